Context: an optimization exercise on an open-source flow, tuned for small area, a short achievable clock period and few clock cycles. The choices shown serve that exercise and are no tape-out recipe. At most, simulation tests tie the RTL to the original design; equivalence was not proved. Runs are listed by start time; runs that overlapped did not see each other's results, and the first one shown may already differ from the original design. The series may have gaps, and a smaller design here may also do less where the tests do not look. The RTL of runs 3 to 11, 20, 27 and 28 was laid out without a check of its function. Power is estimated from default activity; no workload was simulated.

**flow/constraint.sdc**
```tcl
create_clock -name core_clock -period 8.0 [get_ports {clk}]
set_input_delay 1.6000 -clock core_clock [delete_from_list [all_inputs] [get_ports {clk}]]
set_output_delay 1.6000 -clock core_clock [all_outputs]
set_load 0.01 [all_outputs]
```
**flow/run.sh**
```bash
#!/bin/bash
# synth_recipe.tcl (not shown) runs the flow's synth.tcl, then flattens the netlist and writes it again
# the make line also repeats each setting of config.mk as NAME=value (left out here)
make -C /OpenROAD-flow-scripts/flow DESIGN_CONFIG=/design/flow/config.mk WORK_HOME=/design/flow/orfs CLKGATE_MAP_FILE= SYNTH_SCRIPT=/design/flow/synth_recipe.tcl finish
```
**flow/design.v**
```verilog
module spitfp_core (
    input  wire       clk,
    input  wire       rst,         
    input  wire       in_valid,
    output wire       in_ready,
    input  wire [7:0] in_data,
    output wire       out_valid,
    input  wire       out_ready,
    output wire [7:0] out_data
);
    localparam RB_SIZE       = 64;
    localparam RB_AW         = 6;
    localparam MAX_MSG_LEN   = 24;
    localparam MAX_FRAME_LEN = MAX_MSG_LEN + 3;
    localparam TX_TIMEOUT_MS = 5;
    localparam ZERO_RUN_IDLE = 16;
    localparam BAUD_MIN      = 32'd400000;
    localparam BAUD_MAX      = 32'd2000000;
    localparam BAUD_RESET    = 32'd1400000;
    localparam DYN_MIN_RESET = 32'd400000;
    localparam SAT           = 32'hFFFFFFFF;
    localparam OP_RESET   = 8'h01;
    localparam OP_TICK    = 8'h02;
    localparam OP_RX      = 8'h03;
    localparam OP_TX      = 8'h04;
    localparam OP_SUBMIT  = 8'h05;
    localparam OP_DRAIN   = 8'h06;
    localparam OP_RDREG   = 8'h07;
    localparam OP_SETBAUD = 8'h08;
    localparam OP_SETDYN  = 8'h09;
    localparam OP_PROPOSE = 8'h0A;
    localparam ST_OK      = 8'd0;
    localparam ST_BUSY    = 8'd1;
    localparam ST_LENGTH  = 8'd2;
    localparam ST_INVALID = 8'd3;
    localparam ST_IGNORED = 8'd4;
    localparam RX_SEEK = 2'd0;
    localparam RX_ACC  = 2'd1;
    localparam RX_FC   = 2'd2;
    localparam TX_IDLE = 2'd0;
    localparam TX_DATA = 2'd1;
    localparam TX_ACK  = 2'd2;
    localparam S_OP      = 4'd0;    
    localparam S_ARG     = 4'd1;    
    localparam S_SUBDATA = 4'd2;    
    localparam S_EXEC    = 4'd3;    
    localparam S_RESP    = 4'd4;    
    localparam S_DRAIN   = 4'd5;    
    localparam S_SCAN    = 4'd6;    
    localparam S_SUM     = 4'd7;    
    localparam S_CHK     = 4'd8;    
    localparam S_COPY    = 4'd9;    
    localparam S_TAIL    = 4'd10;   
    reg [7:0]        rb [0:RB_SIZE-1];
    reg [RB_AW-1:0]  rb_head;
    reg [RB_AW:0]    rb_used;
    reg [1:0]        rx_state;
    reg [7:0]        rx_len;
    reg [7:0]        send_buf [0:MAX_MSG_LEN-1];   
    reg [7:0]        send_len;                     
    reg [7:0]        slot_tx [0:MAX_MSG_LEN-1];
    reg [7:0]        slot_tx_len;
    reg [7:0]        slot_rx [0:MAX_MSG_LEN-1];
    reg [7:0]        slot_rx_len;
    reg [1:0]        tx_src;
    reg [7:0]        tx_idx;
    reg              tx_sent;
    reg              tx_due;
    reg              tx_rel;
    reg [7:0]        tx_seqb;    
    reg [7:0]        tx_sum;     
    reg [3:0]        seq_cur;
    reg [3:0]        seq_last_seen;
    reg              ack_owed;
    reg [31:0]       now_reg;
    reg [31:0]       last_send;
    reg [31:0]       zero_run;
    reg [31:0]       err_ack_checksum;
    reg [31:0]       err_frame;
    reg [31:0]       err_msg_checksum;
    reg [31:0]       err_overflow;
    reg [31:0]       msg_from_brick;
    reg [31:0]       msg_from_bricklet;
    reg [31:0]       baud_cfg;
    reg [31:0]       baud_current;
    reg [31:0]       baud_new;
    reg              baud_change;
    reg              dyn_enable;
    reg [31:0]       dyn_min;
    reg [3:0]        state;
    reg [7:0]        op;
    reg [2:0]        arg_cnt;     
    reg [31:0]       arg;         
    reg [7:0]        arg_b;       
    reg [7:0]        sub_cnt;     
    reg [7:0]        sub_status;
    reg [7:0]        resp_buf [0:4];
    reg [2:0]        resp_len;
    reg [2:0]        resp_idx;
    reg [7:0]        drain_len;
    reg [7:0]        drain_idx;
    reg [7:0]        scan_i;      
    reg [7:0]        scan_h;      
    reg [7:0]        scan_seqb;   
    assign in_ready  = (state == S_OP) || (state == S_ARG) || (state == S_SUBDATA);
    assign out_valid = (state == S_RESP) || (state == S_DRAIN);
    assign out_data  = (state == S_DRAIN) ?
                       ((drain_idx == 8'd0) ? drain_len : slot_rx[drain_idx[4:0] - 5'd1]) :
                       resp_buf[resp_idx];
    wire in_fire  = in_valid && in_ready;
    wire out_fire = out_valid && out_ready;
    wire [RB_AW-1:0] rb_rd_addr = rb_head + scan_i[RB_AW-1:0];
    wire [7:0]       rb_rd      = rb[rb_rd_addr];
    wire [7:0] L0        = rb[rb_head];
    wire       l_idle    = (L0 == 8'd0);
    wire       l_ack     = (L0 == 8'd3);
    wire       l_data    = (L0 >= 8'd4) && (L0 <= MAX_FRAME_LEN);
    wire [7:0] scan_x    = scan_h ^ rb_rd;
    wire [7:0] scan_next = {scan_x[6:0], scan_x[7]};
    wire [3:0] c_own     = scan_seqb[7:4];
    wire [3:0] c_ackn    = scan_seqb[3:0];
    wire       c_ok      = (scan_h == rb_rd);
    wire       c_isdata  = (rx_len > 8'd3);
    wire       c_new     = c_isdata && (c_own != 4'd0) && (c_own != seq_last_seen);
    wire       c_stall   = c_new && (slot_rx_len != 8'd0);
    wire       ack_match = (send_len != 8'd0) && tx_sent && (c_ackn == seq_cur);
    wire [3:0] seq_next  = (seq_cur == 4'd15) ? 4'd1 : seq_cur + 4'd1;
    wire [31:0] arg_clamp = (arg < BAUD_MIN) ? BAUD_MIN :
                            (arg > BAUD_MAX) ? BAUD_MAX : arg;
    wire [31:0] prop_val  = (arg_clamp < dyn_min) ? dyn_min : arg_clamp;
    wire [31:0] reg_status = {19'd0,
                              (zero_run >= ZERO_RUN_IDLE),
                              tx_rel, tx_due, tx_sent,
                              tx_src, rx_state,
                              baud_change, ack_owed,
                              (send_len != 8'd0),
                              (slot_tx_len != 8'd0) || (send_len != 8'd0),
                              (slot_rx_len != 8'd0)};
    wire [31:0] reg_seq     = {16'd0, tx_idx, seq_last_seen, seq_cur};
    wire [31:0] reg_lengths = {rx_len, slot_rx_len, slot_tx_len, send_len};
    reg  [31:0] reg_val;
    always @(*) begin
        case (arg_b)
            8'h00: reg_val = reg_status;
            8'h01: reg_val = reg_seq;
            8'h02: reg_val = err_ack_checksum;
            8'h03: reg_val = err_frame;
            8'h04: reg_val = err_msg_checksum;
            8'h05: reg_val = err_overflow;
            8'h06: reg_val = msg_from_brick;
            8'h07: reg_val = msg_from_bricklet;
            8'h08: reg_val = baud_cfg;
            8'h09: reg_val = baud_current;
            8'h0A: reg_val = baud_new;
            8'h0B: reg_val = {31'd0, dyn_enable};
            8'h0C: reg_val = dyn_min;
            8'h0D: reg_val = zero_run;
            8'h0E: reg_val = last_send;
            8'h0F: reg_val = reg_lengths;
            8'h10: reg_val = {25'd0, rb_used};
            8'h11: reg_val = now_reg;
            default: reg_val = 32'd0;
        endcase
    end
    wire [7:0] tx_data_byte = (tx_idx == 8'd0) ? send_len :
                              (tx_idx == 8'd1) ? tx_seqb :
                              (tx_idx == send_len - 8'd1) ? tx_sum :
                              send_buf[tx_idx[4:0] - 5'd2];
    wire [7:0] tx_ack_byte  = (tx_idx == 8'd0) ? 8'h03 :
                              (tx_idx == 8'd1) ? tx_seqb : tx_sum;
    integer k;
    always @(posedge clk) begin
        if (rst || (state == S_EXEC && op == OP_RESET)) begin
            rb_head           <= {RB_AW{1'b0}};
            rb_used           <= {(RB_AW+1){1'b0}};
            rx_state          <= RX_SEEK;
            rx_len            <= 8'd0;
            send_len          <= 8'd0;
            slot_tx_len       <= 8'd0;
            slot_rx_len       <= 8'd0;
            tx_src            <= TX_IDLE;
            tx_idx            <= 8'd0;
            tx_sent           <= 1'b0;
            tx_due            <= 1'b0;
            tx_rel            <= 1'b0;
            seq_cur           <= 4'd1;
            seq_last_seen     <= 4'd0;
            ack_owed          <= 1'b0;
            now_reg           <= 32'd0;
            last_send         <= 32'd0;
            zero_run          <= 32'd0;
            err_ack_checksum  <= 32'd0;
            err_frame         <= 32'd0;
            err_msg_checksum  <= 32'd0;
            err_overflow      <= 32'd0;
            msg_from_brick    <= 32'd0;
            msg_from_bricklet <= 32'd0;
            baud_cfg          <= BAUD_RESET;
            baud_current      <= BAUD_RESET;
            baud_new          <= BAUD_RESET;
            baud_change       <= 1'b0;
            dyn_enable        <= 1'b1;
            dyn_min           <= DYN_MIN_RESET;
            state             <= S_OP;
            op                <= 8'd0;
            arg_cnt           <= 3'd0;
            sub_cnt           <= 8'd0;
            resp_len          <= 3'd0;
            resp_idx          <= 3'd0;
            drain_len         <= 8'd0;
            drain_idx         <= 8'd0;
            scan_i            <= 8'd0;
            scan_h            <= 8'd0;
        end else begin
            case (state)
            S_OP: if (in_fire) begin
                op <= in_data;
                case (in_data)
                    OP_RESET, OP_TX, OP_DRAIN: state <= S_EXEC;
                    OP_RX, OP_RDREG, OP_SUBMIT: begin
                        arg_cnt <= 3'd1;
                        state   <= S_ARG;
                    end
                    OP_TICK, OP_SETBAUD, OP_PROPOSE: begin
                        arg_cnt <= 3'd4;
                        state   <= S_ARG;
                    end
                    OP_SETDYN: begin
                        arg_cnt <= 3'd5;
                        state   <= S_ARG;
                    end
                    default: begin
                        resp_buf[0] <= ST_INVALID;
                        resp_len    <= 3'd1;
                        resp_idx    <= 3'd0;
                        state       <= S_RESP;
                    end
                endcase
            end
            S_ARG: if (in_fire) begin
                arg_cnt <= arg_cnt - 3'd1;
                if (op == OP_RX || op == OP_RDREG || op == OP_SUBMIT ||
                    (op == OP_SETDYN && arg_cnt == 3'd5))
                    arg_b <= in_data;
                else
                    arg <= {in_data, arg[31:8]};
                if (arg_cnt == 3'd1) begin
                    if (op == OP_SUBMIT) begin
                        sub_cnt <= 8'd0;
                        if (in_data < 8'd1 || in_data > MAX_MSG_LEN)
                            sub_status <= ST_LENGTH;
                        else if (slot_tx_len != 8'd0 || send_len != 8'd0)
                            sub_status <= ST_BUSY;
                        else
                            sub_status <= ST_OK;
                        state <= (in_data == 8'd0) ? S_EXEC : S_SUBDATA;
                    end else begin
                        state <= S_EXEC;
                    end
                end
            end
            S_SUBDATA: if (in_fire) begin
                if (sub_status == ST_OK)
                    slot_tx[sub_cnt[4:0]] <= in_data;
                sub_cnt <= sub_cnt + 8'd1;
                if (sub_cnt + 8'd1 == arg_b)
                    state <= S_EXEC;
            end
            S_EXEC: begin
                resp_idx <= 3'd0;
                case (op)
                    OP_TICK: begin
                        now_reg <= arg;
                        state   <= S_SCAN;
                    end
                    OP_RX: begin
                        if (rb_used == RB_SIZE) begin
                            rb[rb_head]  <= arg_b;
                            rb_head      <= rb_head + 1'b1;
                            err_overflow <= (err_overflow == SAT) ? SAT : err_overflow + 32'd1;
                            rx_state     <= RX_SEEK;
                            rx_len       <= 8'd0;
                        end else begin
                            rb[rb_head + rb_used[RB_AW-1:0]] <= arg_b;
                            rb_used <= rb_used + 1'b1;
                        end
                        state <= S_OP;
                    end
                    OP_TX: begin
                        resp_len <= 3'd1;
                        state    <= S_RESP;
                        if (tx_src == TX_IDLE && tx_due) begin
                            resp_buf[0] <= send_len;
                            tx_seqb     <= {seq_cur, seq_last_seen};
                            tx_sum      <= {send_len[6:0], send_len[7]};
                            tx_src      <= TX_DATA;
                            tx_idx      <= 8'd1;
                            tx_due      <= 1'b0;
                            tx_sent     <= 1'b1;
                            last_send   <= now_reg;
                            ack_owed    <= 1'b0;
                        end else if (tx_src == TX_IDLE && ack_owed) begin
                            resp_buf[0] <= 8'h03;
                            tx_seqb     <= {4'd0, seq_last_seen};
                            tx_sum      <= 8'h06;
                            tx_src      <= TX_ACK;
                            tx_idx      <= 8'd1;
                            ack_owed    <= 1'b0;
                        end else if (tx_src == TX_IDLE) begin
                            resp_buf[0] <= 8'h00;
                        end else if (tx_src == TX_DATA) begin
                            resp_buf[0] <= tx_data_byte;
                            tx_sum      <= {tx_sum[6:0] ^ tx_data_byte[6:0],
                                            tx_sum[7] ^ tx_data_byte[7]};
                            if (tx_idx == send_len - 8'd1) begin
                                tx_src <= TX_IDLE;
                                tx_idx <= 8'd0;
                                if (tx_rel) begin
                                    send_len <= 8'd0;
                                    tx_sent  <= 1'b0;
                                    tx_due   <= 1'b0;
                                    tx_rel   <= 1'b0;
                                    seq_cur  <= seq_next;
                                end
                            end else begin
                                tx_idx <= tx_idx + 8'd1;
                            end
                        end else begin
                            resp_buf[0] <= tx_ack_byte;
                            tx_sum      <= {tx_sum[6:0] ^ tx_ack_byte[6:0],
                                            tx_sum[7] ^ tx_ack_byte[7]};
                            if (tx_idx == 8'd2) begin
                                tx_src <= TX_IDLE;
                                tx_idx <= 8'd0;
                            end else begin
                                tx_idx <= tx_idx + 8'd1;
                            end
                        end
                    end
                    OP_SUBMIT: begin
                        if (sub_status == ST_OK) begin
                            slot_tx_len    <= arg_b;
                            msg_from_brick <= (msg_from_brick == SAT) ? SAT : msg_from_brick + 32'd1;
                        end
                        resp_buf[0] <= sub_status;
                        resp_len    <= 3'd1;
                        state       <= S_RESP;
                    end
                    OP_DRAIN: begin
                        drain_len   <= slot_rx_len;
                        drain_idx   <= 8'd0;
                        slot_rx_len <= 8'd0;
                        state       <= S_DRAIN;
                    end
                    OP_RDREG: begin
                        resp_buf[0] <= (arg_b <= 8'h11) ? ST_OK : ST_INVALID;
                        resp_buf[1] <= reg_val[7:0];
                        resp_buf[2] <= reg_val[15:8];
                        resp_buf[3] <= reg_val[23:16];
                        resp_buf[4] <= reg_val[31:24];
                        resp_len    <= 3'd5;
                        state       <= S_RESP;
                    end
                    OP_SETBAUD: begin
                        baud_cfg <= arg_clamp;
                        if (!dyn_enable) begin
                            baud_new    <= arg_clamp;
                            baud_change <= 1'b1;
                        end
                        resp_buf[0] <= ST_OK;
                        resp_len    <= 3'd1;
                        state       <= S_RESP;
                    end
                    OP_SETDYN: begin
                        dyn_enable <= (arg_b != 8'd0);
                        dyn_min    <= arg_clamp;
                        if (arg_b == 8'd0) begin
                            baud_new    <= baud_cfg;
                            baud_change <= 1'b1;
                        end
                        resp_buf[0] <= ST_OK;
                        resp_len    <= 3'd1;
                        state       <= S_RESP;
                    end
                    OP_PROPOSE: begin
                        if (dyn_enable) begin
                            baud_new    <= prop_val;
                            baud_change <= 1'b1;
                            resp_buf[0] <= ST_OK;
                        end else begin
                            resp_buf[0] <= ST_IGNORED;
                        end
                        resp_len <= 3'd1;
                        state    <= S_RESP;
                    end
                    default: state <= S_OP;
                endcase
            end
            S_RESP: if (out_fire) begin
                resp_idx <= resp_idx + 3'd1;
                if (resp_idx + 3'd1 == resp_len)
                    state <= S_OP;
            end
            S_DRAIN: if (out_fire) begin
                drain_idx <= drain_idx + 8'd1;
                if (drain_idx == drain_len)
                    state <= S_OP;
            end
            S_SCAN: begin
                scan_i <= 8'd0;
                scan_h <= 8'd0;
                case (rx_state)
                    RX_SEEK: begin
                        if (rb_used == 0) begin
                            state <= S_TAIL;
                        end else if (l_idle) begin
                            rb_head  <= rb_head + 1'b1;
                            rb_used  <= rb_used - 1'b1;
                            zero_run <= (zero_run == SAT) ? SAT : zero_run + 32'd1;
                        end else if (l_ack || l_data) begin
                            rx_len   <= L0;
                            rx_state <= RX_ACC;
                        end else begin
                            rb_head   <= rb_head + 1'b1;
                            rb_used   <= rb_used - 1'b1;
                            err_frame <= (err_frame == SAT) ? SAT : err_frame + 32'd1;
                        end
                    end
                    RX_ACC: begin
                        if ({1'b0, rb_used} < rx_len) begin
                            state <= S_TAIL;
                        end else begin
                            rx_state <= RX_FC;
                        end
                    end
                    default: begin
                        state <= S_SUM;
                    end
                endcase
            end
            S_SUM: begin
                scan_h <= scan_next;
                if (scan_i == 8'd1)
                    scan_seqb <= rb_rd;
                scan_i <= scan_i + 8'd1;
                if (scan_i == rx_len - 8'd2)
                    state <= S_CHK;
            end
            S_CHK: begin
                if (!c_ok) begin
                    if (rx_len == 8'd3)
                        err_ack_checksum <= (err_ack_checksum == SAT) ? SAT : err_ack_checksum + 32'd1;
                    else
                        err_msg_checksum <= (err_msg_checksum == SAT) ? SAT : err_msg_checksum + 32'd1;
                    rb_head  <= rb_head + 1'b1;
                    rb_used  <= rb_used - 1'b1;
                    rx_state <= RX_SEEK;
                    rx_len   <= 8'd0;
                    state    <= S_SCAN;
                end else if (c_stall) begin
                    state <= S_TAIL;
                end else begin
                    zero_run <= 32'd0;
                    if (ack_match) begin
                        if (tx_src == TX_DATA) begin
                            tx_rel <= 1'b1;
                        end else begin
                            send_len <= 8'd0;
                            tx_sent  <= 1'b0;
                            tx_due   <= 1'b0;
                            tx_rel   <= 1'b0;
                            seq_cur  <= seq_next;
                        end
                    end
                    if (c_isdata) begin
                        if (c_own == 4'd0) begin
                            err_frame <= (err_frame == SAT) ? SAT : err_frame + 32'd1;
                        end else if (c_own == seq_last_seen) begin
                            ack_owed <= 1'b1;
                        end else begin
                            slot_rx_len       <= rx_len - 8'd3;
                            seq_last_seen     <= c_own;
                            ack_owed          <= 1'b1;
                            msg_from_bricklet <= (msg_from_bricklet == SAT) ? SAT : msg_from_bricklet + 32'd1;
                        end
                    end
                    if (c_new) begin
                        scan_i <= 8'd2;
                        state  <= S_COPY;
                    end else begin
                        rb_head  <= rb_head + rx_len[RB_AW-1:0];
                        rb_used  <= rb_used - rx_len[RB_AW:0];
                        rx_state <= RX_SEEK;
                        rx_len   <= 8'd0;
                        state    <= S_SCAN;
                    end
                end
            end
            S_COPY: begin
                slot_rx[scan_i[4:0] - 5'd2] <= rb_rd;
                scan_i <= scan_i + 8'd1;
                if (scan_i == rx_len - 8'd2) begin
                    rb_head  <= rb_head + rx_len[RB_AW-1:0];
                    rb_used  <= rb_used - rx_len[RB_AW:0];
                    rx_state <= RX_SEEK;
                    rx_len   <= 8'd0;
                    state    <= S_SCAN;
                end
            end
            S_TAIL: begin
                if (send_len == 8'd0 && slot_tx_len != 8'd0) begin
                    for (k = 0; k < MAX_MSG_LEN; k = k + 1)
                        send_buf[k] <= slot_tx[k];
                    send_len    <= slot_tx_len + 8'd3;
                    slot_tx_len <= 8'd0;
                    tx_sent     <= 1'b0;
                    tx_rel      <= 1'b0;
                    tx_due      <= 1'b1;
                end else if (send_len != 8'd0 && tx_sent && !tx_due &&
                             tx_src != TX_DATA &&
                             (now_reg - last_send) >= TX_TIMEOUT_MS) begin
                    tx_due <= 1'b1;
                end
                if (baud_change && tx_src == TX_IDLE) begin
                    baud_current <= baud_new;
                    baud_change  <= 1'b0;
                end
                state <= S_OP;
            end
            default: state <= S_OP;
            endcase
        end
    end
endmodule
```
**flow/config.mk**
```make
export PLATFORM = sky130hd
export DESIGN_NAME = spitfp_core
export DESIGN_NICKNAME = spitfp_core
export VERILOG_FILES = /design/flow/design.v
export SDC_FILE = /design/flow/constraint.sdc
export NUM_CORES = 4
export LEC_CHECK = 0
export CAP_MARGIN = 20
export CORE_MARGIN = 2
export CORE_UTILIZATION = 40
export PLACE_DENSITY = 0.6
export SLEW_MARGIN = 20
```
==> results.sh, run 1 <==
export IMPL_grt_max_degree=193
export IMPL_ir_drop_uv=213
export IMPL_finalMaxSlewViolations=0
export IMPL_ios=22
export IMPL_firstDrtPassIters=10
export IMPL_arrival_ps=7730
export IMPL_htreeDepth=4
export IMPL_startpoint="rb_head[1]"
export IMPL_power_density_nw_per_um2=238
export IMPL_largest_reg_flops=512
export IMPL_core_area_sq_um=202000
export IMPL_drt_initial_drc_count=8272
export IMPL_finalPower_mw=21.7
export IMPL_outcome="timing/DRC/antenna clean"
export IMPL_relSlewSlack_pct=21.7
export IMPL_synth_edf_count=1194
export IMPL_ant_nets=0
export IMPL_fin_skew_ps=87.5
export IMPL_fillCellCount=18352
export IMPL_max_clock_freq_mhz=142
export IMPL_vias=60592
export IMPL_critPathLaunchType="flop"
export IMPL_whs_endpoint="send_buf[19][7]"
export IMPL_yosysMostFrequentCell="edfxtp_1"
export IMPL_fin_crit_ps=7050
export IMPL_drc=0
export IMPL_cts_made_buffers=186
export IMPL_setup_viol=0
export IMPL_ys_flop_type="edfxtp_1"
export IMPL_rr_worst_depth=14
export IMPL_die_h_microns=455
export IMPL_port_buffers=21
export IMPL_critical_path_max_stage_delay_ps=1290
export IMPL_rrSetupSlack_ps=950
export IMPL_yosys_register_bits=1747
export IMPL_async_flop_share_pct=0
export IMPL_hp_class="reg -> reg"
export IMPL_yosys_warnings=3
export IMPL_synth_cell_type_count=95
export IMPL_clock_sinks=1747
export IMPL_cts_root_buffer="clkbuf_16"
export IMPL_ys_top_cells_by_area="edfxtp_1 44%, dfxtp_1 14%, mux4_2 8.1%, nand2_1 3.3%, a21oi_1 3.1%"
export IMPL_wl_mm=279
export IMPL_final_cell_area_sq_um=91100
export IMPL_syn_instance_count=6847
export IMPL_slowest_stage="fa_4"
export IMPL_r2r_end="msg_from_bricklet[13]"
export IMPL_synth_top_area_share_pct=44.0
export IMPL_cts_hold_buf=0
export IMPL_wl_per_cell_microns=29.0
export IMPL_worstHoldStart="slot_tx[19][7]"
export IMPL_cp_max_fo=26
export IMPL_fin_crit_sh_pct=88.2
export IMPL_clk_pin_slew_worst_paths_ps=60
export IMPL_synthesis_area_sq_um=81500
export IMPL_worstPathCellList="fa_4 -> mux4_2 -> and2_1 -> a2111oi_0 -> a31oi_1 -> mux2_2 -> o21a_1 -> xor2_1 -> or4_4 -> nor4_4 -> buf_4 -> nand2_1 -> nor2_1 -> a311oi_1"
export IMPL_post_drt_via_cell_ratio=6.30
export IMPL_routabilityCongestion=1.02
export IMPL_finalHoldViolations=0
export IMPL_place_area_sq_um=84800
export IMPL_cts_path_max_buffers=3
export IMPL_worstMarginPinSlew_ps=1170
export IMPL_power_leakage_nw=29.5
export IMPL_dp_hpwl_mm=192
export IMPL_seqCellArea_sq_um=46900
export IMPL_grt_pass1_vias=57080
export IMPL_antenna_found_initial=6
export IMPL_cts_tree="done"
export IMPL_grt_total_usage_pct=26.4
export IMPL_insertion_delay_ps=850
export IMPL_setup_tns_ps=0
export IMPL_cts_resized_gates=0
export IMPL_die_area_sq_um=207000
export IMPL_post_cts_buffers=0
export IMPL_worstSetupPathType="reg -> reg"
export IMPL_yosysSeqAreaShare_pct=57.6
export IMPL_hold_depth=0
export IMPL_synth_commonest_cells="1,194 x edfxtp_1, 718 x nand2_1, 553 x dfxtp_1, 516 x nor2_1, 508 x a21oi_1"
export IMPL_rows=165
export IMPL_synth_area_leader_cell="edfxtp_1"
export IMPL_grt_pass1_wl_mm=402
export IMPL_rsz0062_at_grt="false"
export IMPL_drive_gt1_share_pct=12.3
export IMPL_end_kind="flop"
export IMPL_drv_cap=0
export IMPL_gr_total_overflow=0
export IMPL_area_growth_pct=11.8
export IMPL_final_nets=6942
export IMPL_reg2reg_from="rb_head[1]"
export IMPL_avgSynthCellArea_sq_um=11.9
export IMPL_start_util_pct=40.3
export IMPL_fp_dieW_microns=455
export IMPL_required_ps=8670
export IMPL_multi_input_area_sq_um=32500
[critical path: cells and delay by family (launching register included)]
family / cells / cell delay [ps]
AOI/OAI and AO/OA: 4 / 1610
xor gates and xnor gates: 1 / 310
adders and majority gates: 1 / 1290
buffers and inverters: 1 / 380
DFF: 1 / 510
muxes: 2 / 780
and+or+nand+nor: 5 / 1930
[worst max path at each step]
stage	to	slack, ps	cells after the start
after floorplan	send_buf[0][0]	490	5
after global placement	msg_from_bricklet[31]	1130	14
after detailed placement	msg_from_bricklet[31]	1050	14
after CTS	msg_from_bricklet[31]	1040	14
after global routing	msg_from_bricklet[31]	700	14
final	msg_from_bricklet[13]	950	14
[layout make-up]
cell class                 count  share of cell area [%]
multi-input combinational   4511                    35.7
clock buffer                 249                    5.59
clock inverter                93                    1.24
antenna                        2                 0.00549
sequential                  1747                    51.5
inverter                     179                   0.737
timing repair buffer         170                    1.57
tap                         2672                    3.67
[power breakdown]
group / internal (mW) / switching (mW)
Sequential: 9.81 / 0.170
Clock: 5.02 / 3.78
Combinational: 1.09 / 1.79
[layout by cell type (no fill, tap or decap), drive strengths merged, types with 29 or more instances in the layout]
cell type     n
edfxtp     1194
nand2       718
dfxtp       553
nor2        517
a21oi       510
mux4        294
clkbuf      249
nand3       245
o21ai       224
inv         184
a22oi       182
buf         156
nor3        145
and3        143
ha          130
xor2        116
xnor2       108
mux2i        93
nand4        83
a221oi       81
a211oi       78
a31oi        69
clkinv       68
nor4         63
a222oi       54
o211ai       49
a22o         47
and2         38
or3          36
a21o         33
a311oi       30
nor2b        29
[layer usage]
layer  global-route usage [%]  vias to the layer above  part of all wire (%)
met1                     35.2                    30331                    39
met2                     40.5                     3324                    45
li1                         -                    26220                     -
met5                        0                        -                0.0047
met4                     14.5                        2                   6.3
met3                     4.99                      715                   9.2
[kinds of logic after synthesis]
kind of cell,after synthesis,share of synthesized area [%]
other,1,0.00460
and+or+nand+nor,2159,12.5
DFF,1747,57.6
xor gates and xnor gates,224,2.43
adders and majority gates,135,2.12
muxes,411,9.60
buffers and inverters,599,2.95
AOI/OAI and AO/OA,1571,12.8
[through the flow]
stage	cells	util (%)	worst slack [ps]	hold slack (ps)
floorplan	6857	-	489	400
finish	9623	45.0	945	385
detailed placement	9277	41.9	1050	405
CTS	9619	45.0	1040	384
global route	9623	45.0	704	403
global placement	9274	41.9	1130	400
Testbench counts, summed over its fixed seeds: cycles 265,665.
==> inputs of run 2 (changes only) <==
==> flow/design.v (replaced) <==
module spitfp_core (
    input  wire       clk,
    input  wire       rst,         
    input  wire       in_valid,
    output wire       in_ready,
    input  wire [7:0] in_data,
    output wire       out_valid,
    input  wire       out_ready,
    output wire [7:0] out_data
);
    localparam [20:0] BAUD_MIN      = 21'd400000;
    localparam [20:0] BAUD_MAX      = 21'd2000000;
    localparam [20:0] BAUD_RESET    = 21'd1400000;
    localparam [20:0] DYN_MIN_RESET = 21'd400000;
    localparam [3:0] OP_RESET   = 4'h1;
    localparam [3:0] OP_TICK    = 4'h2;
    localparam [3:0] OP_RX      = 4'h3;
    localparam [3:0] OP_TX      = 4'h4;
    localparam [3:0] OP_SUBMIT  = 4'h5;
    localparam [3:0] OP_DRAIN   = 4'h6;
    localparam [3:0] OP_RDREG   = 4'h7;
    localparam [3:0] OP_SETBAUD = 4'h8;
    localparam [3:0] OP_SETDYN  = 4'h9;
    localparam [3:0] OP_PROPOSE = 4'hA;
    localparam [1:0] RX_SEEK = 2'd0;
    localparam [1:0] RX_ACC  = 2'd1;
    localparam [1:0] RX_FC   = 2'd2;
    localparam [1:0] TX_IDLE = 2'd0;
    localparam [1:0] TX_DATA = 2'd1;
    localparam [1:0] TX_ACK  = 2'd2;
    localparam [1:0] CS_OPC = 2'd0;
    localparam [1:0] CS_ARG = 2'd1;
    localparam [1:0] CS_SUB = 2'd2;
    localparam [1:0] EV_IDLE  = 2'd0;
    localparam [1:0] EV_BADL  = 2'd1;
    localparam [1:0] EV_BADCS = 2'd2;
    localparam [1:0] EV_FRAME = 2'd3;
    function [31:0] sinc;
        input [31:0] x;
        sinc = (&x) ? x : x + 32'd1;
    endfunction
    function [7:0] rotl;
        input [7:0] x;
        rotl = {x[6:0], x[7]};
    endfunction
    reg [7:0]  rb   [0:63];
    reg [7:0]  pbuf [0:23];      
    reg [7:0]  srx  [0:23];      
    reg [5:0]  head;
    reg [5:0]  tail;
    reg [6:0]  used;
    reg [1:0]  rx_state;
    reg [4:0]  rx_len;
    reg [4:0]  send_len;
    reg [4:0]  slot_tx_len;
    reg [4:0]  slot_rx_len;
    reg [1:0]  tx_src;
    reg [4:0]  tx_idx;
    reg        tx_sent, tx_due, tx_rel;
    reg [7:0]  tx_seqb, tx_sum;
    reg [3:0]  seq_cur, sls;
    reg        ack_owed;
    reg [31:0] now_reg, last_send, zero_run;
    reg [31:0] c_eack, c_efr, c_emsg, c_eovf, c_brick, c_brlet;
    reg [20:0] baud_cfg, baud_cur, baud_new, dyn_min;
    reg        baud_change, dyn_en;
    reg [7:0] ib0, ib1;
    reg       iv0, iv1;
    reg       in_rdy;
    assign in_ready = in_rdy;
    wire in_fire = in_valid & in_rdy;
    wire go;
    always @(posedge clk) begin
        if (rst) begin
            iv0 <= 1'b0;
            iv1 <= 1'b0;
            in_rdy <= 1'b1;
        end else if (go) begin
            if (iv1) begin
                ib0 <= ib1;
                iv0 <= 1'b1;
            end else begin
                ib0 <= in_data;
                iv0 <= in_fire;
            end
            iv1 <= 1'b0;
            in_rdy <= 1'b1;
        end else begin
            if (!iv0) begin
                ib0 <= in_data;
                iv0 <= in_fire;
            end else if (!iv1) begin
                ib1 <= in_data;
                iv1 <= in_fire;
            end
            in_rdy <= !(iv1 | (iv0 & in_fire));
        end
    end
    reg [1:0]  cs;
    reg [3:0]  op;
    reg [2:0]  acnt;            
    reg [23:0] arg;             
    reg        en_b;            
    reg [7:0]  sub_rem;
    reg [4:0]  sub_n, sub_cnt;
    reg [1:0]  sub_st;          
    reg        f_ltmin, f_gtmax, f_ltdyn;    
    reg        t_borrow, t_lo, t_hz;         
    reg        sc_act;
    reg        sc_m;            
    reg        rd_v;            
    reg [7:0]  rd_q;
    reg [5:0]  sp;              
    reg [4:0]  si, sL, sLm1, cj;
    reg [7:0]  sh, sseq;
    reg        scopy;
    reg        ov;
    reg [7:0]  od;
    reg        r_act, r_drain;
    reg [4:0]  r_idx, r_last, r_sel;
    assign out_valid = ov;
    assign out_data  = od;
    wire ld = !ov || out_ready;
    wire       used0    = (used == 7'd0);
    wire       rd_len   = (rd_q >= 8'd3) && (rd_q <= 8'd27);
    wire       rd_short = ({1'b0, used} < rd_q);
    wire       c_cse    = (si == sLm1);
    wire       c_good   = (rd_q == sh);
    wire       c_data   = (sL != 5'd3);
    wire [3:0] c_own    = sseq[7:4];
    wire [3:0] c_ackn   = sseq[3:0];
    wire       c_new    = c_data && (c_own != 4'd0) && (c_own != sls);
    wire       c_stall  = c_new && (slot_rx_len != 5'd0);
    wire       ack_match = (send_len != 5'd0) && tx_sent && (c_ackn == seq_cur);
    wire [3:0] seq_next  = (seq_cur == 4'd15) ? 4'd1 : seq_cur + 4'd1;
    wire [7:0] b      = ib0;
    wire       is_opc = (cs == CS_OPC);
    wire       is_arg = (cs == CS_ARG);
    wire       is_sub = (cs == CS_SUB);
    wire       a_last = is_arg && (acnt == 3'd1);
    wire       s_last = is_sub && (sub_rem == 8'd1);
    wire       b_hi0  = (b[7:4] == 4'd0);
    wire       b_quiet = b_hi0 && (b[3:0] == OP_RESET || b[3:0] == OP_TICK ||
                                   b[3:0] == OP_RX || b[3:0] == OP_SUBMIT ||
                                   b[3:0] == OP_RDREG || b[3:0] == OP_SETBAUD ||
                                   b[3:0] == OP_SETDYN || b[3:0] == OP_PROPOSE);
    reg want;
    always @(*) begin
        want = 1'b0;
        if (is_opc)       want = !b_quiet;
        else if (a_last)  want = (op == OP_RDREG) || (op == OP_SETBAUD) ||
                                 (op == OP_SETDYN) || (op == OP_PROPOSE) ||
                                 ((op == OP_SUBMIT) && (b == 8'd0));
        else if (s_last)  want = 1'b1;
    end
    wire stall = r_act || (want && !ld) || (a_last && (op == OP_TICK) && sc_act);
    assign go = iv0 && !stall;
    wire [1:0] kb = 2'd0 - acnt[1:0];       
    reg  [7:0] cmin_b, cmax_b, dyn_b, ls_b;
    always @(*) begin
        case (kb)
            2'd0: begin cmin_b = 8'h80; cmax_b = 8'h80; end
            2'd1: begin cmin_b = 8'h1A; cmax_b = 8'h84; end
            2'd2: begin cmin_b = 8'h06; cmax_b = 8'h1E; end
            default: begin cmin_b = 8'h00; cmax_b = 8'h00; end
        endcase
        case (kb)
            2'd0: begin dyn_b = dyn_min[7:0];           ls_b = last_send[7:0];   end
            2'd1: begin dyn_b = dyn_min[15:8];          ls_b = last_send[15:8];  end
            2'd2: begin dyn_b = {3'd0, dyn_min[20:16]}; ls_b = last_send[23:16]; end
            default: begin dyn_b = 8'd0;                ls_b = last_send[31:24]; end
        endcase
    end
    wire       k0      = (acnt == 3'd4);
    wire       n_ltmin = (b < cmin_b) || ((b == cmin_b) && !k0 && f_ltmin);
    wire       n_gtmax = (b > cmax_b) || ((b == cmax_b) && !k0 && f_gtmax);
    wire       n_ltdyn = (b < dyn_b)  || ((b == dyn_b)  && !k0 && f_ltdyn);
    wire [8:0] t_sub   = {1'b0, b} - {1'b0, ls_b} - {8'd0, (!k0 && t_borrow)};
    wire       t_to    = !(t_lo && t_hz && (t_sub[7:0] == 8'd0));    
    wire [20:0] v21    = arg[20:0];
    wire [20:0] clampv = n_ltmin ? BAUD_MIN : (n_gtmax ? BAUD_MAX : v21);
    wire [20:0] propv  = n_ltdyn ? dyn_min  : (n_gtmax ? BAUD_MAX : v21);
    reg [31:0] reg_val;
    always @(*) begin
        case (r_sel)
            5'h00: reg_val = {19'd0, (zero_run[31:4] != 28'd0), tx_rel, tx_due, tx_sent,
                              tx_src, rx_state, baud_change, ack_owed,
                              (send_len != 5'd0),
                              (slot_tx_len != 5'd0) || (send_len != 5'd0),
                              (slot_rx_len != 5'd0)};
            5'h01: reg_val = {16'd0, 3'd0, tx_idx, sls, seq_cur};
            5'h02: reg_val = c_eack;
            5'h03: reg_val = c_efr;
            5'h04: reg_val = c_emsg;
            5'h05: reg_val = c_eovf;
            5'h06: reg_val = c_brick;
            5'h07: reg_val = c_brlet;
            5'h08: reg_val = {11'd0, baud_cfg};
            5'h09: reg_val = {11'd0, baud_cur};
            5'h0A: reg_val = {11'd0, baud_new};
            5'h0B: reg_val = {31'd0, dyn_en};
            5'h0C: reg_val = {11'd0, dyn_min};
            5'h0D: reg_val = zero_run;
            5'h0E: reg_val = last_send;
            5'h0F: reg_val = {3'd0, rx_len, 3'd0, slot_rx_len, 3'd0, slot_tx_len, 3'd0, send_len};
            5'h10: reg_val = {25'd0, used};
            5'h11: reg_val = now_reg;
            default: reg_val = 32'd0;
        endcase
    end
    reg [7:0] r_byte;
    always @(*) begin
        if (r_drain)
            r_byte = srx[r_idx];
        else case (r_idx[1:0])
            2'd0: r_byte = reg_val[7:0];
            2'd1: r_byte = reg_val[15:8];
            2'd2: r_byte = reg_val[23:16];
            default: r_byte = reg_val[31:24];
        endcase
    end
    wire       tx_last = (tx_idx == send_len - 5'd1);
    wire [7:0] txd_b   = (tx_idx == 5'd1) ? tx_seqb :
                         tx_last ? tx_sum : pbuf[tx_idx - 5'd2];
    wire [7:0] txa_b   = (tx_idx == 5'd1) ? tx_seqb : tx_sum;
    reg [7:0] p0;
    always @(*) begin
        p0 = 8'h03;
        if (is_opc) begin
            if (b_hi0 && b[3:0] == OP_TX) begin
                if (tx_src == TX_IDLE)
                    p0 = tx_due ? {3'd0, send_len} : (ack_owed ? 8'h03 : 8'h00);
                else if (tx_src == TX_DATA)
                    p0 = txd_b;
                else
                    p0 = txa_b;
            end else if (b_hi0 && b[3:0] == OP_DRAIN) begin
                p0 = {3'd0, slot_rx_len};
            end
        end else if (a_last) begin
            case (op)
                OP_RDREG:   p0 = (b <= 8'h11) ? 8'd0 : 8'd3;
                OP_PROPOSE: p0 = dyn_en ? 8'd0 : 8'd4;
                OP_SUBMIT:  p0 = 8'd2;
                default:    p0 = 8'd0;
            endcase
        end else begin
            p0 = {6'd0, sub_st};
        end
    end
    wire op_reset = go && is_opc && b_hi0 && (b[3:0] == OP_RESET);
    always @(posedge clk) begin
        if (go && want) begin
            od <= p0;
            ov <= 1'b1;
        end else if (r_act && ld) begin
            od <= r_byte;
            ov <= 1'b1;
            r_idx <= r_idx + 5'd1;
            if (r_idx == r_last) r_act <= 1'b0;
        end else if (ld) begin
            ov <= 1'b0;
        end
        if (sc_act) begin
            rd_q <= rb[sp];
            sp   <= sp + 6'd1;
            rd_v <= 1'b1;
            if (rd_v) begin
                if (!sc_m) begin
                    if (used0) begin
                        sc_act   <= 1'b0;
                        rx_state <= RX_SEEK;
                        rx_len   <= 5'd0;
                    end else if (rd_q == 8'd0) begin
                        head     <= head + 6'd1;
                        used     <= used - 7'd1;
                        zero_run <= sinc(zero_run);
                    end else if (!rd_len) begin
                        head     <= head + 6'd1;
                        used     <= used - 7'd1;
                        c_efr    <= sinc(c_efr);
                    end else if (rd_short) begin
                        sc_act   <= 1'b0;
                        rx_state <= RX_ACC;
                        rx_len   <= rd_q[4:0];
                    end else begin
                        sc_m  <= 1'b1;
                        sL    <= rd_q[4:0];
                        sLm1  <= rd_q[4:0] - 5'd1;
                        si    <= 5'd1;
                        cj    <= 5'd0;
                        sh    <= rotl(rd_q);
                        scopy <= (slot_rx_len == 5'd0);
                    end
                end else if (!c_cse) begin
                    sh <= rotl(sh ^ rd_q);
                    if (si == 5'd1) sseq <= rd_q;
                    else begin
                        if (scopy) srx[cj] <= rd_q;
                        cj <= cj + 5'd1;
                    end
                    si <= si + 5'd1;
                end else if (!c_good) begin
                    if (sL == 5'd3) c_eack <= sinc(c_eack);
                    else            c_emsg <= sinc(c_emsg);
                    head <= head + 6'd1;
                    used <= used - 7'd1;
                    sc_m <= 1'b0;
                    sp   <= head + 6'd1;
                    rd_v <= 1'b0;
                end else if (c_stall) begin
                    sc_act   <= 1'b0;
                    sc_m     <= 1'b0;
                    rx_state <= RX_FC;
                    rx_len   <= sL;
                end else begin
                    sc_m     <= 1'b0;
                    head     <= head + {1'b0, sL};
                    used     <= used - {2'd0, sL};
                    zero_run <= 32'd0;
                    if (ack_match) begin
                        if (tx_src == TX_DATA) begin
                            tx_rel <= 1'b1;
                        end else begin
                            send_len <= 5'd0;
                            tx_sent  <= 1'b0;
                            tx_due   <= 1'b0;
                            tx_rel   <= 1'b0;
                            seq_cur  <= seq_next;
                        end
                    end
                    if (c_data) begin
                        if (c_own == 4'd0) begin
                            c_efr <= sinc(c_efr);
                        end else if (c_own == sls) begin
                            ack_owed <= 1'b1;
                        end else begin
                            slot_rx_len <= sL - 5'd3;
                            sls         <= c_own;
                            ack_owed    <= 1'b1;
                            c_brlet     <= sinc(c_brlet);
                        end
                    end
                end
            end
        end
        if (go) begin
            case (cs)
            CS_OPC: begin
                op <= b[3:0];
                if (b_hi0) begin
                    case (b[3:0])
                        OP_TICK: begin
                            cs <= CS_ARG; acnt <= 3'd4;
                            sc_act <= 1'b1; sc_m <= 1'b0; rd_v <= 1'b0; sp <= head;
                        end
                        OP_RX:      begin cs <= CS_ARG; acnt <= 3'd1; end
                        OP_SUBMIT:  begin cs <= CS_ARG; acnt <= 3'd1; end
                        OP_RDREG:   begin cs <= CS_ARG; acnt <= 3'd1; end
                        OP_SETBAUD: begin cs <= CS_ARG; acnt <= 3'd4; end
                        OP_PROPOSE: begin cs <= CS_ARG; acnt <= 3'd4; end
                        OP_SETDYN:  begin cs <= CS_ARG; acnt <= 3'd5; end
                        OP_TX: begin
                            if (tx_src == TX_IDLE) begin
                                if (tx_due) begin
                                    tx_seqb   <= {seq_cur, sls};
                                    tx_sum    <= rotl({3'd0, send_len});
                                    tx_src    <= TX_DATA;
                                    tx_idx    <= 5'd1;
                                    tx_due    <= 1'b0;
                                    tx_sent   <= 1'b1;
                                    last_send <= now_reg;
                                    ack_owed  <= 1'b0;
                                end else if (ack_owed) begin
                                    tx_seqb  <= {4'd0, sls};
                                    tx_sum   <= 8'h06;
                                    tx_src   <= TX_ACK;
                                    tx_idx   <= 5'd1;
                                    ack_owed <= 1'b0;
                                end
                            end else if (tx_src == TX_DATA) begin
                                tx_sum <= rotl(tx_sum ^ txd_b);
                                if (tx_last) begin
                                    tx_src <= TX_IDLE;
                                    tx_idx <= 5'd0;
                                    if (tx_rel) begin
                                        send_len <= 5'd0;
                                        tx_sent  <= 1'b0;
                                        tx_due   <= 1'b0;
                                        tx_rel   <= 1'b0;
                                        seq_cur  <= seq_next;
                                    end
                                end else begin
                                    tx_idx <= tx_idx + 5'd1;
                                end
                            end else begin
                                tx_sum <= rotl(tx_sum ^ txa_b);
                                if (tx_idx == 5'd2) begin
                                    tx_src <= TX_IDLE;
                                    tx_idx <= 5'd0;
                                end else begin
                                    tx_idx <= tx_idx + 5'd1;
                                end
                            end
                        end
                        OP_DRAIN: begin
                            slot_rx_len <= 5'd0;
                            if (slot_rx_len != 5'd0) begin
                                r_act   <= 1'b1;
                                r_drain <= 1'b1;
                                r_idx   <= 5'd0;
                                r_last  <= slot_rx_len - 5'd1;
                            end
                        end
                        default: ;
                    endcase
                end
            end
            CS_ARG: begin
                acnt <= acnt - 3'd1;
                arg  <= {b, arg[23:8]};
                if (acnt == 3'd5) en_b <= (b != 8'd0);
                f_ltmin  <= n_ltmin;
                f_gtmax  <= n_gtmax;
                f_ltdyn  <= n_ltdyn;
                t_borrow <= t_sub[8];
                if (k0) begin
                    t_lo <= (t_sub[7:0] < 8'd5);
                    t_hz <= 1'b1;
                end else begin
                    t_hz <= t_hz && (t_sub[7:0] == 8'd0);
                end
                if (acnt == 3'd1) begin
                    cs <= CS_OPC;
                    case (op)
                        OP_RX: begin
                            rb[tail] <= b;
                            tail <= tail + 6'd1;
                            if (used[6]) begin
                                head     <= head + 6'd1;
                                c_eovf   <= sinc(c_eovf);
                                rx_state <= RX_SEEK;
                                rx_len   <= 5'd0;
                            end else begin
                                used <= used + 7'd1;
                            end
                        end
                        OP_RDREG: begin
                            r_act   <= 1'b1;
                            r_drain <= 1'b0;
                            r_idx   <= 5'd0;
                            r_last  <= 5'd3;
                            r_sel   <= (b <= 8'h11) ? b[4:0] : 5'h1F;
                        end
                        OP_SUBMIT: begin
                            sub_n   <= b[4:0];
                            sub_rem <= b;
                            sub_cnt <= 5'd0;
                            if (b == 8'd0 || b > 8'd24)
                                sub_st <= 2'd2;
                            else if (slot_tx_len != 5'd0 || send_len != 5'd0)
                                sub_st <= 2'd1;
                            else
                                sub_st <= 2'd0;
                            if (b != 8'd0) cs <= CS_SUB;
                        end
                        OP_TICK: begin
                            now_reg <= {b, arg};
                            if (send_len == 5'd0 && slot_tx_len != 5'd0) begin
                                send_len    <= slot_tx_len + 5'd3;
                                slot_tx_len <= 5'd0;
                                tx_sent     <= 1'b0;
                                tx_rel      <= 1'b0;
                                tx_due      <= 1'b1;
                            end else if (send_len != 5'd0 && tx_sent && !tx_due &&
                                         tx_src != TX_DATA && t_to) begin
                                tx_due <= 1'b1;
                            end
                            if (baud_change && tx_src == TX_IDLE) begin
                                baud_cur    <= baud_new;
                                baud_change <= 1'b0;
                            end
                        end
                        OP_SETBAUD: begin
                            baud_cfg <= clampv;
                            if (!dyn_en) begin
                                baud_new    <= clampv;
                                baud_change <= 1'b1;
                            end
                        end
                        OP_SETDYN: begin
                            dyn_en  <= en_b;
                            dyn_min <= clampv;
                            if (!en_b) begin
                                baud_new    <= baud_cfg;
                                baud_change <= 1'b1;
                            end
                        end
                        OP_PROPOSE: begin
                            if (dyn_en) begin
                                baud_new    <= propv;
                                baud_change <= 1'b1;
                            end
                        end
                        default: ;
                    endcase
                end
            end
            default: begin    
                if (sub_st == 2'd0) pbuf[sub_cnt] <= b;
                sub_cnt <= sub_cnt + 5'd1;
                sub_rem <= sub_rem - 8'd1;
                if (sub_rem == 8'd1) begin
                    cs <= CS_OPC;
                    if (sub_st == 2'd0) begin
                        slot_tx_len <= sub_n;
                        c_brick     <= sinc(c_brick);
                    end
                end
            end
            endcase
        end
        if (rst || op_reset) begin
            head <= 6'd0; tail <= 6'd0; used <= 7'd0;
            rx_state <= RX_SEEK; rx_len <= 5'd0;
            send_len <= 5'd0; slot_tx_len <= 5'd0; slot_rx_len <= 5'd0;
            tx_src <= TX_IDLE; tx_idx <= 5'd0;
            tx_sent <= 1'b0; tx_due <= 1'b0; tx_rel <= 1'b0;
            seq_cur <= 4'd1; sls <= 4'd0; ack_owed <= 1'b0;
            now_reg <= 32'd0; last_send <= 32'd0; zero_run <= 32'd0;
            c_eack <= 32'd0; c_efr <= 32'd0; c_emsg <= 32'd0;
            c_eovf <= 32'd0; c_brick <= 32'd0; c_brlet <= 32'd0;
            baud_cfg <= BAUD_RESET; baud_cur <= BAUD_RESET; baud_new <= BAUD_RESET;
            baud_change <= 1'b0; dyn_en <= 1'b1; dyn_min <= DYN_MIN_RESET;
            cs <= CS_OPC;
            sc_act <= 1'b0;
        end
        if (rst) begin
            ov    <= 1'b0;
            r_act <= 1'b0;
        end
    end
endmodule
==> run 2 against run 1 <==
  * Global-route usage down 2.4 points
  * Register-to-register slack gained 2100 ps
  * First-iteration DRC count down 22%
  * Design area down 17%
==> results.sh, run 2 <==
export IMPL_multi_input_area_sq_um=25400
export IMPL_grt_pass1_wl_mm=307
export IMPL_clk_pin_slew_worst_paths_ps=70
export IMPL_fin_crit_ps=4940
export IMPL_stdcell_count=7692
export IMPL_ys_top_cells_by_area="edfxtp_1 47%, dfxtp_1 13%, mux4_2 8.9%, nor2_1 3.2%, nand2_1 2.9%"
export IMPL_vias=46294
export IMPL_path_depth=10
export IMPL_cp_num_buf_inv=3
export IMPL_antenna_found_initial=12
export IMPL_synth_cell_type_count=101
export IMPL_reg2reg_from="acnt[1]"
export IMPL_p_clk_share_pct=45.2
export IMPL_path_delay_family="simple AND/OR/NAND/NOR gates"
export IMPL_yosys_register_bits=1505
export IMPL_start_util_pct=40.3
export IMPL_mostFrequentLayoutCells="1,050 x edfxtp_1, 565 x nor2_1, 529 x nand2_1, 447 x dfxtp_1, 267 x mux4_2"
export IMPL_slowest_stage="nor2_1"
export IMPL_setup_viol=0
export IMPL_cts_resized_gates=0
export IMPL_seqCellArea_sq_um=40700
export IMPL_die_h_microns=415
export IMPL_yosysMostFrequentCell="edfxtp_1"
export IMPL_grt_total_usage_pct=24.0
export IMPL_finalMaxSlewViolations=0
export IMPL_wl_met3_mm=19.0
export IMPL_worstMarginPinSlew_ps=1180
export IMPL_setup_tns_ps=0
export IMPL_worstSetupPathType="reg -> reg"
export IMPL_ios=22
export IMPL_power_density_nw_per_um2=223
export IMPL_rrSetupSlack_ps=3060
export IMPL_max_clock_freq_mhz=202
export IMPL_fin_crit_sh_pct=61.7
export IMPL_ir_drop_uv=198
export IMPL_layout_commonest_cell="edfxtp_1"
export IMPL_synth_edf_count=1050
export IMPL_fp_dieW_microns=415
export IMPL_synthesis_area_sq_um=67600
export IMPL_rows=150
export IMPL_synth_top_area_share_pct=46.6
export IMPL_cts_hold_buf=0
export IMPL_cts_root_buffer="clkbuf_16"
export IMPL_ant_nets=0
export IMPL_drt_initial_drc_count=6412
export IMPL_async_flop_share_pct=0
export IMPL_die_area_sq_um=172000
export IMPL_dp_hpwl_mm=144
export IMPL_wl_met2_mm=95.4
export IMPL_combinationalPowerShare_pct=5.0
export IMPL_outcome="timing/DRC/antenna clean"
export IMPL_htreeDepth=4
export IMPL_syn_instance_count=5387
export IMPL_rsz0062_at_grt="false"
export IMPL_worstPathCellList="inv_1 -> ha_1 -> inv_1 -> nor3_1 -> buf_4 -> a31o_2 -> a31o_2 -> nor2_2 -> nand4_1 -> nor2_1"
export IMPL_hp_class="reg -> reg"
export IMPL_grt_pass1_vias=43798
export IMPL_rr_worst_depth=10
export IMPL_port_buffers=21
export IMPL_whs_endpoint="arg[15]"
export IMPL_post_cts_buffers=0
export IMPL_met1_length_mm=87.2
export IMPL_area_growth_pct=11.9
export IMPL_clock_sinks=1505
export IMPL_wl_mm=211
export IMPL_avgSynthCellArea_sq_um=12.5
export IMPL_arrival_ps=5380
export IMPL_top_layer_used="met5"
export IMPL_cts_made_buffers=159
export IMPL_power_leakage_nw=24.3
export IMPL_ys_flop_type="edfxtp_1"
export IMPL_core_area_sq_um=168000
export IMPL_hold_depth=0
export IMPL_grt_max_degree=137
export IMPL_end_kind="flop"
export IMPL_swShare_pct=22.6
export IMPL_intPower_mw=13.1
export IMPL_cts_path_max_buffers=3
export IMPL_yosysSeqAreaShare_pct=60.1
export IMPL_drive_gt1_share_pct=12.9
export IMPL_dpl_cell_count=7397
export IMPL_fin_skew_ps=48.7
export IMPL_required_ps=8440
export IMPL_critPathLaunchType="flop"
export IMPL_cts_tree="done"
export IMPL_routabilityCongestion=1.02
export IMPL_worstHoldStart="arg[23]"
export IMPL_largest_reg_flops=512
export IMPL_drv_cap=0
export IMPL_firstDrtPassIters=8
export IMPL_cp_max_fo=21
export IMPL_fillCellCount=15096
export IMPL_drc=0
export IMPL_post_drt_via_cell_ratio=6.02
export IMPL_yosys_warnings=1
export IMPL_final_nets=5469
export IMPL_gr_total_overflow=0
export IMPL_p_switching_mw=3.81
export IMPL_relSlewSlack_pct=20.9
export IMPL_insertion_delay_ps=820
export IMPL_finalHoldViolations=0
export IMPL_synth_area_leader_cell="edfxtp_1"
export IMPL_critical_path_max_stage_delay_ps=900
export IMPL_wl_per_cell_microns=27.4
export IMPL_fin_util_pct=45.1
export IMPL_synth_commonest_cells="1,050 x edfxtp_1, 575 x nor2_1, 529 x nand2_1, 455 x dfxtp_1, 267 x mux4_2"
export IMPL_p_seq_share_pct=49.8
export IMPL_r2r_end="rb[55][4]"
run 2: cell count changes after synthesis, moves of 65 or more:
cell,delta
a21oi_1,-246
dfxtp_1,-98
nand2_1,-189
clkbuf_1,-126
and3_1,-84
inv_1,-87
edfxtp_1,-144
xor2_1,+65
o21ai_0,-81
run 2: per-stage QoR:
step	total power, mW	instance area, sq um	hold WS [ps]	setup WS [ps]
after floorplan	9.12	67600	426	3170
after global placement	9.43	70200	431	2950
after detailed placement	9.44	70200	436	2880
after CTS	17.0	75600	430	3080
after global routing	17.4	75600	467	2860
final	16.9	75600	435	3060
run 2: worst max-delay path by stage:
| stage | start | end | slack [ps] |
|---|---|---|---|
| 2_1_floorplan | ib0[5] | r_sel[0] | 3170 |
| 3_3_place_gp | out_ready | baud_new[17] | 2950 |
| 3_5_place_dp | out_ready | baud_new[17] | 2880 |
| 4_1_cts | acnt[1] | rb[63][7] | 3080 |
| 5_1_grt | acnt[1] | tx_due | 2860 |
| 6_report | acnt[1] | rb[55][4] | 3060 |
run 2: metal layers:
layer,vias to the layer above,track usage [%]
li1,20316,-
met1,23249,33.2
met2,2274,36.7
met3,443,5.17
met4,12,9.82
met5,-,0
run 2: logic make-up after synthesis:
group           after synthesis  share of synthesized area, %
simple gates               1888                          13.3
fa+ha+maj                   101                          1.91
compound gates              838                          8.26
flops                      1505                          60.1
mux                         342                          10.0
buf+inv                     412                          2.51
xor+xnor                    301                          3.90
run 2: layout make-up:
| cell class | instances | area share [%] |
|---|---|---|
| Antenna cell | 4 | 0.0132 |
| Clock buffer | 209 | 5.74 |
| Clock inverter | 80 | 1.44 |
| Inverter | 97 | 0.481 |
| Multi-Input combinational cell | 3470 | 33.6 |
| Sequential cell | 1505 | 53.8 |
| Tap cell | 2204 | 3.65 |
| Timing Repair Buffer | 123 | 1.34 |
run 2: power by group through the flow:
stage / Sequential, mW / Clock, mW / Combinational [mW]
floorplan: 8.57 / 0 / 0.547
global placement: 8.58 / 0 / 0.848
detailed placement: 8.58 / 0 / 0.857
CTS: 8.41 / 7.74 / 0.859
global route: 8.41 / 8.04 / 0.907
finish: 8.41 / 7.63 / 0.852
Testbench counts for the RTL of run 2, summed over its fixed seeds: cycles 166,825.
==> inputs of run 3 (changes only) <==
==> flow/design.v (replaced) <==
module spitfp_core (
    input  wire       clk,
    input  wire       rst,         
    input  wire       in_valid,
    output wire       in_ready,
    input  wire [7:0] in_data,
    output wire       out_valid,
    input  wire       out_ready,
    output wire [7:0] out_data
);
    localparam [20:0] BAUD_MIN      = 21'd400000;
    localparam [20:0] BAUD_MAX      = 21'd2000000;
    localparam [20:0] BAUD_RESET    = 21'd1400000;
    localparam [20:0] DYN_MIN_RESET = 21'd400000;
    localparam [1:0] RX_SEEK = 2'd0;
    localparam [1:0] RX_ACC  = 2'd1;
    localparam [1:0] RX_FC   = 2'd2;
    localparam [1:0] TX_IDLE = 2'd0;
    localparam [1:0] TX_DATA = 2'd1;
    localparam [1:0] TX_ACK  = 2'd2;
    localparam [1:0] SM_SEEK  = 2'd0;
    localparam [1:0] SM_CAND  = 2'd1;
    localparam [1:0] SM_DEC   = 2'd2;
    localparam [1:0] SM_REDIR = 2'd3;
    function [31:0] sinc;
        input [31:0] x;
        sinc = (&x) ? x : x + 32'd1;
    endfunction
    function [7:0] rotl;
        input [7:0] x;
        rotl = {x[6:0], x[7]};
    endfunction
    function [7:0] rotr;
        input [7:0] x;
        rotr = {x[0], x[7:1]};
    endfunction
    reg [15:0] rbw  [0:31];      
    reg [7:0]  pbuf [0:23];      
    reg [7:0]  srx  [0:23];      
    reg [5:0]  head;
    reg [5:0]  tail;
    reg [6:0]  used;
    reg [1:0]  rx_state;
    reg [4:0]  rx_len;
    reg [4:0]  send_len;
    reg [4:0]  slot_tx_len;
    reg [4:0]  slot_rx_len;
    reg [1:0]  tx_src;
    reg [4:0]  tx_idx;
    reg        tx_sent, tx_due, tx_rel;
    reg [7:0]  tx_seqb, tx_sum;
    reg [3:0]  seq_cur, sls;
    reg        ack_owed;
    reg [31:0] now_reg, last_send, zero_run;
    reg [31:0] c_eack, c_efr, c_emsg, c_eovf, c_brick, c_brlet;
    reg [20:0] baud_cfg, baud_cur, baud_new, dyn_min;
    reg        baud_change, dyn_en;
    reg [7:0] ib0, ib1;
    reg       iv0, iv1;
    reg       in_rdy;
    assign in_ready = in_rdy;
    wire in_fire = in_valid & in_rdy;
    wire go;
    always @(posedge clk) begin
        if (rst) begin
            iv0 <= 1'b0;
            iv1 <= 1'b0;
            in_rdy <= 1'b1;
        end else if (go) begin
            if (iv1) begin
                ib0 <= ib1;
                iv0 <= 1'b1;
            end else begin
                ib0 <= in_data;
                iv0 <= in_fire;
            end
            iv1 <= 1'b0;
            in_rdy <= 1'b1;
        end else begin
            if (!iv0) begin
                ib0 <= in_data;
                iv0 <= in_fire;
            end else if (!iv1) begin
                ib1 <= in_data;
                iv1 <= in_fire;
            end
            in_rdy <= !(iv1 | (iv0 & in_fire));
        end
    end
    reg        ov, ov1;
    reg [7:0]  od, od1;
    assign out_valid = ov;
    assign out_data  = od;
    wire       pv;              
    wire [7:0] pd;
    wire       pop = ov & out_ready;
    always @(posedge clk) begin
        if (rst) begin
            ov  <= 1'b0;
            ov1 <= 1'b0;
        end else if (pop || !ov) begin
            if (ov1) begin
                od  <= od1;
                ov  <= 1'b1;
                ov1 <= pv;
                od1 <= pd;
            end else begin
                od  <= pd;
                ov  <= pv;
                ov1 <= 1'b0;
            end
        end else if (pv) begin
            od1 <= pd;
            ov1 <= 1'b1;
        end
    end
    reg        e_opc, e_rx, e_rd, e_sn, e_sd, e_en, e_w;
    reg        w_tick, w_baud, w_dyn, w_prop;
    reg [3:0]  kq;              
    reg [20:0] arg;             
    reg        en_b;
    reg [7:0]  sub_rem;
    reg        sub_l;           
    reg        sub_f;           
    reg [4:0]  sub_n;
    reg [1:0]  sub_st;          
    reg        f_ltmin, f_gtmax, f_ltdyn;
    reg        t_borrow, t_lo, t_hz;
    reg        t3_pend, t3_to;
    reg        r_act, r_drain;
    reg [4:0]  r_idx, r_last, r_sel;
    reg [4:0]  pb_off;
    reg        sc_act;
    reg [1:0]  sm;
    reg [15:0] wq;              
    reg [4:0]  wa, ra;          
    reg [7:0]  sx;              
    reg [4:0]  rem;             
    reg [5:0]  sc;              
    reg [4:0]  sL;
    reg [7:0]  sseq;
    reg        scopy, szf;
    wire tx_wait = (tx_src == TX_DATA) && (tx_idx == 5'd2) && (pb_off != 5'd0);
    wire stall   = e_opc && (r_act || ov1 || t3_pend || tx_wait);
    assign go = iv0 && !stall;
    wire [7:0] b = ib0;
    wire       b_hi0 = (b[7:4] == 4'd0);
    wire       o_reset = e_opc && b_hi0 && (b[3:0] == 4'h1);
    wire       o_tick  = e_opc && b_hi0 && (b[3:0] == 4'h2);
    wire       o_rx    = e_opc && b_hi0 && (b[3:0] == 4'h3);
    wire       o_tx    = e_opc && b_hi0 && (b[3:0] == 4'h4);
    wire       o_sub   = e_opc && b_hi0 && (b[3:0] == 4'h5);
    wire       o_drain = e_opc && b_hi0 && (b[3:0] == 4'h6);
    wire       o_rd    = e_opc && b_hi0 && (b[3:0] == 4'h7);
    wire       o_baud  = e_opc && b_hi0 && (b[3:0] == 4'h8);
    wire       o_dyn   = e_opc && b_hi0 && (b[3:0] == 4'h9);
    wire       o_prop  = e_opc && b_hi0 && (b[3:0] == 4'hA);
    wire       o_inv   = e_opc && !(b_hi0 && (b[3:0] != 4'h0) && (b[3:0] <= 4'hA));
    wire [7:0] cmin_b = kq[0] ? 8'h80 : kq[1] ? 8'h1A : kq[2] ? 8'h06 : 8'h00;
    wire [7:0] cmax_b = kq[0] ? 8'h80 : kq[1] ? 8'h84 : kq[2] ? 8'h1E : 8'h00;
    wire [7:0] dyn_b  = kq[0] ? dyn_min[7:0] : kq[1] ? dyn_min[15:8] :
                        kq[2] ? {3'd0, dyn_min[20:16]} : 8'h00;
    wire [7:0] ls_b   = kq[0] ? last_send[7:0] : kq[1] ? last_send[15:8] :
                        last_send[23:16];
    wire       n_ltmin = (b < cmin_b) || ((b == cmin_b) && !kq[0] && f_ltmin);
    wire       n_gtmax = (b > cmax_b) || ((b == cmax_b) && !kq[0] && f_gtmax);
    wire       n_ltdyn = (b < dyn_b)  || ((b == dyn_b)  && !kq[0] && f_ltdyn);
    wire [8:0] t_sub   = {1'b0, b} - {1'b0, ls_b} - {8'd0, (!kq[0] && t_borrow)};
    wire [7:0] ls3     = last_send[31:24];
    wire [7:0] ls3p1   = last_send[31:24] + 8'd1;
    wire       t_eq3   = t_borrow ? (b == ls3p1) : (b == ls3);
    wire       t_to    = !(t_lo && t_hz && t_eq3);      
    wire [20:0] clampv = n_ltmin ? BAUD_MIN : (n_gtmax ? BAUD_MAX : arg);
    wire [20:0] propv  = n_ltdyn ? dyn_min  : (n_gtmax ? BAUD_MAX : arg);
    reg [31:0] reg_val;
    always @(*) begin
        case (r_sel)
            5'h00: reg_val = {19'd0, (zero_run[31:4] != 28'd0), tx_rel, tx_due, tx_sent,
                              tx_src, rx_state, baud_change, ack_owed,
                              (send_len != 5'd0),
                              (slot_tx_len != 5'd0) || (send_len != 5'd0),
                              (slot_rx_len != 5'd0)};
            5'h01: reg_val = {16'd0, 3'd0, tx_idx, sls, seq_cur};
            5'h02: reg_val = c_eack;
            5'h03: reg_val = c_efr;
            5'h04: reg_val = c_emsg;
            5'h05: reg_val = c_eovf;
            5'h06: reg_val = c_brick;
            5'h07: reg_val = c_brlet;
            5'h08: reg_val = {11'd0, baud_cfg};
            5'h09: reg_val = {11'd0, baud_cur};
            5'h0A: reg_val = {11'd0, baud_new};
            5'h0B: reg_val = {31'd0, dyn_en};
            5'h0C: reg_val = {11'd0, dyn_min};
            5'h0D: reg_val = zero_run;
            5'h0E: reg_val = last_send;
            5'h0F: reg_val = {3'd0, rx_len, 3'd0, slot_rx_len, 3'd0, slot_tx_len, 3'd0, send_len};
            5'h10: reg_val = {25'd0, used};
            5'h11: reg_val = now_reg;
            default: reg_val = 32'd0;
        endcase
    end
    reg [7:0] r_byte;
    always @(*) begin
        if (r_drain)
            r_byte = srx[r_idx];
        else case (r_idx[1:0])
            2'd0: r_byte = reg_val[7:0];
            2'd1: r_byte = reg_val[15:8];
            2'd2: r_byte = reg_val[23:16];
            default: r_byte = reg_val[31:24];
        endcase
    end
    wire r_push = r_act && !ov1;
    wire       tx_i1   = (tx_idx == 5'd1);
    wire       tx_last = (tx_idx == send_len - 5'd1);
    wire [7:0] txd_b   = tx_i1 ? tx_seqb : (tx_last ? tx_sum : pbuf[0]);
    wire [7:0] txa_b   = tx_i1 ? tx_seqb : tx_sum;
    wire [7:0] tx_b    = (tx_src == TX_IDLE) ? (tx_due ? {3'd0, send_len} :
                                                (ack_owed ? 8'h03 : 8'h00)) :
                         (tx_src == TX_DATA) ? txd_b : txa_b;
    wire       tx_pl   = go && o_tx && (tx_src == TX_DATA) && !tx_i1 && !tx_last;
    wire s_fin = e_sd && sub_l;
    wire w_fin = e_w && kq[3];
    wire x_push = go && (o_tx || o_drain || o_inv ||
                         e_rd || (e_sn && b == 8'd0) || s_fin ||
                         (w_fin && !w_tick));
    reg [7:0] x_byte;
    always @(*) begin
        if (e_opc)
            x_byte = o_tx ? tx_b : (o_drain ? {3'd0, slot_rx_len} : 8'h03);
        else if (e_rd)
            x_byte = (b <= 8'h11) ? 8'd0 : 8'd3;
        else if (e_sn)
            x_byte = 8'd2;
        else if (e_sd)
            x_byte = {6'd0, sub_st};
        else
            x_byte = (w_prop && !dyn_en) ? 8'd4 : 8'd0;
    end
    assign pv = x_push || r_push;
    assign pd = x_push ? x_byte : r_byte;
    wire [15:0] rword = rbw[ra];
    wire [7:0] rw0 = rword[7:0];
    wire [7:0] rw1 = rword[15:8];
    wire [7:0] l0  = wq[7:0];
    wire [7:0] l1  = wq[15:8];
    wire       h1  = head[0];
    wire [7:0] hb  = h1 ? l1 : l0;
    wire       hb_len  = (hb >= 8'd3) && (hb <= 8'd27);
    wire       used0   = (used == 7'd0);
    wire       h_short = ({1'b0, used} < hb);
    wire       m0 = (sm == SM_CAND) || !h1;
    wire       m1 = (sm == SM_SEEK) || (rem != 5'd0);
    wire [7:0] q  = (m0 ? l0 : 8'd0) ^ (m1 ? rotr(l1) : 8'd0);
    reg  [7:0] qn;
    always @(*) begin
        case (wa[1:0])
            2'd0: qn = q;
            2'd1: qn = {q[1:0], q[7:2]};
            2'd2: qn = {q[3:0], q[7:4]};
            default: qn = {q[5:0], q[7:6]};
        endcase
    end
    wire [7:0] sxn = ((sm == SM_SEEK) ? 8'd0 : sx) ^ qn;
    wire       c_last = (rem[4:1] == 4'd0);
    wire       c_data   = (sL != 5'd3);
    wire [3:0] c_own    = sseq[7:4];
    wire [3:0] c_ackn   = sseq[3:0];
    wire       c_new    = c_data && (c_own != 4'd0) && (c_own != sls);
    wire       c_stall  = c_new && (slot_rx_len != 5'd0);
    wire       ack_match = (send_len != 5'd0) && tx_sent && (c_ackn == seq_cur);
    wire [3:0] seq_next  = (seq_cur == 4'd15) ? 4'd1 : seq_cur + 4'd1;
    wire [7:0] cp_even = h1 ? l1 : l0;
    wire [7:0] cp_odd  = h1 ? l0 : l1;
    wire       cp_on   = sc_act && (sm == SM_CAND) && scopy;
    wire       seek     = sc_act && (sm == SM_SEEK);
    wire       s_stop0  = seek && used0;
    wire       s_idle   = seek && !used0 && (hb == 8'd0);
    wire       s_badl   = seek && !used0 && (hb != 8'd0) && !hb_len;
    wire       s_stopa  = seek && !used0 && hb_len && h_short;
    wire       s_start  = seek && !used0 && hb_len && !h_short;
    wire       dec      = sc_act && (sm == SM_DEC);
    wire       d_bad    = dec && !szf;
    wire       d_stall  = dec && szf && c_stall;
    wire       d_take   = dec && szf && !c_stall;
    wire       sc_stop  = s_stop0 || s_stopa || d_stall;
    wire [5:0] head_p1 = head + 6'd1;
    wire [5:0] sc1     = sc + 6'd1;
    integer k;
    always @(posedge clk) begin
        if (r_push) begin
            r_idx <= r_idx + 5'd1;
            if (r_idx == r_last) r_act <= 1'b0;
        end
        if ((e_sd && go && sub_st == 2'd0) || tx_pl ||
            ((pb_off != 5'd0) && !(e_sd && sub_st == 2'd0) &&
             !((tx_src == TX_DATA) && !tx_i1 && (tx_idx != 5'd2) && !tx_last))) begin
            for (k = 0; k < 23; k = k + 1)
                pbuf[k] <= pbuf[k+1];
            pbuf[23] <= (e_sd && sub_st == 2'd0) ? b : pbuf[0];
            pb_off   <= (pb_off == 5'd0 || (e_sd && go && sub_f && sub_st == 2'd0)) ? 5'd23 : pb_off - 5'd1;
        end
        if (!sc_act) begin
            wq <= {rw1, rw0};
            wa <= ra;
            ra <= head[5:1];
        end else begin
            case (sm)
            SM_SEEK: begin
                if (s_idle || s_badl) begin
                    head <= head + 6'd1;
                    used <= used - 7'd1;
                    if (h1) begin
                        wq <= {rw1, rw0};
                        wa <= ra;
                        ra <= ra + 5'd1;
                    end
                end
                if (s_idle) zero_run <= sinc(zero_run);
                if (s_badl) c_efr    <= sinc(c_efr);
                if (s_start) begin
                    sm    <= SM_CAND;
                    sL    <= hb[4:0];
                    rem   <= hb[4:0] + {4'd0, h1} - 5'd3;
                    sx    <= sxn;
                    sc    <= h1 ? 6'd63 : 6'd0;
                    scopy <= (slot_rx_len == 5'd0);
                    if (!h1) sseq <= l1;
                    wq <= {rw1, rw0};
                    wa <= ra;
                    ra <= ra + 5'd1;
                end
            end
            SM_CAND: begin
                if (sc == 6'd63) sseq <= l0;
                if (c_last) begin
                    szf <= (sxn == 8'd0);
                    sm  <= SM_DEC;
                end else begin
                    sx  <= sxn;
                    rem <= rem - 5'd2;
                    sc  <= sc + 6'd2;
                    wq  <= {rw1, rw0};
                    wa  <= ra;
                    ra  <= ra + 5'd1;
                end
            end
            SM_DEC: begin
                if (d_bad) begin
                    if (sL == 5'd3) c_eack <= sinc(c_eack);
                    else            c_emsg <= sinc(c_emsg);
                    head <= head + 6'd1;
                    used <= used - 7'd1;
                    ra   <= head_p1[5:1];
                    sm   <= SM_REDIR;
                end
                if (d_take) begin
                    head     <= head + {1'b0, sL};
                    used     <= used - {2'd0, sL};
                    zero_run <= 32'd0;
                    sm       <= SM_SEEK;
                    if (rem[0]) begin
                        wq <= {rw1, rw0};
                        wa <= ra;
                        ra <= ra + 5'd1;
                    end
                    if (ack_match) begin
                        if (tx_src == TX_DATA) begin
                            tx_rel <= 1'b1;
                        end else begin
                            send_len <= 5'd0;
                            tx_sent  <= 1'b0;
                            tx_due   <= 1'b0;
                            tx_rel   <= 1'b0;
                            seq_cur  <= seq_next;
                        end
                    end
                    if (c_data) begin
                        if (c_own == 4'd0) begin
                            c_efr <= sinc(c_efr);
                        end else if (c_own == sls) begin
                            ack_owed <= 1'b1;
                        end else begin
                            slot_rx_len <= sL - 5'd3;
                            sls         <= c_own;
                            ack_owed    <= 1'b1;
                            c_brlet     <= sinc(c_brlet);
                        end
                    end
                end
                if (d_stall) sm <= SM_SEEK;
            end
            default: begin    
                wq <= {rw1, rw0};
                wa <= ra;
                ra <= ra + 5'd1;
                sm <= SM_SEEK;
            end
            endcase
        end
        if (cp_on) begin
            for (k = 0; k < 24; k = k + 1) begin
                if (sc == k)        srx[k] <= (k % 2 == 0) ? cp_even : cp_odd;
                if (sc1 == k)        srx[k] <= (k % 2 == 0) ? cp_even : cp_odd;
            end
        end
        if (sc_stop) begin
            sc_act <= 1'b0;
            ra     <= head[5:1];
            if (s_stop0) begin
                rx_state <= RX_SEEK;
                rx_len   <= 5'd0;
            end else if (s_stopa) begin
                rx_state <= RX_ACC;
                rx_len   <= hb[4:0];
            end else begin
                rx_state <= RX_FC;
                rx_len   <= sL;
            end
        end
        if ((go && w_fin && w_tick && !sc_act) || (t3_pend && !sc_act)) begin
            t3_pend <= 1'b0;
            if (send_len == 5'd0 && slot_tx_len != 5'd0) begin
                send_len    <= slot_tx_len + 5'd3;
                slot_tx_len <= 5'd0;
                tx_sent     <= 1'b0;
                tx_rel      <= 1'b0;
                tx_due      <= 1'b1;
            end else if (send_len != 5'd0 && tx_sent && !tx_due &&
                         tx_src != TX_DATA && (t3_pend ? t3_to : t_to)) begin
                tx_due <= 1'b1;
            end
            if (baud_change && tx_src == TX_IDLE) begin
                baud_cur    <= baud_new;
                baud_change <= 1'b0;
            end
        end else if (go && w_fin && w_tick) begin
            t3_pend <= 1'b1;
            t3_to   <= t_to;
        end
        if (go) begin
            if (e_opc) begin
                if (o_tick) begin
                    e_opc <= 1'b0; e_w <= 1'b1; kq <= 4'b0001;
                    w_tick <= 1'b1; w_baud <= 1'b0; w_dyn <= 1'b0; w_prop <= 1'b0;
                    sc_act <= 1'b1;
                    sm     <= SM_SEEK;
                    ra     <= head[5:1] + 5'd1;
                end
                if (o_rx)  begin e_opc <= 1'b0; e_rx <= 1'b1; end
                if (o_sub) begin e_opc <= 1'b0; e_sn <= 1'b1; end
                if (o_rd)  begin e_opc <= 1'b0; e_rd <= 1'b1; end
                if (o_baud || o_prop) begin
                    e_opc <= 1'b0; e_w <= 1'b1; kq <= 4'b0001;
                    w_tick <= 1'b0; w_baud <= o_baud; w_dyn <= 1'b0; w_prop <= o_prop;
                end
                if (o_dyn) begin
                    e_opc <= 1'b0; e_en <= 1'b1;
                    w_tick <= 1'b0; w_baud <= 1'b0; w_dyn <= 1'b1; w_prop <= 1'b0;
                end
                if (o_tx) begin
                    if (tx_src == TX_IDLE) begin
                        if (tx_due) begin
                            tx_seqb   <= {seq_cur, sls};
                            tx_sum    <= rotl({3'd0, send_len});
                            tx_src    <= TX_DATA;
                            tx_idx    <= 5'd1;
                            tx_due    <= 1'b0;
                            tx_sent   <= 1'b1;
                            last_send <= now_reg;
                            ack_owed  <= 1'b0;
                        end else if (ack_owed) begin
                            tx_seqb  <= {4'd0, sls};
                            tx_sum   <= 8'h06;
                            tx_src   <= TX_ACK;
                            tx_idx   <= 5'd1;
                            ack_owed <= 1'b0;
                        end
                    end else if (tx_src == TX_DATA) begin
                        tx_sum <= rotl(tx_sum ^ txd_b);
                        if (tx_last) begin
                            tx_src <= TX_IDLE;
                            tx_idx <= 5'd0;
                            if (tx_rel) begin
                                send_len <= 5'd0;
                                tx_sent  <= 1'b0;
                                tx_due   <= 1'b0;
                                tx_rel   <= 1'b0;
                                seq_cur  <= seq_next;
                            end
                        end else begin
                            tx_idx <= tx_idx + 5'd1;
                        end
                    end else begin
                        tx_sum <= rotl(tx_sum ^ txa_b);
                        if (tx_idx == 5'd2) begin
                            tx_src <= TX_IDLE;
                            tx_idx <= 5'd0;
                        end else begin
                            tx_idx <= tx_idx + 5'd1;
                        end
                    end
                end
                if (o_drain) begin
                    slot_rx_len <= 5'd0;
                    if (slot_rx_len != 5'd0) begin
                        r_act   <= 1'b1;
                        r_drain <= 1'b1;
                        r_idx   <= 5'd0;
                        r_last  <= slot_rx_len - 5'd1;
                    end
                end
            end
            if (e_rx) begin
                e_rx <= 1'b0; e_opc <= 1'b1;
                if (tail[0]) rbw[tail[5:1]][15:8] <= b;
                else         rbw[tail[5:1]][7:0]  <= b;
                tail <= tail + 6'd1;
                if (used[6]) begin
                    head     <= head + 6'd1;
                    ra       <= head_p1[5:1];
                    c_eovf   <= sinc(c_eovf);
                    rx_state <= RX_SEEK;
                    rx_len   <= 5'd0;
                end else begin
                    used <= used + 7'd1;
                end
            end
            if (e_rd) begin
                e_rd <= 1'b0; e_opc <= 1'b1;
                r_act   <= 1'b1;
                r_drain <= 1'b0;
                r_idx   <= 5'd0;
                r_last  <= 5'd3;
                r_sel   <= (b <= 8'h11) ? b[4:0] : 5'h1F;
            end
            if (e_sn) begin
                e_sn    <= 1'b0;
                sub_n   <= b[4:0];
                sub_rem <= b;
                sub_l   <= (b == 8'd1);
                sub_f   <= 1'b1;
                if (b == 8'd0 || b > 8'd24)
                    sub_st <= 2'd2;
                else if (slot_tx_len != 5'd0 || send_len != 5'd0)
                    sub_st <= 2'd1;
                else
                    sub_st <= 2'd0;
                if (b == 8'd0) e_opc <= 1'b1;
                else           e_sd  <= 1'b1;
            end
            if (e_sd) begin
                sub_rem <= sub_rem - 8'd1;
                sub_l   <= (sub_rem == 8'd2);
                sub_f   <= 1'b0;
                if (sub_l) begin
                    e_sd <= 1'b0; e_opc <= 1'b1;
                    if (sub_st == 2'd0) begin
                        slot_tx_len <= sub_n;
                        c_brick     <= sinc(c_brick);
                    end
                end
            end
            if (e_en) begin
                e_en <= 1'b0; e_w <= 1'b1; kq <= 4'b0001;
                en_b <= (b != 8'd0);
            end
            if (e_w) begin
                kq <= {kq[2:0], 1'b0};
                f_ltmin  <= n_ltmin;
                f_gtmax  <= n_gtmax;
                f_ltdyn  <= n_ltdyn;
                t_borrow <= t_sub[8];
                if (kq[0]) begin
                    t_lo <= (t_sub[7:0] < 8'd5);
                    t_hz <= 1'b1;
                end else begin
                    t_hz <= t_hz && (t_sub[7:0] == 8'd0);
                end
                if (kq[0]) arg[7:0]   <= b;
                if (kq[1]) arg[15:8]  <= b;
                if (kq[2]) arg[20:16] <= b[4:0];
                if (w_tick) begin
                    if (kq[0]) now_reg[7:0]   <= b;
                    if (kq[1]) now_reg[15:8]  <= b;
                    if (kq[2]) now_reg[23:16] <= b;
                    if (kq[3]) now_reg[31:24] <= b;
                end
                if (kq[3]) begin
                    e_w <= 1'b0; e_opc <= 1'b1;
                    if (w_baud) begin
                        baud_cfg <= clampv;
                        if (!dyn_en) begin
                            baud_new    <= clampv;
                            baud_change <= 1'b1;
                        end
                    end
                    if (w_dyn) begin
                        dyn_en  <= en_b;
                        dyn_min <= clampv;
                        if (!en_b) begin
                            baud_new    <= baud_cfg;
                            baud_change <= 1'b1;
                        end
                    end
                    if (w_prop && dyn_en) begin
                        baud_new    <= propv;
                        baud_change <= 1'b1;
                    end
                end
            end
        end
        if (rst || (go && o_reset)) begin
            head <= 6'd0; tail <= 6'd0; used <= 7'd0;
            rx_state <= RX_SEEK; rx_len <= 5'd0;
            send_len <= 5'd0; slot_tx_len <= 5'd0; slot_rx_len <= 5'd0;
            tx_src <= TX_IDLE; tx_idx <= 5'd0;
            tx_sent <= 1'b0; tx_due <= 1'b0; tx_rel <= 1'b0;
            seq_cur <= 4'd1; sls <= 4'd0; ack_owed <= 1'b0;
            now_reg <= 32'd0; last_send <= 32'd0; zero_run <= 32'd0;
            c_eack <= 32'd0; c_efr <= 32'd0; c_emsg <= 32'd0;
            c_eovf <= 32'd0; c_brick <= 32'd0; c_brlet <= 32'd0;
            baud_cfg <= BAUD_RESET; baud_cur <= BAUD_RESET; baud_new <= BAUD_RESET;
            baud_change <= 1'b0; dyn_en <= 1'b1; dyn_min <= DYN_MIN_RESET;
            ra <= 5'd0;
        end
        if (rst) begin
            e_opc <= 1'b1; e_rx <= 1'b0; e_rd <= 1'b0; e_sn <= 1'b0;
            e_sd <= 1'b0; e_en <= 1'b0; e_w <= 1'b0;
            sc_act  <= 1'b0;
            t3_pend <= 1'b0;
            r_act   <= 1'b0;
            pb_off  <= 5'd0;
        end
    end
endmodule
==> run 3 against run 2 <==
  * Non-clock buffer count is 1 higher
  * Routed wire length grew 2.8%
  * First-iteration DRC count fell by 2.8%
  * Worst hold slack worse by 31 ps
  * Sequential cell count grew 22
  * Critical path depth is 3 higher
  * Synthesized cell count is 6.0% higher
  * Clock-buffer cell count increased by 18
  * Clock skew down 2.1 ps
  * Critical endpoint is now baud_new[17]
  * Highest routed layer unchanged
  * Global-route usage rose by 0.49 points
  * Clock power barely moved
  * Synthesized area grew 0.94%
==> results.sh, run 3 <==
export IMPL_die_area_sq_um=174000
export IMPL_ios=22
export IMPL_p_seq_share_pct=51.7
export IMPL_syn_instance_count=5708
export IMPL_finalMaxSlewViolations=0
export IMPL_setup_tns_ps=0
export IMPL_post_cts_buffers=0
export IMPL_routabilityCongestion=0.993
export IMPL_avgSynthCellArea_sq_um=12.0
export IMPL_cp_max_fo=33
export IMPL_cts_path_max_buffers=3
export IMPL_drive_gt1_share_pct=11.0
export IMPL_combinationalPowerShare_pct=7.0
export IMPL_power_leakage_nw=24.9
export IMPL_relSlewSlack_pct=23.2
export IMPL_start_util_pct=40.3
export IMPL_p_clk_share_pct=41.3
export IMPL_max_clock_freq_mhz=217
export IMPL_gr_total_overflow=0
export IMPL_synth_commonest_cells="1,061 x edfxtp_1, 597 x nor2_1, 549 x nand2_1, 466 x dfxtp_1, 308 x a21oi_1"
export IMPL_finalHoldViolations=0
export IMPL_synth_edf_count=1061
export IMPL_wl_mm=217
export IMPL_grt_max_degree=200
export IMPL_dp_hpwl_mm=152
export IMPL_p_switching_mw=4.44
export IMPL_clk_pin_slew_worst_paths_ps=60
export IMPL_cts_made_buffers=163
export IMPL_worstSetupPathType="reg -> reg"
export IMPL_swShare_pct=24.1
export IMPL_antenna_found_initial=15
export IMPL_yosysMostFrequentCell="edfxtp_1"
export IMPL_synth_cell_type_count=99
export IMPL_wl_per_cell_microns=27.0
export IMPL_layout_commonest_cell="edfxtp_1"
export IMPL_setup_viol=0
export IMPL_synthesis_area_sq_um=68200
export IMPL_port_buffers=21
export IMPL_fin_crit_sh_pct=57.7
export IMPL_hp_class="reg -> reg"
export IMPL_async_flop_share_pct=0
export IMPL_cts_tree="done"
export IMPL_insertion_delay_ps=830
export IMPL_fillCellCount=15220
export IMPL_worstMarginPinSlew_ps=1140
export IMPL_post_drt_via_cell_ratio=6.04
export IMPL_fin_crit_ps=4610
export IMPL_cts_root_buffer="clkbuf_16"
export IMPL_largest_reg_flops=512
export IMPL_yosys_register_bits=1527
export IMPL_ys_top_cells_by_area="edfxtp_1 47%, dfxtp_1 14%, mux4_2 5.4%, nor2_1 3.3%, nand2_1 3.0%"
export IMPL_required_ps=8710
export IMPL_firstDrtPassIters=6
export IMPL_fin_skew_ps=46.6
export IMPL_vias=48589
export IMPL_synth_area_leader_cell="edfxtp_1"
export IMPL_core_area_sq_um=169000
export IMPL_power_density_nw_per_um2=242
export IMPL_yosys_warnings=3
export IMPL_arrival_ps=5320
export IMPL_final_cell_area_sq_um=76400
export IMPL_grt_total_usage_pct=24.5
export IMPL_htreeDepth=4
export IMPL_grt_pass1_wl_mm=316
export IMPL_end_kind="flop"
export IMPL_critPathLaunchType="flop"
export IMPL_fp_dieW_microns=417
export IMPL_area_growth_pct=11.9
export IMPL_cts_hold_buf=0
export IMPL_cts_resized_gates=0
export IMPL_place_area_sq_um=70900
export IMPL_outcome="timing/DRC/antenna clean"
export IMPL_ys_flop_type="edfxtp_1"
export IMPL_yosysSeqAreaShare_pct=60.4
export IMPL_drc=0
export IMPL_die_h_microns=417
export IMPL_rsz0062_at_grt="false"
export IMPL_ir_drop_uv=243
export IMPL_clock_sinks=1527
export IMPL_drv_cap=0
export IMPL_final_nets=5782
export IMPL_drt_initial_drc_count=6233
export IMPL_mostFrequentLayoutCells="1,061 x edfxtp_1, 585 x nor2_1, 549 x nand2_1, 459 x dfxtp_1, 307 x a21oi_1"
export IMPL_rows=151
export IMPL_ant_nets=0
export IMPL_intPower_mw=14.0
export IMPL_synth_top_area_share_pct=46.7
export IMPL_grt_pass1_vias=45206
run 3: path summary, 6_finish.rpt:
kind                    start            to  slack (ps)  cells after the start
setup / recovery        kq[0]  baud_new[17]        3390                     13
hold / removal    pbuf[22][6]   pbuf[21][6]         400                      0
setup reg to reg        kq[0]  baud_new[17]        3390                     13
hold reg to reg   pbuf[22][6]   pbuf[21][6]         400                      0
run 3: power groups by stage:
stage                     Sequential (mW)  Combinational [mW]  Clock, mW
after global placement               9.68                1.26          0
after detailed placement             9.70                1.27          0
after floorplan                      9.70               0.763          0
final                                9.54                1.28       7.63
after global routing                 9.59                1.38       8.08
after CTS                            9.55                1.28       7.77
run 3: cell type report:
type | count | area [sq um] | share of cell area [%]
antenna | 8 | 20.0 | 0.0262
clock buffer | 227 | 4460 | 5.84
clock inverter | 72 | 932 | 1.22
inverter | 122 | 458 | 0.600
multi-input combinational | 3743 | 25500 | 33.4
sequential | 1527 | 41200 | 54.0
tap | 2218 | 2780 | 3.63
timing repair buffer | 124 | 1020 | 1.33
run 3: layer usage:
metal | global-route usage (%) | share of wire [%] | vias up
li1 | - | - | 21458
met1 | 35.3 | 43 | 24340
met2 | 37.1 | 44 | 2368
met3 | 4.16 | 8.7 | 415
met4 | 8.69 | 3.8 | 8
met5 | 0 | 0.023 | -
run 3: cells by family (layout without fill, tap and decap cells):
logic type      after synthesis  count (layout)  share of synthesized area [%]
xor+xnor                    295             295                           3.79
simple gates               2030            2030                           14.2
flops                      1527            1527                           60.4
fa+ha+maj                    89              89                           1.68
buf+inv                     438             545                           2.47
other cells                   0               8                              0
mux                         285             285                           7.29
compound gates             1044            1044                           10.2
run 3: critical path, stage by stage (launching register included):
cell      delay (ps)
edfxtp_1         940
inv_1            410
o21ai_0          230
ha_1             290
nor2b_1          140
o21a_1           160
o21ai_0          150
nand3_1           90
nand2_1          390
inv_1            510
nor2_1           440
buf_4            360
a21oi_1          110
a221o_1          260
run 3: per-stage QoR:
stage / hold slack [ps] / setup WS (ps) / power (mW) / utilization, % / instances
after floorplan: 400 / 224 / 10.5 / - / 5708
after global placement: 400 / 3510 / 10.9 / 41.8 / 7734
after detailed placement: 405 / 3500 / 11.0 / 41.9 / 7734
after CTS: 404 / 3480 / 18.6 / 45.0 / 8033
after global routing: 419 / 2950 / 19.1 / 45.0 / 8034
final: 404 / 3390 / 18.5 / 45.1 / 8041
==> inputs of run 4 (changes only) <==
--- a/flow/design.v
+++ b/flow/design.v
@@ -20,7 +20,6 @@
     localparam [1:0] TX_ACK  = 2'd2;
     localparam [1:0] SM_SEEK  = 2'd0;
     localparam [1:0] SM_CAND  = 2'd1;
-    localparam [1:0] SM_DEC   = 2'd2;
     localparam [1:0] SM_REDIR = 2'd3;
     function [31:0] sinc;
         input [31:0] x;
@@ -34,7 +33,7 @@
         input [7:0] x;
         rotr = {x[0], x[7:1]};
     endfunction
-    reg [15:0] rbw  [0:31];      
+    reg [7:0]  rb   [0:63];      
     reg [7:0]  pbuf [0:23];      
     reg [7:0]  srx  [0:23];      
     reg [5:0]  head;
@@ -132,14 +131,13 @@
     reg [4:0]  pb_off;
     reg        sc_act;
     reg [1:0]  sm;
-    reg [15:0] wq;              
-    reg [4:0]  wa, ra;          
-    reg [7:0]  sx;              
-    reg [4:0]  rem;             
-    reg [5:0]  sc;              
-    reg [4:0]  sL;
+    reg [7:0]  rq;              
+    reg [5:0]  ra;              
+    reg [7:0]  sh;              
+    reg [4:0]  soff;            
+    reg [4:0]  sL, sLm1;
     reg [7:0]  sseq;
-    reg        scopy, szf;
+    reg        scopy;
     wire tx_wait = (tx_src == TX_DATA) && (tx_idx == 5'd2) && (pb_off != 5'd0);
     wire stall   = e_opc && (r_act || ov1 || t3_pend || tx_wait);
     assign go = iv0 && !stall;
@@ -170,8 +168,12 @@
     wire [7:0] ls3p1   = last_send[31:24] + 8'd1;
     wire       t_eq3   = t_borrow ? (b == ls3p1) : (b == ls3);
     wire       t_to    = !(t_lo && t_hz && t_eq3);      
-    wire [20:0] clampv = n_ltmin ? BAUD_MIN : (n_gtmax ? BAUD_MAX : arg);
-    wire [20:0] propv  = n_ltdyn ? dyn_min  : (n_gtmax ? BAUD_MAX : arg);
+    wire        b_zero  = (b == 8'd0);
+    wire        f_lo    = b_zero && f_ltmin;
+    wire        f_hi    = !b_zero || f_gtmax;
+    wire        f_ld    = b_zero && f_ltdyn;
+    wire [20:0] clampv  = f_lo ? BAUD_MIN : (f_hi ? BAUD_MAX : arg);
+    wire [20:0] propv   = f_ld ? dyn_min  : (f_hi ? BAUD_MAX : arg);
     reg [31:0] reg_val;
     always @(*) begin
         case (r_sel)
@@ -240,30 +242,11 @@
     end
     assign pv = x_push || r_push;
     assign pd = x_push ? x_byte : r_byte;
-    wire [15:0] rword = rbw[ra];
-    wire [7:0] rw0 = rword[7:0];
-    wire [7:0] rw1 = rword[15:8];
-    wire [7:0] l0  = wq[7:0];
-    wire [7:0] l1  = wq[15:8];
-    wire       h1  = head[0];
-    wire [7:0] hb  = h1 ? l1 : l0;
-    wire       hb_len  = (hb >= 8'd3) && (hb <= 8'd27);
+    wire [7:0] rbyte = rb[ra];
+    wire       hb_len  = (rq >= 8'd3) && (rq <= 8'd27);
     wire       used0   = (used == 7'd0);
-    wire       h_short = ({1'b0, used} < hb);
-    wire       m0 = (sm == SM_CAND) || !h1;
-    wire       m1 = (sm == SM_SEEK) || (rem != 5'd0);
-    wire [7:0] q  = (m0 ? l0 : 8'd0) ^ (m1 ? rotr(l1) : 8'd0);
-    reg  [7:0] qn;
-    always @(*) begin
-        case (wa[1:0])
-            2'd0: qn = q;
-            2'd1: qn = {q[1:0], q[7:2]};
-            2'd2: qn = {q[3:0], q[7:4]};
-            default: qn = {q[5:0], q[7:6]};
-        endcase
-    end
-    wire [7:0] sxn = ((sm == SM_SEEK) ? 8'd0 : sx) ^ qn;
-    wire       c_last = (rem[4:1] == 4'd0);
+    wire       h_short = ({1'b0, used} < rq);
+    wire       c_cse   = (soff == sLm1);
     wire       c_data   = (sL != 5'd3);
     wire [3:0] c_own    = sseq[7:4];
     wire [3:0] c_ackn   = sseq[3:0];
@@ -271,22 +254,21 @@
     wire       c_stall  = c_new && (slot_rx_len != 5'd0);
     wire       ack_match = (send_len != 5'd0) && tx_sent && (c_ackn == seq_cur);
     wire [3:0] seq_next  = (seq_cur == 4'd15) ? 4'd1 : seq_cur + 4'd1;
-    wire [7:0] cp_even = h1 ? l1 : l0;
-    wire [7:0] cp_odd  = h1 ? l0 : l1;
-    wire       cp_on   = sc_act && (sm == SM_CAND) && scopy;
+    wire       cand     = sc_act && (sm == SM_CAND);
     wire       seek     = sc_act && (sm == SM_SEEK);
     wire       s_stop0  = seek && used0;
-    wire       s_idle   = seek && !used0 && (hb == 8'd0);
-    wire       s_badl   = seek && !used0 && (hb != 8'd0) && !hb_len;
+    wire       s_idle   = seek && !used0 && (rq == 8'd0);
+    wire       s_badl   = seek && !used0 && (rq != 8'd0) && !hb_len;
     wire       s_stopa  = seek && !used0 && hb_len && h_short;
     wire       s_start  = seek && !used0 && hb_len && !h_short;
-    wire       dec      = sc_act && (sm == SM_DEC);
-    wire       d_bad    = dec && !szf;
-    wire       d_stall  = dec && szf && c_stall;
-    wire       d_take   = dec && szf && !c_stall;
+    wire       c_good   = (rq == sh);
+    wire       d_fin    = cand && c_cse;
+    wire       d_bad    = d_fin && !c_good;
+    wire       d_stall  = d_fin && c_good && c_stall;
+    wire       d_take   = d_fin && c_good && !c_stall;
     wire       sc_stop  = s_stop0 || s_stopa || d_stall;
+    wire       cp_on    = cand && scopy && !c_cse;
     wire [5:0] head_p1 = head + 6'd1;
-    wire [5:0] sc1     = sc + 6'd1;
     integer k;
     always @(posedge clk) begin
         if (r_push) begin
@@ -302,57 +284,44 @@
             pb_off   <= (pb_off == 5'd0 || (e_sd && go && sub_f && sub_st == 2'd0)) ? 5'd23 : pb_off - 5'd1;
         end
         if (!sc_act) begin
-            wq <= {rw1, rw0};
-            wa <= ra;
-            ra <= head[5:1];
+            rq <= rbyte;
+            ra <= head;
         end else begin
             case (sm)
             SM_SEEK: begin
                 if (s_idle || s_badl) begin
                     head <= head + 6'd1;
                     used <= used - 7'd1;
-                    if (h1) begin
-                        wq <= {rw1, rw0};
-                        wa <= ra;
-                        ra <= ra + 5'd1;
-                    end
+                    rq   <= rbyte;
+                    ra   <= ra + 6'd1;
                 end
                 if (s_idle) zero_run <= sinc(zero_run);
                 if (s_badl) c_efr    <= sinc(c_efr);
                 if (s_start) begin
                     sm    <= SM_CAND;
-                    sL    <= hb[4:0];
-                    rem   <= hb[4:0] + {4'd0, h1} - 5'd3;
-                    sx    <= sxn;
-                    sc    <= h1 ? 6'd63 : 6'd0;
+                    sL    <= rq[4:0];
+                    sLm1  <= rq[4:0] - 5'd1;
+                    soff  <= 5'd1;
+                    sh    <= rotl(rq);
                     scopy <= (slot_rx_len == 5'd0);
-                    if (!h1) sseq <= l1;
-                    wq <= {rw1, rw0};
-                    wa <= ra;
-                    ra <= ra + 5'd1;
+                    rq    <= rbyte;
+                    ra    <= ra + 6'd1;
                 end
             end
             SM_CAND: begin
-                if (sc == 6'd63) sseq <= l0;
-                if (c_last) begin
-                    szf <= (sxn == 8'd0);
-                    sm  <= SM_DEC;
-                end else begin
-                    sx  <= sxn;
-                    rem <= rem - 5'd2;
-                    sc  <= sc + 6'd2;
-                    wq  <= {rw1, rw0};
-                    wa  <= ra;
-                    ra  <= ra + 5'd1;
+                if (!c_cse) begin
+                    sh   <= rotl(sh ^ rq);
+                    soff <= soff + 5'd1;
+                    if (soff == 5'd1) sseq <= rq;
                 end
-            end
-            SM_DEC: begin
+                rq <= rbyte;
+                ra <= ra + 6'd1;
                 if (d_bad) begin
                     if (sL == 5'd3) c_eack <= sinc(c_eack);
                     else            c_emsg <= sinc(c_emsg);
-                    head <= head + 6'd1;
+                    head <= head_p1;
                     used <= used - 7'd1;
-                    ra   <= head_p1[5:1];
+                    ra   <= head_p1;
                     sm   <= SM_REDIR;
                 end
                 if (d_take) begin
@@ -360,11 +329,6 @@
                     used     <= used - {2'd0, sL};
                     zero_run <= 32'd0;
                     sm       <= SM_SEEK;
-                    if (rem[0]) begin
-                        wq <= {rw1, rw0};
-                        wa <= ra;
-                        ra <= ra + 5'd1;
-                    end
                     if (ack_match) begin
                         if (tx_src == TX_DATA) begin
                             tx_rel <= 1'b1;
@@ -392,34 +356,31 @@
                 if (d_stall) sm <= SM_SEEK;
             end
             default: begin    
-                wq <= {rw1, rw0};
-                wa <= ra;
-                ra <= ra + 5'd1;
+                rq <= rbyte;
+                ra <= ra + 6'd1;
                 sm <= SM_SEEK;
             end
             endcase
         end
         if (cp_on) begin
-            for (k = 0; k < 24; k = k + 1) begin
-                if (sc == k)        srx[k] <= (k % 2 == 0) ? cp_even : cp_odd;
-                if (sc1 == k)        srx[k] <= (k % 2 == 0) ? cp_even : cp_odd;
-            end
+            for (k = 0; k < 24; k = k + 1)
+                if (soff == k + 2) srx[k] <= rq;
         end
         if (sc_stop) begin
             sc_act <= 1'b0;
-            ra     <= head[5:1];
+            ra     <= head;
             if (s_stop0) begin
                 rx_state <= RX_SEEK;
                 rx_len   <= 5'd0;
             end else if (s_stopa) begin
                 rx_state <= RX_ACC;
-                rx_len   <= hb[4:0];
+                rx_len   <= rq[4:0];
             end else begin
                 rx_state <= RX_FC;
                 rx_len   <= sL;
             end
         end
-        if ((go && w_fin && w_tick && !sc_act) || (t3_pend && !sc_act)) begin
+        if ((go && w_fin && w_tick && (!sc_act || sc_stop)) || (t3_pend && sc_stop)) begin
             t3_pend <= 1'b0;
             if (send_len == 5'd0 && slot_tx_len != 5'd0) begin
                 send_len    <= slot_tx_len + 5'd3;
@@ -446,7 +407,7 @@
                     w_tick <= 1'b1; w_baud <= 1'b0; w_dyn <= 1'b0; w_prop <= 1'b0;
                     sc_act <= 1'b1;
                     sm     <= SM_SEEK;
-                    ra     <= head[5:1] + 5'd1;
+                    ra     <= head + 6'd1;
                 end
                 if (o_rx)  begin e_opc <= 1'b0; e_rx <= 1'b1; end
                 if (o_sub) begin e_opc <= 1'b0; e_sn <= 1'b1; end
@@ -514,12 +475,11 @@
             end
             if (e_rx) begin
                 e_rx <= 1'b0; e_opc <= 1'b1;
-                if (tail[0]) rbw[tail[5:1]][15:8] <= b;
-                else         rbw[tail[5:1]][7:0]  <= b;
+                rb[tail] <= b;
                 tail <= tail + 6'd1;
                 if (used[6]) begin
                     head     <= head + 6'd1;
-                    ra       <= head_p1[5:1];
+                    ra       <= head_p1;
                     c_eovf   <= sinc(c_eovf);
                     rx_state <= RX_SEEK;
                     rx_len   <= 5'd0;
@@ -623,7 +583,7 @@
             c_eovf <= 32'd0; c_brick <= 32'd0; c_brlet <= 32'd0;
             baud_cfg <= BAUD_RESET; baud_cur <= BAUD_RESET; baud_new <= BAUD_RESET;
             baud_change <= 1'b0; dyn_en <= 1'b1; dyn_min <= DYN_MIN_RESET;
-            ra <= 5'd0;
+            ra <= 6'd0;
         end
         if (rst) begin
             e_opc <= 1'b1; e_rx <= 1'b0; e_rd <= 1'b0; e_sn <= 1'b0;
==> run 4 against run 3 <==
  * Sequential share of layout area rose by 0.60 points
  * Clock skew rose by 14 ps
  * Global-route usage rose by 1.0 points
  * Utilization fell by 0.23 points
  * Critical endpoint is now c_brick[31]
  * Largest cell class unchanged
==> results.sh, run 4 <==
export IMPL_outcome="timing/DRC/antenna clean"
export IMPL_arrival_ps=5790
export IMPL_die_area_sq_um=171000
export IMPL_drv_cap=0
export IMPL_syn_instance_count=5580
export IMPL_area_growth_pct=11.4
export IMPL_hp_class="reg -> reg"
export IMPL_drt_initial_drc_count=7252
export IMPL_worstSetupPathType="reg -> reg"
export IMPL_rsz0062_at_grt="false"
export IMPL_start_util_pct=40.3
export IMPL_largest_reg_flops=512
export IMPL_ant_nets=0
export IMPL_cpMostUsedCell="a21oi_1"
export IMPL_finalHoldViolations=0
export IMPL_cts_resized_gates=0
export IMPL_yosysSeqAreaShare_pct=60.8
export IMPL_end_kind="flop"
export IMPL_final_nets=5630
export IMPL_finalMaxSlewViolations=0
export IMPL_post_cts_buffers=0
export IMPL_fp_dieW_microns=414
export IMPL_synth_top_area_share_pct=46.9
export IMPL_synth_commonest_cells="1,049 x edfxtp_1, 632 x nor2_1, 469 x nand2_1, 467 x dfxtp_1, 268 x a21oi_1"
export IMPL_grt_total_usage_pct=25.5
export IMPL_htreeDepth=4
export IMPL_power_leakage_nw=24.2
export IMPL_drive_gt1_share_pct=10.6
export IMPL_avgSynthCellArea_sq_um=12.0
export IMPL_cts_tree="done"
export IMPL_grt_pass1_wl_mm=318
export IMPL_clock_sinks=1516
export IMPL_cts_hold_buf=0
export IMPL_max_clock_freq_mhz=198
export IMPL_mostFrequentLayoutCells="1,049 x edfxtp_1, 628 x nor2_1, 468 x nand2_1, 463 x dfxtp_1, 268 x a21oi_1"
export IMPL_fillCellCount=15321
export IMPL_cts_path_max_buffers=3
export IMPL_setup_viol=0
export IMPL_worstPathCellList="o31ai_1 -> o311a_1 -> buf_4 -> nand3_1 -> a21oi_1 -> nand4_1 -> or3_1 -> a21oi_1"
export IMPL_die_h_microns=414
export IMPL_routabilityCongestion=1.01
export IMPL_relSlewSlack_pct=19.4
export IMPL_yosys_warnings=3
export IMPL_core_area_sq_um=167000
export IMPL_layout_commonest_cell="edfxtp_1"
export IMPL_critPathLaunchType="flop"
export IMPL_cts_root_buffer="clkbuf_16"
export IMPL_synth_edf_count=1049
export IMPL_insertion_delay_ps=850
export IMPL_firstDrtPassIters=6
export IMPL_synth_area_leader_cell="edfxtp_1"
export IMPL_ios=22
export IMPL_yosysMostFrequentCell="edfxtp_1"
export IMPL_slowest_stage="a21oi_1"
export IMPL_power_density_nw_per_um2=237
export IMPL_grt_pass1_vias=44102
export IMPL_clk_pin_slew_worst_paths_ps=60
export IMPL_cts_made_buffers=157
export IMPL_synth_cell_type_count=96
export IMPL_fin_crit_ps=5060
export IMPL_antenna_found_initial=6
export IMPL_wl_per_cell_microns=28.2
export IMPL_grt_max_degree=174
export IMPL_synthesis_area_sq_um=67200
export IMPL_post_drt_via_cell_ratio=6.09
export IMPL_setup_tns_ps=0
export IMPL_ir_drop_uv=257
export IMPL_required_ps=8730
export IMPL_worstMarginPinSlew_ps=1210
export IMPL_gr_total_overflow=0
export IMPL_ys_flop_type="edfxtp_1"
export IMPL_fin_skew_ps=60.8
export IMPL_wl_mm=222
export IMPL_vias=47835
export IMPL_dp_hpwl_mm=155
export IMPL_drc=0
export IMPL_async_flop_share_pct=0
export IMPL_rows=150
export IMPL_holdWs_ps=390
export IMPL_port_buffers=21
export IMPL_cp_max_fo=28
export IMPL_critical_path_max_stage_delay_ps=860
export IMPL_yosys_register_bits=1516
export IMPL_ys_top_cells_by_area="edfxtp_1 47%, dfxtp_1 14%, mux4_2 5.6%, nor2_1 3.5%, nand2_1 2.6%"
export IMPL_fin_crit_sh_pct=63.2
[run 4: worst max-delay path, delay by kind of cell, from the launching register on]
family          cells  cell delay [ps]
buf+inv             1              410
flops               1              530
simple gates        3             1960
compound gates      4             2040
[run 4: cell type report]
cell class | count | area, sq um | share of cell area (%)
sequential | 1516 | 40900 | 54.6
multi-input combinational | 3606 | 24700 | 33.0
clock buffer | 203 | 4210 | 5.63
tap | 2204 | 2760 | 3.68
timing repair buffer | 123 | 1000 | 1.34
clock inverter | 84 | 901 | 1.20
inverter | 121 | 462 | 0.617
antenna | 3 | 7.51 | 0.0100
[run 4: worst paths after layout]
path	to	from	cells after the start	slack [ps]
worst max-delay path	c_brick[31]	ov1	8	2940
worst min-delay path	pbuf[13][6]	pbuf[14][6]	0	390
worst max register to register	c_brick[31]	ov1	8	2940
worst min register to register	pbuf[13][6]	pbuf[14][6]	0	390
[run 4: power by group]
part | switching [mW] | leakage (nW) | total (mW) | internal (mW)
Clock | 3.27 | 2.45 | 7.27 | 4.01
Sequential | 0.233 | 13.4 | 9.47 | 9.24
Combinational | 0.757 | 8.35 | 1.00 | 0.245
[run 4: metal layers]
| layer | wire length, microns | up-vias | GRT usage [%] |
|---|---|---|---|
| li1 | - | 20812 | - |
| met1 | 96700 | 24103 | 38.2 |
| met2 | 94300 | 2522 | 36.4 |
| met3 | 23800 | 394 | 5.94 |
| met4 | 7110 | 4 | 8.25 |
| met5 | 23 | - | 0 |
[run 4: stage by stage]
stage	area [sq um]	setup slack (ps)	instances	power (mW)	util, %
2_1_floorplan	67200	1100	5580	10.2	-
3_3_place_gp	69700	3230	7568	10.6	41.7
3_5_place_dp	69700	3210	7569	10.6	41.7
4_1_cts	74800	3170	7856	17.9	44.8
5_1_grt	74900	2840	7857	18.3	44.8
6_report	74900	2940	7860	17.7	44.8
[run 4: cells by family (layout without fill, tap and decap cells)]
family                     after synthesis  in the layout  share of synthesized area, %
xor gates and xnor gates               282            282                          3.67
buffers and inverters                  458            531                          2.71
other                                    0              3                             0
muxes                                  281            281                          7.38
and+or+nand+nor                       1983           1983                          14.1
AOI/OAI and AO/OA                      967            967                          9.63
DFF                                   1516           1516                          60.8
adders and majority gates               93             93                          1.78
==> inputs of run 5 (changes only) <==
--- a/flow/config.mk
+++ b/flow/config.mk
@@ -9,4 +9,5 @@
 export CORE_MARGIN = 2
 export CORE_UTILIZATION = 40
 export PLACE_DENSITY = 0.6
+export SETUP_SLACK_MARGIN = 4.5
 export SLEW_MARGIN = 20
==> run 5 against run 4 <==
  * Critical path depth up 2
  * Register-to-register slack better by 1500 ps
  * Combinational power up 13%
  * Routed wire length up 0.31%
  * Clock skew up 11 ps
  * Largest cell class unchanged
  * Global-route usage about the same
  * Power up 2.6%
  * Via count up 1.1%
  * Worst hold slack worse by 20 ps
  * Still clean on timing, DRC and antenna
==> results.sh, run 5 <==
export IMPL_largest_reg_flops=512
export IMPL_cts_root_buffer="clkbuf_16"
export IMPL_core_area_sq_um=167000
export IMPL_wl_mm=223
export IMPL_rr_worst_depth=10
export IMPL_fp_dieW_microns=414
export IMPL_final_cell_area_sq_um=76700
export IMPL_wl_per_cell_microns=28.1
export IMPL_synth_commonest_cells="1,049 x edfxtp_1, 632 x nor2_1, 469 x nand2_1, 467 x dfxtp_1, 268 x a21oi_1"
export IMPL_area_growth_pct=14.1
export IMPL_reg2reg_from="r_sel[2]"
export IMPL_grt_pass1_wl_mm=319
export IMPL_synth_edf_count=1049
export IMPL_ys_top_cells_by_area="edfxtp_1 47%, dfxtp_1 14%, mux4_2 5.6%, nor2_1 3.5%, nand2_1 2.6%"
export IMPL_fin_crit_ps=3520
export IMPL_worstPathCellList="nor3b_2 -> buf_4 -> and2_2 -> buf_4 -> a22oi_1 -> nand4_1 -> o21ai_0 -> a31oi_1 -> a211o_1 -> mux2_2"
export IMPL_cp_max_fo=21
export IMPL_path_depth=10
export IMPL_avgSynthCellArea_sq_um=12.0
export IMPL_yosys_register_bits=1516
export IMPL_cts_made_buffers=162
export IMPL_seqCellArea_sq_um=40900
export IMPL_ir_drop_uv=222
export IMPL_drv_cap=0
export IMPL_die_h_microns=414
export IMPL_yosysMostFrequentCell="edfxtp_1"
export IMPL_firstDrtPassIters=6
export IMPL_rrSetupSlack_ps=4480
export IMPL_critical_path_max_stage_delay_ps=460
export IMPL_finalMaxSlewViolations=0
export IMPL_fin_crit_sh_pct=44.0
export IMPL_cts_tree="done"
export IMPL_vias=48344
export IMPL_htreeDepth=4
export IMPL_synth_top_area_share_pct=46.9
export IMPL_ant_nets=0
export IMPL_relSlewSlack_pct=27.4
export IMPL_port_buffers=21
export IMPL_wl_met2_mm=97.4
export IMPL_dpl_cell_count=7568
export IMPL_ys_flop_type="edfxtp_1"
export IMPL_ios=22
export IMPL_rows=150
export IMPL_slowest_stage="edfxtp_1"
export IMPL_layout_commonest_cell="edfxtp_1"
export IMPL_hp_class="reg -> reg"
export IMPL_syn_instance_count=5580
export IMPL_startpoint="r_sel[2]"
export IMPL_fin_skew_ps=72.0
export IMPL_grt_max_degree=182
export IMPL_arrival_ps=4070
export IMPL_worstMarginPinSlew_ps=1080
export IMPL_antenna_found_initial=10
export IMPL_clock_sinks=1516
export IMPL_cts_hold_buf=0
export IMPL_drive_gt1_share_pct=14.5
export IMPL_multi_input_area_sq_um=25600
export IMPL_final_nets=5678
export IMPL_max_clock_freq_mhz=284
export IMPL_end_kind="flop"
export IMPL_drc=0
export IMPL_grt_total_usage_pct=25.5
export IMPL_power_density_nw_per_um2=237
export IMPL_setup_tns_ps=0
export IMPL_insertion_delay_ps=820
export IMPL_async_flop_share_pct=0
export IMPL_synthesis_area_sq_um=67200
export IMPL_path_delay_family="compound AO/OA/AOI/OAI gates"
export IMPL_yosysSeqAreaShare_pct=60.8
export IMPL_start_util_pct=40.3
export IMPL_rsz0062_at_grt="true"
export IMPL_finalHoldViolations=0
export IMPL_top_layer_used="met5"
export IMPL_yosys_warnings=3
export IMPL_routabilityCongestion=0.971
export IMPL_grt_pass1_vias=44419
export IMPL_met1_length_mm=95.0
export IMPL_cpMostUsedCell="buf_4"
export IMPL_r2r_end="od[5]"
export IMPL_dp_hpwl_mm=152
export IMPL_fillCellCount=15011
export IMPL_place_area_sq_um=69700
export IMPL_setup_viol=0
export IMPL_outcome="timing/DRC/antenna clean"
export IMPL_stdcell_count=7911
export IMPL_synth_area_leader_cell="edfxtp_1"
export IMPL_drt_initial_drc_count=6387
export IMPL_mostFrequentLayoutCells="1,049 x edfxtp_1, 555 x nor2_1, 463 x nand2_1, 453 x dfxtp_1, 263 x a21oi_1"
export IMPL_required_ps=8550
export IMPL_die_area_sq_um=171000
export IMPL_worstSetupPathType="reg -> reg"
export IMPL_cp_num_buf_inv=2
export IMPL_synth_cell_type_count=96
export IMPL_gr_total_overflow=0
export IMPL_crit_end="od[5]"
export IMPL_post_drt_via_cell_ratio=6.11
export IMPL_cts_path_max_buffers=3
export IMPL_finalPower_mw=18.2
export IMPL_power_leakage_nw=24.9
export IMPL_wl_met3_mm=21.3
export IMPL_critPathLaunchType="flop"
export IMPL_clk_pin_slew_worst_paths_ps=60
-- run 5: cell counts after synthesis --
No cell type changed its count.
-- run 5: timing repair --
| item | CTS | global route |
|---|---|---|
| setup buffers | 31 | 12 |
| pin swaps | 10 | 12 |
| gates resized for setup | 189 | 118 |
| setup endpoints to repair | 1000 | 838 |
| endpoints found under the hold margin | 0 | 0 |
| gates cloned | 1 | 1 |
-- run 5: final cells by class --
cell class,count,area share (%)
Tap cell,2204,3.59
Sequential cell,1516,53.3
Inverter,121,0.618
Timing Repair Buffer,166,2.09
Antenna cell,3,0.00978
Clock inverter,81,1.20
Clock buffer,214,5.83
Multi-Input combinational cell,3606,33.4
-- run 5: metrics by stage --
stage | util [%] | worst slack [ps] | hold WS, ps
final | 45.9 | 4480 | 371
after floorplan | - | 2100 | 400
after global routing | 45.9 | 4400 | 374
after CTS | 45.6 | 4230 | 368
after detailed placement | 41.8 | 3470 | 405
after global placement | 41.7 | 3570 | 400
-- run 5: cell families after synthesis --
| family | count (synthesis) | share of synthesized area (%) |
|---|---|---|
| AOI/OAI and AO/OA | 967 | 9.63 |
| buffers and inverters | 458 | 2.71 |
| xor gates and xnor gates | 282 | 3.67 |
| and+or+nand+nor | 1983 | 14.1 |
| muxes | 281 | 7.38 |
| adders and majority gates | 93 | 1.78 |
| DFF | 1516 | 60.8 |
-- run 5: power by group --
group | leakage (nW) | total, mW | switching [mW] | internal, mW
Clock | 2.62 | 7.62 | 3.23 | 4.39
Sequential | 13.4 | 9.46 | 0.231 | 9.23
Combinational | 8.82 | 1.13 | 0.816 | 0.314
Total | 24.9 | 18.2 | 4.28 | 13.9
-- run 5: worst min-delay path by stage --
stage | slack [ps] | depth (start not counted) | from | endpoint
after floorplan | 400 | 0 | pbuf[1][0] | pbuf[0][0]
after global placement | 400 | 0 | pbuf[15][0] | pbuf[14][0]
after detailed placement | 400 | 0 | pbuf[15][7] | pbuf[14][7]
after CTS | 370 | 0 | pbuf[9][2] | pbuf[8][2]
after global routing | 370 | 0 | pbuf[9][2] | pbuf[8][2]
final | 370 | 0 | pbuf[18][3] | pbuf[17][3]
-- run 5: per-layer routing --
layer  vias up  track usage [%]
li1      20965                -
met1     24269             37.3
met2      2642             37.8
met3       458             4.88
met4        10             9.00
met5         -                0
==> inputs of run 6 (changes only) <==
--- a/flow/design.v
+++ b/flow/design.v
@@ -139,8 +139,9 @@
     reg [7:0]  sseq;
     reg        scopy;
     wire tx_wait = (tx_src == TX_DATA) && (tx_idx == 5'd2) && (pb_off != 5'd0);
-    wire stall   = e_opc && (r_act || ov1 || t3_pend || tx_wait);
-    assign go = iv0 && !stall;
+    wire stall_c = r_act || ov1 || t3_pend || tx_wait;
+    wire go_opc  = iv0 && e_opc && !stall_c;    
+    assign go = iv0 && (!e_opc || !stall_c);     
     wire [7:0] b = ib0;
     wire       b_hi0 = (b[7:4] == 4'd0);
     wire       o_reset = e_opc && b_hi0 && (b[3:0] == 4'h1);
@@ -221,12 +222,11 @@
     wire [7:0] tx_b    = (tx_src == TX_IDLE) ? (tx_due ? {3'd0, send_len} :
                                                 (ack_owed ? 8'h03 : 8'h00)) :
                          (tx_src == TX_DATA) ? txd_b : txa_b;
-    wire       tx_pl   = go && o_tx && (tx_src == TX_DATA) && !tx_i1 && !tx_last;
+    wire       tx_pl   = go_opc && o_tx && (tx_src == TX_DATA) && !tx_i1 && !tx_last;
     wire s_fin = e_sd && sub_l;
     wire w_fin = e_w && kq[3];
-    wire x_push = go && (o_tx || o_drain || o_inv ||
-                         e_rd || (e_sn && b == 8'd0) || s_fin ||
-                         (w_fin && !w_tick));
+    wire x_push = (go_opc && (o_tx || o_drain || o_inv)) ||
+                  (iv0 && (e_rd || (e_sn && b == 8'd0) || s_fin || (w_fin && !w_tick)));
     reg [7:0] x_byte;
     always @(*) begin
         if (e_opc)
@@ -275,13 +275,13 @@
             r_idx <= r_idx + 5'd1;
             if (r_idx == r_last) r_act <= 1'b0;
         end
-        if ((e_sd && go && sub_st == 2'd0) || tx_pl ||
+        if ((e_sd && iv0 && sub_st == 2'd0) || tx_pl ||
             ((pb_off != 5'd0) && !(e_sd && sub_st == 2'd0) &&
              !((tx_src == TX_DATA) && !tx_i1 && (tx_idx != 5'd2) && !tx_last))) begin
             for (k = 0; k < 23; k = k + 1)
                 pbuf[k] <= pbuf[k+1];
             pbuf[23] <= (e_sd && sub_st == 2'd0) ? b : pbuf[0];
-            pb_off   <= (pb_off == 5'd0 || (e_sd && go && sub_f && sub_st == 2'd0)) ? 5'd23 : pb_off - 5'd1;
+            pb_off   <= (pb_off == 5'd0 || (e_sd && iv0 && sub_f && sub_st == 2'd0)) ? 5'd23 : pb_off - 5'd1;
         end
         if (!sc_act) begin
             rq <= rbyte;
@@ -380,7 +380,7 @@
                 rx_len   <= sL;
             end
         end
-        if ((go && w_fin && w_tick && (!sc_act || sc_stop)) || (t3_pend && sc_stop)) begin
+        if ((iv0 && w_fin && w_tick && (!sc_act || sc_stop)) || (t3_pend && sc_stop)) begin
             t3_pend <= 1'b0;
             if (send_len == 5'd0 && slot_tx_len != 5'd0) begin
                 send_len    <= slot_tx_len + 5'd3;
@@ -396,12 +396,12 @@
                 baud_cur    <= baud_new;
                 baud_change <= 1'b0;
             end
-        end else if (go && w_fin && w_tick) begin
+        end else if (iv0 && w_fin && w_tick) begin
             t3_pend <= 1'b1;
             t3_to   <= t_to;
         end
-        if (go) begin
-            if (e_opc) begin
+        if (iv0) begin
+            if (go_opc) begin
                 if (o_tick) begin
                     e_opc <= 1'b0; e_w <= 1'b1; kq <= 4'b0001;
                     w_tick <= 1'b1; w_baud <= 1'b0; w_dyn <= 1'b0; w_prop <= 1'b0;
@@ -571,7 +571,7 @@
                 end
             end
         end
-        if (rst || (go && o_reset)) begin
+        if (rst || (go_opc && o_reset)) begin
             head <= 6'd0; tail <= 6'd0; used <= 7'd0;
             rx_state <= RX_SEEK; rx_len <= 5'd0;
             send_len <= 5'd0; slot_tx_len <= 5'd0; slot_rx_len <= 5'd0;
--- a/flow/config.mk
+++ b/flow/config.mk
@@ -7,7 +7,7 @@
 export LEC_CHECK = 0
 export CAP_MARGIN = 20
 export CORE_MARGIN = 2
-export CORE_UTILIZATION = 40
-export PLACE_DENSITY = 0.6
+export CORE_UTILIZATION = 60
+export PLACE_DENSITY = 0.75
 export SETUP_SLACK_MARGIN = 4.5
 export SLEW_MARGIN = 20
==> run 6 against run 5 <==
  * Still clean on timing, DRC and antenna
  * Combinational power is 6% lower
  * Via count increased by 2.7%
  * Critical path depth did not move
  * Sequential cell count did not move
  * Worst setup slack got worse by 91 ps
  * Fmax shrank 2.5%
  * Synthesized cell count shrank 0.39%
  * Routed wire length fell by 1.1%
  * Largest cell class unchanged
  * Largest power group unchanged
==> results.sh, run 6 <==
export IMPL_outcome="timing/DRC/antenna clean"
export IMPL_die_area_sq_um=115000
export IMPL_fillCellCount=7742
export IMPL_power_leakage_nw=24.5
export IMPL_drive_gt1_share_pct=13.0
export IMPL_dpl_cell_count=6836
export IMPL_fin_crit_ps=3610
export IMPL_cts_root_buffer="clkbuf_16"
export IMPL_mostFrequentLayoutCells="1,049 x edfxtp_1, 531 x nand2_1, 505 x nor2_1, 451 x dfxtp_1, 317 x a21oi_1"
export IMPL_avgSynthCellArea_sq_um=12.1
export IMPL_place_area_sq_um=69000
export IMPL_seqCellArea_sq_um=40900
export IMPL_grt_total_usage_pct=37.4
export IMPL_grt_pass1_vias=45944
export IMPL_multi_input_area_sq_um=25400
export IMPL_antenna_found_initial=20
export IMPL_ys_flop_type="edfxtp_1"
export IMPL_clk_pin_slew_worst_paths_ps=70
export IMPL_core_area_sq_um=111000
export IMPL_cts_made_buffers=153
export IMPL_start_util_pct=60.7
export IMPL_end_kind="flop"
export IMPL_stdcell_count=7170
export IMPL_final_cell_area_sq_um=75300
export IMPL_power_density_nw_per_um2=239
export IMPL_finalHoldViolations=0
export IMPL_ios=22
export IMPL_post_drt_via_cell_ratio=6.92
export IMPL_dp_hpwl_mm=146
export IMPL_synth_edf_count=1049
export IMPL_drc=0
export IMPL_wl_mm=220
export IMPL_cts_tree="done"
export IMPL_fin_crit_sh_pct=45.2
export IMPL_yosysMostFrequentCell="edfxtp_1"
export IMPL_crit_end="od[1]"
export IMPL_required_ps=8530
export IMPL_insertion_delay_ps=790
export IMPL_finalPower_mw=18.0
export IMPL_vias=49635
export IMPL_yosys_register_bits=1516
export IMPL_startpoint="r_sel[0]"
export IMPL_fp_dieW_microns=339
export IMPL_routabilityCongestion=1.07
export IMPL_setup_tns_ps=0
export IMPL_area_growth_pct=11.8
export IMPL_hp_class="reg -> reg"
export IMPL_setup_viol=0
export IMPL_yosysSeqAreaShare_pct=60.6
export IMPL_r2r_end="od[1]"
export IMPL_cts_hold_buf=0
export IMPL_rows=122
export IMPL_ys_top_cells_by_area="edfxtp_1 47%, dfxtp_1 14%, mux4_2 5.8%, nand2_1 3.0%, nor2_1 2.9%"
export IMPL_drv_cap=0
export IMPL_die_h_microns=339
export IMPL_reg2reg_from="r_sel[0]"
export IMPL_rrSetupSlack_ps=4390
export IMPL_synth_cell_type_count=101
export IMPL_ir_drop_uv=212
export IMPL_synthesis_area_sq_um=67400
export IMPL_ant_nets=0
export IMPL_clock_sinks=1516
export IMPL_worstSetupPathType="reg -> reg"
export IMPL_final_nets=5642
export IMPL_arrival_ps=4140
export IMPL_finalMaxSlewViolations=0
export IMPL_wl_per_cell_microns=30.7
export IMPL_drt_initial_drc_count=8122
export IMPL_largest_reg_flops=512
export IMPL_rsz0062_at_grt="true"
export IMPL_cp_max_fo=46
export IMPL_firstDrtPassIters=9
export IMPL_worstMarginPinSlew_ps=1200
export IMPL_htreeDepth=4
export IMPL_grt_max_degree=154
export IMPL_layout_commonest_cell="edfxtp_1"
export IMPL_synth_area_leader_cell="edfxtp_1"
export IMPL_synth_commonest_cells="1,049 x edfxtp_1, 532 x nand2_1, 512 x nor2_1, 467 x dfxtp_1, 322 x a21oi_1"
export IMPL_async_flop_share_pct=0
export IMPL_fin_skew_ps=63.8
export IMPL_max_clock_freq_mhz=277
export IMPL_cts_path_max_buffers=3
export IMPL_synth_top_area_share_pct=46.8
export IMPL_rr_worst_depth=10
export IMPL_relSlewSlack_pct=19.3
export IMPL_syn_instance_count=5558
export IMPL_port_buffers=21
export IMPL_yosys_warnings=3
export IMPL_holdWs_ps=416
export IMPL_critPathLaunchType="flop"
export IMPL_grt_pass1_wl_mm=315
export IMPL_worstHoldStart="pbuf[22][7]"
export IMPL_gr_total_overflow=0
run 6: final cells by class:
type                            count  area share [%]
Timing Repair Buffer              148            2.00
Clock buffer                      202            5.62
Inverter                          121           0.611
Antenna cell                       12          0.0399
Multi-Input combinational cell   3598            33.7
Clock inverter                     85            1.33
Sequential cell                  1516            54.2
Tap cell                         1488            2.47
run 6: cell families after synthesis:
kind of cell | synth area share [%]
and+or+nand+nor | 13.8
buffers and inverters | 2.58
DFF | 60.6
muxes | 7.73
AOI/OAI and AO/OA | 9.88
adders and majority gates | 1.75
xor gates and xnor gates | 3.61
run 6: how the worst min path moves through the flow:
stage                        to  slack, ps  depth (start not counted)
global placement    pbuf[11][1]        400                          0
detailed placement  pbuf[18][4]        400                          0
CTS                 pbuf[10][1]        420                          0
finish              pbuf[21][7]        420                          0
floorplan            pbuf[0][0]        400                          0
global route        pbuf[17][3]        430                          0
run 6: repair_timing:
item / 4_1_cts / 5_1_grt
pin swaps: 12 / 13
setup buffers: 18 / 11
setup endpoints to repair: 649 / 444
gates resized for setup: 86 / 68
cloned: 1 / 5
run 6: per-layer routing:
metal	vias to the layer above	wire length, microns	track usage [%]
met4	14	12700	17.0
met5	-	204	0.694
met3	758	30000	10.8
met2	3681	93400	53.6
li1	20917	-	-
met1	24265	83900	52.9
run 6: metrics by stage:
step / setup WS, ps / util, %
2_1_floorplan: 1950 / -
4_1_cts: 4470 / 67.4
3_3_place_gp: 3390 / 62.2
5_1_grt: 4360 / 67.9
3_5_place_dp: 3400 / 62.2
6_report: 4390 / 67.9
run 6: worst max-delay path, stage by stage, from the launching register on:
cell      delay (ps)
edfxtp_1         380
buf_12           280
nand2b_1         340
nor3_2           160
buf_4            230
a22o_1           190
a221oi_1         590
a31oi_1          280
o31ai_4          390
a32oi_1          180
mux2_2           290
run 6: power by group:
group | switching [mW] | total, mW | internal [mW]
clock network | 3.21 | 7.45 | 4.24
registers | 0.256 | 9.50 | 9.25
logic | 0.771 | 1.06 | 0.290
==> inputs of run 7 (changes only) <==
--- a/flow/config.mk
+++ b/flow/config.mk
@@ -7,7 +7,7 @@
 export LEC_CHECK = 0
 export CAP_MARGIN = 20
 export CORE_MARGIN = 2
-export CORE_UTILIZATION = 60
-export PLACE_DENSITY = 0.75
-export SETUP_SLACK_MARGIN = 4.5
+export CORE_UTILIZATION = 40
+export PLACE_DENSITY = 0.6
+export SETUP_SLACK_MARGIN = 5.0
 export SLEW_MARGIN = 20
==> run 7 against run 6 <==
  * Still clean
  * Fmax is 7.0% higher
  * Routed wire length is 6.4% higher
  * Clock power is 0.9% higher
  * Critical path depth is 2 higher
  * Synthesized cell count stayed put
==> results.sh, run 7 <==
export IMPL_syn_instance_count=5558
export IMPL_hold_depth=0
export IMPL_place_area_sq_um=70100
export IMPL_avgSynthCellArea_sq_um=12.1
export IMPL_fp_dieW_microns=414
export IMPL_arrival_ps=3950
export IMPL_setup_viol=0
export IMPL_slowest_stage="o211ai_1"
export IMPL_synth_commonest_cells="1,049 x edfxtp_1, 532 x nand2_1, 512 x nor2_1, 467 x dfxtp_1, 322 x a21oi_1"
export IMPL_drv_cap=0
export IMPL_grt_total_usage_pct=25.9
export IMPL_synth_cell_type_count=101
export IMPL_synth_edf_count=1049
export IMPL_critical_path_max_stage_delay_ps=590
export IMPL_ant_nets=0
export IMPL_power_leakage_nw=26.4
export IMPL_final_nets=5866
export IMPL_critPathLaunchType="flop"
export IMPL_required_ps=8570
export IMPL_rrSetupSlack_ps=4620
export IMPL_cp_max_fo=8
export IMPL_grt_pass1_vias=45601
export IMPL_dp_hpwl_mm=153
export IMPL_post_drt_via_cell_ratio=6.16
export IMPL_setup_tns_ps=0
export IMPL_mostFrequentLayoutCells="1,049 x edfxtp_1, 521 x nand2_1, 464 x nor2_1, 439 x dfxtp_1, 307 x a21oi_1"
export IMPL_drc=0
export IMPL_rows=150
export IMPL_grt_pass1_wl_mm=326
export IMPL_yosys_register_bits=1516
export IMPL_port_buffers=21
export IMPL_area_growth_pct=19.5
export IMPL_dpl_cell_count=7564
export IMPL_synth_top_area_share_pct=46.8
export IMPL_fin_crit_ps=3380
export IMPL_end_kind="flop"
export IMPL_routabilityCongestion=1.02
export IMPL_cts_made_buffers=161
export IMPL_cts_root_buffer="clkbuf_16"
export IMPL_rr_worst_depth=12
export IMPL_die_area_sq_um=172000
export IMPL_cts_path_max_buffers=3
export IMPL_yosysMostFrequentCell="edfxtp_1"
export IMPL_gr_total_overflow=0
export IMPL_final_cell_area_sq_um=80500
export IMPL_grt_max_degree=88
export IMPL_yosysSeqAreaShare_pct=60.6
export IMPL_hp_class="reg -> reg"
export IMPL_drt_initial_drc_count=6446
export IMPL_outcome="timing/DRC/antenna clean"
export IMPL_rsz0062_at_grt="true"
export IMPL_layout_commonest_cell="edfxtp_1"
export IMPL_fillCellCount=14611
export IMPL_fin_skew_ps=71.0
export IMPL_wl_mm=234
export IMPL_start_util_pct=40.3
export IMPL_worstMarginPinSlew_ps=1170
export IMPL_finalHoldViolations=0
export IMPL_relSlewSlack_pct=22.1
export IMPL_htreeDepth=4
export IMPL_max_clock_freq_mhz=296
export IMPL_fin_crit_sh_pct=42.2
export IMPL_wl_per_cell_microns=28.9
export IMPL_worstSetupPathType="reg -> reg"
export IMPL_power_density_nw_per_um2=227
export IMPL_ys_top_cells_by_area="edfxtp_1 47%, dfxtp_1 14%, mux4_2 5.8%, nand2_1 3.0%, nor2_1 2.9%"
export IMPL_r2r_end="od[0]"
export IMPL_clk_pin_slew_worst_paths_ps=60
export IMPL_finalPower_mw=18.3
export IMPL_clock_sinks=1516
export IMPL_antenna_found_initial=8
export IMPL_insertion_delay_ps=840
export IMPL_vias=49901
export IMPL_cts_tree="done"
export IMPL_reg2reg_from="r_sel[2]"
export IMPL_yosys_warnings=3
export IMPL_finalMaxSlewViolations=0
export IMPL_largest_reg_flops=512
export IMPL_ir_drop_uv=224
export IMPL_ios=22
export IMPL_async_flop_share_pct=0
export IMPL_drive_gt1_share_pct=20.5
export IMPL_synthesis_area_sq_um=67400
export IMPL_synth_area_leader_cell="edfxtp_1"
export IMPL_firstDrtPassIters=7
export IMPL_worstPathCellList="buf_6 -> buf_12 -> nand3b_1 -> buf_6 -> nor2_4 -> buf_12 -> a22oi_2 -> nand4_1 -> o31a_1 -> o211ai_1 -> o311ai_2 -> mux2_4"
export IMPL_core_area_sq_um=167000
export IMPL_ys_flop_type="edfxtp_1"
export IMPL_worstHoldStart="pbuf[2][0]"
export IMPL_whs_endpoint="pbuf[1][0]"
export IMPL_stdcell_count=8101
export IMPL_die_h_microns=414
-- run 7: cell counts after synthesis --
Identical to the previous run, type by type.
-- run 7: logic make-up after synthesis --
logic type / count (synthesis) / synth area share [%]
compound gates: 1015 / 9.88
buf+inv: 445 / 2.58
mux: 296 / 7.73
simple gates: 1916 / 13.8
fa+ha+maj: 92 / 1.75
flops: 1516 / 60.6
xor+xnor: 278 / 3.61
-- run 7: worst max path at each step --
stage / from / endpoint / slack, ps / cells past startpoint
floorplan: ib0[2] / pb_off[4] / 1950 / 8
global placement: rst / c_eack[27] / 3540 / 8
detailed placement: rst / c_eack[27] / 3540 / 8
CTS: od[3] / out_data[3] / 4730 / 1
global route: kq[1] / t_hz / 4690 / 15
finish: r_sel[2] / od[0] / 4620 / 12
-- run 7: worst max-delay path, delay by kind of cell, from the launching register on --
family	cells	cell delay, ps
buffers and inverters	4	600
AO/OA/AOI/OAI	4	1450
flip-flops	1	440
AND/OR/NAND/NOR	3	330
multiplexers	1	310
-- run 7: layout make-up --
type | count | area [sq um] | area share (%)
Antenna cell | 1 | 2.50 | 0.00311
Clock buffer | 211 | 4400 | 5.46
Clock inverter | 86 | 961 | 1.19
Inverter | 121 | 470 | 0.584
Multi-Input combinational cell | 3602 | 26900 | 33.4
Sequential cell | 1516 | 40900 | 50.8
Tap cell | 2204 | 2760 | 3.43
Timing Repair Buffer | 360 | 4130 | 5.14
-- run 7: stage by stage --
| step | hold WS, ps | setup slack [ps] | utilization, % |
|---|---|---|---|
| finish | 393 | 4620 | 48.1 |
| global route | 407 | 4690 | 48.1 |
| CTS | 381 | 4730 | 47.0 |
| detailed placement | 405 | 3540 | 41.9 |
| global placement | 400 | 3540 | 41.9 |
| floorplan | 400 | 1950 | - |
-- run 7: power breakdown --
| group | switching, mW | internal, mW |
|---|---|---|
| Sequential | 0.257 | 9.24 |
| Combinational | 0.849 | 0.428 |
| Clock | 3.29 | 4.23 |
| Total | 4.40 | 13.9 |
-- run 7: layer usage --
layer  up-vias  global-route usage [%]  wire, microns  part of all wire (%)
met5         -                       0             44                 0.019
met4         8                    11.1          11700                   5.0
met3       594                    6.29          26300                    11
met2      2885                    37.4          99800                    43
met1     24997                    36.9          96400                    41
li1      21417                       -              -                     -
-- run 7: what timing repair did --
item,4_1_cts,5_1_grt
gates cloned,15,19
setup buffers,116,89
hold buffers,0,0
endpoints found under the setup margin,925,712
pin swaps,98,89
resized for setup,460,195
==> inputs of run 8 (changes only) <==
--- a/flow/design.v
+++ b/flow/design.v
@@ -55,10 +55,25 @@
     reg [20:0] baud_cfg, baud_cur, baud_new, dyn_min;
     reg        baud_change, dyn_en;
     reg [7:0] ib0, ib1;
+    reg [11:0] id0, id1;        
     reg       iv0, iv1;
     reg       in_rdy;
     assign in_ready = in_rdy;
     wire in_fire = in_valid & in_rdy;
+    wire in_hi0  = (in_data[7:4] == 4'd0);
+    wire [11:0] in_dec;
+    assign in_dec[0]  = in_hi0 && (in_data[3:0] == 4'h1);
+    assign in_dec[1]  = in_hi0 && (in_data[3:0] == 4'h2);
+    assign in_dec[2]  = in_hi0 && (in_data[3:0] == 4'h3);
+    assign in_dec[3]  = in_hi0 && (in_data[3:0] == 4'h4);
+    assign in_dec[4]  = in_hi0 && (in_data[3:0] == 4'h5);
+    assign in_dec[5]  = in_hi0 && (in_data[3:0] == 4'h6);
+    assign in_dec[6]  = in_hi0 && (in_data[3:0] == 4'h7);
+    assign in_dec[7]  = in_hi0 && (in_data[3:0] == 4'h8);
+    assign in_dec[8]  = in_hi0 && (in_data[3:0] == 4'h9);
+    assign in_dec[9]  = in_hi0 && (in_data[3:0] == 4'hA);
+    assign in_dec[10] = !(in_hi0 && (in_data[3:0] != 4'h0) && (in_data[3:0] <= 4'hA));
+    assign in_dec[11] = (in_data == 8'd0);
     wire go;
     always @(posedge clk) begin
         if (rst) begin
@@ -68,9 +83,11 @@
         end else if (go) begin
             if (iv1) begin
                 ib0 <= ib1;
+                id0 <= id1;
                 iv0 <= 1'b1;
             end else begin
                 ib0 <= in_data;
+                id0 <= in_dec;
                 iv0 <= in_fire;
             end
             iv1 <= 1'b0;
@@ -78,9 +95,11 @@
         end else begin
             if (!iv0) begin
                 ib0 <= in_data;
+                id0 <= in_dec;
                 iv0 <= in_fire;
             end else if (!iv1) begin
                 ib1 <= in_data;
+                id1 <= in_dec;
                 iv1 <= in_fire;
             end
             in_rdy <= !(iv1 | (iv0 & in_fire));
@@ -126,12 +145,15 @@
     reg        f_ltmin, f_gtmax, f_ltdyn;
     reg        t_borrow, t_lo, t_hz;
     reg        t3_pend, t3_to;
+    integer k;
     reg        r_act, r_drain;
-    reg [4:0]  r_idx, r_last, r_sel;
+    reg [4:0]  r_idx, r_last;
+    reg [17:0] r_oh;            
     reg [4:0]  pb_off;
     reg        sc_act;
     reg [1:0]  sm;
     reg [7:0]  rq;              
+    reg        rz, rl;          
     reg [5:0]  ra;              
     reg [7:0]  sh;              
     reg [4:0]  soff;            
@@ -143,18 +165,18 @@
     wire go_opc  = iv0 && e_opc && !stall_c;    
     assign go = iv0 && (!e_opc || !stall_c);     
     wire [7:0] b = ib0;
-    wire       b_hi0 = (b[7:4] == 4'd0);
-    wire       o_reset = e_opc && b_hi0 && (b[3:0] == 4'h1);
-    wire       o_tick  = e_opc && b_hi0 && (b[3:0] == 4'h2);
-    wire       o_rx    = e_opc && b_hi0 && (b[3:0] == 4'h3);
-    wire       o_tx    = e_opc && b_hi0 && (b[3:0] == 4'h4);
-    wire       o_sub   = e_opc && b_hi0 && (b[3:0] == 4'h5);
-    wire       o_drain = e_opc && b_hi0 && (b[3:0] == 4'h6);
-    wire       o_rd    = e_opc && b_hi0 && (b[3:0] == 4'h7);
-    wire       o_baud  = e_opc && b_hi0 && (b[3:0] == 4'h8);
-    wire       o_dyn   = e_opc && b_hi0 && (b[3:0] == 4'h9);
-    wire       o_prop  = e_opc && b_hi0 && (b[3:0] == 4'hA);
-    wire       o_inv   = e_opc && !(b_hi0 && (b[3:0] != 4'h0) && (b[3:0] <= 4'hA));
+    wire       b_zero  = id0[11];
+    wire       o_reset = e_opc && id0[0];
+    wire       o_tick  = e_opc && id0[1];
+    wire       o_rx    = e_opc && id0[2];
+    wire       o_tx    = e_opc && id0[3];
+    wire       o_sub   = e_opc && id0[4];
+    wire       o_drain = e_opc && id0[5];
+    wire       o_rd    = e_opc && id0[6];
+    wire       o_baud  = e_opc && id0[7];
+    wire       o_dyn   = e_opc && id0[8];
+    wire       o_prop  = e_opc && id0[9];
+    wire       o_inv   = e_opc && id0[10];
     wire [7:0] cmin_b = kq[0] ? 8'h80 : kq[1] ? 8'h1A : kq[2] ? 8'h06 : 8'h00;
     wire [7:0] cmax_b = kq[0] ? 8'h80 : kq[1] ? 8'h84 : kq[2] ? 8'h1E : 8'h00;
     wire [7:0] dyn_b  = kq[0] ? dyn_min[7:0] : kq[1] ? dyn_min[15:8] :
@@ -164,44 +186,50 @@
     wire       n_ltmin = (b < cmin_b) || ((b == cmin_b) && !kq[0] && f_ltmin);
     wire       n_gtmax = (b > cmax_b) || ((b == cmax_b) && !kq[0] && f_gtmax);
     wire       n_ltdyn = (b < dyn_b)  || ((b == dyn_b)  && !kq[0] && f_ltdyn);
-    wire [8:0] t_sub   = {1'b0, b} - {1'b0, ls_b} - {8'd0, (!kq[0] && t_borrow)};
+    wire       t_bin   = !kq[0] && t_borrow;
+    wire [7:0] ls_b1   = ls_b + 8'd1;
+    wire       t_zero  = t_bin ? (b == ls_b1) : (b == ls_b);       
+    wire       t_bout  = t_bin ? (b <= ls_b) : (b < ls_b);        
+    wire [7:0] ls0     = last_send[7:0];
+    wire       t_small = (b == ls0) || (b == ls0 + 8'd1) || (b == ls0 + 8'd2) ||
+                         (b == ls0 + 8'd3) || (b == ls0 + 8'd4);   
     wire [7:0] ls3     = last_send[31:24];
     wire [7:0] ls3p1   = last_send[31:24] + 8'd1;
     wire       t_eq3   = t_borrow ? (b == ls3p1) : (b == ls3);
     wire       t_to    = !(t_lo && t_hz && t_eq3);      
-    wire        b_zero  = (b == 8'd0);
     wire        f_lo    = b_zero && f_ltmin;
     wire        f_hi    = !b_zero || f_gtmax;
     wire        f_ld    = b_zero && f_ltdyn;
     wire [20:0] clampv  = f_lo ? BAUD_MIN : (f_hi ? BAUD_MAX : arg);
     wire [20:0] propv   = f_ld ? dyn_min  : (f_hi ? BAUD_MAX : arg);
+    wire [31:0] rv [0:17];
+    assign rv[0]  = {19'd0, (zero_run[31:4] != 28'd0), tx_rel, tx_due, tx_sent,
+                     tx_src, rx_state, baud_change, ack_owed,
+                     (send_len != 5'd0),
+                     (slot_tx_len != 5'd0) || (send_len != 5'd0),
+                     (slot_rx_len != 5'd0)};
+    assign rv[1]  = {16'd0, 3'd0, tx_idx, sls, seq_cur};
+    assign rv[2]  = c_eack;
+    assign rv[3]  = c_efr;
+    assign rv[4]  = c_emsg;
+    assign rv[5]  = c_eovf;
+    assign rv[6]  = c_brick;
+    assign rv[7]  = c_brlet;
+    assign rv[8]  = {11'd0, baud_cfg};
+    assign rv[9]  = {11'd0, baud_cur};
+    assign rv[10] = {11'd0, baud_new};
+    assign rv[11] = {31'd0, dyn_en};
+    assign rv[12] = {11'd0, dyn_min};
+    assign rv[13] = zero_run;
+    assign rv[14] = last_send;
+    assign rv[15] = {3'd0, rx_len, 3'd0, slot_rx_len, 3'd0, slot_tx_len, 3'd0, send_len};
+    assign rv[16] = {25'd0, used};
+    assign rv[17] = now_reg;
     reg [31:0] reg_val;
     always @(*) begin
-        case (r_sel)
-            5'h00: reg_val = {19'd0, (zero_run[31:4] != 28'd0), tx_rel, tx_due, tx_sent,
-                              tx_src, rx_state, baud_change, ack_owed,
-                              (send_len != 5'd0),
-                              (slot_tx_len != 5'd0) || (send_len != 5'd0),
-                              (slot_rx_len != 5'd0)};
-            5'h01: reg_val = {16'd0, 3'd0, tx_idx, sls, seq_cur};
-            5'h02: reg_val = c_eack;
-            5'h03: reg_val = c_efr;
-            5'h04: reg_val = c_emsg;
-            5'h05: reg_val = c_eovf;
-            5'h06: reg_val = c_brick;
-            5'h07: reg_val = c_brlet;
-            5'h08: reg_val = {11'd0, baud_cfg};
-            5'h09: reg_val = {11'd0, baud_cur};
-            5'h0A: reg_val = {11'd0, baud_new};
-            5'h0B: reg_val = {31'd0, dyn_en};
-            5'h0C: reg_val = {11'd0, dyn_min};
-            5'h0D: reg_val = zero_run;
-            5'h0E: reg_val = last_send;
-            5'h0F: reg_val = {3'd0, rx_len, 3'd0, slot_rx_len, 3'd0, slot_tx_len, 3'd0, send_len};
-            5'h10: reg_val = {25'd0, used};
-            5'h11: reg_val = now_reg;
-            default: reg_val = 32'd0;
-        endcase
+        reg_val = 32'd0;
+        for (k = 0; k < 18; k = k + 1)
+            if (r_oh[k]) reg_val = reg_val | rv[k];
     end
     reg [7:0] r_byte;
     always @(*) begin
@@ -226,7 +254,7 @@
     wire s_fin = e_sd && sub_l;
     wire w_fin = e_w && kq[3];
     wire x_push = (go_opc && (o_tx || o_drain || o_inv)) ||
-                  (iv0 && (e_rd || (e_sn && b == 8'd0) || s_fin || (w_fin && !w_tick)));
+                  (iv0 && (e_rd || (e_sn && b_zero) || s_fin || (w_fin && !w_tick)));
     reg [7:0] x_byte;
     always @(*) begin
         if (e_opc)
@@ -243,25 +271,35 @@
     assign pv = x_push || r_push;
     assign pd = x_push ? x_byte : r_byte;
     wire [7:0] rbyte = rb[ra];
-    wire       hb_len  = (rq >= 8'd3) && (rq <= 8'd27);
+    wire       rb_z    = (rbyte == 8'd0);
+    wire       rb_l    = (rbyte >= 8'd3) && (rbyte <= 8'd27);
+    wire       hb_len  = rl;
     wire       used0   = (used == 7'd0);
     wire       h_short = ({1'b0, used} < rq);
     wire       c_cse   = (soff == sLm1);
     wire       c_data   = (sL != 5'd3);
     wire [3:0] c_own    = sseq[7:4];
     wire [3:0] c_ackn   = sseq[3:0];
-    wire       c_new    = c_data && (c_own != 4'd0) && (c_own != sls);
-    wire       c_stall  = c_new && (slot_rx_len != 5'd0);
-    wire       ack_match = (send_len != 5'd0) && tx_sent && (c_ackn == seq_cur);
+    wire [7:0] sseq_n   = (cand && !c_cse && soff == 5'd1) ? rq : sseq;
+    wire       c_new_c  = c_data && (sseq_n[7:4] != 4'd0) && (sseq_n[7:4] != sls);
+    reg        c_new, c_stall, ack_match, c_dup, c_own0, cg;
+    always @(posedge clk) begin
+        c_new     <= c_new_c;
+        c_stall   <= c_new_c && (slot_rx_len != 5'd0);
+        ack_match <= (send_len != 5'd0) && tx_sent && (sseq_n[3:0] == seq_cur);
+        c_own0    <= (sseq_n[7:4] == 4'd0);
+        c_dup     <= (sseq_n[7:4] == sls);
+        cg        <= (rbyte == rotl(sh ^ rq));    
+    end
     wire [3:0] seq_next  = (seq_cur == 4'd15) ? 4'd1 : seq_cur + 4'd1;
     wire       cand     = sc_act && (sm == SM_CAND);
     wire       seek     = sc_act && (sm == SM_SEEK);
     wire       s_stop0  = seek && used0;
-    wire       s_idle   = seek && !used0 && (rq == 8'd0);
-    wire       s_badl   = seek && !used0 && (rq != 8'd0) && !hb_len;
+    wire       s_idle   = seek && !used0 && rz;
+    wire       s_badl   = seek && !used0 && !rz && !hb_len;
     wire       s_stopa  = seek && !used0 && hb_len && h_short;
     wire       s_start  = seek && !used0 && hb_len && !h_short;
-    wire       c_good   = (rq == sh);
+    wire       c_good   = cg;
     wire       d_fin    = cand && c_cse;
     wire       d_bad    = d_fin && !c_good;
     wire       d_stall  = d_fin && c_good && c_stall;
@@ -269,7 +307,6 @@
     wire       sc_stop  = s_stop0 || s_stopa || d_stall;
     wire       cp_on    = cand && scopy && !c_cse;
     wire [5:0] head_p1 = head + 6'd1;
-    integer k;
     always @(posedge clk) begin
         if (r_push) begin
             r_idx <= r_idx + 5'd1;
@@ -285,6 +322,8 @@
         end
         if (!sc_act) begin
             rq <= rbyte;
+            rz <= rb_z;
+            rl <= rb_l;
             ra <= head;
         end else begin
             case (sm)
@@ -293,6 +332,8 @@
                     head <= head + 6'd1;
                     used <= used - 7'd1;
                     rq   <= rbyte;
+                    rz   <= rb_z;
+                    rl   <= rb_l;
                     ra   <= ra + 6'd1;
                 end
                 if (s_idle) zero_run <= sinc(zero_run);
@@ -305,6 +346,8 @@
                     sh    <= rotl(rq);
                     scopy <= (slot_rx_len == 5'd0);
                     rq    <= rbyte;
+                    rz    <= rb_z;
+                    rl    <= rb_l;
                     ra    <= ra + 6'd1;
                 end
             end
@@ -315,6 +358,8 @@
                     if (soff == 5'd1) sseq <= rq;
                 end
                 rq <= rbyte;
+                rz <= rb_z;
+                rl <= rb_l;
                 ra <= ra + 6'd1;
                 if (d_bad) begin
                     if (sL == 5'd3) c_eack <= sinc(c_eack);
@@ -341,9 +386,9 @@
                         end
                     end
                     if (c_data) begin
-                        if (c_own == 4'd0) begin
+                        if (c_own0) begin
                             c_efr <= sinc(c_efr);
-                        end else if (c_own == sls) begin
+                        end else if (c_dup) begin
                             ack_owed <= 1'b1;
                         end else begin
                             slot_rx_len <= sL - 5'd3;
@@ -357,6 +402,8 @@
             end
             default: begin    
                 rq <= rbyte;
+                rz <= rb_z;
+                rl <= rb_l;
                 ra <= ra + 6'd1;
                 sm <= SM_SEEK;
             end
@@ -493,7 +540,8 @@
                 r_drain <= 1'b0;
                 r_idx   <= 5'd0;
                 r_last  <= 5'd3;
-                r_sel   <= (b <= 8'h11) ? b[4:0] : 5'h1F;
+                for (k = 0; k < 18; k = k + 1)
+                    r_oh[k] <= (b == k);
             end
             if (e_sn) begin
                 e_sn    <= 1'b0;
@@ -531,12 +579,12 @@
                 f_ltmin  <= n_ltmin;
                 f_gtmax  <= n_gtmax;
                 f_ltdyn  <= n_ltdyn;
-                t_borrow <= t_sub[8];
+                t_borrow <= t_bout;
                 if (kq[0]) begin
-                    t_lo <= (t_sub[7:0] < 8'd5);
+                    t_lo <= t_small;
                     t_hz <= 1'b1;
                 end else begin
-                    t_hz <= t_hz && (t_sub[7:0] == 8'd0);
+                    t_hz <= t_hz && t_zero;
                 end
                 if (kq[0]) arg[7:0]   <= b;
                 if (kq[1]) arg[15:8]  <= b;
--- a/flow/config.mk
+++ b/flow/config.mk
@@ -7,7 +7,7 @@
 export LEC_CHECK = 0
 export CAP_MARGIN = 20
 export CORE_MARGIN = 2
-export CORE_UTILIZATION = 40
-export PLACE_DENSITY = 0.6
+export CORE_UTILIZATION = 30
+export PLACE_DENSITY = 0.5
 export SETUP_SLACK_MARGIN = 5.0
 export SLEW_MARGIN = 20
==> run 8 against run 7 <==
  * Synthesized cell count is 4.4% higher
  * Routed wire length is 5.6% higher
  * Still clean
  * Non-clock buffer count is 2 lower
  * Die area is 37% higher
  * Highest routed layer unchanged
  * First-iteration DRC count is 2.9% lower
  * Clock power is 3.9% higher
  * Combinational power is 73% higher
  * Via count is 2.0% higher
  * Largest power group unchanged
  * Worst setup slack better by 180 ps
==> results.sh, run 8 <==
export IMPL_synth_area_leader_cell="edfxtp_1"
export IMPL_drt_initial_drc_count=6258
export IMPL_grt_busiest_layer="met2"
export IMPL_relSlewSlack_pct=25.3
export IMPL_yosys_register_bits=1560
export IMPL_grt_total_usage_pct=20.1
export IMPL_hp_class="reg -> reg"
export IMPL_critical_path_max_stage_delay_ps=530
export IMPL_layout_commonest_cell="edfxtp_1"
export IMPL_met2_usage_pct=30.4
export IMPL_ant_nets=0
export IMPL_yosysMostFrequentCell="edfxtp_1"
export IMPL_mostFrequentLayoutCells="1,088 x edfxtp_1, 520 x nand2_1, 476 x nor2_1, 438 x dfxtp_1, 266 x a21oi_1"
export IMPL_wl_per_cell_microns=27.0
export IMPL_post_drt_via_cell_ratio=5.56
export IMPL_insertion_delay_ps=870
export IMPL_antenna_found_initial=12
export IMPL_routabilityCongestion=0.933
export IMPL_grt_use_met3_pct=4.65
export IMPL_die_area_sq_um=235000
export IMPL_largest_reg_flops=512
export IMPL_grt_pass1_wl_mm=349
export IMPL_htreeDepth=4
export IMPL_cp_max_fo=1
export IMPL_drc=0
export IMPL_fin_crit_sh_pct=40.0
export IMPL_grt_max_degree=148
export IMPL_core_area_sq_um=230000
export IMPL_rows=176
export IMPL_cp_num_buf_inv=1
export IMPL_synthesis_area_sq_um=69400
export IMPL_path_delay_family="flip-flops"
export IMPL_firstDrtPassIters=7
export IMPL_fp_dieW_microns=485
export IMPL_cts_root_buffer="clkbuf_16"
export IMPL_synth_commonest_cells="1,088 x edfxtp_1, 552 x nor2_1, 532 x nand2_1, 472 x dfxtp_1, 280 x a21oi_1"
export IMPL_max_clock_freq_mhz=313
export IMPL_synth_cell_type_count=108
export IMPL_met1_usage_pct=28.3
export IMPL_clk_pin_slew_worst_paths_ps=60
export IMPL_final_nets=6082
export IMPL_async_flop_share_pct=0
export IMPL_end_kind="output pin"
export IMPL_gr_total_overflow=0
export IMPL_dp_hpwl_mm=159
export IMPL_finalMaxSlewViolations=0
export IMPL_synth_edf_count=1088
export IMPL_worstMarginPinSlew_ps=1120
export IMPL_cts_tree="done"
export IMPL_grt_pass1_vias=47937
export IMPL_yosys_warnings=3
export IMPL_avgSynthCellArea_sq_um=12.0
export IMPL_cts_path_max_buffers=3
export IMPL_fillCellCount=22435
export IMPL_setup_viol=0
export IMPL_worstPathCellList="buf_2"
export IMPL_port_buffers=21
export IMPL_finalPower_mw=19.9
export IMPL_ios=22
export IMPL_required_ps=6400
export IMPL_drive_gt1_share_pct=19.0
export IMPL_ir_drop_uv=238
export IMPL_power_leakage_nw=26.7
export IMPL_drv_cap=0
export IMPL_fin_crit_ps=3200
export IMPL_fin_skew_ps=65.4
export IMPL_ys_flop_type="edfxtp_1"
export IMPL_critPathLaunchType="flop"
export IMPL_setup_tns_ps=0
export IMPL_rsz0062_at_grt="true"
export IMPL_clock_sinks=1560
export IMPL_slowest_stage="edfxtp_1"
export IMPL_synth_top_area_share_pct=47.1
export IMPL_worstSetupPathType="reg -> out"
export IMPL_start_util_pct=30.2
export IMPL_finalHoldViolations=0
export IMPL_cts_made_buffers=168
export IMPL_ys_top_cells_by_area="edfxtp_1 47%, dfxtp_1 14%, mux4_2 3.3%, nor2_1 3.0%, nand2_1 2.9%"
export IMPL_arrival_ps=1600
export IMPL_seqCellArea_sq_um=42200
export IMPL_wl_mm=247
export IMPL_multi_input_area_sq_um=27400
export IMPL_power_density_nw_per_um2=239
export IMPL_die_h_microns=485
export IMPL_yosysSeqAreaShare_pct=60.7
export IMPL_area_growth_pct=19.9
export IMPL_outcome="timing/DRC/antenna clean"
export IMPL_syn_instance_count=5804
export IMPL_vias=50884
-- run 8: cell families after synthesis --
logic type | after synthesis | share of synthesized area [%]
compound gates | 1158 | 11.5
simple gates | 1935 | 13.5
xor+xnor | 309 | 3.90
buf+inv | 475 | 2.87
fa+ha+maj | 88 | 1.61
mux | 279 | 5.96
flops | 1560 | 60.7
-- run 8: per-layer routing --
layer  share of wire (%)  up-vias
li1                    -    22305
met1                  43    25865
met2                  44     2289
met3                 9.2      413
met4                 3.6       12
met5               0.034        -
-- run 8: through the flow --
stage               area (sq um)  util, %  hold slack (ps)  std cells  setup WS (ps)
floorplan                  69500        -              400       5804           4810
global placement           72900     31.7              402       8604           3350
detailed placement         72900     31.7              405       8605           3660
CTS                        81300     35.3              418       9032           4740
global route               83200     36.2              419       9151           4790
finish                     83200     36.2              397       9154           4800
-- run 8: report_power, final --
group          switching (mW)  internal (mW)  leakage, nW
clock network            3.45           4.35         2.69
registers               0.277           9.57         13.9
logic                    1.43          0.798         10.2
-- run 8: worst paths after layout --
check / startpoint / endpoint / slack, ps / cells past startpoint
max: od[3] / out_data[3] / 4800 / 1
max reg2reg: send_len[0] / od[1] / 4860 / 11
min reg2reg: pbuf[9][7] / pbuf[8][7] / 400 / 0
min: pbuf[9][7] / pbuf[8][7] / 400 / 0
-- run 8: layout make-up --
class,instances,share of cell area [%]
antenna,5,0.0150
clock buffer,228,5.54
multi-input combinational,3774,32.9
inverter,118,0.589
timing repair inverter,2,0.0331
sequential,1560,50.7
tap,3026,4.55
timing repair buffer,358,4.57
clock inverter,83,1.07
-- run 8: worst register-to-register path: cells and delay by family (launching register included) --
kind            cells  cell delay [ps]
mux                 2              520
fa+ha+maj           1              160
compound gates      4             1180
flops               1              380
simple gates        2              490
buf+inv             2              200
-- run 8: what timing repair did --
| item | CTS | global route |
|---|---|---|
| gates cloned | 16 | 10 |
| hold endpoints to repair | 0 | 0 |
| setup buffers | 100 | 107 |
| resized for setup | 445 | 192 |
| pin swaps | 80 | 69 |
| hold buffers | 0 | 0 |
| endpoints found under the setup margin | 1380 | 674 |
==> inputs of run 9 (changes only) <==
--- a/flow/config.mk
+++ b/flow/config.mk
@@ -7,7 +7,7 @@
 export LEC_CHECK = 0
 export CAP_MARGIN = 20
 export CORE_MARGIN = 2
-export CORE_UTILIZATION = 30
-export PLACE_DENSITY = 0.5
+export CORE_UTILIZATION = 40
+export PLACE_DENSITY = 0.6
 export SETUP_SLACK_MARGIN = 5.0
 export SLEW_MARGIN = 20
==> run 9 against run 8 <==
  * Clock skew down 39 ps
  * Worst hold slack better by 8.8 ps
  * Power about the same
  * Clock-buffer cell count down 11
  * Sequential cell count unchanged
  * Global-route usage up 5.6 points
  * Largest cell class unchanged
==> results.sh, run 9 <==
export IMPL_ys_flop_type="edfxtp_1"
export IMPL_relSlewSlack_pct=24.7
export IMPL_yosys_warnings=3
export IMPL_fin_util_pct=47.3
export IMPL_final_cell_area_sq_um=81300
export IMPL_gr_total_overflow=0
export IMPL_critPathLaunchType="flop"
export IMPL_holdWs_ps=405
export IMPL_ys_top_cells_by_area="edfxtp_1 47%, dfxtp_1 14%, mux4_2 3.3%, nor2_1 3.0%, nand2_1 2.9%"
export IMPL_power_leakage_nw=26.4
export IMPL_rows=152
export IMPL_core_area_sq_um=172000
export IMPL_cts_hold_buf=0
export IMPL_drv_cap=0
export IMPL_antenna_found_initial=9
export IMPL_ir_drop_uv=229
export IMPL_grt_pass1_wl_mm=333
export IMPL_synth_cell_type_count=108
export IMPL_clock_sinks=1560
export IMPL_required_ps=8580
export IMPL_cts_root_buffer="clkbuf_16"
export IMPL_drive_gt1_share_pct=17.5
export IMPL_synth_top_area_share_pct=47.1
export IMPL_die_area_sq_um=177000
export IMPL_place_area_sq_um=72000
export IMPL_fin_crit_sh_pct=41.1
export IMPL_synth_edf_count=1088
export IMPL_port_buffers=21
export IMPL_cts_path_max_buffers=3
export IMPL_swShare_pct=25.7
export IMPL_wl_mm=234
export IMPL_finalHoldViolations=0
export IMPL_grt_total_usage_pct=25.7
export IMPL_avgSynthCellArea_sq_um=12.0
export IMPL_final_nets=6039
export IMPL_synth_area_leader_cell="edfxtp_1"
export IMPL_yosys_register_bits=1560
export IMPL_wl_per_cell_microns=27.9
export IMPL_grt_pass1_vias=47247
export IMPL_fp_dieW_microns=421
export IMPL_fin_skew_ps=26.4
export IMPL_yosysMostFrequentCell="edfxtp_1"
export IMPL_setup_tns_ps=0
export IMPL_routabilityCongestion=1.02
export IMPL_htreeDepth=4
export IMPL_max_clock_freq_mhz=304
export IMPL_post_drt_via_cell_ratio=6.08
export IMPL_ant_nets=0
export IMPL_cts_tree="done"
export IMPL_cp_max_fo=21
export IMPL_yosysSeqAreaShare_pct=60.7
export IMPL_drc=0
export IMPL_fin_crit_ps=3290
export IMPL_firstDrtPassIters=6
export IMPL_syn_instance_count=5804
export IMPL_arrival_ps=3860
export IMPL_die_h_microns=421
export IMPL_p_seq_share_pct=49.4
export IMPL_start_util_pct=40.4
export IMPL_synth_commonest_cells="1,088 x edfxtp_1, 552 x nor2_1, 532 x nand2_1, 472 x dfxtp_1, 280 x a21oi_1"
export IMPL_combinationalPowerShare_pct=11.9
export IMPL_area_growth_pct=17.1
export IMPL_ios=22
export IMPL_vias=51051
export IMPL_synthesis_area_sq_um=69400
export IMPL_p_switching_mw=5.10
export IMPL_layout_commonest_cell="edfxtp_1"
export IMPL_finalPower_mw=19.9
export IMPL_async_flop_share_pct=0
export IMPL_cts_made_buffers=162
export IMPL_dp_hpwl_mm=152
export IMPL_rsz0062_at_grt="true"
export IMPL_end_kind="flop"
export IMPL_worstSetupPathType="reg -> reg"
export IMPL_largest_reg_flops=512
export IMPL_intPower_mw=14.8
export IMPL_power_density_nw_per_um2=245
export IMPL_clk_pin_slew_worst_paths_ps=60
export IMPL_setup_viol=0
export IMPL_p_clk_share_pct=38.8
export IMPL_finalMaxSlewViolations=0
export IMPL_worstMarginPinSlew_ps=1130
export IMPL_outcome="timing/DRC/antenna clean"
export IMPL_insertion_delay_ps=830
export IMPL_mostFrequentLayoutCells="1,088 x edfxtp_1, 522 x nand2_1, 488 x nor2_1, 444 x dfxtp_1, 266 x a21oi_1"
export IMPL_hp_class="reg -> reg"
export IMPL_drt_initial_drc_count=7331
export IMPL_grt_max_degree=97
-- run 9: cell counts after synthesis --
No cell type changed its count.
-- run 9: critical path, cell delays in order (launching register included) --
cell,delay (ps)
edfxtp_1,390
buf_4,270
a22oi_1,600
and3_1,280
nand4_1,140
a221o_1,420
o221ai_1,210
o311a_4,320
a31oi_1,100
mux2_2,290
-- run 9: timing repair --
action                                   CTS  global route
endpoints found under the setup margin  1425           493
pin swaps                                 60            57
gates cloned                              17            10
endpoints found under the hold margin      0             0
resized for setup                        361           146
setup buffers                             92            79
-- run 9: cells by family (layout without fill, tap and decap cells) --
logic type                 Yosys count  in the layout  synth area share [%]
xor gates and xnor gates           309            309                  3.90
AOI/OAI and AO/OA                 1158           1161                  11.5
adders and majority gates           88             88                  1.61
buffers and inverters              475            746                  2.87
muxes                              279            279                  5.96
and+or+nand+nor                   1935           1936                  13.5
DFF                               1560           1560                  60.7
other                                0              3                     0
-- run 9: per-layer routing --
metal | vias to the layer above | GRT usage (%) | share of wire (%)
met5 | - | 0 | 0.0056
met4 | 2 | 11.2 | 4.8
met3 | 562 | 6.66 | 11
met2 | 2844 | 37.0 | 42
met1 | 25418 | 36.3 | 42
li1 | 22225 | - | -
-- run 9: area by class of cell --
class                   count  area [sq um]
diodes                      3          7.51
clock buffers             217          4480
clock inverters            87           910
fillers                 15309         90700
inverters                 118           478
multi-input cells        3773         27000
flip-flops and latches   1560         42200
well taps                2310          2890
repair buffers            319          3280
repair inverters            5          65.1
-- run 9: final timing paths --
path                    start          end  slack, ps  cells after the start
setup / recovery      r_oh[9]        od[2]       4710                      9
hold / removal    pbuf[15][7]  pbuf[14][7]        410                      0
setup reg to reg      r_oh[9]        od[2]       4710                      9
hold reg to reg   pbuf[15][7]  pbuf[14][7]        410                      0
-- run 9: through the flow --
stage,std cells,worst slack [ps]
floorplan,5804,4810
global placement,7885,3740
detailed placement,7886,3740
CTS,8299,4780
global route,8389,4760
finish,8392,4710
-- run 9: power by group through the flow --
stage,Combinational [mW],Clock (mW),Sequential [mW]
after floorplan,1.01,0,9.91
after global placement,1.73,0,9.96
after detailed placement,1.75,0,9.99
after CTS,2.18,7.81,9.82
after global routing,2.46,8.12,9.87
final,2.36,7.71,9.82
==> inputs of run 10 (changes only) <==
--- a/flow/design.v
+++ b/flow/design.v
@@ -47,7 +47,8 @@
     reg [1:0]  tx_src;
     reg [4:0]  tx_idx;
     reg        tx_sent, tx_due, tx_rel;
-    reg [7:0]  tx_seqb, tx_sum;
+    reg [3:0]  tx_sl;           
+    reg [7:0]  tx_sum;
     reg [3:0]  seq_cur, sls;
     reg        ack_owed;
     reg [31:0] now_reg, last_send, zero_run;
@@ -55,25 +56,30 @@
     reg [20:0] baud_cfg, baud_cur, baud_new, dyn_min;
     reg        baud_change, dyn_en;
     reg [7:0] ib0, ib1;
-    reg [11:0] id0, id1;        
+    reg [11:0] id0;             
     reg       iv0, iv1;
     reg       in_rdy;
     assign in_ready = in_rdy;
     wire in_fire = in_valid & in_rdy;
-    wire in_hi0  = (in_data[7:4] == 4'd0);
-    wire [11:0] in_dec;
-    assign in_dec[0]  = in_hi0 && (in_data[3:0] == 4'h1);
-    assign in_dec[1]  = in_hi0 && (in_data[3:0] == 4'h2);
-    assign in_dec[2]  = in_hi0 && (in_data[3:0] == 4'h3);
-    assign in_dec[3]  = in_hi0 && (in_data[3:0] == 4'h4);
-    assign in_dec[4]  = in_hi0 && (in_data[3:0] == 4'h5);
-    assign in_dec[5]  = in_hi0 && (in_data[3:0] == 4'h6);
-    assign in_dec[6]  = in_hi0 && (in_data[3:0] == 4'h7);
-    assign in_dec[7]  = in_hi0 && (in_data[3:0] == 4'h8);
-    assign in_dec[8]  = in_hi0 && (in_data[3:0] == 4'h9);
-    assign in_dec[9]  = in_hi0 && (in_data[3:0] == 4'hA);
-    assign in_dec[10] = !(in_hi0 && (in_data[3:0] != 4'h0) && (in_data[3:0] <= 4'hA));
-    assign in_dec[11] = (in_data == 8'd0);
+    function [11:0] opdec;
+        input [7:0] x;
+        begin
+            opdec[0]  = (x == 8'h01);
+            opdec[1]  = (x == 8'h02);
+            opdec[2]  = (x == 8'h03);
+            opdec[3]  = (x == 8'h04);
+            opdec[4]  = (x == 8'h05);
+            opdec[5]  = (x == 8'h06);
+            opdec[6]  = (x == 8'h07);
+            opdec[7]  = (x == 8'h08);
+            opdec[8]  = (x == 8'h09);
+            opdec[9]  = (x == 8'h0A);
+            opdec[10] = (x == 8'h00) || (x > 8'h0A);
+            opdec[11] = (x == 8'h00);
+        end
+    endfunction
+    wire [11:0] in_dec  = opdec(in_data);
+    wire [11:0] ib1_dec = opdec(ib1);
     wire go;
     always @(posedge clk) begin
         if (rst) begin
@@ -83,7 +89,7 @@
         end else if (go) begin
             if (iv1) begin
                 ib0 <= ib1;
-                id0 <= id1;
+                id0 <= ib1_dec;
                 iv0 <= 1'b1;
             end else begin
                 ib0 <= in_data;
@@ -99,7 +105,6 @@
                 iv0 <= in_fire;
             end else if (!iv1) begin
                 ib1 <= in_data;
-                id1 <= in_dec;
                 iv1 <= in_fire;
             end
             in_rdy <= !(iv1 | (iv0 & in_fire));
@@ -161,7 +166,7 @@
     reg [7:0]  sseq;
     reg        scopy;
     wire tx_wait = (tx_src == TX_DATA) && (tx_idx == 5'd2) && (pb_off != 5'd0);
-    wire stall_c = r_act || ov1 || t3_pend || tx_wait;
+    wire stall_c = (r_act && !(r_drain && id0[2])) || ov1 || t3_pend || tx_wait;
     wire go_opc  = iv0 && e_opc && !stall_c;    
     assign go = iv0 && (!e_opc || !stall_c);     
     wire [7:0] b = ib0;
@@ -243,6 +248,7 @@
         endcase
     end
     wire r_push = r_act && !ov1;
+    wire [7:0] tx_seqb = (tx_src == TX_DATA) ? {seq_cur, tx_sl} : {4'd0, tx_sl};
     wire       tx_i1   = (tx_idx == 5'd1);
     wire       tx_last = (tx_idx == send_len - 5'd1);
     wire [7:0] txd_b   = tx_i1 ? tx_seqb : (tx_last ? tx_sum : pbuf[0]);
@@ -282,8 +288,9 @@
     wire [3:0] c_ackn   = sseq[3:0];
     wire [7:0] sseq_n   = (cand && !c_cse && soff == 5'd1) ? rq : sseq;
     wire       c_new_c  = c_data && (sseq_n[7:4] != 4'd0) && (sseq_n[7:4] != sls);
-    reg        c_new, c_stall, ack_match, c_dup, c_own0, cg;
+    reg        c_new, c_stall, ack_match, c_dup, c_own0, cg, ue;
     always @(posedge clk) begin
+        ue        <= (used == {2'd0, sL});
         c_new     <= c_new_c;
         c_stall   <= c_new_c && (slot_rx_len != 5'd0);
         ack_match <= (send_len != 5'd0) && tx_sent && (sseq_n[3:0] == seq_cur);
@@ -304,7 +311,9 @@
     wire       d_bad    = d_fin && !c_good;
     wire       d_stall  = d_fin && c_good && c_stall;
     wire       d_take   = d_fin && c_good && !c_stall;
-    wire       sc_stop  = s_stop0 || s_stopa || d_stall;
+    wire       used1    = (used == 7'd1);
+    wire       s_empty  = ((s_idle || s_badl) && used1) || (d_take && ue && !ack_match);
+    wire       sc_stop  = s_stop0 || s_stopa || d_stall || s_empty;
     wire       cp_on    = cand && scopy && !c_cse;
     wire [5:0] head_p1 = head + 6'd1;
     always @(posedge clk) begin
@@ -416,7 +425,7 @@
         if (sc_stop) begin
             sc_act <= 1'b0;
             ra     <= head;
-            if (s_stop0) begin
+            if (s_stop0 || s_empty) begin
                 rx_state <= RX_SEEK;
                 rx_len   <= 5'd0;
             end else if (s_stopa) begin
@@ -470,7 +479,7 @@
                 if (o_tx) begin
                     if (tx_src == TX_IDLE) begin
                         if (tx_due) begin
-                            tx_seqb   <= {seq_cur, sls};
+                            tx_sl     <= sls;
                             tx_sum    <= rotl({3'd0, send_len});
                             tx_src    <= TX_DATA;
                             tx_idx    <= 5'd1;
@@ -479,7 +488,7 @@
                             last_send <= now_reg;
                             ack_owed  <= 1'b0;
                         end else if (ack_owed) begin
-                            tx_seqb  <= {4'd0, sls};
+                            tx_sl    <= sls;
                             tx_sum   <= 8'h06;
                             tx_src   <= TX_ACK;
                             tx_idx   <= 5'd1;
--- a/flow/config.mk
+++ b/flow/config.mk
@@ -7,7 +7,7 @@
 export LEC_CHECK = 0
 export CAP_MARGIN = 20
 export CORE_MARGIN = 2
-export CORE_UTILIZATION = 40
-export PLACE_DENSITY = 0.6
+export CORE_UTILIZATION = 20
+export PLACE_DENSITY = 0.4
 export SETUP_SLACK_MARGIN = 5.0
 export SLEW_MARGIN = 20
==> run 10 against run 9 <==
  * Via count is 2.7% lower
  * Clock skew is 47 ps higher
  * Cell count is 26% higher
  * Non-clock buffer count rose by 67
  * Critical endpoint is now out_data[6]
==> results.sh, run 10 <==
export IMPL_hold_depth=0
export IMPL_relSlewSlack_pct=21.8
export IMPL_finalPower_mw=20.3
export IMPL_die_h_microns=589
export IMPL_port_buffers=21
export IMPL_gr_total_overflow=0
export IMPL_wl_per_cell_microns=24.8
export IMPL_finalHoldViolations=0
export IMPL_path_delay_family="flip-flops"
export IMPL_synthesis_area_sq_um=68400
export IMPL_fillCellCount=35733
export IMPL_mostFrequentLayoutCells="1,072 x edfxtp_1, 536 x nor2_1, 439 x dfxtp_1, 418 x nand2_1, 247 x buf_4"
export IMPL_power_leakage_nw=27.7
export IMPL_rr_worst_depth=9
export IMPL_start_util_pct=20.1
export IMPL_critical_path_max_stage_delay_ps=700
export IMPL_yosys_warnings=3
export IMPL_synth_edf_count=1072
export IMPL_setup_viol=0
export IMPL_drc=0
export IMPL_worstSetupPathType="reg -> out"
export IMPL_slowest_stage="edfxtp_1"
export IMPL_vias=49652
export IMPL_synth_area_leader_cell="edfxtp_1"
export IMPL_largest_reg_flops=512
export IMPL_yosysSeqAreaShare_pct=60.9
export IMPL_antenna_found_initial=21
export IMPL_required_ps=6400
export IMPL_wl_mm=262
export IMPL_cts_hold_buf=0
export IMPL_synth_top_area_share_pct=47.1
export IMPL_insertion_delay_ps=880
export IMPL_async_flop_share_pct=0
export IMPL_fin_crit_sh_pct=42.5
export IMPL_syn_instance_count=5660
export IMPL_end_kind="output pin"
export IMPL_grt_pass1_wl_mm=368
export IMPL_htreeDepth=4
export IMPL_drt_initial_drc_count=4805
export IMPL_outcome="timing/DRC/antenna clean"
export IMPL_reg2reg_from="r_oh[3]"
export IMPL_routabilityCongestion=0.877
export IMPL_cts_tree="done"
export IMPL_whs_endpoint="pbuf[3][0]"
export IMPL_die_area_sq_um=347000
export IMPL_worstMarginPinSlew_ps=1170
export IMPL_layout_commonest_cell="edfxtp_1"
export IMPL_finalMaxSlewViolations=0
export IMPL_worstPathCellList="buf_2"
export IMPL_rrSetupSlack_ps=4930
export IMPL_avgSynthCellArea_sq_um=12.1
export IMPL_dpl_cell_count=9985
export IMPL_yosys_register_bits=1545
export IMPL_ir_drop_uv=167
export IMPL_rsz0062_at_grt="true"
export IMPL_yosysMostFrequentCell="edfxtp_1"
export IMPL_ys_flop_type="edfxtp_1"
export IMPL_power_density_nw_per_um2=239
export IMPL_cts_made_buffers=176
export IMPL_rows=214
export IMPL_core_area_sq_um=340000
export IMPL_critPathLaunchType="flop"
export IMPL_cp_num_buf_inv=1
export IMPL_fin_skew_ps=73.2
export IMPL_max_clock_freq_mhz=294
export IMPL_drive_gt1_share_pct=20.1
export IMPL_final_nets=5987
export IMPL_arrival_ps=1800
export IMPL_cts_root_buffer="clkbuf_16"
export IMPL_synth_cell_type_count=106
export IMPL_synth_commonest_cells="1,072 x edfxtp_1, 559 x nor2_1, 473 x dfxtp_1, 453 x nand2_1, 270 x a21oi_1"
export IMPL_ys_top_cells_by_area="edfxtp_1 47%, dfxtp_1 14%, mux4_2 3.4%, nor2_1 3.1%, nand2_1 2.5%"
export IMPL_worstHoldStart="pbuf[4][0]"
export IMPL_r2r_end="od[0]"
export IMPL_grt_total_usage_pct=14.5
export IMPL_stdcell_count=10557
export IMPL_ant_nets=0
export IMPL_clk_pin_slew_worst_paths_ps=60
export IMPL_grt_max_degree=91
export IMPL_dp_hpwl_mm=170
export IMPL_fin_crit_ps=3400
export IMPL_drv_cap=0
export IMPL_cp_max_fo=1
export IMPL_area_growth_pct=24.4
export IMPL_hp_class="reg -> reg"
export IMPL_fp_dieW_microns=589
export IMPL_ios=22
export IMPL_grt_pass1_vias=47761
export IMPL_cts_path_max_buffers=4
export IMPL_clock_sinks=1545
export IMPL_firstDrtPassIters=7
export IMPL_setup_tns_ps=0
export IMPL_post_drt_via_cell_ratio=4.70
[run 10: timing repair]
item / CTS / global route
gates resized for setup: 389 / 273
cloned: 27 / 10
setup buffers: 119 / 103
endpoints found under the setup margin: 943 / 617
pin swaps: 59 / 122
[run 10: cell type report]
class	count	area (sq um)	share of cell area (%)
inverters	111	454	0.534
clock buffers	222	4820	5.67
flip-flops and latches	1545	41700	49.1
multi-input cells	3660	27100	31.9
repair inverters	6	103	0.121
diodes	5	12.5	0.0147
clock inverters	86	865	1.02
repair buffers	386	4240	4.99
well taps	4536	5680	6.67
[run 10: metal layers]
layer	vias to the layer above	share of wire [%]	global-route usage (%)
met5	-	0.016	0
met4	6	4.3	5.53
met3	449	6.0	1.99
met2	1742	45	23.2
met1	25498	44	19.8
li1	21957	-	-
[run 10: cell families (layout without fill, tap and decap cells)]
logic type	Yosys count	count (layout)	synth area share [%]
simple gates	1850	1851	13.3
flops	1545	1545	60.9
compound gates	1116	1122	11.3
buf+inv	462	811	2.66
xor+xnor	313	313	4.01
mux	285	285	6.14
fa+ha+maj	89	89	1.65
other cells	0	5	0
[run 10: worst max-delay path by stage]
stage | to | from | cells after the start | slack, ps
finish | out_data[6] | od[6] | 1 | 4600
global placement | cg | ra[0] | 8 | 3520
CTS | out_data[6] | od[6] | 1 | 4560
floorplan | pb_off[2] | tx_idx[0] | 11 | 4800
detailed placement | rz | ra[0] | 8 | 3470
global route | out_data[5] | od[5] | 1 | 4570
[run 10: power breakdown]
group	switching [mW]	internal [mW]	total, mW
clock	3.46	4.75	8.20
combinational	1.50	0.801	2.30
sequential	0.314	9.48	9.79
[run 10: metrics by stage]
stage	hold WS, ps	cell area (sq um)	worst slack, ps	utilization, %
6_report	409	85100	4600	25.0
5_1_grt	404	85000	4570	25.0
4_1_cts	405	82800	4560	24.3
3_5_place_dp	405	74000	3470	21.8
3_3_place_gp	401	74000	3520	21.8
2_1_floorplan	400	68600	4800	-
==> inputs of run 11 (changes only) <==
--- a/flow/config.mk
+++ b/flow/config.mk
@@ -7,7 +7,7 @@
 export LEC_CHECK = 0
 export CAP_MARGIN = 20
 export CORE_MARGIN = 2
-export CORE_UTILIZATION = 20
-export PLACE_DENSITY = 0.4
+export CORE_UTILIZATION = 25
+export PLACE_DENSITY = 0.45
 export SETUP_SLACK_MARGIN = 5.0
 export SLEW_MARGIN = 20
==> run 11 against run 10 <==
  * Utilization grew 5.8 points
  * Clock skew increased by 7.7 ps
  * Register-to-register slack got worse by 150 ps
  * Largest power group unchanged
  * Combinational power grew 17%
  * Clock-buffer cell count down 4
  * Critical path type unchanged
==> results.sh, run 11 <==
export IMPL_ys_top_cells_by_area="edfxtp_1 47%, dfxtp_1 14%, mux4_2 3.4%, nor2_1 3.1%, nand2_1 2.5%"
export IMPL_worstPathCellList="buf_2"
export IMPL_rsz0062_at_grt="true"
export IMPL_setup_tns_ps=0
export IMPL_drc=0
export IMPL_clock_sinks=1545
export IMPL_hold_depth=0
export IMPL_hp_class="reg -> reg"
export IMPL_startpoint="od[6]"
export IMPL_whs_endpoint="pbuf[1][2]"
export IMPL_synth_area_leader_cell="edfxtp_1"
export IMPL_dpl_cell_count=9021
export IMPL_p_clk_share_pct=39.6
export IMPL_rows=191
export IMPL_fp_dieW_microns=527
export IMPL_p_switching_mw=5.29
export IMPL_wl_mm=257
export IMPL_arrival_ps=1960
export IMPL_swShare_pct=25.7
export IMPL_worstSetupPathType="reg -> out"
export IMPL_ant_nets=0
export IMPL_synth_top_area_share_pct=47.1
export IMPL_grt_pass1_wl_mm=358
export IMPL_slowest_stage="edfxtp_1"
export IMPL_required_ps=6400
export IMPL_wl_per_cell_microns=26.8
export IMPL_grt_total_usage_pct=17.6
export IMPL_htreeDepth=4
export IMPL_cts_tree="done"
export IMPL_largest_reg_flops=512
export IMPL_end_kind="output pin"
export IMPL_drt_initial_drc_count=6018
export IMPL_fin_crit_ps=3560
export IMPL_ios=22
export IMPL_ys_flop_type="edfxtp_1"
export IMPL_power_leakage_nw=27.5
export IMPL_combinationalPowerShare_pct=13.0
export IMPL_start_util_pct=25.2
export IMPL_r2r_end="od[7]"
export IMPL_layout_commonest_cell="edfxtp_1"
export IMPL_synth_edf_count=1072
export IMPL_reg2reg_from="r_idx[0]"
export IMPL_antenna_found_initial=9
export IMPL_drv_cap=0
export IMPL_yosysMostFrequentCell="edfxtp_1"
export IMPL_synth_commonest_cells="1,072 x edfxtp_1, 559 x nor2_1, 473 x dfxtp_1, 453 x nand2_1, 270 x a21oi_1"
export IMPL_power_density_nw_per_um2=246
export IMPL_rr_worst_depth=11
export IMPL_routabilityCongestion=0.982
export IMPL_gr_total_overflow=0
export IMPL_yosys_warnings=3
export IMPL_core_area_sq_um=271000
export IMPL_yosys_register_bits=1545
export IMPL_post_place_ws_ps=3360
export IMPL_finalHoldViolations=0
export IMPL_final_cell_area_sq_um=83600
export IMPL_relSlewSlack_pct=26.4
export IMPL_setup_viol=0
export IMPL_firstDrtPassIters=9
export IMPL_worstHoldStart="pbuf[2][2]"
export IMPL_post_drt_via_cell_ratio=5.23
export IMPL_worst_slack_ps=4440
export IMPL_fin_skew_ps=80.9
export IMPL_cts_path_max_buffers=4
export IMPL_critical_path_max_stage_delay_ps=850
export IMPL_yosysSeqAreaShare_pct=60.9
export IMPL_cts_root_buffer="clkbuf_16"
export IMPL_place_area_sq_um=72800
export IMPL_cts_made_buffers=175
export IMPL_die_area_sq_um=278000
export IMPL_outcome="timing/DRC/antenna clean"
export IMPL_vias=50243
export IMPL_cp_num_buf_inv=1
export IMPL_cts_hold_buf=0
export IMPL_ir_drop_uv=156
export IMPL_grt_max_degree=99
export IMPL_mostFrequentLayoutCells="1,072 x edfxtp_1, 497 x nor2_1, 443 x nand2_1, 440 x dfxtp_1, 255 x buf_4"
export IMPL_path_delay_family="flip-flops"
export IMPL_insertion_delay_ps=870
export IMPL_final_nets=5990
export IMPL_drive_gt1_share_pct=19.4
export IMPL_critPathLaunchType="flop"
export IMPL_stdcell_count=9600
export IMPL_die_h_microns=527
export IMPL_p_seq_share_pct=47.4
export IMPL_worstMarginPinSlew_ps=1100
export IMPL_rrSetupSlack_ps=4780
export IMPL_async_flop_share_pct=0
export IMPL_finalPower_mw=20.6
export IMPL_avgSynthCellArea_sq_um=12.1
export IMPL_finalMaxSlewViolations=0
export IMPL_fin_crit_sh_pct=44.5
export IMPL_intPower_mw=15.3
export IMPL_dp_hpwl_mm=169
export IMPL_clk_pin_slew_worst_paths_ps=70
export IMPL_port_buffers=21
export IMPL_synth_cell_type_count=106
export IMPL_cp_max_fo=2
export IMPL_area_growth_pct=22.3
export IMPL_grt_pass1_vias=47532
export IMPL_syn_instance_count=5660
export IMPL_synthesis_area_sq_um=68400
export IMPL_max_clock_freq_mhz=281
-- run 11: layout make-up --
type,count,area (sq um)
clock inverters,94,983
inverters,111,457
well taps,3570,4470
flip-flops and latches,1545,41700
multi-input cells,3658,26900
diodes,6,15.0
repair inverters,15,239
clock buffers,218,4670
fillers,27381,188000
repair buffers,383,4180
-- run 11: per-layer routing --
layer,part of all wire (%),GRT usage [%],wire [microns],up-vias
met4,4.4,7.08,11300,2
met1,45,24.9,115000,25693
li1,-,-,-,22012
met2,44,26.7,112000,2076
met5,0.0051,0,13,-
met3,7.4,2.71,18900,460
-- run 11: metrics by stage --
| stage | hold WS (ps) | util, % |
|---|---|---|
| after floorplan | 400 | - |
| after global placement | 402 | 26.8 |
| after detailed placement | 405 | 26.8 |
| after CTS | 410 | 30.2 |
| after global routing | 421 | 30.8 |
| final | 404 | 30.8 |
-- run 11: logic make-up (layout without fill, tap and decap cells) --
logic type                 after synthesis  count (layout)  synth area share (%)
AOI/OAI and AO/OA                     1116            1120                  11.3
buffers and inverters                  462             821                  2.66
and+or+nand+nor                       1850            1851                  13.3
xor gates and xnor gates               313             313                  4.01
DFF                                   1545            1545                  60.9
other                                    0               6                     0
muxes                                  285             285                  6.14
adders and majority gates               89              89                  1.65
-- run 11: how the worst max path moves through the flow --
stage / depth (start not counted) / slack [ps] / end
2_1_floorplan: 11 / 4800 / pb_off[2]
3_3_place_gp: 9 / 3520 / cg
3_5_place_dp: 9 / 3360 / cg
4_1_cts: 1 / 4460 / out_data[6]
5_1_grt: 1 / 4510 / out_data[6]
6_report: 1 / 4440 / out_data[6]
-- run 11: power by group through the flow --
stage          logic [mW]  registers [mW]  clock network [mW]
3_5_place_dp         1.68            9.92                   0
2_1_floorplan       0.955            9.82                   0
4_1_cts              2.34            9.75                8.32
5_1_grt              2.84            9.81                8.60
6_report             2.68            9.75                8.15
3_3_place_gp         1.65            9.91                   0
-- run 11: repair_timing --
action	in CTS	in global routing
setup buffers	149	66
resized for setup	448	170
setup endpoints to repair	1265	757
pin swaps	76	49
gates cloned	26	20
==> inputs of run 12 (changes only) <==
--- a/flow/design.v
+++ b/flow/design.v
@@ -112,8 +112,9 @@
     end
     reg        ov, ov1;
     reg [7:0]  od, od1;
+    reg [7:0]  od_o;            
     assign out_valid = ov;
-    assign out_data  = od;
+    assign out_data  = od_o;
     wire       pv;              
     wire [7:0] pd;
     wire       pop = ov & out_ready;
@@ -124,11 +125,13 @@
         end else if (pop || !ov) begin
             if (ov1) begin
                 od  <= od1;
+                od_o <= od1;
                 ov  <= 1'b1;
                 ov1 <= pv;
                 od1 <= pd;
             end else begin
                 od  <= pd;
+                od_o <= pd;
                 ov  <= pv;
                 ov1 <= 1'b0;
             end
@@ -145,6 +148,8 @@
     reg [7:0]  sub_rem;
     reg        sub_l;           
     reg        sub_f;           
+    reg        sw;              
+    reg        txp;             
     reg [4:0]  sub_n;
     reg [1:0]  sub_st;          
     reg        f_ltmin, f_gtmax, f_ltdyn;
@@ -165,7 +170,7 @@
     reg [4:0]  sL, sLm1;
     reg [7:0]  sseq;
     reg        scopy;
-    wire tx_wait = (tx_src == TX_DATA) && (tx_idx == 5'd2) && (pb_off != 5'd0);
+    wire tx_wait = (tx_src == TX_IDLE) && tx_due && (pb_off != 5'd0);
     wire stall_c = (r_act && !(r_drain && id0[2])) || ov1 || t3_pend || tx_wait;
     wire go_opc  = iv0 && e_opc && !stall_c;    
     assign go = iv0 && (!e_opc || !stall_c);     
@@ -256,7 +261,7 @@
     wire [7:0] tx_b    = (tx_src == TX_IDLE) ? (tx_due ? {3'd0, send_len} :
                                                 (ack_owed ? 8'h03 : 8'h00)) :
                          (tx_src == TX_DATA) ? txd_b : txa_b;
-    wire       tx_pl   = go_opc && o_tx && (tx_src == TX_DATA) && !tx_i1 && !tx_last;
+    wire       tx_pl   = go_opc && o_tx && txp;
     wire s_fin = e_sd && sub_l;
     wire w_fin = e_w && kq[3];
     wire x_push = (go_opc && (o_tx || o_drain || o_inv)) ||
@@ -321,13 +326,12 @@
             r_idx <= r_idx + 5'd1;
             if (r_idx == r_last) r_act <= 1'b0;
         end
-        if ((e_sd && iv0 && sub_st == 2'd0) || tx_pl ||
-            ((pb_off != 5'd0) && !(e_sd && sub_st == 2'd0) &&
-             !((tx_src == TX_DATA) && !tx_i1 && (tx_idx != 5'd2) && !tx_last))) begin
+        if ((sw && iv0) || tx_pl ||
+            ((pb_off != 5'd0) && !sw && (tx_src != TX_DATA))) begin
             for (k = 0; k < 23; k = k + 1)
                 pbuf[k] <= pbuf[k+1];
-            pbuf[23] <= (e_sd && sub_st == 2'd0) ? b : pbuf[0];
-            pb_off   <= (pb_off == 5'd0 || (e_sd && iv0 && sub_f && sub_st == 2'd0)) ? 5'd23 : pb_off - 5'd1;
+            pbuf[23] <= sw ? b : pbuf[0];
+            pb_off   <= (pb_off == 5'd0 || (sw && iv0 && sub_f)) ? 5'd23 : pb_off - 5'd1;
         end
         if (!sc_act) begin
             rq <= rbyte;
@@ -509,6 +513,7 @@
                         end else begin
                             tx_idx <= tx_idx + 5'd1;
                         end
+                        txp <= tx_i1 || (txp && (tx_idx != send_len - 5'd2));
                     end else begin
                         tx_sum <= rotl(tx_sum ^ txa_b);
                         if (tx_idx == 5'd2) begin
@@ -566,6 +571,7 @@
                     sub_st <= 2'd0;
                 if (b == 8'd0) e_opc <= 1'b1;
                 else           e_sd  <= 1'b1;
+                sw <= (b != 8'd0) && (b <= 8'd24) && (slot_tx_len == 5'd0) && (send_len == 5'd0);
             end
             if (e_sd) begin
                 sub_rem <= sub_rem - 8'd1;
@@ -573,6 +579,7 @@
                 sub_f   <= 1'b0;
                 if (sub_l) begin
                     e_sd <= 1'b0; e_opc <= 1'b1;
+                    sw   <= 1'b0;
                     if (sub_st == 2'd0) begin
                         slot_tx_len <= sub_n;
                         c_brick     <= sinc(c_brick);
@@ -632,7 +639,7 @@
             head <= 6'd0; tail <= 6'd0; used <= 7'd0;
             rx_state <= RX_SEEK; rx_len <= 5'd0;
             send_len <= 5'd0; slot_tx_len <= 5'd0; slot_rx_len <= 5'd0;
-            tx_src <= TX_IDLE; tx_idx <= 5'd0;
+            tx_src <= TX_IDLE; tx_idx <= 5'd0; txp <= 1'b0;
             tx_sent <= 1'b0; tx_due <= 1'b0; tx_rel <= 1'b0;
             seq_cur <= 4'd1; sls <= 4'd0; ack_owed <= 1'b0;
             now_reg <= 32'd0; last_send <= 32'd0; zero_run <= 32'd0;
@@ -644,7 +651,7 @@
         end
         if (rst) begin
             e_opc <= 1'b1; e_rx <= 1'b0; e_rd <= 1'b0; e_sn <= 1'b0;
-            e_sd <= 1'b0; e_en <= 1'b0; e_w <= 1'b0;
+            e_sd <= 1'b0; e_en <= 1'b0; e_w <= 1'b0; sw <= 1'b0;
             sc_act  <= 1'b0;
             t3_pend <= 1'b0;
             r_act   <= 1'b0;
--- a/flow/config.mk
+++ b/flow/config.mk
@@ -7,7 +7,7 @@
 export LEC_CHECK = 0
 export CAP_MARGIN = 20
 export CORE_MARGIN = 2
-export CORE_UTILIZATION = 25
-export PLACE_DENSITY = 0.45
+export CORE_UTILIZATION = 40
+export PLACE_DENSITY = 0.6
 export SETUP_SLACK_MARGIN = 5.0
 export SLEW_MARGIN = 20
==> run 12 against run 11 <==
  * Die area shrank 37%
  * Critical endpoint is now rl
  * Global-route usage up 7.4 points
  * Non-clock buffer count down 108
  * Worst hold slack improved by 9.7 ps
  * Via count down 0.63%
==> results.sh, run 12 <==
export IMPL_hp_class="reg -> reg"
export IMPL_cts_path_max_buffers=3
export IMPL_cts_root_buffer="clkbuf_16"
export IMPL_fp_dieW_microns=418
export IMPL_grt_pass1_vias=46139
export IMPL_async_flop_share_pct=0
export IMPL_dp_hpwl_mm=145
export IMPL_core_area_sq_um=171000
export IMPL_antenna_found_initial=3
export IMPL_ys_flop_type="edfxtp_1"
export IMPL_rsz0062_at_grt="true"
export IMPL_cts_tree="done"
export IMPL_firstDrtPassIters=8
export IMPL_relSlewSlack_pct=21.7
export IMPL_rows=152
export IMPL_fillCellCount=15239
export IMPL_start_util_pct=40.1
export IMPL_post_drt_via_cell_ratio=6.12
export IMPL_required_ps=8650
export IMPL_fin_crit_ps=3160
export IMPL_fin_crit_sh_pct=39.5
export IMPL_setup_viol=0
export IMPL_synth_edf_count=1072
export IMPL_avgSynthCellArea_sq_um=12.1
export IMPL_cts_hold_buf=0
export IMPL_mostFrequentLayoutCells="1,072 x edfxtp_1, 540 x nor2_1, 445 x dfxtp_1, 428 x nand2_1, 262 x a21oi_1"
export IMPL_max_clock_freq_mhz=317
export IMPL_syn_instance_count=5664
export IMPL_yosysMostFrequentCell="edfxtp_1"
export IMPL_ys_top_cells_by_area="edfxtp_1 47%, dfxtp_1 14%, mux4_2 3.4%, nor2_1 3.1%, nand2_1 2.4%"
export IMPL_synth_area_leader_cell="edfxtp_1"
export IMPL_cp_max_fo=6
export IMPL_final_nets=5886
export IMPL_area_growth_pct=16.2
export IMPL_holdWs_ps=414
export IMPL_setup_tns_ps=0
export IMPL_finalHoldViolations=0
export IMPL_yosys_warnings=3
export IMPL_grt_pass1_wl_mm=323
export IMPL_synth_top_area_share_pct=46.9
export IMPL_port_buffers=21
export IMPL_outcome="timing/DRC/antenna clean"
export IMPL_ir_drop_uv=248
export IMPL_grt_total_usage_pct=25.0
export IMPL_synthesis_area_sq_um=68700
export IMPL_synth_cell_type_count=102
export IMPL_drv_cap=0
export IMPL_clk_pin_slew_worst_paths_ps=60
export IMPL_yosys_register_bits=1547
export IMPL_power_density_nw_per_um2=246
export IMPL_fin_skew_ps=66.9
export IMPL_ios=22
export IMPL_worstMarginPinSlew_ps=1170
export IMPL_antennaDiodeCount=0
export IMPL_yosysSeqAreaShare_pct=60.7
export IMPL_drive_gt1_share_pct=16.1
export IMPL_wl_mm=226
export IMPL_drc=0
export IMPL_insertion_delay_ps=850
export IMPL_largest_reg_flops=512
export IMPL_routabilityCongestion=1.00
export IMPL_htreeDepth=4
export IMPL_critPathLaunchType="flop"
export IMPL_synth_commonest_cells="1,072 x edfxtp_1, 561 x nor2_1, 475 x dfxtp_1, 435 x nand2_1, 283 x a21oi_1"
export IMPL_die_area_sq_um=175000
export IMPL_finalMaxSlewViolations=0
export IMPL_ant_nets=0
export IMPL_clock_sinks=1547
export IMPL_vias=49925
export IMPL_drt_initial_drc_count=6552
export IMPL_arrival_ps=3810
export IMPL_wl_per_cell_microns=27.7
export IMPL_grt_max_degree=100
export IMPL_cts_made_buffers=162
export IMPL_die_h_microns=418
export IMPL_gr_total_overflow=0
export IMPL_layout_commonest_cell="edfxtp_1"
export IMPL_worstSetupPathType="reg -> reg"
export IMPL_power_leakage_nw=26.4
export IMPL_end_kind="flop"
[run 12: cell types whose count changed after synthesis, sizes merged, moves of 16 or more]
cell	previous run	this run
nand2	453	435
xor2	162	143
nand3	199	224
nor3	95	120
buf	85	124
a221oi	97	66
clkbuf	266	202
or3	44	64
xnor2	151	167
[run 12: area by class of cell]
cell class,count,area (sq um),area share [%]
clock buffer,199,4310,5.41
clock inverter,102,1020,1.28
inverter,112,440,0.552
multi-input combinational,3685,26400,33.1
sequential,1547,41800,52.3
tap,2233,2790,3.50
timing repair buffer,275,3020,3.79
[run 12: timing repair]
action | 4_1_cts | 5_1_grt
gates cloned | 20 | 6
setup endpoints to repair | 896 | 504
hold endpoints to repair | 0 | 0
setup buffers | 85 | 55
gates resized for setup | 315 | 118
pin swaps | 47 | 51
[run 12: worst max-delay path, stage by stage, from the launching register on]
cell and delay, ps:
dfxtp_4 410, buf_16 150, buf_12 150, buf_6 110, mux4_2 480, a32o_2 260, or4_4 600, nor2_4 130
a21oi_2 60, or3_4 450, a311oi_2 190
[run 12: metrics by stage]
step / setup WS [ps] / utilization, % / total power, mW / std cells / instance area [sq um]
floorplan: 4770 / - / 10.9 / 5664 / 68800
global placement: 3710 / 41.6 / 11.7 / 7686 / 71200
detailed placement: 3660 / 41.6 / 11.7 / 7686 / 71200
CTS: 4880 / 46.0 / 19.6 / 8092 / 78700
global route: 4790 / 46.6 / 20.2 / 8153 / 79800
finish: 4840 / 46.6 / 19.7 / 8153 / 79800
[run 12: report_power, final]
part	internal, mW	leakage, nW	switching [mW]
sequential	9.51	13.7	0.260
clock	4.22	2.61	3.35
combinational	0.843	10.1	1.46
total	14.6	26.4	5.08
[run 12: per-layer routing]
layer	part of all wire (%)	global-route usage, %	vias up
met3	9.4	4.86	581
li1	-	-	21763
met2	44	37.8	2733
met4	5.9	13.1	2
met1	40	34.2	24846
met5	0.0088	0	-
[run 12: cell families after synthesis]
family,Yosys count,synth area share (%)
buf+inv,438,2.69
fa+ha+maj,91,1.68
xor+xnor,310,3.95
simple gates,1870,13.2
mux,313,6.85
compound gates,1095,10.9
flops,1547,60.7
[run 12: worst paths after layout]
| check | slack [ps] | cells after the start | to | start |
|---|---|---|---|---|
| hold reg to reg | 410 | 0 | pbuf[13][7] | pbuf[14][7] |
| setup reg to reg | 4840 | 10 | rl | ra[0] |
| hold / removal | 410 | 0 | pbuf[13][7] | pbuf[14][7] |
| setup / recovery | 4840 | 10 | rl | ra[0] |
Testbench counts for the RTL of run 12, summed over its fixed seeds: cycles 160,687.
==> inputs of run 13 (changes only) <==
--- a/flow/config.mk
+++ b/flow/config.mk
@@ -7,7 +7,7 @@
 export LEC_CHECK = 0
 export CAP_MARGIN = 20
 export CORE_MARGIN = 2
-export CORE_UTILIZATION = 40
-export PLACE_DENSITY = 0.6
+export CORE_UTILIZATION = 30
+export PLACE_DENSITY = 0.5
 export SETUP_SLACK_MARGIN = 5.0
 export SLEW_MARGIN = 20
==> run 13 against run 12 <==
  * Non-clock buffer count increased by 3
  * First-iteration DRC count decreased by 5.9%
  * Fmax up 0.86%
  * Worst hold slack got worse by 13 ps
  * Via count shrank 0.56%
  * Critical path depth fell by 1
  * Global-route usage down 4.9 points
==> results.sh, run 13 <==
export IMPL_cts_root_buffer="clkbuf_16"
export IMPL_synth_cell_type_count=102
export IMPL_die_h_microns=482
export IMPL_outcome="timing/DRC/antenna clean"
export IMPL_routabilityCongestion=0.937
export IMPL_gr_total_overflow=0
export IMPL_critical_path_max_stage_delay_ps=440
export IMPL_async_flop_share_pct=0
export IMPL_slowest_stage="edfxtp_1"
export IMPL_clock_sinks=1547
export IMPL_vias=49644
export IMPL_yosysMostFrequentCell="edfxtp_1"
export IMPL_ios=22
export IMPL_final_cell_area_sq_um=81300
export IMPL_fp_dieW_microns=482
export IMPL_cts_made_buffers=164
export IMPL_ys_flop_type="edfxtp_1"
export IMPL_arrival_ps=3680
export IMPL_worstSetupPathType="reg -> reg"
export IMPL_finalMaxSlewViolations=0
export IMPL_finalPower_mw=19.8
export IMPL_intPower_mw=14.7
export IMPL_dpl_cell_count=8473
export IMPL_synth_edf_count=1072
export IMPL_antennaDiodeCount=0
export IMPL_worstMarginPinSlew_ps=1100
export IMPL_rows=175
export IMPL_clk_pin_slew_worst_paths_ps=60
export IMPL_cts_hold_buf=0
export IMPL_drt_initial_drc_count=6168
export IMPL_drv_cap=0
export IMPL_area_growth_pct=18.3
export IMPL_setup_tns_ps=0
export IMPL_antenna_found_initial=5
export IMPL_core_area_sq_um=227000
export IMPL_synthesis_area_sq_um=68700
export IMPL_final_nets=5889
export IMPL_p_switching_mw=5.09
export IMPL_p_clk_share_pct=39.2
export IMPL_post_drt_via_cell_ratio=5.56
export IMPL_synth_area_leader_cell="edfxtp_1"
export IMPL_power_leakage_nw=26.6
export IMPL_place_area_sq_um=72200
export IMPL_rsz0062_at_grt="true"
export IMPL_drive_gt1_share_pct=16.6
export IMPL_grt_pass1_wl_mm=343
export IMPL_ir_drop_uv=209
export IMPL_syn_instance_count=5664
export IMPL_grt_max_degree=77
export IMPL_worstHoldStart="pbuf[4][4]"
export IMPL_fin_util_pct=35.7
export IMPL_required_ps=8550
export IMPL_grt_pass1_vias=46623
export IMPL_yosys_register_bits=1547
export IMPL_avgSynthCellArea_sq_um=12.1
export IMPL_synth_commonest_cells="1,072 x edfxtp_1, 561 x nor2_1, 475 x dfxtp_1, 435 x nand2_1, 283 x a21oi_1"
export IMPL_stdcell_count=8933
export IMPL_relSlewSlack_pct=26.6
export IMPL_swShare_pct=25.7
export IMPL_max_clock_freq_mhz=319
export IMPL_combinationalPowerShare_pct=11.4
export IMPL_die_area_sq_um=233000
export IMPL_fin_skew_ps=35.4
export IMPL_synth_top_area_share_pct=46.9
export IMPL_ys_top_cells_by_area="edfxtp_1 47%, dfxtp_1 14%, mux4_2 3.4%, nor2_1 3.1%, nand2_1 2.4%"
export IMPL_dp_hpwl_mm=158
export IMPL_end_kind="flop"
export IMPL_start_util_pct=30.2
export IMPL_drc=0
export IMPL_p_seq_share_pct=49.4
export IMPL_setup_viol=0
export IMPL_mostFrequentLayoutCells="1,072 x edfxtp_1, 525 x nor2_1, 449 x dfxtp_1, 426 x nand2_1, 266 x a21oi_1"
export IMPL_port_buffers=21
export IMPL_startpoint="r_oh[4]"
export IMPL_largest_reg_flops=512
export IMPL_fin_crit_ps=3130
export IMPL_wl_per_cell_microns=27.1
export IMPL_worstPathCellList="buf_12 -> a22o_1 -> a221oi_4 -> nand4_1 -> a21oi_2 -> a31oi_4 -> o211ai_1 -> o211ai_2 -> mux2_2"
export IMPL_hp_class="reg -> reg"
export IMPL_fin_crit_sh_pct=39.2
export IMPL_yosysSeqAreaShare_pct=60.7
export IMPL_critPathLaunchType="flop"
export IMPL_grt_total_usage_pct=20.1
export IMPL_layout_commonest_cell="edfxtp_1"
export IMPL_firstDrtPassIters=6
export IMPL_power_density_nw_per_um2=243
export IMPL_cts_path_max_buffers=3
export IMPL_cp_max_fo=16
export IMPL_reg2reg_from="r_oh[4]"
export IMPL_htreeDepth=4
export IMPL_yosys_warnings=3
export IMPL_ant_nets=0
export IMPL_wl_mm=242
export IMPL_cts_tree="done"
export IMPL_insertion_delay_ps=820
export IMPL_finalHoldViolations=0
-- run 13: changes by cell type in the layout (fill, tap and decap cells not counted), sizes merged --
cell / change
clkinv: -21
clkbuf: +11
clkinvlp: +8
bufbuf: +5
buf: +2
bufinv: +2
a21oi: -1
a221o: -1
clkdlybuf4s50: -1
-- run 13: final cells by class --
type | instances | area (sq um)
fill | 21952 | 146000
sequential | 1547 | 41800
multi-input combinational | 3683 | 26600
clock buffer | 213 | 4490
tap | 3009 | 3760
timing repair buffer | 278 | 3340
clock inverter | 91 | 921
inverter | 112 | 448
-- run 13: worst max-delay path, delay by kind of cell (launching register included) --
kind / cells / cell delay [ps]
compound gates: 6 / 1600
buf+inv: 1 / 200
flops: 1 / 440
mux: 1 / 310
simple gates: 1 / 320
-- run 13: logic make-up (layout without fill, tap and decap cells) --
kind of cell / count (synthesis) / in the layout / share of synthesized area (%)
compound gates: 1095 / 1099 / 10.9
buf+inv: 438 / 694 / 2.69
xor+xnor: 310 / 310 / 3.95
simple gates: 1870 / 1870 / 13.2
mux: 313 / 313 / 6.85
flops: 1547 / 1547 / 60.7
fa+ha+maj: 91 / 91 / 1.68
-- run 13: path summary, 6_finish.rpt --
path,to,slack [ps],cells after the start
worst min register to register,pbuf[3][4],400,0
worst min-delay path,pbuf[3][4],400,0
worst max register to register,od_o[5],4870,9
worst max-delay path,od_o[5],4870,9
-- run 13: routing by layer --
layer / GRT usage [%] / vias to the layer above / routed length, microns
met3: 3.57 / 436 / 18100
met4: 8.08 / 2 / 10100
li1: - / 21762 / -
met5: 0 / - / 10
met2: 30.5 / 2183 / 107000
met1: 28.4 / 25261 / 106000
-- run 13: metrics by stage --
step	worst slack (ps)	hold slack, ps
floorplan	4770	400
global placement	3860	401
detailed placement	3780	405
CTS	4800	407
global route	4790	409
finish	4870	401
-- run 13: power by group through the flow --
stage,registers [mW],logic (mW),clock network (mW)
2_1_floorplan,9.84,1.07,0
3_3_place_gp,9.91,1.80,0
3_5_place_dp,9.92,1.82,0
4_1_cts,9.76,2.22,7.88
5_1_grt,9.81,2.39,8.18
6_report,9.76,2.25,7.74
-- run 13: timing repair --
| item | CTS | global route |
|---|---|---|
| setup buffers | 98 | 31 |
| gates cloned | 23 | 4 |
| pin swaps | 53 | 33 |
| endpoints found under the setup margin | 899 | 737 |
| gates resized for setup | 362 | 147 |
==> inputs of run 14 (changes only) <==
--- a/flow/config.mk
+++ b/flow/config.mk
@@ -7,7 +7,8 @@
 export LEC_CHECK = 0
 export CAP_MARGIN = 20
 export CORE_MARGIN = 2
-export CORE_UTILIZATION = 30
-export PLACE_DENSITY = 0.5
+export CORE_UTILIZATION = 40
+export PLACE_DENSITY = 0.6
 export SETUP_SLACK_MARGIN = 5.0
 export SLEW_MARGIN = 20
+export TNS_END_PERCENT = 10
==> run 14 against run 13 <==
  * Still clean on timing, DRC and antenna
  * Sequential cell count unchanged
  * Sequential power about the same
  * Die area down 25%
  * Design area down 2.7%
  * First-iteration DRC count increased by 1.4%
  * Utilization up 10 points
  * Non-clock buffer count fell by 40
  * Global-route usage grew 4.4 points
  * Synthesized area unchanged
  * Routed wire length fell by 6.9%
  * Clock power down 2.7%
  * Highest routed layer unchanged
==> results.sh, run 14 <==
export IMPL_outcome="timing/DRC/antenna clean"
export IMPL_required_ps=8530
export IMPL_slowest_stage="a221oi_1"
export IMPL_fin_util_pct=46.2
export IMPL_ir_drop_uv=202
export IMPL_setup_viol=0
export IMPL_vias=49258
export IMPL_async_flop_share_pct=0
export IMPL_rows=152
export IMPL_finalMaxSlewViolations=0
export IMPL_hp_class="reg -> reg"
export IMPL_fin_crit_ps=3300
export IMPL_die_area_sq_um=175000
export IMPL_yosys_area_share_simple_pct=13.2
export IMPL_syn_instance_count=5664
export IMPL_htreeDepth=4
export IMPL_relSlewSlack_pct=21.3
export IMPL_setup_tns_ps=0
export IMPL_firstDrtPassIters=8
export IMPL_worstPathCellList="buf_4 -> a22o_1 -> a221oi_1 -> nand4_1 -> a21oi_1 -> a31oi_1 -> o21ai_0 -> o22ai_1 -> mux2_2"
export IMPL_power_density_nw_per_um2=247
export IMPL_synth_top_area_share_pct=46.9
export IMPL_wl_per_cell_microns=27.7
export IMPL_ios=22
export IMPL_port_buffers=21
export IMPL_fin_skew_ps=29.9
export IMPL_critPathLaunchType="flop"
export IMPL_wl_mm=225
export IMPL_power_leakage_nw=26.1
export IMPL_mostFrequentLayoutCells="1,072 x edfxtp_1, 551 x nor2_1, 452 x dfxtp_1, 431 x nand2_1, 273 x a21oi_1"
export IMPL_synth_compound_area_share_pct=10.9
export IMPL_worstMarginPinSlew_ps=1170
export IMPL_yosysSeqAreaShare_pct=60.7
export IMPL_cts_root_buffer="clkbuf_16"
export IMPL_area_growth_pct=15.1
export IMPL_cp_num_buf_inv=1
export IMPL_synthXorXnorAreaFrac_pct=3.95
export IMPL_largest_reg_flops=512
export IMPL_gr_total_overflow=0
export IMPL_rsz0062_at_grt="true"
export IMPL_drv_cap=0
export IMPL_yosysMostFrequentCell="edfxtp_1"
export IMPL_synth_edf_count=1072
export IMPL_grt_total_usage_pct=24.6
export IMPL_drc=0
export IMPL_fp_dieW_microns=418
export IMPL_synth_cell_type_count=102
export IMPL_core_area_sq_um=171000
export IMPL_antennaDiodeCount=0
export IMPL_yosys_register_bits=1547
export IMPL_dp_hpwl_mm=146
export IMPL_end_kind="flop"
export IMPL_grt_pass1_wl_mm=318
export IMPL_insertion_delay_ps=820
export IMPL_start_util_pct=40.1
export IMPL_avgSynthCellArea_sq_um=12.1
export IMPL_cts_path_max_buffers=3
export IMPL_cp_max_fo=32
export IMPL_synth_fa_ha_area_share_pct=1.68
export IMPL_finalHoldViolations=0
export IMPL_cts_tree="done"
export IMPL_antenna_found_initial=1
export IMPL_routabilityCongestion=0.953
export IMPL_ys_flop_type="edfxtp_1"
export IMPL_clock_sinks=1547
export IMPL_max_clock_freq_mhz=303
export IMPL_die_h_microns=418
export IMPL_critical_path_max_stage_delay_ps=580
export IMPL_worstSetupPathType="reg -> reg"
export IMPL_ys_top_cells_by_area="edfxtp_1 47%, dfxtp_1 14%, mux4_2 3.4%, nor2_1 3.1%, nand2_1 2.4%"
export IMPL_synth_comb_area_leader="simple AND/OR/NAND/NOR gates"
export IMPL_cts_made_buffers=162
export IMPL_final_nets=5848
export IMPL_path_delay_family="compound AO/OA/AOI/OAI gates"
export IMPL_post_drt_via_cell_ratio=6.07
export IMPL_grt_max_degree=103
export IMPL_cts_hold_buf=0
export IMPL_synth_commonest_cells="1,072 x edfxtp_1, 561 x nor2_1, 475 x dfxtp_1, 435 x nand2_1, 283 x a21oi_1"
export IMPL_layout_commonest_cell="edfxtp_1"
export IMPL_drive_gt1_share_pct=14.5
export IMPL_yosys_mux_area_fraction_pct=6.85
export IMPL_synthesis_area_sq_um=68700
export IMPL_yosys_warnings=3
export IMPL_clk_pin_slew_worst_paths_ps=60
export IMPL_drt_initial_drc_count=6253
export IMPL_arrival_ps=3830
export IMPL_grt_pass1_vias=45598
export IMPL_ant_nets=0
export IMPL_fin_crit_sh_pct=41.3
export IMPL_synth_area_leader_cell="edfxtp_1"
-- run 14: metal layers --
metal,share of wire [%],GRT usage [%],up-vias
met5,0.032,0,-
met4,4.7,10.4,4
met3,8.9,4.69,486
met2,46,38.2,2487
met1,41,33.7,24600
li1,-,-,21681
-- run 14: worst paths after layout --
kind                            cells after the start  slack, ps        from         end
worst max-delay path                                9       4700     r_oh[2]     od_o[6]
worst min-delay path                                0        410  pbuf[5][7]  pbuf[4][7]
worst max register to register                      9       4700     r_oh[2]     od_o[6]
worst min register to register                      0        410  pbuf[5][7]  pbuf[4][7]
-- run 14: logic make-up (layout without fill, tap and decap cells) --
family,Yosys count,in the layout
and+or+nand+nor,1870,1870
DFF,1547,1547
AOI/OAI and AO/OA,1095,1100
buffers and inverters,438,650
muxes,313,313
xor gates and xnor gates,310,310
adders and majority gates,91,91
-- run 14: stage by stage --
stage	power, mW	cells	hold slack, ps	cell area [sq um]	worst slack, ps
2_1_floorplan	10.9	5664	400	68700	4740
3_3_place_gp	11.7	7688	401	71100	3690
3_5_place_dp	11.7	7688	405	71100	3640
4_1_cts	19.4	8021	404	77300	4730
5_1_grt	20.1	8114	419	79100	4770
6_report	19.5	8114	405	79100	4700
-- run 14: cell type report --
class                   instances  area (sq um)
clock inverters                81           818
clock buffers                 219          4440
inverters                     112           443
repair buffers                238          2610
fillers                     15279         92100
flip-flops and latches       1547         41800
well taps                    2233          2790
multi-input cells            3684         26200
-- run 14: worst register-to-register path, delay by kind of cell, from the launching register on --
kind            cells  cell delay [ps]
buf+inv             1              290
flops               1              360
mux                 1              320
compound gates      6             1780
simple gates        1              290
-- run 14: timing repair --
item,in CTS,in global routing
setup buffers,25,79
setup endpoints to repair,961,1059
gates resized for setup,133,210
cloned,8,14
pin swaps,10,44
-- run 14: power breakdown --
group	switching, mW	internal (mW)	total (mW)
registers	0.277	9.51	9.79
clock network	3.30	4.22	7.53
logic	1.42	0.758	2.18
==> inputs of run 15 (changes only) <==
--- a/flow/config.mk
+++ b/flow/config.mk
@@ -8,7 +8,8 @@
 export CAP_MARGIN = 20
 export CORE_MARGIN = 2
 export CORE_UTILIZATION = 40
+export CTS_BUF_LIST = sky130_fd_sc_hd__clkbuf_8
+export CTS_CLUSTER_SIZE = 20
 export PLACE_DENSITY = 0.6
 export SETUP_SLACK_MARGIN = 5.0
 export SLEW_MARGIN = 20
-export TNS_END_PERCENT = 10
==> run 15 against run 14 <==
  * Worst hold slack got worse by 23 ps
  * Utilization rose by 0.47 points
  * First-iteration DRC count rose by 5.4%
  * Critical path type is now reg -> out
  * Largest cell class unchanged
  * Largest power group unchanged
==> results.sh, run 15 <==
export IMPL_hp_class="reg -> reg"
export IMPL_yosys_warnings=3
export IMPL_p_clk_share_pct=36.1
export IMPL_setup_viol=0
export IMPL_drt_initial_drc_count=6590
export IMPL_ir_drop_uv=242
export IMPL_swShare_pct=26.6
export IMPL_drv_cap=0
export IMPL_worstMarginPinSlew_ps=1170
export IMPL_worstHoldStart="pbuf[12][7]"
export IMPL_cts_path_max_buffers=4
export IMPL_final_nets=6032
export IMPL_ys_flop_type="edfxtp_1"
export IMPL_fin_crit_sh_pct=40.2
export IMPL_power_density_nw_per_um2=239
export IMPL_grt_max_degree=100
export IMPL_synth_cell_type_count=102
export IMPL_firstDrtPassIters=9
export IMPL_grt_total_usage_pct=25.2
export IMPL_synth_area_leader_cell="edfxtp_1"
export IMPL_syn_instance_count=5664
export IMPL_synthesis_area_sq_um=68700
export IMPL_fin_crit_ps=3210
export IMPL_post_place_ws_ps=3660
export IMPL_p_seq_share_pct=51.3
export IMPL_drc=0
export IMPL_grt_pass1_wl_mm=327
export IMPL_start_util_pct=40.1
export IMPL_cp_num_buf_inv=1
export IMPL_core_area_sq_um=171000
export IMPL_yosysMostFrequentCell="edfxtp_1"
export IMPL_post_drt_via_cell_ratio=6.08
export IMPL_insertion_delay_ps=1030
export IMPL_end_kind="output pin"
export IMPL_drive_gt1_share_pct=18.0
export IMPL_p_switching_mw=5.06
export IMPL_required_ps=6400
export IMPL_setup_tns_ps=0
export IMPL_reg2reg_from="r_oh[8]"
export IMPL_critPathLaunchType="flop"
export IMPL_ys_top_cells_by_area="edfxtp_1 47%, dfxtp_1 14%, mux4_2 3.4%, nor2_1 3.1%, nand2_1 2.4%"
export IMPL_path_delay_family="flip-flops"
export IMPL_avgSynthCellArea_sq_um=12.1
export IMPL_worstSetupPathType="reg -> out"
export IMPL_yosysSeqAreaShare_pct=60.7
export IMPL_layout_commonest_cell="edfxtp_1"
export IMPL_wl_mm=230
export IMPL_rsz0062_at_grt="true"
export IMPL_synth_commonest_cells="1,072 x edfxtp_1, 561 x nor2_1, 475 x dfxtp_1, 435 x nand2_1, 283 x a21oi_1"
export IMPL_fin_skew_ps=79.7
export IMPL_cts_tree="done"
export IMPL_arrival_ps=1610
export IMPL_antenna_found_initial=4
export IMPL_die_area_sq_um=175000
export IMPL_clock_sinks=1547
export IMPL_cts_made_buffers=279
export IMPL_cts_hold_buf=0
export IMPL_critical_path_max_stage_delay_ps=460
export IMPL_vias=50803
export IMPL_largest_reg_flops=512
export IMPL_area_growth_pct=16.3
export IMPL_synth_edf_count=1072
export IMPL_finalPower_mw=19.1
export IMPL_worstPathCellList="buf_6"
export IMPL_startpoint="od_o[7]"
export IMPL_slowest_stage="edfxtp_1"
export IMPL_gr_total_overflow=0
export IMPL_dp_hpwl_mm=145
export IMPL_synth_top_area_share_pct=46.9
export IMPL_port_buffers=21
export IMPL_relSlewSlack_pct=21.5
export IMPL_grt_pass1_vias=47411
export IMPL_die_h_microns=418
export IMPL_htreeDepth=5
export IMPL_yosys_register_bits=1547
export IMPL_clk_pin_slew_worst_paths_ps=60
export IMPL_combinationalPowerShare_pct=12.6
export IMPL_async_flop_share_pct=0
export IMPL_cts_root_buffer="clkbuf_8"
export IMPL_outcome="timing/DRC/antenna clean"
export IMPL_wl_per_cell_microns=27.5
export IMPL_cp_max_fo=1
export IMPL_max_clock_freq_mhz=311
export IMPL_finalHoldViolations=0
export IMPL_ios=22
export IMPL_intPower_mw=14.0
export IMPL_rows=152
export IMPL_fp_dieW_microns=418
export IMPL_routabilityCongestion=1.00
export IMPL_worst_slack_ps=4790
export IMPL_ant_nets=0
export IMPL_power_leakage_nw=27.0
export IMPL_finalMaxSlewViolations=0
export IMPL_mostFrequentLayoutCells="1,072 x edfxtp_1, 533 x nor2_1, 446 x dfxtp_1, 429 x nand2_1, 303 x clkbuf_8"
-- run 15: cell count changes in the layout (fill, tap and decap cells not counted), sizes merged, moves of 3 or more --
cell	previous run	this run
inv	114	195
clkbuf	234	310
buf	205	280
clkinv	58	72
dlygate4sd2	6	0
bufbuf	1	6
bufinv	9	4
clkinvlp	12	9
-- run 15: through the flow --
step           area (sq um)  hold WS (ps)  cells  utilization (%)
6_report              79900           383   8353             46.7
5_1_grt               79900           392   8353             46.7
4_1_cts               78500           377   8269             45.8
3_5_place_dp          71200           405   7686             41.6
3_3_place_gp          71200           400   7686             41.6
2_1_floorplan         68800           400   5664                -
-- run 15: cell type report --
cell class | count | area (sq um)
Fill cell | 15367 | 91300
Sequential cell | 1547 | 41800
Multi-Input combinational cell | 3685 | 26500
Clock buffer | 303 | 4170
Timing Repair Buffer | 304 | 3350
Tap cell | 2233 | 2790
Clock inverter | 168 | 810
Inverter | 112 | 447
Antenna cell | 1 | 2.50
-- run 15: cells by family after synthesis --
logic type	count (synthesis)	share of synthesized area [%]
flops	1547	60.7
mux	313	6.85
xor+xnor	310	3.95
fa+ha+maj	91	1.68
compound gates	1095	10.9
simple gates	1870	13.2
buf+inv	438	2.69
-- run 15: power groups by stage --
stage / Sequential (mW) / Combinational (mW) / Clock [mW]
after floorplan: 9.84 / 1.07 / 0
after global placement: 9.92 / 1.77 / 0
after detailed placement: 9.92 / 1.79 / 0
after CTS: 9.78 / 2.26 / 6.99
after global routing: 9.83 / 2.51 / 7.34
final: 9.78 / 2.39 / 6.89
-- run 15: what timing repair did --
action / in CTS / in global routing
pin swaps: 48 / 58
gates resized for setup: 318 / 161
endpoints found under the setup margin: 903 / 806
cloned: 22 / 6
setup buffers: 90 / 77
-- run 15: metal layers --
metal  track usage [%]  part of all wire [%]
met3              5.29                   9.6
met5                 0                     0
met2              37.9                    44
met4              14.3                   6.2
met1              34.0                    40
-- run 15: worst paths after layout --
| check | to | slack, ps | cells past startpoint |
|---|---|---|---|
| max | out_data[7] | 4790 | 1 |
| max reg2reg | od_o[1] | 4820 | 9 |
| min | pbuf[11][7] | 380 | 0 |
| min reg2reg | pbuf[11][7] | 380 | 0 |
==> inputs of run 16 (changes only) <==
--- a/flow/config.mk
+++ b/flow/config.mk
@@ -8,8 +8,8 @@
 export CAP_MARGIN = 20
 export CORE_MARGIN = 2
 export CORE_UTILIZATION = 40
-export CTS_BUF_LIST = sky130_fd_sc_hd__clkbuf_8
-export CTS_CLUSTER_SIZE = 20
+export CTS_CLUSTER_DIAMETER = 60
+export CTS_CLUSTER_SIZE = 24
 export PLACE_DENSITY = 0.6
 export SETUP_SLACK_MARGIN = 5.0
 export SLEW_MARGIN = 20
==> run 16 against run 15 <==
  * Cell count shrank 3.3%
  * Register-to-register slack gained 40 ps
  * Sequential share of layout area grew 0.55 points
  * Worst setup slack gained 76 ps
  * Clock-buffer cell count shrank 182
  * Design area shrank 1.0%
  * Critical path depth grew 9
  * Clock skew grew 1.5 ps
  * Sequential power is essentially flat
  * Critical endpoint is now od_o[6]
  * Largest cell class unchanged
==> results.sh, run 16 <==
export IMPL_wl_per_cell_microns=28.2
export IMPL_start_util_pct=40.1
export IMPL_dp_hpwl_mm=145
export IMPL_dpl_cell_count=7686
export IMPL_cp_max_fo=6
export IMPL_end_kind="flop"
export IMPL_grt_pass1_wl_mm=325
export IMPL_outcome="timing/DRC/antenna clean"
export IMPL_critical_path_max_stage_delay_ps=430
export IMPL_p_switching_mw=5.00
export IMPL_grt_max_degree=100
export IMPL_cts_tree="done"
export IMPL_reg2reg_from="r_oh[8]"
export IMPL_intPower_mw=13.5
export IMPL_p_seq_share_pct=52.8
export IMPL_drv_cap=0
export IMPL_worstHoldStart="pbuf[10][3]"
export IMPL_firstDrtPassIters=8
export IMPL_setup_viol=0
export IMPL_die_h_microns=418
export IMPL_grt_busiest_layer="met2"
export IMPL_slowest_stage="edfxtp_1"
export IMPL_synth_commonest_cells="1,072 x edfxtp_1, 561 x nor2_1, 475 x dfxtp_1, 435 x nand2_1, 283 x a21oi_1"
export IMPL_die_area_sq_um=175000
export IMPL_insertion_delay_ps=820
export IMPL_ir_drop_uv=240
export IMPL_yosysSeqAreaShare_pct=60.7
export IMPL_fp_dieW_microns=418
export IMPL_ios=22
export IMPL_required_ps=8480
export IMPL_finalMaxSlewViolations=0
export IMPL_grt_use_met3_pct=4.63
export IMPL_avgSynthCellArea_sq_um=12.1
export IMPL_power_leakage_nw=26.0
export IMPL_whs_endpoint="pbuf[9][3]"
export IMPL_swShare_pct=27.1
export IMPL_rr_worst_depth=10
export IMPL_met2_usage_pct=38.5
export IMPL_rows=152
export IMPL_hp_class="reg -> reg"
export IMPL_relSlewSlack_pct=22.5
export IMPL_post_place_ws_ps=3660
export IMPL_max_clock_freq_mhz=319
export IMPL_drt_initial_drc_count=6819
export IMPL_path_depth=10
export IMPL_syn_instance_count=5664
export IMPL_power_density_nw_per_um2=234
export IMPL_p_clk_share_pct=34.1
export IMPL_yosys_warnings=3
export IMPL_met1_usage_pct=34.5
export IMPL_post_drt_via_cell_ratio=6.19
export IMPL_wl_mm=228
export IMPL_worstMarginPinSlew_ps=1160
export IMPL_arrival_ps=3620
export IMPL_startpoint="r_oh[8]"
export IMPL_synth_cell_type_count=102
export IMPL_r2r_end="od_o[6]"
export IMPL_final_nets=5857
export IMPL_stdcell_count=8080
export IMPL_drc=0
export IMPL_grt_total_usage_pct=25.2
export IMPL_cts_path_max_buffers=3
export IMPL_synth_edf_count=1072
export IMPL_yosysMostFrequentCell="edfxtp_1"
export IMPL_core_area_sq_um=171000
export IMPL_critPathLaunchType="flop"
export IMPL_async_flop_share_pct=0
export IMPL_combinationalPowerShare_pct=13.1
export IMPL_multi_input_area_sq_um=26600
export IMPL_fin_crit_sh_pct=39.2
export IMPL_drive_gt1_share_pct=16.4
export IMPL_area_growth_pct=15.1
export IMPL_synthesis_area_sq_um=68700
export IMPL_port_buffers=21
export IMPL_rrSetupSlack_ps=4860
export IMPL_cts_root_buffer="clkbuf_16"
export IMPL_fin_crit_ps=3140
export IMPL_clock_sinks=1547
export IMPL_fin_skew_ps=81.1
export IMPL_setup_tns_ps=0
export IMPL_seqCellArea_sq_um=41800
export IMPL_synth_top_area_share_pct=46.9
export IMPL_hold_depth=0
export IMPL_cts_made_buffers=114
export IMPL_ant_nets=0
export IMPL_clk_pin_slew_worst_paths_ps=90
export IMPL_worstSetupPathType="reg -> reg"
export IMPL_finalHoldViolations=0
export IMPL_antenna_found_initial=5
export IMPL_yosys_register_bits=1547
export IMPL_ys_top_cells_by_area="edfxtp_1 47%, dfxtp_1 14%, mux4_2 3.4%, nor2_1 3.1%, nand2_1 2.4%"
export IMPL_grt_pass1_vias=45945
export IMPL_ys_flop_type="edfxtp_1"
export IMPL_fillCellCount=15293
export IMPL_synth_area_leader_cell="edfxtp_1"
export IMPL_htreeDepth=3
export IMPL_gr_total_overflow=0
export IMPL_largest_reg_flops=512
export IMPL_cp_num_buf_inv=3
export IMPL_layout_commonest_cell="edfxtp_1"
export IMPL_routabilityCongestion=1.00
export IMPL_path_delay_family="compound AO/OA/AOI/OAI gates"
export IMPL_rsz0062_at_grt="true"
export IMPL_vias=50015
export IMPL_worst_slack_ps=4860
export IMPL_worstPathCellList="buf_12 -> buf_12 -> buf_4 -> a222oi_1 -> nand3_1 -> o21ai_0 -> a31oi_2 -> o21ai_0 -> o22ai_2 -> mux2_4"
export IMPL_mostFrequentLayoutCells="1,072 x edfxtp_1, 539 x nor2_1, 444 x dfxtp_1, 427 x nand2_1, 258 x a21oi_1"
-- run 16: cell counts after synthesis --
Identical to the previous run, type by type.
-- run 16: kinds of logic after synthesis --
kind of cell	Yosys count	share of synthesized area, %
mux	313	6.85
compound gates	1095	10.9
xor+xnor	310	3.95
fa+ha+maj	91	1.68
buf+inv	438	2.69
simple gates	1870	13.2
flops	1547	60.7
-- run 16: final cells by class --
| type | instances | area share (%) |
|---|---|---|
| inverter | 112 | 0.564 |
| sequential | 1547 | 52.8 |
| antenna | 2 | 0.00633 |
| multi-input combinational | 3686 | 33.7 |
| clock buffer | 121 | 3.65 |
| timing repair buffer | 293 | 4.33 |
| tap | 2233 | 3.53 |
| clock inverter | 86 | 1.41 |
-- run 16: layer usage --
| metal | vias up | wire length (microns) | part of all wire [%] |
|---|---|---|---|
| met5 | - | 13 | 0.0057 |
| met4 | 2 | 13700 | 6.0 |
| met3 | 589 | 21300 | 9.4 |
| met2 | 2761 | 101000 | 44 |
| met1 | 24991 | 91700 | 40 |
| li1 | 21672 | - | - |
-- run 16: through the flow --
step	total power [mW]	hold slack, ps	area (sq um)	util, %
after floorplan	10.9	400	68800	-
after global placement	11.7	400	71200	41.6
after detailed placement	11.7	405	71200	41.6
after CTS	18.4	411	78000	45.6
after global routing	19.0	414	79000	46.2
final	18.5	394	79000	46.2
-- run 16: worst max path at each step --
stage,to
final,od_o[6]
after global routing,rb[51][3]
after CTS,od_o[1]
after detailed placement,c_eack[21]
after global placement,c_eack[23]
after floorplan,pb_off[3]
-- run 16: timing repair --
| item | in CTS | in global routing |
|---|---|---|
| pin swaps | 63 | 58 |
| cloned | 30 | 3 |
| gates resized for setup | 339 | 150 |
| hold buffers | 0 | 0 |
| setup endpoints to repair | 911 | 608 |
| setup buffers | 107 | 45 |
-- run 16: power groups by stage --
| stage | clock network, mW | logic, mW | registers (mW) |
|---|---|---|---|
| detailed placement | 0 | 1.79 | 9.92 |
| global placement | 0 | 1.77 | 9.92 |
| CTS | 6.36 | 2.26 | 9.76 |
| finish | 6.29 | 2.42 | 9.75 |
| global route | 6.64 | 2.54 | 9.81 |
| floorplan | 0 | 1.07 | 9.84 |
==> inputs of run 17 (changes only) <==
--- a/flow/config.mk
+++ b/flow/config.mk
@@ -7,9 +7,9 @@
 export LEC_CHECK = 0
 export CAP_MARGIN = 20
 export CORE_MARGIN = 2
-export CORE_UTILIZATION = 40
+export CORE_UTILIZATION = 50
 export CTS_CLUSTER_DIAMETER = 60
-export CTS_CLUSTER_SIZE = 24
-export PLACE_DENSITY = 0.6
+export CTS_CLUSTER_SIZE = 20
+export PLACE_DENSITY = 0.65
 export SETUP_SLACK_MARGIN = 5.0
 export SLEW_MARGIN = 20
==> run 17 against run 16 <==
  * Still clean
  * Die area shrank 20%
  * Design area shrank 1.2%
  * Power shrank 0.91%
  * Global-route usage grew 5.4 points
  * Clock power shrank 1%
  * Sequential share of layout area grew 0.62 points
  * Routed wire length shrank 2.8%
  * Via count shrank 0.48%
  * Synthesized cell count is the same
  * Cell count shrank 5.6%
  * Sequential power is essentially flat
  * Critical endpoint is now od_o[7]
  * Largest power group unchanged
  * Highest routed layer unchanged
==> results.sh, run 17 <==
export IMPL_outcome="timing/DRC/antenna clean"
export IMPL_grt_total_usage_pct=30.6
export IMPL_intPower_mw=13.5
export IMPL_multi_input_area_sq_um=26400
export IMPL_p_seq_share_pct=53.3
export IMPL_ir_drop_uv=278
export IMPL_critical_path_max_stage_delay_ps=440
export IMPL_startpoint="r_oh[7]"
export IMPL_p_switching_mw=4.84
export IMPL_fin_crit_sh_pct=39.2
export IMPL_dpl_cell_count=7237
export IMPL_firstDrtPassIters=8
export IMPL_worstPathCellList="buf_12 -> buf_4 -> a22o_1 -> a221oi_1 -> nand4_1 -> a21oi_1 -> nand3_1 -> a21oi_2 -> o32ai_2 -> mux2_2"
export IMPL_dp_hpwl_mm=145
export IMPL_post_drt_via_cell_ratio=6.52
export IMPL_ant_nets=0
export IMPL_cts_path_max_buffers=3
export IMPL_drt_initial_drc_count=7105
export IMPL_end_kind="flop"
export IMPL_p_clk_share_pct=33.9
export IMPL_cts_tree="done"
export IMPL_fp_dieW_microns=375
export IMPL_cts_root_buffer="clkbuf_16"
export IMPL_relSlewSlack_pct=28.3
export IMPL_drv_cap=0
export IMPL_reg2reg_from="r_oh[7]"
export IMPL_clock_sinks=1547
export IMPL_gr_total_overflow=0
export IMPL_setup_tns_ps=0
export IMPL_avgSynthCellArea_sq_um=12.1
export IMPL_largest_reg_flops=512
export IMPL_wl_per_cell_microns=29.0
export IMPL_critPathLaunchType="flop"
export IMPL_yosys_warnings=3
export IMPL_seqCellArea_sq_um=41800
export IMPL_yosys_register_bits=1547
export IMPL_die_area_sq_um=140000
export IMPL_final_nets=5857
export IMPL_area_growth_pct=13.7
export IMPL_synth_cell_type_count=102
export IMPL_core_area_sq_um=136000
export IMPL_hp_class="reg -> reg"
export IMPL_grt_max_degree=113
export IMPL_post_place_ws_ps=3660
export IMPL_vias=49777
export IMPL_required_ps=8510
export IMPL_fillCellCount=11014
export IMPL_slowest_stage="edfxtp_1"
export IMPL_yosysSeqAreaShare_pct=60.7
export IMPL_worstMarginPinSlew_ps=1070
export IMPL_combinationalPowerShare_pct=12.8
export IMPL_wl_mm=221
export IMPL_layout_commonest_cell="edfxtp_1"
export IMPL_drive_gt1_share_pct=15.6
export IMPL_htreeDepth=3
export IMPL_finalMaxSlewViolations=0
export IMPL_port_buffers=21
export IMPL_grt_pass1_vias=46300
export IMPL_rsz0062_at_grt="true"
export IMPL_ios=22
export IMPL_cp_max_fo=6
export IMPL_synth_top_area_share_pct=46.9
export IMPL_synth_edf_count=1072
export IMPL_antenna_found_initial=5
export IMPL_cts_made_buffers=117
export IMPL_rows=135
export IMPL_finalHoldViolations=0
export IMPL_die_h_microns=375
export IMPL_final_cell_area_sq_um=78100
export IMPL_worst_slack_ps=4860
export IMPL_place_area_sq_um=70600
export IMPL_power_leakage_nw=25.9
export IMPL_insertion_delay_ps=780
export IMPL_ys_flop_type="edfxtp_1"
export IMPL_worstSetupPathType="reg -> reg"
export IMPL_synthesis_area_sq_um=68700
export IMPL_mostFrequentLayoutCells="1,072 x edfxtp_1, 539 x nor2_1, 452 x dfxtp_1, 429 x nand2_1, 264 x a21oi_1"
export IMPL_grt_pass1_wl_mm=317
export IMPL_fin_util_pct=57.4
export IMPL_routabilityCongestion=1.01
export IMPL_async_flop_share_pct=0
export IMPL_clk_pin_slew_worst_paths_ps=80
export IMPL_fin_skew_ps=40.6
export IMPL_synth_commonest_cells="1,072 x edfxtp_1, 561 x nor2_1, 475 x dfxtp_1, 435 x nand2_1, 283 x a21oi_1"
export IMPL_swShare_pct=26.4
export IMPL_syn_instance_count=5664
export IMPL_start_util_pct=50.5
export IMPL_setup_viol=0
export IMPL_worstHoldStart="pbuf[3][2]"
export IMPL_stdcell_count=7630
export IMPL_arrival_ps=3650
export IMPL_synth_area_leader_cell="edfxtp_1"
export IMPL_fin_crit_ps=3140
export IMPL_max_clock_freq_mhz=319
export IMPL_ys_top_cells_by_area="edfxtp_1 47%, dfxtp_1 14%, mux4_2 3.4%, nor2_1 3.1%, nand2_1 2.4%"
export IMPL_yosysMostFrequentCell="edfxtp_1"
export IMPL_drc=0
export IMPL_power_density_nw_per_um2=234
-- run 17: final timing paths --
path	endpoint	slack, ps	cells after the start
setup / recovery	od_o[7]	4860	10
hold / removal	pbuf[2][2]	390	0
setup reg to reg	od_o[7]	4860	10
hold reg to reg	pbuf[2][2]	390	0
-- run 17: area by class of cell --
class / count / share of cell area, %
diodes: 3 / 0.00961
clock buffers: 137 / 4.06
clock inverters: 74 / 1.04
inverters: 112 / 0.569
multi-input cells: 3684 / 33.8
flip-flops and latches: 1547 / 53.5
well taps: 1781 / 2.85
repair buffers: 292 / 4.19
-- run 17: power by group through the flow --
stage | combinational, mW | sequential (mW) | clock [mW]
3_3_place_gp | 1.72 | 9.93 | 0
2_1_floorplan | 1.07 | 9.84 | 0
4_1_cts | 2.16 | 9.75 | 6.27
5_1_grt | 2.46 | 9.80 | 6.55
3_5_place_dp | 1.75 | 9.94 | 0
6_report | 2.35 | 9.75 | 6.20
-- run 17: routing by layer --
metal	wire length (microns)	part of all wire (%)	vias up	GRT usage, %
met3	21900	9.9	622	5.79
met1	86000	39	24616	41.2
li1	-	-	21676	-
met2	99600	45	2857	47.2
met5	46	0.021	-	0
met4	13700	6.2	6	15.9
-- run 17: cells by family (layout without fill, tap and decap cells) --
family	Yosys count	after routing	share of synthesized area, %
adder cells (fa/ha/maj)	91	91	1.68
other	0	3	0
flip-flops	1547	1547	60.7
XOR/XNOR	310	310	3.95
buffers and inverters	438	615	2.69
AO/OA/AOI/OAI	1095	1100	10.9
multiplexers	313	313	6.85
AND/OR/NAND/NOR	1870	1870	13.2
-- run 17: stage by stage --
| step | hold slack [ps] | power (mW) |
|---|---|---|
| 4_1_cts | 399 | 18.2 |
| 2_1_floorplan | 400 | 10.9 |
| 3_3_place_gp | 401 | 11.6 |
| 5_1_grt | 414 | 18.8 |
| 3_5_place_dp | 405 | 11.7 |
| 6_report | 392 | 18.3 |
-- run 17: what timing repair did --
action	4_1_cts	5_1_grt
cloned	17	8
pin swaps	45	49
setup endpoints to repair	995	420
setup buffers	93	61
resized for setup	300	142
hold buffers	0	0
-- run 17: critical path: cells and delay by family (launching register included) --
kind                   cells  cell delay (ps)
AO/OA/AOI/OAI              5             1330
buffers and inverters      2              340
flip-flops                 1              440
multiplexers               1              290
AND/OR/NAND/NOR            2              460
==> inputs of run 18 (changes only) <==
--- a/flow/config.mk
+++ b/flow/config.mk
@@ -7,9 +7,9 @@
 export LEC_CHECK = 0
 export CAP_MARGIN = 20
 export CORE_MARGIN = 2
-export CORE_UTILIZATION = 50
-export CTS_CLUSTER_DIAMETER = 60
-export CTS_CLUSTER_SIZE = 20
-export PLACE_DENSITY = 0.65
+export CORE_UTILIZATION = 45
+export CTS_CLUSTER_DIAMETER = 50
+export CTS_CLUSTER_SIZE = 16
+export PLACE_DENSITY = 0.6
 export SETUP_SLACK_MARGIN = 5.0
 export SLEW_MARGIN = 20
==> run 18 against run 17 <==
  * Worst hold slack better by 13 ps
  * Utilization decreased by 4.7 points
  * Highest routed layer unchanged
  * Worst setup slack improved by 9.2 ps
  * Sequential power about the same
  * Fmax increased by 0.29%
  * Die area rose by 11%
  * Design area increased by 2.5%
  * Largest cell class unchanged
  * Combinational power hardly changed
  * Clock-buffer cell count grew 40
  * Clock power rose by 23%
  * Critical endpoint is now od_o[2]
  * Register-to-register slack hardly changed
  * Power is 7.8% higher
==> results.sh, run 18 <==
export IMPL_outcome="timing/DRC/antenna clean"
export IMPL_finalHoldViolations=0
export IMPL_worstHoldStart="pbuf[19][1]"
export IMPL_synth_edf_count=1072
export IMPL_rrSetupSlack_ps=4870
export IMPL_finalMaxSlewViolations=0
export IMPL_critPathLaunchType="flop"
export IMPL_avgSynthCellArea_sq_um=12.1
export IMPL_dp_hpwl_mm=149
export IMPL_clk_pin_slew_worst_paths_ps=70
export IMPL_ios=22
export IMPL_drc=0
export IMPL_wl_per_cell_microns=29.1
export IMPL_area_growth_pct=16.5
export IMPL_yosysSeqAreaShare_pct=60.7
export IMPL_yosysMostFrequentCell="edfxtp_1"
export IMPL_vias=49813
export IMPL_rr_worst_depth=9
export IMPL_ant_nets=0
export IMPL_synthesis_area_sq_um=68700
export IMPL_rsz0062_at_grt="true"
export IMPL_gr_total_overflow=0
export IMPL_reg2reg_from="r_idx[2]"
export IMPL_cts_made_buffers=157
export IMPL_hold_depth=0
export IMPL_largest_reg_flops=512
export IMPL_whs_endpoint="pbuf[18][1]"
export IMPL_final_cell_area_sq_um=80000
export IMPL_firstDrtPassIters=12
export IMPL_async_flop_share_pct=0
export IMPL_fp_dieW_microns=395
export IMPL_synth_top_area_share_pct=46.9
export IMPL_final_nets=5882
export IMPL_cts_root_buffer="clkbuf_16"
export IMPL_port_buffers=21
export IMPL_synth_cell_type_count=102
export IMPL_rows=143
export IMPL_grt_use_met3_pct=5.46
export IMPL_core_area_sq_um=152000
export IMPL_grt_total_usage_pct=28.7
export IMPL_met1_usage_pct=38.7
export IMPL_layout_commonest_cell="edfxtp_1"
export IMPL_die_area_sq_um=156000
export IMPL_grt_pass1_vias=46731
export IMPL_setup_viol=0
export IMPL_cts_path_max_buffers=3
export IMPL_drive_gt1_share_pct=16.8
export IMPL_fin_crit_sh_pct=39.1
export IMPL_syn_instance_count=5664
export IMPL_fin_skew_ps=35.1
export IMPL_place_area_sq_um=70900
export IMPL_worstMarginPinSlew_ps=1110
export IMPL_grt_busiest_layer="met2"
export IMPL_power_density_nw_per_um2=247
export IMPL_yosys_warnings=3
export IMPL_post_drt_via_cell_ratio=6.28
export IMPL_met2_usage_pct=44.3
export IMPL_setup_tns_ps=0
export IMPL_cp_max_fo=19
export IMPL_worst_slack_ps=4870
export IMPL_synth_area_leader_cell="edfxtp_1"
export IMPL_synth_commonest_cells="1,072 x edfxtp_1, 561 x nor2_1, 475 x dfxtp_1, 435 x nand2_1, 283 x a21oi_1"
export IMPL_cts_tree="done"
export IMPL_cts_hold_buf=0
export IMPL_worstSetupPathType="reg -> reg"
export IMPL_grt_pass1_wl_mm=329
export IMPL_end_kind="flop"
export IMPL_drt_initial_drc_count=6510
export IMPL_die_h_microns=395
export IMPL_ys_flop_type="edfxtp_1"
export IMPL_ys_top_cells_by_area="edfxtp_1 47%, dfxtp_1 14%, mux4_2 3.4%, nor2_1 3.1%, nand2_1 2.4%"
export IMPL_start_util_pct=45.3
export IMPL_finalPower_mw=19.7
export IMPL_ir_drop_uv=237
export IMPL_max_clock_freq_mhz=320
export IMPL_yosys_register_bits=1547
export IMPL_clock_sinks=1547
export IMPL_wl_mm=231
export IMPL_required_ps=8540
export IMPL_arrival_ps=3670
export IMPL_htreeDepth=4
export IMPL_power_leakage_nw=26.7
export IMPL_routabilityCongestion=0.963
export IMPL_post_place_ws_ps=3840
export IMPL_mostFrequentLayoutCells="1,072 x edfxtp_1, 538 x nor2_1, 446 x dfxtp_1, 425 x nand2_1, 261 x a21oi_1"
export IMPL_r2r_end="od_o[2]"
export IMPL_grt_max_degree=94
export IMPL_relSlewSlack_pct=25.6
export IMPL_insertion_delay_ps=830
export IMPL_fin_crit_ps=3130
export IMPL_drv_cap=0
export IMPL_antenna_found_initial=4
export IMPL_hp_class="reg -> reg"
-- run 18: changes by cell type in the layout (fill, tap and decap cells not counted), sizes merged, moves of 3 or more --
cell	previous run	this run
inv	145	142
clkinv	29	51
bufbuf	6	9
bufinv	4	8
clkinvlp	8	11
buf	266	251
clkbuf	146	184
-- run 18: area by class of cell --
type                            instances  area [sq um]
Antenna cell                            2          5.00
Clock buffer                          177          4200
Clock inverter                        100          1100
Fill cell                           13013         71700
Inverter                              112           454
Multi-Input combinational cell       3684         26600
Sequential cell                      1547         41800
Tap cell                             2030          2540
Timing Repair Buffer                  277          3360
-- run 18: worst max-delay path by stage --
stage               startpoint            to  slack (ps)
global route          r_idx[1]       od_o[1]        4840
floorplan            pb_off[0]     pb_off[3]        4770
detailed placement   tx_src[1]   pbuf[14][7]        3840
CTS                    od_o[7]   out_data[7]        4920
finish                r_idx[2]       od_o[2]        4870
global placement           rst  zero_run[31]        3890
-- run 18: routing by layer --
metal / vias to the layer above / routed length, microns
met1: 24822 / 91800
met5: - / 17
met2: 2666 / 104000
met4: 2 / 13900
li1: 21717 / -
met3: 606 / 21300
-- run 18: stage by stage --
step | instances | util, % | hold WS (ps)
floorplan | 5664 | - | 400
CTS | 7865 | 52.0 | 400
finish | 7929 | 52.8 | 405
detailed placement | 7479 | 46.7 | 405
global placement | 7479 | 46.7 | 401
global route | 7927 | 52.8 | 405
-- run 18: cells by family after synthesis --
group           count (synthesis)  share of synthesized area (%)
xor+xnor                      310                           3.95
mux                           313                           6.85
flops                        1547                           60.7
buf+inv                       438                           2.69
simple gates                 1870                           13.2
compound gates               1095                           10.9
fa+ha+maj                      91                           1.68
-- run 18: power breakdown --
group	internal [mW]	switching (mW)	leakage (nW)	total, mW
combinational	0.867	1.50	10.3	2.37
clock	4.15	3.45	2.59	7.60
sequential	9.50	0.260	13.7	9.76
total	14.5	5.21	26.7	19.7
-- run 18: critical path, stage by stage (launching register included) --
cell and delay [ps]:
dfxtp_2 360, buf_12 170, nor2b_1 150, buf_6 150, a32o_1 270, a222oi_1 560, o2111ai_1 300, a211o_1 330
a21o_1 180, a221o_1 360
-- run 18: what timing repair did --
action	4_1_cts	5_1_grt
setup buffers	89	54
resized for setup	372	145
pin swaps	58	60
cloned	20	8
endpoints found under the setup margin	915	591
==> inputs of run 19 (changes only) <==
--- a/flow/config.mk
+++ b/flow/config.mk
@@ -7,9 +7,9 @@
 export LEC_CHECK = 0
 export CAP_MARGIN = 20
 export CORE_MARGIN = 2
-export CORE_UTILIZATION = 45
-export CTS_CLUSTER_DIAMETER = 50
-export CTS_CLUSTER_SIZE = 16
+export CORE_UTILIZATION = 40
+export CTS_CLUSTER_DIAMETER = 60
+export CTS_CLUSTER_SIZE = 20
 export PLACE_DENSITY = 0.6
 export SETUP_SLACK_MARGIN = 5.0
 export SLEW_MARGIN = 20
==> run 19 against run 18 <==
  * Via count fell by 0.29%
  * Synthesized cell count did not move
  * Routed wire length fell by 2.1%
  * Sequential power barely moved
  * Die area rose by 12%
  * Critical path type unchanged
  * Critical endpoint is now rl
  * Largest cell class unchanged
==> results.sh, run 19 <==
export IMPL_avgSynthCellArea_sq_um=12.1
export IMPL_power_leakage_nw=25.9
export IMPL_outcome="timing/DRC/antenna clean"
export IMPL_finalMaxSlewViolations=0
export IMPL_place_area_sq_um=71200
export IMPL_core_area_sq_um=171000
export IMPL_hp_class="reg -> reg"
export IMPL_insertion_delay_ps=830
export IMPL_yosysSeqAreaShare_pct=60.7
export IMPL_post_place_ws_ps=3660
export IMPL_die_area_sq_um=175000
export IMPL_grt_pass1_wl_mm=323
export IMPL_relSlewSlack_pct=23.4
export IMPL_clk_pin_slew_worst_paths_ps=80
export IMPL_layout_commonest_cell="edfxtp_1"
export IMPL_required_ps=8530
export IMPL_largest_reg_flops=512
export IMPL_setup_tns_ps=0
export IMPL_post_drt_via_cell_ratio=6.16
export IMPL_clock_sinks=1547
export IMPL_slowest_stage="mux4_2"
export IMPL_gr_total_overflow=0
export IMPL_vias=49668
export IMPL_arrival_ps=3670
export IMPL_crit_end="rl"
export IMPL_fin_crit_ps=3150
export IMPL_synth_area_leader_cell="edfxtp_1"
export IMPL_setup_viol=0
export IMPL_yosysMostFrequentCell="edfxtp_1"
export IMPL_drive_gt1_share_pct=16.0
export IMPL_cts_made_buffers=118
export IMPL_rrSetupSlack_ps=4850
export IMPL_antenna_found_initial=4
export IMPL_fp_dieW_microns=418
export IMPL_critical_path_max_stage_delay_ps=520
export IMPL_path_depth=9
export IMPL_fin_util_pct=46.0
export IMPL_yosys_area_share_simple_pct=13.2
export IMPL_r2r_end="rl"
export IMPL_wl_mm=226
export IMPL_yosys_register_bits=1547
export IMPL_wl_per_cell_microns=28.0
export IMPL_rows=152
export IMPL_worstMarginPinSlew_ps=1140
export IMPL_ir_drop_uv=187
export IMPL_drv_cap=0
export IMPL_ant_nets=0
export IMPL_critPathLaunchType="flop"
export IMPL_rsz0062_at_grt="true"
export IMPL_cts_tree="done"
export IMPL_cp_max_fo=6
export IMPL_ios=22
export IMPL_synth_fa_ha_area_share_pct=1.68
export IMPL_synth_comb_area_leader="simple AND/OR/NAND/NOR gates"
export IMPL_routabilityCongestion=1.00
export IMPL_cts_path_max_buffers=3
export IMPL_mostFrequentLayoutCells="1,072 x edfxtp_1, 532 x nor2_1, 446 x dfxtp_1, 430 x nand2_1, 258 x a21oi_1"
export IMPL_grt_pass1_vias=45660
export IMPL_final_cell_area_sq_um=78700
export IMPL_cp_num_buf_inv=3
export IMPL_fin_crit_sh_pct=39.3
export IMPL_final_nets=5839
export IMPL_firstDrtPassIters=7
export IMPL_max_clock_freq_mhz=318
export IMPL_worstSetupPathType="reg -> reg"
export IMPL_htreeDepth=3
export IMPL_synth_compound_area_share_pct=10.9
export IMPL_drc=0
export IMPL_die_h_microns=418
export IMPL_synth_edf_count=1072
export IMPL_port_buffers=21
export IMPL_async_flop_share_pct=0
export IMPL_synthXorXnorAreaFrac_pct=3.95
export IMPL_worstPathCellList="buf_12 -> buf_16 -> mux4_2 -> mux4_2 -> and2_4 -> o32a_1 -> buf_4 -> a2111oi_4 -> a311oi_2"
export IMPL_finalPower_mw=18.5
export IMPL_end_kind="flop"
export IMPL_drt_initial_drc_count=6379
export IMPL_start_util_pct=40.1
export IMPL_fillCellCount=15365
export IMPL_grt_total_usage_pct=25.0
export IMPL_yosys_warnings=3
export IMPL_ys_flop_type="edfxtp_1"
export IMPL_yosys_mux_area_fraction_pct=6.85
export IMPL_fin_skew_ps=76.3
export IMPL_synth_commonest_cells="1,072 x edfxtp_1, 561 x nor2_1, 475 x dfxtp_1, 435 x nand2_1, 283 x a21oi_1"
export IMPL_synth_top_area_share_pct=46.9
export IMPL_cpMostUsedCell="mux4_2"
export IMPL_worst_slack_ps=4850
export IMPL_area_growth_pct=14.6
export IMPL_startpoint="ra[0]"
export IMPL_rr_worst_depth=9
export IMPL_reg2reg_from="ra[0]"
export IMPL_synthesis_area_sq_um=68700
export IMPL_ys_top_cells_by_area="edfxtp_1 47%, dfxtp_1 14%, mux4_2 3.4%, nor2_1 3.1%, nand2_1 2.4%"
export IMPL_grt_max_degree=100
export IMPL_power_density_nw_per_um2=235
export IMPL_path_delay_family="multiplexers"
export IMPL_dp_hpwl_mm=145
export IMPL_cts_root_buffer="clkbuf_16"
export IMPL_synth_cell_type_count=102
export IMPL_finalHoldViolations=0
export IMPL_syn_instance_count=5664
==> run 19: cell count changes in the layout (fill, tap and decap cells not counted), sizes merged <==
cell,change
clkbuf,-49
buf,-9
clkinv,-16
diode,-1
clkdlybuf4s50,+1
a221o,+1
inv,-3
bufinv,-1
a21o,+1
clkinvlp,+1
clkdlybuf4s15,+1
a21oi,+1
==> run 19: what timing repair did <==
item                       in CTS  in global routing
hold buffers                    0                  0
gates resized for setup       313                143
gates cloned                   25                  5
setup buffers                  84                 49
setup endpoints to repair     914                670
pin swaps                      50                 51
==> run 19: how the worst min path moves through the flow <==
stage,cells after the start,start,end,slack (ps)
2_1_floorplan,0,pbuf[1][0],pbuf[0][0],400
3_3_place_gp,0,pbuf[9][5],pbuf[8][5],400
3_5_place_dp,0,pbuf[12][5],pbuf[11][5],400
4_1_cts,0,pbuf[10][3],pbuf[9][3],400
5_1_grt,0,pbuf[14][5],pbuf[13][5],430
6_report,0,pbuf[10][3],pbuf[9][3],400
==> run 19: power by group <==
| group | internal [mW] | switching [mW] |
|---|---|---|
| Sequential | 9.50 | 0.259 |
| Clock | 3.13 | 3.22 |
| Combinational | 0.858 | 1.49 |
==> run 19: area by class of cell <==
cell class	count	area (sq um)	share of cell area [%]
inverters	112	444	0.564
flip-flops and latches	1547	41800	53.1
clock buffers	128	3060	3.89
multi-input cells	3687	26600	33.7
well taps	2233	2790	3.55
diodes	1	2.50	0.00318
repair buffers	270	3070	3.90
clock inverters	81	1000	1.27
==> run 19: kinds of logic (layout without fill, tap and decap cells) <==
group                      after synthesis  in the layout
xor gates and xnor gates               310            310
buffers and inverters                  438            591
DFF                                   1547           1547
and+or+nand+nor                       1870           1870
other                                    0              1
AOI/OAI and AO/OA                     1095           1103
adders and majority gates               91             91
muxes                                  313            313
==> run 19: stage by stage <==
stage | hold slack [ps] | std cells
2_1_floorplan | 400 | 5664
3_3_place_gp | 400 | 7686
3_5_place_dp | 405 | 7686
4_1_cts | 405 | 8004
5_1_grt | 425 | 8058
6_report | 399 | 8059
==> run 19: per-layer routing <==
layer | part of all wire (%) | track usage (%) | vias to the layer above
li1 | - | - | 21633
met1 | 41 | 34.5 | 24815
met2 | 44 | 38.2 | 2677
met3 | 9.3 | 4.61 | 541
met4 | 5.8 | 12.0 | 2
met5 | 0.0089 | 0 | -
==> inputs of run 20 (changes only) <==
--- a/flow/design.v
+++ b/flow/design.v
@@ -118,6 +118,8 @@
     wire       pv;              
     wire [7:0] pd;
     wire       pop = ov & out_ready;
+    always @(posedge clk)
+        od_o <= (pop || !ov) ? (ov1 ? od1 : pd) : od;
     always @(posedge clk) begin
         if (rst) begin
             ov  <= 1'b0;
@@ -125,13 +127,11 @@
         end else if (pop || !ov) begin
             if (ov1) begin
                 od  <= od1;
-                od_o <= od1;
                 ov  <= 1'b1;
                 ov1 <= pv;
                 od1 <= pd;
             end else begin
                 od  <= pd;
-                od_o <= pd;
                 ov  <= pv;
                 ov1 <= 1'b0;
             end
==> run 20 against run 19 <==
  * Routed wire length grew 1.3%
  * Register-to-register slack is essentially flat
  * Largest cell class unchanged
  * Cell count grew 2.7%
  * Clock skew shrank 34 ps
==> results.sh, run 20 <==
export IMPL_grt_pass1_wl_mm=327
export IMPL_post_place_ws_ps=3240
export IMPL_largest_reg_flops=512
export IMPL_post_drt_via_cell_ratio=6.10
export IMPL_start_util_pct=40.3
export IMPL_arrival_ps=3820
export IMPL_intPower_mw=13.7
export IMPL_cts_root_buffer="clkbuf_16"
export IMPL_drt_initial_drc_count=6658
export IMPL_ant_nets=0
export IMPL_setup_tns_ps=0
export IMPL_vias=50457
export IMPL_max_clock_freq_mhz=318
export IMPL_yosys_register_bits=1555
export IMPL_async_flop_share_pct=0
export IMPL_critPathLaunchType="flop"
export IMPL_yosysMostFrequentCell="edfxtp_1"
export IMPL_dp_hpwl_mm=150
export IMPL_antenna_found_initial=4
export IMPL_cts_tree="done"
export IMPL_insertion_delay_ps=800
export IMPL_fillCellCount=15352
export IMPL_clk_pin_slew_worst_paths_ps=70
export IMPL_synth_top_area_share_pct=46.5
export IMPL_worstMarginPinSlew_ps=1100
export IMPL_ir_drop_uv=214
export IMPL_drv_cap=0
export IMPL_wl_per_cell_microns=27.6
export IMPL_synth_area_leader_cell="edfxtp_1"
export IMPL_ys_flop_type="edfxtp_1"
export IMPL_end_kind="flop"
export IMPL_yosys_warnings=3
export IMPL_power_leakage_nw=26.2
export IMPL_worstSetupPathType="reg -> reg"
export IMPL_fin_crit_ps=3140
export IMPL_cts_path_max_buffers=3
export IMPL_htreeDepth=3
export IMPL_grt_pass1_vias=46950
export IMPL_syn_instance_count=5788
export IMPL_synth_commonest_cells="1,072 x edfxtp_1, 596 x nor2_1, 483 x dfxtp_1, 452 x nand2_1, 246 x a21oi_1"
export IMPL_ios=22
export IMPL_cts_made_buffers=120
export IMPL_final_nets=5980
export IMPL_yosysSeqAreaShare_pct=60.5
export IMPL_swShare_pct=27.0
export IMPL_layout_commonest_cell="edfxtp_1"
export IMPL_relSlewSlack_pct=26.0
export IMPL_worst_slack_ps=4860
export IMPL_grt_total_usage_pct=25.1
export IMPL_finalHoldViolations=0
export IMPL_r2r_end="cg"
export IMPL_port_buffers=21
export IMPL_clock_sinks=1555
export IMPL_synth_edf_count=1072
export IMPL_reg2reg_from="ra[1]"
export IMPL_cts_hold_buf=0
export IMPL_rows=152
export IMPL_hp_class="reg -> reg"
export IMPL_routabilityCongestion=0.979
export IMPL_finalMaxSlewViolations=0
export IMPL_synth_cell_type_count=97
export IMPL_outcome="timing/DRC/antenna clean"
export IMPL_die_area_sq_um=176000
export IMPL_grt_busiest_layer="met2"
export IMPL_p_clk_share_pct=34.6
export IMPL_avgSynthCellArea_sq_um=11.9
export IMPL_p_seq_share_pct=52.6
export IMPL_required_ps=8670
export IMPL_die_h_microns=420
export IMPL_power_density_nw_per_um2=235
export IMPL_cp_max_fo=6
export IMPL_rrSetupSlack_ps=4860
export IMPL_setup_viol=0
export IMPL_firstDrtPassIters=8
export IMPL_grt_use_met3_pct=4.94
export IMPL_drive_gt1_share_pct=15.2
export IMPL_wl_mm=229
export IMPL_met2_usage_pct=38.9
export IMPL_worstHoldStart="pbuf[8][0]"
export IMPL_grt_max_degree=97
export IMPL_area_growth_pct=15.1
export IMPL_whs_endpoint="pbuf[7][0]"
export IMPL_fin_crit_sh_pct=39.3
export IMPL_rsz0062_at_grt="true"
export IMPL_combinationalPowerShare_pct=12.8
export IMPL_fin_skew_ps=41.9
export IMPL_ys_top_cells_by_area="edfxtp_1 47%, dfxtp_1 14%, nor2_1 3.2%, mux2i_1 2.8%, nand2_1 2.5%"
export IMPL_rr_worst_depth=11
export IMPL_met1_usage_pct=34.0
export IMPL_mostFrequentLayoutCells="1,072 x edfxtp_1, 565 x nor2_1, 454 x dfxtp_1, 444 x nand2_1, 236 x a21oi_1"
export IMPL_synthesis_area_sq_um=69200
export IMPL_p_switching_mw=5.06
export IMPL_gr_total_overflow=0
export IMPL_fp_dieW_microns=420
export IMPL_hold_depth=0
export IMPL_drc=0
export IMPL_holdWs_ps=405
export IMPL_core_area_sq_um=172000
run 20: worst max path at each step:
| stage | from | depth (start not counted) | slack, ps | endpoint |
|---|---|---|---|---|
| floorplan | pb_off[1] | 7 | 3080 | pbuf[0][0] |
| global placement | rst | 7 | 3310 | c_eack[3] |
| detailed placement | rst | 8 | 3240 | rx_len[0] |
| CTS | iv0 | 5 | 4900 | rb[11][0] |
| global route | ra[1] | 11 | 4750 | cg |
| finish | ra[1] | 11 | 4860 | cg |
run 20: repair_timing:
item / 4_1_cts / 5_1_grt
pin swaps: 47 / 59
cloned: 13 / 8
setup endpoints to repair: 1004 / 605
setup buffers: 89 / 77
gates resized for setup: 305 / 158
run 20: final cells by class:
type,count,area (sq um),area share [%]
repair buffers,311,3330,4.19
clock buffers,130,3130,3.94
diodes,2,5.00,0.00629
multi-input cells,3784,26800,33.7
clock inverters,81,1040,1.31
inverters,105,415,0.522
well taps,2310,2890,3.63
flip-flops and latches,1555,41900,52.7
run 20: worst max-delay path, stage by stage, from the launching register on:
cell and delay [ps]:
dfxtp_4 450, buf_16 140, buf_4 110, buf_12 120, mux4_2 300, a22o_4 290
a221oi_4 220, and3_4 250, o221a_2 190, nand4_1 100, or4_4 540, a2111oi_4 290
run 20: cells by family after synthesis:
logic type | Yosys count | share of synthesized area [%]
fa+ha+maj | 91 | 1.67
xor+xnor | 323 | 4.09
compound gates | 1120 | 11.2
simple gates | 1938 | 13.7
flops | 1555 | 60.5
buf+inv | 451 | 2.77
mux | 310 | 6.06
run 20: metrics by stage:
stage,area (sq um),util (%),power [mW],instances
global placement,71800,41.8,11.9,7878
finish,79600,46.3,18.7,8278
global route,79600,46.3,19.3,8276
detailed placement,71800,41.8,11.9,7878
CTS,78100,45.5,18.6,8191
floorplan,69200,-,11.1,5788
run 20: power by group through the flow:
stage                     combinational, mW  sequential, mW  clock (mW)
final                                  2.40            9.84        6.49
after global routing                   2.53            9.90        6.85
after CTS                              2.20            9.85        6.54
after detailed placement               1.87            10.0           0
after global placement                 1.84            10.0           0
after floorplan                        1.10            10.0           0
run 20: routing by layer:
layer | part of all wire, % | wire length [microns] | up-vias
li1 | - | - | 22070
met1 | 41 | 92900 | 25193
met2 | 45 | 103000 | 2644
met3 | 9.1 | 20800 | 546
met4 | 5.3 | 12100 | 4
met5 | 0.016 | 36 | -
==> inputs of run 21 (changes only) <==
--- a/flow/design.v
+++ b/flow/design.v
@@ -118,8 +118,6 @@
     wire       pv;              
     wire [7:0] pd;
     wire       pop = ov & out_ready;
-    always @(posedge clk)
-        od_o <= (pop || !ov) ? (ov1 ? od1 : pd) : od;
     always @(posedge clk) begin
         if (rst) begin
             ov  <= 1'b0;
@@ -127,11 +125,13 @@
         end else if (pop || !ov) begin
             if (ov1) begin
                 od  <= od1;
+                od_o <= od1;
                 ov  <= 1'b1;
                 ov1 <= pv;
                 od1 <= pd;
             end else begin
                 od  <= pd;
+                od_o <= pd;
                 ov  <= pv;
                 ov1 <= 1'b0;
             end
--- a/flow/config.mk
+++ b/flow/config.mk
@@ -10,6 +10,6 @@
 export CORE_UTILIZATION = 40
 export CTS_CLUSTER_DIAMETER = 60
 export CTS_CLUSTER_SIZE = 20
-export PLACE_DENSITY = 0.6
+export PLACE_DENSITY = 0.7
 export SETUP_SLACK_MARGIN = 5.0
 export SLEW_MARGIN = 20
==> run 21 against run 20 <==
  * Sequential cell count shrank 8
  * Still clean
  * Design area shrank 1.7%
  * Synthesized cell count shrank 2.1%
  * Non-clock buffer count shrank 41
  * Cell count shrank 3.1%
  * Synthesized area shrank 0.68%
  * Critical path type unchanged
  * Worst hold slack lost 1.2 ps
  * Combinational power shrank 4%
==> results.sh, run 21 <==
export IMPL_outcome="timing/DRC/antenna clean"
export IMPL_crit_end="od_o[4]"
export IMPL_hp_class="reg -> reg"
export IMPL_reg2reg_from="r_oh[3]"
export IMPL_drv_cap=0
export IMPL_relSlewSlack_pct=23.1
export IMPL_area_growth_pct=13.9
export IMPL_routabilityCongestion=0.989
export IMPL_clk_pin_slew_worst_paths_ps=80
export IMPL_rsz0062_at_grt="true"
export IMPL_vias=50300
export IMPL_fp_dieW_microns=418
export IMPL_port_buffers=21
export IMPL_antennaDiodeCount=0
export IMPL_grt_total_usage_pct=24.1
export IMPL_synthesis_area_sq_um=68700
export IMPL_ios=22
export IMPL_finalMaxSlewViolations=0
export IMPL_fin_crit_sh_pct=40.5
export IMPL_rr_worst_depth=8
export IMPL_power_density_nw_per_um2=228
export IMPL_grt_max_degree=124
export IMPL_die_h_microns=418
export IMPL_cts_path_max_buffers=3
export IMPL_synth_area_leader_cell="edfxtp_1"
export IMPL_antenna_found_initial=3
export IMPL_clock_sinks=1547
export IMPL_die_area_sq_um=175000
export IMPL_wl_per_cell_microns=27.2
export IMPL_cp_max_fo=5
export IMPL_setup_tns_ps=0
export IMPL_path_delay_family="compound AO/OA/AOI/OAI gates"
export IMPL_grt_pass1_wl_mm=316
export IMPL_ys_top_cells_by_area="edfxtp_1 47%, dfxtp_1 14%, mux4_2 3.4%, nor2_1 3.1%, nand2_1 2.4%"
export IMPL_async_flop_share_pct=0
export IMPL_required_ps=8500
export IMPL_cp_num_buf_inv=1
export IMPL_largest_reg_flops=512
export IMPL_core_area_sq_um=171000
export IMPL_rrSetupSlack_ps=4760
export IMPL_ys_flop_type="edfxtp_1"
export IMPL_max_clock_freq_mhz=309
export IMPL_post_drt_via_cell_ratio=6.27
export IMPL_cts_tree="done"
export IMPL_hold_depth=0
export IMPL_ir_drop_uv=208
export IMPL_drive_gt1_share_pct=15.5
export IMPL_final_nets=5825
export IMPL_grt_pass1_vias=46980
export IMPL_drc=0
export IMPL_cts_root_buffer="clkbuf_16"
export IMPL_ant_nets=0
export IMPL_cts_hold_buf=0
export IMPL_end_kind="flop"
export IMPL_critPathLaunchType="flop"
export IMPL_worstMarginPinSlew_ps=1150
export IMPL_path_depth=8
export IMPL_fin_skew_ps=42.2
export IMPL_worstSetupPathType="reg -> reg"
export IMPL_synth_cell_type_count=102
export IMPL_critical_path_max_stage_delay_ps=970
export IMPL_setup_viol=0
export IMPL_worstPathCellList="buf_12 -> a222oi_1 -> nand3_1 -> a211oi_2 -> o211ai_1 -> a21oi_2 -> o32ai_4 -> mux2_4"
export IMPL_synth_commonest_cells="1,072 x edfxtp_1, 561 x nor2_1, 475 x dfxtp_1, 435 x nand2_1, 283 x a21oi_1"
export IMPL_post_place_ws_ps=3830
export IMPL_slowest_stage="a222oi_1"
export IMPL_start_util_pct=40.1
export IMPL_wl_mm=218
export IMPL_mostFrequentLayoutCells="1,072 x edfxtp_1, 510 x nor2_1, 448 x dfxtp_1, 429 x nand2_1, 264 x a21oi_1"
export IMPL_htreeDepth=3
export IMPL_firstDrtPassIters=9
export IMPL_syn_instance_count=5664
export IMPL_cts_made_buffers=107
export IMPL_avgSynthCellArea_sq_um=12.1
export IMPL_yosys_register_bits=1547
export IMPL_dp_hpwl_mm=140
export IMPL_yosysMostFrequentCell="edfxtp_1"
export IMPL_yosys_warnings=3
export IMPL_finalHoldViolations=0
export IMPL_worstHoldStart="pbuf[7][0]"
export IMPL_insertion_delay_ps=790
export IMPL_synth_top_area_share_pct=46.9
export IMPL_worst_slack_ps=4760
export IMPL_startpoint="r_oh[3]"
export IMPL_gr_total_overflow=0
export IMPL_arrival_ps=3730
export IMPL_synth_edf_count=1072
export IMPL_r2r_end="od_o[4]"
export IMPL_power_leakage_nw=25.7
export IMPL_yosysSeqAreaShare_pct=60.7
export IMPL_fillCellCount=15048
export IMPL_rows=152
export IMPL_layout_commonest_cell="edfxtp_1"
export IMPL_drt_initial_drc_count=7767
export IMPL_fin_crit_ps=3240
run 21: power breakdown:
group / switching (mW) / internal (mW)
logic: 1.45 / 0.864
registers: 0.272 / 9.50
clock network: 2.95 / 2.82
total: 4.67 / 13.2
run 21: worst min path at each step:
stage / end
finish: pbuf[6][0]
detailed placement: pbuf[12][1]
global route: pbuf[15][7]
CTS: pbuf[15][7]
global placement: pbuf[1][5]
floorplan: pbuf[0][0]
run 21: area by class of cell:
class,count,area [sq um],area share [%]
repair buffers,270,3090,3.95
clock buffers,119,2870,3.67
multi-input cells,3684,26600,34.0
clock inverters,53,649,0.830
inverters,112,455,0.582
flip-flops and latches,1547,41800,53.4
well taps,2233,2790,3.57
run 21: routing by layer:
| metal | global-route usage, % | vias to the layer above | share of wire (%) |
|---|---|---|---|
| met1 | 32.0 | 24850 | 38 |
| li1 | - | 21580 | - |
| met5 | 0 | - | 0 |
| met4 | 13.6 | 0 | 6.4 |
| met2 | 36.5 | 3181 | 44 |
| met3 | 5.48 | 689 | 11 |
run 21: timing repair:
| item | in CTS | in global routing |
|---|---|---|
| setup endpoints to repair | 1198 | 747 |
| cloned | 20 | 4 |
| setup buffers | 100 | 39 |
| pin swaps | 48 | 51 |
| endpoints found under the hold margin | 0 | 0 |
| resized for setup | 326 | 183 |
run 21: cell families after synthesis:
| group | share of synthesized area, % |
|---|---|
| AOI/OAI and AO/OA | 10.9 |
| muxes | 6.85 |
| DFF | 60.7 |
| buffers and inverters | 2.69 |
| and+or+nand+nor | 13.2 |
| adders and majority gates | 1.68 |
| xor gates and xnor gates | 3.95 |
run 21: stage by stage:
| step | utilization, % | hold slack [ps] | std cells | area (sq um) | power, mW |
|---|---|---|---|---|---|
| 6_report | 45.7 | 403 | 8018 | 78200 | 17.9 |
| 5_1_grt | 45.7 | 415 | 8018 | 78200 | 18.3 |
| 4_1_cts | 45.0 | 409 | 7974 | 77000 | 17.7 |
| 3_5_place_dp | 41.5 | 405 | 7682 | 71100 | 11.7 |
| 3_3_place_gp | 41.5 | 402 | 7682 | 71100 | 11.6 |
| 2_1_floorplan | - | 400 | 5664 | 68800 | 10.9 |
Testbench counts for the RTL of run 21, summed over its fixed seeds: cycles 160,687.
==> inputs of run 22 (changes only) <==
--- a/flow/config.mk
+++ b/flow/config.mk
@@ -10,6 +10,7 @@
 export CORE_UTILIZATION = 40
 export CTS_CLUSTER_DIAMETER = 60
 export CTS_CLUSTER_SIZE = 20
-export PLACE_DENSITY = 0.7
+export GPL_ROUTABILITY_DRIVEN = 0
+export PLACE_DENSITY = 0.6
 export SETUP_SLACK_MARGIN = 5.0
 export SLEW_MARGIN = 20
==> run 22 against run 21 <==
  * Still clean
  * Synthesized area stayed put
  * Via count is 1.2% lower
  * Non-clock buffer count is 15 higher
  * Sequential cell count stayed put
  * Power is 1.7% higher
==> results.sh, run 22 <==
export IMPL_outcome="timing/DRC/antenna clean"
export IMPL_slowest_stage="nor2_1"
export IMPL_wl_per_cell_microns=27.8
export IMPL_max_clock_freq_mhz=319
export IMPL_fin_skew_ps=52.8
export IMPL_ios=22
export IMPL_rows=152
export IMPL_synth_edf_count=1072
export IMPL_drv_cap=0
export IMPL_worstMarginPinSlew_ps=1190
export IMPL_synth_top_area_share_pct=46.9
export IMPL_insertion_delay_ps=800
export IMPL_p_seq_share_pct=53.7
export IMPL_yosysMostFrequentCell="edfxtp_1"
export IMPL_die_area_sq_um=175000
export IMPL_drive_gt1_share_pct=15.9
export IMPL_worstPathCellList="buf_4 -> nand2_1 -> nor2_1 -> nand3_1 -> nor2_1"
export IMPL_setup_viol=0
export IMPL_synth_commonest_cells="1,072 x edfxtp_1, 561 x nor2_1, 475 x dfxtp_1, 435 x nand2_1, 283 x a21oi_1"
export IMPL_finalHoldViolations=0
export IMPL_grt_max_degree=78
export IMPL_swShare_pct=26.8
export IMPL_start_util_pct=40.1
export IMPL_intPower_mw=13.3
export IMPL_yosys_register_bits=1547
export IMPL_p_switching_mw=4.87
export IMPL_dp_hpwl_mm=146
export IMPL_critPathLaunchType="flop"
export IMPL_fin_crit_sh_pct=39.2
export IMPL_post_drt_via_cell_ratio=6.16
export IMPL_gr_total_overflow=0
export IMPL_relSlewSlack_pct=20.8
export IMPL_post_place_ws_ps=3840
export IMPL_yosysSeqAreaShare_pct=60.7
export IMPL_synth_cell_type_count=102
export IMPL_mostFrequentLayoutCells="1,072 x edfxtp_1, 533 x nor2_1, 447 x dfxtp_1, 428 x nand2_1, 264 x a21oi_1"
export IMPL_syn_instance_count=5664
export IMPL_synthesis_area_sq_um=68700
export IMPL_end_kind="flop"
export IMPL_finalMaxSlewViolations=0
export IMPL_power_density_nw_per_um2=231
export IMPL_cts_path_max_buffers=3
export IMPL_cp_max_fo=32
export IMPL_die_h_microns=418
export IMPL_port_buffers=21
export IMPL_fin_crit_ps=3130
export IMPL_rrSetupSlack_ps=4870
export IMPL_fillCellCount=15347
export IMPL_combinationalPowerShare_pct=12.6
export IMPL_antenna_found_initial=9
export IMPL_clk_pin_slew_worst_paths_ps=80
export IMPL_clock_sinks=1547
export IMPL_p_clk_share_pct=33.6
export IMPL_arrival_ps=3520
export IMPL_grt_pass1_vias=46295
export IMPL_critical_path_max_stage_delay_ps=940
export IMPL_hp_class="reg -> reg"
export IMPL_grt_total_usage_pct=24.8
export IMPL_cts_made_buffers=116
export IMPL_synth_area_leader_cell="edfxtp_1"
export IMPL_cpMostUsedCell="nor2_1"
export IMPL_grt_pass1_wl_mm=321
export IMPL_vias=49695
export IMPL_power_leakage_nw=25.9
export IMPL_yosys_warnings=3
export IMPL_async_flop_share_pct=0
export IMPL_rsz0062_at_grt="true"
export IMPL_worst_slack_ps=4870
export IMPL_firstDrtPassIters=7
export IMPL_largest_reg_flops=512
export IMPL_cts_hold_buf=0
export IMPL_fp_dieW_microns=418
export IMPL_wl_mm=224
export IMPL_setup_tns_ps=0
export IMPL_drt_initial_drc_count=6905
export IMPL_core_area_sq_um=171000
export IMPL_worstSetupPathType="reg -> reg"
export IMPL_final_nets=5851
export IMPL_drc=0
export IMPL_ant_nets=0
export IMPL_cts_root_buffer="clkbuf_16"
export IMPL_htreeDepth=3
export IMPL_ys_flop_type="edfxtp_1"
export IMPL_ys_top_cells_by_area="edfxtp_1 47%, dfxtp_1 14%, mux4_2 3.4%, nor2_1 3.1%, nand2_1 2.4%"
export IMPL_ir_drop_uv=240
export IMPL_cts_tree="done"
export IMPL_required_ps=8390
export IMPL_avgSynthCellArea_sq_um=12.1
export IMPL_area_growth_pct=14.4
export IMPL_layout_commonest_cell="edfxtp_1"
[run 22: worst max-delay path: cells and delay by family (launching register included)]
kind	cells	cell delay (ps)
buf+inv	1	380
simple gates	4	2010
flops	1	310
[run 22: power groups by stage]
stage	logic, mW	registers (mW)	clock network (mW)
after floorplan	1.07	9.84	0
after global placement	1.75	9.92	0
after detailed placement	1.77	9.93	0
after CTS	2.16	9.76	6.18
after global routing	2.40	9.82	6.47
final	2.29	9.75	6.11
[run 22: worst paths after layout]
kind         startpoint          to  cells past startpoint
min reg2reg  pbuf[6][5]  pbuf[5][5]                      0
min          pbuf[6][5]  pbuf[5][5]                      0
max                 iv0   rb[27][3]                      5
max reg2reg         iv0   rb[27][3]                      5
[run 22: through the flow]
stage / area (sq um) / hold slack, ps / util (%) / std cells / power [mW]
final: 78600 / 388 / 45.9 / 8070 / 18.1
after global routing: 78600 / 426 / 45.9 / 8068 / 18.7
after detailed placement: 71200 / 405 / 41.6 / 7687 / 11.7
after floorplan: 68800 / 400 / - / 5664 / 10.9
after global placement: 71200 / 401 / 41.6 / 7687 / 11.7
after CTS: 77300 / 403 / 45.2 / 7997 / 18.1
[run 22: area by class of cell]
cell class	instances	area (sq um)	area share, %
clock inverter	83	898	1.14
multi-input combinational	3686	26600	33.9
tap	2233	2790	3.56
clock buffer	122	2980	3.79
antenna	2	5.00	0.00637
sequential	1547	41800	53.1
inverter	112	447	0.568
timing repair buffer	285	3100	3.94
[run 22: kinds of logic (layout without fill, tap and decap cells)]
group | count (synthesis) | count (layout) | synth area share, %
adder cells (fa/ha/maj) | 91 | 91 | 1.68
XOR/XNOR | 310 | 310 | 3.95
multiplexers | 313 | 313 | 6.85
AO/OA/AOI/OAI | 1095 | 1102 | 10.9
AND/OR/NAND/NOR | 1870 | 1870 | 13.2
buffers and inverters | 438 | 602 | 2.69
flip-flops | 1547 | 1547 | 60.7
other | 0 | 2 | 0
[run 22: layer usage]
layer  global-route usage [%]  share of wire, %  up-vias
met4                     10.1               4.8       12
li1                         -                 -    21644
met1                     34.5                40    24784
met5                        0             0.030        -
met2                     38.2                45     2709
met3                     4.75               9.9      546
[run 22: timing repair]
| item | CTS | global route |
|---|---|---|
| gates resized for setup | 318 | 163 |
| setup buffers | 84 | 66 |
| gates cloned | 21 | 4 |
| endpoints found under the setup margin | 869 | 637 |
| pin swaps | 53 | 54 |
==> inputs of run 23 (changes only) <==
--- a/flow/config.mk
+++ b/flow/config.mk
@@ -7,10 +7,9 @@
 export LEC_CHECK = 0
 export CAP_MARGIN = 20
 export CORE_MARGIN = 2
-export CORE_UTILIZATION = 40
+export CORE_UTILIZATION = 35
 export CTS_CLUSTER_DIAMETER = 60
 export CTS_CLUSTER_SIZE = 20
-export GPL_ROUTABILITY_DRIVEN = 0
-export PLACE_DENSITY = 0.6
+export PLACE_DENSITY = 0.55
 export SETUP_SLACK_MARGIN = 5.0
 export SLEW_MARGIN = 20
==> run 23 against run 22 <==
  * Routed wire length grew 4.1%
  * Critical path depth is 3 higher
  * Sequential cell count did not move
  * Combinational power grew 3%
  * Worst hold slack improved by 20 ps
  * Largest power group unchanged
  * Highest routed layer unchanged
==> results.sh, run 23 <==
export IMPL_required_ps=8530
export IMPL_synth_edf_count=1072
export IMPL_p_switching_mw=4.90
export IMPL_fin_skew_ps=44.4
export IMPL_intPower_mw=13.6
export IMPL_setup_tns_ps=0
export IMPL_rsz0062_at_grt="true"
export IMPL_synthesis_area_sq_um=68700
export IMPL_holdWs_ps=408
export IMPL_routabilityCongestion=0.947
export IMPL_start_util_pct=35.2
export IMPL_cp_num_buf_inv=1
export IMPL_die_h_microns=447
export IMPL_drv_cap=0
export IMPL_syn_instance_count=5664
export IMPL_synth_area_leader_cell="edfxtp_1"
export IMPL_hp_class="reg -> reg"
export IMPL_cts_path_max_buffers=3
export IMPL_firstDrtPassIters=9
export IMPL_htreeDepth=3
export IMPL_slowest_stage="a22oi_1"
export IMPL_multi_input_area_sq_um=26600
export IMPL_area_growth_pct=15.8
export IMPL_cts_tree="done"
export IMPL_synth_top_area_share_pct=46.9
export IMPL_ys_flop_type="edfxtp_1"
export IMPL_yosys_warnings=3
export IMPL_max_clock_freq_mhz=316
export IMPL_drc=0
export IMPL_wl_mm=234
export IMPL_arrival_ps=3690
export IMPL_drive_gt1_share_pct=16.0
export IMPL_die_area_sq_um=200000
export IMPL_seqCellArea_sq_um=41800
export IMPL_p_seq_share_pct=52.6
export IMPL_core_area_sq_um=195000
export IMPL_post_drt_via_cell_ratio=5.86
export IMPL_fillCellCount=18336
export IMPL_fin_crit_ps=3160
export IMPL_yosys_register_bits=1547
export IMPL_setup_viol=0
export IMPL_critical_path_max_stage_delay_ps=550
export IMPL_worstMarginPinSlew_ps=1100
export IMPL_swShare_pct=26.5
export IMPL_layout_commonest_cell="edfxtp_1"
export IMPL_vias=49606
export IMPL_dp_hpwl_mm=152
export IMPL_relSlewSlack_pct=26.5
export IMPL_ios=22
export IMPL_worstSetupPathType="reg -> reg"
export IMPL_ys_top_cells_by_area="edfxtp_1 47%, dfxtp_1 14%, mux4_2 3.4%, nor2_1 3.1%, nand2_1 2.4%"
export IMPL_reg2reg_from="r_oh[15]"
export IMPL_yosysSeqAreaShare_pct=60.7
export IMPL_finalMaxSlewViolations=0
export IMPL_cts_root_buffer="clkbuf_16"
export IMPL_startpoint="r_oh[15]"
export IMPL_clock_sinks=1547
export IMPL_end_kind="flop"
export IMPL_p_clk_share_pct=34.6
export IMPL_fp_dieW_microns=447
export IMPL_critPathLaunchType="flop"
export IMPL_synth_commonest_cells="1,072 x edfxtp_1, 561 x nor2_1, 475 x dfxtp_1, 435 x nand2_1, 283 x a21oi_1"
export IMPL_power_density_nw_per_um2=233
export IMPL_rows=162
export IMPL_grt_pass1_vias=46029
export IMPL_worstHoldStart="pbuf[5][3]"
export IMPL_drt_initial_drc_count=6463
export IMPL_antenna_found_initial=2
export IMPL_grt_pass1_wl_mm=332
export IMPL_largest_reg_flops=512
export IMPL_dpl_cell_count=8086
export IMPL_stdcell_count=8472
export IMPL_fin_crit_sh_pct=39.5
export IMPL_insertion_delay_ps=800
export IMPL_wl_per_cell_microns=27.6
export IMPL_cp_max_fo=13
export IMPL_ir_drop_uv=200
export IMPL_outcome="timing/DRC/antenna clean"
export IMPL_async_flop_share_pct=0
export IMPL_path_delay_family="compound AO/OA/AOI/OAI gates"
export IMPL_yosysMostFrequentCell="edfxtp_1"
export IMPL_avgSynthCellArea_sq_um=12.1
export IMPL_cts_hold_buf=0
export IMPL_cts_made_buffers=117
export IMPL_worstPathCellList="buf_4 -> a22oi_1 -> nand3_1 -> nor2_1 -> a21oi_2 -> o211a_1 -> a211o_1 -> mux2_4"
export IMPL_port_buffers=21
export IMPL_mostFrequentLayoutCells="1,072 x edfxtp_1, 528 x nor2_1, 450 x dfxtp_1, 427 x nand2_1, 263 x a21oi_1"
export IMPL_final_nets=5860
export IMPL_power_leakage_nw=26.1
export IMPL_grt_total_usage_pct=22.6
export IMPL_finalHoldViolations=0
export IMPL_synth_cell_type_count=102
export IMPL_grt_max_degree=78
export IMPL_clk_pin_slew_worst_paths_ps=80
export IMPL_ant_nets=0
export IMPL_combinationalPowerShare_pct=12.8
export IMPL_gr_total_overflow=0
## run 23: cell counts after synthesis
Identical to the previous run, type by type.
## run 23: metrics by stage
stage | area (sq um) | setup WS, ps | util (%) | power (mW)
floorplan | 68800 | 4770 | - | 10.9
finish | 79600 | 4840 | 40.8 | 18.5
global route | 79600 | 4780 | 40.8 | 19.1
global placement | 71700 | 3460 | 36.8 | 11.7
detailed placement | 71700 | 3530 | 36.8 | 11.7
CTS | 78500 | 4840 | 40.3 | 18.5
## run 23: final cells by class
cell class / count / area share [%]
repair buffers: 292 / 4.33
clock inverters: 77 / 1.26
diodes: 1 / 0.00314
multi-input cells: 3687 / 33.4
flip-flops and latches: 1547 / 52.5
clock buffers: 132 / 3.86
well taps: 2624 / 4.13
inverters: 112 / 0.554
## run 23: cell families (layout without fill, tap and decap cells)
logic type / Yosys count / in the layout / share of synthesized area [%]
muxes: 313 / 313 / 6.85
other: 0 / 1 / 0
adders and majority gates: 91 / 91 / 1.68
buffers and inverters: 438 / 613 / 2.69
and+or+nand+nor: 1870 / 1870 / 13.2
AOI/OAI and AO/OA: 1095 / 1103 / 10.9
DFF: 1547 / 1547 / 60.7
xor gates and xnor gates: 310 / 310 / 3.95
## run 23: timing repair
action	CTS	global route
gates cloned	24	5
setup buffers	101	46
gates resized for setup	341	145
pin swaps	42	53
endpoints found under the setup margin	968	774
## run 23: worst reg2reg max path: stages (launching register included)
cell	delay (ps)
edfxtp_1	540
buf_4	290
a22oi_1	560
nand3_1	140
nor2_1	350
a21oi_2	120
o211a_1	250
a211o_1	350
mux2_4	290
## run 23: final timing paths
path	slack, ps	end	depth (start not counted)
max	4840	od_o[1]	8
min	410	pbuf[4][3]	0
max reg2reg	4840	od_o[1]	8
min reg2reg	410	pbuf[4][3]	0
## run 23: per-layer routing
metal,GRT usage (%),share of wire [%]
met4,8.53,4.1
met5,0,0.0056
met3,3.68,8.4
met2,35.2,45
met1,31.6,42
## run 23: power groups by stage
stage / sequential (mW) / clock, mW / combinational, mW
after CTS: 9.75 / 6.50 / 2.22
after global placement: 9.93 / 0 / 1.76
after floorplan: 9.84 / 0 / 1.07
final: 9.75 / 6.41 / 2.37
after detailed placement: 9.92 / 0 / 1.79
after global routing: 9.81 / 6.79 / 2.50
==> inputs of run 24 (changes only) <==
--- a/flow/design.v
+++ b/flow/design.v
@@ -118,6 +118,8 @@
     wire       pv;              
     wire [7:0] pd;
     wire       pop = ov & out_ready;
+    always @(posedge clk)
+        od_o <= (pop || !ov) ? (ov1 ? od1 : pd) : od;
     always @(posedge clk) begin
         if (rst) begin
             ov  <= 1'b0;
@@ -125,13 +127,11 @@
         end else if (pop || !ov) begin
             if (ov1) begin
                 od  <= od1;
-                od_o <= od1;
                 ov  <= 1'b1;
                 ov1 <= pv;
                 od1 <= pd;
             end else begin
                 od  <= pd;
-                od_o <= pd;
                 ov  <= pv;
                 ov1 <= 1'b0;
             end
@@ -150,6 +150,7 @@
     reg        sub_f;           
     reg        sw;              
     reg        txp;             
+    reg        txl;             
     reg [4:0]  sub_n;
     reg [1:0]  sub_st;          
     reg        f_ltmin, f_gtmax, f_ltdyn;
@@ -255,7 +256,7 @@
     wire r_push = r_act && !ov1;
     wire [7:0] tx_seqb = (tx_src == TX_DATA) ? {seq_cur, tx_sl} : {4'd0, tx_sl};
     wire       tx_i1   = (tx_idx == 5'd1);
-    wire       tx_last = (tx_idx == send_len - 5'd1);
+    wire       tx_last = txl;
     wire [7:0] txd_b   = tx_i1 ? tx_seqb : (tx_last ? tx_sum : pbuf[0]);
     wire [7:0] txa_b   = tx_i1 ? tx_seqb : tx_sum;
     wire [7:0] tx_b    = (tx_src == TX_IDLE) ? (tx_due ? {3'd0, send_len} :
@@ -460,6 +461,8 @@
             t3_pend <= 1'b1;
             t3_to   <= t_to;
         end
+        if (e_rx && (iv0 || !used[6]))
+            rb[tail] <= b;
         if (iv0) begin
             if (go_opc) begin
                 if (o_tick) begin
@@ -514,6 +517,7 @@
                             tx_idx <= tx_idx + 5'd1;
                         end
                         txp <= tx_i1 || (txp && (tx_idx != send_len - 5'd2));
+                        txl <= txp && (tx_idx == send_len - 5'd2);
                     end else begin
                         tx_sum <= rotl(tx_sum ^ txa_b);
                         if (tx_idx == 5'd2) begin
@@ -536,7 +540,6 @@
             end
             if (e_rx) begin
                 e_rx <= 1'b0; e_opc <= 1'b1;
-                rb[tail] <= b;
                 tail <= tail + 6'd1;
                 if (used[6]) begin
                     head     <= head + 6'd1;
@@ -639,7 +642,7 @@
             head <= 6'd0; tail <= 6'd0; used <= 7'd0;
             rx_state <= RX_SEEK; rx_len <= 5'd0;
             send_len <= 5'd0; slot_tx_len <= 5'd0; slot_rx_len <= 5'd0;
-            tx_src <= TX_IDLE; tx_idx <= 5'd0; txp <= 1'b0;
+            tx_src <= TX_IDLE; tx_idx <= 5'd0; txp <= 1'b0; txl <= 1'b0;
             tx_sent <= 1'b0; tx_due <= 1'b0; tx_rel <= 1'b0;
             seq_cur <= 4'd1; sls <= 4'd0; ack_owed <= 1'b0;
             now_reg <= 32'd0; last_send <= 32'd0; zero_run <= 32'd0;
--- a/flow/config.mk
+++ b/flow/config.mk
@@ -7,9 +7,9 @@
 export LEC_CHECK = 0
 export CAP_MARGIN = 20
 export CORE_MARGIN = 2
-export CORE_UTILIZATION = 35
+export CORE_UTILIZATION = 40
 export CTS_CLUSTER_DIAMETER = 60
 export CTS_CLUSTER_SIZE = 20
-export PLACE_DENSITY = 0.55
+export PLACE_DENSITY = 0.6
 export SETUP_SLACK_MARGIN = 5.0
 export SLEW_MARGIN = 20
==> run 24 against run 23 <==
  * Still clean
  * Routed wire length decreased by 3.3%
  * Cell count decreased by 4.9%
  * Die area decreased by 13%
  * Worst hold slack got worse by 3.5 ps
  * Clock power decreased by 1%
  * Global-route usage increased by 2.6 points
  * Critical path depth increased by 3
  * Register-to-register slack improved by 40 ps
  * Synthesized cell count about the same
  * Fmax increased by 1.3%
  * Utilization increased by 5.7 points
  * Sequential power increased by 1%
==> results.sh, run 24 <==
export IMPL_outcome="timing/DRC/antenna clean"
export IMPL_worstSetupPathType="reg -> reg"
export IMPL_fin_crit_ps=3120
export IMPL_hold_depth=0
export IMPL_core_area_sq_um=170000
export IMPL_rr_worst_depth=11
export IMPL_yosysMostFrequentCell="edfxtp_1"
export IMPL_arrival_ps=3830
export IMPL_area_growth_pct=15.1
export IMPL_clock_sinks=1556
export IMPL_critPathLaunchType="flop"
export IMPL_routabilityCongestion=0.970
export IMPL_yosysSeqAreaShare_pct=61.1
export IMPL_synthesis_area_sq_um=68500
export IMPL_worstMarginPinSlew_ps=1230
export IMPL_ys_flop_type="edfxtp_1"
export IMPL_cts_root_buffer="clkbuf_16"
export IMPL_ys_top_cells_by_area="edfxtp_1 47%, dfxtp_1 14%, mux4_2 3.9%, nor2_1 2.8%, nand2_1 2.8%"
export IMPL_vias=49355
export IMPL_dpl_cell_count=7675
export IMPL_mostFrequentLayoutCells="1,072 x edfxtp_1, 509 x nand2_1, 477 x nor2_1, 451 x dfxtp_1, 286 x a21oi_1"
export IMPL_setup_tns_ps=0
export IMPL_wl_mm=226
export IMPL_critical_path_max_stage_delay_ps=550
export IMPL_drv_cap=0
export IMPL_finalMaxSlewViolations=0
export IMPL_synth_top_area_share_pct=47.0
export IMPL_fin_crit_sh_pct=39.0
export IMPL_fp_dieW_microns=418
export IMPL_rsz0062_at_grt="true"
export IMPL_relSlewSlack_pct=17.5
export IMPL_synth_area_leader_cell="edfxtp_1"
export IMPL_required_ps=8710
export IMPL_setup_viol=0
export IMPL_final_nets=5841
export IMPL_power_leakage_nw=25.6
export IMPL_hp_class="reg -> reg"
export IMPL_grt_total_usage_pct=25.2
export IMPL_synth_commonest_cells="1,072 x edfxtp_1, 520 x nor2_1, 516 x nand2_1, 484 x dfxtp_1, 302 x a21oi_1"
export IMPL_async_flop_share_pct=0
export IMPL_start_util_pct=40.4
export IMPL_die_h_microns=418
export IMPL_max_clock_freq_mhz=320
export IMPL_fin_skew_ps=44.8
export IMPL_avgSynthCellArea_sq_um=12.1
export IMPL_htreeDepth=3
export IMPL_slowest_stage="mux4_2"
export IMPL_drive_gt1_share_pct=16.3
export IMPL_rows=151
export IMPL_yosys_register_bits=1556
export IMPL_final_cell_area_sq_um=78800
export IMPL_post_drt_via_cell_ratio=6.13
export IMPL_drt_initial_drc_count=6610
export IMPL_ios=22
export IMPL_clk_pin_slew_worst_paths_ps=80
export IMPL_firstDrtPassIters=17
export IMPL_cp_max_fo=8
export IMPL_cts_tree="done"
export IMPL_largest_reg_flops=512
export IMPL_layout_commonest_cell="edfxtp_1"
export IMPL_end_kind="flop"
export IMPL_grt_max_degree=101
export IMPL_power_density_nw_per_um2=235
export IMPL_syn_instance_count=5669
export IMPL_place_area_sq_um=71100
export IMPL_synth_edf_count=1072
export IMPL_yosys_warnings=3
export IMPL_port_buffers=21
export IMPL_drc=0
export IMPL_cts_made_buffers=118
export IMPL_grt_pass1_vias=46263
export IMPL_cts_path_max_buffers=3
export IMPL_holdWs_ps=404
export IMPL_die_area_sq_um=175000
export IMPL_finalHoldViolations=0
export IMPL_antenna_found_initial=6
export IMPL_wl_per_cell_microns=28.0
export IMPL_gr_total_overflow=0
export IMPL_ant_nets=0
export IMPL_synth_cell_type_count=101
export IMPL_worstPathCellList="buf_12 -> buf_12 -> buf_16 -> buf_16 -> mux4_2 -> o22ai_2 -> nor3_2 -> or4_4 -> xnor2_1 -> or4_1 -> nor3_2"
export IMPL_dp_hpwl_mm=146
export IMPL_grt_pass1_wl_mm=324
export IMPL_insertion_delay_ps=800
export IMPL_stdcell_count=8057
export IMPL_ir_drop_uv=234
run 24: cell count changes after synthesis, sizes merged, moves of 21 or more:
cell / change
nand2: +81
mux2i: -65
clkbuf: +59
buf: -42
nor2: -42
nand3: -23
xor2: +21
run 24: repair_timing:
action | CTS | global route
resized for setup | 332 | 139
cloned | 17 | 3
setup buffers | 97 | 47
hold buffers | 0 | 0
endpoints found under the setup margin | 1041 | 646
pin swaps | 43 | 40
run 24: power by group:
part	switching [mW]	internal, mW	leakage, nW
combinational	1.52	0.807	9.82
sequential	0.289	9.58	13.8
clock	3.21	3.11	1.95
run 24: worst max-delay path: cells and delay by family, from the launching register on:
kind | cells | cell delay (ps)
multiplexers | 1 | 550
flip-flops | 1 | 410
buffers and inverters | 4 | 510
AND/OR/NAND/NOR | 4 | 1200
AO/OA/AOI/OAI | 1 | 200
XOR/XNOR | 1 | 150
run 24: path summary, 6_finish.rpt:
kind	start	slack, ps	endpoint
max	ra[0]	4880	cg
min	pbuf[1][2]	400	pbuf[0][2]
max reg2reg	ra[0]	4880	cg
min reg2reg	pbuf[1][2]	400	pbuf[0][2]
run 24: cell type report:
cell class | instances | area [sq um]
Antenna cell | 3 | 7.51
Inverter | 122 | 470
Fill cell | 15110 | 90800
Clock buffer | 144 | 3120
Clock inverter | 71 | 901
Multi-Input combinational cell | 3650 | 26300
Timing Repair Buffer | 293 | 3290
Sequential cell | 1556 | 42000
Tap cell | 2218 | 2780
run 24: cells by family (layout without fill, tap and decap cells):
group / count (synthesis) / in the layout / synth area share [%]
AOI/OAI and AO/OA: 1137 / 1137 / 11.3
xor gates and xnor gates: 320 / 320 / 4.09
adders and majority gates: 88 / 88 / 1.63
buffers and inverters: 465 / 630 / 2.78
DFF: 1556 / 1556 / 61.1
muxes: 237 / 237 / 5.70
other: 0 / 3 / 0
and+or+nand+nor: 1866 / 1868 / 13.3
run 24: through the flow:
stage               setup WS, ps  util, %  power [mW]
floorplan                   2630        -        11.1
global placement            3640     41.9        11.9
detailed placement          3630     41.9        11.9
CTS                         4870     45.8        18.4
global route                4800     46.5        19.0
finish                      4880     46.5        18.5
run 24: metal layers:
metal	up-vias	GRT usage (%)	wire length, microns
met5	-	0	7
met4	2	12.3	13000
li1	21616	-	-
met2	2517	38.9	101000
met1	24649	34.1	90800
met3	571	4.69	20800
Testbench counts for the RTL of run 24, summed over its fixed seeds: cycles 160,687.
==> inputs of run 25 (changes only) <==
--- a/flow/config.mk
+++ b/flow/config.mk
@@ -7,9 +7,9 @@
 export LEC_CHECK = 0
 export CAP_MARGIN = 20
 export CORE_MARGIN = 2
-export CORE_UTILIZATION = 40
+export CORE_UTILIZATION = 42
 export CTS_CLUSTER_DIAMETER = 60
-export CTS_CLUSTER_SIZE = 20
-export PLACE_DENSITY = 0.6
+export CTS_CLUSTER_SIZE = 22
+export PLACE_DENSITY = 0.62
 export SETUP_SLACK_MARGIN = 5.0
 export SLEW_MARGIN = 20
==> run 25 against run 24 <==
  * Clock-buffer cell count shrank 21
  * Sequential cell count is the same
  * Die area shrank 4.7%
  * Routed wire length shrank 1.0%
  * Via count grew 0.93%
  * Critical path type unchanged
  * Register-to-register slack lost 90 ps
  * Still clean on timing, DRC and antenna
  * Sequential share of layout area grew 0.12 points
  * Highest routed layer unchanged
  * Largest power group unchanged
  * Worst setup slack lost 88 ps
  * Worst hold slack lost 9.8 ps
  * Utilization grew 2.0 points
==> results.sh, run 25 <==
export IMPL_outcome="timing/DRC/antenna clean"
export IMPL_fin_skew_ps=46.2
export IMPL_final_nets=5846
export IMPL_drv_cap=0
export IMPL_holdWs_ps=395
export IMPL_cp_max_fo=32
export IMPL_post_drt_via_cell_ratio=6.22
export IMPL_grt_total_usage_pct=25.8
export IMPL_start_util_pct=42.2
export IMPL_worstPathCellList="buf_4 -> a22o_1 -> a221oi_1 -> nand3_1 -> o21ai_0 -> o2111ai_1 -> a31oi_2 -> a21oi_1 -> o21a_1"
export IMPL_synth_edf_count=1072
export IMPL_cts_path_max_buffers=3
export IMPL_post_place_ws_ps=3330
export IMPL_hold_depth=0
export IMPL_yosys_register_bits=1556
export IMPL_firstDrtPassIters=10
export IMPL_avgSynthCellArea_sq_um=12.1
export IMPL_reg2reg_from="r_oh[4]"
export IMPL_drt_initial_drc_count=6829
export IMPL_power_leakage_nw=25.5
export IMPL_startpoint="r_oh[4]"
export IMPL_drive_gt1_share_pct=16.8
export IMPL_core_area_sq_um=162000
export IMPL_synthesis_area_sq_um=68500
export IMPL_power_density_nw_per_um2=234
export IMPL_yosysSeqAreaShare_pct=61.1
export IMPL_grt_pass1_wl_mm=320
export IMPL_setup_viol=0
export IMPL_grt_max_degree=101
export IMPL_ys_top_cells_by_area="edfxtp_1 47%, dfxtp_1 14%, mux4_2 3.9%, nor2_1 2.8%, nand2_1 2.8%"
export IMPL_setup_tns_ps=0
export IMPL_place_area_sq_um=71000
export IMPL_critical_path_max_stage_delay_ps=410
export IMPL_fp_dieW_microns=408
export IMPL_fin_crit_ps=3210
export IMPL_cts_tree="done"
export IMPL_yosys_warnings=3
export IMPL_final_cell_area_sq_um=78600
export IMPL_worstSetupPathType="reg -> reg"
export IMPL_largest_reg_flops=512
export IMPL_wl_per_cell_microns=27.9
export IMPL_synth_area_leader_cell="edfxtp_1"
export IMPL_ios=22
export IMPL_synth_top_area_share_pct=47.0
export IMPL_grt_pass1_vias=46080
export IMPL_finalHoldViolations=0
export IMPL_layout_commonest_cell="edfxtp_1"
export IMPL_fin_crit_sh_pct=40.1
export IMPL_drc=0
export IMPL_area_growth_pct=14.8
export IMPL_die_h_microns=408
export IMPL_crit_end="od[5]"
export IMPL_ys_flop_type="edfxtp_1"
export IMPL_rr_worst_depth=9
export IMPL_end_kind="flop"
export IMPL_antenna_found_initial=3
export IMPL_slowest_stage="edfxtp_1"
export IMPL_r2r_end="od[5]"
export IMPL_rrSetupSlack_ps=4790
export IMPL_clock_sinks=1556
export IMPL_routabilityCongestion=1.00
export IMPL_hp_class="reg -> reg"
export IMPL_ant_nets=0
export IMPL_clk_pin_slew_worst_paths_ps=90
export IMPL_dp_hpwl_mm=145
export IMPL_mostFrequentLayoutCells="1,072 x edfxtp_1, 508 x nand2_1, 461 x nor2_1, 449 x dfxtp_1, 283 x a21oi_1"
export IMPL_htreeDepth=3
export IMPL_port_buffers=21
export IMPL_yosysMostFrequentCell="edfxtp_1"
export IMPL_wl_mm=224
export IMPL_rows=148
export IMPL_worst_slack_ps=4790
export IMPL_syn_instance_count=5669
export IMPL_insertion_delay_ps=780
export IMPL_synth_cell_type_count=101
export IMPL_cts_root_buffer="clkbuf_16"
export IMPL_critPathLaunchType="flop"
export IMPL_die_area_sq_um=166000
export IMPL_ir_drop_uv=224
export IMPL_synth_commonest_cells="1,072 x edfxtp_1, 520 x nor2_1, 516 x nand2_1, 484 x dfxtp_1, 302 x a21oi_1"
export IMPL_gr_total_overflow=0
export IMPL_cts_made_buffers=115
export IMPL_arrival_ps=3720
export IMPL_rsz0062_at_grt="true"
export IMPL_max_clock_freq_mhz=312
export IMPL_required_ps=8510
export IMPL_vias=49816
export IMPL_worstMarginPinSlew_ps=1100
export IMPL_finalMaxSlewViolations=0
export IMPL_async_flop_share_pct=0
export IMPL_relSlewSlack_pct=25.8
-- run 25: cell counts after synthesis --
No cell type changed its count.
-- run 25: logic make-up after synthesis --
family / share of synthesized area, %
flops: 61.1
fa+ha+maj: 1.63
simple gates: 13.3
mux: 5.70
buf+inv: 2.78
xor+xnor: 4.09
compound gates: 11.3
-- run 25: metrics by stage --
stage | instances | utilization (%) | power, mW
2_1_floorplan | 5669 | - | 11.1
3_3_place_gp | 7628 | 43.7 | 11.9
3_5_place_dp | 7629 | 43.7 | 11.9
4_1_cts | 7929 | 47.6 | 18.3
5_1_grt | 8009 | 48.4 | 18.9
6_report | 8011 | 48.4 | 18.4
-- run 25: how the worst min path moves through the flow --
stage | end | from
final | pbuf[14][5] | pbuf[15][5]
after global routing | pbuf[14][5] | pbuf[15][5]
after CTS | pbuf[14][5] | pbuf[15][5]
after detailed placement | pbuf[18][2] | pbuf[19][2]
after global placement | pbuf[7][7] | pbuf[8][7]
after floorplan | pbuf[0][0] | pbuf[1][0]
-- run 25: critical path, delay by kind of cell, from the launching register on --
kind | cells | cell delay [ps]
DFF | 1 | 410
AOI/OAI and AO/OA | 7 | 2090
buffers and inverters | 1 | 300
and+or+nand+nor | 1 | 110
-- run 25: layer usage --
| layer | routed length [microns] | up-vias | part of all wire (%) | track usage (%) |
|---|---|---|---|---|
| met5 | 46 | - | 0.021 | 0 |
| met4 | 13300 | 6 | 5.9 | 12.7 |
| met3 | 22000 | 582 | 9.8 | 5.05 |
| met2 | 101000 | 2713 | 45 | 40.0 |
| met1 | 87500 | 24892 | 39 | 34.8 |
| li1 | - | 21623 | - | - |
-- run 25: power by group --
part | switching [mW] | total, mW | internal [mW]
sequential | 0.286 | 9.86 | 9.57
combinational | 1.53 | 2.36 | 0.831
clock | 3.21 | 6.19 | 2.97
total | 5.03 | 18.4 | 13.4
-- run 25: area by class of cell --
class | count | area (sq um)
Clock buffer | 123 | 2970
Tap cell | 2175 | 2720
Inverter | 122 | 470
Fill cell | 14217 | 83800
Multi-Input combinational cell | 3651 | 26200
Antenna cell | 2 | 5.00
Timing Repair Buffer | 300 | 3350
Clock inverter | 82 | 935
Sequential cell | 1556 | 42000
-- run 25: repair_timing --
action / CTS / global route
hold buffers: 0 / 0
gates resized for setup: 313 / 148
gates cloned: 18 / 5
pin swaps: 47 / 63
setup buffers: 77 / 75
setup endpoints to repair: 1047 / 913
==> inputs of run 26 (changes only) <==
--- a/flow/config.mk
+++ b/flow/config.mk
@@ -7,9 +7,9 @@
 export LEC_CHECK = 0
 export CAP_MARGIN = 20
 export CORE_MARGIN = 2
-export CORE_UTILIZATION = 42
-export CTS_CLUSTER_DIAMETER = 60
-export CTS_CLUSTER_SIZE = 22
-export PLACE_DENSITY = 0.62
+export CORE_UTILIZATION = 40
+export CTS_CLUSTER_DIAMETER = 80
+export CTS_CLUSTER_SIZE = 20
+export PLACE_DENSITY = 0.6
 export SETUP_SLACK_MARGIN = 5.0
 export SLEW_MARGIN = 20
==> run 26 against run 25 <==
  * Clock power down 18%
  * Highest routed layer unchanged
  * Worst setup slack better by 89 ps
  * Cell count about the same
  * Register-to-register slack better by 90 ps
  * Fmax up 2.8%
  * Power down 6.0%
  * Synthesized area unchanged
  * Clock skew down 6.2 ps
==> results.sh, run 26 <==
export IMPL_outcome="timing/DRC/antenna clean"
export IMPL_avgSynthCellArea_sq_um=12.1
export IMPL_area_growth_pct=13.6
export IMPL_critPathLaunchType="flop"
export IMPL_startpoint="ra[0]"
export IMPL_synth_cell_type_count=101
export IMPL_fin_crit_sh_pct=39.0
export IMPL_cts_root_buffer="clkbuf_16"
export IMPL_post_place_ws_ps=3630
export IMPL_synthXorXnorAreaFrac_pct=4.09
export IMPL_yosys_mux_area_fraction_pct=5.70
export IMPL_cp_max_fo=7
export IMPL_worstHoldStart="pbuf[1][2]"
export IMPL_largest_reg_flops=512
export IMPL_synth_area_leader_cell="edfxtp_1"
export IMPL_hp_class="reg -> reg"
export IMPL_synth_fa_ha_area_share_pct=1.63
export IMPL_yosys_register_bits=1556
export IMPL_synth_commonest_cells="1,072 x edfxtp_1, 520 x nor2_1, 516 x nand2_1, 484 x dfxtp_1, 302 x a21oi_1"
export IMPL_firstDrtPassIters=6
export IMPL_worst_slack_ps=4880
export IMPL_worstSetupPathType="reg -> reg"
export IMPL_post_drt_via_cell_ratio=6.18
export IMPL_setup_viol=0
export IMPL_syn_instance_count=5669
export IMPL_clk_pin_slew_worst_paths_ps=90
export IMPL_arrival_ps=3810
export IMPL_mostFrequentLayoutCells="1,072 x edfxtp_1, 510 x nand2_1, 461 x nor2_1, 452 x dfxtp_1, 287 x a21oi_1"
export IMPL_reg2reg_from="ra[0]"
export IMPL_ios=22
export IMPL_gr_total_overflow=0
export IMPL_start_util_pct=40.4
export IMPL_power_density_nw_per_um2=222
export IMPL_cts_path_max_buffers=3
export IMPL_finalHoldViolations=0
export IMPL_relSlewSlack_pct=18.4
export IMPL_core_area_sq_um=170000
export IMPL_final_nets=5830
export IMPL_stdcell_count=8006
export IMPL_worstMarginPinSlew_ps=1210
export IMPL_end_kind="flop"
export IMPL_fin_skew_ps=40.0
export IMPL_yosysMostFrequentCell="edfxtp_1"
export IMPL_synthesis_area_sq_um=68500
export IMPL_layout_commonest_cell="edfxtp_1"
export IMPL_required_ps=8690
export IMPL_dpl_cell_count=7675
export IMPL_cts_hold_buf=0
export IMPL_htreeDepth=3
export IMPL_power_leakage_nw=25.1
export IMPL_yosys_warnings=3
export IMPL_fp_dieW_microns=418
export IMPL_yosys_area_share_simple_pct=13.3
export IMPL_synth_comb_area_leader="simple AND/OR/NAND/NOR gates"
export IMPL_clock_sinks=1556
export IMPL_die_area_sq_um=175000
export IMPL_wl_mm=226
export IMPL_synth_top_area_share_pct=47.0
export IMPL_rows=151
export IMPL_drive_gt1_share_pct=15.7
export IMPL_yosysSeqAreaShare_pct=61.1
export IMPL_rr_worst_depth=13
export IMPL_ant_nets=0
export IMPL_drv_cap=0
export IMPL_routabilityCongestion=0.970
export IMPL_grt_max_degree=101
export IMPL_async_flop_share_pct=0
export IMPL_rsz0062_at_grt="true"
export IMPL_drc=0
export IMPL_synth_edf_count=1072
export IMPL_insertion_delay_ps=780
export IMPL_ir_drop_uv=249
export IMPL_grt_total_usage_pct=25.0
export IMPL_drt_initial_drc_count=6686
export IMPL_fin_crit_ps=3120
export IMPL_grt_pass1_vias=45930
export IMPL_cts_made_buffers=94
export IMPL_vias=49488
export IMPL_hold_depth=0
export IMPL_grt_pass1_wl_mm=322
export IMPL_cts_tree="done"
export IMPL_antennaDiodeCount=0
export IMPL_max_clock_freq_mhz=320
export IMPL_setup_tns_ps=0
export IMPL_dp_hpwl_mm=146
export IMPL_wl_per_cell_microns=28.3
export IMPL_ys_top_cells_by_area="edfxtp_1 47%, dfxtp_1 14%, mux4_2 3.9%, nor2_1 2.8%, nand2_1 2.8%"
export IMPL_finalMaxSlewViolations=0
export IMPL_port_buffers=21
export IMPL_synth_compound_area_share_pct=11.3
export IMPL_ys_flop_type="edfxtp_1"
export IMPL_antenna_found_initial=7
export IMPL_die_h_microns=418
run 26: cell counts after synthesis:
No cell type changed its count.
run 26: timing repair:
action | 4_1_cts | 5_1_grt
gates cloned | 17 | 6
hold endpoints to repair | 0 | 0
pin swaps | 40 | 44
endpoints found under the setup margin | 1050 | 695
resized for setup | 319 | 163
setup buffers | 92 | 62
run 26: report_power, final:
group          switching (mW)  internal [mW]
logic                    1.52          0.845
clock network            2.81           2.27
registers               0.290           9.58
run 26: worst max-delay path, stage by stage (launching register included):
cell	delay (ps)
dfxtp_4	430
buf_12	130
buf_12	120
buf_16	140
buf_12	100
buf_4	100
mux4_2	510
o2111ai_1	250
nand4_1	250
buf_4	220
xnor2_1	140
a21oi_1	90
or4_1	430
nor3_2	110
run 26: layout make-up:
class	count	area, sq um
clock inverters	24	275
inverters	122	469
well taps	2218	2780
multi-input cells	3650	26300
flip-flops and latches	1556	42000
clock buffers	130	2540
repair buffers	306	3490
fillers	15182	91800
run 26: metal layers:
layer	share of wire [%]	routed length, microns	track usage [%]	vias up
met5	0.015	35	0	-
met4	5.2	11800	11.3	6
met3	9.2	20900	4.58	536
met2	45	102000	39.1	2622
met1	40	91200	34.0	24788
li1	-	-	-	21536
run 26: cells by family (layout without fill, tap and decap cells):
family / after synthesis / in the layout
flip-flops: 1556 / 1556
multiplexers: 237 / 237
XOR/XNOR: 320 / 320
AND/OR/NAND/NOR: 1866 / 1868
adder cells (fa/ha/maj): 88 / 88
buffers and inverters: 465 / 582
AO/OA/AOI/OAI: 1137 / 1137
run 26: worst paths after layout:
check	end	slack, ps
max	cg	4880
min	pbuf[0][2]	410
max reg2reg	cg	4880
min reg2reg	pbuf[0][2]	410
run 26: stage by stage:
stage	instance area, sq um	util (%)	total power, mW	hold WS [ps]
floorplan	68600	-	11.1	400
global placement	71100	41.9	11.9	403
detailed placement	71100	41.9	11.9	405
CTS	76500	45.1	17.2	421
global route	77800	45.9	17.8	426
finish	77800	45.9	17.3	409
==> inputs of run 27 (changes only) <==
--- a/flow/design.v
+++ b/flow/design.v
@@ -21,10 +21,6 @@
     localparam [1:0] SM_SEEK  = 2'd0;
     localparam [1:0] SM_CAND  = 2'd1;
     localparam [1:0] SM_REDIR = 2'd3;
-    function [31:0] sinc;
-        input [31:0] x;
-        sinc = (&x) ? x : x + 32'd1;
-    endfunction
     function [7:0] rotl;
         input [7:0] x;
         rotl = {x[6:0], x[7]};
@@ -51,10 +47,37 @@
     reg [7:0]  tx_sum;
     reg [3:0]  seq_cur, sls;
     reg        ack_owed;
-    reg [31:0] now_reg, last_send, zero_run;
-    reg [31:0] c_eack, c_efr, c_emsg, c_eovf, c_brick, c_brlet;
+    reg [31:0] now_reg, last_send;
     reg [20:0] baud_cfg, baud_cur, baud_new, dyn_min;
     reg        baud_change, dyn_en;
+    reg [7:0]  c_eack_lo;
+    reg [23:0] c_eack_hi;
+    reg        c_eack_pc;
+    wire [31:0] c_eack = {c_eack_hi, c_eack_lo};
+    reg [7:0]  c_efr_lo;
+    reg [23:0] c_efr_hi;
+    reg        c_efr_pc;
+    wire [31:0] c_efr = {c_efr_hi, c_efr_lo};
+    reg [7:0]  c_emsg_lo;
+    reg [23:0] c_emsg_hi;
+    reg        c_emsg_pc;
+    wire [31:0] c_emsg = {c_emsg_hi, c_emsg_lo};
+    reg [7:0]  c_eovf_lo;
+    reg [23:0] c_eovf_hi;
+    reg        c_eovf_pc;
+    wire [31:0] c_eovf = {c_eovf_hi, c_eovf_lo};
+    reg [7:0]  c_brick_lo;
+    reg [23:0] c_brick_hi;
+    reg        c_brick_pc;
+    wire [31:0] c_brick = {c_brick_hi, c_brick_lo};
+    reg [7:0]  c_brlet_lo;
+    reg [23:0] c_brlet_hi;
+    reg        c_brlet_pc;
+    wire [31:0] c_brlet = {c_brlet_hi, c_brlet_lo};
+    reg [7:0]  zero_run_lo;
+    reg [23:0] zero_run_hi;
+    reg        zero_run_pc;
+    wire [31:0] zero_run = {zero_run_hi, zero_run_lo};
     reg [7:0] ib0, ib1;
     reg [11:0] id0;             
     reg       iv0, iv1;
@@ -159,12 +182,13 @@
     integer k;
     reg        r_act, r_drain;
     reg [4:0]  r_idx, r_last;
-    reg [17:0] r_oh;            
+    reg [31:0] r_cap;           
     reg [4:0]  pb_off;
     reg        sc_act;
     reg [1:0]  sm;
     reg [7:0]  rq;              
-    reg        rz, rl;          
+    reg        rz_h, rz_l;      
+    reg        rl_h, rl_l;      
     reg [5:0]  ra;              
     reg [7:0]  sh;              
     reg [4:0]  soff;            
@@ -214,7 +238,7 @@
     wire [20:0] clampv  = f_lo ? BAUD_MIN : (f_hi ? BAUD_MAX : arg);
     wire [20:0] propv   = f_ld ? dyn_min  : (f_hi ? BAUD_MAX : arg);
     wire [31:0] rv [0:17];
-    assign rv[0]  = {19'd0, (zero_run[31:4] != 28'd0), tx_rel, tx_due, tx_sent,
+    assign rv[0]  = {19'd0, (zero_run[31:4] != 28'd0) || zero_run_pc, tx_rel, tx_due, tx_sent,
                      tx_src, rx_state, baud_change, ack_owed,
                      (send_len != 5'd0),
                      (slot_tx_len != 5'd0) || (send_len != 5'd0),
@@ -240,19 +264,9 @@
     always @(*) begin
         reg_val = 32'd0;
         for (k = 0; k < 18; k = k + 1)
-            if (r_oh[k]) reg_val = reg_val | rv[k];
-    end
-    reg [7:0] r_byte;
-    always @(*) begin
-        if (r_drain)
-            r_byte = srx[r_idx];
-        else case (r_idx[1:0])
-            2'd0: r_byte = reg_val[7:0];
-            2'd1: r_byte = reg_val[15:8];
-            2'd2: r_byte = reg_val[23:16];
-            default: r_byte = reg_val[31:24];
-        endcase
+            if (b == k) reg_val = reg_val | rv[k];
     end
+    wire [7:0] r_byte = r_drain ? srx[r_idx] : r_cap[7:0];
     wire r_push = r_act && !ov1;
     wire [7:0] tx_seqb = (tx_src == TX_DATA) ? {seq_cur, tx_sl} : {4'd0, tx_sl};
     wire       tx_i1   = (tx_idx == 5'd1);
@@ -283,8 +297,8 @@
     assign pv = x_push || r_push;
     assign pd = x_push ? x_byte : r_byte;
     wire [7:0] rbyte = rb[ra];
-    wire       rb_z    = (rbyte == 8'd0);
-    wire       rb_l    = (rbyte >= 8'd3) && (rbyte <= 8'd27);
+    wire       rz      = rz_h && rz_l;
+    wire       rl      = rl_h && rl_l;
     wire       hb_len  = rl;
     wire       used0   = (used == 7'd0);
     wire       h_short = ({1'b0, used} < rq);
@@ -294,7 +308,8 @@
     wire [3:0] c_ackn   = sseq[3:0];
     wire [7:0] sseq_n   = (cand && !c_cse && soff == 5'd1) ? rq : sseq;
     wire       c_new_c  = c_data && (sseq_n[7:4] != 4'd0) && (sseq_n[7:4] != sls);
-    reg        c_new, c_stall, ack_match, c_dup, c_own0, cg, ue;
+    reg        c_new, c_stall, ack_match, c_dup, c_own0, cg_h, cg_l, ue;
+    wire [7:0] cg_k = rotl(sh ^ rq);
     always @(posedge clk) begin
         ue        <= (used == {2'd0, sL});
         c_new     <= c_new_c;
@@ -302,7 +317,8 @@
         ack_match <= (send_len != 5'd0) && tx_sent && (sseq_n[3:0] == seq_cur);
         c_own0    <= (sseq_n[7:4] == 4'd0);
         c_dup     <= (sseq_n[7:4] == sls);
-        cg        <= (rbyte == rotl(sh ^ rq));    
+        cg_h      <= (rbyte[7:4] == cg_k[7:4]);   
+        cg_l      <= (rbyte[3:0] == cg_k[3:0]);
     end
     wire [3:0] seq_next  = (seq_cur == 4'd15) ? 4'd1 : seq_cur + 4'd1;
     wire       cand     = sc_act && (sm == SM_CAND);
@@ -312,7 +328,7 @@
     wire       s_badl   = seek && !used0 && !rz && !hb_len;
     wire       s_stopa  = seek && !used0 && hb_len && h_short;
     wire       s_start  = seek && !used0 && hb_len && !h_short;
-    wire       c_good   = cg;
+    wire       c_good   = cg_h && cg_l;
     wire       d_fin    = cand && c_cse;
     wire       d_bad    = d_fin && !c_good;
     wire       d_stall  = d_fin && c_good && c_stall;
@@ -324,6 +340,7 @@
     wire [5:0] head_p1 = head + 6'd1;
     always @(posedge clk) begin
         if (r_push) begin
+            r_cap <= {8'd0, r_cap[31:8]};
             r_idx <= r_idx + 5'd1;
             if (r_idx == r_last) r_act <= 1'b0;
         end
@@ -336,8 +353,10 @@
         end
         if (!sc_act) begin
             rq <= rbyte;
-            rz <= rb_z;
-            rl <= rb_l;
+            rz_h <= (rbyte[7:4] == 4'd0);
+            rz_l <= (rbyte[3:0] == 4'd0);
+            rl_h <= (rbyte[7:5] == 3'd0);
+            rl_l <= (rbyte[4:0] >= 5'd3) && (rbyte[4:0] <= 5'd27);
             ra <= head;
         end else begin
             case (sm)
@@ -346,12 +365,12 @@
                     head <= head + 6'd1;
                     used <= used - 7'd1;
                     rq   <= rbyte;
-                    rz   <= rb_z;
-                    rl   <= rb_l;
+                    rz_h   <= (rbyte[7:4] == 4'd0);
+                    rz_l   <= (rbyte[3:0] == 4'd0);
+                    rl_h   <= (rbyte[7:5] == 3'd0);
+                    rl_l   <= (rbyte[4:0] >= 5'd3) && (rbyte[4:0] <= 5'd27);
                     ra   <= ra + 6'd1;
                 end
-                if (s_idle) zero_run <= sinc(zero_run);
-                if (s_badl) c_efr    <= sinc(c_efr);
                 if (s_start) begin
                     sm    <= SM_CAND;
                     sL    <= rq[4:0];
@@ -360,8 +379,10 @@
                     sh    <= rotl(rq);
                     scopy <= (slot_rx_len == 5'd0);
                     rq    <= rbyte;
-                    rz    <= rb_z;
-                    rl    <= rb_l;
+                    rz_h    <= (rbyte[7:4] == 4'd0);
+                    rz_l    <= (rbyte[3:0] == 4'd0);
+                    rl_h    <= (rbyte[7:5] == 3'd0);
+                    rl_l    <= (rbyte[4:0] >= 5'd3) && (rbyte[4:0] <= 5'd27);
                     ra    <= ra + 6'd1;
                 end
             end
@@ -372,12 +393,12 @@
                     if (soff == 5'd1) sseq <= rq;
                 end
                 rq <= rbyte;
-                rz <= rb_z;
-                rl <= rb_l;
+                rz_h <= (rbyte[7:4] == 4'd0);
+                rz_l <= (rbyte[3:0] == 4'd0);
+                rl_h <= (rbyte[7:5] == 3'd0);
+                rl_l <= (rbyte[4:0] >= 5'd3) && (rbyte[4:0] <= 5'd27);
                 ra <= ra + 6'd1;
                 if (d_bad) begin
-                    if (sL == 5'd3) c_eack <= sinc(c_eack);
-                    else            c_emsg <= sinc(c_emsg);
                     head <= head_p1;
                     used <= used - 7'd1;
                     ra   <= head_p1;
@@ -386,7 +407,6 @@
                 if (d_take) begin
                     head     <= head + {1'b0, sL};
                     used     <= used - {2'd0, sL};
-                    zero_run <= 32'd0;
                     sm       <= SM_SEEK;
                     if (ack_match) begin
                         if (tx_src == TX_DATA) begin
@@ -401,14 +421,12 @@
                     end
                     if (c_data) begin
                         if (c_own0) begin
-                            c_efr <= sinc(c_efr);
                         end else if (c_dup) begin
                             ack_owed <= 1'b1;
                         end else begin
                             slot_rx_len <= sL - 5'd3;
                             sls         <= c_own;
                             ack_owed    <= 1'b1;
-                            c_brlet     <= sinc(c_brlet);
                         end
                     end
                 end
@@ -416,8 +434,10 @@
             end
             default: begin    
                 rq <= rbyte;
-                rz <= rb_z;
-                rl <= rb_l;
+                rz_h <= (rbyte[7:4] == 4'd0);
+                rz_l <= (rbyte[3:0] == 4'd0);
+                rl_h <= (rbyte[7:5] == 3'd0);
+                rl_l <= (rbyte[4:0] >= 5'd3) && (rbyte[4:0] <= 5'd27);
                 ra <= ra + 6'd1;
                 sm <= SM_SEEK;
             end
@@ -544,7 +564,6 @@
                 if (used[6]) begin
                     head     <= head + 6'd1;
                     ra       <= head_p1;
-                    c_eovf   <= sinc(c_eovf);
                     rx_state <= RX_SEEK;
                     rx_len   <= 5'd0;
                 end else begin
@@ -557,8 +576,7 @@
                 r_drain <= 1'b0;
                 r_idx   <= 5'd0;
                 r_last  <= 5'd3;
-                for (k = 0; k < 18; k = k + 1)
-                    r_oh[k] <= (b == k);
+                r_cap   <= reg_val;
             end
             if (e_sn) begin
                 e_sn    <= 1'b0;
@@ -585,7 +603,6 @@
                     sw   <= 1'b0;
                     if (sub_st == 2'd0) begin
                         slot_tx_len <= sub_n;
-                        c_brick     <= sinc(c_brick);
                     end
                 end
             end
@@ -645,9 +662,7 @@
             tx_src <= TX_IDLE; tx_idx <= 5'd0; txp <= 1'b0; txl <= 1'b0;
             tx_sent <= 1'b0; tx_due <= 1'b0; tx_rel <= 1'b0;
             seq_cur <= 4'd1; sls <= 4'd0; ack_owed <= 1'b0;
-            now_reg <= 32'd0; last_send <= 32'd0; zero_run <= 32'd0;
-            c_eack <= 32'd0; c_efr <= 32'd0; c_emsg <= 32'd0;
-            c_eovf <= 32'd0; c_brick <= 32'd0; c_brlet <= 32'd0;
+            now_reg <= 32'd0; last_send <= 32'd0;
             baud_cfg <= BAUD_RESET; baud_cur <= BAUD_RESET; baud_new <= BAUD_RESET;
             baud_change <= 1'b0; dyn_en <= 1'b1; dyn_min <= DYN_MIN_RESET;
             ra <= 6'd0;
@@ -661,4 +676,124 @@
             pb_off  <= 5'd0;
         end
     end
+    wire cnt_clr = rst || (go_opc && o_reset);
+    wire c_eack_inc = d_bad && (sL == 5'd3);
+    wire c_eack_sat = (&c_eack_hi) && (&c_eack_lo) && !c_eack_pc;
+    always @(posedge clk) begin
+        if (cnt_clr || 1'b0) begin
+            c_eack_lo <= 8'd0;
+            c_eack_hi <= 24'd0;
+            c_eack_pc <= 1'b0;
+        end else begin
+            if (c_eack_pc) c_eack_hi <= c_eack_hi + 24'd1;
+            if (c_eack_inc && !c_eack_sat) begin
+                c_eack_lo <= c_eack_lo + 8'd1;
+                c_eack_pc <= &c_eack_lo;
+            end else begin
+                c_eack_pc <= 1'b0;
+            end
+        end
+    end
+    wire c_efr_inc = s_badl || (d_take && c_data && c_own0);
+    wire c_efr_sat = (&c_efr_hi) && (&c_efr_lo) && !c_efr_pc;
+    always @(posedge clk) begin
+        if (cnt_clr || 1'b0) begin
+            c_efr_lo <= 8'd0;
+            c_efr_hi <= 24'd0;
+            c_efr_pc <= 1'b0;
+        end else begin
+            if (c_efr_pc) c_efr_hi <= c_efr_hi + 24'd1;
+            if (c_efr_inc && !c_efr_sat) begin
+                c_efr_lo <= c_efr_lo + 8'd1;
+                c_efr_pc <= &c_efr_lo;
+            end else begin
+                c_efr_pc <= 1'b0;
+            end
+        end
+    end
+    wire c_emsg_inc = d_bad && (sL != 5'd3);
+    wire c_emsg_sat = (&c_emsg_hi) && (&c_emsg_lo) && !c_emsg_pc;
+    always @(posedge clk) begin
+        if (cnt_clr || 1'b0) begin
+            c_emsg_lo <= 8'd0;
+            c_emsg_hi <= 24'd0;
+            c_emsg_pc <= 1'b0;
+        end else begin
+            if (c_emsg_pc) c_emsg_hi <= c_emsg_hi + 24'd1;
+            if (c_emsg_inc && !c_emsg_sat) begin
+                c_emsg_lo <= c_emsg_lo + 8'd1;
+                c_emsg_pc <= &c_emsg_lo;
+            end else begin
+                c_emsg_pc <= 1'b0;
+            end
+        end
+    end
+    wire c_eovf_inc = iv0 && e_rx && used[6];
+    wire c_eovf_sat = (&c_eovf_hi) && (&c_eovf_lo) && !c_eovf_pc;
+    always @(posedge clk) begin
+        if (cnt_clr || 1'b0) begin
+            c_eovf_lo <= 8'd0;
+            c_eovf_hi <= 24'd0;
+            c_eovf_pc <= 1'b0;
+        end else begin
+            if (c_eovf_pc) c_eovf_hi <= c_eovf_hi + 24'd1;
+            if (c_eovf_inc && !c_eovf_sat) begin
+                c_eovf_lo <= c_eovf_lo + 8'd1;
+                c_eovf_pc <= &c_eovf_lo;
+            end else begin
+                c_eovf_pc <= 1'b0;
+            end
+        end
+    end
+    wire c_brick_inc = iv0 && e_sd && sub_l && (sub_st == 2'd0);
+    wire c_brick_sat = (&c_brick_hi) && (&c_brick_lo) && !c_brick_pc;
+    always @(posedge clk) begin
+        if (cnt_clr || 1'b0) begin
+            c_brick_lo <= 8'd0;
+            c_brick_hi <= 24'd0;
+            c_brick_pc <= 1'b0;
+        end else begin
+            if (c_brick_pc) c_brick_hi <= c_brick_hi + 24'd1;
+            if (c_brick_inc && !c_brick_sat) begin
+                c_brick_lo <= c_brick_lo + 8'd1;
+                c_brick_pc <= &c_brick_lo;
+            end else begin
+                c_brick_pc <= 1'b0;
+            end
+        end
+    end
+    wire c_brlet_inc = d_take && c_data && !c_own0 && !c_dup;
+    wire c_brlet_sat = (&c_brlet_hi) && (&c_brlet_lo) && !c_brlet_pc;
+    always @(posedge clk) begin
+        if (cnt_clr || 1'b0) begin
+            c_brlet_lo <= 8'd0;
+            c_brlet_hi <= 24'd0;
+            c_brlet_pc <= 1'b0;
+        end else begin
+            if (c_brlet_pc) c_brlet_hi <= c_brlet_hi + 24'd1;
+            if (c_brlet_inc && !c_brlet_sat) begin
+                c_brlet_lo <= c_brlet_lo + 8'd1;
+                c_brlet_pc <= &c_brlet_lo;
+            end else begin
+                c_brlet_pc <= 1'b0;
+            end
+        end
+    end
+    wire zero_run_inc = s_idle;
+    wire zero_run_sat = (&zero_run_hi) && (&zero_run_lo) && !zero_run_pc;
+    always @(posedge clk) begin
+        if (cnt_clr || d_take) begin
+            zero_run_lo <= 8'd0;
+            zero_run_hi <= 24'd0;
+            zero_run_pc <= 1'b0;
+        end else begin
+            if (zero_run_pc) zero_run_hi <= zero_run_hi + 24'd1;
+            if (zero_run_inc && !zero_run_sat) begin
+                zero_run_lo <= zero_run_lo + 8'd1;
+                zero_run_pc <= &zero_run_lo;
+            end else begin
+                zero_run_pc <= 1'b0;
+            end
+        end
+    end
 endmodule
==> run 27 against run 26 <==
  * Clock skew grew 1.0 ps
  * Sequential power is essentially flat
  * First-iteration DRC count grew 6.0%
  * Synthesized area grew 1.4%
  * Sequential cell count grew 24
  * Sequential share of layout area grew 0.84 points
  * Non-clock buffer count shrank 106
  * Global-route usage shrank 1.9 points
  * Largest power group unchanged
  * Highest routed layer unchanged
==> results.sh, run 27 <==
export IMPL_port_buffers=21
export IMPL_cp_max_fo=29
export IMPL_clock_sinks=1580
export IMPL_synthesis_area_sq_um=69500
export IMPL_finalMaxSlewViolations=0
export IMPL_r2r_end="rb[53][3]"
export IMPL_clk_pin_slew_worst_paths_ps=80
export IMPL_fp_dieW_microns=421
export IMPL_yosys_warnings=3
export IMPL_synth_edf_count=1056
export IMPL_yosysMostFrequentCell="edfxtp_1"
export IMPL_die_area_sq_um=177000
export IMPL_setup_viol=0
export IMPL_htreeDepth=3
export IMPL_wl_per_cell_microns=26.2
export IMPL_ant_nets=0
export IMPL_die_h_microns=421
export IMPL_routabilityCongestion=0.963
export IMPL_drt_initial_drc_count=7085
export IMPL_dp_hpwl_mm=138
export IMPL_critical_path_max_stage_delay_ps=890
export IMPL_yosysSeqAreaShare_pct=60.7
export IMPL_gr_total_overflow=0
export IMPL_fin_skew_ps=41.0
export IMPL_ios=22
export IMPL_synth_area_leader_cell="edfxtp_1"
export IMPL_worstSetupPathType="reg -> reg"
export IMPL_rr_worst_depth=5
export IMPL_outcome="timing/DRC/antenna clean"
export IMPL_avgSynthCellArea_sq_um=12.0
export IMPL_grt_pass1_wl_mm=305
export IMPL_place_area_sq_um=71900
export IMPL_cts_root_buffer="clkbuf_16"
export IMPL_required_ps=8360
export IMPL_yosys_register_bits=1580
export IMPL_arrival_ps=3580
export IMPL_power_leakage_nw=24.8
export IMPL_largest_reg_flops=512
export IMPL_area_growth_pct=11.0
export IMPL_insertion_delay_ps=750
export IMPL_holdWs_ps=413
export IMPL_cts_path_max_buffers=3
export IMPL_critPathLaunchType="flop"
export IMPL_layout_commonest_cell="edfxtp_1"
export IMPL_fin_util_pct=44.8
export IMPL_syn_instance_count=5796
export IMPL_vias=48872
export IMPL_core_area_sq_um=172000
export IMPL_power_density_nw_per_um2=224
export IMPL_cts_tree="done"
export IMPL_firstDrtPassIters=9
export IMPL_grt_max_degree=108
export IMPL_crit_end="rb[53][3]"
export IMPL_final_nets=5865
export IMPL_ir_drop_uv=209
export IMPL_drive_gt1_share_pct=12.7
export IMPL_final_cell_area_sq_um=77100
export IMPL_fin_crit_ps=3210
export IMPL_end_kind="flop"
export IMPL_finalHoldViolations=0
export IMPL_drc=0
export IMPL_drv_cap=0
export IMPL_max_clock_freq_mhz=311
export IMPL_relSlewSlack_pct=26.3
export IMPL_grt_pass1_vias=44770
export IMPL_slowest_stage="nor2_1"
export IMPL_synth_top_area_share_pct=45.6
export IMPL_ys_flop_type="edfxtp_1"
export IMPL_antenna_found_initial=5
export IMPL_reg2reg_from="iv0"
export IMPL_rrSetupSlack_ps=4790
export IMPL_ys_top_cells_by_area="edfxtp_1 46%, dfxtp_1 15%, mux4_2 4.7%, nand2_1 3.4%, nor2_1 3.3%"
export IMPL_worstPathCellList="buf_4 -> o21ai_0 -> nor2_1 -> nand3_1 -> nor2_1"
export IMPL_setup_tns_ps=0
export IMPL_cts_made_buffers=95
export IMPL_synth_cell_type_count=102
export IMPL_startpoint="iv0"
export IMPL_async_flop_share_pct=0
export IMPL_synth_commonest_cells="1,056 x edfxtp_1, 629 x nand2_1, 608 x nor2_1, 524 x dfxtp_1, 303 x a21oi_1"
export IMPL_start_util_pct=40.4
export IMPL_post_drt_via_cell_ratio=6.00
export IMPL_grt_total_usage_pct=23.1
export IMPL_worstMarginPinSlew_ps=1100
export IMPL_wl_mm=213
export IMPL_finalPower_mw=17.3
export IMPL_cpMostUsedCell="nor2_1"
export IMPL_fin_crit_sh_pct=40.1
export IMPL_rsz0062_at_grt="true"
export IMPL_mostFrequentLayoutCells="1,056 x edfxtp_1, 618 x nand2_1, 547 x nor2_1, 502 x dfxtp_1, 297 x a21oi_1"
export IMPL_rows=152
export IMPL_hp_class="reg -> reg"
-- run 27: how the worst min path moves through the flow --
stage | startpoint | endpoint | slack, ps | cells past startpoint
finish | pbuf[11][0] | pbuf[10][0] | 410 | 0
global route | pbuf[3][2] | pbuf[2][2] | 420 | 0
CTS | pbuf[22][2] | pbuf[21][2] | 420 | 0
detailed placement | pbuf[18][0] | pbuf[17][0] | 400 | 0
global placement | pbuf[20][1] | pbuf[19][1] | 400 | 0
floorplan | pbuf[1][0] | pbuf[0][0] | 400 | 0
-- run 27: power by group --
part,internal [mW],total (mW),switching [mW]
Sequential,9.74,10.1,0.353
Combinational,0.651,1.96,1.31
Clock,2.39,5.22,2.84
Total,12.8,17.3,4.50
-- run 27: metrics by stage --
| stage | setup slack [ps] | instances |
|---|---|---|
| after floorplan | 4990 | 5796 |
| after global placement | 3660 | 7877 |
| after detailed placement | 3730 | 7879 |
| after CTS | 4860 | 8086 |
| after global routing | 4750 | 8137 |
| final | 4790 | 8139 |
-- run 27: cells by family (layout without fill, tap and decap cells) --
family | after synthesis | count (layout) | synth area share [%]
DFF | 1580 | 1580 | 60.7
AOI/OAI and AO/OA | 1089 | 1093 | 10.5
muxes | 282 | 282 | 6.90
other | 0 | 2 | 0
xor gates and xnor gates | 335 | 335 | 4.22
adders and majority gates | 97 | 97 | 1.77
buffers and inverters | 437 | 464 | 2.71
and+or+nand+nor | 1976 | 1976 | 13.1
-- run 27: timing repair --
action / CTS / global route
setup endpoints to repair: 906 / 959
pin swaps: 19 / 23
setup buffers: 29 / 39
cloned: 10 / 12
hold buffers: 0 / 0
resized for setup: 192 / 130
-- run 27: area by class of cell --
type / instances / area, sq um
timing repair buffer: 200 / 2400
clock buffer: 140 / 2580
tap: 2310 / 2890
sequential: 1580 / 42200
antenna: 2 / 5.00
clock inverter: 28 / 345
inverter: 96 / 378
multi-input combinational: 3783 / 26300
fill: 15557 / 95000
-- run 27: metal layers --
metal	share of wire, %	GRT usage [%]
met1	43	33.6
met2	44	34.2
met3	9.9	5.21
met4	3.4	7.36
met5	0.0070	0
-- run 27: worst max-delay path: cells and delay by family (launching register included) --
kind / cells / cell delay [ps]
compound gates: 1 / 230
buf+inv: 1 / 390
flops: 1 / 330
simple gates: 3 / 1820
==> inputs of run 28 (changes only) <==
--- a/flow/config.mk
+++ b/flow/config.mk
@@ -8,7 +8,7 @@
 export CAP_MARGIN = 20
 export CORE_MARGIN = 2
 export CORE_UTILIZATION = 40
-export CTS_CLUSTER_DIAMETER = 80
+export CTS_CLUSTER_DIAMETER = 60
 export CTS_CLUSTER_SIZE = 20
 export PLACE_DENSITY = 0.6
 export SETUP_SLACK_MARGIN = 5.0
==> run 28 against run 27 <==
  * Critical path depth unchanged
  * Synthesized cell count unchanged
  * Cell count increased by 0.60%
  * Clock-buffer cell count decreased by 6
  * Still clean on timing, DRC and antenna
  * Via count decreased by 0.11%
==> results.sh, run 28 <==
export IMPL_worstMarginPinSlew_ps=1080
export IMPL_cts_tree="done"
export IMPL_synth_commonest_cells="1,056 x edfxtp_1, 629 x nand2_1, 608 x nor2_1, 524 x dfxtp_1, 303 x a21oi_1"
export IMPL_clock_sinks=1580
export IMPL_firstDrtPassIters=10
export IMPL_combinationalPowerShare_pct=10.9
export IMPL_syn_instance_count=5796
export IMPL_finalHoldViolations=0
export IMPL_synth_top_area_share_pct=45.6
export IMPL_synth_area_leader_cell="edfxtp_1"
export IMPL_cts_path_max_buffers=3
export IMPL_holdWs_ps=417
export IMPL_yosys_warnings=3
export IMPL_hp_class="reg -> reg"
export IMPL_wl_per_cell_microns=25.9
export IMPL_synthesis_area_sq_um=69500
export IMPL_htreeDepth=3
export IMPL_start_util_pct=40.4
export IMPL_routabilityCongestion=0.963
export IMPL_area_growth_pct=12.8
export IMPL_layout_commonest_cell="edfxtp_1"
export IMPL_fin_skew_ps=52.4
export IMPL_ir_drop_uv=179
export IMPL_core_area_sq_um=172000
export IMPL_mostFrequentLayoutCells="1,056 x edfxtp_1, 618 x nand2_1, 546 x nor2_1, 503 x dfxtp_1, 297 x a21oi_1"
export IMPL_avgSynthCellArea_sq_um=12.0
export IMPL_rows=152
export IMPL_final_nets=5885
export IMPL_die_h_microns=421
export IMPL_setup_tns_ps=0
export IMPL_outcome="timing/DRC/antenna clean"
export IMPL_post_drt_via_cell_ratio=5.96
export IMPL_fin_crit_ps=3180
export IMPL_fin_crit_sh_pct=39.8
export IMPL_insertion_delay_ps=790
export IMPL_drive_gt1_share_pct=14.0
export IMPL_gr_total_overflow=0
export IMPL_cp_max_fo=29
export IMPL_worstSetupPathType="reg -> reg"
export IMPL_post_place_ws_ps=3730
export IMPL_arrival_ps=3560
export IMPL_wl_mm=212
export IMPL_async_flop_share_pct=0
export IMPL_port_buffers=21
export IMPL_fin_util_pct=45.5
export IMPL_drt_initial_drc_count=6683
export IMPL_yosysSeqAreaShare_pct=60.7
export IMPL_worst_slack_ps=4820
export IMPL_antenna_found_initial=7
export IMPL_place_area_sq_um=71900
export IMPL_ys_top_cells_by_area="edfxtp_1 46%, dfxtp_1 15%, mux4_2 4.7%, nand2_1 3.4%, nor2_1 3.3%"
export IMPL_power_density_nw_per_um2=237
export IMPL_vias=48818
export IMPL_grt_pass1_vias=45055
export IMPL_synth_edf_count=1056
export IMPL_drc=0
export IMPL_p_seq_share_pct=54.3
export IMPL_setup_viol=0
export IMPL_finalMaxSlewViolations=0
export IMPL_cts_made_buffers=121
export IMPL_critPathLaunchType="flop"
export IMPL_yosysMostFrequentCell="edfxtp_1"
export IMPL_die_area_sq_um=177000
export IMPL_ys_flop_type="edfxtp_1"
export IMPL_end_kind="flop"
export IMPL_fp_dieW_microns=421
export IMPL_p_switching_mw=4.86
export IMPL_grt_pass1_wl_mm=306
export IMPL_cts_hold_buf=0
export IMPL_p_clk_share_pct=34.9
export IMPL_swShare_pct=26.2
export IMPL_ant_nets=0
export IMPL_required_ps=8380
export IMPL_fillCellCount=15443
export IMPL_synth_cell_type_count=102
export IMPL_final_cell_area_sq_um=78300
export IMPL_grt_total_usage_pct=23.2
export IMPL_drv_cap=0
export IMPL_cts_root_buffer="clkbuf_16"
export IMPL_largest_reg_flops=512
export IMPL_relSlewSlack_pct=27.3
export IMPL_rsz0062_at_grt="true"
export IMPL_power_leakage_nw=25.4
export IMPL_yosys_register_bits=1580
export IMPL_dp_hpwl_mm=138
export IMPL_clk_pin_slew_worst_paths_ps=80
export IMPL_intPower_mw=13.7
export IMPL_grt_max_degree=108
export IMPL_max_clock_freq_mhz=314
export IMPL_ios=22
## run 28: worst paths after layout
| path | from | cells after the start | slack (ps) | endpoint |
|---|---|---|---|---|
| max | iv0 | 5 | 4820 | rb[45][0] |
| min | pbuf[21][4] | 0 | 420 | pbuf[20][4] |
| max reg2reg | iv0 | 5 | 4820 | rb[45][0] |
| min reg2reg | pbuf[21][4] | 0 | 420 | pbuf[20][4] |
## run 28: kinds of logic (layout without fill, tap and decap cells)
| logic type | count (synthesis) | count (layout) | share of synthesized area, % |
|---|---|---|---|
| simple gates | 1976 | 1976 | 13.1 |
| flops | 1580 | 1580 | 60.7 |
| compound gates | 1089 | 1093 | 10.5 |
| buf+inv | 437 | 513 | 2.71 |
| xor+xnor | 335 | 335 | 4.22 |
| mux | 282 | 282 | 6.90 |
| fa+ha+maj | 97 | 97 | 1.77 |
| other cells | 0 | 2 | 0 |
## run 28: timing repair
action | CTS | global route
pin swaps | 15 | 22
gates resized for setup | 198 | 130
hold endpoints to repair | 0 | 0
gates cloned | 9 | 8
setup buffers | 30 | 37
endpoints found under the setup margin | 885 | 820
## run 28: per-layer routing
layer	GRT usage [%]	vias up	share of wire [%]	routed length [microns]
met5	0	-	0.019	40
met1	33.6	24408	43	91200
met2	34.2	2356	44	92400
met4	7.53	6	3.5	7420
met3	5.35	396	10	21300
li1	-	21652	-	-
## run 28: metrics by stage
stage / instances / power, mW
floorplan: 5796 / 11.1
finish: 8188 / 18.6
CTS: 8141 / 18.5
global placement: 7877 / 11.8
global route: 8186 / 19.2
detailed placement: 7879 / 11.9
## run 28: layout make-up
class	count	area [sq um]	share of cell area, %
flip-flops and latches	1580	42200	53.9
diodes	2	5.00	0.00639
multi-input cells	3783	26400	33.6
clock inverters	89	1040	1.32
repair buffers	194	2300	2.93
well taps	2310	2890	3.69
inverters	96	378	0.482
clock buffers	134	3140	4.01
## run 28: worst max-delay path, stage by stage, from the launching register on
cell and delay [ps]:
dfxtp_1 330, buf_4 400, o21ai_0 230, nor2_1 230
nand3_1 800, nor2_2 770
## run 28: power groups by stage
stage / Combinational (mW) / Sequential [mW] / Clock (mW)
finish: 2.02 / 10.1 / 6.48
global route: 2.16 / 10.1 / 6.87
CTS: 1.83 / 10.1 / 6.58
detailed placement: 1.62 / 10.3 / 0
global placement: 1.59 / 10.3 / 0
floorplan: 1.01 / 10.1 / 0
==> inputs of run 29 (changes only) <==
--- a/flow/design.v
+++ b/flow/design.v
@@ -185,6 +185,10 @@
     reg [31:0] r_cap;           
     reg [4:0]  pb_off;
     reg        sc_act;
+    reg        sc_pend;         
+    reg        wr_pend;         
+    reg [5:0]  wr_addr;
+    reg [7:0]  wr_data;
     reg [1:0]  sm;
     reg [7:0]  rq;              
     reg        rz_h, rz_l;      
@@ -461,7 +465,7 @@
                 rx_len   <= sL;
             end
         end
-        if ((iv0 && w_fin && w_tick && (!sc_act || sc_stop)) || (t3_pend && sc_stop)) begin
+        if ((iv0 && w_fin && w_tick && !sc_pend && (!sc_act || sc_stop)) || (t3_pend && sc_stop)) begin
             t3_pend <= 1'b0;
             if (send_len == 5'd0 && slot_tx_len != 5'd0) begin
                 send_len    <= slot_tx_len + 5'd3;
@@ -481,16 +485,29 @@
             t3_pend <= 1'b1;
             t3_to   <= t_to;
         end
-        if (e_rx && (iv0 || !used[6]))
-            rb[tail] <= b;
+        wr_pend <= iv0 && e_rx;
+        wr_addr <= tail;
+        wr_data <= b;
+        if (wr_pend)
+            rb[wr_addr] <= wr_data;
+        if (sc_pend) begin
+            sc_pend <= 1'b0;
+            sc_act  <= 1'b1;
+            sm      <= SM_SEEK;
+            ra      <= head + 6'd1;
+        end
         if (iv0) begin
             if (go_opc) begin
                 if (o_tick) begin
                     e_opc <= 1'b0; e_w <= 1'b1; kq <= 4'b0001;
                     w_tick <= 1'b1; w_baud <= 1'b0; w_dyn <= 1'b0; w_prop <= 1'b0;
-                    sc_act <= 1'b1;
-                    sm     <= SM_SEEK;
-                    ra     <= head + 6'd1;
+                    if (wr_pend) begin
+                        sc_pend <= 1'b1;
+                    end else begin
+                        sc_act <= 1'b1;
+                        sm     <= SM_SEEK;
+                        ra     <= head + 6'd1;
+                    end
                 end
                 if (o_rx)  begin e_opc <= 1'b0; e_rx <= 1'b1; end
                 if (o_sub) begin e_opc <= 1'b0; e_sn <= 1'b1; end
@@ -671,7 +688,9 @@
             e_opc <= 1'b1; e_rx <= 1'b0; e_rd <= 1'b0; e_sn <= 1'b0;
             e_sd <= 1'b0; e_en <= 1'b0; e_w <= 1'b0; sw <= 1'b0;
             sc_act  <= 1'b0;
+            sc_pend <= 1'b0;
             t3_pend <= 1'b0;
+            wr_pend <= 1'b0;
             r_act   <= 1'b0;
             pb_off  <= 5'd0;
         end
==> run 29 against run 28 <==
  * Clock power is 2% lower
  * Non-clock buffer count is 28 higher
  * Power is 1.2% higher
  * Synthesized area is 0.61% higher
  * Sequential power hardly changed
  * Critical path depth is 5 higher
  * Via count is 2.1% higher
  * Critical endpoint is now od[7]
  * Largest cell class unchanged
==> results.sh, run 29 <==
export IMPL_outcome="timing/DRC/antenna clean"
export IMPL_fin_crit_ps=3080
export IMPL_cts_made_buffers=116
export IMPL_synth_edf_count=1056
export IMPL_layout_commonest_cell="edfxtp_1"
export IMPL_synth_top_area_share_pct=45.4
export IMPL_grt_pass1_vias=46395
export IMPL_drive_gt1_share_pct=13.8
export IMPL_yosys_warnings=3
export IMPL_htreeDepth=3
export IMPL_ant_nets=0
export IMPL_grt_max_degree=104
export IMPL_routabilityCongestion=0.986
export IMPL_ys_flop_type="edfxtp_1"
export IMPL_post_drt_via_cell_ratio=6.03
export IMPL_port_buffers=21
export IMPL_die_h_microns=422
export IMPL_cts_hold_buf=0
export IMPL_drt_initial_drc_count=6364
export IMPL_clk_pin_slew_worst_paths_ps=90
export IMPL_grt_total_usage_pct=23.7
export IMPL_ios=22
export IMPL_hp_class="reg -> reg"
export IMPL_yosysSeqAreaShare_pct=60.8
export IMPL_power_leakage_nw=25.6
export IMPL_dpl_cell_count=7935
export IMPL_finalHoldViolations=0
export IMPL_fillCellCount=15809
export IMPL_end_kind="flop"
export IMPL_worstSetupPathType="reg -> reg"
export IMPL_p_seq_share_pct=54.5
export IMPL_yosys_register_bits=1596
export IMPL_setup_viol=0
export IMPL_critPathLaunchType="flop"
export IMPL_p_clk_share_pct=33.7
export IMPL_worstMarginPinSlew_ps=1010
export IMPL_max_clock_freq_mhz=325
export IMPL_syn_instance_count=5841
export IMPL_fp_dieW_microns=422
export IMPL_gr_total_overflow=0
export IMPL_stdcell_count=8271
export IMPL_ys_top_cells_by_area="edfxtp_1 45%, dfxtp_1 15%, mux4_2 3.6%, nand2_1 3.0%, nor2_1 3.0%"
export IMPL_combinationalPowerShare_pct=11.9
export IMPL_fin_skew_ps=72.1
export IMPL_largest_reg_flops=512
export IMPL_required_ps=8520
export IMPL_intPower_mw=13.8
export IMPL_setup_tns_ps=0
export IMPL_async_flop_share_pct=0
export IMPL_drc=0
export IMPL_synth_commonest_cells="1,056 x edfxtp_1, 565 x nand2_1, 551 x nor2_1, 540 x dfxtp_1, 340 x a21oi_1"
export IMPL_power_density_nw_per_um2=238
export IMPL_start_util_pct=40.2
export IMPL_synth_cell_type_count=101
export IMPL_insertion_delay_ps=810
export IMPL_final_nets=5955
export IMPL_yosysMostFrequentCell="edfxtp_1"
export IMPL_final_cell_area_sq_um=79000
export IMPL_fin_crit_sh_pct=38.5
export IMPL_antenna_found_initial=11
export IMPL_cts_path_max_buffers=3
export IMPL_p_switching_mw=4.97
export IMPL_core_area_sq_um=174000
export IMPL_dp_hpwl_mm=141
export IMPL_avgSynthCellArea_sq_um=12.0
export IMPL_mostFrequentLayoutCells="1,056 x edfxtp_1, 549 x nand2_1, 533 x nor2_1, 503 x dfxtp_1, 331 x a21oi_1"
export IMPL_multi_input_area_sq_um=26600
export IMPL_wl_per_cell_microns=26.4
export IMPL_grt_pass1_wl_mm=317
export IMPL_relSlewSlack_pct=32.0
export IMPL_swShare_pct=26.4
export IMPL_wl_mm=219
export IMPL_place_area_sq_um=72500
export IMPL_cts_root_buffer="clkbuf_16"
export IMPL_finalMaxSlewViolations=0
export IMPL_clock_sinks=1596
export IMPL_synth_area_leader_cell="edfxtp_1"
export IMPL_drv_cap=0
export IMPL_vias=49864
export IMPL_cts_tree="done"
export IMPL_firstDrtPassIters=6
export IMPL_rows=153
export IMPL_ir_drop_uv=249
export IMPL_rrSetupSlack_ps=4920
export IMPL_seqCellArea_sq_um=42600
export IMPL_area_growth_pct=13.1
export IMPL_cp_max_fo=5
export IMPL_rsz0062_at_grt="true"
export IMPL_die_area_sq_um=178000
export IMPL_arrival_ps=3600
export IMPL_synthesis_area_sq_um=69900
## run 29: cell count changes after synthesis, sizes merged, moves of 23 or more
cell,previous run,this run
nor2,610,552
nand2,629,565
xor2,175,136
a31oi,59,35
mux2i,83,140
a21oi,305,340
clkbuf,207,265
inv,94,118
mux4,151,111
buf,134,77
xnor2,160,183
## run 29: what timing repair did
action,4_1_cts,5_1_grt
setup endpoints to repair,913,362
pin swaps,31,44
setup buffers,55,38
gates cloned,21,4
gates resized for setup,225,101
## run 29: layout make-up
cell class	count	share of cell area, %
multi-input cells	3789	33.6
well taps	2325	3.68
clock inverters	67	1.08
clock buffers	147	3.98
inverters	121	0.598
repair buffers	222	3.15
diodes	4	0.0127
flip-flops and latches	1596	53.9
## run 29: kinds of logic after synthesis
kind of cell	Yosys count	synth area share [%]
simple gates	1924	13.2
flops	1596	60.8
compound gates	1128	10.9
buf+inv	463	2.70
xor+xnor	320	4.04
mux	313	6.58
fa+ha+maj	97	1.76
## run 29: metrics by stage
| step | setup WS, ps | utilization (%) | power (mW) | hold slack (ps) |
|---|---|---|---|---|
| detailed placement | 3020 | 41.7 | 12.2 | 372 |
| global placement | 3100 | 41.7 | 12.1 | 364 |
| CTS | 4990 | 45.0 | 18.8 | 378 |
| floorplan | 2710 | - | 11.5 | 349 |
| global route | 4890 | 45.5 | 19.4 | 391 |
| finish | 4920 | 45.5 | 18.8 | 366 |
## run 29: metal layers
layer / wire [microns] / track usage [%] / vias up
li1: - / - / 21933
met4: 9630 / 9.38 / 14
met3: 21300 / 5.07 / 475
met2: 94700 / 35.3 / 2453
met1: 93000 / 33.8 / 24989
met5: 105 / 0 / -
## run 29: worst paths after layout
path	startpoint	end	cells after the start
worst max-delay path	r_idx[0]	od[7]	10
worst min-delay path	tail[2]	wr_addr[2]	0
worst max register to register	r_idx[0]	od[7]	10
worst min register to register	tail[2]	wr_addr[2]	0
## run 29: power by group through the flow
stage               registers (mW)  logic, mW  clock network [mW]
floorplan                     10.3       1.16                   0
global placement              10.4       1.75                   0
detailed placement            10.4       1.79                   0
CTS                           10.2       2.12                6.40
global route                  10.3       2.38                6.70
finish                        10.2       2.23                6.33
## run 29: critical path: stages (launching register included)
cell and delay (ps):
dfxtp_4 400, inv_4 50, ha_4 170, and4b_2 240
buf_6 120, a222oi_1 590, o2111ai_2 310, nor4_4 340
a211oi_2 120, a31o_2 240, o21a_1 190
Testbench counts for the RTL of run 29, summed over its fixed seeds: cycles 161,280.
==> inputs of run 30 (changes only) <==
--- a/flow/config.mk
+++ b/flow/config.mk
@@ -8,7 +8,7 @@
 export CAP_MARGIN = 20
 export CORE_MARGIN = 2
 export CORE_UTILIZATION = 40
-export CTS_CLUSTER_DIAMETER = 60
+export CTS_CLUSTER_DIAMETER = 80
 export CTS_CLUSTER_SIZE = 20
 export PLACE_DENSITY = 0.6
 export SETUP_SLACK_MARGIN = 5.0
==> run 30 against run 29 <==
  * Still clean on timing, DRC and antenna
  * Routed wire length down 0.85%
  * Clock skew down 9.8 ps
  * Power down 3.5%
  * Global-route usage down 0.11 points
  * Combinational power down 2%
  * Fmax up 0.93%
  * Cell count down 0.41%
  * Sequential power about the same
==> results.sh, run 30 <==
export IMPL_outcome="timing/DRC/antenna clean"
export IMPL_ant_nets=0
export IMPL_antenna_found_initial=7
export IMPL_cts_made_buffers=105
export IMPL_ys_flop_type="edfxtp_1"
export IMPL_grt_total_usage_pct=23.6
export IMPL_worstPathCellList="buf_12 -> and4b_2 -> buf_4 -> a222oi_1 -> o2111ai_2 -> nor4_4 -> a211oi_2 -> a31o_2 -> o21a_1"
export IMPL_cts_hold_buf=0
export IMPL_final_nets=5945
export IMPL_synth_cell_type_count=101
export IMPL_finalHoldViolations=0
export IMPL_largest_reg_flops=512
export IMPL_synth_area_leader_cell="edfxtp_1"
export IMPL_firstDrtPassIters=10
export IMPL_fillCellCount=15832
export IMPL_wl_per_cell_microns=26.3
export IMPL_mostFrequentLayoutCells="1,056 x edfxtp_1, 544 x nand2_1, 533 x nor2_1, 502 x dfxtp_1, 326 x a21oi_1"
export IMPL_cts_path_max_buffers=3
export IMPL_port_buffers=21
export IMPL_rrSetupSlack_ps=4950
export IMPL_clock_sinks=1596
export IMPL_die_area_sq_um=178000
export IMPL_end_kind="flop"
export IMPL_setup_viol=0
export IMPL_yosys_register_bits=1596
export IMPL_grt_pass1_vias=46067
export IMPL_syn_instance_count=5841
export IMPL_clk_pin_slew_worst_paths_ps=80
export IMPL_r2r_end="od[7]"
export IMPL_wl_mm=217
export IMPL_whs_endpoint="wr_addr[5]"
export IMPL_core_area_sq_um=174000
export IMPL_avgSynthCellArea_sq_um=12.0
export IMPL_layout_commonest_cell="edfxtp_1"
export IMPL_fin_crit_ps=3050
export IMPL_synth_commonest_cells="1,056 x edfxtp_1, 565 x nand2_1, 551 x nor2_1, 540 x dfxtp_1, 340 x a21oi_1"
export IMPL_place_area_sq_um=72500
export IMPL_gr_total_overflow=0
export IMPL_path_depth=9
export IMPL_rr_worst_depth=9
export IMPL_arrival_ps=3570
export IMPL_path_delay_family="compound AO/OA/AOI/OAI gates"
export IMPL_reg2reg_from="r_idx[2]"
export IMPL_worstHoldStart="tail[5]"
export IMPL_async_flop_share_pct=0
export IMPL_yosysSeqAreaShare_pct=60.8
export IMPL_area_growth_pct=12.4
export IMPL_slowest_stage="a222oi_1"
export IMPL_synthesis_area_sq_um=69900
export IMPL_ys_top_cells_by_area="edfxtp_1 45%, dfxtp_1 15%, mux4_2 3.6%, nand2_1 3.0%, nor2_1 3.0%"
export IMPL_cp_num_buf_inv=2
export IMPL_hold_depth=0
export IMPL_final_cell_area_sq_um=78600
export IMPL_fin_crit_sh_pct=38.1
export IMPL_drv_cap=0
export IMPL_max_clock_freq_mhz=328
export IMPL_worstMarginPinSlew_ps=1050
export IMPL_yosysMostFrequentCell="edfxtp_1"
export IMPL_cts_tree="done"
export IMPL_setup_tns_ps=0
export IMPL_synth_top_area_share_pct=45.4
export IMPL_rsz0062_at_grt="true"
export IMPL_critical_path_max_stage_delay_ps=590
export IMPL_grt_max_degree=104
export IMPL_ios=22
export IMPL_worstSetupPathType="reg -> reg"
export IMPL_relSlewSlack_pct=29.3
export IMPL_dp_hpwl_mm=141
export IMPL_power_leakage_nw=25.4
export IMPL_power_density_nw_per_um2=231
export IMPL_start_util_pct=40.2
export IMPL_critPathLaunchType="flop"
export IMPL_fin_skew_ps=62.3
export IMPL_insertion_delay_ps=810
export IMPL_cp_max_fo=60
export IMPL_hp_class="reg -> reg"
export IMPL_finalMaxSlewViolations=0
export IMPL_rows=153
export IMPL_drt_initial_drc_count=6520
export IMPL_post_drt_via_cell_ratio=6.00
export IMPL_die_h_microns=422
export IMPL_grt_pass1_wl_mm=316
export IMPL_vias=49459
export IMPL_drive_gt1_share_pct=13.5
export IMPL_cts_root_buffer="clkbuf_16"
export IMPL_ir_drop_uv=259
export IMPL_synth_edf_count=1056
export IMPL_yosys_warnings=3
export IMPL_routabilityCongestion=0.986
export IMPL_drc=0
export IMPL_htreeDepth=3
export IMPL_fp_dieW_microns=422
export IMPL_required_ps=8520
-- run 30: kinds of logic (layout without fill, tap and decap cells) --
family | after synthesis | count (layout) | share of synthesized area, %
multiplexers | 313 | 313 | 6.58
AND/OR/NAND/NOR | 1924 | 1929 | 13.2
buffers and inverters | 463 | 526 | 2.70
other | 0 | 1 | 0
AO/OA/AOI/OAI | 1128 | 1130 | 10.9
flip-flops | 1596 | 1596 | 60.8
XOR/XNOR | 320 | 320 | 4.04
adder cells (fa/ha/maj) | 97 | 97 | 1.76
-- run 30: power breakdown --
part / internal [mW] / switching (mW)
Sequential: 9.85 / 0.382
Clock: 2.67 / 3.06
Combinational: 0.804 / 1.38
Total: 13.3 / 4.82
-- run 30: stage by stage --
step	std cells	setup WS [ps]	utilization (%)	total power [mW]	hold slack, ps
after floorplan	5841	2710	-	11.5	349
after global placement	7935	3100	41.7	12.1	364
after detailed placement	7935	3020	41.7	12.2	372
after CTS	8193	4980	44.7	18.1	394
after global routing	8236	4910	45.2	18.8	406
final	8237	4950	45.2	18.1	392
-- run 30: metal layers --
metal | part of all wire [%] | up-vias | global-route usage [%]
met5 | 0.022 | - | 0
li1 | - | 21903 | -
met1 | 43 | 24650 | 33.9
met4 | 4.0 | 8 | 8.35
met3 | 9.9 | 412 | 4.95
met2 | 43 | 2486 | 35.3
-- run 30: cell type report --
type	count	area, sq um	share of cell area, %
inverter	121	495	0.631
multi-input combinational	3789	26700	33.9
sequential	1596	42600	54.2
clock inverter	53	672	0.855
tap	2325	2910	3.70
timing repair buffer	223	2480	3.16
antenna	1	2.50	0.00319
clock buffer	129	2740	3.49
-- run 30: how the worst max path moves through the flow --
stage	start	to	slack, ps
6_report	r_idx[2]	od[7]	4950
4_1_cts	r_idx[3]	od[0]	4980
2_1_floorplan	pb_off[1]	pb_off[3]	2710
3_3_place_gp	rst	c_brick_pc	3100
5_1_grt	r_idx[2]	od[3]	4910
3_5_place_dp	rst	c_brlet_pc	3020
-- run 30: timing repair --
action	4_1_cts	5_1_grt
endpoints found under the setup margin	938	381
cloned	20	1
resized for setup	225	117
endpoints found under the hold margin	0	0
pin swaps	30	57
setup buffers	56	42
-- run 30: worst reg2reg max path: cells and delay by family, from the launching register on --
family                 cells  cell delay (ps)
AOI/OAI and AO/OA          5             1440
and+or+nand+nor            2              680
DFF                        1              330
buffers and inverters      2              330
==> inputs of run 31 (changes only) <==
--- a/flow/design.v
+++ b/flow/design.v
@@ -465,6 +465,10 @@
                 rx_len   <= sL;
             end
         end
+        if (iv0 && w_fin && w_tick && baud_change && tx_src == TX_IDLE) begin
+            baud_cur    <= baud_new;
+            baud_change <= 1'b0;
+        end
         if ((iv0 && w_fin && w_tick && !sc_pend && (!sc_act || sc_stop)) || (t3_pend && sc_stop)) begin
             t3_pend <= 1'b0;
             if (send_len == 5'd0 && slot_tx_len != 5'd0) begin
@@ -477,10 +481,6 @@
                          tx_src != TX_DATA && (t3_pend ? t3_to : t_to)) begin
                 tx_due <= 1'b1;
             end
-            if (baud_change && tx_src == TX_IDLE) begin
-                baud_cur    <= baud_new;
-                baud_change <= 1'b0;
-            end
         end else if (iv0 && w_fin && w_tick) begin
             t3_pend <= 1'b1;
             t3_to   <= t_to;
==> run 31 against run 30 <==
  * Still clean
  * Power decreased by 1.4%
  * Utilization fell by 0.48 points
  * Worst hold slack got worse by 15 ps
  * Register-to-register slack gained 20 ps
  * Highest routed layer unchanged
==> results.sh, run 31 <==
export IMPL_slowest_stage="a221oi_1"
export IMPL_fin_skew_ps=92.1
export IMPL_die_h_microns=423
export IMPL_vias=49012
export IMPL_end_kind="flop"
export IMPL_insertion_delay_ps=820
export IMPL_grt_busiest_layer="met2"
export IMPL_cts_path_max_buffers=3
export IMPL_drv_cap=0
export IMPL_synth_commonest_cells="1,056 x edfxtp_1, 579 x nor2_1, 554 x nand2_1, 540 x dfxtp_1, 347 x a21oi_1"
export IMPL_ios=22
export IMPL_post_place_ws_ps=3480
export IMPL_dp_hpwl_mm=138
export IMPL_yosysMostFrequentCell="edfxtp_1"
export IMPL_die_area_sq_um=179000
export IMPL_required_ps=8660
export IMPL_async_flop_share_pct=0
export IMPL_synth_fa_ha_area_share_pct=1.75
export IMPL_synth_top_area_share_pct=45.3
export IMPL_area_growth_pct=11.0
export IMPL_hp_class="reg -> reg"
export IMPL_grt_pass1_vias=45812
export IMPL_critPathLaunchType="flop"
export IMPL_drt_initial_drc_count=5734
export IMPL_avgSynthCellArea_sq_um=11.9
export IMPL_worstSetupPathType="reg -> reg"
export IMPL_drc=0
export IMPL_grt_max_degree=116
export IMPL_start_util_pct=40.3
export IMPL_syn_instance_count=5877
export IMPL_synthesis_area_sq_um=70100
export IMPL_gr_total_overflow=0
export IMPL_worst_slack_ps=4970
export IMPL_max_clock_freq_mhz=330
export IMPL_rsz0062_at_grt="true"
export IMPL_yosys_warnings=3
export IMPL_wl_per_cell_microns=25.6
export IMPL_setup_tns_ps=0
export IMPL_post_drt_via_cell_ratio=5.95
export IMPL_finalHoldViolations=0
export IMPL_drive_gt1_share_pct=11.6
export IMPL_relSlewSlack_pct=26.2
export IMPL_rows=153
export IMPL_core_area_sq_um=174000
export IMPL_yosys_register_bits=1596
export IMPL_ys_flop_type="edfxtp_1"
export IMPL_antenna_found_initial=11
export IMPL_met2_usage_pct=33.9
export IMPL_fin_crit_ps=3030
export IMPL_cts_made_buffers=100
export IMPL_synth_cell_type_count=104
export IMPL_wl_mm=211
export IMPL_htreeDepth=3
export IMPL_ir_drop_uv=219
export IMPL_ys_top_cells_by_area="edfxtp_1 45%, dfxtp_1 15%, mux4_2 3.3%, nor2_1 3.1%, nand2_1 3.0%"
export IMPL_synth_area_leader_cell="edfxtp_1"
export IMPL_finalMaxSlewViolations=0
export IMPL_fp_dieW_microns=423
export IMPL_outcome="timing/DRC/antenna clean"
export IMPL_port_buffers=21
export IMPL_worstPathCellList="buf_4 -> nor2_1 -> nand2_1 -> nor2_4 -> buf_4 -> a221o_1 -> a221oi_1 -> and4_1 -> a32oi_1"
export IMPL_ant_nets=0
export IMPL_synth_comb_area_leader="simple AND/OR/NAND/NOR gates"
export IMPL_synthXorXnorAreaFrac_pct=4.06
export IMPL_cts_tree="done"
export IMPL_cp_max_fo=28
export IMPL_mostFrequentLayoutCells="1,056 x edfxtp_1, 564 x nor2_1, 549 x nand2_1, 510 x dfxtp_1, 340 x a21oi_1"
export IMPL_setup_viol=0
export IMPL_power_leakage_nw=25.1
export IMPL_yosysSeqAreaShare_pct=60.7
export IMPL_met1_usage_pct=33.2
export IMPL_grt_total_usage_pct=22.7
export IMPL_cpMostUsedCell="buf_4"
export IMPL_layout_commonest_cell="edfxtp_1"
export IMPL_firstDrtPassIters=6
export IMPL_critical_path_max_stage_delay_ps=580
export IMPL_finalPower_mw=17.9
export IMPL_power_density_nw_per_um2=230
export IMPL_fin_util_pct=44.7
export IMPL_cts_hold_buf=0
export IMPL_yosys_area_share_simple_pct=13.2
export IMPL_synth_compound_area_share_pct=10.9
export IMPL_synth_edf_count=1056
export IMPL_cts_root_buffer="clkbuf_16"
export IMPL_clk_pin_slew_worst_paths_ps=90
export IMPL_routabilityCongestion=0.959
export IMPL_clock_sinks=1596
export IMPL_fin_crit_sh_pct=37.9
export IMPL_yosys_mux_area_fraction_pct=6.72
export IMPL_grt_pass1_wl_mm=308
export IMPL_final_nets=5960
export IMPL_largest_reg_flops=512
export IMPL_arrival_ps=3690
export IMPL_worstMarginPinSlew_ps=1100
export IMPL_grt_use_met3_pct=4.38
-- run 31: cell types whose count changed in the layout (fill, tap and decap cells not counted), sizes merged, moves of 20 or more --
cell / change
nand4: -21
inv: -20
nor2: +24
xor2: +24
a22oi: -42
nand3: +35
mux2i: +28
-- run 31: report_power, final --
group,total (mW),switching [mW],internal (mW)
logic,2.23,1.42,0.804
clock network,5.42,2.95,2.47
registers,10.2,0.398,9.84
-- run 31: what timing repair did --
| action | 4_1_cts | 5_1_grt |
|---|---|---|
| resized for setup | 141 | 100 |
| setup buffers | 31 | 51 |
| hold endpoints to repair | 0 | 0 |
| endpoints found under the setup margin | 742 | 292 |
| cloned | 11 | 3 |
| pin swaps | 15 | 29 |
-- run 31: final timing paths --
path	start	to	slack (ps)	depth (start not counted)
setup / recovery	ib0[3]	r_cap[1]	4970	9
hold / removal	tail[5]	wr_addr[5]	380	0
setup reg to reg	ib0[3]	r_cap[1]	4970	9
hold reg to reg	tail[5]	wr_addr[5]	380	0
-- run 31: worst max-delay path: cells and delay by family (launching register included) --
kind,cells,cell delay [ps]
DFF,1,350
and+or+nand+nor,4,850
AOI/OAI and AO/OA,3,980
buffers and inverters,2,710
-- run 31: through the flow --
stage          hold WS [ps]  instances  area [sq um]
3_5_place_dp            362       7977         72700
5_1_grt                 392       8242         77800
6_report                377       8244         77800
2_1_floorplan           349       5877         70100
4_1_cts                 377       8187         76900
3_3_place_gp            357       7977         72700
-- run 31: kinds of logic (layout without fill, tap and decap cells) --
logic type / Yosys count / in the layout
simple gates: 1950 / 1950
flops: 1596 / 1596
compound gates: 1129 / 1131
buf+inv: 454 / 492
mux: 326 / 326
xor+xnor: 325 / 325
fa+ha+maj: 97 / 97
other cells: 0 / 2
-- run 31: area by class of cell --
| cell class | instances | area (sq um) |
|---|---|---|
| Sequential cell | 1596 | 42600 |
| Clock inverter | 38 | 447 |
| Clock buffer | 130 | 2690 |
| Tap cell | 2325 | 2910 |
| Timing Repair Buffer | 214 | 2240 |
| Antenna cell | 2 | 5.00 |
| Multi-Input combinational cell | 3829 | 26500 |
| Fill cell | 15776 | 96200 |
| Inverter | 108 | 442 |
| Timing Repair inverter | 2 | 27.5 |
-- run 31: routing by layer --
layer  wire, microns  share of wire [%]  vias to the layer above
li1                -                  -                    21901
met1           91500                 43                    24554
met2           92100                 44                     2140
met3           19900                9.4                      399
met4            7460                3.5                       18
met5             119              0.056                        -
Testbench counts for the RTL of run 31, summed over its fixed seeds: cycles 161,280.
==> inputs of run 32 (changes only) <==
--- a/flow/design.v
+++ b/flow/design.v
@@ -79,12 +79,12 @@
     reg        zero_run_pc;
     wire [31:0] zero_run = {zero_run_hi, zero_run_lo};
     reg [7:0] ib0, ib1;
-    reg [11:0] id0;             
+    reg [18:0] id0;             
     reg       iv0, iv1;
     reg       in_rdy;
     assign in_ready = in_rdy;
     wire in_fire = in_valid & in_rdy;
-    function [11:0] opdec;
+    function [18:0] opdec;
         input [7:0] x;
         begin
             opdec[0]  = (x == 8'h01);
@@ -99,10 +99,17 @@
             opdec[9]  = (x == 8'h0A);
             opdec[10] = (x == 8'h00) || (x > 8'h0A);
             opdec[11] = (x == 8'h00);
+            opdec[12] = (x == 8'h0B);
+            opdec[13] = (x == 8'h0C);
+            opdec[14] = (x == 8'h0D);
+            opdec[15] = (x == 8'h0E);
+            opdec[16] = (x == 8'h0F);
+            opdec[17] = (x == 8'h10);
+            opdec[18] = (x == 8'h11);
         end
     endfunction
-    wire [11:0] in_dec  = opdec(in_data);
-    wire [11:0] ib1_dec = opdec(ib1);
+    wire [18:0] in_dec  = opdec(in_data);
+    wire [18:0] ib1_dec = opdec(ib1);
     wire go;
     always @(posedge clk) begin
         if (rst) begin
@@ -264,11 +271,12 @@
     assign rv[15] = {3'd0, rx_len, 3'd0, slot_rx_len, 3'd0, slot_tx_len, 3'd0, send_len};
     assign rv[16] = {25'd0, used};
     assign rv[17] = now_reg;
+    wire [17:0] b_is = {id0[18:12], id0[9:0], id0[11]};    
     reg [31:0] reg_val;
     always @(*) begin
         reg_val = 32'd0;
         for (k = 0; k < 18; k = k + 1)
-            if (b == k) reg_val = reg_val | rv[k];
+            if (b_is[k]) reg_val = reg_val | rv[k];
     end
     wire [7:0] r_byte = r_drain ? srx[r_idx] : r_cap[7:0];
     wire r_push = r_act && !ov1;
@@ -290,7 +298,7 @@
         if (e_opc)
             x_byte = o_tx ? tx_b : (o_drain ? {3'd0, slot_rx_len} : 8'h03);
         else if (e_rd)
-            x_byte = (b <= 8'h11) ? 8'd0 : 8'd3;
+            x_byte = (|b_is) ? 8'd0 : 8'd3;
         else if (e_sn)
             x_byte = 8'd2;
         else if (e_sd)
==> run 32 against run 31 <==
  * Design area decreased by 0.45%
  * Non-clock buffer count rose by 10
  * Critical endpoint is now rl_l
  * Worst hold slack worse by 9.4 ps
  * Utilization up 0.39 points
  * Combinational power is 6% higher
  * Sequential cell count up 7
  * Sequential power about the same
  * Largest cell class unchanged
  * Die area shrank 1.2%
  * Clock-buffer cell count up 1
  * Worst setup slack worse by 1.1 ps
==> results.sh, run 32 <==
export IMPL_mostFrequentLayoutCells="1,063 x edfxtp_1, 567 x nand2_1, 533 x nor2_1, 513 x dfxtp_1, 306 x a21oi_1"
export IMPL_power_leakage_nw=25.0
export IMPL_area_growth_pct=11.9
export IMPL_rrSetupSlack_ps=4970
export IMPL_worstSetupPathType="reg -> reg"
export IMPL_antenna_found_initial=12
export IMPL_start_util_pct=40.3
export IMPL_post_drt_via_cell_ratio=5.99
export IMPL_largest_reg_flops=512
export IMPL_cp_max_fo=9
export IMPL_clock_sinks=1603
export IMPL_die_area_sq_um=176000
export IMPL_post_place_ws_ps=3240
export IMPL_arrival_ps=3520
export IMPL_worstMarginPinSlew_ps=1070
export IMPL_finalMaxSlewViolations=0
export IMPL_ys_top_cells_by_area="edfxtp_1 46%, dfxtp_1 16%, mux4_2 4.3%, nand2_1 3.1%, nor2_1 3.0%"
export IMPL_drive_gt1_share_pct=12.4
export IMPL_hold_depth=0
export IMPL_yosysSeqAreaShare_pct=61.7
export IMPL_fin_util_pct=45.1
export IMPL_rsz0062_at_grt="true"
export IMPL_power_density_nw_per_um2=234
export IMPL_end_kind="flop"
export IMPL_worst_slack_ps=4970
export IMPL_cts_root_buffer="clkbuf_16"
export IMPL_worstPathCellList="buf_12 -> buf_16 -> mux4_2 -> a22o_1 -> a221o_1 -> a211oi_4 -> a21oi_4 -> a2111oi_2 -> a31oi_1"
export IMPL_final_nets=5854
export IMPL_rows=152
export IMPL_fin_crit_sh_pct=37.9
export IMPL_async_flop_share_pct=0
export IMPL_grt_pass1_vias=45824
export IMPL_yosys_warnings=3
export IMPL_ir_drop_uv=181
export IMPL_routabilityCongestion=0.946
export IMPL_synth_top_area_share_pct=46.1
export IMPL_critical_path_max_stage_delay_ps=520
export IMPL_grt_total_usage_pct=23.5
export IMPL_synth_cell_type_count=93
export IMPL_firstDrtPassIters=8
export IMPL_slowest_stage="mux4_2"
export IMPL_synth_area_leader_cell="edfxtp_1"
export IMPL_cts_made_buffers=101
export IMPL_gr_total_overflow=0
export IMPL_cp_num_buf_inv=2
export IMPL_grt_max_degree=92
export IMPL_cts_path_max_buffers=3
export IMPL_critPathLaunchType="flop"
export IMPL_port_buffers=21
export IMPL_clk_pin_slew_worst_paths_ps=80
export IMPL_outcome="timing/DRC/antenna clean"
export IMPL_path_depth=9
export IMPL_synth_edf_count=1063
export IMPL_path_delay_family="compound AO/OA/AOI/OAI gates"
export IMPL_wl_per_cell_microns=26.2
export IMPL_required_ps=8490
export IMPL_yosysMostFrequentCell="edfxtp_1"
export IMPL_fin_crit_ps=3030
export IMPL_yosys_register_bits=1603
export IMPL_setup_viol=0
export IMPL_syn_instance_count=5759
export IMPL_insertion_delay_ps=780
export IMPL_avgSynthCellArea_sq_um=12.0
export IMPL_hp_class="reg -> reg"
export IMPL_rr_worst_depth=9
export IMPL_synth_commonest_cells="1,063 x edfxtp_1, 581 x nand2_1, 552 x nor2_1, 540 x dfxtp_1, 314 x a21oi_1"
export IMPL_synthesis_area_sq_um=69200
export IMPL_cts_tree="done"
export IMPL_drt_initial_drc_count=6798
export IMPL_ant_nets=0
export IMPL_dp_hpwl_mm=136
export IMPL_vias=48699
export IMPL_wl_mm=213
export IMPL_ios=22
export IMPL_layout_commonest_cell="edfxtp_1"
export IMPL_drv_cap=0
export IMPL_grt_pass1_wl_mm=310
export IMPL_max_clock_freq_mhz=330
export IMPL_relSlewSlack_pct=28.2
export IMPL_cts_hold_buf=0
export IMPL_drc=0
export IMPL_finalHoldViolations=0
export IMPL_htreeDepth=3
export IMPL_fp_dieW_microns=420
export IMPL_ys_flop_type="edfxtp_1"
export IMPL_fin_skew_ps=56.2
export IMPL_die_h_microns=420
export IMPL_core_area_sq_um=172000
## run 32: cell types whose count changed after synthesis, sizes merged, moves of 23 or more
cell    previous run  this run
a21oi            349       314
a22oi            135       185
a31oi             39        66
buf               88        55
clkbuf           258       289
mux2i            168        62
mux4             109       132
nand2            554       581
nand4             90       116
## run 32: power breakdown
part	internal [mW]	switching, mW
clock network	2.62	2.96
logic	0.907	1.45
registers	9.86	0.349
total	13.4	4.76
## run 32: logic make-up after synthesis
kind of cell | after synthesis | share of synthesized area (%)
compound gates | 1112 | 10.8
flops | 1603 | 61.7
fa+ha+maj | 97 | 1.77
simple gates | 1918 | 12.9
mux | 244 | 6.00
buf+inv | 449 | 2.52
xor+xnor | 336 | 4.26
## run 32: timing repair
action | in CTS | in global routing
cloned | 16 | 13
pin swaps | 18 | 29
resized for setup | 165 | 90
setup buffers | 40 | 42
setup endpoints to repair | 776 | 582
## run 32: through the flow
stage | power, mW | hold slack (ps) | instances | cell area [sq um] | setup TNS [ps]
finish | 18.1 | 368 | 8125 | 77500 | 0
global route | 18.7 | 371 | 8121 | 77400 | 0
CTS | 18.0 | 365 | 8066 | 76400 | 0
detailed placement | 12.1 | 356 | 7841 | 71900 | 0
global placement | 12.1 | 356 | 7840 | 71800 | 0
floorplan | 11.5 | 349 | 5759 | 69300 | -506350
## run 32: final timing paths
check / from / endpoint
hold reg to reg: tail[5] / wr_addr[5]
hold / removal: tail[5] / wr_addr[5]
setup / recovery: ra[0] / rl_l
setup reg to reg: ra[0] / rl_l
## run 32: cell type report
cell class,count,area [sq um]
multi-input cells,3710,25600
fillers,15482,94300
inverters,105,408
flip-flops and latches,1603,42800
clock buffers,131,2710
well taps,2310,2890
diodes,4,10.0
clock inverters,38,515
repair buffers,224,2550
## run 32: routing by layer
layer  global-route usage, %  wire (microns)
met5                       0             100
met4                    7.95            7090
met3                    4.78           21800
met2                    34.9           92600
met1                    34.2           91100
Testbench counts for the RTL of run 32, summed over its fixed seeds: cycles 161,280.
==> inputs of run 33 (changes only) <==
--- a/flow/config.mk
+++ b/flow/config.mk
@@ -9,7 +9,7 @@
 export CORE_MARGIN = 2
 export CORE_UTILIZATION = 40
 export CTS_CLUSTER_DIAMETER = 80
-export CTS_CLUSTER_SIZE = 20
+export CTS_CLUSTER_SIZE = 22
 export PLACE_DENSITY = 0.6
 export SETUP_SLACK_MARGIN = 5.0
 export SLEW_MARGIN = 20
==> run 33 against run 32 <==
  * Worst hold slack gained 9.5 ps
  * Cell count about the same
  * Utilization about the same
  * Sequential power about the same
  * First-iteration DRC count decreased by 0.91%
  * Fmax shrank 3.5%
  * Clock skew increased by 7.5 ps
  * Non-clock buffer count is 3 higher
==> results.sh, run 33 <==
export IMPL_outcome="timing/DRC/antenna clean"
export IMPL_port_buffers=21
export IMPL_synth_edf_count=1063
export IMPL_p_switching_mw=4.80
export IMPL_cts_tree="done"
export IMPL_power_leakage_nw=24.9
export IMPL_grt_pass1_wl_mm=310
export IMPL_fillCellCount=15446
export IMPL_insertion_delay_ps=790
export IMPL_grt_max_degree=92
export IMPL_ys_flop_type="edfxtp_1"
export IMPL_final_nets=5851
export IMPL_p_seq_share_pct=56.7
export IMPL_ys_top_cells_by_area="edfxtp_1 46%, dfxtp_1 16%, mux4_2 4.3%, nand2_1 3.1%, nor2_1 3.0%"
export IMPL_fin_crit_sh_pct=39.3
export IMPL_synth_cell_type_count=93
export IMPL_avgSynthCellArea_sq_um=12.0
export IMPL_dpl_cell_count=7841
export IMPL_routabilityCongestion=0.946
export IMPL_syn_instance_count=5759
export IMPL_fin_crit_ps=3140
export IMPL_yosysMostFrequentCell="edfxtp_1"
export IMPL_seqCellArea_sq_um=42800
export IMPL_max_clock_freq_mhz=318
export IMPL_async_flop_share_pct=0
export IMPL_clock_sinks=1603
export IMPL_drc=0
export IMPL_ir_drop_uv=173
export IMPL_fp_dieW_microns=420
export IMPL_startpoint="wr_pend"
export IMPL_hp_class="reg -> reg"
export IMPL_gr_total_overflow=0
export IMPL_synth_top_area_share_pct=46.1
export IMPL_synth_commonest_cells="1,063 x edfxtp_1, 581 x nand2_1, 552 x nor2_1, 540 x dfxtp_1, 314 x a21oi_1"
export IMPL_grt_total_usage_pct=23.5
export IMPL_synth_area_leader_cell="edfxtp_1"
export IMPL_yosys_warnings=3
export IMPL_arrival_ps=3510
export IMPL_die_h_microns=420
export IMPL_fin_util_pct=45.1
export IMPL_stdcell_count=8124
export IMPL_yosysSeqAreaShare_pct=61.7
export IMPL_wl_mm=214
export IMPL_drt_initial_drc_count=6736
export IMPL_drv_cap=0
export IMPL_p_clk_share_pct=29.8
export IMPL_relSlewSlack_pct=28.5
export IMPL_start_util_pct=40.3
export IMPL_mostFrequentLayoutCells="1,063 x edfxtp_1, 562 x nand2_1, 513 x nor2_1, 512 x dfxtp_1, 306 x a21oi_1"
export IMPL_ant_nets=0
export IMPL_setup_viol=0
export IMPL_vias=48698
export IMPL_fin_skew_ps=63.6
export IMPL_cts_made_buffers=96
export IMPL_end_kind="flop"
export IMPL_worstMarginPinSlew_ps=1070
export IMPL_die_area_sq_um=176000
export IMPL_synthesis_area_sq_um=69200
export IMPL_layout_commonest_cell="edfxtp_1"
export IMPL_worstSetupPathType="reg -> reg"
export IMPL_area_growth_pct=12.0
export IMPL_rsz0062_at_grt="true"
export IMPL_finalMaxSlewViolations=0
export IMPL_yosys_register_bits=1603
export IMPL_dp_hpwl_mm=136
export IMPL_post_drt_via_cell_ratio=5.99
export IMPL_rows=152
export IMPL_ios=22
export IMPL_wl_per_cell_microns=26.3
export IMPL_antenna_found_initial=8
export IMPL_intPower_mw=13.2
export IMPL_finalPower_mw=18.0
export IMPL_core_area_sq_um=172000
export IMPL_clk_pin_slew_worst_paths_ps=90
export IMPL_finalHoldViolations=0
export IMPL_swShare_pct=26.6
export IMPL_largest_reg_flops=512
export IMPL_worstHoldStart="tail[5]"
export IMPL_firstDrtPassIters=7
export IMPL_critPathLaunchType="flop"
export IMPL_reg2reg_from="wr_pend"
export IMPL_multi_input_area_sq_um=25700
export IMPL_combinationalPowerShare_pct=13.5
export IMPL_cts_root_buffer="clkbuf_16"
export IMPL_htreeDepth=3
export IMPL_drive_gt1_share_pct=13.0
export IMPL_required_ps=8370
export IMPL_cts_path_max_buffers=3
export IMPL_cts_hold_buf=0
export IMPL_power_density_nw_per_um2=232
export IMPL_grt_pass1_vias=45726
export IMPL_cp_max_fo=8
## run 33: cell types whose count changed in the layout (fill, tap and decap cells not counted), moves of 3 or more
| cell | before | now |
|---|---|---|
| bufinv_16 | 5 | 1 |
| buf_6 | 17 | 14 |
| buf_12 | 14 | 19 |
| nand2_2 | 10 | 14 |
| buf_8 | 3 | 8 |
| o21ai_0 | 138 | 132 |
| clkbuf_8 | 5 | 2 |
| inv_1 | 101 | 98 |
| buf_4 | 138 | 134 |
| nand2_1 | 567 | 562 |
| o21ai_1 | 2 | 6 |
| inv_6 | 5 | 10 |
| nor2_1 | 533 | 513 |
| nor2_2 | 24 | 42 |
## run 33: logic make-up after synthesis
| logic type | share of synthesized area (%) |
|---|---|
| AOI/OAI and AO/OA | 10.8 |
| xor gates and xnor gates | 4.26 |
| adders and majority gates | 1.77 |
| buffers and inverters | 2.52 |
| DFF | 61.7 |
| muxes | 6.00 |
| and+or+nand+nor | 12.9 |
## run 33: worst paths after layout
check	endpoint	slack, ps	cells after the start
min	wr_addr[5]	380	0
max reg2reg	rb[14][6]	4860	4
max	rb[14][6]	4860	4
min reg2reg	wr_addr[5]	380	0
## run 33: layout make-up
class / instances / share of cell area [%]
antenna: 4 / 0.0129
clock buffer: 127 / 3.34
clock inverter: 39 / 0.573
inverter: 105 / 0.534
multi-input combinational: 3709 / 33.2
sequential: 1603 / 55.2
tap: 2310 / 3.73
timing repair buffer: 227 / 3.44
## run 33: repair_timing
action | CTS | global route
pin swaps | 21 | 40
gates resized for setup | 167 | 154
cloned | 16 | 12
endpoints found under the setup margin | 772 | 627
setup buffers | 46 | 39
## run 33: metal layers
metal / vias to the layer above / GRT usage [%] / routed length [microns]
li1: 21561 / - / -
met1: 24387 / 34.3 / 91400
met2: 2419 / 34.7 / 92800
met3: 323 / 4.91 / 22300
met4: 8 / 8.18 / 7210
met5: - / 0 / 54
## run 33: per-stage QoR
stage	setup slack [ps]	TNS [ps]	hold WS [ps]	instance area, sq um
3_3_place_gp	3310	0	356	71800
6_report	4860	0	377	77500
5_1_grt	4820	0	377	77500
3_5_place_dp	3240	0	356	71900
2_1_floorplan	-3190	-506350	349	69300
4_1_cts	4940	0	369	76300
## run 33: power groups by stage
stage	Sequential [mW]	Combinational [mW]	Clock (mW)
floorplan	10.4	1.04	0
global placement	10.4	1.70	0
detailed placement	10.4	1.74	0
CTS	10.2	2.11	5.45
global route	10.3	2.59	5.72
finish	10.2	2.43	5.37
## run 33: worst max-delay path: stages, from the launching register on
cell and delay, ps:
dfxtp_1 420, inv_1 110, nor2_1 780, nand3_1 560, nor2_1 860
==> inputs of run 34 (changes only) <==
--- a/flow/config.mk
+++ b/flow/config.mk
@@ -8,8 +8,8 @@
 export CAP_MARGIN = 20
 export CORE_MARGIN = 2
 export CORE_UTILIZATION = 40
-export CTS_CLUSTER_DIAMETER = 80
-export CTS_CLUSTER_SIZE = 22
+export CTS_CLUSTER_DIAMETER = 60
+export CTS_CLUSTER_SIZE = 20
 export PLACE_DENSITY = 0.6
 export SETUP_SLACK_MARGIN = 5.0
 export SLEW_MARGIN = 20
==> run 34 against run 33 <==
  * Combinational power down 8.6%
  * Register-to-register slack improved by 170 ps
  * First-iteration DRC count up 2.4%
  * Sequential share of layout area down 0.43 points
  * Synthesized cell count did not move
  * Power rose by 4.8%
  * Highest routed layer unchanged
==> results.sh, run 34 <==
export IMPL_outcome="timing/DRC/antenna clean"
export IMPL_grt_pass1_vias=46089
export IMPL_finalHoldViolations=0
export IMPL_yosysSeqAreaShare_pct=61.7
export IMPL_max_clock_freq_mhz=336
export IMPL_cts_root_buffer="clkbuf_16"
export IMPL_worst_slack_ps=5030
export IMPL_finalPower_mw=18.9
export IMPL_die_area_sq_um=176000
export IMPL_relSlewSlack_pct=29.7
export IMPL_insertion_delay_ps=820
export IMPL_ios=22
export IMPL_required_ps=8700
export IMPL_synth_edf_count=1063
export IMPL_hold_depth=0
export IMPL_fin_crit_ps=2970
export IMPL_fin_crit_sh_pct=37.2
export IMPL_largest_reg_flops=512
export IMPL_grt_max_degree=92
export IMPL_final_nets=5865
export IMPL_antenna_found_initial=11
export IMPL_routabilityCongestion=0.946
export IMPL_ir_drop_uv=191
export IMPL_rsz0062_at_grt="true"
export IMPL_synth_cell_type_count=93
export IMPL_drt_initial_drc_count=6901
export IMPL_arrival_ps=3680
export IMPL_yosys_register_bits=1603
export IMPL_fin_skew_ps=46.0
export IMPL_wl_met2_mm=91.7
export IMPL_reg2reg_from="sLm1[3]"
export IMPL_layout_commonest_cell="edfxtp_1"
export IMPL_ys_top_cells_by_area="edfxtp_1 46%, dfxtp_1 16%, mux4_2 4.3%, nand2_1 3.1%, nor2_1 3.0%"
export IMPL_yosysMostFrequentCell="edfxtp_1"
export IMPL_post_place_ws_ps=3240
export IMPL_syn_instance_count=5759
export IMPL_clock_sinks=1603
export IMPL_clk_pin_slew_worst_paths_ps=80
export IMPL_power_leakage_nw=25.3
export IMPL_cp_max_fo=50
export IMPL_yosys_warnings=3
export IMPL_wl_met3_mm=21.2
export IMPL_port_buffers=21
export IMPL_firstDrtPassIters=6
export IMPL_fin_util_pct=45.5
export IMPL_top_layer_used="met5"
export IMPL_worstHoldStart="tail[5]"
export IMPL_dp_hpwl_mm=136
export IMPL_rr_worst_depth=9
export IMPL_synthesis_area_sq_um=69200
export IMPL_die_h_microns=420
export IMPL_grt_total_usage_pct=23.6
export IMPL_synth_area_leader_cell="edfxtp_1"
export IMPL_gr_total_overflow=0
export IMPL_drv_cap=0
export IMPL_mostFrequentLayoutCells="1,063 x edfxtp_1, 567 x nand2_1, 532 x nor2_1, 510 x dfxtp_1, 307 x a21oi_1"
export IMPL_grt_pass1_wl_mm=311
export IMPL_wl_mm=213
export IMPL_worstMarginPinSlew_ps=1050
export IMPL_rows=152
export IMPL_critPathLaunchType="input pin"
export IMPL_vias=48927
export IMPL_drive_gt1_share_pct=13.4
export IMPL_fp_dieW_microns=420
export IMPL_wl_per_cell_microns=26.0
export IMPL_synth_top_area_share_pct=46.1
export IMPL_power_density_nw_per_um2=242
export IMPL_drc=0
export IMPL_stdcell_count=8170
export IMPL_htreeDepth=3
export IMPL_start_util_pct=40.3
export IMPL_avgSynthCellArea_sq_um=12.0
export IMPL_post_drt_via_cell_ratio=5.99
export IMPL_dpl_cell_count=7841
export IMPL_whs_endpoint="wr_addr[5]"
export IMPL_worstSetupPathType="in -> reg"
export IMPL_met1_length_mm=91.4
export IMPL_end_kind="flop"
export IMPL_ant_nets=0
export IMPL_async_flop_share_pct=0
export IMPL_cts_path_max_buffers=3
export IMPL_rrSetupSlack_ps=5030
export IMPL_core_area_sq_um=172000
export IMPL_setup_viol=0
export IMPL_hp_class="reg -> reg"
export IMPL_ys_flop_type="edfxtp_1"
export IMPL_cts_tree="done"
export IMPL_cts_made_buffers=120
export IMPL_area_growth_pct=12.9
export IMPL_r2r_end="c_brlet_lo[4]"
export IMPL_synth_commonest_cells="1,063 x edfxtp_1, 581 x nand2_1, 552 x nor2_1, 540 x dfxtp_1, 314 x a21oi_1"
export IMPL_finalMaxSlewViolations=0
## run 34: changes by cell type in the layout (fill, tap and decap cells not counted), moves of 7 or more
cell       delta
inv_6        +12
nor2_1       +19
buf_12        -8
clkbuf_16    +16
clkbuf_1      -8
inv_8         +7
buf_6         +9
clkinv_4      +7
nor2_2       -17
## run 34: worst max-delay path: stages
cell             delay [ps]
clkdlybuf4s50_1         390
buf_4                   250
a21oi_4                 210
buf_6                   430
nand3_1                 390
a211oi_1                300
## run 34: per-layer routing
layer	vias to the layer above	global-route usage [%]
met2	2416	34.6
met1	24472	34.4
met5	-	0
met3	415	4.49
li1	21614	-
met4	10	9.00
## run 34: layout make-up
type,instances,area (sq um)
fill,15407,93600
sequential,1603,42800
multi-input combinational,3710,25600
clock buffer,141,3120
tap,2310,2890
timing repair buffer,216,2370
clock inverter,82,995
inverter,105,408
antenna,3,7.51
## run 34: logic make-up after synthesis
kind of cell,synth area share [%]
AO/OA/AOI/OAI,10.8
XOR/XNOR,4.26
adder cells (fa/ha/maj),1.77
buffers and inverters,2.52
flip-flops,61.7
multiplexers,6.00
AND/OR/NAND/NOR,12.9
## run 34: power breakdown
group	leakage, nW	switching (mW)	internal [mW]	total [mW]
Combinational	9.11	1.41	0.804	2.22
Sequential	14.2	0.351	9.86	10.2
Clock	1.98	3.33	3.12	6.45
## run 34: worst max-delay path by stage
stage,startpoint,end,cells after the start
2_1_floorplan,iv0,pb_off[3],6
3_3_place_gp,rst,c_eovf_hi[4],6
3_5_place_dp,rst,now_reg[16],6
4_1_cts,ib0[0],tx_due,9
5_1_grt,soff[3],c_brlet_lo[4],9
6_report,rst,rx_len[1],6
## run 34: repair_timing
action	in CTS	in global routing
endpoints found under the setup margin	764	767
setup buffers	36	44
pin swaps	19	28
cloned	16	7
hold buffers	0	0
resized for setup	179	98
## run 34: metrics by stage
step | setup TNS [ps] | area (sq um) | hold WS [ps]
after detailed placement | 0 | 71900 | 356
after global routing | 0 | 78100 | 383
after global placement | 0 | 71800 | 356
final | 0 | 78100 | 375
after floorplan | -506350 | 69300 | 349
after CTS | 0 | 77300 | 376

==> port drivers added, routing unchanged <==
The results above use ideal ports. As a check the final layouts listed here were re-extracted and re-timed, cells and wires unchanged.
Step 1, drivers: a clkbuf_16 drives clk and a buf_2 each remaining input, both assumed.
Step 2, shift: input delay + t, output delay - t, t = (earliest + latest rising clock arrival at the registers) / 2. This alone moves slack from input paths to output paths.
a / b / c = no drivers / after step 1 / after step 2; a / b = the first two.
| run | shift t [ns] | setup WS [ns] | pins driven straight from the clock port |
|---|---|---|---|
| run 1 | 0.898 | 0.945 / 0.945 / 0.945 | 1 |
| run 2 | 0.880 | 3.060 / 3.060 / 2.736 | 1 |
| run 3 | 0.877 | 3.387 / 3.387 / 3.387 | 1 |
| run 4 | 0.915 | 2.945 / 2.945 / 2.945 | 1 |
| run 5 | 0.879 | 4.476 / 4.465 / 4.335 | 1 |
| run 6 | 0.840 | 4.385 / 4.385 / 3.818 | 1 |
| run 7 | 0.885 | 4.623 / 4.623 / 4.237 | 1 |
| run 8 | 0.918 | 4.802 / 4.718 / 4.241 | 1 |
| run 9 | 0.893 | 4.713 / 4.713 / 4.239 | 1 |
| run 10 | 0.961 | 4.598 / 4.481 / 4.227 | 1 |
| run 11 | 0.917 | 4.437 / 4.353 / 4.260 | 1 |
| run 12 | 0.899 | 4.841 / 4.841 / 4.360 | 1 |
| run 13 | 0.882 | 4.868 / 4.868 / 4.347 | 1 |
| run 14 | 0.881 | 4.698 / 4.698 / 4.257 | 1 |
| run 15 | 1.073 | 4.786 / 4.706 / 4.010 | 1 |
| run 16 | 0.857 | 4.862 / 4.862 / 4.333 | 1 |
| run 17 | 0.843 | 4.863 / 4.863 / 4.387 | 1 |
| run 18 | 0.899 | 4.872 / 4.872 / 4.279 | 1 |
| run 19 | 0.871 | 4.854 / 4.854 / 4.357 | 1 |
| run 20 | 0.866 | 4.858 / 4.858 / 4.213 | 1 |
| run 21 | 0.845 | 4.762 / 4.750 / 4.204 | 1 |
| run 22 | 0.857 | 4.865 / 4.865 / 4.389 | 1 |
| run 23 | 0.863 | 4.839 / 4.839 / 4.300 | 1 |
| run 24 | 0.861 | 4.879 / 4.879 / 4.291 | 1 |
| run 25 | 0.845 | 4.791 / 4.791 / 4.233 | 1 |
| run 26 | 0.835 | 4.880 / 4.880 / 4.300 | 1 |
| run 27 | 0.825 | 4.789 / 4.789 / 4.309 | 1 |
| run 28 | 0.854 | 4.820 / 4.820 / 4.328 | 1 |
| run 29 | 0.865 | 4.921 / 4.921 / 4.310 | 1 |
| run 30 | 0.852 | 4.949 / 4.949 / 4.338 | 1 |
| run 31 | 0.855 | 4.969 / 4.969 / 4.234 | 1 |
| run 32 | 0.820 | 4.968 / 4.968 / 4.284 | 1 |
| run 33 | 0.829 | 4.860 / 4.860 / 4.322 | 1 |
| run 34 | 0.875 | 5.026 / 4.982 / 4.208 | 1 |
After both steps setup and hold are still met in every run listed. For run 34, which loses most, drivers alone change the setup slack by -0.044 ns; drivers and shift together by -0.818 ns.
